What follows belongs to an exercise in optimizing a design on an open flow for small area and a short achievable clock period; a production flow would make more cautious choices.
Where RTL was checked, it was by simulation tests only, not by an equivalence proof against the original.
The runs stand in the order in which they began. Some may have run side by side, so a run need not build on the results above it, and the first need not be the original design.
The series may have gaps, and a smaller design here may also do less where the tests do not look.
The RTL of runs 2 to 12, 16, 21, 22, 25 to 28 and 35 was laid out without a check of its function.
Power figures rest on the tool's default switching activity, not on a simulated workload.

[flow/design.v]
module rtp_rx_check (
    input  wire        clk,
    input  wire        rst,
    input  wire        in_valid,
    input  wire [63:0] in_data,
    input  wire        in_last,
    input  wire [2:0]  in_nbytes,
    output reg         out_valid,
    output reg         out_hdr,
    output reg         out_ok,
    output reg  [31:0] out_type,
    output reg  [31:0] out_seq,
    output reg  [31:0] out_len,
    output reg  [31:0] out_csum,
    output reg  [15:0] out_sum,
    output reg  [10:0] out_plen,
    output reg  [11:0] out_flen
);
    localparam RXBUF_BEATS = 256;    
    reg  [8:0]  beat_idx;    
    reg  [11:0] flen;        
    reg  [26:0] acc;         
    reg  [31:0] f_type;
    reg  [31:0] f_seq;
    reg  [31:0] f_len;
    reg  [31:0] f_csum;
    reg         fin;         
    wire        first    = (beat_idx == 9'd0);
    wire        past_buf = (beat_idx >= RXBUF_BEATS);
    wire [3:0]  nb       = (in_last && in_nbytes != 3'd0) ? {1'b0, in_nbytes} : 4'd8;
    wire [11:0] base     = {beat_idx[7:0], 3'b000};
    reg  [7:0]  keep;
    reg  [63:0] masked;
    integer     j;
    reg  [11:0] off;
    always @* begin
        for (j = 0; j < 8; j = j + 1) begin
            off = base + j;
            if (past_buf || j >= nb)
                keep[j] = 1'b0;
            else if (off < 12)
                keep[j] = 1'b1;                             
            else if (off < 16)
                keep[j] = 1'b0;                             
            else
                keep[j] = ({20'd0, off - 12'd16} < f_len);  
            masked[63 - 8*j -: 8] = keep[j] ? in_data[63 - 8*j -: 8] : 8'h00;
        end
    end
    wire [17:0] beat_sum = masked[63:48] + masked[47:32] + masked[31:16] + masked[15:0];
    wire [3:0]  beat_kept = past_buf ? 4'd0 : nb;
    always @(posedge clk) begin
        if (rst) begin
            beat_idx <= 9'd0;
            fin      <= 1'b0;
        end else begin
            fin <= in_valid && in_last;
            if (in_valid) begin
                acc  <= (first ? 27'd0 : acc) + beat_sum;
                flen <= (first ? 12'd0 : flen) + beat_kept;
                if (beat_idx == 9'd0) begin
                    f_type <= in_data[63:32];
                    f_seq  <= in_data[31:0];
                end
                if (beat_idx == 9'd1) begin
                    f_len  <= in_data[63:32];
                    f_csum <= in_data[31:0];
                end
                if (in_last)
                    beat_idx <= 9'd0;
                else if (!past_buf)
                    beat_idx <= beat_idx + 9'd1;
            end
        end
    end
    wire [16:0] fold1 = {1'b0, acc[15:0]} + {6'd0, acc[26:16]};
    wire [15:0] fold2 = fold1[15:0] + {15'd0, fold1[16]};
    wire [15:0] sum   = ~fold2;
    wire        hdr   = (flen >= 12'd16);
    wire [11:0] avail = flen - 12'd16;
    wire [10:0] plen  = ({20'd0, avail} < f_len) ? avail[10:0] : f_len[10:0];
    always @(posedge clk) begin
        if (rst) begin
            out_valid <= 1'b0;
        end else begin
            out_valid <= fin;
            if (fin) begin
                out_hdr  <= hdr;
                out_ok   <= hdr && (f_csum == {16'h0000, sum});
                out_type <= f_type;
                out_seq  <= f_seq;
                out_len  <= f_len;
                out_csum <= f_csum;
                out_sum  <= sum;
                out_plen <= hdr ? plen : 11'd0;
                out_flen <= flen;
            end
        end
    end
endmodule
[flow/run.sh]
#!/bin/bash
# synth_recipe.tcl (not shown) runs the flow's synth.tcl, then flattens the netlist and writes it again
# the make line also repeats each setting of config.mk as NAME=value (left out here)
make -C /OpenROAD-flow-scripts/flow DESIGN_CONFIG=/design/flow/config.mk WORK_HOME=/design/flow/orfs CLKGATE_MAP_FILE= SYNTH_SCRIPT=/design/flow/synth_recipe.tcl finish
[flow/config.mk]
export PLATFORM = sky130hd
export DESIGN_NAME = rtp_rx_check
export DESIGN_NICKNAME = rtp_rx_check
export VERILOG_FILES = /design/flow/design.v
export SDC_FILE = /design/flow/constraint.sdc
export NUM_CORES = 4
export LEC_CHECK = 0
export CAP_MARGIN = 20
export CORE_MARGIN = 2
export CORE_UTILIZATION = 40
export PLACE_DENSITY = 0.6
export SLEW_MARGIN = 20
[flow/constraint.sdc]
create_clock -name core_clock -period 7.0 [get_ports {clk}]
set_input_delay 1.4000 -clock core_clock [delete_from_list [all_inputs] [get_ports {clk}]]
set_output_delay 1.4000 -clock core_clock [all_outputs]
set_load 0.01 [all_outputs]
==> impl_metrics.py, run 1 <==
metrics = {
    "run_status": {
        "status": "complete, no violations",
    },
    "sta": {
        "setup_ws_ns": 0.3168,
        "slew_headroom_pct": 32.26,
        "setup_viol_count_final": 0,
        "fin_crit_sh_pct": 95.47,
        "skew_ns": 0.02643,
        "tightestPinTransition_ns": 1.014,
        "fin_crit_ns": 6.683,
        "finalHoldViolCount": 0,
        "drv_slew": 0,
        "hold-worst-slack_ns": 0.4134,
        "max_freq_mhz": 149.6,
    },
    "clock_network": {
        "h-tree-depth": 2,
        "max-clock-path-buffers": 3,
        "clock_latency_ns": 0.56,
        "tritoncts": "done",
        "cts.sinks": 347,
        "numCtsBuffers": 39,
        "clk_pin_slew_ns": 0.07,
        "cts_root_buf": "clkbuf_16",
    },
    "worst_setup_path": {
        "arrival_ns": 6.97,
        "endpoint_kind": "flop",
        "crit_start": "beat_idx[3]",
        "worstPathRequired_ns": 7.29,
        "cp_slowest_cell": "fa_1",
        "cpMostUsedCell": "buf_4",
        "critPathMaxStageDelay_ns": 0.54,
        "cp_num_buf_inv": 7,
        "crit_family": "adder cells",
        "criticalPathCategory": "reg -> reg",
        "rr_startpoint": "beat_idx[3]",
        "start_kind": "flop",
        "crit_fanout": 5,
    },
    "floorplan": {
        "dieArea_um2": 41760,
        "num_io_pins": 241,
        "start_util_pct": 40.51,
        "fp.dieW_um": 204.4,
        "die_h_um": 204.4,
        "num_rows": 73,
        "fp.coreArea_um2": 39640,
    },
    "yosys": {
        "syn_area_um2": 16060,
        "yosys_warnings": 1,
        "yosysSeqAreaShare_pct": 64.21,
        "ys_types": 69,
        "synth_cells": 1115,
        "synth_edf_count": 336,
        "postSynthNetCount": 1303,
        "synth-main-ff-cell": "edfxtp_1",
        "async_reset_ff_share_pct": 0,
        "syn_area_per_cell_um2": 14.40,
        "ys_seq_elements": 347,
    },
    "final_layout": {
        "diodes": 0,
        "drive_gt1_share_pct": 10.97,
        "nets": 1638,
        "final_core_util_pct": 52.82,
        "area_growth_pct": 30.41,
        "stdcell_count": 2002,
    },
    "global_routing": {
        "grt_overflow": 0,
        "grt_usage_pct": 19.25,
        "grt_pass1_vias": 10330,
        "grt_pass1_wl_mm": 59.79,
        "antenna_found_initial": 2,
        "grt_max_degree": 104,
    },
    "placement": {
        "place_inst": 1933,
        "place.gp.congestion": 0.8506,
        "dp_hpwl_mm": 29.60,
        "post-place-ws_ns": -0.3502,
        "io_buffer_count": 240,
    },
    "hold_path": {
        "hp-start": "f_type[21]",
        "hold_path.class": "reg -> reg",
    },
    "route": {
        "via_count": 10000,
        "drcViolationCount": 0,
        "via_per_inst": 4.996,
        "drt_iter0_markers": 479,
        "drtAntennaViolNets": 0,
        "dr.pass1.iters": 5,
        "wl_per_cell_um": 19.89,
        "wl_mm": 39.81,
    },
    "power_and_ir_drop": {
        "fin_total_pwr_mw": 6.221,
        "power.leakage_nw": 7.729,
        "ir_drop_mv": 0.1865,
        "power_density_nw_per_um2": 297.1,
    },
    "flow_run": {
        "drv_cap": 0,
    },
}
-- registers in the layout, indices dropped and copies added (netlist names), 9 cells and up --
register,cells
f_seq,32
flen,12
acc,27
out_sum,16
f_csum,32
f_type,32
beat_idx,9
f_len,32
out_flen,12
out_csum,32
out_seq,32
out_type,32
out_plen,11
out_len,32
-- synthesized netlist by cell type (all sizes together) (2+ instances only) --
cell	n	area share [%]
o21ai	33	1.1
nand2b	10	0.39
inv	79	1.8
a311oi	2	0.11
o31a	2	0.11
nand2	60	1.4
or4	5	0.23
nor3b	4	0.22
nor3	17	0.53
mux2i	7	0.44
a21o	17	0.79
or3b	2	0.11
o211ai	4	0.19
a211o	2	0.11
o2111a	4	0.28
or2	2	0.078
or3	6	0.23
edfxtp	336	63
o31ai	10	0.50
a2111oi	4	0.26
nor2b	10	0.39
nand3	21	0.65
xnor3	3	0.42
xor2	23	1.3
nor2	60	1.4
fa	49	6.1
clkbuf	13	0.30
dfxtp	11	1.4
ha	68	5.3
and2	77	3.0
a31oi	5	0.19
and4	4	0.22
o21a	7	0.33
and3	13	0.54
a21boi	2	0.094
a211oi	5	0.23
xnor2	60	3.4
a31o	4	0.22
nand4	11	0.43
buf	2	0.054
nor4	16	0.70
a21oi	33	1.0
-- metrics by stage --
| step | setup TNS, ns | area [µm²] |
|---|---|---|
| finish | 0 | 20940 |
| global route | -0.02076 | 20940 |
| CTS | 0 | 20860 |
| detailed placement | -2.560 | 19620 |
| global placement | -1.987 | 19620 |
| floorplan | 0 | 16060 |
-- worst paths after layout --
path                        to  slack [ns]  depth (start not counted)
setup / recovery       acc[22]        0.32                         32
hold / removal    out_type[21]        0.41                          0
hold reg to reg   out_type[21]        0.41                          0
setup reg to reg       acc[22]        0.32                         32
-- placed cells by master (no fill, tap or decap), types with 23 or more instances in the layout --
cell,n
inv_1,77
xor2_1,23
o21ai_0,23
edfxtp_1,336
and2_1,77
buf_4,67
nor2_1,59
clkdlybuf4s50_1,240
ha_1,68
a21oi_1,29
nand2_1,59
xnor2_1,58
clkbuf_16,39
fa_1,49
-- cells by family after synthesis --
family | Yosys count | share of synthesized area, %
compound gates | 141 | 5.922
flops | 347 | 64.21
fa+ha+maj | 117 | 11.41
mux | 8 | 0.5065
simple gates | 321 | 10.68
xor+xnor | 86 | 5.042
buf+inv | 95 | 2.229
-- worst reg2reg max path, delay by kind of cell (launching register included) --
kind | cells | cell delay [ns]
and+or+nand+nor | 8 | 1.01
DFF | 1 | 0.33
buffers and inverters | 7 | 0.81
AOI/OAI and AO/OA | 10 | 1.86
adders and majority gates | 5 | 2.06
xor gates and xnor gates | 2 | 0.34
-- timing repair --
action                     CTS  global route
pin swaps                    1             9
gates cloned                 0             0
setup endpoints to repair    7            12
setup buffers                1             0
resized for setup            1            23
hold buffers                 0             0
-- per-layer routing --
layer	share of wire (%)	global-route usage (%)
met5	0	0
met4	2.5	5.616
met3	4.6	3.428
met2	51	33.51
met1	42	24.57
-- area by class of cell --
type | count | area [µm²]
fill | 3371 | 18700
tap | 525 | 656.9
sequential | 347 | 10310
clock buffer | 47 | 1016
timing repair buffer | 309 | 2945
inverter | 80 | 300.3
clock inverter | 21 | 216.5
multi-input combinational | 673 | 5490
-- report_power, final --
group | leakage (nW) | switching [mW] | internal [mW]
sequential | 3.17 | 0.0873 | 2.45
clock | 0.599 | 0.820 | 1.18
combinational | 3.96 | 0.878 | 0.801
==> run 2, diff against run 1 <==
==> flow/design.v (replaced) <==
module rtp_rx_check (
    input  wire        clk,
    input  wire        rst,
    input  wire        in_valid,
    input  wire [63:0] in_data,
    input  wire        in_last,
    input  wire [2:0]  in_nbytes,
    output wire        out_valid,
    output wire        out_hdr,
    output wire        out_ok,
    output wire [31:0] out_type,
    output wire [31:0] out_seq,
    output wire [31:0] out_len,
    output wire [31:0] out_csum,
    output wire [15:0] out_sum,
    output wire [10:0] out_plen,
    output wire [11:0] out_flen
);
    reg         first;       
    reg         fin;         
    reg  [11:0] flen;        
    reg  [15:0] acc;         
    reg  [31:0] f_type;
    reg  [31:0] f_seq;
    reg  [31:0] f_len;
    reg  [31:0] f_csum;
    wire [11:0] base     = first ? 12'd0 : flen;
    wire        past_buf = base[11];
    wire        hdr_b1   = ~first & (flen == 12'd8);
    wire        payload  = ~first & ~past_buf & (flen[10:4] != 7'd0);
    wire        len_big  = |f_len[31:11];
    wire [12:0] room     = {2'b00, f_len[10:0]} + 13'd16 - {1'b0, base};
    wire        room_all = len_big | (~room[12] & (|room[11:3]));
    wire [3:0]  nb       = (in_last && in_nbytes != 3'd0) ? {1'b0, in_nbytes} : 4'd8;
    reg  [7:0]  keep;
    reg  [63:0] masked;
    integer     j;
    always @* begin
        for (j = 0; j < 8; j = j + 1) begin
            if (first)
                keep[j] = 1'b1;                               
            else if (hdr_b1)
                keep[j] = (j < 4);                            
            else if (payload)
                keep[j] = room_all | (~room[12] & (room[2:0] > j));
            else
                keep[j] = 1'b0;
            keep[j] = keep[j] & (j < nb);
            masked[63 - 8*j -: 8] = keep[j] ? in_data[63 - 8*j -: 8] : 8'h00;
        end
    end
    function [31:0] csa;    
        input [15:0] a, b, c;
        reg   [15:0] s, m;
        begin
            s   = a ^ b ^ c;
            m   = (a & b) | (a & c) | (b & c);
            csa = {m[14:0], m[15], s};
        end
    endfunction
    wire [15:0] acc_in = first ? 16'd0 : acc;
    wire [31:0] l1 = csa(masked[63:48], masked[47:32], masked[31:16]);
    wire [31:0] l2 = csa(l1[15:0], l1[31:16], masked[15:0]);
    wire [31:0] l3 = csa(l2[15:0], l2[31:16], acc_in);
    wire [16:0] s0 = {1'b0, l3[15:0]} + {1'b0, l3[31:16]};
    wire [15:0] acc_nx = s0[15:0] + {15'd0, s0[16]};
    always @(posedge clk) begin
        if (rst) begin
            first <= 1'b1;
            fin   <= 1'b0;
        end else begin
            fin <= in_valid && in_last;
            if (in_valid)
                first <= in_last;
        end
        if (in_valid) begin
            acc  <= acc_nx;
            if (!past_buf)
                flen <= base + {8'd0, nb};
            if (first) begin
                f_type <= in_data[63:32];
                f_seq  <= in_data[31:0];
            end
            if (hdr_b1) begin
                f_len  <= in_data[63:32];
                f_csum <= in_data[31:0];
            end
        end
    end
    wire        hdr   = |flen[11:4];
    wire [11:0] avail = flen - 12'd16;
    wire [10:0] plen  = (len_big || avail[10:0] < f_len[10:0]) ? avail[10:0] : f_len[10:0];
    assign out_valid = fin;
    assign out_hdr   = hdr;
    assign out_ok    = hdr && (f_csum == {16'h0000, ~acc});
    assign out_type  = f_type;
    assign out_seq   = f_seq;
    assign out_len   = f_len;
    assign out_csum  = f_csum;
    assign out_sum   = ~acc;
    assign out_plen  = plen;
    assign out_flen  = flen;
endmodule
==> run 2 against run 1 <==
  * Now fails the layout checks on negative setup slack
  * Sequential cell count fell by 189
  * Design area fell by 30%
  * Global-route usage rose by 7.1 points
  * Power fell by 27%
  * Area after synthesis fell by 42%
  * Combinational power rose by 42%
  * Sequential share of layout area fell by 17 points
  * Die area fell by 42%
  * Critical path depth rose by 4
  * Register-to-register slack got worse by 0.68 ns
  * Wire length fell by 21%
  * Highest routed layer is now met5
==> impl_metrics.py, run 2 <==
metrics = {
    "sta": {
        "slew_headroom_pct": 28.03,
        "tightestPinTransition_ns": 1.080,
        "fin_crit_ns": 7.361,
        "setup_ws_ns": -0.3607,
        "hold-worst-slack_ns": 0.7398,
        "fin_crit_sh_pct": 105.2,
        "max_freq_mhz": 135.9,
        "finalHoldViolCount": 0,
        "rsz0062_at_grt": "yes",
        "skew_ns": 0.01311,
        "fin_tns_setup_ns": -3.162,
        "drv_slew": 0,
        "setup_viol_count_final": 14,
    },
    "yosys": {
        "syn_area_per_cell_um2": 12.10,
        "syn_area_um2": 9268,
        "synth_commonest_cells": "156 x edfxtp_1, 91 x nand2_1, 87 x inv_1",
        "ys_seq_elements": 158,
        "synth.top_cell.area_share_pct": 50.55,
        "async_reset_ff_share_pct": 0,
        "yosys.area.top_type": "edfxtp_1",
        "postSynthNetCount": 943,
        "synth-main-ff-cell": "edfxtp_1",
        "synth_cells": 766,
        "synth.most_common_cell": "edfxtp_1",
        "ys_types": 68,
        "netlist_top_cells_area": "edfxtp_1 51%, fa_1 11%, ha_1 7.4%, nand2_1 3.7%, inv_1 3.5%",
        "synth_edf_count": 156,
        "yosys_warnings": 1,
        "yosysSeqAreaShare_pct": 50.98,
    },
    "route": {
        "via_per_inst": 5.216,
        "via_count": 7782,
        "drcViolationCount": 0,
        "wl_mm": 31.44,
        "drt_iter0_markers": 545,
        "wl_per_cell_um": 21.07,
        "drtAntennaViolNets": 0,
        "dr.pass1.iters": 5,
    },
    "final_layout": {
        "fillers": 1781,
        "nets": 1371,
        "area_growth_pct": 58.09,
        "diodes": 0,
        "stdcell_count": 1492,
        "multi_input_area_um2": 4848,
        "drive_gt1_share_pct": 25.68,
        "final_common_cell": "clkdlybuf4s50_1",
        "seq_area_um2": 4728,
        "layout_common_cells": "240 x clkdlybuf4s50_1, 168 x buf_4, 156 x edfxtp_1",
        "fin_area_um2": 14650,
    },
    "worst_setup_path": {
        "cpMostUsedCell": "ha_4",
        "cp_num_buf_inv": 6,
        "endpoint_kind": "flop",
        "start_kind": "flop",
        "arrival_ns": 7.55,
        "criticalPathCategory": "reg -> reg",
        "crit_fanout": 7,
        "rr_startpoint": "first",
        "cp.depth": 36,
        "cp_slowest_cell": "fa_1",
        "crit_start": "first",
        "reg2reg_depth": 36,
        "worstPathRequired_ns": 7.19,
        "crit_family": "adder cells",
        "critPathMaxStageDelay_ns": 0.52,
    },
    "hold_path": {
        "hold_depth": 3,
        "hp-start": "first",
        "hold_path.class": "reg -> reg",
    },
    "clock_network": {
        "max-clock-path-buffers": 2,
        "cts_root_buf": "clkbuf_16",
        "h-tree-depth": 4,
        "numCtsBuffers": 17,
        "cts.sinks": 158,
        "clock_latency_ns": 0.43,
        "tritoncts": "done",
        "ctsHoldBuffers": 0,
        "clk_pin_slew_ns": 0.08,
    },
    "global_routing": {
        "grt_max_degree": 45,
        "grt_pass1_wl_mm": 47.67,
        "grt_usage_pct": 26.31,
        "antenna_found_initial": 1,
        "grt_pass1_vias": 8098,
        "grt_overflow": 0,
    },
    "run_status": {
        "so.violations": "negative setup slack",
        "status": "failed layout checks",
    },
    "floorplan": {
        "start_util_pct": 40.81,
        "fp.coreArea_um2": 22710,
        "dieArea_um2": 24400,
        "fp.dieW_um": 156.2,
        "die_h_um": 156.2,
        "num_rows": 55,
        "num_io_pins": 241,
    },
    "placement": {
        "post-place-ws_ns": -0.7441,
        "io_buffer_count": 240,
        "place_area_um2": 13350,
        "dp_hpwl_mm": 24.73,
        "place.gp.congestion": 0.8821,
        "place_inst": 1433,
    },
    "power_and_ir_drop": {
        "power.leakage_nw": 5.855,
        "power_density_nw_per_um2": 311.4,
        "ir_drop_mv": 0.2576,
    },
    "flow_run": {
        "drv_cap": 0,
    },
}
-- run 2: per-layer routing --
metal | wire length, µm | part of all wire (%) | up-vias | global-route usage (%)
li1 | - | - | 3604 | -
met1 | 13040 | 41 | 3909 | 33.76
met2 | 16510 | 53 | 228 | 46.50
met3 | 1221 | 3.9 | 39 | 3.960
met4 | 658 | 2.1 | 2 | 7.339
met5 | 13 | 0.041 | - | 0
-- run 2: final cells by class --
class                   instances  area share, %
inverters                      87          2.263
flip-flops and latches        158          32.27
repair buffers                419          25.97
multi-input cells             511          33.09
clock buffers                  17          2.903
well taps                     285          2.434
clock inverters                15          1.067
-- run 2: metrics by stage --
| step | power, mW | util, % |
|---|---|---|
| after detailed placement | 3.363 | 58.79 |
| after global routing | 4.828 | 64.52 |
| after CTS | 4.445 | 63.33 |
| after global placement | 3.363 | 58.79 |
| final | 4.563 | 64.52 |
| after floorplan | 2.416 | - |
-- run 2: cells by family (layout without fill, tap and decap cells) --
family | Yosys count | count (layout) | synth area share, %
and+or+nand+nor | 229 | 229 | 12.07
DFF | 158 | 158 | 50.98
AOI/OAI and AO/OA | 108 | 108 | 7.709
adders and majority gates | 106 | 106 | 18.44
buffers and inverters | 97 | 538 | 3.929
xor gates and xnor gates | 56 | 56 | 5.454
muxes | 12 | 12 | 1.418
-- run 2: where the power goes --
| group | switching [mW] | total, mW | internal, mW |
|---|---|---|---|
| Sequential | 0.0705 | 1.25 | 1.18 |
| Clock | 0.452 | 0.927 | 0.475 |
| Combinational | 1.17 | 2.38 | 1.21 |
| Total | 1.69 | 4.56 | 2.87 |
-- run 2: what timing repair did --
action | 4_1_cts | 5_1_grt
setup buffers | 24 | 5
cloned | 0 | 0
setup endpoints to repair | 16 | 16
pin swaps | 30 | 32
resized for setup | 44 | 48
-- run 2: tightest hold or removal path: cells and delay by family (launching register included) --
| family | cells | cell delay [ns] |
|---|---|---|
| buffers and inverters | 2 | 0.20 |
| AO/OA/AOI/OAI | 1 | 0.10 |
| flip-flops | 1 | 0.38 |
-- run 2: path summary, 6_finish.rpt --
check / slack [ns] / to
min: 0.74 / first
max: -0.36 / acc[14]
max reg2reg: -0.36 / acc[14]
min reg2reg: 0.74 / first
==> run 3, diff against run 2 <==
==> flow/design.v (replaced) <==
module rtp_rx_check (
    input  wire        clk,
    input  wire        rst,
    input  wire        in_valid,
    input  wire [63:0] in_data,
    input  wire        in_last,
    input  wire [2:0]  in_nbytes,
    output wire        out_valid,
    output wire        out_hdr,
    output wire        out_ok,
    output wire [31:0] out_type,
    output wire [31:0] out_seq,
    output wire [31:0] out_len,
    output wire [31:0] out_csum,
    output wire [15:0] out_sum,
    output wire [10:0] out_plen,
    output wire [11:0] out_flen
);
    reg         first;       
    reg         fin;         
    reg  [11:0] flen;        
    reg  [10:0] room;        
    reg         lim;         
    reg  [15:0] acc_s;       
    reg  [15:0] acc_c;
    reg  [31:0] f_type;
    reg  [31:0] f_seq;
    reg  [31:0] f_len;
    reg  [31:0] f_csum;
    wire        hdr_b1   = ~first & (flen == 12'd8);
    wire        payload  = ~first & ~flen[11] & (flen[10:4] != 7'd0);
    wire        past_buf = ~first & flen[11];
    wire        full     = ~in_last | (in_nbytes == 3'd0);
    wire [3:0]  nb       = full ? 4'd8 : {1'b0, in_nbytes};
    wire        room_all = |room[10:3];
    reg  [7:0]  keep;
    reg  [63:0] masked;
    integer     j;
    always @* begin
        for (j = 0; j < 8; j = j + 1) begin
            keep[j] = in_valid & (full | (in_nbytes > j)) &
                      (first | (hdr_b1 & (j < 4)) | (payload & (room_all | (room[2:0] > j))));
            masked[63 - 8*j -: 8] = keep[j] ? in_data[63 - 8*j -: 8] : 8'h00;
        end
    end
    function [31:0] csa;
        input [15:0] a, b, c;
        reg   [15:0] m;
        begin
            m   = (a & b) | (a & c) | (b & c);
            csa = {m[14:0], m[15], a ^ b ^ c};
        end
    endfunction
    wire [15:0] s_in = first ? 16'd0 : acc_s;
    wire [15:0] c_in = first ? 16'd0 : acc_c;
    wire [31:0] l1a  = csa(masked[63:48], masked[47:32], masked[31:16]);
    wire [31:0] l1b  = csa(masked[15:0], s_in, c_in);
    wire [31:0] l2   = csa(l1a[15:0], l1a[31:16], l1b[15:0]);
    wire [31:0] l3   = csa(l2[15:0], l2[31:16], l1b[31:16]);
    always @(posedge clk) begin
        if (rst) begin
            first <= 1'b1;
            fin   <= 1'b0;
        end else begin
            fin <= in_valid & in_last;
            if (in_valid)
                first <= in_last;
        end
        acc_s <= l3[15:0];
        acc_c <= l3[31:16];
        if (in_valid) begin
            if (first)
                flen <= {8'd0, nb};
            else if (!flen[11])
                flen <= flen + {8'd0, nb};
            if (first) begin
                f_type <= in_data[63:32];
                f_seq  <= in_data[31:0];
            end
            if (hdr_b1) begin
                f_len  <= in_data[63:32];
                f_csum <= in_data[31:0];
                room   <= (|in_data[63:43]) ? 11'h7FF : in_data[42:32];
            end
            if (payload)
                room   <= room_all ? room - 11'd8 : 11'd0;
            lim <= ~hdr_b1 && (room[10:4] == 7'd0) && (room[3:0] <= (past_buf ? 4'd0 : nb));
        end
    end
    wire [15:0] g0 = acc_s & acc_c;
    wire [15:0] p0 = acc_s ^ acc_c;
    reg  [15:0] gp, pp;
    integer     k, d;
    always @* begin
        gp = g0;
        pp = p0;
        for (d = 1; d < 16; d = d * 2)
            for (k = 15; k >= d; k = k - 1) begin
                gp[k] = gp[k] | (pp[k] & gp[k - d]);
                pp[k] = pp[k] & pp[k - d];
            end
    end
    wire [15:0] cy  = {gp[14:0] | (pp[14:0] & {15{gp[15]}}), gp[15]};
    wire [15:0] sum = ~(p0 ^ cy);
    wire [31:0] vu    = csa(acc_s, acc_c, f_csum[15:0]);
    wire        z_sc  = ~|{acc_s, acc_c};
    wire        z_mod = (vu[15:0] == ~vu[31:16]) | ~|vu | &vu;
    wire        cs_lo0 = ~|f_csum[15:0];
    wire        cs_lo1 = &f_csum[15:0];
    wire        hdr   = |flen[11:4];
    wire [11:0] avail = flen - 12'd16;
    assign out_valid = fin;
    assign out_hdr   = hdr;
    assign out_ok    = hdr & ~|f_csum[31:16] & z_mod & ~(z_sc & cs_lo0) & ~(~z_sc & cs_lo1);
    assign out_type  = f_type;
    assign out_seq   = f_seq;
    assign out_len   = f_len;
    assign out_csum  = f_csum;
    assign out_sum   = sum;
    assign out_plen  = lim ? f_len[10:0] : avail[10:0];
    assign out_flen  = flen;
endmodule
==> run 3 against run 2 <==
  * Sequential power is 16% higher
  * Die area is 11% higher
  * Highest routed layer is now met4
  * Largest power group is now sequential cells
  * Wire length is 6.3% lower
  * Critical endpoint is now out_sum[15]
  * Design area is 6.4% lower
  * Critical path depth is 28 lower
  * Final cell count is 4.8% lower
  * Non-clock buffer count is 175 lower
  * Clock skew is 0.0014 ns lower
  * Now clean on timing, DRC and antenna
==> impl_metrics.py, run 3 <==
metrics = {
    "run_status": {
        "status": "complete, no violations",
    },
    "sta": {
        "skew_ns": 0.01169,
        "rsz0062_at_grt": "no",
        "slew_headroom_pct": 39.35,
        "setup_ws_ns": 1.914,
        "fin_tns_setup_ns": 0,
        "tightestPinTransition_ns": 0.9098,
        "finalHoldViolCount": 0,
        "drv_slew": 0,
        "fin_crit_ns": 5.086,
        "hold-worst-slack_ns": 0.7062,
        "fin_crit_sh_pct": 72.66,
        "max_freq_mhz": 196.6,
        "setup_viol_count_final": 0,
    },
    "worst_setup_path": {
        "arrival_ns": 3.69,
        "worstPathRequired_ns": 5.60,
        "start_kind": "flop",
        "criticalPathCategory": "reg -> out",
        "endpoint_kind": "output port",
        "crit_fanout": 6,
    },
    "floorplan": {
        "start_util_pct": 40.91,
        "fp.dieW_um": 164.7,
        "num_io_pins": 241,
        "num_rows": 58,
        "dieArea_um2": 27130,
        "fp.coreArea_um2": 25250,
        "die_h_um": 164.7,
    },
    "clock_network": {
        "cts_setup_buffers": 0,
        "tritoncts": "done",
        "ctsHoldBuffers": 0,
        "cts_root_buf": "clkbuf_16",
        "numCtsBuffers": 17,
        "clk_pin_slew_ns": 0.08,
        "max-clock-path-buffers": 2,
        "clock_latency_ns": 0.44,
        "cts.repair.resized": 0,
        "h-tree-depth": 4,
        "cts.sinks": 186,
    },
    "yosys": {
        "syn_area_um2": 10330,
        "synth-compound-area-share_pct": 7.847,
        "synthSimpleGateAreaFrac_pct": 14.48,
        "async_reset_ff_share_pct": 0,
        "ys_seq_elements": 186,
        "yosys_warnings": 1,
        "synth_commonest_cells": "152 x edfxtp_1, 93 x nand2_1, 82 x fa_1",
        "ys_types": 65,
        "synth-main-ff-cell": "edfxtp_1",
        "synth_edf_count": 152,
        "postSynthNetCount": 1014,
        "netlist_top_cells_area": "edfxtp_1 44%, fa_1 16%, dfxtp_1 6.6%, ha_1 3.4%, nand2_1 3.4%",
        "yosysSeqAreaShare_pct": 50.76,
        "synth_comb_area_leader": "adder cells",
        "synth.top_cell.area_share_pct": 44.18,
        "synth_xor_area_share_pct": 3.899,
        "synth_cells": 833,
        "synthAdderAreaFrac_pct": 19.28,
        "yosys.area.top_type": "edfxtp_1",
        "synth.most_common_cell": "edfxtp_1",
        "syn_area_per_cell_um2": 12.40,
        "yosys-mux-area-fraction_pct": 0.6297,
    },
    "final_layout": {
        "layout_common_cells": "240 x clkdlybuf4s50_1, 152 x edfxtp_1, 93 x nand2_1",
        "drive_gt1_share_pct": 5.866,
        "final_common_cell": "clkdlybuf4s50_1",
        "final_core_util_pct": 54.33,
        "stdcell_count": 1421,
        "fin_area_um2": 13720,
        "diodes": 0,
        "area_growth_pct": 32.79,
        "nets": 1259,
    },
    "route": {
        "wl_mm": 29.45,
        "via_count": 7523,
        "drcViolationCount": 0,
        "via_per_inst": 5.294,
        "drt_iter0_markers": 507,
        "dr.pass1.iters": 5,
        "drtAntennaViolNets": 0,
        "wl_per_cell_um": 20.73,
    },
    "placement": {
        "place_inst": 1389,
        "place_area_um2": 13120,
        "dp_hpwl_mm": 23.05,
        "place.gp.congestion": 0.8906,
        "post-place-ws_ns": 1.794,
        "io_buffer_count": 240,
    },
    "global_routing": {
        "antenna_found_initial": 0,
        "grt_usage_pct": 22.11,
        "grt_overflow": 0,
        "grt_pass1_vias": 7474,
        "grt_max_degree": 65,
        "grt_pass1_wl_mm": 44.57,
    },
    "hold_path": {
        "hold_path.class": "reg -> reg",
    },
    "power_and_ir_drop": {
        "ir_drop_mv": 0.2530,
        "fin_total_pwr_mw": 3.775,
        "power.leakage_nw": 5.095,
        "power_density_nw_per_um2": 275.1,
    },
    "flow_run": {
        "drv_cap": 0,
    },
}
[run 3: cell types whose count changed after synthesis, moves of 10 or more]
cell      previous run  this run
fa_1                51        82
nand4_1             13        26
nand2b_1             8        36
nor4_1              11        32
o21ai_0             14        24
dfxtp_1              2        34
nand3_1             26        10
nor2_1              28        45
o21ai_1             11         0
xnor2_1             25        15
inv_1               87        66
ha_1                55        28
[run 3: area by class of cell]
class / count / area (µm²)
well taps: 330 / 412.9
clock buffers: 17 / 425.4
fillers: 2194 / 11530
inverters: 66 / 247.7
multi-input cells: 563 / 4785
flip-flops and latches: 186 / 5245
clock inverters: 15 / 172.7
repair buffers: 244 / 2432
[run 3: final timing paths]
check | to | cells after the start | slack (ns) | from
worst max-delay path | out_sum[15] | 8 | 1.91 | acc_s[1]
worst min-delay path | room[3] | 1 | 0.71 | room[3]
worst max register to register | acc_s[8] | 12 | 2.57 | flen[4]
worst min register to register | room[3] | 1 | 0.71 | room[3]
[run 3: kinds of logic after synthesis]
| family | Yosys count |
|---|---|
| compound gates | 110 |
| xor+xnor | 46 |
| fa+ha+maj | 110 |
| buf+inv | 84 |
| flops | 186 |
| mux | 6 |
| simple gates | 291 |
[run 3: worst max-delay path: stages, from the launching register on]
cell and delay (ns):
dfxtp_1 0.49, ha_1 0.36, a211oi_2 0.26, o21ai_0 0.24
a311oi_1 0.55, o21bai_1 0.24, o41ai_2 0.34, xor2_1 0.19
clkdlybuf4s50_1 0.57
[run 3: where the power goes]
part | internal, mW | leakage, nW | switching (mW)
Clock | 0.514 | 0.289 | 0.476
Sequential | 1.30 | 1.70 | 0.147
Combinational | 0.624 | 3.11 | 0.716
[run 3: metal layers]
metal  track usage, %  part of all wire, %  up-vias
li1                 -                    -     3479
met1            30.07                   43     3723
met2            36.50                   48      293
met3            4.244                  6.9       28
met4            5.889                  1.6        0
met5                0                    0        -
==> run 4, diff against run 3 <==
==> flow/flow/run.sh (new file) <==
#!/bin/bash
bash standard.sh finish BUFFER_PORTS_ARGS="-buffer_cell sky130_fd_sc_hd__buf_2" > standard.log 2>&1
==> flow/standard.sh (new file) <==
#!/bin/bash
# synth_recipe.tcl (not shown) runs the flow's synth.tcl, then flattens the netlist and writes it again
# the make line also repeats each setting of config.mk as NAME=value (left out here)
make -C /OpenROAD-flow-scripts/flow DESIGN_CONFIG=/design/flow/config.mk WORK_HOME=/design/flow/orfs CLKGATE_MAP_FILE= SYNTH_SCRIPT=/design/flow/synth_recipe.tcl "${@:-finish}"
removed: flow/run.sh
==> run 4 against run 3 <==
  * Fmax is 9.0% higher
  * Critical endpoint is now out_sum[1]
  * Worst hold slack got worse by 0.039 ns
  * Die area unchanged
  * Synthesized cell count unchanged
  * Critical path depth is the same
  * Highest routed layer unchanged
  * Design area fell by 9.0%
==> impl_metrics.py, run 4 <==
metrics = {
    "route": {
        "wl_per_cell_um": 20.03,
        "drcViolationCount": 0,
        "drtAntennaViolNets": 0,
        "via_count": 7421,
        "wl_mm": 28.48,
        "dr.pass1.iters": 5,
        "via_per_inst": 5.219,
        "drt_iter0_markers": 599,
    },
    "yosys": {
        "synth-main-ff-cell": "edfxtp_1",
        "synth_cells": 833,
        "synth.top_cell.area_share_pct": 44.18,
        "synth_commonest_cells": "152 x edfxtp_1, 93 x nand2_1, 82 x fa_1",
        "synth.most_common_cell": "edfxtp_1",
        "syn_area_um2": 10330,
        "yosys_warnings": 1,
        "postSynthNetCount": 1014,
        "yosysSeqAreaShare_pct": 50.76,
        "synth_edf_count": 152,
        "yosys.area.top_type": "edfxtp_1",
        "async_reset_ff_share_pct": 0,
        "netlist_top_cells_area": "edfxtp_1 44%, fa_1 16%, dfxtp_1 6.6%, ha_1 3.4%, nand2_1 3.4%",
        "ys_types": 65,
        "ys_seq_elements": 186,
        "syn_area_per_cell_um2": 12.40,
    },
    "clock_network": {
        "cts_setup_buffers": 0,
        "cts.repair.resized": 0,
        "max-clock-path-buffers": 2,
        "cts.sinks": 186,
        "clock_latency_ns": 0.43,
        "cts_root_buf": "clkbuf_16",
        "clk_pin_slew_ns": 0.07,
        "ctsHoldBuffers": 0,
        "numCtsBuffers": 17,
        "h-tree-depth": 4,
        "tritoncts": "done",
    },
    "worst_setup_path": {
        "critPathMaxStageDelay_ns": 0.54,
        "worstPathRequired_ns": 5.60,
        "endpoint_kind": "output port",
        "crit_fanout": 6,
        "crit_family": "compound AO/OA/AOI/OAI gates",
        "cp_slowest_cell": "a221oi_1",
        "arrival_ns": 3.27,
        "critical_path.cell_chain": "ha_1 > a211oi_2 > o21bai_2 > a221oi_1 > nand2_1 > fa_1 > xnor2_1 > buf_2",
        "criticalPathCategory": "reg -> out",
        "start_kind": "flop",
        "cp_num_buf_inv": 1,
    },
    "global_routing": {
        "use_met2_pct": 35.13,
        "antenna_found_initial": 1,
        "grt_overflow": 0,
        "grt-busiest-layer": "met2",
        "met3_usage_pct": 3.566,
        "grt_pass1_vias": 7488,
        "grt_usage_pct": 21.28,
        "grt_max_degree": 65,
        "grt_use_met1_pct": 29.21,
        "grt_pass1_wl_mm": 42.88,
    },
    "sta": {
        "setup_viol_count_final": 0,
        "rsz0062_at_grt": "no",
        "finalHoldViolCount": 0,
        "tightestPinTransition_ns": 0.9158,
        "skew_ns": 0.01003,
        "drv_slew": 0,
        "fin_crit_ns": 4.668,
        "max_freq_mhz": 214.2,
        "fin_crit_sh_pct": 66.69,
        "fin_tns_setup_ns": 0,
        "slew_headroom_pct": 38.94,
    },
    "power_and_ir_drop": {
        "p_clk_share_pct": 26.3,
        "sequentialPowerShare_pct": 40.3,
        "power.leakage_nw": 5.090,
        "power_density_nw_per_um2": 287.1,
        "internal-power_mw": 2.289,
        "combPwrFrac_pct": 33.4,
        "fin_total_pwr_mw": 3.585,
        "switching_share_pct": 36.14,
        "ir_drop_mv": 0.1372,
        "switchingPower_mw": 1.296,
    },
    "final_layout": {
        "fin_area_um2": 12490,
        "fillers": 2325,
        "final_common_cell": "buf_2",
        "drive_gt1_share_pct": 27.68,
        "nets": 1259,
        "final_core_util_pct": 49.46,
        "area_growth_pct": 20.88,
        "layout_common_cells": "240 x buf_2, 152 x edfxtp_1, 93 x nand2_1",
    },
    "floorplan": {
        "fp.coreArea_um2": 25250,
        "dieArea_um2": 27130,
        "num_rows": 58,
        "num_io_pins": 241,
        "fp.dieW_um": 164.7,
        "die_h_um": 164.7,
        "start_util_pct": 40.91,
    },
    "placement": {
        "dp_hpwl_mm": 22.22,
        "place.gp.congestion": 0.8821,
        "place_area_um2": 11920,
        "io_buffer_count": 240,
    },
    "hold_path": {
        "hold_path.class": "reg -> reg",
    },
    "flow_run": {
        "drv_cap": 0,
    },
    "run_status": {
        "status": "complete, no violations",
    },
}
-- run 4: cell counts after synthesis --
No cell type changed its count.
-- run 4: final cells by class --
type | count | area [µm²] | share of cell area [%]
timing repair buffer | 244 | 1231 | 9.858
clock inverter | 14 | 136.4 | 1.092
sequential | 186 | 5245 | 42.00
clock buffer | 18 | 429.2 | 3.436
tap | 330 | 412.9 | 3.306
antenna | 1 | 2.502 | 0.02004
inverter | 66 | 247.7 | 1.984
multi-input combinational | 563 | 4785 | 38.31
-- run 4: cells by family (layout without fill, tap and decap cells) --
group           Yosys count  count (layout)  share of synthesized area [%]
compound gates          110             110                          7.847
xor+xnor                 46              46                          3.899
fa+ha+maj               110             110                          19.28
buf+inv                  84             342                          3.100
flops                   186             186                          50.76
mux                       6               6                         0.6297
other cells               0               1                              0
simple gates            291             291                          14.48
-- run 4: power by group through the flow --
stage	combinational [mW]	clock, mW	sequential, mW
final	1.20	0.943	1.45
after global routing	1.35	1.01	1.46
after CTS	1.20	0.960	1.44
after detailed placement	1.20	0	1.47
after global placement	1.17	0	1.47
after floorplan	0.836	0	1.42
-- run 4: routing by layer --
layer | wire, µm | part of all wire [%]
met5 | 0 | 0
met4 | 583 | 2.0
met3 | 1790 | 6.3
met2 | 13650 | 48
met1 | 12450 | 44
-- run 4: final timing paths --
path         depth (start not counted)  slack [ns]    endpoint  startpoint
max                                  8        2.33  out_sum[1]    acc_s[1]
min                                  1        0.67     room[3]     room[3]
max reg2reg                         12        2.60    acc_s[8]     flen[4]
min reg2reg                          1        0.67     room[3]     room[3]
-- run 4: through the flow --
step / instances / hold slack [ns] / setup slack (ns)
6_report: 1422 / 0.6675 / 2.332
2_1_floorplan: 833 / 0.6271 / 1.327
3_5_place_dp: 1389 / 0.6616 / 2.200
5_1_grt: 1422 / 0.7082 / 2.207
4_1_cts: 1421 / 0.6708 / 2.410
3_3_place_gp: 1389 / 0.6589 / 2.322
==> run 5, diff against run 4 <==
--- a/flow/design.v
+++ b/flow/design.v
@@ -17,8 +17,12 @@
     output wire [11:0] out_flen
 );
-    reg         first;       
+    reg         first;
+    reg         ph_b1;
+    reg         ph_pl;
+    reg         ph_past;
     reg         fin;         
     reg  [11:0] flen;        
     reg  [10:0] room;        
+    reg  [7:0]  kmask;       
     reg         lim;         
     reg  [15:0] acc_s;       
@@ -28,10 +32,6 @@
     reg  [31:0] f_len;
     reg  [31:0] f_csum;
-    wire        hdr_b1   = ~first & (flen == 12'd8);
-    wire        payload  = ~first & ~flen[11] & (flen[10:4] != 7'd0);
-    wire        past_buf = ~first & flen[11];
     wire        full     = ~in_last | (in_nbytes == 3'd0);
     wire [3:0]  nb       = full ? 4'd8 : {1'b0, in_nbytes};
-    wire        room_all = |room[10:3];
     reg  [7:0]  keep;
     reg  [63:0] masked;
@@ -39,6 +39,5 @@
     always @* begin
         for (j = 0; j < 8; j = j + 1) begin
-            keep[j] = in_valid & (full | (in_nbytes > j)) &
-                      (first | (hdr_b1 & (j < 4)) | (payload & (room_all | (room[2:0] > j))));
+            keep[j] = in_valid & kmask[j] & (full | (in_nbytes > j));
             masked[63 - 8*j -: 8] = keep[j] ? in_data[63 - 8*j -: 8] : 8'h00;
         end
@@ -52,4 +51,12 @@
         end
     endfunction
+    function [7:0] thermo;
+        input [10:0] n;
+        integer i;
+        begin
+            for (i = 0; i < 8; i = i + 1)
+                thermo[i] = (n > i);
+        end
+    endfunction
     wire [15:0] s_in = first ? 16'd0 : acc_s;
     wire [15:0] c_in = first ? 16'd0 : acc_c;
@@ -58,32 +65,53 @@
     wire [31:0] l2   = csa(l1a[15:0], l1a[31:16], l1b[15:0]);
     wire [31:0] l3   = csa(l2[15:0], l2[31:16], l1b[31:16]);
+    wire [10:0] len_sat  = (|in_data[63:43]) ? 11'h7FF : in_data[42:32];
+    wire [10:0] room_dec = (|room[10:3]) ? room - 11'd8 : 11'd0;
+    wire        pl_end   = (flen[10:3] == 8'hFF);     
+    wire [11:0] base     = first ? 12'd0 : flen;
+    wire [8:0]  base_inc = base[11:3] + 9'd1;
     always @(posedge clk) begin
         if (rst) begin
-            first <= 1'b1;
-            fin   <= 1'b0;
+            first   <= 1'b1;
+            ph_b1   <= 1'b0;
+            ph_pl   <= 1'b0;
+            ph_past <= 1'b0;
+            kmask   <= 8'hFF;
+            fin     <= 1'b0;
         end else begin
             fin <= in_valid & in_last;
-            if (in_valid)
-                first <= in_last;
+            if (in_valid) begin
+                first   <= in_last;
+                ph_b1   <= ~in_last & first;
+                ph_pl   <= ~in_last & (ph_b1 | (ph_pl & ~pl_end));
+                ph_past <= ~in_last & (ph_past | (ph_pl & pl_end));
+                if (in_last)
+                    kmask <= 8'hFF;
+                else if (first)
+                    kmask <= 8'h0F;                      
+                else if (ph_b1)
+                    kmask <= thermo(len_sat);
+                else if (ph_pl & ~pl_end)
+                    kmask <= thermo(room_dec);
+                else
+                    kmask <= 8'h00;
+            end
         end
         acc_s <= l3[15:0];
         acc_c <= l3[31:16];
         if (in_valid) begin
-            if (first)
-                flen <= {8'd0, nb};
-            else if (!flen[11])
-                flen <= flen + {8'd0, nb};
+            if (!ph_past)
+                flen <= full ? {base_inc, 3'b000} : {base[11:3], in_nbytes};
             if (first) begin
                 f_type <= in_data[63:32];
                 f_seq  <= in_data[31:0];
             end
-            if (hdr_b1) begin
+            if (ph_b1) begin
                 f_len  <= in_data[63:32];
                 f_csum <= in_data[31:0];
-                room   <= (|in_data[63:43]) ? 11'h7FF : in_data[42:32];
+                room   <= len_sat;
             end
-            if (payload)
-                room   <= room_all ? room - 11'd8 : 11'd0;
-            lim <= ~hdr_b1 && (room[10:4] == 7'd0) && (room[3:0] <= (past_buf ? 4'd0 : nb));
+            if (ph_pl)
+                room   <= room_dec;
+            lim <= ~ph_b1 && (room[10:4] == 7'd0) && (room[3:0] <= (ph_past ? 4'd0 : nb));
         end
     end
--- a/flow/config.mk
+++ b/flow/config.mk
@@ -6,7 +6,9 @@
 export NUM_CORES = 4
 export LEC_CHECK = 0
+export ABC_CLOCK_PERIOD_IN_PS = 3000
 export CAP_MARGIN = 20
 export CORE_MARGIN = 2
 export CORE_UTILIZATION = 40
 export PLACE_DENSITY = 0.6
+export SETUP_SLACK_MARGIN = 3.5
 export SLEW_MARGIN = 20
==> run 5 against run 4 <==
  * Still clean
  * Sequential share of layout area is 3.7 points lower
  * Area after synthesis grew 1.6%
  * Synthesized cell count increased by 5.5%
  * Sequential cell count is 11 higher
  * Critical path depth up 2
  * Wire length rose by 15%
  * Core utilization is 6.5 points higher
  * Setup slack improved by 0.41 ns
  * Power up 16%
  * Global-route usage increased by 2.1 points
  * Clock power rose by 13%
  * Sequential power increased by 7%
==> impl_metrics.py, run 5 <==
metrics = {
    "route": {
        "wl_per_cell_um": 21.21,
        "wl_mm": 32.77,
        "drtAntennaViolNets": 0,
        "drt_iter0_markers": 593,
        "via_per_inst": 5.340,
        "drcViolationCount": 0,
        "dr.pass1.iters": 5,
        "via_count": 8251,
    },
    "yosys": {
        "async_reset_ff_share_pct": 0,
        "yosys.area.top_type": "edfxtp_1",
        "yosysSeqAreaShare_pct": 52.04,
        "synth-main-ff-cell": "edfxtp_1",
        "syn_area_um2": 10500,
        "synth.top_cell.area_share_pct": 43.46,
        "ys_types": 57,
        "synth_edf_count": 152,
        "synth.most_common_cell": "edfxtp_1",
        "syn_area_per_cell_um2": 11.95,
        "yosys_warnings": 1,
        "synth_cells": 879,
        "synth_commonest_cells": "152 x edfxtp_1, 138 x nand2_1, 81 x fa_1",
        "ys_seq_elements": 197,
        "postSynthNetCount": 1055,
        "netlist_top_cells_area": "edfxtp_1 43%, fa_1 15%, dfxtp_1 8.6%, nand2_1 4.9%, ha_1 2.9%",
    },
    "global_routing": {
        "grt_overflow": 0,
        "grt_pass1_vias": 8137,
        "met3_usage_pct": 4.886,
        "grt_use_met1_pct": 32.28,
        "grt_usage_pct": 23.43,
        "antenna_found_initial": 0,
        "grt_pass1_wl_mm": 48.90,
        "use_met2_pct": 38.26,
        "grt_max_degree": 48,
        "grt-busiest-layer": "met2",
    },
    "worst_setup_path": {
        "worstPathRequired_ns": 5.60,
        "criticalPathCategory": "reg -> out",
        "arrival_ns": 2.86,
        "endpoint_kind": "output port",
        "cp.depth": 10,
        "crit_fanout": 5,
        "reg2reg_depth": 6,
        "start_kind": "flop",
        "cp_num_buf_inv": 1,
        "critPathMaxStageDelay_ns": 0.40,
        "cp_slowest_cell": "o311a_4",
        "critical_path.cell_chain": "ha_4 > a21oi_4 > o21ai_2 > nand3_2 > o311ai_4 > a41oi_2 > o311a_4 > o21ai_4 > xnor2_2 > buf_2",
        "crit_family": "compound AO/OA/AOI/OAI gates",
    },
    "floorplan": {
        "start_util_pct": 40.53,
        "die_h_um": 166.0,
        "num_io_pins": 241,
        "num_rows": 59,
        "fp.coreArea_um2": 25910,
        "fp.dieW_um": 166.0,
        "dieArea_um2": 27570,
    },
    "sta": {
        "fin_tns_setup_ns": 0,
        "slew_headroom_pct": 27.51,
        "finalHoldViolCount": 0,
        "max_freq_mhz": 234.9,
        "tightestPinTransition_ns": 1.083,
        "rsz0062_at_grt": "yes",
        "setup_ws_ns": 2.743,
        "drv_slew": 0,
        "setup_viol_count_final": 0,
        "skew_ns": 0.01164,
        "fin_crit_sh_pct": 60.82,
        "hold-worst-slack_ns": 0.5024,
        "fin_crit_ns": 4.257,
    },
    "final_layout": {
        "area_growth_pct": 38.00,
        "layout_common_cells": "235 x buf_2, 152 x edfxtp_1, 94 x nand2_1",
        "final_core_util_pct": 55.93,
        "final_common_cell": "buf_2",
        "drive_gt1_share_pct": 45.79,
        "fillers": 2200,
        "fin_area_um2": 14490,
        "nets": 1373,
        "diodes": 0,
        "stdcell_count": 1545,
    },
    "placement": {
        "post-place-ws_ns": 2.497,
        "dp_hpwl_mm": 24.08,
        "place_area_um2": 12300,
        "place.gp.congestion": 0.9125,
        "io_buffer_count": 240,
        "place_inst": 1431,
    },
    "power_and_ir_drop": {
        "fin_total_pwr_mw": 4.174,
        "sequentialPowerShare_pct": 37.2,
        "combPwrFrac_pct": 37.2,
        "power_density_nw_per_um2": 288.1,
        "internal-power_mw": 2.697,
        "p_clk_share_pct": 25.6,
        "switchingPower_mw": 1.478,
        "switching_share_pct": 35.40,
        "power.leakage_nw": 5.725,
        "ir_drop_mv": 0.1776,
    },
    "clock_network": {
        "cts_root_buf": "clkbuf_16",
        "tritoncts": "done",
        "h-tree-depth": 4,
        "cts.sinks": 197,
        "clk_pin_slew_ns": 0.07,
        "numCtsBuffers": 17,
        "clock_latency_ns": 0.44,
        "ctsHoldBuffers": 0,
        "max-clock-path-buffers": 2,
    },
    "hold_path": {
        "hold_depth": 2,
        "hold_path.class": "reg -> reg",
    },
    "flow_run": {
        "drv_cap": 0,
    },
    "run_status": {
        "status": "complete, no violations",
    },
}
==> run 5: cell families (layout without fill, tap and decap cells) <==
group                      count (synthesis)  after routing  synth area share [%]
and+or+nand+nor                          309            309                 14.38
DFF                                      197            197                 52.04
AOI/OAI and AO/OA                        120            120                 7.256
adders and majority gates                105            105                 18.30
buffers and inverters                     94            425                 3.384
xor gates and xnor gates                  48             48                 4.003
muxes                                      6              6                0.6314
==> run 5: repair_timing <==
action / 4_1_cts / 5_1_grt
gates resized for setup: 162 / 86
endpoints found under the setup margin: 98 / 56
setup buffers: 47 / 35
hold endpoints to repair: 0 / 0
pin swaps: 68 / 69
==> run 5: layout make-up <==
type / count / area, µm² / area share (%)
Inverter: 69 / 277.8 / 1.917
Multi-Input combinational cell: 588 / 5600 / 38.65
Tap cell: 335 / 419.2 / 2.892
Timing Repair Buffer: 324 / 1999 / 13.80
Clock inverter: 14 / 210.2 / 1.451
Clock buffer: 18 / 429.2 / 2.961
Sequential cell: 197 / 5555 / 38.34
==> run 5: worst register-to-register path: cells and delay by family, from the launching register on <==
| family | cells | cell delay [ns] |
|---|---|---|
| simple gates | 1 | 0.26 |
| buf+inv | 2 | 0.61 |
| flops | 1 | 0.60 |
| fa+ha+maj | 3 | 1.54 |
==> run 5: power groups by stage <==
stage	registers [mW]	logic [mW]	clock network (mW)
2_1_floorplan	1.51	0.817	0
3_3_place_gp	1.56	1.16	0
3_5_place_dp	1.56	1.17	0
4_1_cts	1.55	1.39	1.08
5_1_grt	1.57	1.70	1.13
6_report	1.55	1.55	1.07
==> run 5: path summary, 6_finish.rpt <==
path,to,startpoint,slack (ns)
setup reg to reg,acc_s[5],first,3.92
hold reg to reg,kmask[7],kmask[7],0.50
hold / removal,kmask[7],kmask[7],0.50
setup / recovery,out_sum[13],acc_s[1],2.74
==> run 5: per-layer routing <==
layer / vias to the layer above / share of wire, %
met4: 0 / 1.5
met5: - / 0
met1: 4112 / 43
met3: 35 / 7.7
met2: 348 / 48
li1: 3756 / -
==> run 6, diff against run 5 <==
--- a/flow/config.mk
+++ b/flow/config.mk
@@ -6,9 +6,7 @@
 export NUM_CORES = 4
 export LEC_CHECK = 0
-export ABC_CLOCK_PERIOD_IN_PS = 3000
 export CAP_MARGIN = 20
 export CORE_MARGIN = 2
 export CORE_UTILIZATION = 40
 export PLACE_DENSITY = 0.6
-export SETUP_SLACK_MARGIN = 3.5
 export SLEW_MARGIN = 20
==> run 6 against run 5 <==
  * Design area decreased by 12%
  * Critical path depth unchanged
  * Register-to-register slack improved by 0.06 ns
  * Combinational power shrank 28%
  * First-iteration DRC count is 5.4% higher
  * Sequential cell count stayed put
  * Fmax decreased by 9.7%
  * Sequential power down 3%
  * Critical endpoint unchanged
  * Largest cell class is now flip-flops and latches
==> impl_metrics.py, run 6 <==
metrics = {
    "placement": {
        "io_buffer_count": 240,
        "dp_hpwl_mm": 23.82,
        "place.gp.congestion": 0.9563,
        "post-place-ws_ns": 2.228,
    },
    "global_routing": {
        "grt_pass1_vias": 7829,
        "grt_usage_pct": 22.17,
        "antenna_found_initial": 2,
        "grt_max_degree": 45,
        "grt_overflow": 0,
        "grt_pass1_wl_mm": 46.65,
    },
    "yosys": {
        "synth_cells": 879,
        "yosysSeqAreaShare_pct": 52.04,
        "synth_commonest_cells": "152 x edfxtp_1, 138 x nand2_1, 81 x fa_1",
        "synth.top_cell.area_share_pct": 43.46,
        "async_reset_ff_share_pct": 0,
        "yosys.area.top_type": "edfxtp_1",
        "ys_seq_elements": 197,
        "ys_types": 57,
        "syn_area_um2": 10500,
        "synth_edf_count": 152,
        "netlist_top_cells_area": "edfxtp_1 43%, fa_1 15%, dfxtp_1 8.6%, nand2_1 4.9%, ha_1 2.9%",
        "yosys_warnings": 1,
        "postSynthNetCount": 1055,
        "synth-main-ff-cell": "edfxtp_1",
        "syn_area_per_cell_um2": 11.95,
        "synth.most_common_cell": "edfxtp_1",
    },
    "hold_path": {
        "hp-start": "kmask[7]",
        "hold_path.class": "reg -> reg",
        "hold_path_end": "kmask[7]",
        "hold_depth": 2,
    },
    "worst_setup_path": {
        "start_kind": "flop",
        "rr_startpoint": "kmask[2]",
        "reg2reg_depth": 7,
        "worstPathRequired_ns": 5.60,
        "endpoint_kind": "output port",
        "crit_start": "acc_s[14]",
        "arrival_ns": 3.31,
        "r2r_end": "acc_s[15]",
        "crit_fanout": 9,
        "criticalPathCategory": "reg -> out",
        "r2r_slack_ns": 3.98,
    },
    "sta": {
        "setup_viol_count_final": 0,
        "rsz0062_at_grt": "no",
        "hold-worst-slack_ns": 0.4987,
        "fin_crit_ns": 4.714,
        "skew_ns": 0.01314,
        "finalHoldViolCount": 0,
        "drv_slew": 0,
        "fin_crit_sh_pct": 67.34,
        "max_freq_mhz": 212.1,
        "slew_headroom_pct": 33.88,
        "fin_tns_setup_ns": 0,
        "setup_ws_ns": 2.286,
        "tightestPinTransition_ns": 0.9881,
    },
    "final_layout": {
        "final_common_cell": "buf_2",
        "layout_common_cells": "240 x buf_2, 152 x edfxtp_1, 138 x nand2_1",
        "area_growth_pct": 20.90,
        "nets": 1293,
        "drive_gt1_share_pct": 25.84,
    },
    "route": {
        "wl_per_cell_um": 20.69,
        "drcViolationCount": 0,
        "wl_mm": 30.33,
        "dr.pass1.iters": 5,
        "via_count": 7805,
        "via_per_inst": 5.324,
        "drtAntennaViolNets": 0,
        "drt_iter0_markers": 625,
    },
    "floorplan": {
        "num_rows": 59,
        "dieArea_um2": 27570,
        "die_h_um": 166.0,
        "fp.dieW_um": 166.0,
        "num_io_pins": 241,
        "fp.coreArea_um2": 25910,
        "start_util_pct": 40.53,
    },
    "flow_run": {
        "drv_cap": 0,
    },
    "power_and_ir_drop": {
        "ir_drop_mv": 0.1433,
        "power_density_nw_per_um2": 285.5,
        "power.leakage_nw": 5.048,
    },
    "clock_network": {
        "max-clock-path-buffers": 2,
        "h-tree-depth": 4,
        "cts.repair.resized": 0,
        "numCtsBuffers": 17,
        "clock_latency_ns": 0.44,
        "cts_setup_buffers": 0,
        "tritoncts": "done",
        "cts_root_buf": "clkbuf_16",
        "cts.sinks": 197,
        "clk_pin_slew_ns": 0.08,
        "ctsHoldBuffers": 0,
    },
    "run_status": {
        "status": "complete, no violations",
    },
}
run 6: cell counts after synthesis:
No cell type changed its count.
run 6: cell type report:
class	count	area [µm²]
flip-flops and latches	197	5465
well taps	335	419.2
clock inverters	15	183.9
clock buffers	17	425.4
repair buffers	244	1251
diodes	1	2.502
inverters	69	259.0
multi-input cells	588	4690
fillers	2349	13220
run 6: worst max-delay path, cell delays in order, from the launching register on:
cell and delay [ns]:
dfxtp_1 0.39, ha_1 0.45, nand2_1 0.15, nor3_4 0.19, nand2_1 0.12, o311ai_4 0.40
a41oi_1 0.28, o311a_1 0.48, o21ai_2 0.15, xnor2_1 0.13, buf_2 0.15
run 6: through the flow:
| stage | power (mW) | cells | utilization (%) | area (µm²) |
|---|---|---|---|---|
| 3_3_place_gp | 2.627 | 1432 | 46.53 | 12060 |
| 2_1_floorplan | 2.242 | 879 | - | 10500 |
| 6_report | 3.625 | 1466 | 49.00 | 12700 |
| 4_1_cts | 3.643 | 1464 | 48.88 | 12670 |
| 5_1_grt | 3.824 | 1465 | 48.99 | 12690 |
| 3_5_place_dp | 2.637 | 1432 | 46.53 | 12060 |
run 6: cells by family (layout without fill, tap and decap cells):
family,after synthesis,count (layout),synth area share [%]
AO/OA/AOI/OAI,120,120,7.256
XOR/XNOR,48,48,4.003
flip-flops,197,197,52.04
other,0,1,0
AND/OR/NAND/NOR,309,309,14.38
multiplexers,6,6,0.6314
buffers and inverters,94,345,3.384
adder cells (fa/ha/maj),105,105,18.30
run 6: worst max-delay path by stage:
| stage | to | slack, ns | cells past startpoint |
|---|---|---|---|
| detailed placement | acc_s[10] | 2.23 | 10 |
| global route | out_sum[14] | 2.07 | 10 |
| floorplan | f_seq[0] | 2.22 | 2 |
| finish | out_sum[13] | 2.29 | 10 |
| CTS | out_sum[14] | 2.29 | 9 |
| global placement | acc_s[11] | 2.34 | 10 |
run 6: report_power, final:
part	leakage [nW]	switching (mW)	total, mW	internal, mW
clock network	0.286	0.492	1.01	0.513
logic	2.99	0.659	1.11	0.448
registers	1.77	0.145	1.51	1.37
total	5.05	1.30	3.62	2.33
run 6: routing by layer:
layer | vias to the layer above | wire length (µm) | global-route usage, %
li1 | 3599 | - | -
met1 | 3834 | 13140 | 29.67
met2 | 318 | 14440 | 36.17
met3 | 50 | 1979 | 4.600
met4 | 4 | 755 | 7.524
met5 | - | 20 | 0
==> run 7, diff against run 6 <==
--- a/flow/design.v
+++ b/flow/design.v
@@ -26,6 +26,6 @@
     reg  [7:0]  kmask;       
     reg         lim;         
-    reg  [15:0] acc_s;       
-    reg  [15:0] acc_c;
+    reg  [15:0] acc_p;       
+    reg  [15:0] acc_g;       
     reg  [31:0] f_type;
     reg  [31:0] f_seq;
@@ -59,6 +59,6 @@
         end
     endfunction
-    wire [15:0] s_in = first ? 16'd0 : acc_s;
-    wire [15:0] c_in = first ? 16'd0 : acc_c;
+    wire [15:0] s_in = first ? 16'd0 : acc_p;
+    wire [15:0] c_in = first ? 16'd0 : {acc_g[14:0], acc_g[15]};
     wire [31:0] l1a  = csa(masked[63:48], masked[47:32], masked[31:16]);
     wire [31:0] l1b  = csa(masked[15:0], s_in, c_in);
@@ -97,6 +97,6 @@
             end
         end
-        acc_s <= l3[15:0];
-        acc_c <= l3[31:16];
+        acc_p <= l3[15:0] ^ l3[31:16];
+        acc_g <= l3[15:0] & l3[31:16];
         if (in_valid) begin
             if (!ph_past)
@@ -116,21 +116,21 @@
         end
     end
-    wire [15:0] g0 = acc_s & acc_c;
-    wire [15:0] p0 = acc_s ^ acc_c;
-    reg  [15:0] gp, pp;
+    reg  [15:0] gp, pp, gn, pn;
     integer     k, d;
     always @* begin
-        gp = g0;
-        pp = p0;
-        for (d = 1; d < 16; d = d * 2)
-            for (k = 15; k >= d; k = k - 1) begin
-                gp[k] = gp[k] | (pp[k] & gp[k - d]);
-                pp[k] = pp[k] & pp[k - d];
+        gp = acc_g;
+        pp = acc_p;
+        for (d = 1; d < 16; d = d * 2) begin
+            for (k = 0; k < 16; k = k + 1) begin
+                gn[k] = gp[k] | (pp[k] & gp[(k + 16 - d) % 16]);
+                pn[k] = pp[k] & pp[(k + 16 - d) % 16];
             end
+            gp = gn;
+            pp = pn;
+        end
     end
-    wire [15:0] cy  = {gp[14:0] | (pp[14:0] & {15{gp[15]}}), gp[15]};
-    wire [15:0] sum = ~(p0 ^ cy);
-    wire [31:0] vu    = csa(acc_s, acc_c, f_csum[15:0]);
-    wire        z_sc  = ~|{acc_s, acc_c};
+    wire [15:0] sum = ~(acc_p ^ {gp[14:0], gp[15]});
+    wire [31:0] vu    = csa(acc_p, {acc_g[14:0], acc_g[15]}, f_csum[15:0]);
+    wire        z_sc  = ~|{acc_p, acc_g};
     wire        z_mod = (vu[15:0] == ~vu[31:16]) | ~|vu | &vu;
     wire        cs_lo0 = ~|f_csum[15:0];
==> run 7 against run 6 <==
  * Still clean
  * Register-to-register slack got worse by 0.30 ns
  * Fmax rose by 5.1%
  * Wire length rose by 11%
  * Combinational power fell by 12%
==> impl_metrics.py, run 7 <==
metrics = {
    "clock_network": {
        "ctsHoldBuffers": 0,
        "clk_pin_slew_ns": 0.08,
        "max-clock-path-buffers": 2,
        "clock_latency_ns": 0.44,
        "h-tree-depth": 4,
        "cts.repair.resized": 0,
        "tritoncts": "done",
        "numCtsBuffers": 17,
        "cts.sinks": 197,
        "cts_setup_buffers": 0,
        "cts_root_buf": "clkbuf_16",
    },
    "route": {
        "wl_per_cell_um": 20.58,
        "drcViolationCount": 0,
        "drtAntennaViolNets": 0,
        "wl_mm": 33.52,
        "drt_iter0_markers": 695,
        "dr.pass1.iters": 7,
        "via_per_inst": 5.387,
        "via_count": 8775,
    },
    "yosys": {
        "yosys_warnings": 1,
        "yosys.area.top_type": "edfxtp_1",
        "synth_commonest_cells": "152 x edfxtp_1, 147 x nand2_1, 115 x inv_1",
        "postSynthNetCount": 1204,
        "synth-main-ff-cell": "edfxtp_1",
        "yosysSeqAreaShare_pct": 48.82,
        "syn_area_per_cell_um2": 11.05,
        "ys_types": 59,
        "synth.most_common_cell": "edfxtp_1",
        "ys_seq_elements": 197,
        "netlist_top_cells_area": "edfxtp_1 41%, fa_1 14%, dfxtp_1 8.0%, nand2_1 4.9%, ha_1 4.5%",
        "synth.top_cell.area_share_pct": 40.77,
        "synth_edf_count": 152,
        "synth_cells": 1013,
        "async_reset_ff_share_pct": 0,
        "syn_area_um2": 11200,
    },
    "run_status": {
        "status": "complete, no violations",
    },
    "placement": {
        "place.gp.congestion": 0.9102,
        "post-place-ws_ns": 2.117,
        "io_buffer_count": 240,
        "dp_hpwl_mm": 25.21,
    },
    "flow_run": {
        "drv_cap": 0,
    },
    "power_and_ir_drop": {
        "fin_total_pwr_mw": 3.657,
        "switchingPower_mw": 1.368,
        "internal-power_mw": 2.290,
        "p_clk_share_pct": 27.7,
        "power.leakage_nw": 5.486,
        "combPwrFrac_pct": 26.8,
        "ir_drop_mv": 0.1274,
        "power_density_nw_per_um2": 273.4,
        "sequentialPowerShare_pct": 45.5,
        "switching_share_pct": 37.40,
    },
    "hold_path": {
        "hold_path.class": "reg -> reg",
        "hold_path_end": "kmask[2]",
        "hp-start": "kmask[2]",
        "hold_depth": 1,
    },
    "worst_setup_path": {
        "criticalPathCategory": "reg -> out",
        "cp_num_buf_inv": 1,
        "critical_path.cell_chain": "fa_1 > nor4_1 > nand4_1 > nor3_1 > a31oi_1 > a211oi_1 > buf_2",
        "r2r_slack_ns": 3.68,
        "crit_family": "flip-flops",
        "crit_fanout": 11,
        "arrival_ns": 3.08,
        "reg2reg_depth": 10,
        "endpoint_kind": "output port",
        "start_kind": "flop",
        "critPathMaxStageDelay_ns": 0.74,
        "cp_slowest_cell": "dfxtp_1",
        "r2r_end": "acc_p[11]",
        "rr_startpoint": "kmask[2]",
        "worstPathRequired_ns": 5.60,
    },
    "global_routing": {
        "grt_max_degree": 49,
        "use_met2_pct": 35.15,
        "grt_pass1_wl_mm": 50.76,
        "grt_use_met1_pct": 33.08,
        "met3_usage_pct": 6.098,
        "grt_usage_pct": 23.33,
        "grt_overflow": 0,
        "antenna_found_initial": 3,
        "grt-busiest-layer": "met2",
        "grt_pass1_vias": 8527,
    },
    "sta": {
        "finalHoldViolCount": 0,
        "setup_viol_count_final": 0,
        "skew_ns": 0.01058,
        "fin_crit_ns": 4.485,
        "tightestPinTransition_ns": 1.014,
        "fin_crit_sh_pct": 64.07,
        "setup_ws_ns": 2.515,
        "rsz0062_at_grt": "no",
        "max_freq_mhz": 223.0,
        "fin_tns_setup_ns": 0,
        "drv_slew": 0,
        "slew_headroom_pct": 32.18,
        "hold-worst-slack_ns": 0.5039,
    },
    "floorplan": {
        "start_util_pct": 40.41,
        "fp.dieW_um": 171.3,
        "num_rows": 61,
        "num_io_pins": 241,
        "dieArea_um2": 29340,
        "die_h_um": 171.3,
        "fp.coreArea_um2": 27710,
    },
    "final_layout": {
        "seq_area_um2": 5465,
        "layout_common_cells": "240 x buf_2, 152 x edfxtp_1, 147 x nand2_1",
        "final_common_cell": "buf_2",
        "area_growth_pct": 19.49,
        "final_core_util_pct": 48.29,
        "multi_input_area_um2": 5149,
        "fillers": 2574,
        "drive_gt1_share_pct": 23.76,
        "nets": 1428,
    },
}
[run 7: through the flow]
step	instance area [µm²]	cells
6_report	13380	1629
5_1_grt	13380	1629
4_1_cts	13350	1627
3_5_place_dp	12740	1595
3_3_place_gp	12740	1595
2_1_floorplan	11200	1013
[run 7: area by class of cell]
cell class | count | area share (%)
Antenna cell | 1 | 0.01871
Tap cell | 378 | 3.535
Sequential cell | 197 | 40.85
Multi-Input combinational cell | 661 | 38.49
Timing Repair Buffer | 244 | 9.297
Inverter | 116 | 3.255
Clock inverter | 15 | 1.375
Clock buffer | 17 | 3.180
[run 7: logic make-up (layout without fill, tap and decap cells)]
kind of cell / after synthesis / in the layout / synth area share [%]
compound gates: 131 / 131 / 7.477
xor+xnor: 43 / 43 / 3.364
fa+ha+maj: 120 / 120 / 18.78
buf+inv: 155 / 392 / 5.286
flops: 197 / 197 / 48.82
mux: 6 / 6 / 0.6034
other cells: 0 / 1 / 0
simple gates: 361 / 361 / 15.68
[run 7: worst max-delay path by stage]
| stage | from | to | slack (ns) | cells after the start |
|---|---|---|---|---|
| final | acc_p[2] | out_ok | 2.52 | 7 |
| after global routing | acc_p[2] | out_ok | 2.33 | 7 |
| after CTS | acc_p[14] | out_ok | 2.53 | 7 |
| after detailed placement | in_nbytes[1] | acc_p[10] | 2.12 | 13 |
| after global placement | in_nbytes[1] | acc_p[9] | 2.17 | 13 |
| after floorplan | in_nbytes[1] | acc_p[10] | 2.24 | 13 |
[run 7: routing by layer]
metal,routed length [µm],up-vias
li1,-,3962
met1,14780,4277
met2,14590,468
met3,3379,64
met4,749,4
met5,24,-
[run 7: power groups by stage]
| stage | sequential [mW] | combinational, mW | clock (mW) |
|---|---|---|---|
| finish | 1.66 | 0.981 | 1.01 |
| global route | 1.67 | 1.13 | 1.07 |
| CTS | 1.65 | 0.982 | 1.03 |
| detailed placement | 1.67 | 0.979 | 0 |
| global placement | 1.68 | 0.958 | 0 |
| floorplan | 1.48 | 0.775 | 0 |
==> run 8, diff against run 7 <==
--- a/flow/config.mk
+++ b/flow/config.mk
@@ -6,4 +6,5 @@
 export NUM_CORES = 4
 export LEC_CHECK = 0
+export ABC_CLOCK_PERIOD_IN_PS = 1000
 export CAP_MARGIN = 20
 export CORE_MARGIN = 2
==> run 8 against run 7 <==
  * Still clean on timing, DRC and antenna
  * Synthesized cell count did not move
  * Via count did not move
  * Wire length did not move
  * Power did not move
  * Non-clock buffer count did not move
  * Critical path type unchanged
  * Highest routed layer unchanged
==> impl_metrics.py, run 8 <==
metrics = {
    "run_status": {
        "status": "complete, no violations",
    },
    "floorplan": {
        "num_rows": 61,
        "dieArea_um2": 29340,
        "fp.dieW_um": 171.3,
        "start_util_pct": 40.41,
        "die_h_um": 171.3,
        "fp.coreArea_um2": 27710,
        "num_io_pins": 241,
    },
    "yosys": {
        "synth.most_common_cell": "edfxtp_1",
        "syn_area_per_cell_um2": 11.05,
        "syn_area_um2": 11200,
        "ys_seq_elements": 197,
        "ys_types": 59,
        "yosys.area.top_type": "edfxtp_1",
        "synth-compound-area-share_pct": 7.477,
        "synth_xor_area_share_pct": 3.364,
        "synth.top_cell.area_share_pct": 40.77,
        "yosys_warnings": 1,
        "synth_comb_area_leader": "adder cells",
        "netlist_top_cells_area": "edfxtp_1 41%, fa_1 14%, dfxtp_1 8.0%, nand2_1 4.9%, ha_1 4.5%",
        "synth-main-ff-cell": "edfxtp_1",
        "async_reset_ff_share_pct": 0,
        "synth_cells": 1013,
        "synthAdderAreaFrac_pct": 18.78,
        "synth_commonest_cells": "152 x edfxtp_1, 147 x nand2_1, 115 x inv_1",
        "yosysSeqAreaShare_pct": 48.82,
        "yosys-mux-area-fraction_pct": 0.6035,
        "synthSimpleGateAreaFrac_pct": 15.68,
        "synth_edf_count": 152,
        "postSynthNetCount": 1204,
    },
    "clock_network": {
        "tritoncts": "done",
        "cts.sinks": 197,
        "cts_root_buf": "clkbuf_16",
        "cts_setup_buffers": 0,
        "max-clock-path-buffers": 2,
        "numCtsBuffers": 17,
        "h-tree-depth": 4,
        "clock_latency_ns": 0.44,
        "clk_pin_slew_ns": 0.08,
        "cts.repair.resized": 0,
        "ctsHoldBuffers": 0,
    },
    "power_and_ir_drop": {
        "power_density_nw_per_um2": 273.4,
        "power.leakage_nw": 5.486,
        "fin_total_pwr_mw": 3.657,
        "ir_drop_mv": 0.1274,
    },
    "hold_path": {
        "hold_path_end": "kmask[2]",
        "hold_depth": 1,
        "hp-start": "kmask[2]",
        "hold_path.class": "reg -> reg",
    },
    "sta": {
        "setup_ws_ns": 2.515,
        "drv_slew": 0,
        "rsz0062_at_grt": "no",
        "setup_viol_count_final": 0,
        "fin_crit_ns": 4.485,
        "slew_headroom_pct": 32.18,
        "fin_crit_sh_pct": 64.07,
        "hold-worst-slack_ns": 0.5039,
        "tightestPinTransition_ns": 1.014,
        "max_freq_mhz": 223.0,
        "fin_tns_setup_ns": 0,
        "finalHoldViolCount": 0,
        "skew_ns": 0.01058,
    },
    "worst_setup_path": {
        "endpoint_kind": "output port",
        "r2r_end": "acc_p[11]",
        "start_kind": "flop",
        "worstPathRequired_ns": 5.60,
        "reg2reg_depth": 10,
        "r2r_slack_ns": 3.68,
        "criticalPathCategory": "reg -> out",
        "rr_startpoint": "kmask[2]",
        "arrival_ns": 3.08,
        "crit_fanout": 11,
    },
    "route": {
        "drcViolationCount": 0,
        "wl_per_cell_um": 20.58,
        "via_count": 8775,
        "drt_iter0_markers": 695,
        "drtAntennaViolNets": 0,
        "via_per_inst": 5.387,
        "dr.pass1.iters": 7,
        "wl_mm": 33.52,
    },
    "flow_run": {
        "drv_cap": 0,
    },
    "placement": {
        "place.gp.congestion": 0.9102,
        "dp_hpwl_mm": 25.21,
        "io_buffer_count": 240,
        "post-place-ws_ns": 2.117,
    },
    "global_routing": {
        "antenna_found_initial": 3,
        "grt_max_degree": 49,
        "grt_usage_pct": 23.33,
        "grt_overflow": 0,
        "grt_pass1_vias": 8527,
        "grt_pass1_wl_mm": 50.76,
    },
    "final_layout": {
        "final_common_cell": "buf_2",
        "area_growth_pct": 19.49,
        "nets": 1428,
        "drive_gt1_share_pct": 23.76,
        "layout_common_cells": "240 x buf_2, 152 x edfxtp_1, 147 x nand2_1",
    },
}
-- run 8: cell counts after synthesis --
Identical to the previous run, type by type.
-- run 8: area by class of cell --
type / instances / area (µm²)
fillers: 2574 / 14330
flip-flops and latches: 197 / 5465
multi-input cells: 661 / 5149
repair buffers: 244 / 1244
well taps: 378 / 473.0
inverters: 116 / 435.4
clock buffers: 17 / 425.4
clock inverters: 15 / 183.9
diodes: 1 / 2.502
-- run 8: layer usage --
layer | share of wire (%) | routed length, µm | vias up | track usage [%]
li1 | - | - | 3962 | -
met1 | 44 | 14780 | 4277 | 33.08
met2 | 44 | 14590 | 468 | 35.15
met3 | 10 | 3379 | 64 | 6.098
met4 | 2.2 | 749 | 4 | 7.111
met5 | 0.072 | 24 | - | 0
-- run 8: kinds of logic (layout without fill, tap and decap cells) --
logic type,after synthesis,in the layout
AO/OA/AOI/OAI,131,131
other,0,1
flip-flops,197,197
multiplexers,6,6
XOR/XNOR,43,43
AND/OR/NAND/NOR,361,361
buffers and inverters,155,392
adder cells (fa/ha/maj),120,120
-- run 8: through the flow --
step / cells / utilization, % / area, µm²
2_1_floorplan: 1013 / - / 11200
3_3_place_gp: 1595 / 46.00 / 12740
3_5_place_dp: 1595 / 46.00 / 12740
4_1_cts: 1627 / 48.20 / 13350
5_1_grt: 1629 / 48.29 / 13380
6_report: 1629 / 48.29 / 13380
-- run 8: how the worst max path moves through the flow --
stage	start	to	slack, ns	depth (start not counted)
CTS	acc_p[14]	out_ok	2.53	7
finish	acc_p[2]	out_ok	2.52	7
detailed placement	in_nbytes[1]	acc_p[10]	2.12	13
global placement	in_nbytes[1]	acc_p[9]	2.17	13
global route	acc_p[2]	out_ok	2.33	7
floorplan	in_nbytes[1]	acc_p[10]	2.24	13
-- run 8: worst max-delay path, cell delays in order (launching register included) --
cell and delay (ns):
dfxtp_1 0.74, fa_1 0.58, nor4_1 0.35, nand4_1 0.15, nor3_1 0.21, a31oi_1 0.06, a211oi_1 0.35, buf_2 0.21
-- run 8: where the power goes --
| part | total, mW | switching (mW) | internal [mW] | leakage (nW) |
|---|---|---|---|---|
| clock | 1.01 | 0.499 | 0.514 | 0.295 |
| combinational | 0.981 | 0.571 | 0.410 | 3.42 |
| sequential | 1.66 | 0.297 | 1.37 | 1.77 |
| total | 3.66 | 1.37 | 2.29 | 5.49 |
==> run 9, diff against run 8 <==
--- a/flow/config.mk
+++ b/flow/config.mk
@@ -6,8 +6,8 @@
 export NUM_CORES = 4
 export LEC_CHECK = 0
-export ABC_CLOCK_PERIOD_IN_PS = 1000
 export CAP_MARGIN = 20
 export CORE_MARGIN = 2
 export CORE_UTILIZATION = 40
 export PLACE_DENSITY = 0.6
+export SETUP_SLACK_MARGIN = 2.9
 export SLEW_MARGIN = 20
==> run 9 against run 8 <==
  * Still clean
  * Clock power hardly changed
  * Non-clock buffer count is 17 higher
  * Clock skew about the same
  * Setup slack improved by 0.29 ns
  * Combinational power grew 4%
  * Global-route usage is 0.080 points lower
  * Design area up 2.9%
  * Critical endpoint unchanged
  * Highest routed layer unchanged
==> impl_metrics.py, run 9 <==
metrics = {
    "sta": {
        "fin_tns_setup_ns": 0,
        "max_freq_mhz": 238.6,
        "fin_crit_sh_pct": 59.88,
        "fin_crit_ns": 4.191,
        "finalHoldViolCount": 0,
        "rsz0062_at_grt": "yes",
        "skew_ns": 0.01020,
        "tightestPinTransition_ns": 1.054,
        "drv_slew": 0,
        "setup_ws_ns": 2.809,
        "setup_viol_count_final": 0,
        "slew_headroom_pct": 29.48,
    },
    "clock_network": {
        "cts.sinks": 197,
        "max-clock-path-buffers": 2,
        "tritoncts": "done",
        "ctsHoldBuffers": 0,
        "clk_pin_slew_ns": 0.08,
        "clock_latency_ns": 0.45,
        "cts_root_buf": "clkbuf_16",
        "h-tree-depth": 4,
        "numCtsBuffers": 17,
    },
    "floorplan": {
        "fp.dieW_um": 171.3,
        "num_io_pins": 241,
        "die_h_um": 171.3,
        "dieArea_um2": 29340,
        "start_util_pct": 40.41,
        "fp.coreArea_um2": 27710,
        "num_rows": 61,
    },
    "worst_setup_path": {
        "crit_fanout": 11,
        "reg2reg_depth": 9,
        "endpoint_kind": "output port",
        "r2r_end": "acc_p[12]",
        "criticalPathCategory": "reg -> out",
        "start_kind": "flop",
        "arrival_ns": 2.79,
        "worstPathRequired_ns": 5.60,
        "r2r_slack_ns": 3.71,
        "rr_startpoint": "first",
    },
    "hold_path": {
        "hold_depth": 2,
        "hold_path.class": "reg -> reg",
        "hp-start": "kmask[7]",
        "hold_path_end": "kmask[7]",
    },
    "global_routing": {
        "grt_pass1_vias": 8653,
        "grt_usage_pct": 23.25,
        "grt_max_degree": 38,
        "antenna_found_initial": 5,
        "grt_overflow": 0,
        "grt_pass1_wl_mm": 50.63,
    },
    "final_layout": {
        "layout_common_cells": "236 x buf_2, 152 x edfxtp_1, 136 x nand2_1",
        "nets": 1445,
        "fillers": 2578,
        "final_common_cell": "buf_2",
        "area_growth_pct": 22.91,
        "final_core_util_pct": 49.67,
        "drive_gt1_share_pct": 28.57,
        "fin_area_um2": 13760,
    },
    "yosys": {
        "postSynthNetCount": 1204,
        "async_reset_ff_share_pct": 0,
        "ys_seq_elements": 197,
        "syn_area_um2": 11200,
        "netlist_top_cells_area": "edfxtp_1 41%, fa_1 14%, dfxtp_1 8.0%, nand2_1 4.9%, ha_1 4.5%",
        "syn_area_per_cell_um2": 11.05,
        "ys_types": 59,
        "yosysSeqAreaShare_pct": 48.82,
        "synth_commonest_cells": "152 x edfxtp_1, 147 x nand2_1, 115 x inv_1",
        "synth.top_cell.area_share_pct": 40.77,
        "synth_cells": 1013,
        "synth_edf_count": 152,
        "yosys.area.top_type": "edfxtp_1",
        "yosys_warnings": 1,
        "synth.most_common_cell": "edfxtp_1",
        "synth-main-ff-cell": "edfxtp_1",
    },
    "route": {
        "wl_mm": 33.42,
        "wl_per_cell_um": 20.27,
        "via_per_inst": 5.267,
        "drt_iter0_markers": 636,
        "via_count": 8685,
        "drtAntennaViolNets": 0,
        "dr.pass1.iters": 6,
        "drcViolationCount": 0,
    },
    "placement": {
        "place_area_um2": 12830,
        "dp_hpwl_mm": 24.91,
        "place.gp.congestion": 0.9100,
        "post-place-ws_ns": 1.905,
        "io_buffer_count": 240,
    },
    "power_and_ir_drop": {
        "power.leakage_nw": 5.590,
        "fin_total_pwr_mw": 3.728,
        "ir_drop_mv": 0.1383,
        "power_density_nw_per_um2": 270.9,
    },
    "run_status": {
        "status": "complete, no violations",
    },
    "flow_run": {
        "drv_cap": 0,
    },
}
## run 9: metal layers
layer  vias up  track usage [%]  part of all wire, %
met5         -                0                0.048
met4         2            8.032                  2.6
met3        60            6.489                  9.2
met2       396            35.76                   45
met1      4231            31.66                   43
li1       3996                -                    -
## run 9: kinds of logic after synthesis
logic type / after synthesis / share of synthesized area [%]
AND/OR/NAND/NOR: 361 / 15.68
flip-flops: 197 / 48.82
buffers and inverters: 155 / 5.286
AO/OA/AOI/OAI: 131 / 7.477
adder cells (fa/ha/maj): 120 / 18.78
XOR/XNOR: 43 / 3.364
multiplexers: 6 / 0.6034
## run 9: what timing repair did
action,4_1_cts,5_1_grt
setup buffers,5,14
pin swaps,8,12
resized for setup,17,33
endpoints found under the setup margin,33,28
## run 9: final cells by class
type	count	area, µm²	share of cell area, %
sequential	197	5492	39.91
timing repair buffer	261	1396	10.15
clock inverter	15	186.4	1.355
clock buffer	17	425.4	3.091
antenna	4	10.01	0.07274
multi-input combinational	661	5343	38.83
tap	378	473.0	3.437
inverter	116	435.4	3.164
## run 9: worst max path at each step
stage,from,endpoint,slack (ns),cells after the start
6_report,acc_p[4],out_ok,2.81,7
5_1_grt,f_csum[4],out_ok,2.70,7
4_1_cts,f_csum[4],out_ok,2.76,7
3_5_place_dp,in_nbytes[1],acc_p[2],1.91,11
3_3_place_gp,in_nbytes[1],acc_p[5],1.96,11
2_1_floorplan,in_valid,acc_p[1],2.64,11
## run 9: critical path, cell delays in order, from the launching register on
cell,delay [ns]
dfxtp_2,0.43
fa_1,0.61
nor2_1,0.06
or4_1,0.53
nor4_2,0.16
nand4_1,0.13
a211oi_2,0.25
buf_2,0.17
## run 9: metrics by stage
stage	hold WS, ns	instances
finish	0.4967	1649
CTS	0.4778	1631
detailed placement	0.4589	1594
global placement	0.4556	1594
global route	0.5374	1647
floorplan	0.4297	1013
## run 9: power by group
part / switching [mW] / leakage [nW] / internal (mW)
clock network: 0.490 / 0.292 / 0.544
logic: 0.594 / 3.52 / 0.430
registers: 0.289 / 1.77 / 1.38
==> run 10, diff against run 9 <==
--- a/flow/config.mk
+++ b/flow/config.mk
@@ -10,4 +10,4 @@
 export CORE_UTILIZATION = 40
 export PLACE_DENSITY = 0.6
-export SETUP_SLACK_MARGIN = 2.9
+export SETUP_SLACK_MARGIN = 3.3
 export SLEW_MARGIN = 20
==> run 10 against run 9 <==
  * Register-to-register slack worse by 0.09 ns
  * Via count increased by 3.5%
  * Sequential cell count stayed put
  * Combinational power grew 16%
  * Critical path depth did not move
  * Setup slack lost 0.018 ns
  * Critical endpoint unchanged
==> impl_metrics.py, run 10 <==
metrics = {
    "global_routing": {
        "grt_pass1_wl_mm": 51.49,
        "grt_overflow": 0,
        "grt_max_degree": 41,
        "grt_pass1_vias": 8656,
        "grt_usage_pct": 23.72,
        "antenna_found_initial": 1,
    },
    "sta": {
        "max_freq_mhz": 237.6,
        "fin_tns_setup_ns": 0,
        "finalHoldViolCount": 0,
        "drv_slew": 0,
        "fin_crit_sh_pct": 60.13,
        "rsz0062_at_grt": "yes",
        "setup_viol_count_final": 0,
        "slew_headroom_pct": 33.97,
        "tightestPinTransition_ns": 0.9867,
        "fin_crit_ns": 4.209,
        "skew_ns": 0.01774,
    },
    "clock_network": {
        "clock_latency_ns": 0.45,
        "h-tree-depth": 4,
        "tritoncts": "done",
        "cts_root_buf": "clkbuf_16",
        "cts.sinks": 197,
        "ctsHoldBuffers": 0,
        "clk_pin_slew_ns": 0.08,
        "numCtsBuffers": 17,
        "max-clock-path-buffers": 2,
    },
    "floorplan": {
        "num_io_pins": 241,
        "fp.dieW_um": 171.3,
        "fp.coreArea_um2": 27710,
        "dieArea_um2": 29340,
        "start_util_pct": 40.41,
        "num_rows": 61,
        "die_h_um": 171.3,
    },
    "route": {
        "wl_mm": 34.64,
        "drt_iter0_markers": 840,
        "wl_per_cell_um": 20.62,
        "via_count": 8985,
        "via_per_inst": 5.348,
        "drtAntennaViolNets": 0,
        "dr.pass1.iters": 10,
        "drcViolationCount": 0,
    },
    "placement": {
        "io_buffer_count": 240,
        "place.gp.congestion": 0.9341,
        "dp_hpwl_mm": 25.24,
    },
    "worst_setup_path": {
        "crit_fanout": 2,
        "critPathMaxStageDelay_ns": 0.57,
        "criticalPathCategory": "reg -> out",
        "cp_slowest_cell": "fa_1",
        "start_kind": "flop",
        "arrival_ns": 2.81,
        "r2r_slack_ns": 3.62,
        "endpoint_kind": "output port",
        "critical_path.cell_chain": "fa_1 > nor2_1 > or4_4 > nor4_4 > nand4_1 > a211oi_2 > buf_2",
        "worstPathRequired_ns": 5.60,
    },
    "flow_run": {
        "drv_cap": 0,
    },
    "yosys": {
        "postSynthNetCount": 1204,
        "netlist_top_cells_area": "edfxtp_1 41%, fa_1 14%, dfxtp_1 8.0%, nand2_1 4.9%, ha_1 4.5%",
        "synth-main-ff-cell": "edfxtp_1",
        "yosys_warnings": 1,
        "synthAdderAreaFrac_pct": 18.78,
        "synth-compound-area-share_pct": 7.477,
        "async_reset_ff_share_pct": 0,
        "synth_edf_count": 152,
        "ys_types": 59,
        "ys_seq_elements": 197,
        "synth_xor_area_share_pct": 3.364,
        "yosys-mux-area-fraction_pct": 0.6035,
        "synth_cells": 1013,
        "synth_comb_area_leader": "adder cells",
        "syn_area_per_cell_um2": 11.05,
        "synthSimpleGateAreaFrac_pct": 15.68,
        "yosysSeqAreaShare_pct": 48.82,
        "syn_area_um2": 11200,
        "synth.top_cell.area_share_pct": 40.77,
        "synth.most_common_cell": "edfxtp_1",
        "yosys.area.top_type": "edfxtp_1",
        "synth_commonest_cells": "152 x edfxtp_1, 147 x nand2_1, 115 x inv_1",
    },
    "final_layout": {
        "final_core_util_pct": 52.73,
        "layout_common_cells": "235 x buf_2, 152 x edfxtp_1, 106 x nand2_1",
        "nets": 1479,
        "drive_gt1_share_pct": 37.89,
        "area_growth_pct": 30.48,
        "final_common_cell": "buf_2",
    },
    "power_and_ir_drop": {
        "power.leakage_nw": 5.924,
        "ir_drop_mv": 0.1563,
        "fin_total_pwr_mw": 3.891,
        "power_density_nw_per_um2": 266.3,
    },
    "run_status": {
        "status": "complete, no violations",
    },
    "hold_path": {
        "hold_path.class": "reg -> reg",
    },
}
-- run 10: cell counts after synthesis --
Identical to the previous run, type by type.
-- run 10: path summary, 6_finish.rpt --
kind,startpoint,endpoint,cells after the start
worst max-delay path,f_csum[5],out_ok,7
worst max register to register,first,acc_p[6],9
worst min-delay path,kmask[7],kmask[7],2
worst min register to register,kmask[7],kmask[7],2
-- run 10: kinds of logic after synthesis --
logic type / Yosys count
compound gates: 131
buf+inv: 155
flops: 197
xor+xnor: 43
fa+ha+maj: 120
simple gates: 361
mux: 6
-- run 10: timing repair --
item,CTS,global route
setup buffers,41,12
pin swaps,103,42
gates resized for setup,156,79
setup endpoints to repair,49,50
-- run 10: critical path, delay by kind of cell, from the launching register on --
| kind | cells | cell delay (ns) |
|---|---|---|
| AOI/OAI and AO/OA | 1 | 0.31 |
| adders and majority gates | 1 | 0.57 |
| buffers and inverters | 1 | 0.18 |
| DFF | 1 | 0.45 |
| and+or+nand+nor | 4 | 0.84 |
-- run 10: report_power, final --
group | internal [mW] | switching [mW] | total [mW]
Combinational | 0.503 | 0.673 | 1.18
Clock | 0.491 | 0.537 | 1.03
Sequential | 1.40 | 0.284 | 1.69
Total | 2.40 | 1.49 | 3.89
-- run 10: area by class of cell --
type | count | area (µm²)
Fill cell | 2454 | 13100
Multi-Input combinational cell | 661 | 5705
Sequential cell | 197 | 5538
Timing Repair Buffer | 295 | 1833
Tap cell | 378 | 473.0
Inverter | 116 | 435.4
Clock buffer | 17 | 425.4
Clock inverter | 15 | 195.2
Antenna cell | 1 | 2.502
-- run 10: stage by stage --
stage | instances | hold WS, ns | area (µm²) | setup WS [ns]
after floorplan | 1013 | 0.4297 | 11340 | 2.637
after global placement | 1594 | 0.4474 | 12840 | 1.966
after detailed placement | 1594 | 0.4554 | 12840 | 1.890
after CTS | 1667 | 0.4821 | 14290 | 2.793
after global routing | 1680 | 0.5234 | 14610 | 2.685
final | 1680 | 0.4854 | 14610 | 2.791
-- run 10: routing by layer --
metal  wire length [µm]  GRT usage (%)  up-vias
li1                   -              -     4062
met1              15390          34.28     4420
met2              15310          35.48      456
met3               3261          5.568       47
met4                683          7.222        0
met5                  0              0        -
==> run 11, diff against run 10 <==
--- a/flow/design.v
+++ b/flow/design.v
@@ -24,5 +24,4 @@
     reg  [11:0] flen;        
     reg  [10:0] room;        
-    reg  [7:0]  kmask;       
     reg         lim;         
     reg  [15:0] acc_p;       
@@ -34,4 +33,5 @@
     wire        full     = ~in_last | (in_nbytes == 3'd0);
     wire [3:0]  nb       = full ? 4'd8 : {1'b0, in_nbytes};
+    wire        room_all = |room[10:3];
     reg  [7:0]  keep;
     reg  [63:0] masked;
@@ -39,5 +39,6 @@
     always @* begin
         for (j = 0; j < 8; j = j + 1) begin
-            keep[j] = in_valid & kmask[j] & (full | (in_nbytes > j));
+            keep[j] = in_valid & (full | (in_nbytes > j)) &
+                      (first | (ph_b1 & (j < 4)) | (ph_pl & (room_all | (room[2:0] > j))));
             masked[63 - 8*j -: 8] = keep[j] ? in_data[63 - 8*j -: 8] : 8'h00;
         end
@@ -51,12 +52,4 @@
         end
     endfunction
-    function [7:0] thermo;
-        input [10:0] n;
-        integer i;
-        begin
-            for (i = 0; i < 8; i = i + 1)
-                thermo[i] = (n > i);
-        end
-    endfunction
     wire [15:0] s_in = first ? 16'd0 : acc_p;
     wire [15:0] c_in = first ? 16'd0 : {acc_g[14:0], acc_g[15]};
@@ -66,5 +59,5 @@
     wire [31:0] l3   = csa(l2[15:0], l2[31:16], l1b[31:16]);
     wire [10:0] len_sat  = (|in_data[63:43]) ? 11'h7FF : in_data[42:32];
-    wire [10:0] room_dec = (|room[10:3]) ? room - 11'd8 : 11'd0;
+    wire [10:0] room_dec = room_all ? room - 11'd8 : 11'd0;
     wire        pl_end   = (flen[10:3] == 8'hFF);     
     wire [11:0] base     = first ? 12'd0 : flen;
@@ -76,5 +69,4 @@
             ph_pl   <= 1'b0;
             ph_past <= 1'b0;
-            kmask   <= 8'hFF;
             fin     <= 1'b0;
         end else begin
@@ -85,14 +77,4 @@
                 ph_pl   <= ~in_last & (ph_b1 | (ph_pl & ~pl_end));
                 ph_past <= ~in_last & (ph_past | (ph_pl & pl_end));
-                if (in_last)
-                    kmask <= 8'hFF;
-                else if (first)
-                    kmask <= 8'h0F;                      
-                else if (ph_b1)
-                    kmask <= thermo(len_sat);
-                else if (ph_pl & ~pl_end)
-                    kmask <= thermo(room_dec);
-                else
-                    kmask <= 8'h00;
             end
         end
--- a/flow/config.mk
+++ b/flow/config.mk
@@ -10,4 +10,4 @@
 export CORE_UTILIZATION = 40
 export PLACE_DENSITY = 0.6
-export SETUP_SLACK_MARGIN = 3.3
+export SETUP_SLACK_MARGIN = 2.9
 export SLEW_MARGIN = 20
==> run 11 against run 10 <==
  * Via count decreased by 13%
  * Design area decreased by 11%
  * Die area decreased by 6.4%
  * Non-clock buffer count decreased by 31
  * Worst hold slack improved by 0.062 ns
  * Sequential share of layout area increased by 3.2 points
  * Critical endpoint unchanged
==> impl_metrics.py, run 11 <==
metrics = {
    "power_and_ir_drop": {
        "fin_total_pwr_mw": 3.563,
        "power_density_nw_per_um2": 273.8,
        "power.leakage_nw": 5.158,
        "ir_drop_mv": 0.1757,
    },
    "clock_network": {
        "h-tree-depth": 4,
        "tritoncts": "done",
        "cts.sinks": 189,
        "numCtsBuffers": 17,
        "clk_pin_slew_ns": 0.07,
        "max-clock-path-buffers": 2,
        "ctsHoldBuffers": 0,
        "cts_root_buf": "clkbuf_16",
        "clock_latency_ns": 0.44,
    },
    "global_routing": {
        "grt_max_degree": 49,
        "grt_pass1_vias": 7897,
        "grt_overflow": 0,
        "grt_usage_pct": 22.53,
        "antenna_found_initial": 0,
        "grt_pass1_wl_mm": 47.34,
    },
    "hold_path": {
        "hold_path.class": "reg -> reg",
        "hold_depth": 1,
    },
    "final_layout": {
        "fillers": 2330,
        "stdcell_count": 1470,
        "layout_common_cells": "237 x buf_2, 152 x edfxtp_1, 92 x nand2_1",
        "nets": 1313,
        "multi_input_area_um2": 5025,
        "seq_area_um2": 5345,
        "area_growth_pct": 24.42,
        "final_common_cell": "buf_2",
        "diodes": 0,
        "drive_gt1_share_pct": 33.04,
    },
    "yosys": {
        "async_reset_ff_share_pct": 0,
        "yosys.area.top_type": "edfxtp_1",
        "synth.top_cell.area_share_pct": 43.64,
        "synth_commonest_cells": "152 x edfxtp_1, 103 x nand2_1, 80 x fa_1",
        "synth.most_common_cell": "edfxtp_1",
        "syn_area_um2": 10460,
        "synth_comb_area_leader": "adder cells",
        "postSynthNetCount": 1064,
        "netlist_top_cells_area": "edfxtp_1 44%, fa_1 15%, dfxtp_1 7.1%, ha_1 4.8%, nand2_1 3.7%",
        "yosysSeqAreaShare_pct": 50.72,
        "synth_cells": 873,
        "ys_types": 46,
        "synth_xor_area_share_pct": 3.768,
        "ys_seq_elements": 189,
        "yosys_warnings": 1,
        "synth-compound-area-share_pct": 5.611,
        "synth_edf_count": 152,
        "synth-main-ff-cell": "edfxtp_1",
        "synthSimpleGateAreaFrac_pct": 15.56,
        "yosys-mux-area-fraction_pct": 0.5264,
        "synthAdderAreaFrac_pct": 20.10,
        "syn_area_per_cell_um2": 11.98,
    },
    "sta": {
        "setup_viol_count_final": 0,
        "setup_ws_ns": 2.806,
        "fin_crit_sh_pct": 59.91,
        "fin_tns_setup_ns": 0,
        "slew_headroom_pct": 30.40,
        "finalHoldViolCount": 0,
        "max_freq_mhz": 238.4,
        "skew_ns": 0.009930,
        "fin_crit_ns": 4.194,
        "drv_slew": 0,
        "tightestPinTransition_ns": 1.040,
        "rsz0062_at_grt": "yes",
    },
    "route": {
        "via_per_inst": 5.329,
        "drcViolationCount": 0,
        "wl_per_cell_um": 21.07,
        "dr.pass1.iters": 6,
        "via_count": 7833,
        "wl_mm": 30.97,
        "drt_iter0_markers": 635,
        "drtAntennaViolNets": 0,
    },
    "floorplan": {
        "num_rows": 59,
        "fp.dieW_um": 165.7,
        "dieArea_um2": 27460,
        "start_util_pct": 40.48,
        "num_io_pins": 241,
        "fp.coreArea_um2": 25840,
        "die_h_um": 165.7,
    },
    "placement": {
        "post-place-ws_ns": 2.318,
        "place.gp.congestion": 0.9611,
        "place_inst": 1417,
        "io_buffer_count": 240,
        "dp_hpwl_mm": 23.48,
    },
    "worst_setup_path": {
        "start_kind": "flop",
        "crit_fanout": 11,
        "criticalPathCategory": "reg -> out",
        "cp_slowest_cell": "fa_1",
        "critPathMaxStageDelay_ns": 0.53,
        "critical_path.cell_chain": "fa_1 > xnor2_1 > nor4_1 > nand4_1 > a2111oi_4 > buf_2",
        "reg2reg_depth": 10,
        "worstPathRequired_ns": 5.60,
        "arrival_ns": 2.79,
        "endpoint_kind": "output port",
    },
    "flow_run": {
        "drv_cap": 0,
    },
    "run_status": {
        "status": "complete, no violations",
    },
}
run 11: cell count changes after synthesis, moves of 11 or more:
cell | previous run | this run
nor2_1 | 74 | 62
and2_1 | 7 | 22
nor2b_1 | 6 | 32
inv_1 | 115 | 67
nand2_1 | 147 | 103
a21oi_1 | 33 | 22
run 11: worst paths after layout:
path         slack (ns)  startpoint  endpoint
max                2.81    acc_p[9]    out_ok
min                0.55     ph_past   ph_past
max reg2reg        3.09       first  acc_p[8]
min reg2reg        0.55     ph_past   ph_past
run 11: cell type report:
cell class,count,share of cell area [%]
tap,335,3.221
clock buffer,19,3.327
multi-input combinational,583,38.62
timing repair buffer,264,10.79
sequential,189,41.08
clock inverter,13,1.010
inverter,67,1.962
run 11: cell families after synthesis:
logic type,count (synthesis)
xor+xnor,45
mux,5
fa+ha+maj,120
compound gates,93
buf+inv,101
simple gates,320
flops,189
run 11: routing by layer:
layer / vias to the layer above / share of wire [%] / track usage [%]
li1: 3555 / - / -
met1: 3845 / 45 / 32.63
met2: 386 / 44 / 34.01
met3: 47 / 8.3 / 5.352
met4: 0 / 2.5 / 6.389
met5: - / 0 / 0
run 11: worst max-delay path, delay by kind of cell, from the launching register on:
family	cells	cell delay (ns)
compound gates	1	0.42
xor+xnor	1	0.15
fa+ha+maj	1	0.53
buf+inv	1	0.20
flops	1	0.52
simple gates	2	0.55
run 11: per-stage QoR:
step / utilization (%) / area [µm²] / hold slack (ns)
floorplan: - / 10600 / 0.4785
global placement: 46.78 / 12090 / 0.5239
detailed placement: 46.78 / 12090 / 0.5206
CTS: 49.61 / 12820 / 0.5450
global route: 50.36 / 13010 / 0.5606
finish: 50.36 / 13010 / 0.5475
run 11: where the power goes:
| part | internal, mW | switching [mW] | total (mW) | leakage, nW |
|---|---|---|---|---|
| clock | 0.499 | 0.451 | 0.950 | 0.264 |
| combinational | 0.439 | 0.563 | 1.00 | 3.17 |
| sequential | 1.34 | 0.272 | 1.61 | 1.72 |
| total | 2.28 | 1.29 | 3.56 | 5.16 |
run 11: what timing repair did:
action	in CTS	in global routing
endpoints found under the setup margin	12	26
pin swaps	8	19
setup buffers	11	10
gates resized for setup	29	40
cloned	0	0
==> run 12, diff against run 11 <==
--- a/flow/config.mk
+++ b/flow/config.mk
@@ -9,4 +9,6 @@
 export CORE_MARGIN = 2
 export CORE_UTILIZATION = 40
+export CTS_BUF_LIST = sky130_fd_sc_hd__clkbuf_8
+export CTS_CLUSTER_SIZE = 30
 export PLACE_DENSITY = 0.6
 export SETUP_SLACK_MARGIN = 2.9
==> run 12 against run 11 <==
  * Sequential power about the same
  * Still clean on timing, DRC and antenna
  * Highest routed layer unchanged
  * Synthesized cell count unchanged
  * Sequential share of layout area increased by 0.43 points
  * Non-clock buffer count increased by 9
  * Via count increased by 0.23%
  * Setup slack improved by 0.018 ns
  * Sequential cell count unchanged
  * Area after synthesis unchanged
  * Power decreased by 6.2%
  * Worst hold slack got worse by 0.00064 ns
  * Global-route usage increased by 0.091 points
==> impl_metrics.py, run 12 <==
metrics = {
    "yosys": {
        "syn_area_um2": 10460,
        "synth.top_cell.area_share_pct": 43.64,
        "yosysSeqAreaShare_pct": 50.72,
        "synth_commonest_cells": "152 x edfxtp_1, 103 x nand2_1, 80 x fa_1",
        "ys_types": 46,
        "postSynthNetCount": 1064,
        "syn_area_per_cell_um2": 11.98,
        "synth_edf_count": 152,
        "synth-main-ff-cell": "edfxtp_1",
        "yosys_warnings": 1,
        "netlist_top_cells_area": "edfxtp_1 44%, fa_1 15%, dfxtp_1 7.1%, ha_1 4.8%, nand2_1 3.7%",
        "yosys.area.top_type": "edfxtp_1",
        "async_reset_ff_share_pct": 0,
        "ys_seq_elements": 189,
        "synth.most_common_cell": "edfxtp_1",
        "synth_cells": 873,
    },
    "route": {
        "drtAntennaViolNets": 0,
        "via_per_inst": 5.308,
        "drt_iter0_markers": 635,
        "via_count": 7851,
        "dr.pass1.iters": 5,
        "wl_mm": 31.17,
        "drcViolationCount": 0,
        "wl_per_cell_um": 21.07,
    },
    "power_and_ir_drop": {
        "power.leakage_nw": 5.116,
        "p_clk_share_pct": 21.2,
        "sequentialPowerShare_pct": 48.1,
        "combPwrFrac_pct": 30.7,
        "switching_share_pct": 37.69,
        "power_density_nw_per_um2": 258.9,
        "switchingPower_mw": 1.260,
        "internal-power_mw": 2.082,
        "ir_drop_mv": 0.1360,
    },
    "clock_network": {
        "numCtsBuffers": 17,
        "max-clock-path-buffers": 2,
        "clock_latency_ns": 0.48,
        "clk_pin_slew_ns": 0.10,
        "cts_root_buf": "clkbuf_8",
        "ctsHoldBuffers": 0,
        "h-tree-depth": 4,
        "cts.sinks": 189,
        "tritoncts": "done",
    },
    "final_layout": {
        "area_growth_pct": 23.41,
        "nets": 1322,
        "final_core_util_pct": 49.96,
        "final_common_cell": "buf_2",
        "layout_common_cells": "239 x buf_2, 152 x edfxtp_1, 93 x nand2_1",
        "diodes": 0,
        "fillers": 2347,
        "drive_gt1_share_pct": 34.18,
    },
    "floorplan": {
        "fp.coreArea_um2": 25840,
        "fp.dieW_um": 165.7,
        "num_io_pins": 241,
        "start_util_pct": 40.48,
        "die_h_um": 165.7,
        "dieArea_um2": 27460,
        "num_rows": 59,
    },
    "sta": {
        "finalHoldViolCount": 0,
        "setup_ws_ns": 2.824,
        "drv_slew": 0,
        "setup_viol_count_final": 0,
        "skew_ns": 0.02266,
        "fin_tns_setup_ns": 0,
        "tightestPinTransition_ns": 1.028,
        "rsz0062_at_grt": "yes",
        "fin_crit_sh_pct": 59.66,
        "max_freq_mhz": 239.4,
        "slew_headroom_pct": 31.20,
        "fin_crit_ns": 4.176,
    },
    "run_status": {
        "status": "complete, no violations",
    },
    "global_routing": {
        "grt_pass1_vias": 7898,
        "grt_pass1_wl_mm": 47.38,
        "grt_usage_pct": 22.62,
        "antenna_found_initial": 0,
        "grt_max_degree": 49,
        "grt_overflow": 0,
    },
    "placement": {
        "post-place-ws_ns": 2.318,
        "dp_hpwl_mm": 23.48,
        "place.gp.congestion": 0.9611,
        "io_buffer_count": 240,
    },
    "worst_setup_path": {
        "start_kind": "flop",
        "cp_slowest_cell": "dfxtp_2",
        "arrival_ns": 2.78,
        "crit_fanout": 11,
        "criticalPathCategory": "reg -> out",
        "worstPathRequired_ns": 5.60,
        "critical_path.cell_chain": "fa_2 > nor4_1 > nand4_1 > nor2_1 > a31oi_1 > a2111oi_4 > buf_2",
        "endpoint_kind": "output port",
        "critPathMaxStageDelay_ns": 0.54,
    },
    "flow_run": {
        "drv_cap": 0,
    },
    "hold_path": {
        "hold_path.class": "reg -> reg",
    },
}
## run 12: path summary, 6_finish.rpt
check	startpoint	end	slack, ns	depth (start not counted)
setup / recovery	acc_p[13]	out_ok	2.82	7
hold / removal	ph_past	ph_past	0.55	1
setup reg to reg	room[6]	acc_p[11]	3.08	12
hold reg to reg	ph_past	ph_past	0.55	1
## run 12: power by group through the flow
stage	combinational, mW	clock [mW]	sequential (mW)
detailed placement	0.954	0	1.61
CTS	0.981	0.724	1.60
finish	1.03	0.709	1.61
global route	1.15	0.771	1.62
global placement	0.935	0	1.61
floorplan	0.751	0	1.43
## run 12: stage by stage
step / cell area [µm²] / total power, mW / std cells / hold slack, ns
after floorplan: 10600 / 2.181 / 873 / 0.4785
after global placement: 12090 / 2.545 / 1417 / 0.5239
after detailed placement: 12090 / 2.560 / 1417 / 0.5206
after CTS: 12690 / 3.310 / 1464 / 0.5509
after global routing: 12910 / 3.540 / 1479 / 0.5652
final: 12910 / 3.342 / 1479 / 0.5469
## run 12: layer usage
layer / global-route usage (%) / vias up / routed length (µm)
met5: 0 / - / 0
met4: 6.919 / 0 / 691
met3: 5.520 / 47 / 2578
met2: 33.95 / 359 / 13890
met1: 32.62 / 3875 / 14010
li1: - / 3570 / -
## run 12: final cells by class
| class | instances | area (µm²) | share of cell area, % |
|---|---|---|---|
| Timing Repair Buffer | 273 | 1475 | 11.43 |
| Clock inverter | 15 | 138.9 | 1.076 |
| Inverter | 67 | 255.2 | 1.978 |
| Tap cell | 335 | 419.2 | 3.247 |
| Multi-Input combinational cell | 583 | 5027 | 38.95 |
| Sequential cell | 189 | 5358 | 41.51 |
| Clock buffer | 17 | 234.0 | 1.813 |
## run 12: repair_timing
item                                    CTS  global route
setup buffers                            15            15
gates resized for setup                  38            35
pin swaps                                 8            23
endpoints found under the setup margin   11            23
## run 12: worst max-delay path, delay by kind of cell, from the launching register on
family	cells	cell delay [ns]
AND/OR/NAND/NOR	3	0.57
buffers and inverters	1	0.20
flip-flops	1	0.54
AO/OA/AOI/OAI	2	0.48
adder cells (fa/ha/maj)	1	0.53
## run 12: kinds of logic after synthesis
| group | synth area share [%] |
|---|---|
| and+or+nand+nor | 15.56 |
| DFF | 50.72 |
| adders and majority gates | 20.10 |
| buffers and inverters | 3.708 |
| AOI/OAI and AO/OA | 5.611 |
| xor gates and xnor gates | 3.768 |
| muxes | 0.5264 |
==> run 13, diff against run 12 <==
--- a/flow/design.v
+++ b/flow/design.v
@@ -25,6 +25,6 @@
     reg  [10:0] room;        
     reg         lim;         
-    reg  [15:0] acc_p;       
-    reg  [15:0] acc_g;       
+    reg  [15:0] acc_s;       
+    reg  [15:0] acc_c;
     reg  [31:0] f_type;
     reg  [31:0] f_seq;
@@ -52,6 +52,6 @@
         end
     endfunction
-    wire [15:0] s_in = first ? 16'd0 : acc_p;
-    wire [15:0] c_in = first ? 16'd0 : {acc_g[14:0], acc_g[15]};
+    wire [15:0] s_in = first ? 16'd0 : acc_s;
+    wire [15:0] c_in = first ? 16'd0 : acc_c;
     wire [31:0] l1a  = csa(masked[63:48], masked[47:32], masked[31:16]);
     wire [31:0] l1b  = csa(masked[15:0], s_in, c_in);
@@ -79,6 +79,6 @@
             end
         end
-        acc_p <= l3[15:0] ^ l3[31:16];
-        acc_g <= l3[15:0] & l3[31:16];
+        acc_s <= l3[15:0];
+        acc_c <= l3[31:16];
         if (in_valid) begin
             if (!ph_past)
@@ -98,9 +98,11 @@
         end
     end
+    wire [15:0] g0 = acc_s & acc_c;
+    wire [15:0] p0 = acc_s ^ acc_c;
     reg  [15:0] gp, pp, gn, pn;
     integer     k, d;
     always @* begin
-        gp = acc_g;
-        pp = acc_p;
+        gp = g0;
+        pp = p0;
         for (d = 1; d < 16; d = d * 2) begin
             for (k = 0; k < 16; k = k + 1) begin
@@ -112,9 +114,8 @@
         end
     end
-    wire [15:0] sum = ~(acc_p ^ {gp[14:0], gp[15]});
-    wire [31:0] vu    = csa(acc_p, {acc_g[14:0], acc_g[15]}, f_csum[15:0]);
-    wire        z_sc  = ~|{acc_p, acc_g};
-    wire        z_mod = (vu[15:0] == ~vu[31:16]) | ~|vu | &vu;
-    wire        cs_lo0 = ~|f_csum[15:0];
+    wire [15:0] sum = ~(p0 ^ {gp[14:0], gp[15]});
+    wire [31:0] vu     = csa(acc_s, acc_c, f_csum[15:0]);
+    wire        z_mod  = &(vu[15:0] ^ vu[31:16]);
+    wire        z_sc   = ~|{acc_s, acc_c};
     wire        cs_lo1 = &f_csum[15:0];
     wire        hdr   = |flen[11:4];
@@ -122,5 +123,5 @@
     assign out_valid = fin;
     assign out_hdr   = hdr;
-    assign out_ok    = hdr & ~|f_csum[31:16] & z_mod & ~(z_sc & cs_lo0) & ~(~z_sc & cs_lo1);
+    assign out_ok    = hdr & ~|f_csum[31:16] & z_mod & (z_sc | ~cs_lo1);
     assign out_type  = f_type;
     assign out_seq   = f_seq;
--- a/flow/config.mk
+++ b/flow/config.mk
@@ -12,4 +12,4 @@
 export CTS_CLUSTER_SIZE = 30
 export PLACE_DENSITY = 0.6
-export SETUP_SLACK_MARGIN = 2.9
+export SETUP_SLACK_MARGIN = 3.2
 export SLEW_MARGIN = 20
==> run 13 against run 12 <==
  * Sequential share of layout area increased by 0.34 points
  * Register-to-register slack improved by 0.33 ns
  * Sequential power decreased by 7%
  * Combinational power grew 29%
  * Sequential cell count stayed put
  * First-iteration DRC count grew 0.94%
  * Power increased by 6.9%
  * Synthesized cell count increased by 1.0%
  * Die area shrank 2.0%
  * Count of clock-buffer cells in the layout is the same
  * Critical endpoint unchanged
==> impl_metrics.py, run 13 <==
metrics = {
    "worst_setup_path": {
        "arrival_ns": 2.47,
        "endpoint_kind": "output port",
        "reg2reg_depth": 10,
        "criticalPathCategory": "reg -> out",
        "rr_startpoint": "room[6]",
        "r2r_end": "acc_s[14]",
        "crit_fanout": 2,
        "r2r_slack_ns": 3.41,
        "worstPathRequired_ns": 5.60,
        "start_kind": "flop",
    },
    "sta": {
        "fin_tns_setup_ns": 0,
        "max_freq_mhz": 258.4,
        "tightestPinTransition_ns": 1.021,
        "hold-worst-slack_ns": 0.5464,
        "setup_viol_count_final": 0,
        "setup_ws_ns": 3.131,
        "skew_ns": 0.01284,
        "slew_headroom_pct": 31.76,
        "finalHoldViolCount": 0,
        "drv_slew": 0,
        "fin_crit_sh_pct": 55.28,
        "rsz0062_at_grt": "yes",
        "fin_crit_ns": 3.869,
    },
    "power_and_ir_drop": {
        "power_density_nw_per_um2": 278.4,
        "fin_total_pwr_mw": 3.573,
        "power.leakage_nw": 4.977,
        "ir_drop_mv": 0.2214,
    },
    "flow_run": {
        "drv_cap": 0,
    },
    "yosys": {
        "ys_types": 49,
        "postSynthNetCount": 1057,
        "synth.top_cell.area_share_pct": 44.54,
        "synth_edf_count": 152,
        "synth-main-ff-cell": "edfxtp_1",
        "syn_area_per_cell_um2": 11.62,
        "synth_cells": 882,
        "yosys.area.top_type": "edfxtp_1",
        "netlist_top_cells_area": "edfxtp_1 45%, fa_1 16%, dfxtp_1 7.2%, nand2_1 5.5%, inv_1 4.0%",
        "yosysSeqAreaShare_pct": 51.76,
        "yosys_warnings": 1,
        "ys_seq_elements": 189,
        "async_reset_ff_share_pct": 0,
        "synth_commonest_cells": "152 x edfxtp_1, 150 x nand2_1, 109 x inv_1",
        "synth.most_common_cell": "edfxtp_1",
        "syn_area_um2": 10250,
    },
    "placement": {
        "place.gp.congestion": 0.9274,
        "place_area_um2": 11830,
        "dp_hpwl_mm": 22.24,
        "io_buffer_count": 240,
        "post-place-ws_ns": 2.356,
    },
    "route": {
        "via_per_inst": 5.141,
        "dr.pass1.iters": 5,
        "drtAntennaViolNets": 0,
        "drt_iter0_markers": 641,
        "wl_per_cell_um": 19.79,
        "drcViolationCount": 0,
        "wl_mm": 29.13,
        "via_count": 7567,
    },
    "global_routing": {
        "antenna_found_initial": 2,
        "grt_usage_pct": 21.72,
        "grt_pass1_wl_mm": 43.18,
        "grt_overflow": 0,
        "grt_max_degree": 63,
        "grt_pass1_vias": 7535,
    },
    "clock_network": {
        "numCtsBuffers": 17,
        "cts.sinks": 189,
        "clock_latency_ns": 0.48,
        "tritoncts": "done",
        "h-tree-depth": 4,
        "max-clock-path-buffers": 2,
        "cts_root_buf": "clkbuf_8",
        "clk_pin_slew_ns": 0.09,
    },
    "final_layout": {
        "layout_common_cells": "239 x buf_2, 152 x edfxtp_1, 148 x nand2_1",
        "nets": 1303,
        "final_common_cell": "buf_2",
        "area_growth_pct": 25.25,
        "fin_area_um2": 12840,
        "fillers": 2250,
        "drive_gt1_share_pct": 37.19,
    },
    "floorplan": {
        "fp.coreArea_um2": 25180,
        "fp.dieW_um": 164.1,
        "start_util_pct": 40.70,
        "dieArea_um2": 26920,
        "num_io_pins": 241,
        "num_rows": 58,
        "die_h_um": 164.1,
    },
    "hold_path": {
        "hold_path.class": "reg -> reg",
        "hp-start": "ph_past",
        "hold_depth": 1,
        "hold_path_end": "ph_past",
    },
    "run_status": {
        "status": "complete, no violations",
    },
}
[run 13: changes by cell type after synthesis, moves of 10 or more]
| cell | change |
|---|---|
| nor2_1 | -25 |
| inv_1 | +42 |
| ha_1 | -16 |
| xor2_1 | +10 |
| nand2_1 | +47 |
| nor4_1 | -15 |
| and2_1 | -12 |
| nor2b_1 | -27 |
| o31ai_1 | -17 |
| nand4_1 | -10 |
[run 13: worst max-delay path by stage]
| stage | from | end | slack [ns] | cells past startpoint |
|---|---|---|---|---|
| 2_1_floorplan | in_nbytes[1] | acc_s[15] | 2.92 | 9 |
| 3_3_place_gp | in_nbytes[1] | acc_s[15] | 2.43 | 9 |
| 3_5_place_dp | in_nbytes[1] | acc_s[10] | 2.36 | 9 |
| 4_1_cts | f_csum[12] | out_ok | 3.16 | 8 |
| 5_1_grt | acc_c[12] | out_ok | 2.95 | 8 |
| 6_report | f_csum[1] | out_ok | 3.13 | 8 |
[run 13: cell type report]
class | instances | area (µm²) | share of cell area [%]
Tap cell | 330 | 412.9 | 3.217
Clock inverter | 14 | 167.7 | 1.306
Clock buffer | 17 | 234.0 | 1.823
Sequential cell | 189 | 5371 | 41.85
Timing Repair Buffer | 257 | 1344 | 10.47
Antenna cell | 2 | 5.005 | 0.03899
Multi-Input combinational cell | 553 | 4886 | 38.06
Inverter | 110 | 415.4 | 3.236
[run 13: cells by family after synthesis]
| family | count (synthesis) | share of synthesized area (%) |
|---|---|---|
| AOI/OAI and AO/OA | 96 | 5.884 |
| xor gates and xnor gates | 51 | 4.358 |
| adders and majority gates | 104 | 18.56 |
| buffers and inverters | 140 | 5.396 |
| DFF | 189 | 51.76 |
| muxes | 6 | 0.6348 |
| and+or+nand+nor | 296 | 13.40 |
[run 13: timing repair]
action	in CTS	in global routing
setup buffers	7	7
gates resized for setup	66	80
pin swaps	4	31
hold endpoints to repair	0	0
hold buffers	0	0
setup endpoints to repair	39	34
[run 13: critical path, stage by stage (launching register included)]
cell and delay [ns]:
edfxtp_1 0.41, inv_1 0.09, fa_1 0.56, xor2_1 0.15, nand4_1 0.09, nor2_1 0.12
nand4_1 0.11, nor3_2 0.27, buf_2 0.19
[run 13: power breakdown]
part	switching [mW]	internal, mW	total (mW)
clock network	0.403	0.352	0.755
registers	0.140	1.35	1.49
logic	0.780	0.553	1.33
total	1.32	2.25	3.57
[run 13: layer usage]
layer / vias up / wire (µm) / GRT usage (%)
met1: 3777 / 11520 / 26.83
met4: 0 / 614 / 6.699
met2: 271 / 15270 / 38.44
met5: - / 0 / 0
met3: 44 / 1719 / 4.167
li1: 3475 / - / -
[run 13: per-stage QoR]
stage | std cells | util, %
2_1_floorplan | 882 | -
3_3_place_gp | 1425 | 46.96
3_5_place_dp | 1425 | 46.96
4_1_cts | 1463 | 49.38
5_1_grt | 1472 | 50.97
6_report | 1472 | 50.97
==> run 14, diff against run 13 <==
--- a/flow/config.mk
+++ b/flow/config.mk
@@ -12,4 +12,4 @@
 export CTS_CLUSTER_SIZE = 30
 export PLACE_DENSITY = 0.6
-export SETUP_SLACK_MARGIN = 3.2
+export SETUP_SLACK_MARGIN = 2.9
 export SLEW_MARGIN = 20
==> run 14 against run 13 <==
  * Wire length down 0.94%
  * Non-clock buffer count down 14
  * Area after synthesis is the same
  * Largest power group unchanged
  * First-iteration DRC count shrank 12%
==> impl_metrics.py, run 14 <==
metrics = {
    "run_status": {
        "status": "complete, no violations",
    },
    "route": {
        "via_count": 7546,
        "wl_mm": 28.85,
        "dr.pass1.iters": 7,
        "wl_per_cell_um": 19.80,
        "drcViolationCount": 0,
        "drt_iter0_markers": 563,
        "via_per_inst": 5.179,
        "drtAntennaViolNets": 0,
    },
    "worst_setup_path": {
        "criticalPathCategory": "in -> reg",
        "critPathMaxStageDelay_ns": 0.52,
        "crit_fanout": 10,
        "start_kind": "primary input",
        "cpMostUsedCell": "fa_1",
        "endpoint_kind": "flop",
        "cp_slowest_cell": "fa_1",
        "critical_path.cell_chain": "buf_2 > o31ai_4 > a31oi_1 > a211oi_4 > nand2_1 > fa_1 > fa_1 > inv_1 > fa_1",
        "arrival_ns": 4.34,
        "worstPathRequired_ns": 7.36,
    },
    "placement": {
        "dp_hpwl_mm": 22.59,
        "place.gp.congestion": 0.9064,
        "io_buffer_count": 240,
    },
    "final_layout": {
        "layout_common_cells": "240 x buf_2, 152 x edfxtp_1, 150 x nand2_1",
        "drive_gt1_share_pct": 27.68,
        "nets": 1289,
        "final_common_cell": "buf_2",
        "diodes": 0,
        "fillers": 2365,
        "final_core_util_pct": 48.50,
        "area_growth_pct": 19.17,
    },
    "clock_network": {
        "cts_root_buf": "clkbuf_8",
        "clock_latency_ns": 0.48,
        "tritoncts": "done",
        "cts.sinks": 189,
        "clk_pin_slew_ns": 0.10,
        "ctsHoldBuffers": 0,
        "h-tree-depth": 4,
        "numCtsBuffers": 17,
        "max-clock-path-buffers": 2,
    },
    "sta": {
        "max_freq_mhz": 251.4,
        "tightestPinTransition_ns": 1.024,
        "drv_slew": 0,
        "slew_headroom_pct": 31.49,
        "skew_ns": 0.01427,
        "finalHoldViolCount": 0,
        "fin_crit_ns": 3.978,
        "rsz0062_at_grt": "yes",
        "setup_viol_count_final": 0,
        "fin_tns_setup_ns": 0,
        "fin_crit_sh_pct": 56.83,
    },
    "floorplan": {
        "fp.coreArea_um2": 25180,
        "dieArea_um2": 26920,
        "fp.dieW_um": 164.1,
        "num_rows": 58,
        "die_h_um": 164.1,
        "num_io_pins": 241,
        "start_util_pct": 40.70,
    },
    "yosys": {
        "ys_seq_elements": 189,
        "yosys_warnings": 1,
        "postSynthNetCount": 1057,
        "synth_edf_count": 152,
        "yosysSeqAreaShare_pct": 51.76,
        "netlist_top_cells_area": "edfxtp_1 45%, fa_1 16%, dfxtp_1 7.2%, nand2_1 5.5%, inv_1 4.0%",
        "synth_cells": 882,
        "syn_area_um2": 10250,
        "syn_area_per_cell_um2": 11.62,
        "synth.most_common_cell": "edfxtp_1",
        "yosys.area.top_type": "edfxtp_1",
        "synth_commonest_cells": "152 x edfxtp_1, 150 x nand2_1, 109 x inv_1",
        "synth.top_cell.area_share_pct": 44.54,
        "ys_types": 49,
        "synth-main-ff-cell": "edfxtp_1",
        "async_reset_ff_share_pct": 0,
    },
    "global_routing": {
        "grt_usage_pct": 21.79,
        "grt_overflow": 0,
        "antenna_found_initial": 0,
        "grt_pass1_wl_mm": 43.41,
        "grt_max_degree": 37,
        "grt_pass1_vias": 7530,
    },
    "power_and_ir_drop": {
        "power_density_nw_per_um2": 272.1,
        "ir_drop_mv": 0.1635,
        "power.leakage_nw": 4.870,
    },
    "hold_path": {
        "hold_path.class": "reg -> reg",
    },
    "flow_run": {
        "drv_cap": 0,
    },
}
==> run 14: changes by cell type in the layout (fill, tap and decap cells not counted), moves of 12 or more <==
cell	change
a21oi_1	+19
buf_4	-13
dfxtp_1	+31
dfxtp_2	-21
fa_1	+16
fa_2	-16
ha_1	+12
o21ai_0	+13
==> run 14: path summary, 6_finish.rpt <==
path,startpoint,end,slack (ns),depth (start not counted)
setup / recovery,in_nbytes[2],acc_s[10],3.02,9
hold / removal,ph_past,ph_past,0.55,1
setup reg to reg,room[3],acc_s[15],3.38,10
hold reg to reg,ph_past,ph_past,0.55,1
==> run 14: logic make-up (layout without fill, tap and decap cells) <==
kind of cell / Yosys count / count (layout) / synth area share [%]
AO/OA/AOI/OAI: 96 / 96 / 5.884
XOR/XNOR: 51 / 51 / 4.358
adder cells (fa/ha/maj): 104 / 104 / 18.56
buffers and inverters: 140 / 385 / 5.396
flip-flops: 189 / 189 / 51.76
multiplexers: 6 / 6 / 0.6348
AND/OR/NAND/NOR: 296 / 296 / 13.40
==> run 14: critical path, delay by kind of cell <==
family                     cells  cell delay (ns)
and+or+nand+nor                1             0.17
AOI/OAI and AO/OA              3             1.07
buffers and inverters          2             0.21
adders and majority gates      3             1.48
==> run 14: through the flow <==
stage / setup WS, ns / total power, mW / cell area, µm² / hold WS [ns] / std cells
after floorplan: 2.902 / 2.214 / 10270 / 0.4741 / 882
after global placement: 2.494 / 2.606 / 11780 / 0.5070 / 1425
after detailed placement: 2.407 / 2.630 / 11780 / 0.5217 / 1425
after CTS: 2.930 / 3.322 / 12140 / 0.5479 / 1457
after global routing: 2.863 / 3.524 / 12210 / 0.5829 / 1457
final: 3.022 / 3.323 / 12210 / 0.5495 / 1457
==> run 14: timing repair <==
| item | 4_1_cts | 5_1_grt |
|---|---|---|
| setup buffers | 0 | 0 |
| hold endpoints to repair | 0 | 0 |
| resized for setup | 0 | 19 |
| setup endpoints to repair | 0 | 33 |
==> run 14: layout make-up <==
type	instances	area [µm²]	share of cell area, %
inverters	110	414.1	3.391
flip-flops and latches	189	5308	43.46
clock buffers	18	247.7	2.028
multi-input cells	553	4491	36.77
repair buffers	243	1224	10.02
clock inverters	14	116.4	0.9528
well taps	330	412.9	3.381
==> run 14: power by group <==
| group | total (mW) | internal (mW) | switching (mW) |
|---|---|---|---|
| logic | 1.18 | 0.459 | 0.725 |
| registers | 1.45 | 1.32 | 0.126 |
| clock network | 0.690 | 0.264 | 0.426 |
==> run 14: per-layer routing <==
layer | vias to the layer above | global-route usage [%] | part of all wire (%)
li1 | 3455 | - | -
met3 | 31 | 4.066 | 6.9
met2 | 308 | 37.03 | 50
met5 | - | 0 | 0
met4 | 0 | 5.303 | 1.5
met1 | 3752 | 28.92 | 42
==> run 15, diff against run 14 <==
==> flow/flow/run.sh (replaced) <==
#!/bin/bash
bash standard.sh finish BUFFER_PORTS_ARGS="-buffer_cell sky130_fd_sc_hd__buf_1" > standard.log 2>&1
==> run 15 against run 14 <==
  * Power is 1.7% lower
  * Area after synthesis stayed put
  * Fmax is 0.38% lower
  * Combinational power hardly changed
==> impl_metrics.py, run 15 <==
metrics = {
    "run_status": {
        "status": "complete, no violations",
    },
    "sta": {
        "drv_slew": 0,
        "fin_tns_setup_ns": 0,
        "fin_crit_sh_pct": 57.04,
        "fin_crit_ns": 3.993,
        "hold-worst-slack_ns": 0.5466,
        "slew_headroom_pct": 41.07,
        "setup_viol_count_final": 0,
        "max_freq_mhz": 250.4,
        "tightestPinTransition_ns": 0.8786,
        "finalHoldViolCount": 0,
        "rsz0062_at_grt": "no",
        "setup_ws_ns": 3.007,
        "skew_ns": 0.01722,
    },
    "floorplan": {
        "fp.coreArea_um2": 25180,
        "die_h_um": 164.1,
        "num_rows": 58,
        "fp.dieW_um": 164.1,
        "start_util_pct": 40.70,
        "dieArea_um2": 26920,
        "num_io_pins": 241,
    },
    "worst_setup_path": {
        "crit_start": "acc_c[11]",
        "critical_path.cell_chain": "ha_1 > a21oi_1 > o21ai_0 > a221oi_1 > o21bai_1 > xnor2_1 > buf_1",
        "start_kind": "flop",
        "critPathMaxStageDelay_ns": 0.46,
        "worstPathRequired_ns": 5.60,
        "criticalPathCategory": "reg -> out",
        "arrival_ns": 2.59,
        "cp_num_buf_inv": 1,
        "endpoint_kind": "output port",
        "rr_startpoint": "room[3]",
        "crit_fanout": 7,
        "crit_family": "compound AO/OA/AOI/OAI gates",
        "cp_slowest_cell": "dfxtp_1",
    },
    "clock_network": {
        "clock_latency_ns": 0.48,
        "cts.sinks": 189,
        "max-clock-path-buffers": 2,
        "numCtsBuffers": 17,
        "tritoncts": "done",
        "h-tree-depth": 4,
        "cts_root_buf": "clkbuf_8",
        "clk_pin_slew_ns": 0.10,
        "ctsHoldBuffers": 0,
    },
    "yosys": {
        "postSynthNetCount": 1057,
        "synth.top_cell.area_share_pct": 44.54,
        "syn_area_um2": 10250,
        "yosys_warnings": 1,
        "synth_comb_area_leader": "adder cells",
        "async_reset_ff_share_pct": 0,
        "yosysSeqAreaShare_pct": 51.76,
        "synthAdderAreaFrac_pct": 18.56,
        "yosys.area.top_type": "edfxtp_1",
        "synth_commonest_cells": "152 x edfxtp_1, 150 x nand2_1, 109 x inv_1",
        "synth-main-ff-cell": "edfxtp_1",
        "synth_edf_count": 152,
        "yosys-mux-area-fraction_pct": 0.6348,
        "synth_xor_area_share_pct": 4.358,
        "ys_seq_elements": 189,
        "synthSimpleGateAreaFrac_pct": 13.40,
        "netlist_top_cells_area": "edfxtp_1 45%, fa_1 16%, dfxtp_1 7.2%, nand2_1 5.5%, inv_1 4.0%",
        "synth_cells": 882,
        "synth.most_common_cell": "edfxtp_1",
        "synth-compound-area-share_pct": 5.885,
        "syn_area_per_cell_um2": 11.62,
        "ys_types": 49,
    },
    "global_routing": {
        "grt_max_degree": 37,
        "grt_pass1_vias": 7463,
        "antenna_found_initial": 0,
        "grt_usage_pct": 21.79,
        "grt_overflow": 0,
        "grt_pass1_wl_mm": 43.42,
    },
    "power_and_ir_drop": {
        "fin_total_pwr_mw": 3.268,
        "power.leakage_nw": 4.216,
        "ir_drop_mv": 0.1869,
        "power_density_nw_per_um2": 273.4,
    },
    "placement": {
        "post-place-ws_ns": 2.344,
        "place.gp.congestion": 0.9056,
        "place_area_um2": 11480,
        "dp_hpwl_mm": 22.33,
        "io_buffer_count": 240,
        "place_inst": 1425,
    },
    "route": {
        "wl_per_cell_um": 19.70,
        "dr.pass1.iters": 5,
        "wl_mm": 28.80,
        "drt_iter0_markers": 498,
        "drtAntennaViolNets": 0,
        "via_count": 7569,
        "via_per_inst": 5.177,
        "drcViolationCount": 0,
    },
    "final_layout": {
        "final_common_cell": "buf_1",
        "diodes": 0,
        "layout_common_cells": "239 x buf_1, 152 x edfxtp_1, 150 x nand2_1",
        "area_growth_pct": 16.62,
        "drive_gt1_share_pct": 7.332,
        "stdcell_count": 1462,
        "final_core_util_pct": 47.46,
        "fin_area_um2": 11950,
        "nets": 1294,
    },
    "hold_path": {
        "hold_path.class": "reg -> reg",
        "hp-start": "ph_past",
    },
    "flow_run": {
        "drv_cap": 0,
    },
}
[run 15: cell counts after synthesis]
No cell type changed its count.
[run 15: worst paths after layout]
| path | to | slack (ns) | depth (start not counted) |
|---|---|---|---|
| worst min register to register | ph_past | 0.55 | 1 |
| worst max-delay path | out_sum[8] | 3.01 | 7 |
| worst min-delay path | ph_past | 0.55 | 1 |
| worst max register to register | acc_s[3] | 3.33 | 10 |
[run 15: cell families (layout without fill, tap and decap cells)]
family          Yosys count  count (layout)
simple gates            296             296
flops                   189             189
buf+inv                 140             390
fa+ha+maj               104             104
compound gates           96              96
xor+xnor                 51              51
mux                       6               6
[run 15: layout make-up]
class                   instances  area (µm²)
repair buffers                248       974.7
flip-flops and latches        189        5313
well taps                     330       412.9
inverters                     110       414.1
clock inverters                15       107.6
multi-input cells             553        4496
clock buffers                  17       234.0
fillers                      2376       13230
[run 15: per-layer routing]
layer / routed length, µm / part of all wire [%] / GRT usage (%) / vias up
li1: - / - / - / 3461
met1: 12160 / 42 / 28.81 / 3775
met2: 14440 / 50 / 37.26 / 293
met3: 1663 / 5.8 / 3.460 / 40
met4: 527 / 1.8 / 6.061 / 0
met5: 0 / 0 / 0 / -
[run 15: repair_timing]
action | in CTS | in global routing
setup buffers | 0 | 4
resized for setup | 3 | 30
gates cloned | 0 | 0
setup endpoints to repair | 5 | 45
pin swaps | 0 | 3
[run 15: power breakdown]
group | leakage (nW) | switching, mW | internal [mW]
clock network | 0.179 | 0.405 | 0.245
registers | 1.72 | 0.127 | 1.32
logic | 2.32 | 0.734 | 0.431
==> run 16, diff against run 15 <==
--- a/flow/design.v
+++ b/flow/design.v
@@ -46,8 +46,9 @@
     function [31:0] csa;
         input [15:0] a, b, c;
-        reg   [15:0] m;
+        reg   [15:0] h, m;
         begin
-            m   = (a & b) | (a & c) | (b & c);
-            csa = {m[14:0], m[15], a ^ b ^ c};
+            h   = a ^ b;
+            m   = (a & b) | (c & h);
+            csa = {m[14:0], m[15], h ^ c};
         end
     endfunction
==> run 16 against run 15 <==
  * Via count down 2.3%
  * Die area down 0.18%
  * Fmax down 1.5%
  * Sequential share of layout area down 0.11 points
  * Non-clock buffer count down 2
  * Design area up 0.32%
  * Count of clock-buffer cells in the layout unchanged
  * Sequential power about the same
  * Setup slack worse by 0.062 ns
  * Power up 1.9%
  * Worst hold slack better by 0.022 ns
==> impl_metrics.py, run 16 <==
metrics = {
    "route": {
        "drcViolationCount": 0,
        "wl_mm": 29.01,
        "wl_per_cell_um": 20.35,
        "drt_iter0_markers": 582,
        "drtAntennaViolNets": 0,
        "dr.pass1.iters": 5,
        "via_count": 7397,
        "via_per_inst": 5.187,
    },
    "sta": {
        "fin_tns_setup_ns": 0,
        "fin_crit_ns": 4.055,
        "max_freq_mhz": 246.6,
        "tightestPinTransition_ns": 0.8160,
        "skew_ns": 0.01458,
        "setup_viol_count_final": 0,
        "slew_headroom_pct": 45.40,
        "finalHoldViolCount": 0,
        "hold-worst-slack_ns": 0.5686,
        "fin_crit_sh_pct": 57.93,
        "rsz0062_at_grt": "yes",
        "drv_slew": 0,
    },
    "worst_setup_path": {
        "worstPathRequired_ns": 5.60,
        "crit_fanout": 11,
        "reg2reg_depth": 7,
        "r2r_end": "acc_s[1]",
        "start_kind": "flop",
        "rr_startpoint": "first",
        "r2r_slack_ns": 3.14,
        "arrival_ns": 2.66,
        "endpoint_kind": "output port",
        "criticalPathCategory": "reg -> out",
    },
    "run_status": {
        "status": "complete, no violations",
    },
    "clock_network": {
        "clock_latency_ns": 0.46,
        "max-clock-path-buffers": 2,
        "clk_pin_slew_ns": 0.10,
        "cts.sinks": 189,
        "h-tree-depth": 4,
        "cts_root_buf": "clkbuf_8",
        "numCtsBuffers": 17,
        "ctsHoldBuffers": 0,
        "tritoncts": "done",
    },
    "placement": {
        "io_buffer_count": 240,
        "place_area_um2": 11480,
        "place.gp.congestion": 0.9243,
        "dp_hpwl_mm": 22.61,
    },
    "floorplan": {
        "fp.dieW_um": 163.9,
        "num_rows": 58,
        "num_io_pins": 241,
        "dieArea_um2": 26870,
        "start_util_pct": 40.62,
        "fp.coreArea_um2": 25180,
        "die_h_um": 163.9,
    },
    "global_routing": {
        "grt_max_degree": 51,
        "grt_pass1_wl_mm": 43.33,
        "antenna_found_initial": 0,
        "grt_usage_pct": 21.92,
        "grt_pass1_vias": 7306,
        "grt_overflow": 0,
    },
    "final_layout": {
        "drive_gt1_share_pct": 7.482,
        "seq_area_um2": 5316,
        "final_common_cell": "buf_1",
        "fin_area_um2": 11990,
        "nets": 1258,
        "multi_input_area_um2": 4639,
        "final_core_util_pct": 47.62,
        "area_growth_pct": 17.21,
        "fillers": 2343,
        "layout_common_cells": "237 x buf_1, 152 x edfxtp_1, 80 x fa_1",
        "diodes": 0,
    },
    "yosys": {
        "syn_area_per_cell_um2": 12.09,
        "yosysSeqAreaShare_pct": 51.86,
        "synth_cells": 846,
        "ys_types": 50,
        "ys_seq_elements": 189,
        "postSynthNetCount": 1021,
        "async_reset_ff_share_pct": 0,
        "yosys.area.top_type": "edfxtp_1",
        "synth_edf_count": 152,
        "synth.most_common_cell": "edfxtp_1",
        "netlist_top_cells_area": "edfxtp_1 45%, fa_1 16%, dfxtp_1 7.2%, ha_1 2.9%, and2_1 2.8%",
        "synth_commonest_cells": "152 x edfxtp_1, 80 x fa_1, 76 x inv_1",
        "syn_area_um2": 10230,
        "synth-main-ff-cell": "edfxtp_1",
        "yosys_warnings": 1,
        "synth.top_cell.area_share_pct": 44.62,
    },
    "power_and_ir_drop": {
        "ir_drop_mv": 0.1153,
        "fin_total_pwr_mw": 3.329,
        "power.leakage_nw": 4.301,
        "power_density_nw_per_um2": 277.7,
    },
    "hold_path": {
        "hp-start": "ph_b1",
        "hold_depth": 2,
        "hold_path.class": "reg -> reg",
        "hold_path_end": "ph_b1",
    },
    "flow_run": {
        "drv_cap": 0,
    },
}
==> run 16: cell count changes in the layout (fill, tap and decap cells not counted), moves of 4 or more <==
cell | previous run | this run
a221o_1 | 0 | 4
and3_1 | 2 | 11
and2_1 | 10 | 46
nand3_1 | 11 | 5
a31oi_1 | 2 | 6
nor2_1 | 35 | 64
a221oi_2 | 4 | 0
nor2b_1 | 5 | 12
nand2_1 | 150 | 74
nor2_2 | 8 | 1
inv_1 | 113 | 78
nand4_1 | 27 | 23
==> run 16: per-stage QoR <==
step / setup WS, ns / instances
after floorplan: 2.918 / 846
after global placement: 2.338 / 1390
after detailed placement: 2.258 / 1390
after CTS: 2.903 / 1422
after global routing: 2.821 / 1426
final: 2.945 / 1426
==> run 16: metal layers <==
layer	vias to the layer above	GRT usage [%]	part of all wire (%)
met5	-	0	0
li1	3420	-	-
met2	296	33.73	46
met4	0	5.981	1.8
met3	28	4.924	7.4
met1	3653	31.39	45
==> run 16: worst max-delay path, stage by stage, from the launching register on <==
cell,delay (ns)
dfxtp_1,0.45
ha_2,0.40
a21oi_1,0.27
o21ai_0,0.21
a221o_1,0.37
a21o_1,0.19
xnor2_1,0.12
buf_1,0.18
==> run 16: worst max-delay path by stage <==
stage / startpoint / endpoint / slack (ns) / cells after the start
global placement: in_valid / acc_s[11] / 2.34 / 8
floorplan: in_nbytes[2] / acc_s[10] / 2.92 / 10
detailed placement: in_valid / acc_s[14] / 2.26 / 9
global route: acc_c[8] / out_sum[7] / 2.82 / 7
finish: acc_c[8] / out_sum[7] / 2.94 / 7
CTS: acc_c[13] / out_sum[8] / 2.90 / 7
==> run 16: what timing repair did <==
action | 4_1_cts | 5_1_grt
resized for setup | 4 | 33
pin swaps | 0 | 3
setup endpoints to repair | 32 | 31
setup buffers | 0 | 4
cloned | 0 | 0
==> run 16: report_power, final <==
| group | total (mW) | leakage (nW) | switching, mW | internal (mW) |
|---|---|---|---|---|
| Combinational | 1.17 | 2.38 | 0.730 | 0.440 |
| Clock | 0.726 | 0.202 | 0.409 | 0.317 |
| Sequential | 1.43 | 1.72 | 0.107 | 1.32 |
| Total | 3.33 | 4.30 | 1.25 | 2.08 |
==> run 16: cells by family (layout without fill, tap and decap cells) <==
family	after synthesis	after routing	share of synthesized area [%]
flops	189	189	51.86
compound gates	103	103	6.495
mux	6	6	0.6482
xor+xnor	51	51	4.366
buf+inv	105	355	3.889
simple gates	288	288	14.15
fa+ha+maj	104	104	18.59
==> run 16: final cells by class <==
cell class,count,share of cell area (%)
Clock buffer,17,1.951
Tap cell,330,3.444
Timing Repair Buffer,246,7.920
Sequential cell,189,44.34
Multi-Input combinational cell,552,38.69
Clock inverter,15,1.231
Inverter,77,2.421
==> run 17, diff against run 16 <==
--- a/flow/design.v
+++ b/flow/design.v
@@ -34,12 +34,12 @@
     wire [3:0]  nb       = full ? 4'd8 : {1'b0, in_nbytes};
     wire        room_all = |room[10:3];
-    reg  [7:0]  keep;
+    reg  [7:0]  kb, lb;
     reg  [63:0] masked;
     integer     j;
     always @* begin
         for (j = 0; j < 8; j = j + 1) begin
-            keep[j] = in_valid & (full | (in_nbytes > j)) &
-                      (first | (ph_b1 & (j < 4)) | (ph_pl & (room_all | (room[2:0] > j))));
-            masked[63 - 8*j -: 8] = keep[j] ? in_data[63 - 8*j -: 8] : 8'h00;
+            kb[j] = in_valid & (first | (ph_b1 & (j < 4)) | (ph_pl & (room_all | (room[2:0] > j))));
+            lb[j] = ~in_last | (in_nbytes == 3'd0) | (in_nbytes > j);
+            masked[63 - 8*j -: 8] = in_data[63 - 8*j -: 8] & {8{kb[j]}} & {8{lb[j]}};
         end
     end
--- a/flow/config.mk
+++ b/flow/config.mk
@@ -12,4 +12,4 @@
 export CTS_CLUSTER_SIZE = 30
 export PLACE_DENSITY = 0.6
-export SETUP_SLACK_MARGIN = 2.9
+export SETUP_SLACK_MARGIN = 3.2
 export SLEW_MARGIN = 20
==> run 17 against run 16 <==
  * Critical endpoint is now out_ok
  * Wire length rose by 2.6%
  * Power rose by 7.0%
  * Final cell count rose by 2.0%
  * Via count rose by 2.9%
  * Register-to-register slack improved by 0.23 ns
  * First-iteration DRC count fell by 5.5%
  * Combinational power rose by 15%
  * Count of clock-buffer cells in the layout did not move
  * Sequential power rose by 3%
  * Sequential cell count did not move
  * Die area rose by 0.41%
==> impl_metrics.py, run 17 <==
metrics = {
    "run_status": {
        "status": "complete, no violations",
    },
    "route": {
        "dr.pass1.iters": 6,
        "wl_per_cell_um": 20.46,
        "wl_mm": 29.76,
        "via_per_inst": 5.229,
        "drt_iter0_markers": 550,
        "drtAntennaViolNets": 0,
        "via_count": 7608,
        "drcViolationCount": 0,
    },
    "floorplan": {
        "fp.coreArea_um2": 25180,
        "fp.dieW_um": 164.3,
        "num_rows": 58,
        "dieArea_um2": 26980,
        "num_io_pins": 241,
        "die_h_um": 164.3,
        "start_util_pct": 40.80,
    },
    "yosys": {
        "async_reset_ff_share_pct": 0,
        "syn_area_per_cell_um2": 12.04,
        "synth-main-ff-cell": "edfxtp_1",
        "yosysSeqAreaShare_pct": 51.64,
        "yosys.area.top_type": "edfxtp_1",
        "synth.top_cell.area_share_pct": 44.43,
        "yosys_warnings": 1,
        "postSynthNetCount": 1028,
        "ys_types": 54,
        "ys_seq_elements": 189,
        "synth_edf_count": 152,
        "netlist_top_cells_area": "edfxtp_1 44%, fa_1 16%, dfxtp_1 7.2%, and2_1 3.5%, ha_1 2.9%",
        "synth_cells": 853,
        "synth.most_common_cell": "edfxtp_1",
        "synth_commonest_cells": "152 x edfxtp_1, 80 x fa_1, 77 x nor2_1",
        "syn_area_um2": 10270,
    },
    "hold_path": {
        "hp-start": "ph_b1",
        "hold_path_end": "ph_b1",
        "hold_path.class": "reg -> reg",
        "hold_depth": 2,
    },
    "worst_setup_path": {
        "criticalPathCategory": "reg -> out",
        "rr_startpoint": "room[6]",
        "worstPathRequired_ns": 5.60,
        "crit_fanout": 3,
        "crit_start": "f_csum[3]",
        "endpoint_kind": "output port",
        "reg2reg_depth": 8,
        "arrival_ns": 2.42,
        "r2r_slack_ns": 3.37,
        "r2r_end": "acc_s[5]",
        "start_kind": "flop",
    },
    "clock_network": {
        "max-clock-path-buffers": 2,
        "numCtsBuffers": 17,
        "tritoncts": "done",
        "cts_root_buf": "clkbuf_8",
        "clk_pin_slew_ns": 0.10,
        "clock_latency_ns": 0.47,
        "cts.sinks": 189,
        "ctsHoldBuffers": 0,
        "h-tree-depth": 4,
    },
    "final_layout": {
        "seq_area_um2": 5351,
        "final_core_util_pct": 50.20,
        "stdcell_count": 1455,
        "nets": 1287,
        "fillers": 2222,
        "area_growth_pct": 23.05,
        "drive_gt1_share_pct": 16.71,
        "diodes": 0,
        "final_common_cell": "buf_1",
        "multi_input_area_um2": 5104,
        "layout_common_cells": "230 x buf_1, 152 x edfxtp_1, 75 x nor2_1",
    },
    "placement": {
        "place_inst": 1403,
        "io_buffer_count": 240,
        "dp_hpwl_mm": 22.60,
        "place.gp.congestion": 0.8898,
    },
    "power_and_ir_drop": {
        "power.leakage_nw": 4.474,
        "power_density_nw_per_um2": 281.9,
        "fin_total_pwr_mw": 3.563,
        "ir_drop_mv": 0.1716,
    },
    "sta": {
        "max_freq_mhz": 261.8,
        "tightestPinTransition_ns": 0.9243,
        "rsz0062_at_grt": "yes",
        "setup_viol_count_final": 0,
        "fin_crit_ns": 3.819,
        "fin_crit_sh_pct": 54.56,
        "slew_headroom_pct": 38.38,
        "fin_tns_setup_ns": 0,
        "hold-worst-slack_ns": 0.5746,
        "drv_slew": 0,
        "skew_ns": 0.01413,
        "finalHoldViolCount": 0,
    },
    "global_routing": {
        "grt_pass1_wl_mm": 44.45,
        "antenna_found_initial": 0,
        "grt_max_degree": 65,
        "met3_usage_pct": 4.899,
        "grt_overflow": 0,
        "use_met2_pct": 35.91,
        "grt_usage_pct": 22.19,
        "grt_use_met1_pct": 30.22,
        "grt-busiest-layer": "met2",
        "grt_pass1_vias": 7683,
    },
    "flow_run": {
        "drv_cap": 0,
    },
}
[run 17: changes by cell type after synthesis, sizes merged, moves of 4 or more]
cell	previous run	this run
inv	76	72
nor2	66	77
and2	46	59
nand3	5	10
a31oi	8	1
nor3	11	17
and3	11	0
clkbuf	22	14
[run 17: metrics by stage]
| step | area (µm²) | worst slack, ns |
|---|---|---|
| after floorplan | 10340 | 2.435 |
| after detailed placement | 11550 | 1.749 |
| after global routing | 12640 | 3.042 |
| final | 12640 | 3.181 |
| after CTS | 12240 | 3.121 |
| after global placement | 11550 | 1.822 |
[run 17: worst max-delay path by stage]
stage	end	slack (ns)	cells after the start
after global routing	out_ok	3.04	7
final	out_ok	3.18	7
after global placement	acc_s[2]	1.82	8
after floorplan	acc_s[14]	2.43	9
after detailed placement	acc_s[4]	1.75	8
after CTS	out_ok	3.12	8
[run 17: area by class of cell]
class	count	share of cell area (%)
clock buffers	17	1.851
clock inverters	15	1.277
inverters	72	2.197
multi-input cells	569	40.37
flip-flops and latches	189	42.33
well taps	330	3.266
repair buffers	263	8.709
[run 17: power breakdown]
part | leakage [nW] | switching [mW] | internal, mW
logic | 2.55 | 0.794 | 0.550
clock network | 0.198 | 0.428 | 0.325
registers | 1.73 | 0.128 | 1.34
[run 17: timing repair]
| item | CTS | global route |
|---|---|---|
| resized for setup | 83 | 71 |
| cloned | 0 | 0 |
| setup buffers | 8 | 12 |
| pin swaps | 11 | 15 |
| setup endpoints to repair | 49 | 42 |
[run 17: cells by family (layout without fill, tap and decap cells)]
| kind of cell | count (synthesis) | in the layout | synth area share (%) |
|---|---|---|---|
| adders and majority gates | 104 | 104 | 18.51 |
| xor gates and xnor gates | 48 | 48 | 4.092 |
| AOI/OAI and AO/OA | 99 | 99 | 5.919 |
| DFF | 189 | 189 | 51.64 |
| muxes | 6 | 6 | 0.6333 |
| and+or+nand+nor | 312 | 312 | 15.55 |
| buffers and inverters | 95 | 367 | 3.654 |
[run 17: routing by layer]
metal  vias up  part of all wire, %  routed length [µm]
met2       301                   48               14220
met1      3797                   43               12930
met3        42                  6.7                1986
li1       3468                    -                   -
met4         0                  2.1                 625
met5         -                    0                   0
[run 17: critical path: stages, from the launching register on]
cell,delay [ns]
edfxtp_1,0.39
inv_1,0.07
fa_1,0.51
xnor2_1,0.16
nor4_1,0.30
nand4_1,0.14
nor3_2,0.20
buf_2,0.18
==> run 18, diff against run 17 <==
--- a/flow/config.mk
+++ b/flow/config.mk
@@ -12,4 +12,4 @@
 export CTS_CLUSTER_SIZE = 30
 export PLACE_DENSITY = 0.6
-export SETUP_SLACK_MARGIN = 3.2
+export SETUP_SLACK_MARGIN = 2.6
 export SLEW_MARGIN = 20
==> run 18 against run 17 <==
  * Critical path depth up 3
  * Core utilization is 3.0 points lower
  * Sequential cell count unchanged
  * Clock skew is 0.00052 ns lower
  * Sequential share of layout area rose by 2.3 points
  * Fmax is 11% lower
  * Via count fell by 2.1%
  * Largest cell class unchanged
==> impl_metrics.py, run 18 <==
metrics = {
    "run_status": {
        "status": "complete, no violations",
    },
    "worst_setup_path": {
        "endpoint_kind": "flop",
        "cp_num_buf_inv": 2,
        "critical_path.cell_chain": "buf_1 > o31ai_4 > a31o_2 > nor2b_1 > a22oi_2 > nand2b_4 > fa_1 > fa_1 > inv_1 > fa_1",
        "cpMostUsedCell": "fa_1",
        "crit_family": "adder cells",
        "worstPathRequired_ns": 7.34,
        "critPathMaxStageDelay_ns": 0.52,
        "cp_slowest_cell": "fa_1",
        "start_kind": "primary input",
        "crit_fanout": 11,
        "criticalPathCategory": "in -> reg",
        "arrival_ns": 4.61,
    },
    "yosys": {
        "ys_seq_elements": 189,
        "synthSimpleGateAreaFrac_pct": 15.55,
        "synth_edf_count": 152,
        "syn_area_um2": 10270,
        "synth_commonest_cells": "152 x edfxtp_1, 80 x fa_1, 77 x nor2_1",
        "synth-main-ff-cell": "edfxtp_1",
        "synth.most_common_cell": "edfxtp_1",
        "synthAdderAreaFrac_pct": 18.51,
        "synth.top_cell.area_share_pct": 44.43,
        "yosys.area.top_type": "edfxtp_1",
        "ys_types": 54,
        "synth-compound-area-share_pct": 5.919,
        "async_reset_ff_share_pct": 0,
        "yosys_warnings": 1,
        "syn_area_per_cell_um2": 12.04,
        "yosys-mux-area-fraction_pct": 0.6333,
        "synth_cells": 853,
        "synth_comb_area_leader": "adder cells",
        "synth_xor_area_share_pct": 4.092,
        "netlist_top_cells_area": "edfxtp_1 44%, fa_1 16%, dfxtp_1 7.2%, and2_1 3.5%, ha_1 2.9%",
        "yosysSeqAreaShare_pct": 51.64,
        "postSynthNetCount": 1028,
    },
    "sta": {
        "fin_crit_ns": 4.273,
        "tightestPinTransition_ns": 0.9229,
        "fin_tns_setup_ns": 0,
        "drv_slew": 0,
        "max_freq_mhz": 234.0,
        "fin_crit_sh_pct": 61.04,
        "skew_ns": 0.01361,
        "finalHoldViolCount": 0,
        "setup_viol_count_final": 0,
        "rsz0062_at_grt": "yes",
        "slew_headroom_pct": 38.47,
    },
    "floorplan": {
        "die_h_um": 164.3,
        "fp.coreArea_um2": 25180,
        "num_rows": 58,
        "fp.dieW_um": 164.3,
        "dieArea_um2": 26980,
        "num_io_pins": 241,
        "start_util_pct": 40.80,
    },
    "placement": {
        "place_area_um2": 11530,
        "io_buffer_count": 240,
        "place.gp.congestion": 0.9460,
        "dp_hpwl_mm": 22.62,
    },
    "flow_run": {
        "drv_cap": 0,
    },
    "route": {
        "drcViolationCount": 0,
        "via_per_inst": 5.190,
        "drtAntennaViolNets": 0,
        "via_count": 7447,
        "wl_mm": 28.54,
        "drt_iter0_markers": 526,
        "dr.pass1.iters": 5,
        "wl_per_cell_um": 19.89,
    },
    "global_routing": {
        "grt_pass1_wl_mm": 42.89,
        "antenna_found_initial": 0,
        "grt_pass1_vias": 7443,
        "grt-busiest-layer": "met2",
        "use_met2_pct": 35.03,
        "grt_overflow": 0,
        "met3_usage_pct": 4.899,
        "grt_usage_pct": 21.55,
        "grt_use_met1_pct": 29.25,
        "grt_max_degree": 65,
    },
    "final_layout": {
        "fillers": 2323,
        "nets": 1267,
        "final_common_cell": "buf_1",
        "area_growth_pct": 15.74,
        "layout_common_cells": "240 x buf_1, 152 x edfxtp_1, 80 x fa_1",
        "drive_gt1_share_pct": 4.887,
        "diodes": 0,
        "fin_area_um2": 11890,
    },
    "clock_network": {
        "cts_root_buf": "clkbuf_8",
        "h-tree-depth": 4,
        "clock_latency_ns": 0.46,
        "cts_setup_buffers": 0,
        "tritoncts": "done",
        "cts.sinks": 189,
        "ctsHoldBuffers": 0,
        "clk_pin_slew_ns": 0.10,
        "numCtsBuffers": 17,
        "max-clock-path-buffers": 2,
    },
    "power_and_ir_drop": {
        "power_density_nw_per_um2": 269.6,
        "fin_total_pwr_mw": 3.206,
        "ir_drop_mv": 0.1415,
        "power.leakage_nw": 4.269,
    },
    "hold_path": {
        "hold_path.class": "reg -> reg",
    },
}
run 18: kinds of logic after synthesis:
| kind of cell | count (synthesis) |
|---|---|
| AOI/OAI and AO/OA | 99 |
| and+or+nand+nor | 312 |
| adders and majority gates | 104 |
| xor gates and xnor gates | 48 |
| muxes | 6 |
| buffers and inverters | 95 |
| DFF | 189 |
run 18: final cells by class:
class / count / area [µm²] / area share [%]
clock buffer: 17 / 234.0 / 1.968
timing repair buffer: 243 / 923.4 / 7.766
sequential: 189 / 5305 / 44.62
clock inverter: 15 / 100.1 / 0.8418
tap: 330 / 412.9 / 3.473
inverter: 72 / 277.8 / 2.336
multi-input combinational: 569 / 4637 / 39.00
run 18: power breakdown:
part	leakage [nW]	switching (mW)	internal, mW
Sequential	1.72	0.0999	1.32
Combinational	2.38	0.711	0.425
Clock	0.169	0.404	0.244
Total	4.27	1.22	1.99
run 18: through the flow:
step	cells	hold slack (ns)	setup slack, ns	utilization, %
finish	1435	0.5660	2.727	47.22
global route	1435	0.6062	2.600	47.22
CTS	1435	0.5535	2.771	47.19
detailed placement	1403	0.5294	1.737	45.81
global placement	1403	0.5164	1.823	45.81
floorplan	853	0.4805	2.435	-
run 18: what timing repair did:
item / CTS / global route
endpoints found under the setup margin: 18 / 1
pin swaps: 0 / 0
gates resized for setup: 2 / 1
run 18: path summary, 6_finish.rpt:
| check | start | to | slack (ns) | depth (start not counted) |
|---|---|---|---|---|
| worst min-delay path | ph_past | ph_past | 0.57 | 1 |
| worst min register to register | ph_past | ph_past | 0.57 | 1 |
| worst max-delay path | in_last | acc_s[15] | 2.73 | 10 |
| worst max register to register | ph_pl | acc_s[7] | 3.18 | 7 |
run 18: worst reg2reg max path: cells and delay by family, from the launching register on:
kind            cells  cell delay [ns]
buf+inv             1             0.05
compound gates      1             0.66
simple gates        2             0.63
flops               1             0.85
fa+ha+maj           3             1.58
run 18: layer usage:
layer  routed length [µm]  vias to the layer above
met3                 1987                       24
li1                     -                     3446
met1                12460                     3684
met2                13700                      293
met5                    0                        -
met4                  392                        0
==> run 19, diff against run 18 <==
--- a/flow/config.mk
+++ b/flow/config.mk
@@ -12,4 +12,4 @@
 export CTS_CLUSTER_SIZE = 30
 export PLACE_DENSITY = 0.6
-export SETUP_SLACK_MARGIN = 2.6
+export SETUP_SLACK_MARGIN = 2.9
 export SLEW_MARGIN = 20
==> run 19 against run 18 <==
  * Critical path depth shrank 3
  * Area after synthesis is the same
  * Setup slack gained 0.29 ns
  * Sequential share of layout area shrank 0.55 points
  * Critical endpoint is now out_sum[8]
==> impl_metrics.py, run 19 <==
metrics = {
    "placement": {
        "io_buffer_count": 240,
        "place.gp.congestion": 0.8928,
        "place_inst": 1403,
        "dp_hpwl_mm": 22.60,
    },
    "clock_network": {
        "h-tree-depth": 4,
        "clk_pin_slew_ns": 0.09,
        "clock_latency_ns": 0.46,
        "cts_root_buf": "clkbuf_8",
        "tritoncts": "done",
        "cts.sinks": 189,
        "max-clock-path-buffers": 2,
        "numCtsBuffers": 17,
    },
    "power_and_ir_drop": {
        "power.leakage_nw": 4.311,
        "power_density_nw_per_um2": 272.2,
        "ir_drop_mv": 0.1223,
        "fin_total_pwr_mw": 3.278,
    },
    "sta": {
        "skew_ns": 0.01548,
        "slew_headroom_pct": 38.19,
        "tightestPinTransition_ns": 0.9271,
        "fin_crit_sh_pct": 56.86,
        "hold-worst-slack_ns": 0.5844,
        "max_freq_mhz": 251.3,
        "rsz0062_at_grt": "yes",
        "fin_tns_setup_ns": 0,
        "finalHoldViolCount": 0,
        "drv_slew": 0,
        "setup_viol_count_final": 0,
        "fin_crit_ns": 3.980,
    },
    "yosys": {
        "synth_commonest_cells": "152 x edfxtp_1, 80 x fa_1, 77 x nor2_1",
        "ys_seq_elements": 189,
        "netlist_top_cells_area": "edfxtp_1 44%, fa_1 16%, dfxtp_1 7.2%, and2_1 3.5%, ha_1 2.9%",
        "synth.most_common_cell": "edfxtp_1",
        "yosysSeqAreaShare_pct": 51.64,
        "synth.top_cell.area_share_pct": 44.43,
        "synth_edf_count": 152,
        "synth-main-ff-cell": "edfxtp_1",
        "synth_cells": 853,
        "async_reset_ff_share_pct": 0,
        "yosys.area.top_type": "edfxtp_1",
        "syn_area_per_cell_um2": 12.04,
        "syn_area_um2": 10270,
        "ys_types": 54,
        "yosys_warnings": 1,
        "postSynthNetCount": 1028,
    },
    "floorplan": {
        "start_util_pct": 40.80,
        "fp.coreArea_um2": 25180,
        "die_h_um": 164.3,
        "fp.dieW_um": 164.3,
        "num_io_pins": 241,
        "dieArea_um2": 26980,
        "num_rows": 58,
    },
    "global_routing": {
        "grt_max_degree": 65,
        "grt_overflow": 0,
        "grt_pass1_wl_mm": 43.04,
        "grt_usage_pct": 21.47,
        "grt_pass1_vias": 7433,
        "antenna_found_initial": 0,
    },
    "worst_setup_path": {
        "worstPathRequired_ns": 5.60,
        "critical_path.cell_chain": "ha_1 > nand2_1 > o21ai_1 > a221o_1 > a21oi_1 > xor2_1 > buf_1",
        "arrival_ns": 2.58,
        "rr_startpoint": "first",
        "criticalPathCategory": "reg -> out",
        "crit_family": "compound AO/OA/AOI/OAI gates",
        "r2r_end": "acc_s[0]",
        "reg2reg_depth": 7,
        "cp_slowest_cell": "ha_1",
        "r2r_slack_ns": 3.30,
        "cp_num_buf_inv": 1,
        "start_kind": "flop",
        "critPathMaxStageDelay_ns": 0.43,
        "endpoint_kind": "output port",
        "crit_fanout": 6,
    },
    "route": {
        "drtAntennaViolNets": 0,
        "drt_iter0_markers": 553,
        "via_count": 7413,
        "wl_per_cell_um": 19.87,
        "drcViolationCount": 0,
        "dr.pass1.iters": 5,
        "wl_mm": 28.57,
        "via_per_inst": 5.155,
    },
    "final_layout": {
        "fillers": 2329,
        "final_common_cell": "buf_1",
        "multi_input_area_um2": 4722,
        "seq_area_um2": 5308,
        "layout_common_cells": "238 x buf_1, 152 x edfxtp_1, 75 x nor2_1",
        "stdcell_count": 1438,
        "final_core_util_pct": 47.83,
        "area_growth_pct": 17.23,
        "nets": 1271,
        "diodes": 0,
        "drive_gt1_share_pct": 7.401,
    },
    "hold_path": {
        "hp-start": "ph_b1",
        "hold_path_end": "ph_b1",
        "hold_depth": 2,
        "hold_path.class": "reg -> reg",
    },
    "flow_run": {
        "drv_cap": 0,
    },
    "run_status": {
        "status": "complete, no violations",
    },
}
## run 19: how the worst max path moves through the flow
stage,slack [ns],depth (start not counted),start,end
5_1_grt,2.87,7,acc_s[14],out_sum[8]
4_1_cts,2.90,7,acc_s[11],out_sum[8]
2_1_floorplan,2.43,9,in_valid,acc_s[14]
6_report,3.02,7,acc_s[14],out_sum[8]
3_3_place_gp,1.88,8,in_nbytes[0],acc_s[5]
3_5_place_dp,1.74,8,in_nbytes[0],acc_s[0]
## run 19: cell families (layout without fill, tap and decap cells)
logic type	Yosys count	in the layout	synth area share, %
adder cells (fa/ha/maj)	104	104	18.51
multiplexers	6	6	0.6333
AO/OA/AOI/OAI	99	99	5.919
AND/OR/NAND/NOR	312	312	15.55
XOR/XNOR	48	48	4.092
buffers and inverters	95	350	3.654
flip-flops	189	189	51.64
## run 19: area by class of cell
cell class,instances,area share (%)
inverters,72,2.306
well taps,330,3.428
flip-flops and latches,189,44.07
clock buffers,17,1.943
clock inverters,14,1.008
repair buffers,247,8.041
multi-input cells,569,39.21
## run 19: worst min-delay path, cell delays in order (launching register included)
cell,delay [ns]
dfxtp_1,0.40
nand2_1,0.10
a21oi_1,0.05
## run 19: repair_timing
| item | 4_1_cts | 5_1_grt |
|---|---|---|
| resized for setup | 8 | 19 |
| setup endpoints to repair | 31 | 41 |
| pin swaps | 1 | 1 |
| hold buffers | 0 | 0 |
| setup buffers | 1 | 3 |
## run 19: stage by stage
step | setup slack (ns) | area, µm²
2_1_floorplan | 2.435 | 10340
3_3_place_gp | 1.879 | 11550
3_5_place_dp | 1.741 | 11550
4_1_cts | 2.904 | 11960
5_1_grt | 2.866 | 12040
6_report | 3.020 | 12040
## run 19: metal layers
layer	global-route usage (%)	share of wire, %	vias to the layer above
met4	4.825	1.1	0
met2	34.67	48	285
met5	0	0	-
li1	-	-	3437
met3	5.000	7.7	25
met1	29.57	43	3666
## run 19: power breakdown
group | internal (mW) | total, mW | switching, mW
combinational | 0.440 | 1.17 | 0.727
clock | 0.282 | 0.689 | 0.407
sequential | 1.32 | 1.42 | 0.0997
total | 2.04 | 3.28 | 1.23
==> run 20, diff against run 19 <==
--- a/flow/config.mk
+++ b/flow/config.mk
@@ -8,8 +8,8 @@
 export CAP_MARGIN = 20
 export CORE_MARGIN = 2
-export CORE_UTILIZATION = 40
+export CORE_UTILIZATION = 60
 export CTS_BUF_LIST = sky130_fd_sc_hd__clkbuf_8
 export CTS_CLUSTER_SIZE = 30
-export PLACE_DENSITY = 0.6
+export PLACE_DENSITY = 0.75
 export SETUP_SLACK_MARGIN = 2.9
 export SLEW_MARGIN = 20
==> run 20 against run 19 <==
  * Wire length shrank 6.4%
  * Area after synthesis unchanged
  * Critical endpoint is now out_sum[4]
  * Die area down 33%
  * Fmax shrank 2.0%
  * Final cell count down 7.6%
  * Clock power decreased by 2%
  * Via count grew 2.2%
  * Global-route usage grew 9.1 points
  * Largest cell class unchanged
  * Setup slack got worse by 0.079 ns
==> impl_metrics.py, run 20 <==
metrics = {
    "run_status": {
        "status": "complete, no violations",
    },
    "floorplan": {
        "num_io_pins": 241,
        "fp.dieW_um": 134.9,
        "num_rows": 47,
        "die_h_um": 134.9,
        "fp.coreArea_um2": 16640,
        "dieArea_um2": 18190,
        "start_util_pct": 61.73,
    },
    "yosys": {
        "yosys.area.top_type": "edfxtp_1",
        "ys_types": 54,
        "synth_cells": 853,
        "ys_seq_elements": 189,
        "postSynthNetCount": 1028,
        "yosys_warnings": 1,
        "synth.top_cell.area_share_pct": 44.43,
        "synth_edf_count": 152,
        "syn_area_um2": 10270,
        "netlist_top_cells_area": "edfxtp_1 44%, fa_1 16%, dfxtp_1 7.2%, and2_1 3.5%, ha_1 2.9%",
        "syn_area_per_cell_um2": 12.04,
        "yosysSeqAreaShare_pct": 51.64,
        "synth-main-ff-cell": "edfxtp_1",
        "synth_commonest_cells": "152 x edfxtp_1, 80 x fa_1, 77 x nor2_1",
        "synth.most_common_cell": "edfxtp_1",
        "async_reset_ff_share_pct": 0,
    },
    "placement": {
        "place_area_um2": 11410,
        "place_inst": 1293,
        "place.gp.congestion": 0.9593,
        "dp_hpwl_mm": 21.07,
        "post-place-ws_ns": 1.809,
        "io_buffer_count": 240,
    },
    "route": {
        "dr.pass1.iters": 5,
        "drtAntennaViolNets": 0,
        "drcViolationCount": 0,
        "via_per_inst": 5.705,
        "drt_iter0_markers": 619,
        "wl_mm": 26.74,
        "via_count": 7576,
        "wl_per_cell_um": 20.13,
    },
    "global_routing": {
        "grt_pass1_vias": 7616,
        "grt_overflow": 0,
        "grt_max_degree": 65,
        "grt_usage_pct": 30.60,
        "antenna_found_initial": 0,
        "grt_pass1_wl_mm": 41.46,
    },
    "sta": {
        "fin_crit_ns": 4.059,
        "tightestPinTransition_ns": 0.8874,
        "fin_crit_sh_pct": 57.99,
        "setup_ws_ns": 2.941,
        "skew_ns": 0.01196,
        "hold-worst-slack_ns": 0.5631,
        "max_freq_mhz": 246.3,
        "setup_viol_count_final": 0,
        "drv_slew": 0,
        "rsz0062_at_grt": "yes",
        "slew_headroom_pct": 40.84,
        "finalHoldViolCount": 0,
        "fin_tns_setup_ns": 0,
    },
    "worst_setup_path": {
        "cp_slowest_cell": "dfxtp_1",
        "critPathMaxStageDelay_ns": 0.45,
        "critical_path.cell_chain": "ha_2 > a21oi_1 > o21ai_1 > a221o_1 > a31o_2 > xnor2_1 > buf_1",
        "crit_fanout": 10,
        "arrival_ns": 2.66,
        "crit_start": "acc_c[15]",
        "worstPathRequired_ns": 5.60,
        "rr_startpoint": "ph_pl",
        "start_kind": "flop",
        "endpoint_kind": "output port",
        "criticalPathCategory": "reg -> out",
    },
    "power_and_ir_drop": {
        "switchingPower_mw": 1.221,
        "switching_share_pct": 37.75,
        "power_density_nw_per_um2": 272.9,
        "internal-power_mw": 2.013,
        "fin_total_pwr_mw": 3.233,
        "combPwrFrac_pct": 35.3,
        "power.leakage_nw": 4.299,
        "p_clk_share_pct": 20.8,
        "sequentialPowerShare_pct": 43.8,
        "ir_drop_mv": 0.2080,
    },
    "final_layout": {
        "seq_area_um2": 5305,
        "layout_common_cells": "238 x buf_1, 152 x edfxtp_1, 75 x nor2_1",
        "stdcell_count": 1328,
        "final_core_util_pct": 71.19,
        "fin_area_um2": 11850,
        "diodes": 0,
        "drive_gt1_share_pct": 6.769,
        "multi_input_area_um2": 4673,
        "nets": 1270,
        "area_growth_pct": 15.32,
        "final_common_cell": "buf_1",
        "fillers": 1232,
    },
    "clock_network": {
        "tritoncts": "done",
        "cts_root_buf": "clkbuf_8",
        "clock_latency_ns": 0.47,
        "clk_pin_slew_ns": 0.10,
        "max-clock-path-buffers": 2,
        "h-tree-depth": 4,
        "cts.sinks": 189,
        "numCtsBuffers": 17,
        "ctsHoldBuffers": 0,
    },
    "hold_path": {
        "hp-start": "ph_b1",
        "hold_path.class": "reg -> reg",
    },
    "flow_run": {
        "drv_cap": 0,
    },
}
==> run 20: cell counts after synthesis <==
Identical to the previous run, type by type.
==> run 20: repair_timing <==
item,CTS,global route
gates resized for setup,6,6
setup buffers,1,2
pin swaps,1,1
setup endpoints to repair,33,18
==> run 20: path summary, 6_finish.rpt <==
check	to	slack, ns	cells after the start
setup / recovery	out_sum[4]	2.94	7
hold / removal	ph_b1	0.56	2
setup reg to reg	acc_s[7]	3.34	7
hold reg to reg	ph_b1	0.56	2
==> run 20: power groups by stage <==
| stage | Clock, mW | Sequential, mW | Combinational [mW] |
|---|---|---|---|
| 2_1_floorplan | 0 | 1.42 | 0.784 |
| 3_3_place_gp | 0 | 1.44 | 1.10 |
| 3_5_place_dp | 0 | 1.44 | 1.12 |
| 4_1_cts | 0.685 | 1.41 | 1.13 |
| 5_1_grt | 0.719 | 1.43 | 1.28 |
| 6_report | 0.673 | 1.42 | 1.14 |
==> run 20: cell type report <==
type | count | share of cell area, %
clock inverters | 15 | 1.130
clock buffers | 17 | 1.975
repair buffers | 246 | 8.005
multi-input cells | 569 | 39.44
well taps | 220 | 2.323
inverters | 72 | 2.344
flip-flops and latches | 189 | 44.78
==> run 20: routing by layer <==
metal | up-vias | part of all wire [%] | track usage, %
li1 | 3453 | - | -
met1 | 3658 | 41 | 42.29
met2 | 418 | 47 | 48.14
met3 | 47 | 10 | 8.634
met4 | 0 | 2.0 | 8.772
met5 | - | 0 | 0
==> run 20: cells by family after synthesis <==
family	Yosys count	share of synthesized area, %
multiplexers	6	0.6333
adder cells (fa/ha/maj)	104	18.51
AND/OR/NAND/NOR	312	15.55
flip-flops	189	51.64
buffers and inverters	95	3.654
AO/OA/AOI/OAI	99	5.919
XOR/XNOR	48	4.092
==> run 20: critical path: cells and delay by family, from the launching register on <==
kind	cells	cell delay (ns)
adders and majority gates	1	0.39
DFF	1	0.45
AOI/OAI and AO/OA	4	1.05
xor gates and xnor gates	1	0.14
buffers and inverters	1	0.17
==> run 21, diff against run 20 <==
--- a/flow/design.v
+++ b/flow/design.v
@@ -17,4 +17,14 @@
     output wire [11:0] out_flen
 );
+    reg         b_valid;
+    reg  [63:0] b_data;
+    reg         b_last;
+    reg  [2:0]  b_nbytes;
+    always @(posedge clk) begin
+        b_valid  <= in_valid & ~rst;
+        b_data   <= in_data;
+        b_last   <= in_last;
+        b_nbytes <= in_nbytes;
+    end
     reg         first;
     reg         ph_b1;
@@ -25,12 +35,12 @@
     reg  [10:0] room;        
     reg         lim;         
-    reg  [15:0] acc_s;       
-    reg  [15:0] acc_c;
+    reg  [15:0] acc;         
+    reg  [3:0]  acc_k;       
     reg  [31:0] f_type;
     reg  [31:0] f_seq;
     reg  [31:0] f_len;
     reg  [31:0] f_csum;
-    wire        full     = ~in_last | (in_nbytes == 3'd0);
-    wire [3:0]  nb       = full ? 4'd8 : {1'b0, in_nbytes};
+    wire        full     = ~b_last | (b_nbytes == 3'd0);
+    wire [3:0]  nb       = full ? 4'd8 : {1'b0, b_nbytes};
     wire        room_all = |room[10:3];
     reg  [7:0]  kb, lb;
@@ -39,7 +49,7 @@
     always @* begin
         for (j = 0; j < 8; j = j + 1) begin
-            kb[j] = in_valid & (first | (ph_b1 & (j < 4)) | (ph_pl & (room_all | (room[2:0] > j))));
-            lb[j] = ~in_last | (in_nbytes == 3'd0) | (in_nbytes > j);
-            masked[63 - 8*j -: 8] = in_data[63 - 8*j -: 8] & {8{kb[j]}} & {8{lb[j]}};
+            kb[j] = b_valid & (first | (ph_b1 & (j < 4)) | (ph_pl & (room_all | (room[2:0] > j))));
+            lb[j] = ~b_last | (b_nbytes == 3'd0) | (b_nbytes > j);
+            masked[63 - 8*j -: 8] = b_data[63 - 8*j -: 8] & {8{kb[j]}} & {8{lb[j]}};
         end
     end
@@ -53,11 +63,19 @@
         end
     endfunction
-    wire [15:0] s_in = first ? 16'd0 : acc_s;
-    wire [15:0] c_in = first ? 16'd0 : acc_c;
+    function [15:0] kvec;
+        input [3:0] k;
+        kvec = {3'b000, k[3], 3'b000, k[2], 3'b000, k[1], 3'b000, k[0]};
+    endfunction
+    wire [15:0] a_in = first ? 16'd0 : acc;
+    wire [15:0] k_in = first ? 16'd0 : kvec(acc_k);
     wire [31:0] l1a  = csa(masked[63:48], masked[47:32], masked[31:16]);
-    wire [31:0] l1b  = csa(masked[15:0], s_in, c_in);
+    wire [31:0] l1b  = csa(masked[15:0], a_in, k_in);
     wire [31:0] l2   = csa(l1a[15:0], l1a[31:16], l1b[15:0]);
     wire [31:0] l3   = csa(l2[15:0], l2[31:16], l1b[31:16]);
-    wire [10:0] len_sat  = (|in_data[63:43]) ? 11'h7FF : in_data[42:32];
+    wire [4:0]  g0s = l3[3:0]   + l3[19:16];
+    wire [4:0]  g1s = l3[7:4]   + l3[23:20];
+    wire [4:0]  g2s = l3[11:8]  + l3[27:24];
+    wire [4:0]  g3s = l3[15:12] + l3[31:28];
+    wire [10:0] len_sat  = (|b_data[63:43]) ? 11'h7FF : b_data[42:32];
     wire [10:0] room_dec = room_all ? room - 11'd8 : 11'd0;
     wire        pl_end   = (flen[10:3] == 8'hFF);     
@@ -72,24 +90,24 @@
             fin     <= 1'b0;
         end else begin
-            fin <= in_valid & in_last;
-            if (in_valid) begin
-                first   <= in_last;
-                ph_b1   <= ~in_last & first;
-                ph_pl   <= ~in_last & (ph_b1 | (ph_pl & ~pl_end));
-                ph_past <= ~in_last & (ph_past | (ph_pl & pl_end));
+            fin <= b_valid & b_last;
+            if (b_valid) begin
+                first   <= b_last;
+                ph_b1   <= ~b_last & first;
+                ph_pl   <= ~b_last & (ph_b1 | (ph_pl & ~pl_end));
+                ph_past <= ~b_last & (ph_past | (ph_pl & pl_end));
             end
         end
-        acc_s <= l3[15:0];
-        acc_c <= l3[31:16];
-        if (in_valid) begin
+        acc   <= {g3s[3:0], g2s[3:0], g1s[3:0], g0s[3:0]};
+        acc_k <= {g2s[4], g1s[4], g0s[4], g3s[4]};
+        if (b_valid) begin
             if (!ph_past)
-                flen <= full ? {base_inc, 3'b000} : {base[11:3], in_nbytes};
+                flen <= full ? {base_inc, 3'b000} : {base[11:3], b_nbytes};
             if (first) begin
-                f_type <= in_data[63:32];
-                f_seq  <= in_data[31:0];
+                f_type <= b_data[63:32];
+                f_seq  <= b_data[31:0];
             end
             if (ph_b1) begin
-                f_len  <= in_data[63:32];
-                f_csum <= in_data[31:0];
+                f_len  <= b_data[63:32];
+                f_csum <= b_data[31:0];
                 room   <= len_sat;
             end
@@ -99,6 +117,7 @@
         end
     end
-    wire [15:0] g0 = acc_s & acc_c;
-    wire [15:0] p0 = acc_s ^ acc_c;
+    wire [15:0] kv = kvec(acc_k);
+    wire [15:0] g0 = acc & kv;
+    wire [15:0] p0 = acc ^ kv;
     reg  [15:0] gp, pp, gn, pn;
     integer     k, d;
@@ -116,7 +135,7 @@
     end
     wire [15:0] sum = ~(p0 ^ {gp[14:0], gp[15]});
-    wire [31:0] vu     = csa(acc_s, acc_c, f_csum[15:0]);
+    wire [31:0] vu     = csa(acc, kv, f_csum[15:0]);
     wire        z_mod  = &(vu[15:0] ^ vu[31:16]);
-    wire        z_sc   = ~|{acc_s, acc_c};
+    wire        z_sc   = ~|{acc, acc_k};
     wire        cs_lo1 = &f_csum[15:0];
     wire        hdr   = |flen[11:4];
--- a/flow/config.mk
+++ b/flow/config.mk
@@ -8,8 +8,8 @@
 export CAP_MARGIN = 20
 export CORE_MARGIN = 2
-export CORE_UTILIZATION = 60
+export CORE_UTILIZATION = 40
 export CTS_BUF_LIST = sky130_fd_sc_hd__clkbuf_8
 export CTS_CLUSTER_SIZE = 30
-export PLACE_DENSITY = 0.75
-export SETUP_SLACK_MARGIN = 2.9
+export PLACE_DENSITY = 0.6
+export SETUP_SLACK_MARGIN = 3.3
 export SLEW_MARGIN = 20
==> run 21 against run 20 <==
  * Die area grew 60%
  * Power grew 13%
  * Via count shrank 0.28%
  * Final cell count grew 19%
  * Critical path type is now reg -> reg
  * Highest routed layer unchanged
  * Core utilization shrank 18 points
  * Critical endpoint is now acc_k[2]
  * Wire length grew 10%
  * Sequential share of layout area grew 0.20 points
  * Critical path depth grew 7
  * Largest cell class unchanged
  * Clock skew grew 0.024 ns
==> impl_metrics.py, run 21 <==
metrics = {
    "route": {
        "drtAntennaViolNets": 0,
        "wl_mm": 29.48,
        "dr.pass1.iters": 5,
        "drt_iter0_markers": 444,
        "via_per_inst": 4.788,
        "wl_per_cell_um": 18.68,
        "drcViolationCount": 0,
        "via_count": 7555,
    },
    "power_and_ir_drop": {
        "p_clk_share_pct": 35.7,
        "sequentialPowerShare_pct": 48.3,
        "switchingPower_mw": 1.048,
        "power_density_nw_per_um2": 254.4,
        "switching_share_pct": 28.62,
        "internal-power_mw": 2.614,
        "ir_drop_mv": 0.2264,
        "power.leakage_nw": 5.496,
        "combPwrFrac_pct": 16.0,
    },
    "global_routing": {
        "grt_pass1_vias": 7729,
        "grt_pass1_wl_mm": 44.36,
        "grt_usage_pct": 20.28,
        "antenna_found_initial": 0,
        "grt_overflow": 0,
        "grt_max_degree": 42,
    },
    "yosys": {
        "synth_edf_count": 152,
        "synth_xor_area_share_pct": 4.585,
        "syn_area_um2": 11080,
        "synth-compound-area-share_pct": 3.557,
        "ys_seq_elements": 246,
        "synth_comb_area_leader": "adder cells",
        "yosys.area.top_type": "edfxtp_1",
        "synth.most_common_cell": "edfxtp_1",
        "synthSimpleGateAreaFrac_pct": 12.63,
        "synthAdderAreaFrac_pct": 16.60,
        "syn_area_per_cell_um2": 13.11,
        "synth_cells": 845,
        "netlist_top_cells_area": "edfxtp_1 41%, dfxtp_1 17%, fa_1 11%, ha_1 5.8%, inv_1 3.3%",
        "yosysSeqAreaShare_pct": 58.18,
        "yosys_warnings": 1,
        "async_reset_ff_share_pct": 0,
        "synth-main-ff-cell": "edfxtp_1",
        "yosys-mux-area-fraction_pct": 0.4969,
        "synth_commonest_cells": "152 x edfxtp_1, 97 x inv_1, 94 x dfxtp_1",
        "postSynthNetCount": 1027,
        "ys_types": 50,
        "synth.top_cell.area_share_pct": 41.20,
    },
    "clock_network": {
        "max-clock-path-buffers": 3,
        "numCtsBuffers": 42,
        "h-tree-depth": 2,
        "cts.sinks": 246,
        "clk_pin_slew_ns": 0.06,
        "cts_root_buf": "clkbuf_8",
        "clock_latency_ns": 0.57,
        "tritoncts": "done",
    },
    "worst_setup_path": {
        "cpMostUsedCell": "fa_1",
        "worstPathRequired_ns": 7.43,
        "criticalPathCategory": "reg -> reg",
        "critPathMaxStageDelay_ns": 0.54,
        "critical_path.cell_chain": "nand2_1 > a31oi_4 > nor2_4 > a21oi_4 > and2_4 > fa_1 > fa_1 > inv_2 > fa_1 > inv_2 > ha_4 > fa_2 > a21o_1 > a21o_1",
        "crit_start": "ph_pl",
        "start_kind": "flop",
        "rr_startpoint": "ph_pl",
        "cp_slowest_cell": "fa_1",
        "crit_fanout": 13,
        "endpoint_kind": "flop",
        "arrival_ns": 4.49,
    },
    "sta": {
        "slew_headroom_pct": 43.90,
        "setup_viol_count_final": 0,
        "fin_tns_setup_ns": 0,
        "fin_crit_ns": 4.062,
        "rsz0062_at_grt": "yes",
        "drv_slew": 0,
        "max_freq_mhz": 246.2,
        "setup_ws_ns": 2.938,
        "tightestPinTransition_ns": 0.8406,
        "fin_crit_sh_pct": 58.04,
        "finalHoldViolCount": 0,
        "skew_ns": 0.03632,
    },
    "floorplan": {
        "fp.dieW_um": 170.4,
        "dieArea_um2": 29050,
        "num_rows": 60,
        "fp.coreArea_um2": 27100,
        "die_h_um": 170.4,
        "num_io_pins": 241,
        "start_util_pct": 40.88,
    },
    "placement": {
        "place_inst": 1446,
        "io_buffer_count": 240,
        "dp_hpwl_mm": 21.33,
        "place.gp.congestion": 0.8728,
        "post-place-ws_ns": 1.998,
    },
    "final_layout": {
        "fillers": 2373,
        "diodes": 0,
        "drive_gt1_share_pct": 22.72,
        "largest_register_ffs": 64,
        "area_growth_pct": 29.94,
        "nets": 1354,
        "final_common_cell": "buf_1",
        "layout_common_cells": "225 x buf_1, 152 x edfxtp_1, 84 x inv_1",
        "top_register": "b_data",
        "stdcell_count": 1578,
    },
    "run_status": {
        "status": "complete, no violations",
    },
    "hold_path": {
        "hold_path.class": "reg -> reg",
        "hp-start": "b_data[13]",
    },
    "flow_run": {
        "drv_cap": 0,
    },
}
-- run 21: worst max-delay path: cells and delay by family (launching register included) --
kind,cells,cell delay [ns]
DFF,1,0.47
AOI/OAI and AO/OA,4,0.91
and+or+nand+nor,3,0.48
buffers and inverters,2,0.09
adders and majority gates,5,1.98
-- run 21: power by group through the flow --
stage / sequential [mW] / clock (mW) / combinational (mW)
final: 1.77 / 1.31 / 0.585
after CTS: 1.76 / 1.34 / 0.555
after global routing: 1.78 / 1.40 / 0.652
after floorplan: 1.73 / 0 / 0.366
after global placement: 1.78 / 0 / 0.502
after detailed placement: 1.78 / 0 / 0.511
-- run 21: cells by family after synthesis --
| family | after synthesis |
|---|---|
| and+or+nand+nor | 251 |
| DFF | 246 |
| buffers and inverters | 111 |
| adders and majority gates | 111 |
| AOI/OAI and AO/OA | 63 |
| xor gates and xnor gates | 58 |
| muxes | 5 |
-- run 21: stage by stage --
step,util (%),area [µm²],power [mW],hold WS (ns)
CTS,51.86,14050,3.652,0.4803
finish,53.12,14400,3.663,0.4710
global route,53.12,14400,3.837,0.4898
global placement,46.39,12570,2.287,0.4552
floorplan,-,11260,2.099,0.4173
detailed placement,46.39,12570,2.295,0.4663
-- run 21: area by class of cell --
class	instances	area, µm²	area share [%]
clock inverters	31	215.2	1.495
inverters	97	372.9	2.590
flip-flops and latches	246	6475	44.98
repair buffers	296	1391	9.664
well taps	372	465.4	3.233
clock buffers	47	646.9	4.493
multi-input cells	489	4830	33.55
-- run 21: worst paths after layout --
| kind | slack (ns) | endpoint | cells past startpoint |
|---|---|---|---|
| max reg2reg | 2.94 | acc_k[2] | 14 |
| min | 0.47 | f_seq[13] | 0 |
| max | 2.94 | acc_k[2] | 14 |
| min reg2reg | 0.47 | f_seq[13] | 0 |
-- run 21: layer usage --
metal	global-route usage, %	vias to the layer above	part of all wire (%)	routed length (µm)
met4	5.909	0	2.2	634
met1	27.82	3664	44	13000
li1	-	3553	-	-
met2	32.06	285	46	13630
met5	0	-	0	0
met3	4.930	53	7.5	2210
-- run 21: what timing repair did --
item | 4_1_cts | 5_1_grt
hold endpoints to repair | 0 | 0
setup buffers | 40 | 13
pin swaps | 40 | 37
gates resized for setup | 80 | 64
gates cloned | 1 | 0
endpoints found under the setup margin | 37 | 36
hold buffers | 0 | 0
==> run 22, diff against run 21 <==
--- a/flow/config.mk
+++ b/flow/config.mk
@@ -12,4 +12,4 @@
 export CTS_CLUSTER_SIZE = 30
 export PLACE_DENSITY = 0.6
-export SETUP_SLACK_MARGIN = 3.3
+export SETUP_SLACK_MARGIN = 3.6
 export SLEW_MARGIN = 20
==> run 22 against run 21 <==
  * Core utilization grew 0.19 points
  * Non-clock buffer count grew 3
  * Final cell count grew 0.19%
  * Count of clock-buffer cells in the layout unchanged
  * First-iteration DRC count down 4.3%
  * Power about the same
  * Critical path depth up 2
  * Sequential share of layout area fell by 0.15 points
==> impl_metrics.py, run 22 <==
metrics = {
    "run_status": {
        "status": "complete, no violations",
    },
    "worst_setup_path": {
        "arrival_ns": 4.45,
        "crit_family": "adder cells",
        "crit_fanout": 8,
        "worstPathRequired_ns": 7.42,
        "r2r_end": "acc_k[3]",
        "cp_slowest_cell": "fa_1",
        "endpoint_kind": "flop",
        "r2r_slack_ns": 2.97,
        "criticalPathCategory": "reg -> reg",
        "start_kind": "flop",
        "critPathMaxStageDelay_ns": 0.56,
        "critical_path.cell_chain": "or2_2 > a31oi_2 > a221oi_4 > buf_12 > and2_1 > fa_1 > fa_1 > inv_2 > fa_2 > inv_2 > ha_4 > inv_2 > fa_2 > nor2b_1 > o21ai_0 > nand2b_1",
        "rr_startpoint": "room[1]",
        "cpMostUsedCell": "inv_2",
        "cp_num_buf_inv": 4,
        "reg2reg_depth": 16,
    },
    "route": {
        "dr.pass1.iters": 5,
        "via_count": 7597,
        "drcViolationCount": 0,
        "drt_iter0_markers": 425,
        "wl_mm": 29.59,
        "drtAntennaViolNets": 0,
        "via_per_inst": 4.805,
        "wl_per_cell_um": 18.72,
    },
    "final_layout": {
        "drive_gt1_share_pct": 22.99,
        "layout_common_cells": "220 x buf_1, 152 x edfxtp_1, 89 x inv_1",
        "area_growth_pct": 30.41,
        "final_core_util_pct": 53.31,
        "top_register": "b_data",
        "final_common_cell": "buf_1",
        "largest_register_ffs": 64,
        "diodes": 0,
        "fillers": 2370,
        "nets": 1357,
    },
    "global_routing": {
        "grt_pass1_vias": 7766,
        "grt_usage_pct": 20.42,
        "grt_pass1_wl_mm": 44.58,
        "grt_overflow": 0,
        "grt_max_degree": 42,
        "antenna_found_initial": 0,
    },
    "yosys": {
        "synth.top_cell.area_share_pct": 41.20,
        "async_reset_ff_share_pct": 0,
        "syn_area_um2": 11080,
        "ys_types": 50,
        "syn_area_per_cell_um2": 13.11,
        "netlist_top_cells_area": "edfxtp_1 41%, dfxtp_1 17%, fa_1 11%, ha_1 5.8%, inv_1 3.3%",
        "synth_commonest_cells": "152 x edfxtp_1, 97 x inv_1, 94 x dfxtp_1",
        "synth_cells": 845,
        "yosysSeqAreaShare_pct": 58.18,
        "synth_edf_count": 152,
        "ys_seq_elements": 246,
        "postSynthNetCount": 1027,
        "yosys.area.top_type": "edfxtp_1",
        "yosys_warnings": 1,
        "synth-main-ff-cell": "edfxtp_1",
        "synth.most_common_cell": "edfxtp_1",
    },
    "hold_path": {
        "hold_depth": 0,
        "hold_path.class": "reg -> reg",
        "hold_path_end": "f_csum[13]",
        "hp-start": "b_data[13]",
    },
    "clock_network": {
        "cts_root_buf": "clkbuf_8",
        "tritoncts": "done",
        "max-clock-path-buffers": 3,
        "cts.sinks": 246,
        "clk_pin_slew_ns": 0.07,
        "h-tree-depth": 2,
        "numCtsBuffers": 42,
        "clock_latency_ns": 0.57,
    },
    "power_and_ir_drop": {
        "power.leakage_nw": 5.560,
        "power_density_nw_per_um2": 253.4,
        "ir_drop_mv": 0.2269,
    },
    "sta": {
        "tightestPinTransition_ns": 0.8296,
        "rsz0062_at_grt": "yes",
        "skew_ns": 0.03742,
        "finalHoldViolCount": 0,
        "drv_slew": 0,
        "setup_viol_count_final": 0,
        "max_freq_mhz": 248.1,
        "fin_tns_setup_ns": 0,
        "slew_headroom_pct": 44.63,
        "fin_crit_sh_pct": 57.59,
        "fin_crit_ns": 4.031,
    },
    "floorplan": {
        "die_h_um": 170.4,
        "fp.dieW_um": 170.4,
        "dieArea_um2": 29050,
        "num_io_pins": 241,
        "fp.coreArea_um2": 27100,
        "start_util_pct": 40.88,
        "num_rows": 60,
    },
    "placement": {
        "place.gp.congestion": 0.8728,
        "io_buffer_count": 240,
        "dp_hpwl_mm": 21.33,
    },
    "flow_run": {
        "drv_cap": 0,
    },
}
==> run 22: layout make-up <==
type | count | area [µm²] | area share, %
Sequential cell | 246 | 6477 | 44.83
Timing Repair Buffer | 299 | 1451 | 10.04
Multi-Input combinational cell | 489 | 4820 | 33.36
Tap cell | 372 | 465.4 | 3.221
Clock inverter | 31 | 215.2 | 1.489
Clock buffer | 47 | 646.9 | 4.477
Inverter | 97 | 372.9 | 2.581
==> run 22: power breakdown <==
group | leakage (nW) | total [mW] | internal (mW) | switching [mW]
combinational | 2.89 | 0.585 | 0.282 | 0.304
sequential | 2.19 | 1.77 | 1.63 | 0.138
clock | 0.481 | 1.31 | 0.703 | 0.605
==> run 22: layer usage <==
metal / wire [µm] / GRT usage, % / vias up
met3: 1968 / 4.930 / 53
li1: - / - / 3558
met2: 13760 / 32.59 / 271
met1: 13260 / 27.85 / 3715
met5: 0 / 0 / -
met4: 602 / 5.797 / 0
==> run 22: cells by family (layout without fill, tap and decap cells) <==
family / after synthesis / in the layout / synth area share (%)
AO/OA/AOI/OAI: 63 / 63 / 3.557
XOR/XNOR: 58 / 58 / 4.585
adder cells (fa/ha/maj): 111 / 111 / 16.60
buffers and inverters: 111 / 474 / 3.953
flip-flops: 246 / 246 / 58.18
multiplexers: 5 / 5 / 0.4969
AND/OR/NAND/NOR: 251 / 252 / 12.63
==> run 22: how the worst max path moves through the flow <==
| stage | from | cells after the start | endpoint | slack, ns |
|---|---|---|---|---|
| final | room[1] | 16 | acc_k[3] | 2.97 |
| after global routing | room[10] | 15 | acc[3] | 2.78 |
| after CTS | room[9] | 15 | acc_k[2] | 2.97 |
| after detailed placement | ph_pl | 14 | acc_k[2] | 2.00 |
| after global placement | ph_pl | 14 | acc_k[3] | 1.95 |
| after floorplan | b_valid | 15 | acc_k[2] | 2.51 |
==> run 22: worst register-to-register path, stage by stage (launching register included) <==
cell and delay, ns:
edfxtp_1 0.50, or2_2 0.35, a31oi_2 0.24, a221oi_4 0.10, buf_12 0.17, and2_1 0.17
fa_1 0.50, fa_1 0.57, inv_2 0.04, fa_2 0.56, inv_2 0.04, ha_4 0.15
inv_2 0.05, fa_2 0.19, nor2b_1 0.04, o21ai_0 0.14, nand2b_1 0.06
==> run 22: through the flow <==
step	hold slack (ns)	power [mW]	worst slack, ns	instance area (µm²)	cells
2_1_floorplan	0.4173	2.099	2.508	11260	845
3_3_place_gp	0.4552	2.287	1.954	12570	1446
3_5_place_dp	0.4663	2.295	1.998	12570	1446
4_1_cts	0.4803	3.662	2.965	14190	1571
5_1_grt	0.4898	3.836	2.777	14450	1581
6_report	0.4635	3.661	2.969	14450	1581
==> run 22: timing repair <==
item / CTS / global route
resized for setup: 101 / 47
hold buffers: 0 / 0
endpoints found under the setup margin: 39 / 41
pin swaps: 45 / 20
setup buffers: 45 / 10
cloned: 2 / 0
==> run 23, diff against run 22 <==
==> flow/design.v: back to that of run 17 <==
--- a/flow/config.mk
+++ b/flow/config.mk
@@ -12,4 +12,5 @@
 export CTS_CLUSTER_SIZE = 30
 export PLACE_DENSITY = 0.6
-export SETUP_SLACK_MARGIN = 3.6
+export SETUP_SLACK_MARGIN = 3.0
 export SLEW_MARGIN = 20
+export TNS_END_PERCENT = 20
==> run 23 against run 22 <==
  * Area after synthesis down 7.3%
  * Global-route usage is 1.1 points higher
  * Critical path depth shrank 9
  * Fmax up 3.0%
  * Sequential cell count fell by 57
  * Critical endpoint is now out_sum[7]
  * Largest power group unchanged
  * Highest routed layer unchanged
==> impl_metrics.py, run 23 <==
metrics = {
    "yosys": {
        "synth_comb_area_leader": "adder cells",
        "syn_area_per_cell_um2": 12.04,
        "synthSimpleGateAreaFrac_pct": 15.55,
        "netlist_top_cells_area": "edfxtp_1 44%, fa_1 16%, dfxtp_1 7.2%, and2_1 3.5%, ha_1 2.9%",
        "postSynthNetCount": 1028,
        "ys_seq_elements": 189,
        "yosysSeqAreaShare_pct": 51.64,
        "yosys-mux-area-fraction_pct": 0.6333,
        "synthAdderAreaFrac_pct": 18.51,
        "synth_xor_area_share_pct": 4.092,
        "synth.most_common_cell": "edfxtp_1",
        "yosys.area.top_type": "edfxtp_1",
        "synth_commonest_cells": "152 x edfxtp_1, 80 x fa_1, 77 x nor2_1",
        "synth-main-ff-cell": "edfxtp_1",
        "yosys_warnings": 1,
        "synth.top_cell.area_share_pct": 44.43,
        "synth_edf_count": 152,
        "syn_area_um2": 10270,
        "async_reset_ff_share_pct": 0,
        "ys_types": 54,
        "synth_cells": 853,
        "synth-compound-area-share_pct": 5.919,
    },
    "final_layout": {
        "layout_common_cells": "237 x buf_1, 152 x edfxtp_1, 75 x nor2_1",
        "fin_area_um2": 12200,
        "drive_gt1_share_pct": 10.95,
        "nets": 1277,
        "diodes": 0,
        "final_common_cell": "buf_1",
        "area_growth_pct": 18.71,
        "fillers": 2326,
    },
    "placement": {
        "place.gp.congestion": 0.8928,
        "io_buffer_count": 240,
        "dp_hpwl_mm": 22.60,
        "place_area_um2": 11550,
    },
    "route": {
        "wl_per_cell_um": 19.80,
        "via_per_inst": 5.145,
        "drt_iter0_markers": 519,
        "wl_mm": 28.60,
        "dr.pass1.iters": 5,
        "via_count": 7430,
        "drtAntennaViolNets": 0,
        "drcViolationCount": 0,
    },
    "hold_path": {
        "hp-start": "ph_b1",
        "hold_depth": 2,
        "hold_path.class": "reg -> reg",
    },
    "global_routing": {
        "grt_overflow": 0,
        "grt_pass1_wl_mm": 43.06,
        "antenna_found_initial": 0,
        "grt_pass1_vias": 7438,
        "grt_usage_pct": 21.48,
        "grt_max_degree": 65,
    },
    "power_and_ir_drop": {
        "power.leakage_nw": 4.348,
        "ir_drop_mv": 0.1243,
        "power_density_nw_per_um2": 272.8,
    },
    "sta": {
        "fin_crit_sh_pct": 55.90,
        "finalHoldViolCount": 0,
        "hold-worst-slack_ns": 0.5734,
        "drv_slew": 0,
        "rsz0062_at_grt": "yes",
        "tightestPinTransition_ns": 0.9367,
        "fin_tns_setup_ns": 0,
        "setup_viol_count_final": 0,
        "fin_crit_ns": 3.913,
        "slew_headroom_pct": 37.55,
        "max_freq_mhz": 255.5,
        "skew_ns": 0.01431,
    },
    "clock_network": {
        "clock_latency_ns": 0.46,
        "numCtsBuffers": 17,
        "max-clock-path-buffers": 2,
        "cts.sinks": 189,
        "cts_root_buf": "clkbuf_8",
        "ctsHoldBuffers": 0,
        "h-tree-depth": 4,
        "clk_pin_slew_ns": 0.09,
        "tritoncts": "done",
    },
    "worst_setup_path": {
        "start_kind": "flop",
        "endpoint_kind": "output port",
        "arrival_ns": 2.51,
        "criticalPathCategory": "reg -> out",
        "rr_startpoint": "first",
        "crit_start": "acc_s[12]",
        "reg2reg_depth": 7,
        "worstPathRequired_ns": 5.60,
        "crit_fanout": 6,
    },
    "floorplan": {
        "start_util_pct": 40.80,
        "fp.coreArea_um2": 25180,
        "num_rows": 58,
        "num_io_pins": 241,
        "die_h_um": 164.3,
        "fp.dieW_um": 164.3,
        "dieArea_um2": 26980,
    },
    "flow_run": {
        "drv_cap": 0,
    },
    "run_status": {
        "status": "complete, no violations",
    },
}
[run 23: cell types whose count changed in the layout (fill, tap and decap cells not counted), moves of 21 or more]
cell / previous run / this run
fa_1: 52 / 74
buf_4: 49 / 12
ha_1: 38 / 15
nand2_1: 40 / 70
nor2_1: 24 / 75
dfxtp_1: 81 / 22
inv_1: 89 / 68
clkbuf_8: 47 / 17
[run 23: what timing repair did]
action / in CTS / in global routing
pin swaps: 2 / 11
setup buffers: 2 / 8
setup endpoints to repair: 38 / 41
resized for setup: 11 / 56
[run 23: layer usage]
layer  wire length [µm]  global-route usage [%]
met5                  0                       0
met4                304                   4.825
met3               2093                   5.000
met2              13780                   34.67
met1              12410                   29.60
[run 23: logic make-up (layout without fill, tap and decap cells)]
logic type      Yosys count  in the layout
simple gates            312            312
flops                   189            189
fa+ha+maj               104            104
compound gates           99             99
buf+inv                  95            356
xor+xnor                 48             48
mux                       6              6
[run 23: report_power, final]
part           switching, mW  total [mW]  internal, mW
logic                  0.742        1.21         0.463
clock network          0.407       0.689         0.282
registers              0.103        1.43          1.33
total                   1.25        3.33          2.07
[run 23: final timing paths]
kind,endpoint,slack [ns]
max,out_sum[7],3.09
max reg2reg,acc_s[0],3.33
min reg2reg,ph_b1,0.57
min,ph_b1,0.57
[run 23: area by class of cell]
class                   instances  area [µm²]  share of cell area [%]
clock buffers                  17       234.0                   1.919
clock inverters                14       121.4                  0.9952
inverters                      72       277.8                   2.278
multi-input cells             569        4806                   39.41
flip-flops and latches        189        5329                   43.70
well taps                     330       412.9                   3.386
repair buffers                253        1015                   8.321
[run 23: stage by stage]
stage               instances  total power [mW]  setup slack (ns)  utilization (%)
global placement         1403             2.563             1.879            45.87
detailed placement       1403             2.583             1.741            45.87
CTS                      1436             3.279             2.952            47.56
floorplan                 853             2.204             2.435                -
finish                   1444             3.327             3.087            48.43
global route             1444             3.550             2.931            48.43
[run 23: worst max-delay path, stage by stage (launching register included)]
cell and delay, ns:
dfxtp_1 0.36, ha_1 0.43, a21oi_1 0.22, o21ai_1 0.19, a221oi_2 0.38, o21bai_1 0.12
xnor2_1 0.18, buf_1 0.17
==> run 24, diff against run 23 <==
--- a/flow/config.mk
+++ b/flow/config.mk
@@ -10,7 +10,7 @@
 export CORE_UTILIZATION = 40
 export CTS_BUF_LIST = sky130_fd_sc_hd__clkbuf_8
-export CTS_CLUSTER_SIZE = 30
+export CTS_CLUSTER_DIAMETER = 100
+export CTS_CLUSTER_SIZE = 50
 export PLACE_DENSITY = 0.6
 export SETUP_SLACK_MARGIN = 3.0
 export SLEW_MARGIN = 20
-export TNS_END_PERCENT = 20
==> run 24 against run 23 <==
  * Die area stayed put
  * Wire length is 1.6% higher
  * Non-clock buffer count is 2 higher
  * Final cell count hardly changed
  * Sequential share of layout area is 0.16 points lower
  * Global-route usage is 0.49 points higher
  * Sequential power hardly changed
  * Worst hold slack worse by 0.021 ns
  * Power is 2.0% higher
  * Critical path type unchanged
  * Critical endpoint is now out_sum[3]
==> impl_metrics.py, run 24 <==
metrics = {
    "run_status": {
        "status": "complete, no violations",
    },
    "clock_network": {
        "cts.sinks": 189,
        "tritoncts": "done",
        "cts_root_buf": "clkbuf_8",
        "clock_latency_ns": 0.47,
        "ctsHoldBuffers": 0,
        "clk_pin_slew_ns": 0.10,
        "h-tree-depth": 4,
        "max-clock-path-buffers": 2,
        "numCtsBuffers": 17,
    },
    "sta": {
        "rsz0062_at_grt": "yes",
        "max_freq_mhz": 255.9,
        "fin_tns_setup_ns": 0,
        "fin_crit_ns": 3.907,
        "drv_slew": 0,
        "hold-worst-slack_ns": 0.5524,
        "slew_headroom_pct": 27.95,
        "skew_ns": 0.01545,
        "tightestPinTransition_ns": 1.077,
        "fin_crit_sh_pct": 55.82,
        "finalHoldViolCount": 0,
        "setup_ws_ns": 3.093,
        "setup_viol_count_final": 0,
    },
    "yosys": {
        "synth.top_cell.area_share_pct": 44.43,
        "synth_edf_count": 152,
        "yosys.area.top_type": "edfxtp_1",
        "syn_area_um2": 10270,
        "synth.most_common_cell": "edfxtp_1",
        "yosys-mux-area-fraction_pct": 0.6333,
        "async_reset_ff_share_pct": 0,
        "ys_seq_elements": 189,
        "synth-compound-area-share_pct": 5.919,
        "postSynthNetCount": 1028,
        "synth_cells": 853,
        "syn_area_per_cell_um2": 12.04,
        "synthSimpleGateAreaFrac_pct": 15.55,
        "yosysSeqAreaShare_pct": 51.64,
        "ys_types": 54,
        "synth-main-ff-cell": "edfxtp_1",
        "synthAdderAreaFrac_pct": 18.51,
        "synth_comb_area_leader": "adder cells",
        "netlist_top_cells_area": "edfxtp_1 44%, fa_1 16%, dfxtp_1 7.2%, and2_1 3.5%, ha_1 2.9%",
        "synth_xor_area_share_pct": 4.092,
        "yosys_warnings": 1,
        "synth_commonest_cells": "152 x edfxtp_1, 80 x fa_1, 77 x nor2_1",
    },
    "placement": {
        "post-place-ws_ns": 1.806,
        "place.gp.congestion": 0.9114,
        "place_inst": 1403,
        "io_buffer_count": 240,
        "dp_hpwl_mm": 22.63,
    },
    "flow_run": {
        "drv_cap": 0,
    },
    "route": {
        "via_per_inst": 5.176,
        "drcViolationCount": 0,
        "wl_mm": 29.05,
        "via_count": 7479,
        "wl_per_cell_um": 20.10,
        "drt_iter0_markers": 633,
        "dr.pass1.iters": 6,
        "drtAntennaViolNets": 0,
    },
    "power_and_ir_drop": {
        "power_density_nw_per_um2": 276.9,
        "internal-power_mw": 2.125,
        "combPwrFrac_pct": 36.2,
        "ir_drop_mv": 0.1921,
        "p_clk_share_pct": 21.5,
        "fin_total_pwr_mw": 3.393,
        "switchingPower_mw": 1.269,
        "switching_share_pct": 37.38,
        "sequentialPowerShare_pct": 42.3,
        "power.leakage_nw": 4.364,
    },
    "worst_setup_path": {
        "critical_path.cell_chain": "ha_1 > a21oi_1 > o21ai_0 > a221oi_2 > o31ai_1 > xnor2_1 > buf_1",
        "endpoint_kind": "output port",
        "r2r_slack_ns": 3.44,
        "reg2reg_depth": 7,
        "critPathMaxStageDelay_ns": 0.45,
        "cp_slowest_cell": "dfxtp_1",
        "criticalPathCategory": "reg -> out",
        "crit_fanout": 6,
        "r2r_end": "acc_s[7]",
        "start_kind": "flop",
        "arrival_ns": 2.51,
        "rr_startpoint": "ph_pl",
        "worstPathRequired_ns": 5.60,
        "critPathCapture": "out_sum[3]",
        "crit_start": "acc_c[8]",
    },
    "hold_path": {
        "hold_path.class": "reg -> reg",
        "hp-start": "ph_past",
    },
    "floorplan": {
        "fp.coreArea_um2": 25180,
        "die_h_um": 164.3,
        "num_io_pins": 241,
        "start_util_pct": 40.80,
        "num_rows": 58,
        "dieArea_um2": 26980,
        "fp.dieW_um": 164.3,
    },
    "global_routing": {
        "antenna_found_initial": 0,
        "grt_overflow": 0,
        "grt_pass1_vias": 7509,
        "grt_max_degree": 65,
        "grt_usage_pct": 21.97,
        "grt_pass1_wl_mm": 43.99,
    },
    "final_layout": {
        "layout_common_cells": "236 x buf_1, 152 x edfxtp_1, 76 x nor2_1",
        "diodes": 0,
        "final_common_cell": "buf_1",
        "stdcell_count": 1445,
        "nets": 1279,
        "area_growth_pct": 19.27,
        "drive_gt1_share_pct": 11.66,
    },
}
-- run 24: cell families after synthesis --
| family | after synthesis |
|---|---|
| AND/OR/NAND/NOR | 312 |
| flip-flops | 189 |
| adder cells (fa/ha/maj) | 104 |
| AO/OA/AOI/OAI | 99 |
| buffers and inverters | 95 |
| XOR/XNOR | 48 |
| multiplexers | 6 |
-- run 24: worst min-delay path by stage --
stage                   end  slack (ns)  cells after the start
global placement    ph_past        0.52                      1
global route        ph_past        0.59                      1
finish              ph_past        0.55                      1
floorplan           ph_past        0.48                      1
CTS                 ph_past        0.55                      1
detailed placement  ph_past        0.52                      1
-- run 24: final cells by class --
type                            count  area (µm²)
Sequential cell                   189        5334
Clock inverter                     13       142.6
Tap cell                          330       412.9
Inverter                           72       277.8
Clock buffer                       17       234.0
Multi-Input combinational cell    569        4833
Timing Repair Buffer              255        1018
Fill cell                        2295       12930
-- run 24: routing by layer --
layer	wire length (µm)	global-route usage, %
met1	12610	30.75
met2	13890	34.99
met3	2148	4.747
met4	393	5.383
met5	0	0
-- run 24: metrics by stage --
step / area [µm²] / utilization, %
3_5_place_dp: 11550 / 45.87
3_3_place_gp: 11550 / 45.87
4_1_cts: 12000 / 47.65
5_1_grt: 12250 / 48.66
6_report: 12250 / 48.66
2_1_floorplan: 10340 / -
-- run 24: worst max-delay path, delay by kind of cell (launching register included) --
family	cells	cell delay (ns)
DFF	1	0.45
xor gates and xnor gates	1	0.18
AOI/OAI and AO/OA	4	0.86
buffers and inverters	1	0.18
adders and majority gates	1	0.36
-- run 24: timing repair --
action	CTS	global route
gates resized for setup	19	60
endpoints found under the setup margin	37	36
setup buffers	1	11
pin swaps	1	14
-- run 24: power groups by stage --
stage          Combinational [mW]  Sequential, mW  Clock [mW]
6_report                     1.23            1.43       0.731
5_1_grt                      1.37            1.45       0.788
4_1_cts                      1.16            1.42       0.746
3_5_place_dp                 1.14            1.44           0
3_3_place_gp                 1.12            1.44           0
2_1_floorplan               0.784            1.42           0
==> run 25, diff against run 24 <==
--- a/flow/design.v
+++ b/flow/design.v
@@ -25,6 +25,6 @@
     reg  [10:0] room;        
     reg         lim;         
-    reg  [15:0] acc_s;       
-    reg  [15:0] acc_c;
+    reg  [15:0] acc;         
+    reg  [3:0]  acc_k;       
     reg  [31:0] f_type;
     reg  [31:0] f_seq;
@@ -53,10 +53,18 @@
         end
     endfunction
-    wire [15:0] s_in = first ? 16'd0 : acc_s;
-    wire [15:0] c_in = first ? 16'd0 : acc_c;
+    function [15:0] kvec;
+        input [3:0] k;
+        kvec = {3'b000, k[3], 3'b000, k[2], 3'b000, k[1], 3'b000, k[0]};
+    endfunction
+    wire [15:0] s_in = first ? 16'd0 : acc;
+    wire [15:0] c_in = first ? 16'd0 : kvec(acc_k);
     wire [31:0] l1a  = csa(masked[63:48], masked[47:32], masked[31:16]);
     wire [31:0] l1b  = csa(masked[15:0], s_in, c_in);
     wire [31:0] l2   = csa(l1a[15:0], l1a[31:16], l1b[15:0]);
     wire [31:0] l3   = csa(l2[15:0], l2[31:16], l1b[31:16]);
+    wire [4:0]  g0s = l3[3:0]   + l3[19:16];
+    wire [4:0]  g1s = l3[7:4]   + l3[23:20];
+    wire [4:0]  g2s = l3[11:8]  + l3[27:24];
+    wire [4:0]  g3s = l3[15:12] + l3[31:28];
     wire [10:0] len_sat  = (|in_data[63:43]) ? 11'h7FF : in_data[42:32];
     wire [10:0] room_dec = room_all ? room - 11'd8 : 11'd0;
@@ -80,6 +88,6 @@
             end
         end
-        acc_s <= l3[15:0];
-        acc_c <= l3[31:16];
+        acc   <= {g3s[3:0], g2s[3:0], g1s[3:0], g0s[3:0]};
+        acc_k <= {g2s[4], g1s[4], g0s[4], g3s[4]};
         if (in_valid) begin
             if (!ph_past)
@@ -99,6 +107,7 @@
         end
     end
-    wire [15:0] g0 = acc_s & acc_c;
-    wire [15:0] p0 = acc_s ^ acc_c;
+    wire [15:0] kv = kvec(acc_k);
+    wire [15:0] g0 = acc & kv;
+    wire [15:0] p0 = acc ^ kv;
     reg  [15:0] gp, pp, gn, pn;
     integer     k, d;
@@ -116,7 +125,7 @@
     end
     wire [15:0] sum = ~(p0 ^ {gp[14:0], gp[15]});
-    wire [31:0] vu     = csa(acc_s, acc_c, f_csum[15:0]);
+    wire [31:0] vu     = csa(acc, kv, f_csum[15:0]);
     wire        z_mod  = &(vu[15:0] ^ vu[31:16]);
-    wire        z_sc   = ~|{acc_s, acc_c};
+    wire        z_sc   = ~|{acc, acc_k};
     wire        cs_lo1 = &f_csum[15:0];
     wire        hdr   = |flen[11:4];
--- a/flow/config.mk
+++ b/flow/config.mk
@@ -10,7 +10,6 @@
 export CORE_UTILIZATION = 40
 export CTS_BUF_LIST = sky130_fd_sc_hd__clkbuf_8
-export CTS_CLUSTER_DIAMETER = 100
-export CTS_CLUSTER_SIZE = 50
+export CTS_CLUSTER_SIZE = 30
 export PLACE_DENSITY = 0.6
-export SETUP_SLACK_MARGIN = 3.0
+export SETUP_SLACK_MARGIN = 2.6
 export SLEW_MARGIN = 20
==> run 25 against run 24 <==
  * Still clean on timing, DRC and antenna
  * Wire length decreased by 11%
  * Power decreased by 11%
  * Sequential cell count decreased by 12
  * Critical path type is now in -> reg
  * Largest power group unchanged
==> impl_metrics.py, run 25 <==
metrics = {
    "final_layout": {
        "seq_area_um2": 5066,
        "fillers": 2241,
        "diodes": 0,
        "multi_input_area_um2": 4589,
        "final_core_util_pct": 50.19,
        "drive_gt1_share_pct": 15.26,
        "final_common_cell": "buf_1",
        "layout_common_cells": "235 x buf_1, 152 x edfxtp_1, 76 x inv_1",
        "area_growth_pct": 24.09,
        "nets": 1237,
    },
    "clock_network": {
        "clock_latency_ns": 0.47,
        "max-clock-path-buffers": 2,
        "tritoncts": "done",
        "clk_pin_slew_ns": 0.10,
        "numCtsBuffers": 17,
        "h-tree-depth": 4,
        "ctsHoldBuffers": 0,
        "cts_root_buf": "clkbuf_8",
        "cts.sinks": 177,
    },
    "sta": {
        "fin_crit_sh_pct": 64.48,
        "slew_headroom_pct": 38.46,
        "setup_ws_ns": 2.486,
        "setup_viol_count_final": 0,
        "max_freq_mhz": 221.5,
        "fin_tns_setup_ns": 0,
        "drv_slew": 0,
        "tightestPinTransition_ns": 0.9230,
        "skew_ns": 0.01213,
        "finalHoldViolCount": 0,
        "fin_crit_ns": 4.514,
        "rsz0062_at_grt": "yes",
    },
    "floorplan": {
        "fp.dieW_um": 160.1,
        "dieArea_um2": 25640,
        "fp.coreArea_um2": 24110,
        "die_h_um": 160.1,
        "num_rows": 57,
        "num_io_pins": 241,
        "start_util_pct": 40.45,
    },
    "yosys": {
        "ys_types": 52,
        "yosysSeqAreaShare_pct": 51.94,
        "async_reset_ff_share_pct": 0,
        "synth_edf_count": 152,
        "synth.most_common_cell": "edfxtp_1",
        "yosys.area.top_type": "edfxtp_1",
        "syn_area_per_cell_um2": 12.60,
        "synth-main-ff-cell": "edfxtp_1",
        "yosys_warnings": 1,
        "postSynthNetCount": 956,
        "netlist_top_cells_area": "edfxtp_1 47%, fa_1 12%, ha_1 6.5%, dfxtp_1 5.1%, and2_1 3.7%",
        "syn_area_um2": 9751,
        "ys_seq_elements": 177,
        "synth_commonest_cells": "152 x edfxtp_1, 90 x inv_1, 60 x fa_1",
        "synth.top_cell.area_share_pct": 46.81,
        "synth_cells": 774,
    },
    "global_routing": {
        "grt_usage_pct": 20.57,
        "grt_pass1_wl_mm": 40.02,
        "grt_pass1_vias": 6972,
        "grt_max_degree": 65,
        "antenna_found_initial": 0,
        "grt_overflow": 0,
    },
    "route": {
        "drtAntennaViolNets": 0,
        "via_count": 6787,
        "wl_per_cell_um": 18.53,
        "wl_mm": 25.79,
        "drcViolationCount": 0,
        "dr.pass1.iters": 4,
        "drt_iter0_markers": 340,
        "via_per_inst": 4.876,
    },
    "placement": {
        "place.gp.congestion": 0.8651,
        "post-place-ws_ns": 1.448,
        "io_buffer_count": 240,
        "dp_hpwl_mm": 19.70,
    },
    "worst_setup_path": {
        "rr_startpoint": "room[9]",
        "r2r_slack_ns": 2.49,
        "reg2reg_depth": 15,
        "arrival_ns": 4.87,
        "critPathMaxStageDelay_ns": 0.56,
        "endpoint_kind": "flop",
        "r2r_end": "acc_k[0]",
        "critical_path.cell_chain": "buf_8 > nand2_8 > clkinvlp_4 > nor2_4 > a221oi_4 > buf_4 > and2_4 > fa_2 > fa_1 > inv_2 > fa_1 > inv_2 > ha_4 > fa_2 > a21o_1 > a21o_1",
        "worstPathRequired_ns": 7.36,
        "criticalPathCategory": "in -> reg",
        "cp_slowest_cell": "fa_1",
        "crit_fanout": 7,
        "start_kind": "primary input",
    },
    "power_and_ir_drop": {
        "fin_total_pwr_mw": 3.009,
        "power.leakage_nw": 4.496,
        "ir_drop_mv": 0.1387,
        "power_density_nw_per_um2": 248.7,
    },
    "flow_run": {
        "drv_cap": 0,
    },
    "run_status": {
        "status": "complete, no violations",
    },
    "hold_path": {
        "hold_depth": 1,
        "hold_path.class": "reg -> reg",
        "hold_path_end": "ph_past",
        "hp-start": "ph_past",
    },
}
==> run 25: cell types whose count changed after synthesis, moves of 7 or more <==
cell,previous run,this run
a21oi_1,31,20
dfxtp_1,37,25
fa_1,80,60
ha_1,24,51
inv_1,72,90
nand2_1,72,37
nand4_1,25,17
nor2_1,77,27
nor2b_1,13,31
o21ai_0,29,21
o22ai_1,7,0
xor2_1,19,30
==> run 25: layout make-up <==
class | instances | area share, %
timing repair buffer | 279 | 10.69
inverter | 90 | 2.823
tap | 324 | 3.351
multi-input combinational | 490 | 37.93
clock inverter | 15 | 1.396
clock buffer | 17 | 1.934
sequential | 177 | 41.87
==> run 25: kinds of logic after synthesis <==
group	share of synthesized area, %
xor gates and xnor gates	4.940
buffers and inverters	4.337
DFF	51.94
AOI/OAI and AO/OA	4.555
adders and majority gates	18.86
and+or+nand+nor	14.47
muxes	0.8854
==> run 25: critical path, delay by kind of cell <==
kind                       cells  cell delay, ns
adders and majority gates      5            2.08
and+or+nand+nor                3            0.26
AOI/OAI and AO/OA              3            0.65
buffers and inverters          5            0.48
==> run 25: how the worst max path moves through the flow <==
stage / startpoint / slack, ns / cells past startpoint / to
after floorplan: in_valid / 1.61 / 16 / acc_k[2]
after global placement: in_valid / 1.47 / 13 / acc_k[0]
after detailed placement: in_valid / 1.45 / 13 / acc_k[0]
after CTS: in_nbytes[0] / 2.57 / 14 / acc_k[0]
after global routing: room[9] / 2.41 / 15 / acc_k[0]
final: in_valid / 2.49 / 16 / acc_k[0]
==> run 25: timing repair <==
| action | 4_1_cts | 5_1_grt |
|---|---|---|
| endpoints found under the setup margin | 19 | 15 |
| setup buffers | 25 | 8 |
| pin swaps | 26 | 19 |
| resized for setup | 61 | 40 |
==> run 25: power by group <==
part | total, mW | switching (mW) | internal, mW
Clock | 0.722 | 0.423 | 0.299
Sequential | 1.38 | 0.136 | 1.25
Combinational | 0.905 | 0.503 | 0.402
Total | 3.01 | 1.06 | 1.95
==> run 25: stage by stage <==
step	std cells	hold WS, ns	cell area [µm²]
floorplan	774	0.4736	9832
CTS	1384	0.5740	11910
global placement	1327	0.5300	11100
detailed placement	1327	0.5540	11100
finish	1392	0.5758	12100
global route	1392	0.6039	12100
==> run 25: layer usage <==
layer	vias to the layer above	GRT usage, %	share of wire [%]
li1	3232	-	-
met1	3324	29.09	47
met2	210	31.98	46
met3	21	4.961	6.2
met4	0	5.405	1.4
met5	-	0	0
==> run 26, diff against run 25 <==
--- a/flow/config.mk
+++ b/flow/config.mk
@@ -12,4 +12,4 @@
 export CTS_CLUSTER_SIZE = 30
 export PLACE_DENSITY = 0.6
-export SETUP_SLACK_MARGIN = 2.6
+export SETUP_SLACK_MARGIN = 2.9
 export SLEW_MARGIN = 20
==> run 26 against run 25 <==
  * Critical path type unchanged
  * Final cell count about the same
  * Largest power group unchanged
  * Fmax up 1.0%
  * Highest routed layer unchanged
  * Design area increased by 0.14%
  * Non-clock buffer count grew 1
  * Still clean on timing, DRC and antenna
  * Sequential share of layout area decreased by 0.050 points
  * Register-to-register slack better by 0.11 ns
  * Synthesized cell count is the same
  * Critical path depth is the same
  * Core utilization is 0.073 points higher
  * Combinational power up 2%
  * Sequential cell count unchanged
==> impl_metrics.py, run 26 <==
metrics = {
    "sta": {
        "fin_crit_sh_pct": 63.84,
        "finalHoldViolCount": 0,
        "skew_ns": 0.01239,
        "tightestPinTransition_ns": 0.9181,
        "fin_crit_ns": 4.469,
        "rsz0062_at_grt": "yes",
        "setup_viol_count_final": 0,
        "slew_headroom_pct": 38.79,
        "drv_slew": 0,
        "fin_tns_setup_ns": 0,
        "max_freq_mhz": 223.8,
    },
    "power_and_ir_drop": {
        "sequentialPowerShare_pct": 45.6,
        "combPwrFrac_pct": 30.5,
        "power.leakage_nw": 4.496,
        "ir_drop_mv": 0.1397,
        "switchingPower_mw": 1.072,
        "power_density_nw_per_um2": 250.1,
        "fin_total_pwr_mw": 3.031,
        "internal-power_mw": 1.959,
        "p_clk_share_pct": 23.9,
        "switching_share_pct": 35.37,
    },
    "floorplan": {
        "num_rows": 57,
        "start_util_pct": 40.45,
        "fp.dieW_um": 160.1,
        "dieArea_um2": 25640,
        "fp.coreArea_um2": 24110,
        "num_io_pins": 241,
        "die_h_um": 160.1,
    },
    "worst_setup_path": {
        "arrival_ns": 4.82,
        "crit_fanout": 7,
        "reg2reg_depth": 16,
        "worstPathRequired_ns": 7.35,
        "r2r_end": "acc_k[0]",
        "r2r_slack_ns": 2.60,
        "endpoint_kind": "flop",
        "criticalPathCategory": "in -> reg",
        "start_kind": "primary input",
        "rr_startpoint": "room[9]",
    },
    "yosys": {
        "synth_cells": 774,
        "ys_seq_elements": 177,
        "syn_area_um2": 9751,
        "async_reset_ff_share_pct": 0,
        "synth_commonest_cells": "152 x edfxtp_1, 90 x inv_1, 60 x fa_1",
        "yosys_warnings": 1,
        "synth_edf_count": 152,
        "synth.most_common_cell": "edfxtp_1",
        "ys_types": 52,
        "netlist_top_cells_area": "edfxtp_1 47%, fa_1 12%, ha_1 6.5%, dfxtp_1 5.1%, and2_1 3.7%",
        "postSynthNetCount": 956,
        "syn_area_per_cell_um2": 12.60,
        "synth-main-ff-cell": "edfxtp_1",
        "yosys.area.top_type": "edfxtp_1",
        "synth.top_cell.area_share_pct": 46.81,
        "yosysSeqAreaShare_pct": 51.94,
    },
    "global_routing": {
        "grt_pass1_vias": 7021,
        "grt_usage_pct": 20.71,
        "antenna_found_initial": 0,
        "grt_pass1_wl_mm": 40.25,
        "grt_overflow": 0,
        "grt_max_degree": 65,
    },
    "hold_path": {
        "hold_depth": 2,
        "hp-start": "ph_b1",
        "hold_path.class": "reg -> reg",
        "hold_path_end": "ph_b1",
    },
    "final_layout": {
        "multi_input_area_um2": 4617,
        "layout_common_cells": "235 x buf_1, 152 x edfxtp_1, 77 x inv_1",
        "final_common_cell": "buf_1",
        "seq_area_um2": 5067,
        "fin_area_um2": 12120,
        "final_core_util_pct": 50.26,
        "nets": 1238,
        "area_growth_pct": 24.27,
        "diodes": 0,
        "fillers": 2223,
        "stdcell_count": 1393,
        "drive_gt1_share_pct": 15.53,
    },
    "route": {
        "wl_mm": 25.81,
        "via_count": 6779,
        "wl_per_cell_um": 18.53,
        "drt_iter0_markers": 365,
        "dr.pass1.iters": 5,
        "via_per_inst": 4.866,
        "drcViolationCount": 0,
        "drtAntennaViolNets": 0,
    },
    "clock_network": {
        "h-tree-depth": 4,
        "max-clock-path-buffers": 2,
        "clk_pin_slew_ns": 0.10,
        "clock_latency_ns": 0.46,
        "tritoncts": "done",
        "cts.sinks": 177,
        "cts_root_buf": "clkbuf_8",
        "numCtsBuffers": 17,
    },
    "placement": {
        "place_inst": 1327,
        "dp_hpwl_mm": 19.70,
        "place.gp.congestion": 0.8651,
        "place_area_um2": 11100,
        "io_buffer_count": 240,
    },
    "run_status": {
        "status": "complete, no violations",
    },
    "flow_run": {
        "drv_cap": 0,
    },
}
==> run 26: cell counts after synthesis <==
No cell type changed its count.
==> run 26: metal layers <==
layer / track usage (%) / vias to the layer above / wire length, µm
met5: 0 / - / 0
met2: 32.23 / 206 / 11830
met3: 4.961 / 20 / 1638
met1: 29.31 / 3315 / 12020
met4: 5.324 / 0 / 320
li1: - / 3238 / -
==> run 26: worst max path at each step <==
stage                 startpoint       end  slack [ns]
global placement        in_valid  acc_k[0]        1.47
floorplan               in_valid  acc_k[2]        1.61
detailed placement      in_valid  acc_k[0]        1.45
finish                  in_valid  acc_k[0]        2.53
CTS                 in_nbytes[0]  acc_k[0]        2.57
global route             room[9]  acc_k[3]        2.41
==> run 26: cell families (layout without fill, tap and decap cells) <==
logic type / after synthesis / count (layout) / share of synthesized area, %
compound gates: 68 / 68 / 4.555
xor+xnor: 55 / 55 / 4.940
fa+ha+maj: 111 / 111 / 18.86
buf+inv: 107 / 402 / 4.337
flops: 177 / 177 / 51.94
mux: 8 / 8 / 0.8854
simple gates: 248 / 248 / 14.47
==> run 26: critical path, cell delays in order <==
cell	delay [ns]
buf_12	0.12
nand2_8	0.08
clkinvlp_4	0.10
nor2_4	0.17
a221oi_4	0.11
buf_4	0.16
and2_1	0.17
fa_2	0.43
fa_1	0.56
inv_2	0.04
fa_1	0.55
inv_2	0.05
ha_4	0.16
fa_2	0.39
a21o_1	0.16
a21o_1	0.16
==> run 26: area by class of cell <==
| cell class | instances | area share, % |
|---|---|---|
| inverter | 90 | 2.819 |
| clock buffer | 17 | 1.931 |
| tap | 324 | 3.346 |
| timing repair buffer | 280 | 10.58 |
| sequential | 177 | 41.82 |
| clock inverter | 15 | 1.394 |
| multi-input combinational | 490 | 38.10 |
==> run 26: repair_timing <==
| action | in CTS | in global routing |
|---|---|---|
| endpoints found under the hold margin | 0 | 0 |
| hold buffers | 0 | 0 |
| pin swaps | 38 | 20 |
| resized for setup | 80 | 25 |
| setup buffers | 30 | 4 |
| setup endpoints to repair | 20 | 29 |
==> run 26: power by group through the flow <==
stage	sequential (mW)	clock (mW)	combinational (mW)
finish	1.38	0.723	0.924
global route	1.40	0.782	1.05
CTS	1.38	0.740	0.905
detailed placement	1.40	0	0.861
global placement	1.40	0	0.845
floorplan	1.37	0	0.596
==> run 26: per-stage QoR <==
stage | hold slack, ns | setup slack (ns)
after floorplan | 0.4736 | 1.613
after global placement | 0.5300 | 1.468
after detailed placement | 0.5540 | 1.448
after CTS | 0.5740 | 2.572
after global routing | 0.6023 | 2.408
final | 0.5771 | 2.531
==> run 27, diff against run 26 <==
--- a/flow/design.v
+++ b/flow/design.v
@@ -25,6 +25,6 @@
     reg  [10:0] room;        
     reg         lim;         
-    reg  [15:0] acc;         
-    reg  [3:0]  acc_k;       
+    reg  [15:0] acc_s;       
+    reg  [15:0] acc_c;
     reg  [31:0] f_type;
     reg  [31:0] f_seq;
@@ -34,12 +34,11 @@
     wire [3:0]  nb       = full ? 4'd8 : {1'b0, in_nbytes};
     wire        room_all = |room[10:3];
-    reg  [7:0]  kb, lb;
-    reg  [63:0] masked;
+    reg  [7:0]  kb, lb, keep;
     integer     j;
     always @* begin
         for (j = 0; j < 8; j = j + 1) begin
-            kb[j] = in_valid & (first | (ph_b1 & (j < 4)) | (ph_pl & (room_all | (room[2:0] > j))));
-            lb[j] = ~in_last | (in_nbytes == 3'd0) | (in_nbytes > j);
-            masked[63 - 8*j -: 8] = in_data[63 - 8*j -: 8] & {8{kb[j]}} & {8{lb[j]}};
+            kb[j]   = in_valid & (first | (ph_b1 & (j < 4)) | (ph_pl & (room_all | (room[2:0] > j))));
+            lb[j]   = ~in_last | (in_nbytes == 3'd0) | (in_nbytes > j);
+            keep[j] = kb[j] & lb[j];
         end
     end
@@ -53,18 +52,39 @@
         end
     endfunction
-    function [15:0] kvec;
-        input [3:0] k;
-        kvec = {3'b000, k[3], 3'b000, k[2], 3'b000, k[1], 3'b000, k[0]};
+    function [31:0] csa_k3;    
+        input [15:0] a, b, c;
+        input [1:0]  ka, kb2, kc;   
+        reg   [15:0] x, s, m;
+        integer      i;
+        begin
+            for (i = 0; i < 16; i = i + 1) begin
+                x[i] = ka[i / 8] ? (kb2[i / 8] ? a[i] ^ b[i] : a[i]) : (kb2[i / 8] ? b[i] : 1'b0);
+                s[i] = kc[i / 8] ? x[i] ^ c[i] : x[i];
+                m[i] = (ka[i / 8] & kb2[i / 8] & a[i] & b[i]) | (kc[i / 8] & c[i] & x[i]);
+            end
+            csa_k3 = {m[14:0], m[15], s};
+        end
     endfunction
-    wire [15:0] s_in = first ? 16'd0 : acc;
-    wire [15:0] c_in = first ? 16'd0 : kvec(acc_k);
-    wire [31:0] l1a  = csa(masked[63:48], masked[47:32], masked[31:16]);
-    wire [31:0] l1b  = csa(masked[15:0], s_in, c_in);
+    function [31:0] csa_k1;    
+        input [15:0] a, b, c;
+        input [1:0]  ka;            
+        reg   [15:0] x, s, m;
+        integer      i;
+        begin
+            for (i = 0; i < 16; i = i + 1) begin
+                x[i] = b[i] ^ c[i];
+                s[i] = ka[i / 8] ? x[i] ^ a[i] : x[i];
+                m[i] = (b[i] & c[i]) | (ka[i / 8] & a[i] & x[i]);
+            end
+            csa_k1 = {m[14:0], m[15], s};
+        end
+    endfunction
+    wire [15:0] s_in = first ? 16'd0 : acc_s;
+    wire [15:0] c_in = first ? 16'd0 : acc_c;
+    wire [31:0] l1a  = csa_k3(in_data[63:48], in_data[47:32], in_data[31:16],
+                              {keep[0], keep[1]}, {keep[2], keep[3]}, {keep[4], keep[5]});
+    wire [31:0] l1b  = csa_k1(in_data[15:0], s_in, c_in, {keep[6], keep[7]});
     wire [31:0] l2   = csa(l1a[15:0], l1a[31:16], l1b[15:0]);
     wire [31:0] l3   = csa(l2[15:0], l2[31:16], l1b[31:16]);
-    wire [4:0]  g0s = l3[3:0]   + l3[19:16];
-    wire [4:0]  g1s = l3[7:4]   + l3[23:20];
-    wire [4:0]  g2s = l3[11:8]  + l3[27:24];
-    wire [4:0]  g3s = l3[15:12] + l3[31:28];
     wire [10:0] len_sat  = (|in_data[63:43]) ? 11'h7FF : in_data[42:32];
     wire [10:0] room_dec = room_all ? room - 11'd8 : 11'd0;
@@ -88,6 +108,6 @@
             end
         end
-        acc   <= {g3s[3:0], g2s[3:0], g1s[3:0], g0s[3:0]};
-        acc_k <= {g2s[4], g1s[4], g0s[4], g3s[4]};
+        acc_s <= l3[15:0];
+        acc_c <= l3[31:16];
         if (in_valid) begin
             if (!ph_past)
@@ -107,7 +127,6 @@
         end
     end
-    wire [15:0] kv = kvec(acc_k);
-    wire [15:0] g0 = acc & kv;
-    wire [15:0] p0 = acc ^ kv;
+    wire [15:0] g0 = acc_s & acc_c;
+    wire [15:0] p0 = acc_s ^ acc_c;
     reg  [15:0] gp, pp, gn, pn;
     integer     k, d;
@@ -125,7 +144,7 @@
     end
     wire [15:0] sum = ~(p0 ^ {gp[14:0], gp[15]});
-    wire [31:0] vu     = csa(acc, kv, f_csum[15:0]);
+    wire [31:0] vu     = csa(acc_s, acc_c, f_csum[15:0]);
     wire        z_mod  = &(vu[15:0] ^ vu[31:16]);
-    wire        z_sc   = ~|{acc, acc_k};
+    wire        z_sc   = ~|{acc_s, acc_c};
     wire        cs_lo1 = &f_csum[15:0];
     wire        hdr   = |flen[11:4];
--- a/flow/config.mk
+++ b/flow/config.mk
@@ -8,8 +8,8 @@
 export CAP_MARGIN = 20
 export CORE_MARGIN = 2
-export CORE_UTILIZATION = 40
+export CORE_UTILIZATION = 45
 export CTS_BUF_LIST = sky130_fd_sc_hd__clkbuf_8
 export CTS_CLUSTER_SIZE = 30
 export PLACE_DENSITY = 0.6
-export SETUP_SLACK_MARGIN = 2.9
+export SETUP_SLACK_MARGIN = 3.0
 export SLEW_MARGIN = 20
==> run 27 against run 26 <==
  * Still clean on timing, DRC and antenna
  * Worst hold slack lost 0.032 ns
  * Fmax grew 15%
  * Wire length rose by 12%
  * Clock skew rose by 0.0066 ns
  * Clock power shrank 0.6%
  * Synthesized cell count rose by 19%
  * Sequential cell count grew 12
  * Critical path depth fell by 9
  * Critical path type is now reg -> out
==> impl_metrics.py, run 27 <==
metrics = {
    "worst_setup_path": {
        "endpoint_kind": "output port",
        "reg2reg_depth": 8,
        "critical_path.cell_chain": "ha_2 > a21oi_1 > o21ai_0 > a21oi_1 > o31ai_1 > xnor2_1 > buf_1",
        "crit_fanout": 8,
        "criticalPathCategory": "reg -> out",
        "r2r_slack_ns": 3.43,
        "r2r_end": "acc_s[11]",
        "cp_slowest_cell": "ha_2",
        "arrival_ns": 2.49,
        "critPathMaxStageDelay_ns": 0.47,
        "start_kind": "flop",
        "cpMostUsedCell": "a21oi_1",
        "worstPathRequired_ns": 5.60,
        "rr_startpoint": "ph_pl",
    },
    "power_and_ir_drop": {
        "power.leakage_nw": 4.577,
        "fin_total_pwr_mw": 3.342,
        "power_density_nw_per_um2": 269.3,
        "ir_drop_mv": 0.1303,
    },
    "sta": {
        "drv_slew": 0,
        "fin_crit_sh_pct": 55.53,
        "setup_viol_count_final": 0,
        "slew_headroom_pct": 28.74,
        "tightestPinTransition_ns": 1.067,
        "finalHoldViolCount": 0,
        "max_freq_mhz": 257.3,
        "skew_ns": 0.01896,
        "setup_ws_ns": 3.113,
        "rsz0062_at_grt": "yes",
        "fin_tns_setup_ns": 0,
        "fin_crit_ns": 3.887,
    },
    "global_routing": {
        "grt_pass1_vias": 7752,
        "grt_usage_pct": 23.33,
        "grt_pass1_wl_mm": 43.35,
        "grt_max_degree": 65,
        "antenna_found_initial": 0,
        "grt_overflow": 0,
    },
    "yosys": {
        "yosys.area.top_type": "edfxtp_1",
        "ys_seq_elements": 189,
        "yosys_warnings": 1,
        "synth_edf_count": 152,
        "synth.most_common_cell": "edfxtp_1",
        "ys_types": 60,
        "async_reset_ff_share_pct": 0,
        "synth.top_cell.area_share_pct": 42.70,
        "postSynthNetCount": 1080,
        "yosysSeqAreaShare_pct": 49.63,
        "synth_commonest_cells": "152 x edfxtp_1, 89 x inv_1, 84 x nand2_1",
        "synth-main-ff-cell": "edfxtp_1",
        "syn_area_um2": 10690,
        "syn_area_per_cell_um2": 11.61,
        "netlist_top_cells_area": "edfxtp_1 43%, fa_1 9.0%, dfxtp_1 6.9%, ha_1 4.7%, inv_1 3.1%",
        "synth_cells": 921,
    },
    "final_layout": {
        "final_common_cell": "buf_1",
        "area_growth_pct": 16.11,
        "nets": 1313,
        "drive_gt1_share_pct": 9.083,
        "final_core_util_pct": 53.03,
        "layout_common_cells": "238 x buf_1, 152 x edfxtp_1, 90 x inv_1",
        "diodes": 0,
        "fillers": 2091,
        "multi_input_area_um2": 4994,
        "seq_area_um2": 5309,
    },
    "clock_network": {
        "clk_pin_slew_ns": 0.09,
        "numCtsBuffers": 17,
        "tritoncts": "done",
        "max-clock-path-buffers": 2,
        "ctsHoldBuffers": 0,
        "cts.sinks": 189,
        "clock_latency_ns": 0.48,
        "cts_root_buf": "clkbuf_8",
        "h-tree-depth": 4,
    },
    "route": {
        "drtAntennaViolNets": 0,
        "wl_per_cell_um": 19.37,
        "wl_mm": 28.78,
        "dr.pass1.iters": 5,
        "via_count": 8000,
        "drcViolationCount": 0,
        "drt_iter0_markers": 640,
        "via_per_inst": 5.384,
    },
    "placement": {
        "io_buffer_count": 240,
        "post-place-ws_ns": 2.295,
        "dp_hpwl_mm": 22.19,
        "place.gp.congestion": 0.9607,
    },
    "floorplan": {
        "fp.coreArea_um2": 23400,
        "die_h_um": 158.1,
        "num_rows": 56,
        "num_io_pins": 241,
        "start_util_pct": 45.67,
        "dieArea_um2": 25000,
        "fp.dieW_um": 158.1,
    },
    "hold_path": {
        "hp-start": "ph_past",
        "hold_depth": 1,
        "hold_path_end": "ph_past",
        "hold_path.class": "reg -> reg",
    },
    "run_status": {
        "status": "complete, no violations",
    },
    "flow_run": {
        "drv_cap": 0,
    },
}
-- run 27: cell count changes after synthesis, moves of 11 or more --
cell and delta:
fa_1 -12, dfxtp_1 +12, nor2_1 +47, a31o_2 +17, and2_1 -46, nand4_1 +14
nor2b_1 -26, nand2_1 +47, o31ai_1 +16, ha_1 -11, a21oi_1 +21, xor3_1 +11
-- run 27: worst max path at each step --
stage | cells past startpoint | to | start | slack [ns]
global placement | 9 | acc_s[8] | in_valid | 2.40
CTS | 7 | out_sum[14] | acc_s[15] | 3.02
detailed placement | 9 | acc_s[8] | in_valid | 2.30
finish | 7 | out_sum[13] | acc_c[2] | 3.11
floorplan | 3 | f_seq[0] | in_valid | 3.11
global route | 7 | out_sum[5] | acc_s[12] | 2.97
-- run 27: repair_timing --
action / CTS / global route
resized for setup: 3 / 35
cloned: 0 / 0
endpoints found under the setup margin: 12 / 20
setup buffers: 0 / 9
endpoints found under the hold margin: 0 / 0
pin swaps: 0 / 1
-- run 27: area by class of cell --
cell class	instances	area share, %
timing repair buffer	251	7.944
inverter	89	2.692
clock inverter	15	1.250
clock buffer	17	1.885
multi-input combinational	606	40.24
sequential	189	42.78
tap	319	3.216
-- run 27: kinds of logic after synthesis --
family                   share of synthesized area, %
multiplexers                                   0.7257
buffers and inverters                           4.624
adder cells (fa/ha/maj)                         14.51
AND/OR/NAND/NOR                                 12.63
XOR/XNOR                                        8.861
flip-flops                                      49.63
AO/OA/AOI/OAI                                   9.013
-- run 27: stage by stage --
step	instances	hold WS, ns	cell area (µm²)
after floorplan	921	0.4768	10690
after CTS	1477	0.5397	12250
after global routing	1486	0.5629	12410
after detailed placement	1445	0.5165	11850
after global placement	1445	0.5101	11850
final	1486	0.5449	12410
-- run 27: critical path, delay by kind of cell, from the launching register on --
kind | cells | cell delay [ns]
xor gates and xnor gates | 1 | 0.16
adders and majority gates | 1 | 0.47
DFF | 1 | 0.36
AOI/OAI and AO/OA | 4 | 0.86
buffers and inverters | 1 | 0.17
-- run 27: metal layers --
metal | vias up | share of wire, % | global-route usage [%]
met4 | 0 | 2.3 | 7.508
li1 | 3717 | - | -
met2 | 365 | 44 | 35.90
met5 | - | 0 | 0
met1 | 3873 | 46 | 32.82
met3 | 45 | 7.8 | 5.420
-- run 27: report_power, final --
| group | switching [mW] | internal [mW] | total [mW] |
|---|---|---|---|
| combinational | 0.744 | 0.459 | 1.20 |
| clock | 0.425 | 0.294 | 0.719 |
| sequential | 0.0978 | 1.32 | 1.42 |
| total | 1.27 | 2.08 | 3.34 |
==> run 28, diff against run 27 <==
--- a/flow/design.v
+++ b/flow/design.v
@@ -25,4 +25,5 @@
     reg  [10:0] room;        
     reg         lim;         
+    reg  [7:0]  kmask;       
     reg  [15:0] acc_s;       
     reg  [15:0] acc_c;
@@ -34,11 +35,12 @@
     wire [3:0]  nb       = full ? 4'd8 : {1'b0, in_nbytes};
     wire        room_all = |room[10:3];
-    reg  [7:0]  kb, lb, keep;
+    reg  [7:0]  kb, lb;
+    reg  [63:0] masked;
     integer     j;
     always @* begin
         for (j = 0; j < 8; j = j + 1) begin
-            kb[j]   = in_valid & (first | (ph_b1 & (j < 4)) | (ph_pl & (room_all | (room[2:0] > j))));
-            lb[j]   = ~in_last | (in_nbytes == 3'd0) | (in_nbytes > j);
-            keep[j] = kb[j] & lb[j];
+            kb[j] = in_valid & kmask[j];
+            lb[j] = ~in_last | (in_nbytes == 3'd0) | (in_nbytes > j);
+            masked[63 - 8*j -: 8] = in_data[63 - 8*j -: 8] & {8{kb[j]}} & {8{lb[j]}};
         end
     end
@@ -52,37 +54,8 @@
         end
     endfunction
-    function [31:0] csa_k3;    
-        input [15:0] a, b, c;
-        input [1:0]  ka, kb2, kc;   
-        reg   [15:0] x, s, m;
-        integer      i;
-        begin
-            for (i = 0; i < 16; i = i + 1) begin
-                x[i] = ka[i / 8] ? (kb2[i / 8] ? a[i] ^ b[i] : a[i]) : (kb2[i / 8] ? b[i] : 1'b0);
-                s[i] = kc[i / 8] ? x[i] ^ c[i] : x[i];
-                m[i] = (ka[i / 8] & kb2[i / 8] & a[i] & b[i]) | (kc[i / 8] & c[i] & x[i]);
-            end
-            csa_k3 = {m[14:0], m[15], s};
-        end
-    endfunction
-    function [31:0] csa_k1;    
-        input [15:0] a, b, c;
-        input [1:0]  ka;            
-        reg   [15:0] x, s, m;
-        integer      i;
-        begin
-            for (i = 0; i < 16; i = i + 1) begin
-                x[i] = b[i] ^ c[i];
-                s[i] = ka[i / 8] ? x[i] ^ a[i] : x[i];
-                m[i] = (b[i] & c[i]) | (ka[i / 8] & a[i] & x[i]);
-            end
-            csa_k1 = {m[14:0], m[15], s};
-        end
-    endfunction
     wire [15:0] s_in = first ? 16'd0 : acc_s;
     wire [15:0] c_in = first ? 16'd0 : acc_c;
-    wire [31:0] l1a  = csa_k3(in_data[63:48], in_data[47:32], in_data[31:16],
-                              {keep[0], keep[1]}, {keep[2], keep[3]}, {keep[4], keep[5]});
-    wire [31:0] l1b  = csa_k1(in_data[15:0], s_in, c_in, {keep[6], keep[7]});
+    wire [31:0] l1a  = csa(masked[63:48], masked[47:32], masked[31:16]);
+    wire [31:0] l1b  = csa(masked[15:0], s_in, c_in);
     wire [31:0] l2   = csa(l1a[15:0], l1a[31:16], l1b[15:0]);
     wire [31:0] l3   = csa(l2[15:0], l2[31:16], l1b[31:16]);
@@ -90,4 +63,12 @@
     wire [10:0] room_dec = room_all ? room - 11'd8 : 11'd0;
     wire        pl_end   = (flen[10:3] == 8'hFF);     
+    function [7:0] thermo;
+        input [10:0] n;
+        integer i;
+        begin
+            for (i = 0; i < 8; i = i + 1)
+                thermo[i] = (n > i);
+        end
+    endfunction
     wire [11:0] base     = first ? 12'd0 : flen;
     wire [8:0]  base_inc = base[11:3] + 9'd1;
@@ -99,4 +80,5 @@
             ph_past <= 1'b0;
             fin     <= 1'b0;
+            kmask   <= 8'hFF;
         end else begin
             fin <= in_valid & in_last;
@@ -106,4 +88,14 @@
                 ph_pl   <= ~in_last & (ph_b1 | (ph_pl & ~pl_end));
                 ph_past <= ~in_last & (ph_past | (ph_pl & pl_end));
+                if (in_last)
+                    kmask <= 8'hFF;                      
+                else if (first)
+                    kmask <= 8'h0F;                      
+                else if (ph_b1)
+                    kmask <= thermo(len_sat);
+                else if (ph_pl & ~pl_end)
+                    kmask <= thermo(room_dec);
+                else
+                    kmask <= 8'h00;
             end
         end
--- a/flow/config.mk
+++ b/flow/config.mk
@@ -8,5 +8,5 @@
 export CAP_MARGIN = 20
 export CORE_MARGIN = 2
-export CORE_UTILIZATION = 45
+export CORE_UTILIZATION = 40
 export CTS_BUF_LIST = sky130_fd_sc_hd__clkbuf_8
 export CTS_CLUSTER_SIZE = 30
==> run 28 against run 27 <==
  * Sequential power up 4%
  * Power up 0.84%
  * Setup slack worse by 0.029 ns
  * Register-to-register slack better by 0.82 ns
  * Clock skew down 0.00092 ns
  * Global-route usage down 1.7 points
  * Clock power down 6.1%
  * Area after synthesis up 4.8%
  * Combinational power about the same
  * Via count up 4.7%
  * Worst hold slack worse by 0.030 ns
  * Still clean
==> impl_metrics.py, run 28 <==
metrics = {
    "run_status": {
        "status": "complete, no violations",
    },
    "placement": {
        "place.gp.congestion": 0.9372,
        "place_inst": 1593,
        "io_buffer_count": 240,
        "dp_hpwl_mm": 24.28,
    },
    "route": {
        "via_per_inst": 5.124,
        "drt_iter0_markers": 619,
        "via_count": 8373,
        "drcViolationCount": 0,
        "wl_mm": 31.46,
        "drtAntennaViolNets": 0,
        "wl_per_cell_um": 19.25,
        "dr.pass1.iters": 5,
    },
    "sta": {
        "skew_ns": 0.01805,
        "finalHoldViolCount": 0,
        "slew_headroom_pct": 40.81,
        "fin_crit_ns": 3.916,
        "fin_tns_setup_ns": 0,
        "tightestPinTransition_ns": 0.8858,
        "rsz0062_at_grt": "yes",
        "drv_slew": 0,
        "setup_viol_count_final": 0,
        "fin_crit_sh_pct": 55.95,
        "max_freq_mhz": 255.3,
    },
    "yosys": {
        "synth.most_common_cell": "edfxtp_1",
        "async_reset_ff_share_pct": 0,
        "yosys_warnings": 1,
        "synth_edf_count": 152,
        "synth_commonest_cells": "152 x edfxtp_1, 150 x inv_1, 80 x fa_1",
        "yosysSeqAreaShare_pct": 48.78,
        "syn_area_um2": 11200,
        "ys_types": 61,
        "syn_area_per_cell_um2": 11.08,
        "ys_seq_elements": 197,
        "netlist_top_cells_area": "edfxtp_1 41%, fa_1 14%, dfxtp_1 8.0%, inv_1 5.0%, and2_1 2.9%",
        "synth_cells": 1011,
        "postSynthNetCount": 1186,
        "synth.top_cell.area_share_pct": 40.74,
        "synth-main-ff-cell": "edfxtp_1",
        "yosys.area.top_type": "edfxtp_1",
    },
    "clock_network": {
        "cts_root_buf": "clkbuf_8",
        "clk_pin_slew_ns": 0.11,
        "max-clock-path-buffers": 2,
        "tritoncts": "done",
        "cts.sinks": 197,
        "ctsHoldBuffers": 0,
        "h-tree-depth": 4,
        "numCtsBuffers": 17,
        "clock_latency_ns": 0.48,
    },
    "flow_run": {
        "drv_cap": 0,
    },
    "worst_setup_path": {
        "endpoint_kind": "output port",
        "r2r_slack_ns": 4.25,
        "rr_startpoint": "kmask[2]",
        "arrival_ns": 2.52,
        "crit_start": "f_csum[7]",
        "crit_fanout": 3,
        "reg2reg_depth": 7,
        "criticalPathCategory": "reg -> out",
        "start_kind": "flop",
        "worstPathRequired_ns": 5.60,
    },
    "floorplan": {
        "fp.coreArea_um2": 27710,
        "start_util_pct": 40.44,
        "dieArea_um2": 29360,
        "num_io_pins": 241,
        "die_h_um": 171.4,
        "fp.dieW_um": 171.4,
        "num_rows": 61,
    },
    "global_routing": {
        "antenna_found_initial": 3,
        "grt_pass1_wl_mm": 47.33,
        "grt_overflow": 0,
        "grt_use_met1_pct": 28.37,
        "grt_max_degree": 39,
        "grt_pass1_vias": 8160,
        "met3_usage_pct": 3.935,
        "grt_usage_pct": 21.63,
        "grt-busiest-layer": "met2",
        "use_met2_pct": 36.92,
    },
    "final_layout": {
        "final_core_util_pct": 46.97,
        "stdcell_count": 1634,
        "final_common_cell": "buf_1",
        "nets": 1416,
        "layout_common_cells": "235 x buf_1, 152 x edfxtp_1, 149 x inv_1",
        "area_growth_pct": 16.15,
        "drive_gt1_share_pct": 8.852,
    },
    "power_and_ir_drop": {
        "power_density_nw_per_um2": 259.0,
        "ir_drop_mv": 0.09301,
        "power.leakage_nw": 4.695,
    },
    "hold_path": {
        "hp-start": "kmask[5]",
        "hold_depth": 2,
        "hold_path.class": "reg -> reg",
    },
}
==> run 28: cell types whose count changed after synthesis, moves of 11 or more <==
cell and change:
fa_1 +32, ha_1 -16, clkbuf_1 +13, inv_1 +61
nand2_1 -12, a31o_2 -16, and2_1 +40, xor3_1 -11
xor2_1 -15
==> run 28: path summary, 6_finish.rpt <==
| check | endpoint |
|---|---|
| worst max-delay path | out_ok |
| worst min-delay path | kmask[5] |
| worst max register to register | acc_s[14] |
| worst min register to register | kmask[5] |
==> run 28: what timing repair did <==
item | in CTS | in global routing
setup buffers | 0 | 7
gates resized for setup | 4 | 41
setup endpoints to repair | 32 | 46
pin swaps | 0 | 13
==> run 28: layout make-up <==
type,count,area (µm²)
diodes,2,5.005
fillers,2608,14690
flip-flops and latches,197,5475
well taps,378,473.0
repair buffers,253,1005
clock inverters,15,107.6
clock buffers,17,234.0
multi-input cells,621,5145
inverters,151,568.0
==> run 28: metrics by stage <==
stage          power (mW)  setup slack [ns]  area (µm²)  hold WS [ns]
5_1_grt             3.579             2.958       13010        0.5492
2_1_floorplan       2.279             2.970       11290        0.4382
4_1_cts             3.342             2.977       12860        0.4991
3_5_place_dp        2.668             2.097       12500        0.4731
6_report            3.370             3.084       13010        0.5148
3_3_place_gp        2.641             2.223       12500        0.4562
==> run 28: logic make-up (layout without fill, tap and decap cells) <==
family	count (synthesis)	in the layout	synth area share (%)
simple gates	316	316	14.94
flops	197	197	48.78
buf+inv	193	436	6.690
compound gates	146	146	8.175
fa+ha+maj	104	104	16.98
xor+xnor	48	48	3.752
mux	7	7	0.6812
other cells	0	2	0
==> run 28: routing by layer <==
layer	wire [µm]	vias to the layer above	part of all wire (%)
met3	1736	37	5.5
met2	15700	295	50
met5	16	-	0.051
met1	13430	4125	43
li1	-	3914	-
met4	575	2	1.8
==> run 28: critical path, stage by stage (launching register included) <==
cell and delay [ns]:
edfxtp_1 0.47, inv_2 0.06, fa_1 0.51, xor2_1 0.17, nand4_1 0.14, nor2_1 0.13, nand4_1 0.11, nor3_2 0.26
buf_2 0.18
==> run 28: power by group <==
| part | internal, mW | total (mW) | switching (mW) |
|---|---|---|---|
| sequential | 1.37 | 1.47 | 0.101 |
| combinational | 0.455 | 1.22 | 0.767 |
| clock | 0.249 | 0.675 | 0.426 |
==> run 29, diff against run 28 <==
--- a/flow/design.v
+++ b/flow/design.v
@@ -25,5 +25,4 @@
     reg  [10:0] room;        
     reg         lim;         
-    reg  [7:0]  kmask;       
     reg  [15:0] acc_s;       
     reg  [15:0] acc_c;
@@ -40,5 +39,5 @@
     always @* begin
         for (j = 0; j < 8; j = j + 1) begin
-            kb[j] = in_valid & kmask[j];
+            kb[j] = in_valid & (first | (ph_b1 & (j < 4)) | (ph_pl & (room_all | (room[2:0] > j))));
             lb[j] = ~in_last | (in_nbytes == 3'd0) | (in_nbytes > j);
             masked[63 - 8*j -: 8] = in_data[63 - 8*j -: 8] & {8{kb[j]}} & {8{lb[j]}};
@@ -63,12 +62,4 @@
     wire [10:0] room_dec = room_all ? room - 11'd8 : 11'd0;
     wire        pl_end   = (flen[10:3] == 8'hFF);     
-    function [7:0] thermo;
-        input [10:0] n;
-        integer i;
-        begin
-            for (i = 0; i < 8; i = i + 1)
-                thermo[i] = (n > i);
-        end
-    endfunction
     wire [11:0] base     = first ? 12'd0 : flen;
     wire [8:0]  base_inc = base[11:3] + 9'd1;
@@ -80,5 +71,4 @@
             ph_past <= 1'b0;
             fin     <= 1'b0;
-            kmask   <= 8'hFF;
         end else begin
             fin <= in_valid & in_last;
@@ -88,30 +78,20 @@
                 ph_pl   <= ~in_last & (ph_b1 | (ph_pl & ~pl_end));
                 ph_past <= ~in_last & (ph_past | (ph_pl & pl_end));
-                if (in_last)
-                    kmask <= 8'hFF;                      
-                else if (first)
-                    kmask <= 8'h0F;                      
-                else if (ph_b1)
-                    kmask <= thermo(len_sat);
-                else if (ph_pl & ~pl_end)
-                    kmask <= thermo(room_dec);
-                else
-                    kmask <= 8'h00;
             end
         end
         acc_s <= l3[15:0];
         acc_c <= l3[31:16];
+        if (first) begin
+            f_type <= in_data[63:32];
+            f_seq  <= in_data[31:0];
+        end
+        if (ph_b1) begin
+            f_len  <= in_data[63:32];
+            f_csum <= in_data[31:0];
+            room   <= len_sat;
+        end
         if (in_valid) begin
             if (!ph_past)
                 flen <= full ? {base_inc, 3'b000} : {base[11:3], in_nbytes};
-            if (first) begin
-                f_type <= in_data[63:32];
-                f_seq  <= in_data[31:0];
-            end
-            if (ph_b1) begin
-                f_len  <= in_data[63:32];
-                f_csum <= in_data[31:0];
-                room   <= len_sat;
-            end
             if (ph_pl)
                 room   <= room_dec;
@@ -136,6 +116,7 @@
     end
     wire [15:0] sum = ~(p0 ^ {gp[14:0], gp[15]});
-    wire [31:0] vu     = csa(acc_s, acc_c, f_csum[15:0]);
-    wire        z_mod  = &(vu[15:0] ^ vu[31:16]);
+    wire [15:0] vu_m   = g0 | (f_csum[15:0] & p0);
+    wire [15:0] vu_c   = {vu_m[14:0], vu_m[15]};
+    wire        z_mod  = &(p0 ^ (f_csum[15:0] ^ vu_c));    
     wire        z_sc   = ~|{acc_s, acc_c};
     wire        cs_lo1 = &f_csum[15:0];
--- a/flow/config.mk
+++ b/flow/config.mk
@@ -12,4 +12,5 @@
 export CTS_CLUSTER_SIZE = 30
 export PLACE_DENSITY = 0.6
-export SETUP_SLACK_MARGIN = 3.0
+export SETUP_SLACK_MARGIN = 3.1
 export SLEW_MARGIN = 20
+export TNS_END_PERCENT = 20
==> run 29 against run 28 <==
  * Clock power rose by 8.3%
  * Sequential cell count fell by 8
  * Core utilization rose by 1.9 points
  * First-iteration DRC count fell by 8.2%
  * Register-to-register slack got worse by 0.99 ns
  * Setup slack got worse by 0.13 ns
  * Sequential power barely moved
  * Final cell count fell by 15%
  * Clock skew rose by 0.00097 ns
  * Largest cell class unchanged
  * Highest routed layer unchanged
==> impl_metrics.py, run 29 <==
metrics = {
    "run_status": {
        "status": "complete, no violations",
    },
    "placement": {
        "place_inst": 1344,
        "place.gp.congestion": 0.8788,
        "io_buffer_count": 240,
        "post-place-ws_ns": 2.408,
        "dp_hpwl_mm": 21.53,
    },
    "final_layout": {
        "stdcell_count": 1382,
        "drive_gt1_share_pct": 10.68,
        "diodes": 0,
        "area_growth_pct": 19.74,
        "final_core_util_pct": 48.88,
        "nets": 1204,
        "final_common_cell": "buf_1",
        "layout_common_cells": "235 x buf_1, 144 x edfxtp_1, 64 x nand2_1, 64 x fa_1, 62 x and2_1",
    },
    "yosys": {
        "postSynthNetCount": 973,
        "yosys.area.top_type": "edfxtp_1",
        "synth.top_cell.area_share_pct": 43.43,
        "syn_area_um2": 9957,
        "synth_edf_count": 144,
        "synth.most_common_cell": "edfxtp_1",
        "synth_cells": 814,
        "syn_area_per_cell_um2": 12.23,
        "yosys_warnings": 1,
        "ys_types": 54,
        "async_reset_ff_share_pct": 0,
        "synth-main-ff-cell": "edfxtp_1",
        "ys_seq_elements": 189,
        "synth_commonest_cells": "144 x edfxtp_1, 66 x nand2_1, 64 x and2_1, 64 x fa_1, 51 x a21oi_1",
        "yosysSeqAreaShare_pct": 52.48,
        "netlist_top_cells_area": "edfxtp_1 43%, fa_1 13%, dfxtp_1 9.0%, and2_1 4.0%, ha_1 3.0%",
    },
    "hold_path": {
        "hold_path.class": "reg -> reg",
        "hold_depth": 1,
        "hp-start": "ph_past",
        "hold_path_end": "ph_past",
    },
    "sta": {
        "fin_crit_ns": 4.042,
        "hold-worst-slack_ns": 0.5713,
        "setup_viol_count_final": 0,
        "setup_ws_ns": 2.958,
        "slew_headroom_pct": 36.28,
        "skew_ns": 0.01902,
        "max_freq_mhz": 247.4,
        "drv_slew": 0,
        "finalHoldViolCount": 0,
        "tightestPinTransition_ns": 0.9558,
        "fin_tns_setup_ns": 0,
        "rsz0062_at_grt": "yes",
        "fin_crit_sh_pct": 57.74,
    },
    "worst_setup_path": {
        "critical_path.cell_chain": "ha_4 > xnor2_2 > xnor2_1 > nor4_2 > nand4_1 > a2111oi_2 > and4_1 > buf_2",
        "critPathMaxStageDelay_ns": 0.37,
        "arrival_ns": 2.64,
        "endpoint_kind": "output port",
        "rr_startpoint": "room[5]",
        "criticalPathCategory": "reg -> out",
        "r2r_slack_ns": 3.26,
        "r2r_end": "acc_s[15]",
        "crit_fanout": 8,
        "worstPathRequired_ns": 5.60,
        "start_kind": "flop",
        "cp_slowest_cell": "nor4_2",
        "reg2reg_depth": 11,
    },
    "flow_run": {
        "drv_cap": 0,
    },
    "global_routing": {
        "grt_usage_pct": 21.88,
        "antenna_found_initial": 1,
        "grt_pass1_wl_mm": 43.39,
        "grt_max_degree": 76,
        "grt_overflow": 0,
        "grt_pass1_vias": 7440,
    },
    "power_and_ir_drop": {
        "power_density_nw_per_um2": 288.1,
        "power.leakage_nw": 4.192,
        "ir_drop_mv": 0.1485,
    },
    "clock_network": {
        "ctsHoldBuffers": 0,
        "clk_pin_slew_ns": 0.12,
        "tritoncts": "done",
        "numCtsBuffers": 17,
        "cts_root_buf": "clkbuf_8",
        "clock_latency_ns": 0.48,
        "cts.sinks": 189,
        "max-clock-path-buffers": 2,
        "h-tree-depth": 4,
    },
    "route": {
        "via_count": 7386,
        "via_per_inst": 5.344,
        "wl_per_cell_um": 20.45,
        "wl_mm": 28.27,
        "drt_iter0_markers": 568,
        "dr.pass1.iters": 5,
        "drcViolationCount": 0,
        "drtAntennaViolNets": 0,
    },
    "floorplan": {
        "dieArea_um2": 26170,
        "fp.dieW_um": 161.8,
        "die_h_um": 161.8,
        "num_rows": 57,
        "fp.coreArea_um2": 24390,
        "num_io_pins": 241,
        "start_util_pct": 40.82,
    },
}
==> run 29: logic make-up (layout without fill, tap and decap cells) <==
group                    after synthesis  after routing  share of synthesized area, %
multiplexers                           5              5                        0.5654
flip-flops                           189            189                         52.48
AND/OR/NAND/NOR                      272            272                         14.76
buffers and inverters                 57            301                         2.300
XOR/XNOR                              61             61                         5.366
adder cells (fa/ha/maj)               88             88                         15.88
AO/OA/AOI/OAI                        142            142                         8.645
==> run 29: final cells by class <==
type	count	area [µm²]
clock buffer	17	234.0
clock inverter	15	152.6
fill	2325	12470
inverter	21	78.83
multi-input combinational	568	4835
sequential	189	5250
tap	324	405.4
timing repair buffer	248	967.2
==> run 29: critical path: cells and delay by family, from the launching register on <==
kind / cells / cell delay (ns)
fa+ha+maj: 1 / 0.35
buf+inv: 1 / 0.15
compound gates: 1 / 0.25
simple gates: 3 / 0.80
flops: 1 / 0.36
xor+xnor: 2 / 0.26
==> run 29: metrics by stage <==
step	cell area, µm²	total power, mW
floorplan	10020	2.210
global placement	11180	2.546
detailed placement	11180	2.562
CTS	11840	3.423
global route	11920	3.636
finish	11920	3.435
==> run 29: metal layers <==
metal | GRT usage [%] | up-vias | share of wire, %
li1 | - | 3379 | -
met1 | 30.34 | 3708 | 44
met2 | 35.15 | 266 | 48
met3 | 4.750 | 31 | 6.4
met4 | 5.591 | 2 | 1.4
met5 | 0 | - | 0.046
==> run 29: worst max path at each step <==
stage	slack [ns]	from	cells after the start	to
floorplan	2.99	in_nbytes[1]	7	acc_s[10]
global placement	2.50	in_nbytes[1]	9	acc_s[0]
detailed placement	2.41	in_valid	7	acc_s[11]
CTS	2.95	acc_s[10]	8	out_ok
global route	2.89	acc_s[10]	8	out_ok
finish	2.96	acc_c[10]	8	out_ok
==> run 29: timing repair <==
| item | CTS | global route |
|---|---|---|
| setup endpoints to repair | 41 | 48 |
| pin swaps | 4 | 5 |
| setup buffers | 3 | 2 |
| gates cloned | 0 | 0 |
| resized for setup | 56 | 17 |
==> run 29: report_power, final <==
| group | switching, mW | leakage, nW | total (mW) | internal, mW |
|---|---|---|---|---|
| combinational | 0.711 | 2.21 | 1.23 | 0.515 |
| clock | 0.437 | 0.202 | 0.731 | 0.294 |
| sequential | 0.138 | 1.78 | 1.48 | 1.34 |
| total | 1.29 | 4.19 | 3.43 | 2.15 |
==> run 30, diff against run 29 <==
--- a/flow/config.mk
+++ b/flow/config.mk
@@ -12,5 +12,5 @@
 export CTS_CLUSTER_SIZE = 30
 export PLACE_DENSITY = 0.6
-export SETUP_SLACK_MARGIN = 3.1
+export SETUP_SLACK_MARGIN = 2.9
 export SLEW_MARGIN = 20
 export TNS_END_PERCENT = 20
==> run 30 against run 29 <==
  * Core utilization is 0.37 points lower
  * Sequential power hardly changed
  * Register-to-register slack worse by 0.10 ns
  * Non-clock buffer count is 6 lower
  * Fmax is 1.1% higher
  * Largest cell class unchanged
  * Largest power group unchanged
==> impl_metrics.py, run 30 <==
metrics = {
    "run_status": {
        "status": "complete, no violations",
    },
    "global_routing": {
        "grt_pass1_vias": 7260,
        "grt_overflow": 0,
        "grt_max_degree": 79,
        "grt_usage_pct": 21.35,
        "grt_pass1_wl_mm": 42.26,
        "antenna_found_initial": 0,
    },
    "final_layout": {
        "multi_input_area_um2": 4773,
        "seq_area_um2": 5243,
        "final_common_cell": "buf_1",
        "area_growth_pct": 18.84,
        "drive_gt1_share_pct": 8.745,
        "fillers": 2305,
        "diodes": 0,
        "layout_common_cells": "239 x buf_1, 144 x edfxtp_1, 65 x nand2_1",
        "nets": 1198,
    },
    "worst_setup_path": {
        "rr_startpoint": "first",
        "crit_fanout": 8,
        "r2r_slack_ns": 3.16,
        "reg2reg_depth": 9,
        "start_kind": "flop",
        "cp_slowest_cell": "dfxtp_1",
        "critPathMaxStageDelay_ns": 0.40,
        "arrival_ns": 2.60,
        "criticalPathCategory": "reg -> out",
        "worstPathRequired_ns": 5.60,
        "critical_path.cell_chain": "ha_2 > xnor2_1 > xnor2_1 > nor4_2 > nand4_1 > a2111oi_2 > and4_1 > buf_1",
        "endpoint_kind": "output port",
        "r2r_end": "acc_s[10]",
        "cpMostUsedCell": "xnor2_1",
    },
    "route": {
        "drt_iter0_markers": 538,
        "wl_per_cell_um": 20.26,
        "via_count": 7254,
        "drcViolationCount": 0,
        "drtAntennaViolNets": 0,
        "wl_mm": 27.88,
        "dr.pass1.iters": 5,
        "via_per_inst": 5.272,
    },
    "sta": {
        "setup_viol_count_final": 0,
        "max_freq_mhz": 250.3,
        "fin_crit_sh_pct": 57.09,
        "tightestPinTransition_ns": 1.019,
        "hold-worst-slack_ns": 0.5935,
        "drv_slew": 0,
        "rsz0062_at_grt": "yes",
        "skew_ns": 0.02073,
        "slew_headroom_pct": 32.05,
        "finalHoldViolCount": 0,
        "fin_crit_ns": 3.996,
        "fin_tns_setup_ns": 0,
    },
    "clock_network": {
        "cts.sinks": 189,
        "cts_root_buf": "clkbuf_8",
        "numCtsBuffers": 17,
        "ctsHoldBuffers": 0,
        "clock_latency_ns": 0.47,
        "cts_setup_buffers": 0,
        "clk_pin_slew_ns": 0.11,
        "max-clock-path-buffers": 2,
        "tritoncts": "done",
        "h-tree-depth": 4,
    },
    "power_and_ir_drop": {
        "power_density_nw_per_um2": 289.5,
        "ir_drop_mv": 0.1263,
        "power.leakage_nw": 4.136,
    },
    "yosys": {
        "synth_cells": 814,
        "yosys_warnings": 1,
        "synth.most_common_cell": "edfxtp_1",
        "ys_seq_elements": 189,
        "synth_commonest_cells": "144 x edfxtp_1, 66 x nand2_1, 64 x and2_1, 64 x fa_1, 51 x a21oi_1",
        "synth-compound-area-share_pct": 8.645,
        "yosys.area.top_type": "edfxtp_1",
        "synth-main-ff-cell": "edfxtp_1",
        "synthAdderAreaFrac_pct": 15.88,
        "yosys-mux-area-fraction_pct": 0.5655,
        "postSynthNetCount": 973,
        "synth_edf_count": 144,
        "yosysSeqAreaShare_pct": 52.48,
        "synth_xor_area_share_pct": 5.366,
        "synth.top_cell.area_share_pct": 43.43,
        "synthSimpleGateAreaFrac_pct": 14.77,
        "netlist_top_cells_area": "edfxtp_1 43%, fa_1 13%, dfxtp_1 9.0%, and2_1 4.0%, ha_1 3.0%",
        "async_reset_ff_share_pct": 0,
        "syn_area_per_cell_um2": 12.23,
        "synth_comb_area_leader": "adder cells",
        "ys_types": 54,
        "syn_area_um2": 9957,
    },
    "hold_path": {
        "hold_path.class": "reg -> reg",
        "hp-start": "ph_past",
        "hold_depth": 1,
        "hold_path_end": "ph_past",
    },
    "floorplan": {
        "fp.coreArea_um2": 24390,
        "dieArea_um2": 26170,
        "num_rows": 57,
        "fp.dieW_um": 161.8,
        "die_h_um": 161.8,
        "num_io_pins": 241,
        "start_util_pct": 40.82,
    },
    "flow_run": {
        "drv_cap": 0,
    },
    "placement": {
        "io_buffer_count": 240,
        "dp_hpwl_mm": 21.38,
        "place.gp.congestion": 0.9203,
    },
}
-- run 30: changes by cell type in the layout (fill, tap and decap cells not counted), moves of 4 or more --
cell	previous run	this run
buf_1	235	239
buf_2	4	0
buf_4	8	1
dfxtp_1	29	35
dfxtp_2	14	8
-- run 30: how the worst max path moves through the flow --
stage,start,to,slack (ns),cells after the start
floorplan,in_nbytes[1],acc_s[7],2.93,10
global placement,in_valid,acc_s[14],2.47,8
detailed placement,in_valid,acc_s[14],2.34,8
CTS,acc_c[9],out_ok,2.87,8
global route,acc_s[10],out_ok,2.87,8
finish,acc_s[10],out_ok,3.00,8
-- run 30: critical path: cells and delay by family (launching register included) --
| family | cells | cell delay, ns |
|---|---|---|
| and+or+nand+nor | 3 | 0.61 |
| buffers and inverters | 1 | 0.17 |
| xor gates and xnor gates | 2 | 0.35 |
| adders and majority gates | 1 | 0.37 |
| AOI/OAI and AO/OA | 1 | 0.22 |
| DFF | 1 | 0.40 |
-- run 30: final cells by class --
class | count | area share, %
flip-flops and latches | 189 | 44.31
multi-input cells | 568 | 40.34
repair buffers | 242 | 7.814
well taps | 324 | 3.426
clock buffers | 19 | 2.210
clock inverters | 13 | 1.237
inverters | 21 | 0.6662
-- run 30: repair_timing --
item | in CTS | in global routing
gates resized for setup | 27 | 29
endpoints found under the setup margin | 20 | 42
pin swaps | 2 | 2
-- run 30: logic make-up (layout without fill, tap and decap cells) --
logic type	after synthesis	after routing
adder cells (fa/ha/maj)	88	88
multiplexers	5	5
buffers and inverters	57	295
XOR/XNOR	61	61
flip-flops	189	189
AO/OA/AOI/OAI	142	142
AND/OR/NAND/NOR	272	272
-- run 30: metal layers --
metal | part of all wire [%] | GRT usage [%] | vias to the layer above | wire, µm
met3 | 6.2 | 4.673 | 45 | 1742
li1 | - | - | 3357 | -
met4 | 2.3 | 6.959 | 0 | 639
met2 | 47 | 33.35 | 271 | 13140
met5 | 0 | 0 | - | 0
met1 | 44 | 29.80 | 3581 | 12360
-- run 30: metrics by stage --
| stage | total power [mW] | area (µm²) | instances | util [%] | setup WS, ns |
|---|---|---|---|---|---|
| after floorplan | 2.215 | 10010 | 814 | - | 2.926 |
| after global placement | 2.554 | 11170 | 1344 | 45.79 | 2.466 |
| after detailed placement | 2.569 | 11170 | 1344 | 45.79 | 2.339 |
| after CTS | 3.379 | 11700 | 1376 | 47.95 | 2.870 |
| after global routing | 3.636 | 11830 | 1376 | 48.51 | 2.868 |
| final | 3.426 | 11830 | 1376 | 48.51 | 3.004 |
-- run 30: power breakdown --
part           total [mW]  leakage, nW  switching (mW)  internal (mW)
clock network       0.748        0.204           0.431          0.317
logic                1.20         2.16           0.706          0.499
registers            1.47         1.77           0.135           1.34
==> run 31, diff against run 30 <==
--- a/flow/config.mk
+++ b/flow/config.mk
@@ -12,5 +12,5 @@
 export CTS_CLUSTER_SIZE = 30
 export PLACE_DENSITY = 0.6
-export SETUP_SLACK_MARGIN = 2.9
+export SETUP_SLACK_MARGIN = 3.0
 export SLEW_MARGIN = 20
 export TNS_END_PERCENT = 20
==> run 31 against run 30 <==
  * Core utilization grew 0.28 points
  * Largest power group unchanged
  * Clock power decreased by 2%
  * First-iteration DRC count fell by 13%
  * Critical endpoint unchanged
  * Area after synthesis unchanged
  * Non-clock buffer count up 2
  * Global-route usage fell by 0.13 points
  * Still clean
  * Sequential cell count unchanged
  * Final cell count up 0.15%
==> impl_metrics.py, run 31 <==
metrics = {
    "global_routing": {
        "grt_pass1_vias": 7178,
        "grt-busiest-layer": "met2",
        "use_met2_pct": 33.40,
        "grt_pass1_wl_mm": 42.09,
        "grt_usage_pct": 21.23,
        "grt_overflow": 0,
        "antenna_found_initial": 1,
        "grt_max_degree": 82,
        "met3_usage_pct": 5.005,
        "grt_use_met1_pct": 30.17,
    },
    "route": {
        "drcViolationCount": 0,
        "dr.pass1.iters": 5,
        "via_per_inst": 5.255,
        "drt_iter0_markers": 469,
        "wl_mm": 27.97,
        "drtAntennaViolNets": 0,
        "wl_per_cell_um": 20.30,
        "via_count": 7241,
    },
    "yosys": {
        "synth-main-ff-cell": "edfxtp_1",
        "synth.most_common_cell": "edfxtp_1",
        "yosys.area.top_type": "edfxtp_1",
        "async_reset_ff_share_pct": 0,
        "synth_edf_count": 144,
        "postSynthNetCount": 973,
        "netlist_top_cells_area": "edfxtp_1 43%, fa_1 13%, dfxtp_1 9.0%, and2_1 4.0%, ha_1 3.0%",
        "synth_cells": 814,
        "synth.top_cell.area_share_pct": 43.43,
        "syn_area_um2": 9957,
        "synth_commonest_cells": "144 x edfxtp_1, 66 x nand2_1, 64 x and2_1, 64 x fa_1, 51 x a21oi_1",
        "yosys_warnings": 1,
        "yosysSeqAreaShare_pct": 52.48,
        "ys_seq_elements": 189,
        "syn_area_per_cell_um2": 12.23,
        "ys_types": 54,
    },
    "worst_setup_path": {
        "start_kind": "flop",
        "endpoint_kind": "output port",
        "criticalPathCategory": "reg -> out",
        "critPathMaxStageDelay_ns": 0.38,
        "crit_fanout": 8,
        "critical_path.cell_chain": "ha_2 > a21oi_2 > o32ai_1 > a211oi_1 > o21ai_1 > a2111oi_2 > and4_1 > buf_1",
        "worstPathRequired_ns": 5.60,
        "cp_slowest_cell": "dfxtp_1",
        "arrival_ns": 2.63,
    },
    "final_layout": {
        "fillers": 2304,
        "final_common_cell": "buf_1",
        "layout_common_cells": "236 x buf_1, 144 x edfxtp_1, 64 x nand2_1, 64 x fa_1, 63 x and2_1",
        "drive_gt1_share_pct": 10.44,
        "nets": 1200,
        "area_growth_pct": 19.52,
        "diodes": 0,
    },
    "clock_network": {
        "clock_latency_ns": 0.46,
        "h-tree-depth": 4,
        "cts_root_buf": "clkbuf_8",
        "cts.sinks": 189,
        "numCtsBuffers": 17,
        "max-clock-path-buffers": 2,
        "clk_pin_slew_ns": 0.10,
        "tritoncts": "done",
    },
    "sta": {
        "drv_slew": 0,
        "slew_headroom_pct": 24.07,
        "max_freq_mhz": 248.1,
        "fin_crit_ns": 4.031,
        "fin_tns_setup_ns": 0,
        "hold-worst-slack_ns": 0.5373,
        "setup_viol_count_final": 0,
        "skew_ns": 0.01253,
        "rsz0062_at_grt": "yes",
        "tightestPinTransition_ns": 1.135,
        "finalHoldViolCount": 0,
        "fin_crit_sh_pct": 57.58,
    },
    "flow_run": {
        "drv_cap": 0,
    },
    "run_status": {
        "status": "complete, no violations",
    },
    "power_and_ir_drop": {
        "power_density_nw_per_um2": 288.4,
        "power.leakage_nw": 4.162,
        "ir_drop_mv": 0.1319,
        "fin_total_pwr_mw": 3.432,
    },
    "floorplan": {
        "num_rows": 57,
        "die_h_um": 161.8,
        "dieArea_um2": 26170,
        "start_util_pct": 40.82,
        "fp.dieW_um": 161.8,
        "num_io_pins": 241,
        "fp.coreArea_um2": 24390,
    },
    "placement": {
        "io_buffer_count": 240,
        "place.gp.congestion": 0.8906,
        "dp_hpwl_mm": 21.34,
    },
    "hold_path": {
        "hold_path.class": "reg -> reg",
    },
}
[run 31: cell counts after synthesis]
No cell type changed its count.
[run 31: cell type report]
cell class              instances  area (µm²)  share of cell area (%)
clock buffers                  18       247.7                   2.082
repair buffers                244       948.4                   7.970
inverters                      21       78.83                  0.6624
flip-flops and latches        189        5250                   44.12
multi-input cells             568        4817                   40.48
well taps                     324       405.4                   3.407
clock inverters                14       152.6                   1.283
[run 31: report_power, final]
| group | internal (mW) | total [mW] | switching [mW] |
|---|---|---|---|
| sequential | 1.34 | 1.49 | 0.145 |
| combinational | 0.507 | 1.22 | 0.710 |
| clock | 0.307 | 0.731 | 0.424 |
[run 31: worst max-delay path, delay by kind of cell, from the launching register on]
family	cells	cell delay (ns)
AOI/OAI and AO/OA	5	0.98
adders and majority gates	1	0.36
buffers and inverters	1	0.16
DFF	1	0.38
and+or+nand+nor	1	0.28
[run 31: through the flow]
step	instance area, µm²	util (%)	worst slack (ns)	std cells
after detailed placement	11170	45.79	2.305	1343
after floorplan	10020	-	2.951	814
final	11900	48.79	2.969	1378
after CTS	11750	48.19	2.945	1375
after global placement	11170	45.79	2.411	1343
after global routing	11900	48.79	2.816	1378
[run 31: final timing paths]
kind                                 from        end  slack [ns]  cells past startpoint
worst max-delay path            acc_c[10]     out_ok        2.97                      8
worst min-delay path              ph_past    ph_past        0.54                      1
worst max register to register    room[5]  acc_s[15]        3.19                     11
worst min register to register    ph_past    ph_past        0.54                      1
[run 31: cells by family after synthesis]
family	Yosys count	synth area share (%)
muxes	5	0.5654
adders and majority gates	88	15.88
AOI/OAI and AO/OA	142	8.645
DFF	189	52.48
xor gates and xnor gates	61	5.366
and+or+nand+nor	272	14.76
buffers and inverters	57	2.300
[run 31: repair_timing]
| item | in CTS | in global routing |
|---|---|---|
| hold buffers | 0 | 0 |
| setup endpoints to repair | 39 | 45 |
| setup buffers | 0 | 3 |
| gates resized for setup | 43 | 29 |
| pin swaps | 1 | 5 |
[run 31: per-layer routing]
metal	vias to the layer above	part of all wire [%]
met1	3555	45
met4	2	0.83
met5	-	0.057
met3	15	7.2
li1	3370	-
met2	299	47
==> run 32, diff against run 31 <==
--- a/flow/config.mk
+++ b/flow/config.mk
@@ -8,9 +8,9 @@
 export CAP_MARGIN = 20
 export CORE_MARGIN = 2
-export CORE_UTILIZATION = 40
+export CORE_UTILIZATION = 50
 export CTS_BUF_LIST = sky130_fd_sc_hd__clkbuf_8
 export CTS_CLUSTER_SIZE = 30
-export PLACE_DENSITY = 0.6
-export SETUP_SLACK_MARGIN = 3.0
+export PLACE_DENSITY = 0.7
+export SETUP_SLACK_MARGIN = 2.9
 export SLEW_MARGIN = 20
 export TNS_END_PERCENT = 20
==> run 32 against run 31 <==
  * Clock skew decreased by 0.00078 ns
  * Clock power decreased by 6.4%
  * Design area decreased by 1.4%
  * Wire length decreased by 4.9%
  * Count of clock-buffer cells in the layout decreased by 1
  * Worst hold slack got worse by 0.013 ns
  * Critical path type unchanged
  * Largest power group unchanged
==> impl_metrics.py, run 32 <==
metrics = {
    "yosys": {
        "ys_seq_elements": 189,
        "synth.top_cell.area_share_pct": 43.43,
        "yosys.area.top_type": "edfxtp_1",
        "async_reset_ff_share_pct": 0,
        "synth_edf_count": 144,
        "synth_cells": 814,
        "ys_types": 54,
        "netlist_top_cells_area": "edfxtp_1 43%, fa_1 13%, dfxtp_1 9.0%, and2_1 4.0%, ha_1 3.0%",
        "synth-main-ff-cell": "edfxtp_1",
        "synth.most_common_cell": "edfxtp_1",
        "postSynthNetCount": 973,
        "synth_commonest_cells": "144 x edfxtp_1, 66 x nand2_1, 64 x and2_1, 64 x fa_1, 51 x a21oi_1",
        "yosysSeqAreaShare_pct": 52.48,
        "yosys_warnings": 1,
        "syn_area_um2": 9957,
        "syn_area_per_cell_um2": 12.23,
    },
    "route": {
        "wl_mm": 26.60,
        "via_per_inst": 5.565,
        "drcViolationCount": 0,
        "wl_per_cell_um": 20.18,
        "via_count": 7335,
        "drtAntennaViolNets": 0,
        "dr.pass1.iters": 5,
        "drt_iter0_markers": 675,
    },
    "global_routing": {
        "grt_pass1_vias": 7318,
        "grt_max_degree": 82,
        "grt-busiest-layer": "met2",
        "grt_pass1_wl_mm": 41.30,
        "met3_usage_pct": 5.566,
        "antenna_found_initial": 0,
        "grt_overflow": 0,
        "grt_usage_pct": 25.36,
        "grt_use_met1_pct": 35.53,
        "use_met2_pct": 39.57,
    },
    "clock_network": {
        "clk_pin_slew_ns": 0.10,
        "h-tree-depth": 4,
        "clock_latency_ns": 0.48,
        "tritoncts": "done",
        "ctsHoldBuffers": 0,
        "numCtsBuffers": 17,
        "max-clock-path-buffers": 2,
        "cts.sinks": 189,
        "cts_root_buf": "clkbuf_8",
    },
    "floorplan": {
        "fp.coreArea_um2": 19530,
        "start_util_pct": 50.99,
        "die_h_um": 145.1,
        "dieArea_um2": 21060,
        "num_io_pins": 241,
        "fp.dieW_um": 145.1,
        "num_rows": 51,
    },
    "sta": {
        "slew_headroom_pct": 32.85,
        "setup_viol_count_final": 0,
        "rsz0062_at_grt": "yes",
        "fin_crit_ns": 4.021,
        "skew_ns": 0.01175,
        "fin_tns_setup_ns": 0,
        "drv_slew": 0,
        "fin_crit_sh_pct": 57.44,
        "finalHoldViolCount": 0,
        "max_freq_mhz": 248.7,
        "tightestPinTransition_ns": 1.007,
    },
    "worst_setup_path": {
        "crit_fanout": 8,
        "start_kind": "flop",
        "worstPathRequired_ns": 5.60,
        "endpoint_kind": "output port",
        "arrival_ns": 2.62,
        "criticalPathCategory": "reg -> out",
    },
    "power_and_ir_drop": {
        "ir_drop_mv": 0.1665,
        "p_clk_share_pct": 20.4,
        "power_density_nw_per_um2": 285.3,
        "sequentialPowerShare_pct": 43.8,
        "internal-power_mw": 2.090,
        "power.leakage_nw": 4.130,
        "fin_total_pwr_mw": 3.347,
        "switchingPower_mw": 1.257,
        "switching_share_pct": 37.57,
        "combPwrFrac_pct": 35.8,
    },
    "final_layout": {
        "drive_gt1_share_pct": 8.737,
        "final_core_util_pct": 60.08,
        "layout_common_cells": "239 x buf_1, 144 x edfxtp_1, 65 x nand2_1",
        "diodes": 0,
        "area_growth_pct": 17.82,
        "fillers": 1678,
        "final_common_cell": "buf_1",
        "nets": 1199,
    },
    "placement": {
        "io_buffer_count": 240,
        "place.gp.congestion": 0.8898,
        "dp_hpwl_mm": 20.11,
    },
    "run_status": {
        "status": "complete, no violations",
    },
    "hold_path": {
        "hold_path.class": "reg -> reg",
    },
    "flow_run": {
        "drv_cap": 0,
    },
}
==> run 32: cell count changes in the layout (fill, tap and decap cells not counted), sizes merged <==
cell | before | now
clkbuf | 21 | 18
clkinvlp | 1 | 2
clkinv | 4 | 5
bufinv | 1 | 0
buf | 241 | 242
==> run 32: power groups by stage <==
stage	Sequential (mW)	Combinational (mW)	Clock (mW)
global placement	1.47	1.07	0
finish	1.47	1.20	0.684
global route	1.48	1.33	0.732
detailed placement	1.47	1.09	0
CTS	1.45	1.11	0.695
floorplan	1.46	0.757	0
==> run 32: layout make-up <==
cell class	instances	area, µm²	share of cell area (%)
Sequential cell	189	5239	44.66
Clock buffer	17	234.0	1.994
Tap cell	265	331.6	2.826
Multi-Input combinational cell	568	4782	40.76
Timing Repair Buffer	243	932.1	7.946
Clock inverter	15	133.9	1.141
Inverter	21	78.83	0.6719
==> run 32: cell families (layout without fill, tap and decap cells) <==
group | Yosys count | after routing | synth area share (%)
xor gates and xnor gates | 61 | 61 | 5.366
and+or+nand+nor | 272 | 272 | 14.76
AOI/OAI and AO/OA | 142 | 142 | 8.645
muxes | 5 | 5 | 0.5654
adders and majority gates | 88 | 88 | 15.88
buffers and inverters | 57 | 296 | 2.300
DFF | 189 | 189 | 52.48
==> run 32: per-stage QoR <==
step                instances  worst slack [ns]  hold slack (ns)  instance area (µm²)
finish                   1318             2.979           0.5240                11730
global route             1318             2.836           0.5515                11730
floorplan                 814             2.926           0.4770                10010
detailed placement       1285             2.295           0.4925                11100
global placement         1285             2.421           0.4921                11100
CTS                      1317             2.807           0.5260                11510
==> run 32: repair_timing <==
action                                  CTS  global route
setup buffers                             0             1
resized for setup                        14            42
endpoints found under the setup margin   18            44
pin swaps                                 0             1
==> run 32: final timing paths <==
check / startpoint / end / slack (ns) / depth (start not counted)
min reg2reg: ph_b1 / f_len[10] / 0.52 / 0
min: ph_b1 / f_len[10] / 0.52 / 0
max: acc_s[10] / out_ok / 2.98 / 8
max reg2reg: room[5] / acc_s[15] / 3.32 / 11
==> run 32: layer usage <==
| layer | routed length, µm | vias to the layer above |
|---|---|---|
| met3 | 2029 | 52 |
| met1 | 11500 | 3592 |
| met2 | 12400 | 333 |
| li1 | - | 3358 |
| met5 | 0 | - |
| met4 | 666 | 0 |
==> run 32: critical path, cell delays in order (launching register included) <==
cell and delay, ns:
dfxtp_1 0.41, ha_2 0.36, a21oi_2 0.21, o32ai_1 0.10, a211oi_1 0.18, o21ai_1 0.13
a2111oi_2 0.29, and4_1 0.29, buf_1 0.17
==> run 33, diff against run 32 <==
--- a/flow/config.mk
+++ b/flow/config.mk
@@ -12,5 +12,5 @@
 export CTS_CLUSTER_SIZE = 30
 export PLACE_DENSITY = 0.7
-export SETUP_SLACK_MARGIN = 2.9
+export SETUP_SLACK_MARGIN = 3.4
 export SLEW_MARGIN = 20
-export TNS_END_PERCENT = 20
+export TNS_END_PERCENT = 0
==> run 33 against run 32 <==
  * Die area did not move
  * Critical path depth stayed put
  * Clock skew up 0.0044 ns
  * Fmax increased by 2.2%
  * Wire length grew 6.9%
  * Highest routed layer unchanged
  * Core utilization grew 1.2 points
  * Still clean
  * Sequential cell count stayed put
  * Synthesized cell count stayed put
  * Design area rose by 2.0%
  * Global-route usage grew 1.4 points
  * Via count is 2.9% higher
  * Largest cell class unchanged
  * Final cell count rose by 0.83%
==> impl_metrics.py, run 33 <==
metrics = {
    "clock_network": {
        "clk_pin_slew_ns": 0.10,
        "clock_latency_ns": 0.48,
        "h-tree-depth": 4,
        "numCtsBuffers": 17,
        "max-clock-path-buffers": 2,
        "tritoncts": "done",
        "cts.sinks": 189,
        "cts_root_buf": "clkbuf_8",
    },
    "sta": {
        "fin_tns_setup_ns": 0,
        "skew_ns": 0.01616,
        "finalHoldViolCount": 0,
        "max_freq_mhz": 254.2,
        "hold-worst-slack_ns": 0.5538,
        "slew_headroom_pct": 47.63,
        "fin_crit_sh_pct": 56.20,
        "setup_viol_count_final": 0,
        "drv_slew": 0,
        "tightestPinTransition_ns": 0.7855,
        "rsz0062_at_grt": "yes",
        "fin_crit_ns": 3.934,
    },
    "worst_setup_path": {
        "arrival_ns": 2.53,
        "worstPathRequired_ns": 5.60,
        "start_kind": "flop",
        "r2r_slack_ns": 3.30,
        "crit_fanout": 5,
        "criticalPathCategory": "reg -> out",
        "endpoint_kind": "output port",
    },
    "global_routing": {
        "antenna_found_initial": 0,
        "grt_max_degree": 65,
        "grt_overflow": 0,
        "grt_pass1_vias": 7467,
        "grt_usage_pct": 26.72,
        "grt_pass1_wl_mm": 43.18,
    },
    "yosys": {
        "synth_xor_area_share_pct": 5.366,
        "netlist_top_cells_area": "edfxtp_1 43%, fa_1 13%, dfxtp_1 9.0%, and2_1 4.0%, ha_1 3.0%",
        "syn_area_per_cell_um2": 12.23,
        "synth_commonest_cells": "144 x edfxtp_1, 66 x nand2_1, 64 x and2_1, 64 x fa_1, 51 x a21oi_1",
        "yosys_warnings": 1,
        "ys_seq_elements": 189,
        "synth_edf_count": 144,
        "yosysSeqAreaShare_pct": 52.48,
        "synth-main-ff-cell": "edfxtp_1",
        "synth.top_cell.area_share_pct": 43.43,
        "yosys-mux-area-fraction_pct": 0.5655,
        "synthAdderAreaFrac_pct": 15.88,
        "synth-compound-area-share_pct": 8.645,
        "synth_comb_area_leader": "adder cells",
        "synthSimpleGateAreaFrac_pct": 14.77,
        "synth_cells": 814,
        "ys_types": 54,
        "postSynthNetCount": 973,
        "syn_area_um2": 9957,
        "async_reset_ff_share_pct": 0,
        "synth.most_common_cell": "edfxtp_1",
        "yosys.area.top_type": "edfxtp_1",
    },
    "floorplan": {
        "die_h_um": 145.1,
        "fp.coreArea_um2": 19530,
        "dieArea_um2": 21060,
        "num_io_pins": 241,
        "start_util_pct": 50.99,
        "fp.dieW_um": 145.1,
        "num_rows": 51,
    },
    "power_and_ir_drop": {
        "p_clk_share_pct": 20.3,
        "sequentialPowerShare_pct": 42.0,
        "combPwrFrac_pct": 37.7,
        "internal-power_mw": 2.210,
        "switchingPower_mw": 1.319,
        "switching_share_pct": 37.37,
        "power_density_nw_per_um2": 294.8,
        "power.leakage_nw": 4.227,
        "ir_drop_mv": 0.2144,
    },
    "final_layout": {
        "diodes": 0,
        "fillers": 1619,
        "nets": 1210,
        "area_growth_pct": 20.22,
        "drive_gt1_share_pct": 11.94,
        "final_common_cell": "buf_1",
        "layout_common_cells": "237 x buf_1, 144 x edfxtp_1, 64 x and2_1, 64 x fa_1, 63 x nand2_1",
    },
    "route": {
        "drt_iter0_markers": 931,
        "drtAntennaViolNets": 0,
        "drcViolationCount": 0,
        "dr.pass1.iters": 6,
        "via_per_inst": 5.679,
        "via_count": 7548,
        "wl_per_cell_um": 21.39,
        "wl_mm": 28.43,
    },
    "placement": {
        "dp_hpwl_mm": 21.43,
        "place.gp.congestion": 0.9070,
        "io_buffer_count": 240,
    },
    "hold_path": {
        "hold_path.class": "reg -> reg",
    },
    "flow_run": {
        "drv_cap": 0,
    },
    "run_status": {
        "status": "complete, no violations",
    },
}
run 33: cell counts after synthesis:
Identical to the previous run, type by type.
run 33: through the flow:
| step | instance area, µm² | power [mW] | setup WS, ns | utilization, % | std cells |
|---|---|---|---|---|---|
| after floorplan | 10020 | 2.210 | 2.991 | - | 814 |
| after global placement | 11110 | 2.540 | 2.511 | 56.88 | 1285 |
| after detailed placement | 11110 | 2.570 | 2.374 | 56.88 | 1285 |
| after CTS | 11760 | 3.408 | 3.018 | 60.21 | 1319 |
| after global routing | 11970 | 3.705 | 2.995 | 61.30 | 1329 |
| final | 11970 | 3.529 | 3.066 | 61.30 | 1329 |
run 33: layout make-up:
class | instances | area, µm² | share of cell area, %
Tap cell | 265 | 331.6 | 2.770
Inverter | 21 | 78.83 | 0.6585
Clock inverter | 15 | 150.1 | 1.254
Multi-Input combinational cell | 568 | 4885 | 40.81
Timing Repair Buffer | 254 | 1035 | 8.644
Sequential cell | 189 | 5256 | 43.91
Clock buffer | 17 | 234.0 | 1.955
run 33: critical path, cell delays in order (launching register included):
cell,delay [ns]
dfxtp_2,0.37
ha_4,0.34
a21oi_4,0.07
xnor2_1,0.15
nor4_2,0.29
nand4_1,0.16
a2111oi_2,0.29
and4_1,0.25
buf_2,0.14
run 33: worst paths after layout:
path             start  cells after the start        end
max          acc_s[15]                      8     out_ok
min            ph_past                      1    ph_past
max reg2reg    room[5]                     11  acc_s[15]
min reg2reg    ph_past                      1    ph_past
run 33: metal layers:
metal	vias to the layer above	track usage [%]	routed length [µm]
met5	-	0	0
met1	3718	36.57	11830
li1	3387	-	-
met4	0	8.480	622
met2	392	42.48	13450
met3	51	6.415	2524
run 33: repair_timing:
action	4_1_cts	5_1_grt
hold buffers	0	0
resized for setup	53	34
pin swaps	3	12
setup endpoints to repair	49	51
setup buffers	2	9
run 33: power by group through the flow:
stage | Combinational (mW) | Sequential (mW) | Clock (mW)
floorplan | 0.752 | 1.46 | 0
global placement | 1.07 | 1.47 | 0
detailed placement | 1.10 | 1.47 | 0
CTS | 1.21 | 1.47 | 0.728
global route | 1.44 | 1.49 | 0.769
finish | 1.33 | 1.48 | 0.718
run 33: cell families (layout without fill, tap and decap cells):
logic type / after synthesis / after routing
AOI/OAI and AO/OA: 142 / 142
and+or+nand+nor: 272 / 272
DFF: 189 / 189
xor gates and xnor gates: 61 / 61
buffers and inverters: 57 / 307
muxes: 5 / 5
adders and majority gates: 88 / 88
==> run 34, diff against run 33 <==
--- a/flow/config.mk
+++ b/flow/config.mk
@@ -12,5 +12,5 @@
 export CTS_CLUSTER_SIZE = 30
 export PLACE_DENSITY = 0.7
-export SETUP_SLACK_MARGIN = 3.4
+export SETUP_SLACK_MARGIN = 3.0
 export SLEW_MARGIN = 20
 export TNS_END_PERCENT = 0
==> run 34 against run 33 <==
  * Largest cell class unchanged
  * Sequential cell count unchanged
  * Via count decreased by 2.2%
  * Clock power increased by 3.5%
  * Sequential share of layout area increased by 0.33 points
  * Die area unchanged
  * Fmax decreased by 2.4%
  * Final cell count decreased by 0.38%
  * Critical endpoint is now acc_s[2]
  * Critical path type is now in -> reg
  * Count of clock-buffer cells in the layout increased by 1
  * Setup slack got worse by 0.097 ns
  * Critical path depth increased by 2
  * Register-to-register slack got worse by 0.04 ns
==> impl_metrics.py, run 34 <==
metrics = {
    "final_layout": {
        "layout_common_cells": "238 x buf_1, 144 x edfxtp_1, 64 x nand2_1, 64 x and2_1, 64 x fa_1",
        "area_growth_pct": 19.29,
        "drive_gt1_share_pct": 10.67,
        "seq_area_um2": 5255,
        "fin_area_um2": 11880,
        "final_core_util_pct": 60.83,
        "diodes": 0,
        "final_common_cell": "buf_1",
        "multi_input_area_um2": 4828,
        "nets": 1205,
        "stdcell_count": 1324,
        "fillers": 1629,
    },
    "placement": {
        "place_area_um2": 11090,
        "io_buffer_count": 240,
        "place_inst": 1284,
        "post-place-ws_ns": 2.418,
        "dp_hpwl_mm": 20.06,
        "place.gp.congestion": 0.8892,
    },
    "sta": {
        "finalHoldViolCount": 0,
        "hold-worst-slack_ns": 0.5383,
        "setup_ws_ns": 2.969,
        "rsz0062_at_grt": "yes",
        "fin_crit_ns": 4.031,
        "skew_ns": 0.01010,
        "max_freq_mhz": 248.1,
        "drv_slew": 0,
        "tightestPinTransition_ns": 1.059,
        "fin_crit_sh_pct": 57.58,
        "slew_headroom_pct": 29.39,
        "setup_viol_count_final": 0,
        "fin_tns_setup_ns": 0,
    },
    "route": {
        "dr.pass1.iters": 5,
        "drt_iter0_markers": 739,
        "wl_mm": 26.68,
        "top_layer_used": "met4",
        "wl_per_cell_um": 20.15,
        "route.met3.wl_mm": 2.169,
        "drcViolationCount": 0,
        "via_count": 7381,
        "via_per_inst": 5.575,
        "wl_met2_mm": 12.43,
        "wl_met1_mm": 11.44,
        "drtAntennaViolNets": 0,
    },
    "clock_network": {
        "tritoncts": "done",
        "clock_latency_ns": 0.46,
        "h-tree-depth": 4,
        "clk_pin_slew_ns": 0.10,
        "numCtsBuffers": 17,
        "cts_root_buf": "clkbuf_8",
        "max-clock-path-buffers": 2,
        "cts.sinks": 189,
    },
    "yosys": {
        "async_reset_ff_share_pct": 0,
        "syn_area_per_cell_um2": 12.23,
        "yosys_warnings": 1,
        "yosys.area.top_type": "edfxtp_1",
        "ys_types": 54,
        "synth.most_common_cell": "edfxtp_1",
        "synth.top_cell.area_share_pct": 43.43,
        "synth_edf_count": 144,
        "netlist_top_cells_area": "edfxtp_1 43%, fa_1 13%, dfxtp_1 9.0%, and2_1 4.0%, ha_1 3.0%",
        "postSynthNetCount": 973,
        "ys_seq_elements": 189,
        "synth-main-ff-cell": "edfxtp_1",
        "synth_cells": 814,
        "synth_commonest_cells": "144 x edfxtp_1, 66 x nand2_1, 64 x and2_1, 64 x fa_1, 51 x a21oi_1",
        "yosysSeqAreaShare_pct": 52.48,
        "syn_area_um2": 9957,
    },
    "power_and_ir_drop": {
        "ir_drop_mv": 0.2015,
        "power.leakage_nw": 4.191,
        "power_density_nw_per_um2": 292.4,
        "fin_total_pwr_mw": 3.474,
    },
    "flow_run": {
        "drv_cap": 0,
    },
    "global_routing": {
        "grt_max_degree": 82,
        "grt_pass1_vias": 7310,
        "grt_pass1_wl_mm": 41.11,
        "grt_usage_pct": 25.27,
        "grt_overflow": 0,
        "antenna_found_initial": 0,
    },
    "worst_setup_path": {
        "worstPathRequired_ns": 7.34,
        "endpoint_kind": "flop",
        "r2r_end": "acc_s[10]",
        "crit_fanout": 11,
        "r2r_slack_ns": 3.26,
        "criticalPathCategory": "in -> reg",
        "start_kind": "primary input",
        "reg2reg_depth": 8,
        "arrival_ns": 4.37,
        "crit_start": "in_nbytes[1]",
        "rr_startpoint": "ph_b1",
        "critPathCapture": "acc_s[2]",
    },
    "floorplan": {
        "fp.dieW_um": 145.1,
        "start_util_pct": 50.99,
        "dieArea_um2": 21060,
        "die_h_um": 145.1,
        "fp.coreArea_um2": 19530,
        "num_io_pins": 241,
        "num_rows": 51,
    },
    "hold_path": {
        "hold_depth": 1,
        "hold_path.class": "reg -> reg",
    },
    "run_status": {
        "status": "complete, no violations",
    },
}
-- run 34: cell counts after synthesis --
Identical to the previous run, type by type.
-- run 34: worst min path at each step --
stage | start | to
floorplan | ph_past | ph_past
global placement | ph_past | ph_past
detailed placement | ph_past | ph_past
CTS | ph_past | ph_past
global route | ph_past | ph_past
finish | ph_past | ph_past
-- run 34: timing repair --
action | in CTS | in global routing
hold buffers | 0 | 0
setup buffers | 0 | 7
endpoints found under the setup margin | 28 | 38
cloned | 0 | 0
resized for setup | 32 | 42
pin swaps | 2 | 7
-- run 34: area by class of cell --
| class | count | share of cell area [%] |
|---|---|---|
| clock buffers | 18 | 2.086 |
| clock inverters | 14 | 1.359 |
| multi-input cells | 568 | 40.65 |
| well taps | 265 | 2.792 |
| inverters | 21 | 0.6636 |
| repair buffers | 249 | 8.206 |
| flip-flops and latches | 189 | 44.24 |
-- run 34: report_power, final --
part	leakage [nW]	switching, mW	internal [mW]
Sequential	1.78	0.147	1.34
Clock	0.200	0.408	0.335
Combinational	2.21	0.703	0.538
Total	4.19	1.26	2.22
-- run 34: logic make-up after synthesis --
| family | count (synthesis) | share of synthesized area (%) |
|---|---|---|
| flops | 189 | 52.48 |
| xor+xnor | 61 | 5.366 |
| simple gates | 272 | 14.76 |
| buf+inv | 57 | 2.300 |
| compound gates | 142 | 8.645 |
| mux | 5 | 0.5654 |
| fa+ha+maj | 88 | 15.88 |
-- run 34: worst max-delay path, stage by stage --
cell	delay (ns)
buf_1	0.22
or3_4	0.46
nand2_2	0.20
a21oi_1	0.11
nor3_4	0.19
buf_4	0.18
and2_1	0.15
fa_1	0.44
fa_1	0.50
fa_1	0.50
-- run 34: layer usage --
metal | GRT usage (%) | up-vias
li1 | - | 3369
met1 | 35.14 | 3585
met2 | 39.57 | 378
met3 | 6.541 | 49
met4 | 7.304 | 0
met5 | 0 | -
==> run 35, diff against run 34 <==
--- a/flow/design.v
+++ b/flow/design.v
@@ -25,4 +25,7 @@
     reg  [10:0] room;        
     reg         lim;         
+    reg         nz;          
+    reg         cs_hi0;      
+    reg         cs_lo1;      
     reg  [15:0] acc_s;       
     reg  [15:0] acc_c;
@@ -82,4 +85,5 @@
         acc_s <= l3[15:0];
         acc_c <= l3[31:16];
+        nz    <= (~first & nz) | (|masked);
         if (first) begin
             f_type <= in_data[63:32];
@@ -89,4 +93,6 @@
             f_len  <= in_data[63:32];
             f_csum <= in_data[31:0];
+            cs_hi0 <= ~|in_data[31:16];
+            cs_lo1 <= &in_data[15:0];
             room   <= len_sat;
         end
@@ -119,11 +125,9 @@
     wire [15:0] vu_c   = {vu_m[14:0], vu_m[15]};
     wire        z_mod  = &(p0 ^ (f_csum[15:0] ^ vu_c));    
-    wire        z_sc   = ~|{acc_s, acc_c};
-    wire        cs_lo1 = &f_csum[15:0];
     wire        hdr   = |flen[11:4];
     wire [11:0] avail = flen - 12'd16;
     assign out_valid = fin;
     assign out_hdr   = hdr;
-    assign out_ok    = hdr & ~|f_csum[31:16] & z_mod & (z_sc | ~cs_lo1);
+    assign out_ok    = hdr & cs_hi0 & z_mod & (~nz | ~cs_lo1);
     assign out_type  = f_type;
     assign out_seq   = f_seq;
--- a/flow/config.mk
+++ b/flow/config.mk
@@ -12,5 +12,5 @@
 export CTS_CLUSTER_SIZE = 30
 export PLACE_DENSITY = 0.7
-export SETUP_SLACK_MARGIN = 3.0
+export SETUP_SLACK_MARGIN = 3.3
 export SLEW_MARGIN = 20
 export TNS_END_PERCENT = 0
==> run 35 against run 34 <==
  * Still clean
  * Power is 4.6% higher
  * Via count is 4.0% higher
  * Sequential cell count is 3 higher
  * Critical endpoint is now acc_s[12]
==> impl_metrics.py, run 35 <==
metrics = {
    "floorplan": {
        "start_util_pct": 50.49,
        "fp.coreArea_um2": 20100,
        "fp.dieW_um": 146.5,
        "num_rows": 52,
        "die_h_um": 146.5,
        "dieArea_um2": 21460,
        "num_io_pins": 241,
    },
    "power_and_ir_drop": {
        "internal-power_mw": 2.293,
        "sequentialPowerShare_pct": 40.7,
        "switching_share_pct": 36.93,
        "fin_total_pwr_mw": 3.635,
        "power_density_nw_per_um2": 292.0,
        "p_clk_share_pct": 20.6,
        "power.leakage_nw": 4.496,
        "combPwrFrac_pct": 38.7,
        "switchingPower_mw": 1.342,
        "ir_drop_mv": 0.1563,
    },
    "route": {
        "via_per_inst": 5.480,
        "dr.pass1.iters": 5,
        "drcViolationCount": 0,
        "wl_per_cell_um": 19.34,
        "via_count": 7678,
        "wl_mm": 27.10,
        "drt_iter0_markers": 588,
        "drtAntennaViolNets": 0,
    },
    "global_routing": {
        "grt_usage_pct": 24.79,
        "grt_pass1_vias": 7291,
        "grt_pass1_wl_mm": 40.85,
        "grt_overflow": 0,
        "antenna_found_initial": 0,
        "grt_max_degree": 80,
    },
    "final_layout": {
        "multi_input_area_um2": 5002,
        "diodes": 0,
        "area_growth_pct": 22.64,
        "stdcell_count": 1401,
        "drive_gt1_share_pct": 13.97,
        "fin_area_um2": 12450,
        "final_common_cell": "buf_1",
        "nets": 1278,
        "seq_area_um2": 5324,
        "fillers": 1645,
        "layout_common_cells": "232 x buf_1, 146 x edfxtp_1, 99 x nand2_1",
    },
    "yosys": {
        "ys_seq_elements": 192,
        "yosys_warnings": 1,
        "netlist_top_cells_area": "edfxtp_1 43%, fa_1 13%, dfxtp_1 9.1%, nand2_1 3.7%, ha_1 3.1%",
        "synth_edf_count": 146,
        "ys_types": 62,
        "async_reset_ff_share_pct": 0,
        "yosysSeqAreaShare_pct": 52.26,
        "yosys.area.top_type": "edfxtp_1",
        "synth_cells": 858,
        "syn_area_per_cell_um2": 11.83,
        "synth-main-ff-cell": "edfxtp_1",
        "synth_commonest_cells": "146 x edfxtp_1, 100 x nand2_1, 64 x fa_1",
        "syn_area_um2": 10150,
        "synth.top_cell.area_share_pct": 43.19,
        "synth.most_common_cell": "edfxtp_1",
        "postSynthNetCount": 1018,
    },
    "clock_network": {
        "numCtsBuffers": 17,
        "cts.sinks": 192,
        "clock_latency_ns": 0.46,
        "tritoncts": "done",
        "max-clock-path-buffers": 2,
        "clk_pin_slew_ns": 0.10,
        "cts_root_buf": "clkbuf_8",
        "h-tree-depth": 4,
    },
    "worst_setup_path": {
        "criticalPathCategory": "in -> reg",
        "cpMostUsedCell": "fa_1",
        "r2r_slack_ns": 3.46,
        "worstPathRequired_ns": 7.34,
        "crit_fanout": 8,
        "endpoint_kind": "flop",
        "start_kind": "primary input",
        "critPathMaxStageDelay_ns": 0.49,
        "arrival_ns": 4.13,
        "critical_path.cell_chain": "clkbuf_4 > or3_4 > a32oi_4 > buf_4 > and2_1 > fa_1 > fa_1 > fa_1",
        "cp_slowest_cell": "fa_1",
    },
    "sta": {
        "fin_crit_sh_pct": 54.13,
        "tightestPinTransition_ns": 1.055,
        "fin_tns_setup_ns": 0,
        "setup_viol_count_final": 0,
        "max_freq_mhz": 263.9,
        "skew_ns": 0.01335,
        "rsz0062_at_grt": "yes",
        "slew_headroom_pct": 29.42,
        "hold-worst-slack_ns": 0.5539,
        "drv_slew": 0,
        "finalHoldViolCount": 0,
        "fin_crit_ns": 3.789,
    },
    "placement": {
        "place_area_um2": 11340,
        "place_inst": 1342,
        "io_buffer_count": 240,
        "place.gp.congestion": 0.9153,
        "dp_hpwl_mm": 19.67,
    },
    "run_status": {
        "status": "complete, no violations",
    },
    "flow_run": {
        "drv_cap": 0,
    },
    "hold_path": {
        "hold_path.class": "reg -> reg",
    },
}
run 35: path summary, 6_finish.rpt:
path	from	to	depth (start not counted)
worst min-delay path	ph_past	ph_past	1
worst max register to register	room[3]	acc_s[15]	13
worst max-delay path	in_nbytes[0]	acc_s[12]	8
worst min register to register	ph_past	ph_past	1
run 35: power groups by stage:
stage	clock (mW)	combinational [mW]	sequential [mW]
finish	0.749	1.41	1.48
global route	0.799	1.54	1.49
global placement	0	1.14	1.46
floorplan	0	0.781	1.47
CTS	0.763	1.28	1.47
detailed placement	0	1.16	1.47
run 35: stage by stage:
step	util, %	worst slack, ns
2_1_floorplan	-	3.058
6_report	61.92	3.211
3_3_place_gp	56.41	2.395
4_1_cts	59.90	3.211
3_5_place_dp	56.41	2.288
5_1_grt	61.92	3.184
run 35: per-layer routing:
layer / vias to the layer above / global-route usage [%] / share of wire [%]
li1: 3563 / - / -
met1: 3752 / 34.74 / 43
met2: 317 / 40.33 / 49
met3: 46 / 4.031 / 6.0
met4: 0 / 7.330 / 2.2
met5: - / 0 / 0
run 35: logic make-up (layout without fill, tap and decap cells):
| group | after synthesis | count (layout) | synth area share [%] |
|---|---|---|---|
| buffers and inverters | 79 | 351 | 2.995 |
| xor gates and xnor gates | 55 | 55 | 4.745 |
| muxes | 9 | 9 | 0.9491 |
| DFF | 192 | 192 | 52.26 |
| AOI/OAI and AO/OA | 151 | 152 | 9.023 |
| and+or+nand+nor | 283 | 283 | 14.32 |
| adders and majority gates | 89 | 89 | 15.70 |
run 35: worst max-delay path, delay by kind of cell:
family / cells / cell delay [ns]
buffers and inverters: 2 / 0.37
AND/OR/NAND/NOR: 2 / 0.62
AO/OA/AOI/OAI: 1 / 0.33
adder cells (fa/ha/maj): 3 / 1.40
run 35: layout make-up:
cell class	instances	area share [%]
Multi-Input combinational cell	588	40.18
Timing Repair Buffer	267	9.427
Clock inverter	15	1.427
Timing Repair inverter	1	0.04020
Tap cell	270	2.714
Sequential cell	192	42.76
Inverter	51	1.568
Clock buffer	17	1.879
run 35: timing repair:
action,in CTS,in global routing
endpoints found under the hold margin,0,0
setup endpoints to repair,49,49
pin swaps,5,19
setup buffers,3,22
gates cloned,1,1
hold buffers,0,0
gates resized for setup,62,53
==> run 36, diff against run 35 <==
--- a/flow/design.v
+++ b/flow/design.v
@@ -25,7 +25,4 @@
     reg  [10:0] room;        
     reg         lim;         
-    reg         nz;          
-    reg         cs_hi0;      
-    reg         cs_lo1;      
     reg  [15:0] acc_s;       
     reg  [15:0] acc_c;
@@ -85,5 +82,4 @@
         acc_s <= l3[15:0];
         acc_c <= l3[31:16];
-        nz    <= (~first & nz) | (|masked);
         if (first) begin
             f_type <= in_data[63:32];
@@ -93,6 +89,4 @@
             f_len  <= in_data[63:32];
             f_csum <= in_data[31:0];
-            cs_hi0 <= ~|in_data[31:16];
-            cs_lo1 <= &in_data[15:0];
             room   <= len_sat;
         end
@@ -125,9 +119,11 @@
     wire [15:0] vu_c   = {vu_m[14:0], vu_m[15]};
     wire        z_mod  = &(p0 ^ (f_csum[15:0] ^ vu_c));    
+    wire        z_sc   = ~|{acc_s, acc_c};
+    wire        cs_lo1 = &f_csum[15:0];
     wire        hdr   = |flen[11:4];
     wire [11:0] avail = flen - 12'd16;
     assign out_valid = fin;
     assign out_hdr   = hdr;
-    assign out_ok    = hdr & cs_hi0 & z_mod & (~nz | ~cs_lo1);
+    assign out_ok    = hdr & ~|f_csum[31:16] & z_mod & (z_sc | ~cs_lo1);
     assign out_type  = f_type;
     assign out_seq   = f_seq;
--- a/flow/config.mk
+++ b/flow/config.mk
@@ -12,5 +12,5 @@
 export CTS_CLUSTER_SIZE = 30
 export PLACE_DENSITY = 0.7
-export SETUP_SLACK_MARGIN = 3.3
+export SETUP_SLACK_MARGIN = 3.2
 export SLEW_MARGIN = 20
 export TNS_END_PERCENT = 0
==> run 36 against run 35 <==
  * Still clean
  * Combinational power is 6% lower
  * Sequential power hardly changed
  * Via count is 1.7% lower
  * Worst hold slack hardly changed
  * Clock power is 4.1% lower
  * Critical path type is now reg -> out
  * Largest power group unchanged
  * Highest routed layer unchanged
==> impl_metrics.py, run 36 <==
metrics = {
    "run_status": {
        "status": "complete, no violations",
    },
    "floorplan": {
        "num_io_pins": 241,
        "fp.dieW_um": 145.1,
        "start_util_pct": 50.99,
        "num_rows": 51,
        "dieArea_um2": 21060,
        "fp.coreArea_um2": 19530,
        "die_h_um": 145.1,
    },
    "sta": {
        "drv_slew": 0,
        "max_freq_mhz": 254.2,
        "fin_crit_sh_pct": 56.20,
        "finalHoldViolCount": 0,
        "fin_crit_ns": 3.934,
        "skew_ns": 0.01616,
        "tightestPinTransition_ns": 0.7855,
        "fin_tns_setup_ns": 0,
        "slew_headroom_pct": 47.63,
        "setup_ws_ns": 3.066,
        "rsz0062_at_grt": "yes",
        "setup_viol_count_final": 0,
    },
    "clock_network": {
        "numCtsBuffers": 17,
        "tritoncts": "done",
        "clock_latency_ns": 0.48,
        "ctsHoldBuffers": 0,
        "h-tree-depth": 4,
        "cts.sinks": 189,
        "max-clock-path-buffers": 2,
        "cts_root_buf": "clkbuf_8",
        "clk_pin_slew_ns": 0.10,
    },
    "route": {
        "drtAntennaViolNets": 0,
        "wl_met2_mm": 13.45,
        "dr.pass1.iters": 6,
        "wl_per_cell_um": 21.39,
        "drcViolationCount": 0,
        "via_count": 7548,
        "top_layer_used": "met4",
        "via_per_inst": 5.679,
        "wl_met1_mm": 11.83,
        "wl_mm": 28.43,
        "drt_iter0_markers": 931,
        "route.met3.wl_mm": 2.524,
    },
    "power_and_ir_drop": {
        "power_density_nw_per_um2": 294.8,
        "power.leakage_nw": 4.227,
        "ir_drop_mv": 0.2144,
    },
    "final_layout": {
        "diodes": 0,
        "final_common_cell": "buf_1",
        "fin_area_um2": 11970,
        "stdcell_count": 1329,
        "nets": 1210,
        "drive_gt1_share_pct": 11.94,
        "layout_common_cells": "237 x buf_1, 144 x edfxtp_1, 64 x and2_1, 64 x fa_1, 63 x nand2_1",
        "area_growth_pct": 20.22,
        "final_core_util_pct": 61.30,
    },
    "yosys": {
        "netlist_top_cells_area": "edfxtp_1 43%, fa_1 13%, dfxtp_1 9.0%, and2_1 4.0%, ha_1 3.0%",
        "postSynthNetCount": 973,
        "synth_commonest_cells": "144 x edfxtp_1, 66 x nand2_1, 64 x and2_1, 64 x fa_1, 51 x a21oi_1",
        "synth_xor_area_share_pct": 5.366,
        "syn_area_per_cell_um2": 12.23,
        "synthAdderAreaFrac_pct": 15.88,
        "yosysSeqAreaShare_pct": 52.48,
        "synthSimpleGateAreaFrac_pct": 14.77,
        "synth-main-ff-cell": "edfxtp_1",
        "yosys.area.top_type": "edfxtp_1",
        "yosys_warnings": 1,
        "ys_seq_elements": 189,
        "synth_comb_area_leader": "adder cells",
        "syn_area_um2": 9957,
        "ys_types": 54,
        "synth.top_cell.area_share_pct": 43.43,
        "synth_cells": 814,
        "async_reset_ff_share_pct": 0,
        "synth-compound-area-share_pct": 8.645,
        "yosys-mux-area-fraction_pct": 0.5655,
        "synth_edf_count": 144,
        "synth.most_common_cell": "edfxtp_1",
    },
    "global_routing": {
        "grt_max_degree": 65,
        "grt_usage_pct": 26.72,
        "grt_pass1_vias": 7467,
        "grt_overflow": 0,
        "antenna_found_initial": 0,
        "grt_pass1_wl_mm": 43.18,
    },
    "worst_setup_path": {
        "crit_fanout": 5,
        "r2r_slack_ns": 3.30,
        "endpoint_kind": "output port",
        "r2r_end": "acc_s[15]",
        "worstPathRequired_ns": 5.60,
        "cp_slowest_cell": "dfxtp_2",
        "reg2reg_depth": 11,
        "start_kind": "flop",
        "crit_family": "simple AND/OR/NAND/NOR gates",
        "criticalPathCategory": "reg -> out",
        "arrival_ns": 2.53,
        "rr_startpoint": "room[5]",
        "critical_path.cell_chain": "ha_4 > a21oi_4 > xnor2_1 > nor4_2 > nand4_1 > a2111oi_2 > and4_1 > buf_2",
        "critPathMaxStageDelay_ns": 0.37,
        "cp_num_buf_inv": 1,
    },
    "placement": {
        "dp_hpwl_mm": 21.43,
        "io_buffer_count": 240,
        "post-place-ws_ns": 2.374,
        "place.gp.congestion": 0.9070,
        "place_area_um2": 11110,
        "place_inst": 1285,
    },
    "hold_path": {
        "hold_path.class": "reg -> reg",
        "hp-start": "ph_past",
        "hold_depth": 1,
        "hold_path_end": "ph_past",
    },
    "flow_run": {
        "drv_cap": 0,
    },
}
[run 36: changes by cell type in the layout (fill, tap and decap cells not counted), sizes merged, moves of 7 or more]
cell   previous run  this run
nand2           101        66
nand4            23        15
nor2b            21        29
buf             263       253
and2             43        64
inv              55        30
a21oi            59        51
nor4             11        19
o31ai             8         1
[run 36: cells by family (layout without fill, tap and decap cells)]
kind of cell	count (synthesis)	after routing
AND/OR/NAND/NOR	272	272
flip-flops	189	189
AO/OA/AOI/OAI	142	142
adder cells (fa/ha/maj)	88	88
XOR/XNOR	61	61
buffers and inverters	57	307
multiplexers	5	5
[run 36: layer usage]
layer | up-vias | track usage (%)
met5 | - | 0
met4 | 0 | 8.480
met3 | 51 | 6.415
met2 | 392 | 42.48
met1 | 3718 | 36.57
li1 | 3387 | -
[run 36: power by group]
part | internal, mW | leakage [nW] | switching, mW
logic | 0.574 | 2.26 | 0.755
clock network | 0.294 | 0.191 | 0.424
registers | 1.34 | 1.78 | 0.141
[run 36: metrics by stage]
step	total power [mW]	hold WS, ns
floorplan	2.210	0.4770
global placement	2.540	0.5202
detailed placement	2.570	0.5177
CTS	3.408	0.5434
global route	3.705	0.6021
finish	3.529	0.5538
[run 36: what timing repair did]
action / CTS / global route
setup buffers: 2 / 9
setup endpoints to repair: 49 / 50
pin swaps: 3 / 12
gates resized for setup: 53 / 34
hold endpoints to repair: 0 / 0
[run 36: worst max-delay path by stage]
stage,from,endpoint,slack [ns],cells past startpoint
CTS,acc_c[5],out_ok,3.02,8
detailed placement,in_valid,acc_s[9],2.37,7
finish,acc_s[15],out_ok,3.07,8
floorplan,in_nbytes[1],acc_s[10],2.99,7
global route,acc_c[6],out_ok,3.00,8
global placement,in_valid,acc_s[14],2.51,8
[run 36: final cells by class]
| type | instances | area (µm²) |
|---|---|---|
| fill | 1619 | 7556 |
| multi-input combinational | 568 | 4885 |
| timing repair buffer | 254 | 1035 |
| clock inverter | 15 | 150.1 |
| sequential | 189 | 5256 |
| tap | 265 | 331.6 |
| clock buffer | 17 | 234.0 |
| inverter | 21 | 78.83 |

afterwards: timing with drivers on the ports:
How much do the figures lean on ideal ports? The routed layouts below were timed once more, with nothing changed but the port constraints. Step 1: set_driving_cell puts a clkbuf_16 on clk and a buf_2 on each other input, an assumption about the parent block. Step 2, shift: input delay + t, output delay - t, t = (earliest + latest rising clock arrival at the registers) / 2. This alone moves slack from input paths to output paths. Three values: no drivers, after step 1, after step 2; two values: the first two.
| run | t (ns) | setup slack, ns | hold slack, ns | worst register clock-pin slew, ns |
|---|---|---|---|---|
| run 1 | 0.601 | 0.317 / 0.317 / -0.169 | 0.413 / 0.413 / 0.413 | 0.07 / 0.07 |
| run 2 | 0.468 | -0.361 / -0.361 / -0.372 | 0.740 / 0.740 / 0.740 | 0.08 / 0.08 |
| run 3 | 0.482 | 1.914 / 1.865 / 1.749 | 0.706 / 0.706 / 0.706 | 0.08 / 0.08 |
| run 4 | 0.469 | 2.332 / 2.287 / 2.176 | 0.668 / 0.668 / 0.668 | 0.07 / 0.07 |
| run 5 | 0.479 | 2.743 / 2.699 / 2.765 | 0.502 / 0.502 / 0.502 | 0.08 / 0.08 |
| run 6 | 0.478 | 2.286 / 2.240 / 2.106 | 0.499 / 0.499 / 0.499 | 0.08 / 0.08 |
| run 7 | 0.486 | 2.515 / 2.466 / 2.081 | 0.504 / 0.504 / 0.504 | 0.08 / 0.08 |
| run 8 | 0.486 | 2.515 / 2.466 / 2.081 | 0.504 / 0.504 / 0.504 | 0.08 / 0.08 |
| run 9 | 0.488 | 2.809 / 2.763 / 2.469 | 0.497 / 0.497 / 0.497 | 0.08 / 0.08 |
| run 10 | 0.490 | 2.791 / 2.742 / 2.378 | 0.485 / 0.485 / 0.485 | 0.09 / 0.09 |
| run 11 | 0.477 | 2.806 / 2.759 / 2.487 | 0.548 / 0.548 / 0.548 | 0.08 / 0.08 |
| run 12 | 0.511 | 2.824 / 2.782 / 2.436 | 0.547 / 0.547 / 0.547 | 0.11 / 0.11 |
| run 13 | 0.520 | 3.131 / 3.086 / 2.824 | 0.546 / 0.546 / 0.546 | 0.10 / 0.10 |
| run 14 | 0.509 | 3.022 / 3.001 / 2.517 | 0.550 / 0.550 / 0.550 | 0.11 / 0.11 |
| run 15 | 0.520 | 3.007 / 2.960 / 2.511 | 0.547 / 0.547 / 0.547 | 0.10 / 0.10 |
| run 16 | 0.502 | 2.945 / 2.903 / 2.552 | 0.569 / 0.569 / 0.569 | 0.11 / 0.11 |
| run 17 | 0.515 | 3.181 / 3.137 / 2.764 | 0.575 / 0.575 / 0.575 | 0.11 / 0.11 |
| run 18 | 0.506 | 2.727 / 2.743 / 2.237 | 0.566 / 0.566 / 0.566 | 0.11 / 0.11 |
| run 19 | 0.499 | 3.020 / 2.977 / 2.586 | 0.584 / 0.584 / 0.584 | 0.11 / 0.11 |
| run 20 | 0.501 | 2.941 / 2.902 / 2.577 | 0.563 / 0.563 / 0.563 | 0.11 / 0.11 |
| run 21 | 0.595 | 2.938 / 2.938 / 2.938 | 0.471 / 0.471 / 0.471 | 0.08 / 0.08 |
| run 22 | 0.595 | 2.969 / 2.969 / 2.969 | 0.463 / 0.463 / 0.463 | 0.08 / 0.08 |
| run 23 | 0.499 | 3.087 / 3.045 / 2.647 | 0.573 / 0.573 / 0.573 | 0.11 / 0.11 |
| run 24 | 0.508 | 3.093 / 3.052 / 2.674 | 0.552 / 0.552 / 0.552 | 0.11 / 0.11 |
| run 25 | 0.504 | 2.486 / 2.460 / 1.956 | 0.576 / 0.576 / 0.576 | 0.11 / 0.11 |
| run 26 | 0.499 | 2.531 / 2.516 / 2.016 | 0.577 / 0.577 / 0.577 | 0.11 / 0.11 |
| run 27 | 0.516 | 3.113 / 3.072 / 2.645 | 0.545 / 0.545 / 0.545 | 0.11 / 0.11 |
| run 28 | 0.518 | 3.084 / 3.039 / 2.599 | 0.515 / 0.515 / 0.515 | 0.11 / 0.11 |
| run 29 | 0.514 | 2.958 / 2.915 / 2.631 | 0.571 / 0.571 / 0.571 | 0.12 / 0.12 |
| run 30 | 0.504 | 3.004 / 2.963 / 2.524 | 0.594 / 0.594 / 0.594 | 0.11 / 0.11 |
| run 31 | 0.499 | 2.969 / 2.929 / 2.582 | 0.537 / 0.537 / 0.537 | 0.10 / 0.10 |
| run 32 | 0.516 | 2.979 / 2.938 / 2.535 | 0.524 / 0.524 / 0.524 | 0.10 / 0.10 |
| run 33 | 0.520 | 3.066 / 3.022 / 2.633 | 0.554 / 0.554 / 0.554 | 0.11 / 0.11 |
| run 34 | 0.497 | 2.969 / 2.990 / 2.493 | 0.538 / 0.538 / 0.538 | 0.10 / 0.10 |
| run 35 | 0.499 | 3.211 / 3.232 / 2.733 | 0.554 / 0.554 / 0.554 | 0.10 / 0.10 |
| run 36 | 0.520 | 3.066 / 3.022 / 2.633 | 0.554 / 0.554 / 0.554 | 0.11 / 0.11 |
With both steps, setup timing fails in run 1, where it was met with ideal ports. The setup slack of run 25, which loses most, moves by -0.026 ns with the drivers and by -0.530 ns with both steps.
